From an optimization exercise on the open Yosys and OpenROAD flow, aimed at small area and a short achievable clock period; shortcuts taken in it are not production practice.
At most, simulation tests tie the RTL to the original design; equivalence was not proved.
The runs stand in the order in which they began. Some may have run side by side, so a run need not build on the results above it, and the first need not be the original design.
The series may have gaps, and a smaller design here may also do less where the tests do not look.
Only the layout flow was run in runs 7 to 12, 20, 21, 27 to 29, 38, 41 to 47, 54 and 55; the RTL was not checked for function there.
No activity file was given, so power comes from the tool's default toggle rates.

<file path="flow/design.v">
module daisy_core (
    input  wire       clk,
    input  wire       rst,             
    input  wire       op_valid,
    input  wire [3:0] op,
    output wire       cmd_ready,       
    output wire       rx_active,       
    output wire       hop_request,     
    output reg        rdata_valid,
    output reg  [7:0] rdata,
    output reg        radio_req,
    output reg        radio_channel,
    output reg        sink_byte_valid,
    output reg  [7:0] sink_byte,
    output reg        sink_commit,
    output reg        sink_begin,
    output reg        sink_begin_chan
);
    localparam [2:0] PH_OFF     = 3'd0;
    localparam [2:0] PH_RESET   = 3'd1;
    localparam [2:0] PH_WAITPRE = 3'd2;
    localparam [2:0] PH_WAITSTA = 3'd3;
    localparam [2:0] PH_PREFETCH= 3'd4;
    localparam [2:0] PH_PAYLOAD = 3'd5;
    localparam [2:0] PH_HOP     = 3'd6;
    localparam [2:0] ERR_NONE    = 3'd0;
    localparam [2:0] ERR_NOSTART = 3'd1;
    localparam [2:0] ERR_STUFF   = 3'd2;
    localparam [2:0] ERR_NOEND   = 3'd3;
    localparam [2:0] ERR_CRC     = 3'd4;
    localparam [1:0] RW_IDLE  = 2'd0;
    localparam [1:0] RW_START = 2'd1;
    localparam [1:0] RW_HOP   = 2'd2;
    localparam [3:0] OP_START    = 4'h2;
    localparam [3:0] OP_STOP     = 4'h3;
    localparam [3:0] OP_SERVICE  = 4'h4;
    localparam [3:0] OP_RDONE    = 4'h5;
    localparam [3:0] OP_RD_PHASE = 4'h8;
    localparam [3:0] OP_RD_CHAN  = 4'h9;
    localparam [3:0] OP_RD_TAG   = 4'hA;
    localparam [3:0] OP_TAKE_ERR = 4'hB;
    localparam [15:0] PAT_PREAMBLE = 16'h5555;
    localparam [7:0]  PAT_FLAG     = 8'h7E;
    localparam [15:0] CRC_POLY     = 16'h8408;
    localparam [15:0] CRC_INIT     = 16'hFFFF;
    localparam [15:0] CRC_RESIDUAL = 16'hF0B8;
    reg [2:0]  phase;
    reg [15:0] shift_register;
    reg [15:0] bit_counter;
    reg [2:0]  ones_run;
    reg [7:0]  byte_accumulator;
    reg [15:0] crc;
    reg        prev_encoded_bit;
    reg        prev_decoded_bit;
    reg        channel;
    reg [2:0]  last_error;
    reg [5:0]  message_type_tag;
    reg [1:0]  radio_wait;
    reg [2:0]  phase_n;
    reg [15:0] shift_register_n;
    reg [15:0] bit_counter_n;
    reg [2:0]  ones_run_n;
    reg [7:0]  byte_accumulator_n;
    reg [15:0] crc_n;
    reg        prev_encoded_bit_n;
    reg        prev_decoded_bit_n;
    reg        channel_n;
    reg [2:0]  last_error_n;
    reg [5:0]  message_type_tag_n;
    reg [1:0]  radio_wait_n;
    reg        rdata_valid_n;
    reg [7:0]  rdata_n;
    reg        radio_req_n;
    reg        radio_channel_n;
    reg        sink_byte_valid_n;
    reg [7:0]  sink_byte_n;
    reg        sink_commit_n;
    reg        sink_begin_n;
    reg        sink_begin_chan_n;
    reg        d;
    reg        b;
    reg        do_reset;
    assign cmd_ready   = (radio_wait == RW_IDLE);
    assign rx_active   = (phase != PH_OFF);
    assign hop_request = (phase == PH_HOP) && (radio_wait == RW_IDLE);
    always @* begin
        phase_n            = phase;
        shift_register_n   = shift_register;
        bit_counter_n      = bit_counter;
        ones_run_n         = ones_run;
        byte_accumulator_n = byte_accumulator;
        crc_n              = crc;
        prev_encoded_bit_n = prev_encoded_bit;
        prev_decoded_bit_n = prev_decoded_bit;
        channel_n          = channel;
        last_error_n       = last_error;
        message_type_tag_n = message_type_tag;
        radio_wait_n       = radio_wait;
        rdata_valid_n      = 1'b0;
        rdata_n            = 8'h00;
        radio_req_n        = 1'b0;
        radio_channel_n    = 1'b0;
        sink_byte_valid_n  = 1'b0;
        sink_byte_n        = 8'h00;
        sink_commit_n      = 1'b0;
        sink_begin_n       = 1'b0;
        sink_begin_chan_n  = 1'b0;
        d        = 1'b0;
        b        = 1'b0;
        do_reset = 1'b0;
        if (op_valid) begin
            if (op[3:1] == 3'b000) begin
                d                  = ~(prev_encoded_bit ^ op[0]);
                prev_encoded_bit_n = op[0];
                shift_register_n   = {d, shift_register[15:1]};
                case (phase)
                    PH_RESET: begin
                        do_reset = 1'b1;
                    end
                    PH_WAITPRE: begin
                        bit_counter_n = bit_counter + 16'd1;
                        if (shift_register_n == PAT_PREAMBLE) begin
                            bit_counter_n = 16'd0;
                            phase_n       = PH_WAITSTA;
                        end else if (bit_counter_n >= 16'd6 && d == prev_decoded_bit) begin
                            phase_n = PH_HOP;
                        end
                    end
                    PH_WAITSTA: begin
                        bit_counter_n = bit_counter + 16'd1;
                        if (shift_register_n[15:8] == PAT_FLAG) begin
                            bit_counter_n = 16'd0;
                            phase_n       = PH_PREFETCH;
                        end else if (bit_counter_n >= 16'd16) begin
                            last_error_n = ERR_NOSTART;
                            do_reset     = 1'b1;
                        end
                    end
                    PH_PREFETCH: begin
                        bit_counter_n = bit_counter + 16'd1;
                        if (bit_counter_n == 16'd8) begin
                            message_type_tag_n = shift_register_n[15:10];
                            bit_counter_n      = 16'd0;
                            ones_run_n         = 3'd0;
                            byte_accumulator_n = 8'h00;
                            crc_n              = CRC_INIT;
                            phase_n            = PH_PAYLOAD;
                        end
                    end
                    PH_PAYLOAD: begin
                        b = shift_register_n[7];
                        if (ones_run == 3'd5 && b) begin
                            last_error_n = ERR_STUFF;
                            do_reset     = 1'b1;
                        end else begin
                            if (ones_run == 3'd5) begin
                                ones_run_n = 3'd0;
                            end else begin
                                byte_accumulator_n = {b, byte_accumulator[7:1]};
                                if (b ^ crc[0])
                                    crc_n = {1'b0, crc[15:1]} ^ CRC_POLY;
                                else
                                    crc_n = {1'b0, crc[15:1]};
                                ones_run_n    = b ? ones_run + 3'd1 : 3'd0;
                                bit_counter_n = bit_counter + 16'd1;
                                if (bit_counter_n[2:0] == 3'd0) begin
                                    sink_byte_valid_n  = 1'b1;
                                    sink_byte_n        = byte_accumulator_n;
                                    byte_accumulator_n = 8'h00;
                                end
                            end
                            if (shift_register_n[15:8] == PAT_FLAG) begin
                                if (crc_n != CRC_RESIDUAL)
                                    last_error_n = ERR_CRC;
                                else
                                    sink_commit_n = 1'b1;
                                do_reset = 1'b1;
                            end else if (bit_counter_n > 16'd1020) begin
                                last_error_n = ERR_NOEND;
                                do_reset     = 1'b1;
                            end
                        end
                    end
                    default: begin
                    end
                endcase
                prev_decoded_bit_n = d;
            end else if (op == OP_RDONE) begin
                if (radio_wait != RW_IDLE) begin
                    if (radio_wait == RW_START || phase == PH_HOP)
                        do_reset = 1'b1;
                    radio_wait_n = RW_IDLE;
                end
            end else if (radio_wait == RW_IDLE) begin
                case (op)
                    OP_START: begin
                        radio_req_n     = 1'b1;
                        radio_channel_n = channel;
                        radio_wait_n    = RW_START;
                    end
                    OP_STOP: begin
                        phase_n = PH_OFF;
                    end
                    OP_SERVICE: begin
                        if (phase == PH_HOP) begin
                            channel_n       = ~channel;
                            radio_req_n     = 1'b1;
                            radio_channel_n = ~channel;
                            radio_wait_n    = RW_HOP;
                        end
                    end
                    OP_RD_PHASE: begin
                        rdata_valid_n = 1'b1;
                        rdata_n       = {5'd0, phase};
                    end
                    OP_RD_CHAN: begin
                        rdata_valid_n = 1'b1;
                        rdata_n       = {7'd0, channel};
                    end
                    OP_RD_TAG: begin
                        rdata_valid_n = 1'b1;
                        rdata_n       = {2'd0, message_type_tag};
                    end
                    OP_TAKE_ERR: begin
                        rdata_valid_n = 1'b1;
                        rdata_n       = {5'd0, last_error};
                        last_error_n  = ERR_NONE;
                    end
                    default: begin
                    end
                endcase
            end
        end
        if (do_reset) begin
            shift_register_n  = 16'h0000;
            bit_counter_n     = 16'd0;
            phase_n           = PH_WAITPRE;
            sink_begin_n      = 1'b1;
            sink_begin_chan_n = channel;
        end
    end
    always @(posedge clk) begin
        if (rst) begin
            phase            <= PH_OFF;
            shift_register   <= 16'h0000;
            bit_counter      <= 16'd0;
            ones_run         <= 3'd0;
            byte_accumulator <= 8'h00;
            crc              <= 16'h0000;
            prev_encoded_bit <= 1'b0;
            prev_decoded_bit <= 1'b0;
            channel          <= 1'b0;
            last_error       <= ERR_NONE;
            message_type_tag <= 6'd0;
            radio_wait       <= RW_IDLE;
            rdata_valid      <= 1'b0;
            rdata            <= 8'h00;
            radio_req        <= 1'b0;
            radio_channel    <= 1'b0;
            sink_byte_valid  <= 1'b0;
            sink_byte        <= 8'h00;
            sink_commit      <= 1'b0;
            sink_begin       <= 1'b0;
            sink_begin_chan  <= 1'b0;
        end else begin
            phase            <= phase_n;
            shift_register   <= shift_register_n;
            bit_counter      <= bit_counter_n;
            ones_run         <= ones_run_n;
            byte_accumulator <= byte_accumulator_n;
            crc              <= crc_n;
            prev_encoded_bit <= prev_encoded_bit_n;
            prev_decoded_bit <= prev_decoded_bit_n;
            channel          <= channel_n;
            last_error       <= last_error_n;
            message_type_tag <= message_type_tag_n;
            radio_wait       <= radio_wait_n;
            rdata_valid      <= rdata_valid_n;
            rdata            <= rdata_n;
            radio_req        <= radio_req_n;
            radio_channel    <= radio_channel_n;
            sink_byte_valid  <= sink_byte_valid_n;
            sink_byte        <= sink_byte_n;
            sink_commit      <= sink_commit_n;
            sink_begin       <= sink_begin_n;
            sink_begin_chan  <= sink_begin_chan_n;
        end
    end
endmodule
</file>
<file path="flow/run.sh">
#!/bin/bash
# synth_recipe.tcl (not shown) runs the flow's synth.tcl, then flattens the netlist and writes it again
# the make line also repeats each setting of config.mk as NAME=value (left out here)
make -C /OpenROAD-flow-scripts/flow DESIGN_CONFIG=/design/flow/config.mk WORK_HOME=/design/flow/orfs CLKGATE_MAP_FILE= SYNTH_SCRIPT=/design/flow/synth_recipe.tcl finish
</file>
<file path="flow/config.mk">
export PLATFORM = sky130hd
export DESIGN_NAME = daisy_core
export DESIGN_NICKNAME = daisy_core
export VERILOG_FILES = /design/flow/design.v
export SDC_FILE = /design/flow/constraint.sdc
export NUM_CORES = 4
export LEC_CHECK = 0
export CAP_MARGIN = 20
export CORE_MARGIN = 2
export CORE_UTILIZATION = 40
export SLEW_MARGIN = 20
</file>
<file path="flow/constraint.sdc">
create_clock -name core_clock -period 3.5 [get_ports {clk}]
set_input_delay 0.7000 -clock core_clock [delete_from_list [all_inputs] [get_ports {clk}]]
set_output_delay 0.7000 -clock core_clock [all_outputs]
set_load 0.01 [all_outputs]
</file>
==> impl_results.md, run 1 <==
* TritonRoute pass-1 iters at 5
* Layout cell share with drive strength beyond 1 at 12.8%
* Tightest Pin Transition at roughly 700 ps
* Register-to-register setup slack at 240 ps
* Detailed placement HPWL at 9.93 mm
* Hold Vio Cnt, Final at 0
* H-tree Lvls at 3
* CTS clock-pin slew for the worst setup and hold paths at approximately 70 ps
* Worst vdd ir at ~0.16 mV
* Routed WL per cell at ~16 um
* Antenna violations before repair at 0
* Initial DRC Count at a little over 400
* Post-route ant nets at 0
* Max Fanout on Critical Path at 12
* Metal2 WL at between 6 and 7 mm
* WL met1 at between 6 and 7 mm
* DRC errors left at 0
* N_diodes at 0
* Post-synthesis sequential area ratio at approximately 37%
* Core ar. at about 13000 sq um
* Later-pin clock latency in the skew report at approximately 350 ps
* Worst hold margin at about 460 ps
* GRT overflow at 0
* Critical Path, Cell by Cell: nand3_1, nor4_1, buf_4, xor2_1, or4_4, or4_4, nand2_4, or4b_1, a21oi_1
* RSZ-0062 raised after global routing: no
* DIE HEIGHT at about 120 um
* Distinct cell type count after synthesis at 79
* Slew HR at 52.9%
* Top-area cell type share of the netlist area at between 30 and 40%
* PortBufs at 30
* Area growth syn-to-layout at 18.0%
* CTS Root Cell: clkbuf_16
* Routability cong. at between 0.9 and 1
* Pwr/cell area at between 300 and 400 nW/um^2
* Max cap viols at 0
* Clk sinks at 95
* Cell with the most instances after synthesis: dfxtp_1
* WL final at 13.7 mm
* Fin crit share at 93.0%
* Starting Density at slightly above 40%
* Leakage Power at between 0.002 and 0.0025 uW
* Setup TNS at 0 ps
* CP Launch Type: register
* Most frequent CP cell: or4_4
* Synth Area per Inst at about 8.2 sq um
* Max clock buf depth at 2
* Vias per inst at roughly 5.8
* CP peak stage delay at between 500 and 600 ps
* Slowest-stage cell, CP: dfxtp_1
* Min-Delay Path Class: reg -> reg
* Die X at 117 um
* Largest net degree at the start of global routing at 30
* Final setup viols at 0
* Flops & latches, synth at between 90 and 100
* Final Critical Period at between 3000 and 4000 ps
* Mapped Area at a little over 5000 sq um
* Synth Warn # at 1
* Slew Viols, Final at 0
* Yosys top cell by area: dfxtp_1
* Highest routing layer actually used: met4
* Commonest cells post-synth: dfxtp_1, nand2_1, nor2_1, a21oi_1, clkbuf_1
* Clock skew at around 7.4 ps
* Cts hold-fix bufs at 0
* Asr flop ratio synth at 0%
* Fin nets at around 670
* WL met3 at between 700 and 800 um
* Main synth FF type: dfxtp_1
* First-pass GRT wire length at approximately 22 mm
* Arrival time worst endpoint at about 3500 ps
* EDFF count, synth at 0
* Max Clock Freq at between 0.3 and 0.4 GHz
* Area contributors post-synth: dfxtp_1, nand2_1, nor2_1
* Setup Crit Path Kind: reg -> reg
* Gr usage total at between 20% and 30%
* Required @ worst endpoint at 3770 ps
* Vias at approximately 4800
* Cts bufs inserted at 9
* Number of global-route vias before repair at 4455
* # IOs at 33
* Status: complete, no violations
* CTS tree: built
* Die area at around 14000 sq um
* Gate Count Post-Synth at approximately 630
* Setup crit end kind: register
* Number of cell rows at 41
cells in the final DEF (no fill, tap or decap), types with 8 or more instances in the layout:
| master | n |
|---|---|
| clkbuf_16 | 9 |
| o221a_2 | 14 |
| or3_1 | 9 |
| inv_1 | 14 |
| nor3_1 | 19 |
| dfxtp_1 | 94 |
| a21oi_1 | 44 |
| nand3_1 | 20 |
| o21ai_0 | 19 |
| xor2_1 | 8 |
| buf_4 | 39 |
| nor2_1 | 63 |
| mux2i_1 | 15 |
| clkdlybuf4s50_1 | 30 |
| and3_1 | 12 |
| nand4_1 | 13 |
| a22oi_1 | 8 |
| a31oi_1 | 9 |
| nand2_1 | 71 |
| a211oi_1 | 9 |
| and2_1 | 13 |
worst max-delay path, delay by kind of cell, from the launching register on:
family                 cells  cell delay, ps
AND/OR/NAND/NOR            6            2160
buffers and inverters      1             180
AO/OA/AOI/OAI              1             170
flip-flops                 1             590
XOR/XNOR                   1              80
cell families after synthesis:
group | share of synthesized area [%]
compound gates | 22.3
simple gates | 28.0
flops | 37.1
buf+inv | 5.32
mux | 2.93
other cells | 0.0732
xor+xnor | 2.56
fa+ha+maj | 1.71
sequential cells by signal (all words and copies together) (netlist names), 2 cells and up:
name              flops
message_type_tag      6
crc                  16
rdata                 6
bit_counter          16
byte_accumulator      7
ones_run              3
shift_register       15
last_error            3
radio_wait            2
sink_byte             8
phase                 3
per-layer routing:
| metal | global-route usage (%) | vias to the layer above |
|---|---|---|
| met2 | 33.1 | 144 |
| met3 | 4.12 | 27 |
| li1 | - | 2371 |
| met4 | 8.16 | 0 |
| met5 | 0 | - |
| met1 | 27.7 | 2298 |
path summary, 6_finish.rpt:
check                                    startpoint      endpoint  depth (start not counted)
worst max-delay path                 bit_counter[4]      phase[0]                          9
worst min-delay path            byte_accumulator[1]  sink_byte[0]                          1
worst max register to register       bit_counter[4]      phase[0]                          9
worst min register to register  byte_accumulator[1]  sink_byte[0]                          1
where the power goes:
| group | switching [uW] | leakage (uW) | internal (uW) |
|---|---|---|---|
| clock | 398 | 0.000152 | 609 |
| combinational | 46.2 | 0.00125 | 23.9 |
| sequential | 1.32 | 0.000765 | 1080 |
metrics by stage:
stage / std cells / util, % / total power [uW] / worst slack [ps] / cell area (sq um)
2_1_floorplan: 627 / - / 1150 / 505 / 5130
3_3_place_gp: 817 / 45.4 / 1180 / 196 / 5710
3_5_place_dp: 817 / 45.4 / 1180 / 112 / 5710
4_1_cts: 832 / 47.9 / 2180 / 103 / 6020
5_1_grt: 834 / 48.1 / 2230 / 43.3 / 6050
6_report: 834 / 48.1 / 2160 / 244 / 6050
cell type report:
type                            instances  area [sq um]
Timing Repair Buffer                   69           593
Clock buffer                           13           270
Inverter                               15          56.3
Multi-Input combinational cell        468          2970
Tap cell                              172           215
Fill cell                            1215          6520
Sequential cell                        95          1900
Clock inverter                          2          38.8
repair_timing:
item / 4_1_cts / 5_1_grt
setup buffers: 0 / 2
gates resized for setup: 0 / 4
endpoints found under the setup margin: 0 / 47
==> run 2: changes to the inputs <==
==> flow/design.v (replaced) <==
module daisy_core (
    input  wire       clk,
    input  wire       rst,
    input  wire       op_valid,
    input  wire [3:0] op,
    output wire       cmd_ready,
    output wire       rx_active,
    output wire       hop_request,
    output reg        rdata_valid,
    output wire [7:0] rdata,
    output reg        radio_req,
    output wire       radio_channel,
    output reg        sink_byte_valid,
    output wire [7:0] sink_byte,
    output reg        sink_commit,
    output reg        sink_begin,
    output wire       sink_begin_chan
);
    localparam [2:0] PH_OFF      = 3'd0;
    localparam [2:0] PH_WAITPRE  = 3'd2;
    localparam [2:0] PH_WAITSTA  = 3'd3;
    localparam [2:0] PH_PREFETCH = 3'd4;
    localparam [2:0] PH_PAYLOAD  = 3'd5;
    localparam [2:0] PH_HOP      = 3'd6;
    localparam [2:0] ERR_NONE    = 3'd0;
    localparam [2:0] ERR_NOSTART = 3'd1;
    localparam [2:0] ERR_STUFF   = 3'd2;
    localparam [2:0] ERR_NOEND   = 3'd3;
    localparam [2:0] ERR_CRC     = 3'd4;
    localparam [15:0] CRC_POLY     = 16'h8408;
    localparam [15:0] CRC_RESIDUAL = 16'hF0B8;
    reg [2:0]  phase;
    reg [15:0] win;
    reg [9:0]  cnt;
    reg [7:0]  acc;
    reg [15:0] crc;
    reg        prev_e;
    reg        chan;
    reg [2:0]  err;
    reg [5:0]  tag;
    reg        busy;       
    reg [1:0]  rsel;       
    reg [2:0]  phase_n;
    reg [15:0] win_n;
    reg [9:0]  cnt_n;
    reg [7:0]  acc_n;
    reg [15:0] crc_n;
    reg        prev_e_n;
    reg        chan_n;
    reg [2:0]  err_n;
    reg [5:0]  tag_n;
    reg        busy_n;
    reg        rdata_valid_n, radio_req_n, sink_byte_valid_n, sink_commit_n, sink_begin_n;
    reg        d, b, stuff_due, do_reset;
    reg [15:0] crc_s;
    wire err_taken = rdata_valid & (rsel == 2'b11);
    assign cmd_ready       = ~busy;
    assign rx_active       = (phase != PH_OFF);
    assign hop_request     = (phase == PH_HOP) & ~busy;
    assign radio_channel   = chan;
    assign sink_begin_chan = chan;
    assign sink_byte       = acc;
    reg [5:0] rd;
    always @* begin
        case (rsel)
            2'b00:   rd = {3'd0, phase};
            2'b01:   rd = {5'd0, chan};
            2'b10:   rd = tag;
            default: rd = {3'd0, err};
        endcase
    end
    assign rdata = {2'b00, rd};
    always @* begin
        phase_n  = phase;
        win_n    = win;
        cnt_n    = cnt;
        acc_n    = acc;
        crc_n    = crc;
        prev_e_n = prev_e;
        chan_n   = chan;
        err_n    = err_taken ? ERR_NONE : err;
        tag_n    = tag;
        busy_n   = busy;
        rdata_valid_n     = 1'b0;
        radio_req_n       = 1'b0;
        sink_byte_valid_n = 1'b0;
        sink_commit_n     = 1'b0;
        sink_begin_n      = 1'b0;
        d         = ~(prev_e ^ op[0]);
        b         = win[8];
        stuff_due = &win[7:3];
        do_reset  = 1'b0;
        crc_s     = {1'b0, crc[15:1]} ^ ((b ^ crc[0]) ? CRC_POLY : 16'h0000);
        if (op_valid) begin
            if (op[3:1] == 3'b000) begin
                prev_e_n = op[0];
                win_n    = {d, win[15:1]};
                case (phase)
                    PH_WAITPRE: begin
                        cnt_n = cnt + 10'd1;
                        if (win_n == 16'h5555 && cnt >= 10'd15) begin
                            cnt_n   = 10'd0;
                            phase_n = PH_WAITSTA;
                        end else if (cnt >= 10'd5 && d == win[15]) begin
                            phase_n = PH_HOP;
                        end
                    end
                    PH_WAITSTA: begin
                        cnt_n = cnt + 10'd1;
                        if (win_n[15:8] == 8'h7E) begin
                            cnt_n   = 10'd0;
                            phase_n = PH_PREFETCH;
                        end else if (cnt[3:0] == 4'd15) begin
                            err_n    = ERR_NOSTART;
                            do_reset = 1'b1;
                        end
                    end
                    PH_PREFETCH: begin
                        cnt_n = cnt + 10'd1;
                        if (cnt[2:0] == 3'd7) begin
                            tag_n   = win_n[15:10];
                            cnt_n   = 10'd0;
                            crc_n   = 16'hFFFF;
                            phase_n = PH_PAYLOAD;
                        end
                    end
                    PH_PAYLOAD: begin
                        if (stuff_due && b) begin
                            err_n    = ERR_STUFF;
                            do_reset = 1'b1;
                        end else begin
                            if (!stuff_due) begin
                                acc_n = {b, acc[7:1]};
                                crc_n = crc_s;
                                cnt_n = cnt + 10'd1;
                                if (cnt[2:0] == 3'd7)
                                    sink_byte_valid_n = 1'b1;
                            end
                            if (win_n[15:8] == 8'h7E) begin
                                if (crc_n != CRC_RESIDUAL)
                                    err_n = ERR_CRC;
                                else
                                    sink_commit_n = 1'b1;
                                do_reset = 1'b1;
                            end else if (!stuff_due && cnt == 10'd1020) begin
                                err_n    = ERR_NOEND;
                                do_reset = 1'b1;
                            end
                        end
                    end
                    default: begin
                    end
                endcase
            end else if (op == 4'h5) begin
                if (busy) begin
                    do_reset = 1'b1;
                    busy_n   = 1'b0;
                end
            end else if (!busy) begin
                case (op)
                    4'h2: begin
                        radio_req_n = 1'b1;
                        busy_n      = 1'b1;
                    end
                    4'h3: begin
                        phase_n = PH_OFF;
                    end
                    4'h4: begin
                        if (phase == PH_HOP) begin
                            chan_n      = ~chan;
                            radio_req_n = 1'b1;
                            busy_n      = 1'b1;
                        end
                    end
                    4'h8, 4'h9, 4'hA: begin
                        rdata_valid_n = 1'b1;
                    end
                    4'hB: begin
                        rdata_valid_n = 1'b1;
                        err_n         = err_taken ? ERR_NONE : err;
                    end
                    default: begin
                    end
                endcase
            end
        end
        if (do_reset) begin
            cnt_n        = 10'd0;
            phase_n      = PH_WAITPRE;
            sink_begin_n = 1'b1;
        end
    end
    always @(posedge clk) begin
        win  <= win_n;
        cnt  <= cnt_n;
        acc  <= acc_n;
        crc  <= crc_n;
        rsel <= op[1:0];
        if (rst) begin
            phase           <= PH_OFF;
            prev_e          <= 1'b0;
            chan            <= 1'b0;
            err             <= ERR_NONE;
            tag             <= 6'd0;
            busy            <= 1'b0;
            rdata_valid     <= 1'b0;
            radio_req       <= 1'b0;
            sink_byte_valid <= 1'b0;
            sink_commit     <= 1'b0;
            sink_begin      <= 1'b0;
        end else begin
            phase           <= phase_n;
            prev_e          <= prev_e_n;
            chan            <= chan_n;
            err             <= err_n;
            tag             <= tag_n;
            busy            <= busy_n;
            rdata_valid     <= rdata_valid_n;
            radio_req       <= radio_req_n;
            sink_byte_valid <= sink_byte_valid_n;
            sink_commit     <= sink_commit_n;
            sink_begin      <= sink_begin_n;
        end
    end
endmodule
==> impl_results.md, run 2 <==
* Status: complete, no violations
* Flops & latches, synth at 71
* Slowest-stage cell, CP: clkdlybuf4s50_1
* Asr flop ratio synth at 0%
* DP Worst Slack at 215 ps
* Largest net degree at the start of global routing at 20
* GRT overflow at 0
* Fin nets at ~400
* Vias per inst at approximately 5.5
* Final Critical Period at about 3000 ps
* CTS clock-pin slew for the worst setup and hold paths at about 80 ps
* Gr usage total at 16.9%
* Required @ worst endpoint at ~3700 ps
* Compound-cell area share of the yosys netlist at 10.4%
* Leakage Power at 0.00144 uW
* Min-Delay Path Class: reg -> reg
* Worst vdd ir at approximately 0.15 mV
* Clock skew at about 10 ps
* Critical path's top delay family: simple AND/OR/NAND/NOR gates
* Layout cell share with drive strength beyond 1 at 10.2%
* Pint at 1380 uW
* Post-synthesis simple-gate area fraction at a little over a quarter
* Max clock buf depth at 2
* Largest family of logic cells by synthesized area: simple AND/OR/NAND/NOR gates
* Number of global-route vias before repair at roughly 2600
* Clk sinks at 71
* RSZ-0062 raised after global routing: no
* Synth Warn # at 1
* Fin crit share at a little under nine tenths
* Synth Area per Inst at approximately 10 sq um
* Max Fanout on Critical Path at 8
* Pwr/cell area at roughly 400 nW/um^2
* Die X at roughly 99 um
* Post-route ant nets at 0
* Routability cong. at around 0.95
* Vias at 2734
* Max Clock Freq at ~0.34 GHz
* Combinational share of power at under 10%
* Critical Path, Cell by Cell: clkdlybuf4s50_1, xnor2_1, inv_1, ha_1, nand3_1, nor4bb_1, and3_1, o21ai_1, o21bai_2, nor2_1
* Total chip power at roughly 1700 uW
* Core ar. at 8720 sq um
* Biggest regs: crc: 16 flops, win: 15 flops, cnt: 10 flops
* Cells resized by post-CTS repair at 0
* # IOs at 33
* Setup ws final at around 520 ps
* Antenna violations before repair at 0
* WL met1 at ~3.8 mm
* Later-pin clock latency in the skew report at 340 ps
* WL final at between 7 and 8 mm
* Setup crit end kind: register
* Initial DRC Count at around 160
* DIE HEIGHT at just under 100 um
* Commonest cells post-synth: nand2_1, edfxtp_1, nor2_1, dfxtp_1, nand3_1
* Max cap viols at 0
* Reg with most FFs: crc
* Metal2 WL at about 3.5 mm
* Area growth syn-to-layout at 17.8%
* Mapped Area at 3590 sq um
* Final setup viols at 0
* Area contributors post-synth: edfxtp_1, dfxtp_1, nand2_1
* Cts bufs inserted at 9
* Slew HR at 50.3%
* Arrival time worst endpoint at 3200 ps
* Yosys top cell by area: edfxtp_1
* Clk pwr share at 45.1%
* Bufs and invs on worst path at 2
* CTS Root Cell: clkbuf_8
* Post-CTS setup buffers at 0
* Hold Vio Cnt, Final at 0
* Die area at slightly below 10000 sq um
* FF-to-FF path depth at 6
* Register-to-register setup slack at roughly 1200 ps
* Starting Density at about two fifths
* Routed WL per cell at between 15 and 20 um
* First-pass GRT wire length at 13.2 mm
* H-tree Lvls at 3
* Crit. path cell count at 10
* WL met3 at roughly 400 um
* NetSw at roughly 360 uW
* DRC errors left at 0
* CP Launch Type: input pin
* Post-layout util at about half
* Top-area cell type share of the netlist area at around a third
* Cts hold-fix bufs at 0
* Tightest Pin Transition at around 740 ps
* N_diodes at 0
* Main synth FF type: edfxtp_1
* EDFF count, synth at 39
* Most frequent cells in the layout: nand2_1, edfxtp_1, nor2_1
* Slew Viols, Final at 0
* Setup TNS at 0 ps
* Post-synthesis adder-cell area fraction at 2.09%
* Setup Crit Path Kind: in -> reg
* Cell with the most instances after synthesis: nand2_1
* Detailed placement HPWL at approximately 5.7 mm
* CP peak stage delay at between 600 and 700 ps
* Distinct cell type count after synthesis at 62
* Commonest non-fill, non-tap cell in the layout: nand2_1
* Highest routing layer actually used: met4
* Number of cell rows at 34
* Gate Count Post-Synth at 357
* Seq pwr share at about half
* Post-synthesis sequential area ratio at roughly half
* TritonRoute pass-1 iters at 4
* Largest register FFs at 16
* XOR/XNOR Fraction of Synth Area at ~3.4%
* PortBufs at 30
* Mux contribution to synthesized area at 3.14%
* Hold depth at 0
* CTS tree: built
* Switch share at around a fifth
## run 2: per-layer routing
metal,up-vias,GRT usage (%)
met5,-,0
met4,0,6.32
met3,10,3.90
met2,70,25.4
met1,1309,24.0
li1,1345,-
## run 2: cell type report
class	count	area, sq um
Clock inverter	7	121
Timing Repair Buffer	37	353
Fill cell	801	4500
Clock buffer	9	124
Multi-Input combinational cell	259	1640
Inverter	8	35.0
Tap cell	108	135
Sequential cell	71	1810
## run 2: power by group through the flow
stage / sequential, uW / combinational [uW] / clock [uW]
global route: 892 / 71.2 / 841
CTS: 890 / 64.7 / 805
finish: 891 / 64.5 / 785
floorplan: 902 / 46.4 / 0
detailed placement: 909 / 64.0 / 0
global placement: 909 / 63.0 / 0
## run 2: cell families (layout without fill, tap and decap cells)
group                    after synthesis  in the layout
AO/OA/AOI/OAI                         51             51
XOR/XNOR                              14             14
adder cells (fa/ha/maj)                6              6
buffers and inverters                 28             61
flip-flops                            71             71
multiplexers                          10             10
other                                  1              2
AND/OR/NAND/NOR                      176            176
## run 2: stage by stage
| step | cells | instance area [sq um] | hold slack [ps] |
|---|---|---|---|
| after floorplan | 358 | 3600 | 421 |
| after global placement | 483 | 3980 | 434 |
| after detailed placement | 483 | 3980 | 444 |
| after CTS | 499 | 4220 | 451 |
| after global routing | 499 | 4220 | 459 |
| final | 499 | 4220 | 452 |
## run 2: worst paths after layout
| check | startpoint | end |
|---|---|---|
| setup / recovery | op[0] | cnt[4] |
| hold / removal | acc[6] | acc[5] |
| setup reg to reg | win[7] | cnt[4] |
| hold reg to reg | acc[6] | acc[5] |
==> run 3: changes to the inputs <==
--- a/flow/config.mk
+++ b/flow/config.mk
@@ -6,4 +6,5 @@
 export NUM_CORES = 4
 export LEC_CHECK = 0
+export ABC_AREA = 1
 export CAP_MARGIN = 20
 export CORE_MARGIN = 2
==> impl_results.md, run 3 <==
* Max Fanout on Critical Path at 7
* CP Launch Type: input pin
* Mapped Area at approximately 3700 sq um
* Yosys top cell by area: edfxtp_1
* Cells resized by post-CTS repair at 0
* Asr flop ratio synth at 0%
* Pwr/cell area at roughly 400 nW/um^2
* Later-pin clock latency in the skew report at between 300 and 400 ps
* RSZ-0062 raised after global routing: no
* Top-area cell type share of the netlist area at 31.4%
* Die area at 10100 sq um
* H-tree Lvls at 3
* Gr usage total at between 10% and 20%
* CTS clock-pin slew for the worst setup and hold paths at ~80 ps
* TritonRoute pass-1 iters at 4
* Slew HR at between 60% and 70%
* Routability cong. at 0.881
* Max clock buf depth at 2
* Critical Path, Cell by Cell: clkdlybuf4s50_1, xnor2_1, inv_1, ha_1, nand3_1, nor2_1, nor2_1, nand2_1, nand2_1, o21bai_2, nand3b_4, nand2_1, inv_1, nand2_1, nand2_1, nor2_1
* Required @ worst endpoint at around 3800 ps
* Flops & latches, synth at roughly 70
* Antenna violations before repair at 0
* Reg with most FFs: crc
* Slowest-stage cell, CP: clkdlybuf4s50_1
* Setup crit end kind: register
* Placed Cells at 591
* Initial DRC Count at ~190
* CTS tree: built
* Clk sinks at 71
* Slew Viols, Final at 0
* # IOs at 33
* Worst vdd ir at around 0.3 mV
* Cts bufs inserted at 9
* CTS Root Cell: clkbuf_8
* Largest register FFs at 16
* Cell with the most instances after synthesis: nand2_1
* Post-CTS setup buffers at 0
* Min-Delay Path Class: reg -> reg
* DRC errors left at 0
* Clock skew at between 10 and 15 ps
* Cts hold-fix bufs at 0
* Main synth FF type: edfxtp_1
* N_diodes at 0
* Number of cell rows at 35
* Layout cell share with drive strength beyond 1 at between 10% and 20%
* WL final at about 8 mm
* Finished Layout Cells at a little over 600
* DIE HEIGHT at between 100 and 150 um
* Setup Crit Path Kind: in -> reg
* GRT overflow at 0
* Distinct cell type count after synthesis at 43
* Status: complete, no violations
* Fin nets at around 500
* Hold Vio Cnt, Final at 0
* EDFF count, synth at 39
* Number of global-route vias before repair at ~2900
* PortBufs at 30
* Leakage Power at 0.00175 uW
* Fin crit share at about three quarters
* CP peak stage delay at about 490 ps
* Gate Count Post-Synth at approximately 460
* Die X at 101 um
* Post-route ant nets at 0
* Vias at about 3000
* Commonest cells post-synth: nand2_1, inv_1, nor2_1, edfxtp_1, nand3_1
* Core ar. at between 9000 and 10000 sq um
* Final Critical Period at roughly 2600 ps
* Post-layout util at between 40% and 50%
* Synth Warn # at 1
* Setup TNS at 0 ps
* Tightest Pin Transition at between 500 and 600 ps
* Post-synthesis sequential area ratio at 48.5%
* Detailed placement HPWL at between 5 and 6 mm
* Commonest non-fill, non-tap cell in the layout: nand2_1
* Routed WL per cell at between 10 and 15 um
* Area growth syn-to-layout at 15.7%
* Most frequent cells in the layout: nand2_1, inv_1, nor2_1
* Max Clock Freq at 0.382 GHz
* Max cap viols at 0
* Synth Area per Inst at 8.18 sq um
* Biggest regs: crc: 16 flops, win: 15 flops, cnt: 10 flops
* Starting Density at a little over 40%
* Largest net degree at the start of global routing at 21
* Area contributors post-synth: edfxtp_1, dfxtp_1, nand2_1
* Final setup viols at 0
* Arrival time worst endpoint at slightly below 3000 ps
* Vias per inst at around 4.9
* First-pass GRT wire length at around 14 mm
* Most frequent CP cell: nand2_1
[run 3: metrics by stage]
stage                     hold WS (ps)  area (sq um)  power, uW  setup WS, ps
after floorplan                    418          3740       1040          1140
after global placement             436          4130       1090           613
after detailed placement           436          4130       1090           557
after CTS                          451          4320       1720           886
after global routing               464          4320       1780           756
final                              452          4320       1700           880
[run 3: where the power goes]
| part | switching (uW) | total, uW | internal [uW] | leakage (uW) |
|---|---|---|---|---|
| Combinational | 91.9 | 146 | 54.3 | 0.00111 |
| Clock | 307 | 632 | 326 | 0.0000859 |
| Sequential | 29.4 | 925 | 896 | 0.000558 |
[run 3: path summary, 6_finish.rpt]
kind / start / endpoint / slack (ps) / cells after the start
max: op[0] / phase[1] / 880 / 16
min: acc[7] / acc[6] / 450 / 0
max reg2reg: prev_e / phase[1] / 1440 / 15
min reg2reg: acc[7] / acc[6] / 450 / 0
[run 3: final cells by class]
| type | count | area (sq um) |
|---|---|---|
| well taps | 111 | 139 |
| repair buffers | 33 | 323 |
| clock inverters | 6 | 61.3 |
| multi-input cells | 315 | 1630 |
| fillers | 889 | 4830 |
| flip-flops and latches | 71 | 1810 |
| clock buffers | 10 | 128 |
| inverters | 61 | 229 |
[run 3: cells by family (layout without fill, tap and decap cells)]
kind of cell	count (synthesis)	after routing	synth area share, %
AOI/OAI and AO/OA	47	47	7.34
and+or+nand+nor	255	255	32.9
DFF	71	71	48.5
xor gates and xnor gates	5	5	1.17
buffers and inverters	71	110	7.98
other	1	2	0.100
adders and majority gates	6	6	2.01
[run 3: critical path: cells and delay by family]
family | cells | cell delay [ps]
AND/OR/NAND/NOR | 10 | 930
buffers and inverters | 3 | 610
XOR/XNOR | 1 | 280
AO/OA/AOI/OAI | 1 | 140
adder cells (fa/ha/maj) | 1 | 230
[run 3: metal layers]
metal / wire (um) / part of all wire, % / GRT usage, %
met5: 0 / 0 / 0
met4: 82 / 1.0 / 4.43
met3: 423 / 5.3 / 4.51
met2: 3840 / 48 / 28.8
met1: 3660 / 46 / 21.5
==> run 4: changes to the inputs <==
--- a/flow/config.mk
+++ b/flow/config.mk
@@ -6,5 +6,5 @@
 export NUM_CORES = 4
 export LEC_CHECK = 0
-export ABC_AREA = 1
+export ABC_CLOCK_PERIOD_IN_PS = 3500
 export CAP_MARGIN = 20
 export CORE_MARGIN = 2
==> impl_results.md, run 4 <==
* Clk sinks at 71
* DIE HEIGHT at ~99 um
* Critical Path, Cell by Cell: clkdlybuf4s50_1, xnor2_1, inv_1, ha_1, nand3_1, nor4bb_1, and3_1, o21ai_1, o21bai_2, nor2_1
* Reg2Reg Launch Point: win[7]
* First-pass GRT wire length at 13.2 mm
* Setup crit end kind: register
* Commonest non-fill, non-tap cell in the layout: nand2_1
* Bufs and invs on worst path at 2
* Distinct cell type count after synthesis at 62
* Crit path from: op[0]
* Synth Warn # at 1
* Placement Cell Area at between 3000 and 4000 sq um
* Fin nets at between 300 and 400
* Asr flop ratio synth at 0%
* H-tree Lvls at 3
* HP Start: acc[6]
* WL met1 at ~3.8 mm
* CTS Root Cell: clkbuf_8
* Largest net degree at the start of global routing at 20
* Setup ws final at slightly above 500 ps
* Slew Viols, Final at 0
* Main synth FF type: edfxtp_1
* EDFF count, synth at 39
* Cts hold-fix bufs at 0
* Worst hold margin at ~450 ps
* Vias at approximately 2700
* Synth Area per Inst at around 10 sq um
* Crit. path cell count at 10
* Tightest Pin Transition at about 740 ps
* Gate Count Post-Synth at about 360
* Finished Cell Area at roughly 4200 sq um
* Starting Density at approximately 41%
* Worst vdd ir at roughly 0.15 mV
* Arrival time worst endpoint at 3200 ps
* R2r endpoint: cnt[4]
* Commonest cells post-synth: nand2_1, edfxtp_1, nor2_1, dfxtp_1, nand3_1
* PortBufs at 30
* Max cap viols at 0
* Area contributors post-synth: edfxtp_1, dfxtp_1, nand2_1
* Most frequent cells in the layout: nand2_1, edfxtp_1, nor2_1
* Required @ worst endpoint at 3720 ps
* Number of cell rows at 34
* Gr usage total at between 15 and 20%
* Cts bufs inserted at 9
* Routed WL per cell at 15.7 um
* Max Clock Freq at around 0.34 GHz
* Mapped Area at between 3000 and 4000 sq um
* TritonRoute pass-1 iters at 4
* Total chip power at around 1700 uW
* Max clock buf depth at 2
* Routability cong. at around 0.95
* Setup Crit Path Kind: in -> reg
* CTS clock-pin slew for the worst setup and hold paths at approximately 80 ps
* Initial DRC Count at about 160
* Slew HR at roughly half
* Die area at slightly below 10000 sq um
* Largest register FFs at 16
* Core ar. at between 8000 and 9000 sq um
* Cells resized by post-CTS repair at 0
* Area growth syn-to-layout at 17.8%
* Layout cell share with drive strength beyond 1 at 10.2%
* Number of global-route vias before repair at 2606
* Highest routing layer actually used: met4
* CP Launch Type: input pin
* Leakage Power at ~0.0014 uW
* Post-route ant nets at 0
* Top-area cell type share of the netlist area at around a third
* Slowest-stage cell, CP: clkdlybuf4s50_1
* Metal2 WL at ~3.5 mm
* Pwr/cell area at 412 nW/um^2
* Post-CTS setup buffers at 0
* Die X at a little under 100 um
* # IOs at 33
* Cell with the most instances after synthesis: nand2_1
* WL met3 at ~390 um
* Flops & latches, synth at 71
* CP peak stage delay at about 630 ps
* FF-to-FF path depth at 6
* DP Worst Slack at roughly 210 ps
* Clock skew at 10.4 ps
* Critical path's top delay family: simple AND/OR/NAND/NOR gates
* Vias per inst at around 5.5
* DRC errors left at 0
* Min-Delay Path Class: reg -> reg
* Max Fanout on Critical Path at 8
* Detailed placement HPWL at 5.65 mm
* Biggest regs: crc: 16 flops, win: 15 flops, cnt: 10 flops
* Antenna violations before repair at 0
* Hold Vio Cnt, Final at 0
* Status: complete, no violations
* Reg with most FFs: crc
* N_diodes at 0
* Post-synthesis sequential area ratio at roughly half
* Register-to-register setup slack at 1190 ps
* CTS tree: built
* RSZ-0062 raised after global routing: no
* GRT overflow at 0
* Fin crit share at ~85%
* Yosys top cell by area: edfxtp_1
* Critical path endpoint: cnt[4]
* Later-pin clock latency in the skew report at 340 ps
* Final setup viols at 0
* Setup TNS at 0 ps
* Final Critical Period at 2980 ps
* WL final at 7.84 mm
-- run 4: report_power, final --
part | switching (uW) | internal, uW | total (uW) | leakage (uW)
Clock | 310 | 475 | 785 | 0.000123
Sequential | 11.9 | 879 | 891 | 0.000562
Combinational | 36.2 | 28.3 | 64.5 | 0.000751
Total | 358 | 1380 | 1740 | 0.00144
-- run 4: kinds of logic after synthesis --
| logic type | synth area share [%] |
|---|---|
| AO/OA/AOI/OAI | 10.4 |
| XOR/XNOR | 3.42 |
| adder cells (fa/ha/maj) | 2.09 |
| buffers and inverters | 4.26 |
| flip-flops | 50.5 |
| multiplexers | 3.14 |
| other | 0.105 |
| AND/OR/NAND/NOR | 26.0 |
-- run 4: layer usage --
layer,vias up,GRT usage (%)
li1,1345,-
met1,1309,24.0
met2,70,25.4
met3,10,3.90
met4,0,6.32
met5,-,0
-- run 4: worst min path at each step --
stage,to,cells after the start
2_1_floorplan,win[3],0
3_3_place_gp,acc[5],0
3_5_place_dp,acc[0],0
4_1_cts,acc[5],0
5_1_grt,acc[5],0
6_report,acc[5],0
-- run 4: layout make-up --
class | instances | area, sq um
Fill cell | 801 | 4500
Clock inverter | 7 | 121
Clock buffer | 9 | 124
Tap cell | 108 | 135
Timing Repair Buffer | 37 | 353
Multi-Input combinational cell | 259 | 1640
Inverter | 8 | 35.0
Sequential cell | 71 | 1810
-- run 4: worst reg2reg max path, cell delays in order, from the launching register on --
cell,delay [ps]
edfxtp_1,370
nand3_1,290
nor4b_1,630
and3_1,340
o21ai_1,140
o21bai_2,340
nor2_1,90
-- run 4: per-stage QoR --
stage	util [%]	std cells
after floorplan	-	358
after global placement	45.6	483
after detailed placement	45.6	483
after CTS	48.4	499
after global routing	48.4	499
final	48.4	499
==> run 5: changes to the inputs <==
--- a/flow/config.mk
+++ b/flow/config.mk
@@ -6,7 +6,7 @@
 export NUM_CORES = 4
 export LEC_CHECK = 0
-export ABC_CLOCK_PERIOD_IN_PS = 3500
 export CAP_MARGIN = 20
 export CORE_MARGIN = 2
 export CORE_UTILIZATION = 40
+export SETUP_SLACK_MARGIN = 1.5
 export SLEW_MARGIN = 20
==> impl_results.md, run 5 <==
* Clock skew at 9.71 ps
* CP Launch Type: input pin
* First-pass GRT wire length at about 14 mm
* Flops & latches, synth at 71
* Max cap viols at 0
* Fin nets at approximately 430
* TritonRoute pass-1 iters at 5
* Vias per inst at approximately 5.6
* Commonest cells post-synth: nand2_1, edfxtp_1, nor2_1, dfxtp_1, nand3_1
* Gr usage total at between 10% and 20%
* Worst hold margin at ~450 ps
* H-tree Lvls at 3
* Leakage Power at between 0.0015 and 0.002 uW
* Most frequent cells in the layout: nand2_1, edfxtp_1, nor2_1
* Synth Area per Inst at approximately 10 sq um
* DP Worst Slack at 442 ps
* GRT overflow at 0
* Critical Path, Cell by Cell: clkdlybuf4s15_2, or3_4, buf_6, a2111oi_4, buf_4, buf_8
* Placement Cell Area at ~4000 sq um
* Post-layout util at a little over half
* Main synth FF type: edfxtp_1
* Synth Warn # at 1
* DRC errors left at 0
* Vias at a little under 3000
* Routability cong. at between 0.8 and 0.9
* Final setup viols at 0
* Slowest-stage cell, CP: or3_4
* Later-pin clock latency in the skew report at between 300 and 400 ps
* Met3 usage at ~4.2%
* N_diodes at 0
* Number of cell rows at 34
* Setup ws final at around 1400 ps
* Finished Layout Cells at approximately 530
* Hold Vio Cnt, Final at 0
* Final Critical Period at ~2100 ps
* Biggest regs: crc: 16 flops, win: 15 flops, cnt: 10 flops
* Status: complete, no violations
* Arrival time worst endpoint at 2160 ps
* Gate Count Post-Synth at about 360
* Setup TNS at 0 ps
* Fin crit share at 59.8%
* Required @ worst endpoint at approximately 3600 ps
* Max clock buf depth at 2
* Bufs and invs on worst path at 4
* GR Util met1 at about a quarter
* Commonest non-fill, non-tap cell in the layout: nand2_1
* Area growth syn-to-layout at 33.0%
* Starting Density at 41.1%
* Initial DRC Count at approximately 130
* Setup Crit Path Kind: in -> reg
* Gr busiest metal: met2
* Mapped Area at ~3600 sq um
* Placed Cells at a little under 500
* EDFF count, synth at 39
* Distinct cell type count after synthesis at just over 60
* Total chip power at around 1700 uW
* Finished Cell Area at 4770 sq um
* Post-route ant nets at 0
* Reg with most FFs: crc
* Critical path's top delay family: buffers and inverters
* Area contributors post-synth: edfxtp_1, dfxtp_1, nand2_1
* Min-Delay Path Class: reg -> reg
* Post-synthesis sequential area ratio at between 50% and 60%
* Largest net degree at the start of global routing at 19
* CTS tree: built
* Number of fill cells in the layout at 740
* WL final at 8.82 mm
* Number of global-route vias before repair at ~2800
* Die X at between 90 and 100 um
* Asr flop ratio synth at 0%
* Routed WL per cell at between 15 and 20 um
* CTS clock-pin slew for the worst setup and hold paths at around 80 ps
* DIE HEIGHT at about 100 um
* Clk sinks at between 70 and 80
* PortBufs at 30
* # IOs at 33
* Setup crit end kind: register
* Core ar. at 8720 sq um
* Met2 Use GR at a little over a quarter
* Yosys top cell by area: edfxtp_1
* Cts bufs inserted at 9
* RSZ-0062 raised after global routing: yes
* Max Clock Freq at about 0.48 GHz
* Detailed placement HPWL at approximately 5.7 mm
* Antenna violations before repair at 0
* Max Fanout on Critical Path at 8
* Top-area cell type share of the netlist area at about a third
* Pwr/cell area at about 360 nW/um^2
* Layout cell share with drive strength beyond 1 at 31.2%
* Cell with the most instances after synthesis: nand2_1
* Largest register FFs at 16
* Worst vdd ir at between 0.15 and 0.2 mV
* Die area at between 9000 and 10000 sq um
* CTS Root Cell: clkbuf_8
* CP peak stage delay at ~450 ps
* Slew Viols, Final at 0
## run 5: cell types whose count changed in the layout (fill, tap and decap cells not counted), moves of 4 or more
cell and change:
buf_2 +7, clkdlybuf4s50_1 -17, nand3_1 -5, o21ai_0 -4
buf_6 +7, dfxtp_4 +5, buf_4 +25, dfxtp_1 -8
## run 5: layer usage
layer  wire length [um]  part of all wire [%]  up-vias
met2               4190                    47       86
met1               4020                    46     1468
li1                   -                     -     1410
met3                449                   5.1       15
met4                164                   1.9        0
met5                  0                     0        -
## run 5: final timing paths
| path | startpoint | to | slack, ps | cells past startpoint |
|---|---|---|---|---|
| max | op[2] | crc[13] | 1410 | 6 |
| min | acc[4] | acc[3] | 450 | 0 |
| max reg2reg | prev_e | phase[0] | 1460 | 9 |
| min reg2reg | acc[4] | acc[3] | 450 | 0 |
## run 5: power breakdown
| group | internal (uW) | switching, uW | total, uW |
|---|---|---|---|
| Combinational | 42.2 | 47.7 | 89.9 |
| Sequential | 877 | 10.8 | 887 |
| Clock | 410 | 346 | 756 |
## run 5: worst register-to-register path, stage by stage, from the launching register on
cell and delay [ps]:
dfxtp_1 430, xnor2_4 110, inv_2 80, ha_4 130
nand3_4 120, nor4bb_4 380, nand3_2 160, nor3b_2 190
o21ai_0 100, a211oi_1 260
## run 5: area by class of cell
class                           instances  area (sq um)  area share [%]
Clock buffer                            9           124            2.60
Clock inverter                          7           103            2.15
Inverter                                8          35.0           0.734
Multi-Input combinational cell        259          1950            40.9
Sequential cell                        71          1830            38.4
Tap cell                              108           135            2.83
Timing Repair Buffer                   69           587            12.3
## run 5: cells by family after synthesis
| group | share of synthesized area [%] |
|---|---|
| AO/OA/AOI/OAI | 10.4 |
| adder cells (fa/ha/maj) | 2.09 |
| XOR/XNOR | 3.42 |
| flip-flops | 50.5 |
| buffers and inverters | 4.26 |
| other | 0.105 |
| multiplexers | 3.14 |
| AND/OR/NAND/NOR | 26.0 |
## run 5: what timing repair did
action	4_1_cts	5_1_grt
gates cloned	0	1
gates resized for setup	87	39
hold buffers	0	0
endpoints found under the setup margin	76	56
setup buffers	20	12
pin swaps	19	19
==> run 6: changes to the inputs <==
--- a/flow/config.mk
+++ b/flow/config.mk
@@ -9,4 +9,4 @@
 export CORE_MARGIN = 2
 export CORE_UTILIZATION = 40
-export SETUP_SLACK_MARGIN = 1.5
+export SETUP_SLACK_MARGIN = 2.0
 export SLEW_MARGIN = 20
==> impl_results.md, run 6 <==
* Status: complete, no violations
* Vias per inst at 5.52
* CTS clock-pin slew for the worst setup and hold paths at about 80 ps
* # IOs at 33
* DIE HEIGHT at just under 100 um
* Flops & latches, synth at just over 70
* CP Launch Type: input pin
* H-tree Lvls at 3
* Hold Vio Cnt, Final at 0
* Reg with most FFs: crc
* First-pass GRT wire length at between 15 and 20 mm
* Cts bufs inserted at 9
* Post-route ant nets at 0
* Die X at 98.7 um
* Min-Delay Path Class: reg -> reg
* Max clock buf depth at 2
* Cell with the most instances after synthesis: nand2_1
* FF-to-FF path depth at 9
* Fin nets at approximately 470
* Top-area cell type share of the netlist area at ~33%
* Core ar. at 8720 sq um
* Critical path's top delay family: simple AND/OR/NAND/NOR gates
* HP Start: acc[6]
* Reg2Reg Launch Point: prev_e
* Post-synthesis sequential area ratio at approximately half
* Die area at a little under 10000 sq um
* Setup Crit Path Kind: in -> reg
* Number of fill cells in the layout at 655
* Mapped Area at approximately 3600 sq um
* Pint at between 1000 and 1500 uW
* R2r endpoint: cnt[8]
* Final setup viols at 0
* Slew Viols, Final at 0
* Vias at 3127
* Final Critical Period at roughly 2100 ps
* Clk sinks at 71
* Largest register FFs at 16
* Hold endpoint: acc[5]
* Routed WL per cell at 17.7 um
* DRC errors left at 0
* NetSw at about 420 uW
* Worst hold margin at roughly 450 ps
* Routability cong. at roughly 0.87
* Detailed placement HPWL at 5.56 mm
* Register-to-register setup slack at 1410 ps
* TritonRoute pass-1 iters at 5
* RSZ-0062 raised after global routing: yes
* Max Fanout on Critical Path at 7
* Slowest-stage cell, CP: nor4bb_4
* Gate Count Post-Synth at approximately 360
* Multi-input logic area at 2180 sq um
* Area growth syn-to-layout at 49.4%
* Area contributors post-synth: edfxtp_1, dfxtp_1, nand2_1
* Switch share at 24.1%
* Setup ws final at ~1400 ps
* Synth Area per Inst at around 10 sq um
* N_diodes at 0
* Bufs and invs on worst path at 2
* PortBufs at 30
* Fin crit share at around three fifths
* Gr usage total at between 10% and 20%
* CTS Root Cell: clkbuf_8
* Asr flop ratio synth at 0%
* CP peak stage delay at approximately 420 ps
* Total chip power at approximately 1700 uW
* Most frequent cells in the layout: nand2_1, buf_4, edfxtp_1
* Max Clock Freq at approximately 0.47 GHz
* Seq pwr share at between 50 and 60%
* GRT overflow at 0
* Max cap viols at 0
* Leakage Power at about 0.0019 uW
* Pwr/cell area at 324 nW/um^2
* DP Worst Slack at ~420 ps
* Layout cell share with drive strength beyond 1 at 49.3%
* Clock skew at approximately 14 ps
* WL final at 10.0 mm
* Critical Path, Cell by Cell: buf_8, xnor2_4, inv_2, ha_4, nand3_4, nor4bb_4, and3_4, o21ai_4, o21bai_4, nor2_1
* Number of cell rows at 34
* Combinational share of power at under 10%
* Main synth FF type: edfxtp_1
* Yosys top cell by area: edfxtp_1
* Synth Warn # at 1
* EDFF count, synth at 39
* Hold depth at 0
* Seq. cell area at approximately 1800 sq um
* Later-pin clock latency in the skew report at ~360 ps
* Biggest regs: crc: 16 flops, win: 15 flops, cnt: 10 flops
* Initial DRC Count at ~220
* Largest net degree at the start of global routing at 19
* Setup crit end kind: register
* Antenna violations before repair at 0
* Setup TNS at 0 ps
* Number of global-route vias before repair at between 2000 and 3000
* Commonest cells post-synth: nand2_1, edfxtp_1, nor2_1, dfxtp_1, nand3_1
* CTS tree: built
* Required @ worst endpoint at 3740 ps
* Distinct cell type count after synthesis at 62
* Clk pwr share at 42.0%
* Arrival time worst endpoint at ~2400 ps
* Worst vdd ir at 0.194 mV
* Starting Density at between 40% and 50%
* Commonest non-fill, non-tap cell in the layout: nand2_1
## run 6: cell counts after synthesis
Identical to the previous run, type by type.
## run 6: what timing repair did
item	in CTS	in global routing
resized for setup	211	63
setup buffers	47	19
pin swaps	32	27
endpoints found under the setup margin	108	107
hold buffers	0	0
cloned	3	1
## run 6: power by group through the flow
| stage | Clock, uW | Sequential (uW) | Combinational (uW) |
|---|---|---|---|
| after floorplan | 0 | 903 | 51.4 |
| after global placement | 0 | 910 | 68.8 |
| after detailed placement | 0 | 910 | 69.5 |
| after CTS | 739 | 886 | 101 |
| after global routing | 776 | 887 | 127 |
| final | 729 | 886 | 119 |
## run 6: routing by layer
layer | wire (um) | vias to the layer above | track usage [%]
li1 | - | 1486 | -
met1 | 4680 | 1551 | 28.2
met2 | 4800 | 79 | 29.8
met3 | 416 | 11 | 4.33
met4 | 112 | 0 | 6.11
met5 | 0 | - | 0
## run 6: worst max-delay path by stage
stage	start	endpoint	slack (ps)	cells after the start
5_1_grt	op[0]	phase[0]	1300	10
3_3_place_gp	op[0]	tag[2]	410	10
4_1_cts	op[0]	cnt[5]	1380	10
2_1_floorplan	op[1]	crc[0]	1060	4
6_report	op[0]	cnt[8]	1380	10
3_5_place_dp	op[0]	tag[4]	420	10
## run 6: final cells by class
| cell class | instances | share of cell area (%) |
|---|---|---|
| Timing Repair Buffer | 102 | 17.0 |
| Sequential cell | 71 | 34.3 |
| Timing Repair inverter | 2 | 0.514 |
| Multi-Input combinational cell | 259 | 40.7 |
| Clock buffer | 10 | 2.78 |
| Clock inverter | 6 | 1.35 |
| Inverter | 8 | 0.794 |
| Tap cell | 108 | 2.52 |
## run 6: cells by family (layout without fill, tap and decap cells)
logic type                 after synthesis  count (layout)  share of synthesized area (%)
muxes                                   10              10                           3.14
other                                    1               2                          0.105
and+or+nand+nor                        176             176                           26.0
DFF                                     71              71                           50.5
AOI/OAI and AO/OA                       51              51                           10.4
adders and majority gates                6               6                           2.09
buffers and inverters                   28             128                           4.26
xor gates and xnor gates                14              14                           3.42
## run 6: stage by stage
stage	instances	area (sq um)	utilization [%]
after detailed placement	480	4060	46.6
final	566	5360	61.4
after global routing	566	5360	61.4
after CTS	546	4950	56.8
after global placement	480	4060	46.6
after floorplan	358	3740	-
==> run 7: changes to the inputs <==
--- a/flow/design.v
+++ b/flow/design.v
@@ -4,7 +4,7 @@
     input  wire       op_valid,
     input  wire [3:0] op,
-    output wire       cmd_ready,
-    output wire       rx_active,
-    output wire       hop_request,
+    output reg        cmd_ready,
+    output reg        rx_active,
+    output reg        hop_request,
     output reg        rdata_valid,
     output wire [7:0] rdata,
@@ -39,6 +39,5 @@
     reg [2:0]  err;
     reg [5:0]  tag;
-    reg        busy;       
-    reg [1:0]  rsel;       
+    reg [5:0]  rd;
     reg [2:0]  phase_n;
     reg [15:0] win_n;
@@ -50,25 +49,13 @@
     reg [2:0]  err_n;
     reg [5:0]  tag_n;
-    reg        busy_n;
+    reg [5:0]  rd_n;
+    reg        ready_n;
     reg        rdata_valid_n, radio_req_n, sink_byte_valid_n, sink_commit_n, sink_begin_n;
     reg        d, b, stuff_due, do_reset;
     reg [15:0] crc_s;
-    wire err_taken = rdata_valid & (rsel == 2'b11);
-    assign cmd_ready       = ~busy;
-    assign rx_active       = (phase != PH_OFF);
-    assign hop_request     = (phase == PH_HOP) & ~busy;
+    assign rdata           = {2'b00, rd};
     assign radio_channel   = chan;
     assign sink_begin_chan = chan;
     assign sink_byte       = acc;
-    reg [5:0] rd;
-    always @* begin
-        case (rsel)
-            2'b00:   rd = {3'd0, phase};
-            2'b01:   rd = {5'd0, chan};
-            2'b10:   rd = tag;
-            default: rd = {3'd0, err};
-        endcase
-    end
-    assign rdata = {2'b00, rd};
     always @* begin
         phase_n  = phase;
@@ -79,7 +66,7 @@
         prev_e_n = prev_e;
         chan_n   = chan;
-        err_n    = err_taken ? ERR_NONE : err;
+        err_n    = err;
         tag_n    = tag;
-        busy_n   = busy;
+        ready_n  = cmd_ready;
         rdata_valid_n     = 1'b0;
         radio_req_n       = 1'b0;
@@ -87,4 +74,10 @@
         sink_commit_n     = 1'b0;
         sink_begin_n      = 1'b0;
+        case (op[1:0])
+            2'b00:   rd_n = {3'd0, phase};
+            2'b01:   rd_n = {5'd0, chan};
+            2'b10:   rd_n = tag;
+            default: rd_n = {3'd0, err};
+        endcase
         d         = ~(prev_e ^ op[0]);
         b         = win[8];
@@ -153,13 +146,13 @@
                 endcase
             end else if (op == 4'h5) begin
-                if (busy) begin
+                if (!cmd_ready) begin
                     do_reset = 1'b1;
-                    busy_n   = 1'b0;
+                    ready_n  = 1'b1;
                 end
-            end else if (!busy) begin
+            end else if (cmd_ready) begin
                 case (op)
                     4'h2: begin
                         radio_req_n = 1'b1;
-                        busy_n      = 1'b1;
+                        ready_n     = 1'b0;
                     end
                     4'h3: begin
@@ -170,5 +163,5 @@
                             chan_n      = ~chan;
                             radio_req_n = 1'b1;
-                            busy_n      = 1'b1;
+                            ready_n     = 1'b0;
                         end
                     end
@@ -178,5 +171,5 @@
                     4'hB: begin
                         rdata_valid_n = 1'b1;
-                        err_n         = err_taken ? ERR_NONE : err;
+                        err_n         = ERR_NONE;
                     end
                     default: begin
@@ -196,5 +189,5 @@
         acc  <= acc_n;
         crc  <= crc_n;
-        rsel <= op[1:0];
+        rd   <= rd_n;
         if (rst) begin
             phase           <= PH_OFF;
@@ -203,5 +196,7 @@
             err             <= ERR_NONE;
             tag             <= 6'd0;
-            busy            <= 1'b0;
+            cmd_ready       <= 1'b1;
+            rx_active       <= 1'b0;
+            hop_request     <= 1'b0;
             rdata_valid     <= 1'b0;
             radio_req       <= 1'b0;
@@ -215,5 +210,7 @@
             err             <= err_n;
             tag             <= tag_n;
-            busy            <= busy_n;
+            cmd_ready       <= ready_n;
+            rx_active       <= (phase_n != PH_OFF);
+            hop_request     <= (phase_n == PH_HOP) & ready_n;
             rdata_valid     <= rdata_valid_n;
             radio_req       <= radio_req_n;
==> impl_results.md, run 7 <==
* FF-to-FF path depth at 6
* Fin crit share at ~62%
* WL met3 at a little over 400 um
* GR Util met1 at a little under a quarter
* Max Fanout on Critical Path at 4
* Setup crit end kind: register
* Finished Layout Cells at 530
* Starting Density at between 40 and 50%
* DIE HEIGHT at about 99 um
* Gr usage total at ~17%
* Commonest non-fill, non-tap cell in the layout: nand2_1
* Required @ worst endpoint at about 3700 ps
* Setup Crit Path Kind: in -> reg
* WL final at about 8.4 mm
* Metal2 WL at a little under 4 mm
* Switch share at 23.0%
* N_diodes at 0
* Reg with most FFs: crc
* Distinct cell type count after synthesis at 57
* TritonRoute pass-1 iters at 4
* Min-Delay Path Class: reg -> reg
* Critical Path, Cell by Cell: buf_8, xnor2_2, inv_1, ha_2, and3_4, nand4_1, a211o_1, nor3b_2, o221ai_2, and4_1
* Post-synthesis sequential area ratio at between 50% and 60%
* GRT overflow at 0
* Vias at 2838
* H-tree Lvls at 3
* Slowest-stage cell, CP: a211o_1
* Area contributors post-synth: edfxtp_1, dfxtp_1, nand2_1
* Asr flop ratio synth at 0%
* Area growth syn-to-layout at 30.5%
* Seq pwr share at 59.4%
* Die X at ~99 um
* Top-area cell type share of the netlist area at between 30 and 40%
* Largest register FFs at 16
* Final setup viols at 0
* Status: complete, no violations
* CP Launch Type: input pin
* Leakage Power at 0.00178 uW
* Later-pin clock latency in the skew report at between 300 and 400 ps
* Clk pwr share at between 30 and 40%
* R2r endpoint: err[1]
* Synth Area per Inst at ~10 sq um
* Register-to-register setup slack at about 1400 ps
* Layout cell share with drive strength beyond 1 at between 30% and 40%
* First-pass GRT wire length at approximately 14 mm
* Pint at between 1000 and 1500 uW
* Cts bufs inserted at 9
* Slew Viols, Final at 0
* Finished Cell Area at between 4000 and 5000 sq um
* CTS Root Cell: clkbuf_8
* Post-route ant nets at 0
* WL met1 at around 4 mm
* Hold Vio Cnt, Final at 0
* Cell with the most instances after synthesis: nand2_1
* Gr busiest metal: met2
* Antenna violations before repair at 0
* Initial DRC Count at 280
* Combinational share of power at roughly 4.4%
* Arrival time worst endpoint at 2400 ps
* Setup TNS at 0 ps
* Number of global-route vias before repair at approximately 2700
* Die area at between 9000 and 10000 sq um
* Vias per inst at 5.35
* PortBufs at 30
* Placement Cell Area at a little over 4000 sq um
* Detailed placement HPWL at 5.37 mm
* CP peak stage delay at ~350 ps
* Clock skew at roughly 9.9 ps
* Worst vdd ir at between 0.15 and 0.2 mV
* Placed Cells at 480
* RSZ-0062 raised after global routing: yes
* Crit path from: op[0]
* Number of fill cells in the layout at 750
* Clk sinks at 77
* Commonest cells post-synth: nand2_1, edfxtp_1, dfxtp_1, nor2_1, nand3_1
* Total chip power at 1590 uW
* Synth Warn # at 1
* Gate Count Post-Synth at roughly 350
* Flops & latches, synth at 77
* # IOs at 33
* Reg2Reg Launch Point: crc[4]
* Most frequent cells in the layout: nand2_1, edfxtp_1, buf_4
* Max Clock Freq at approximately 0.46 GHz
* EDFF count, synth at 39
* Max cap viols at 0
* Number of cell rows at 34
* CTS clock-pin slew for the worst setup and hold paths at about 80 ps
* Max clock buf depth at 2
* Core ar. at a little under 9000 sq um
* Biggest regs: crc: 16 flops, win: 15 flops, cnt: 10 flops
* Largest net degree at the start of global routing at 22
* Main synth FF type: edfxtp_1
* DRC errors left at 0
* Fin nets at 430
* Met2 Use GR at 27.1%
* Met3 usage at 4.54%
* CTS tree: built
* NetSw at about 370 uW
* Mapped Area at roughly 3600 sq um
* Routability cong. at 0.931
* Yosys top cell by area: edfxtp_1
* Final Critical Period at between 2000 and 2500 ps
* Highest routing layer actually used: met4
* Pwr/cell area at approximately 340 nW/um^2
* Critical path endpoint: hop_request
* Routed WL per cell at 15.9 um
## run 7: cell count changes after synthesis, moves of 4 or more
cell,delta
and2_1,+6
dfxtp_1,+6
nor2_1,-6
nor4_1,-6
o211ai_1,-4
xor2_1,-4
## run 7: logic make-up (layout without fill, tap and decap cells)
family	count (synthesis)	in the layout	synth area share [%]
buffers and inverters	25	92	3.19
muxes	12	12	3.67
xor gates and xnor gates	12	12	2.91
other	1	2	0.104
AOI/OAI and AO/OA	44	45	8.70
adders and majority gates	6	6	2.08
and+or+nand+nor	176	176	25.8
DFF	77	77	53.5
## run 7: timing repair
| item | 4_1_cts | 5_1_grt |
|---|---|---|
| setup endpoints to repair | 117 | 106 |
| pin swaps | 27 | 9 |
| gates resized for setup | 175 | 22 |
| hold buffers | 0 | 0 |
| setup buffers | 24 | 7 |
| gates cloned | 3 | 0 |
## run 7: through the flow
stage | setup slack (ps) | util (%) | hold slack, ps
floorplan | 972 | - | 417
global placement | 321 | 47.2 | 421
detailed placement | 258 | 47.2 | 432
CTS | 1330 | 52.5 | 447
global route | 1290 | 54.0 | 469
finish | 1340 | 54.0 | 444
## run 7: final cells by class
cell class	count	area (sq um)	area share, %
Multi-Input combinational cell	253	1840	39.0
Timing Repair inverter	1	11.3	0.239
Clock buffer	9	124	2.63
Sequential cell	77	1950	41.3
Inverter	7	38.8	0.823
Timing Repair Buffer	68	573	12.2
Clock inverter	7	42.5	0.903
Tap cell	108	135	2.87
## run 7: power by group through the flow
stage	Combinational (uW)	Sequential [uW]	Clock, uW
floorplan	38.9	968	0
global placement	56.2	969	0
finish	70.9	948	576
global route	77.4	949	630
detailed placement	57.1	969	0
CTS	67.4	948	595
## run 7: how the worst min path moves through the flow
| stage | end | from | cells after the start | slack, ps |
|---|---|---|---|---|
| finish | acc[3] | acc[4] | 0 | 440 |
| global route | acc[3] | acc[4] | 0 | 470 |
| CTS | acc[3] | acc[4] | 0 | 450 |
| detailed placement | acc[3] | acc[4] | 0 | 430 |
| global placement | win[4] | win[5] | 0 | 420 |
| floorplan | win[2] | win[3] | 0 | 420 |
## run 7: worst max-delay path, delay by kind of cell
kind                     cells  cell delay [ps]
AND/OR/NAND/NOR              4              750
AO/OA/AOI/OAI                2              500
buffers and inverters        2              180
adder cells (fa/ha/maj)      1              170
XOR/XNOR                     1              120
==> run 8: changes to the inputs <==
--- a/flow/config.mk
+++ b/flow/config.mk
@@ -9,4 +9,4 @@
 export CORE_MARGIN = 2
 export CORE_UTILIZATION = 40
-export SETUP_SLACK_MARGIN = 2.0
+export SETUP_SLACK_MARGIN = 1.5
 export SLEW_MARGIN = 20
==> impl_results.md, run 8 <==
* Status: complete, no violations
* DIE HEIGHT at 99.0 um
* Setup Crit Path Kind: in -> reg
* Setup ws final at roughly 1400 ps
* # IOs at 33
* CTS tree: built
* Area growth syn-to-layout at 28.1%
* Reg with most FFs: crc
* R2r endpoint: err[2]
* CTS clock-pin slew for the worst setup and hold paths at ~80 ps
* Gate Count Post-Synth at around 350
* PortBufs at 30
* Worst vdd ir at roughly 0.23 mV
* Core ar. at roughly 8700 sq um
* Number of global-route vias before repair at between 2000 and 3000
* Most frequent cells in the layout: nand2_1, edfxtp_1, dfxtp_1
* Seq. cell area at roughly 1900 sq um
* Initial DRC Count at around 190
* Starting Density at just over 40%
* CP Launch Type: input pin
* Max Clock Freq at between 0.4 and 0.5 GHz
* H-tree Lvls at 3
* Flops & latches, synth at 77
* HP Start: win[5]
* Number of fill cells in the layout at a little under 800
* Pwr/cell area at between 300 and 400 nW/um^2
* Leakage Power at between 0.0015 and 0.002 uW
* Final setup viols at 0
* Total chip power at ~1700 uW
* DP Worst Slack at 296 ps
* Arrival time worst endpoint at about 2400 ps
* Cell with the most instances after synthesis: nand2_1
* Hold Vio Cnt, Final at 0
* Top-area cell type share of the netlist area at about 32%
* CTS Root Cell: clkbuf_8
* Detailed placement HPWL at around 5.5 mm
* Clk sinks at 77
* Main synth FF type: edfxtp_1
* Largest register FFs at 16
* Largest net degree at the start of global routing at 21
* Antenna violations before repair at 0
* Commonest cells post-synth: nand2_1, edfxtp_1, dfxtp_1, nor2_1, nand3_1
* Fin crit share at 60.9%
* Asr flop ratio synth at 0%
* Yosys top cell by area: edfxtp_1
* Cts hold-fix bufs at 0
* Slew Viols, Final at 0
* Reg2Reg Launch Point: crc[12]
* Fin nets at 418
* TritonRoute pass-1 iters at 4
* WL final at slightly above 8 mm
* Placed Cells at a little under 500
* Synth Area per Inst at around 10 sq um
* Worst hold margin at 439 ps
* Routability cong. at 0.894
* Slowest-stage cell, CP: or3_4
* EDFF count, synth at 39
* Synth Warn # at 1
* Cts bufs inserted at 9
* Critical Path, Cell by Cell: buf_8, xnor2_4, inv_2, ha_4, and3_4, and2_4, or3_4, a41oi_4, a21o_4, nor2_1
* Vias per inst at 5.47
* Post-route ant nets at 0
* Gr usage total at 17.3%
* Multi-input logic area at between 1500 and 2000 sq um
* Layout cell share with drive strength beyond 1 at between 20 and 25%
* Hold endpoint: win[4]
* Setup TNS at 0 ps
* N_diodes at 0
* Post-synthesis sequential area ratio at 53.5%
* Later-pin clock latency in the skew report at 340 ps
* Max cap viols at 0
* Finished Layout Cells at about 520
* Mapped Area at between 3000 and 4000 sq um
* RSZ-0062 raised after global routing: yes
* Min-Delay Path Class: reg -> reg
* First-pass GRT wire length at approximately 14 mm
* Area contributors post-synth: edfxtp_1, dfxtp_1, nand2_1
* GRT overflow at 0
* Max clock buf depth at 2
* Final Critical Period at about 2100 ps
* Die area at 9800 sq um
* FF-to-FF path depth at 6
* DRC errors left at 0
* Hold depth at 0
* Register-to-register setup slack at 1410 ps
* Vias at 2833
* Routed WL per cell at approximately 16 um
* Required @ worst endpoint at between 3000 and 4000 ps
* Distinct cell type count after synthesis at 57
* Commonest non-fill, non-tap cell in the layout: nand2_1
* Biggest regs: crc: 16 flops, win: 15 flops, cnt: 10 flops
* Setup crit end kind: register
* Clock skew at roughly 11 ps
* CP peak stage delay at ~350 ps
* Max Fanout on Critical Path at 6
* Die X at 99.0 um
* Number of cell rows at 34
## run 8: layout make-up
class / instances / area share, %
clock inverter: 5 / 1.30
timing repair inverter: 1 / 0.189
multi-input combinational: 253 / 39.3
clock buffer: 11 / 2.84
sequential: 77 / 41.8
timing repair buffer: 56 / 10.8
inverter: 7 / 0.838
tap: 108 / 2.92
## run 8: through the flow
step / util [%] / cell area [sq um]
after CTS: 52.1 / 4540
after floorplan: - / 3710
final: 53.1 / 4630
after detailed placement: 46.9 / 4090
after global routing: 53.1 / 4630
after global placement: 46.9 / 4090
## run 8: per-layer routing
metal,part of all wire [%],up-vias,GRT usage (%)
met5,0,-,0
met4,1.6,0,6.01
met3,4.3,10,2.84
met2,48,74,27.8
met1,46,1374,23.9
li1,-,1375,-
## run 8: logic make-up (layout without fill, tap and decap cells)
kind of cell    Yosys count  in the layout  share of synthesized area [%]
simple gates            176            176                           25.8
flops                    77             77                           53.5
compound gates           44             45                           8.70
buf+inv                  25             80                           3.19
xor+xnor                 12             12                           2.91
mux                      12             12                           3.67
fa+ha+maj                 6              6                           2.08
other cells               1              2                          0.104
## run 8: power by group
group          internal [uW]  switching, uW
Clock                    332            319
Combinational           27.6           37.1
Sequential               944           4.79
## run 8: repair_timing
item | 4_1_cts | 5_1_grt
setup endpoints to repair | 56 | 32
cloned | 3 | 0
setup buffers | 15 | 2
pin swaps | 21 | 8
resized for setup | 57 | 15
## run 8: critical path, delay by kind of cell
family / cells / cell delay (ps)
AND/OR/NAND/NOR: 4 / 740
AO/OA/AOI/OAI: 2 / 450
buffers and inverters: 2 / 170
adder cells (fa/ha/maj): 1 / 150
XOR/XNOR: 1 / 130
## run 8: worst max path at each step
stage          startpoint     endpoint  slack [ps]
6_report            op[0]       cnt[7]        1370
2_1_floorplan       op[0]       cnt[8]         970
3_3_place_gp        op[0]       cnt[8]         340
5_1_grt           crc[12]       err[2]        1290
3_5_place_dp        op[0]       cnt[6]         300
4_1_cts             op[0]  hop_request        1330
--- run 9: outline of the changes from run 8 ---
flow/design.v: 222 -> 313 lines; modules unchanged: 0
  dc_step: new, 118 lines
  dc_sel: new, 82 lines
  daisy_core: edited, 222 -> 113 lines, shown in part
==> module dc_step as of run 9 <==
module dc_step (
    input  wire [2:0]  phase,
    input  wire [15:0] win,
    input  wire [9:0]  cnt,
    input  wire [7:0]  acc,
    input  wire [15:0] crc,
    input  wire        prev_e,
    input  wire [2:0]  err,
    input  wire [5:0]  tag,
    input  wire        ready,
    output reg  [9:0]  b_cnt,
    output reg  [7:0]  b_acc,
    output reg  [15:0] b_crc,
    output reg         b_byte,
    output reg  [2:0]  b_phase0, b_phase1,
    output reg         b_clr0,   b_clr1,
    output reg  [2:0]  b_err0,   b_err1,
    output reg  [5:0]  b_tag0,   b_tag1,
    output reg         b_commit0, b_commit1,
    output reg         b_reset0, b_reset1,
    output reg         b_hop0,   b_hop1,
    output wire        in_hop
);
    localparam [2:0] PH_WAITPRE  = 3'd2;
    localparam [2:0] PH_WAITSTA  = 3'd3;
    localparam [2:0] PH_PREFETCH = 3'd4;
    localparam [2:0] PH_PAYLOAD  = 3'd5;
    localparam [2:0] PH_HOP      = 3'd6;
    localparam [2:0] ERR_NOSTART = 3'd1;
    localparam [2:0] ERR_STUFF   = 3'd2;
    localparam [2:0] ERR_NOEND   = 3'd3;
    localparam [2:0] ERR_CRC     = 3'd4;
    localparam [15:0] CRC_POLY     = 16'h8408;
    localparam [15:0] CRC_RESIDUAL = 16'hF0B8;
    wire wp = (phase == PH_WAITPRE);
    wire ws = (phase == PH_WAITSTA);
    wire pf = (phase == PH_PREFETCH);
    wire pl = (phase == PH_PAYLOAD);
    assign in_hop = (phase == PH_HOP);
    wire        b         = win[8];
    wire        stuff_due = &win[7:3];
    wire        stuff_err = pl & stuff_due & b;
    wire        take      = pl & ~stuff_due;
    wire        c7        = (cnt[2:0] == 3'd7);
    wire [15:0] crc_s     = {1'b0, crc[15:1]} ^ ((b ^ crc[0]) ? CRC_POLY : 16'h0000);
    wire        crc_ok    = stuff_due ? (crc == CRC_RESIDUAL) : (crc_s == CRC_RESIDUAL);
    wire        flag_w    = (win[15:9] == 7'b1111110);
    wire        pre_w     = (win[15:1] == 15'h5555) & (cnt >= 10'd15);
    wire        hop_w     = (cnt >= 10'd5);
    wire        noend     = take & (cnt == 10'd1020);
    wire        nostart_w = ws & (cnt[3:0] == 4'd15);
    always @* begin
        b_cnt  = (wp | ws | pf | take) ? cnt + 10'd1 : cnt;
        b_acc  = take ? {b, acc[7:1]} : acc;
        b_crc  = (pf & c7) ? 16'hFFFF : (take ? crc_s : crc);
        b_byte = take & c7;
    end
    reg [5:0]  ph;
    reg [1:0]  clr;
    reg [5:0]  er;
    reg [11:0] tg;
    reg [1:0]  cm;
    reg [1:0]  rs;
    reg [1:0]  hp;
    reg       d, flag, pre, hopc;
    integer   i;
    always @* begin
        for (i = 0; i < 2; i = i + 1) begin
            d    = (i == 1) ? prev_e : ~prev_e;
            flag = ~d & flag_w;
            pre  = ~d & pre_w;
            hopc = hop_w & (d == win[15]);
            ph[3*i +: 3] = phase;
            er[3*i +: 3] = err;
            tg[6*i +: 6] = tag;
            cm[i] = 1'b0;
            rs[i] = 1'b0;
            if (wp) begin
                if (pre)       ph[3*i +: 3] = PH_WAITSTA;
                else if (hopc) ph[3*i +: 3] = PH_HOP;
            end
            if (ws) begin
                if (flag)      ph[3*i +: 3] = PH_PREFETCH;
                else if (nostart_w) begin
                    er[3*i +: 3] = ERR_NOSTART;
                    rs[i] = 1'b1;
                end
            end
            if (pf & c7) begin
                tg[6*i +: 6] = {d, win[15:11]};
                ph[3*i +: 3] = PH_PAYLOAD;
            end
            if (pl) begin
                if (stuff_err) begin
                    er[3*i +: 3] = ERR_STUFF;
                    rs[i] = 1'b1;
                end else if (flag) begin
                    if (crc_ok) cm[i] = 1'b1;
                    else        er[3*i +: 3] = ERR_CRC;
                    rs[i] = 1'b1;
                end else if (noend) begin
                    er[3*i +: 3] = ERR_NOEND;
                    rs[i] = 1'b1;
                end
            end
            if (rs[i]) ph[3*i +: 3] = PH_WAITPRE;
            clr[i] = rs[i] | (wp & pre) | (ws & flag) | (pf & c7);
            hp[i]  = (ph[3*i +: 3] == PH_HOP) & ready;
        end
        b_phase0 = ph[2:0]; b_phase1 = ph[5:3];
        b_clr0   = clr[0]; b_clr1   = clr[1];
        b_err0   = er[2:0]; b_err1   = er[5:3];
        b_tag0   = tg[5:0]; b_tag1   = tg[11:6];
        b_commit0 = cm[0]; b_commit1 = cm[1];
        b_reset0 = rs[0];  b_reset1 = rs[1];
        b_hop0   = hp[0];  b_hop1   = hp[1];
    end
endmodule
==> module dc_sel as of run 9 <==
module dc_sel (
    input  wire        op_valid,
    input  wire [3:0]  op,
    input  wire [2:0]  phase,
    input  wire [15:0] win,
    input  wire [9:0]  cnt,
    input  wire [7:0]  acc,
    input  wire [15:0] crc,
    input  wire        prev_e,
    input  wire        chan,
    input  wire [2:0]  err,
    input  wire [5:0]  tag,
    input  wire        ready,
    input  wire        active,
    input  wire        hopreq,
    input  wire        in_hop,
    input  wire [9:0]  b_cnt,
    input  wire [7:0]  b_acc,
    input  wire [15:0] b_crc,
    input  wire        b_byte,
    input  wire [2:0]  b_phase0, b_phase1,
    input  wire        b_clr0,   b_clr1,
    input  wire [2:0]  b_err0,   b_err1,
    input  wire [5:0]  b_tag0,   b_tag1,
    input  wire        b_commit0, b_commit1,
    input  wire        b_reset0, b_reset1,
    input  wire        b_hop0,   b_hop1,
    output wire [2:0]  phase_n,
    output wire [15:0] win_n,
    output wire [9:0]  cnt_n,
    output wire [7:0]  acc_n,
    output wire [15:0] crc_n,
    output wire        prev_e_n,
    output wire        chan_n,
    output wire [2:0]  err_n,
    output wire [5:0]  tag_n,
    output wire [5:0]  rd_n,
    output wire        ready_n,
    output wire        active_n,
    output wire        hopreq_n,
    output wire        rdata_valid_n,
    output wire        radio_req_n,
    output wire        sink_byte_valid_n,
    output wire        sink_commit_n,
    output wire        sink_begin_n
);
    wire e      = op[0];
    wire is_bit = op_valid & (op[3:1] == 3'b000);
    wire is_rd  = op_valid & (op == 4'h5);
    wire done   = is_rd & ~ready;                       
    wire task_  = op_valid & ready;
    wire start  = task_ & (op == 4'h2);
    wire stop   = task_ & (op == 4'h3);
    wire serv   = task_ & (op == 4'h4) & in_hop;
    wire read   = task_ & (op[3:2] == 2'b10);
    wire take   = task_ & (op == 4'hB);
    wire clr    = e ? b_clr1 : b_clr0;
    wire bres   = e ? b_reset1 : b_reset0;
    assign phase_n  = is_bit ? (e ? b_phase1 : b_phase0) :
                      done   ? 3'd2 :
                      stop   ? 3'd0 : phase;
    assign win_n    = is_bit ? {~(prev_e ^ e), win[15:1]} : win;
    assign prev_e_n = is_bit ? e : prev_e;
    assign cnt_n    = ((is_bit & clr) | done) ? 10'd0 : (is_bit ? b_cnt : cnt);
    assign acc_n    = is_bit ? b_acc : acc;
    assign crc_n    = is_bit ? b_crc : crc;
    assign err_n    = is_bit ? (e ? b_err1 : b_err0) : (take ? 3'd0 : err);
    assign tag_n    = is_bit ? (e ? b_tag1 : b_tag0) : tag;
    assign chan_n   = chan ^ serv;
    assign ready_n  = done | (ready & ~(start | serv));
    assign active_n = done | (active & ~stop);
    assign hopreq_n = is_bit ? (e ? b_hop1 : b_hop0) :
                      (done | start | stop | serv) ? 1'b0 : hopreq;
    assign rd_n     = (op[1:0] == 2'b00) ? {3'd0, phase} :
                      (op[1:0] == 2'b01) ? {5'd0, chan} :
                      (op[1:0] == 2'b10) ? tag : {3'd0, err};
    assign rdata_valid_n     = read;
    assign radio_req_n       = start | serv;
    assign sink_byte_valid_n = is_bit & b_byte;
    assign sink_commit_n     = is_bit & (e ? b_commit1 : b_commit0);
    assign sink_begin_n      = (is_bit & bres) | done;
endmodule
==> module daisy_core, changes in run 9, first 53 of 231 lines <==
@@ -17,17 +17,4 @@
     output wire       sink_begin_chan
 );
-    localparam [2:0] PH_OFF      = 3'd0;
-    localparam [2:0] PH_WAITPRE  = 3'd2;
-    localparam [2:0] PH_WAITSTA  = 3'd3;
-    localparam [2:0] PH_PREFETCH = 3'd4;
-    localparam [2:0] PH_PAYLOAD  = 3'd5;
-    localparam [2:0] PH_HOP      = 3'd6;
-    localparam [2:0] ERR_NONE    = 3'd0;
-    localparam [2:0] ERR_NOSTART = 3'd1;
-    localparam [2:0] ERR_STUFF   = 3'd2;
-    localparam [2:0] ERR_NOEND   = 3'd3;
-    localparam [2:0] ERR_CRC     = 3'd4;
-    localparam [15:0] CRC_POLY     = 16'h8408;
-    localparam [15:0] CRC_RESIDUAL = 16'hF0B8;
     reg [2:0]  phase;
     reg [15:0] win;
@@ -40,148 +27,52 @@
     reg [5:0]  tag;
     reg [5:0]  rd;
-    reg [2:0]  phase_n;
-    reg [15:0] win_n;
-    reg [9:0]  cnt_n;
-    reg [7:0]  acc_n;
-    reg [15:0] crc_n;
-    reg        prev_e_n;
-    reg        chan_n;
-    reg [2:0]  err_n;
-    reg [5:0]  tag_n;
-    reg [5:0]  rd_n;
-    reg        ready_n;
-    reg        rdata_valid_n, radio_req_n, sink_byte_valid_n, sink_commit_n, sink_begin_n;
-    reg        d, b, stuff_due, do_reset;
-    reg [15:0] crc_s;
+    wire [2:0]  phase_n;
+    wire [15:0] win_n;
+    wire [9:0]  cnt_n;
+    wire [7:0]  acc_n;
+    wire [15:0] crc_n;
+    wire        prev_e_n, chan_n;
+    wire [2:0]  err_n;
+    wire [5:0]  tag_n, rd_n;
+    wire        ready_n, active_n, hopreq_n;
+    wire        rdata_valid_n, radio_req_n, sink_byte_valid_n, sink_commit_n, sink_begin_n;
+    wire [9:0]  b_cnt;
+    wire [7:0]  b_acc;
+    wire [15:0] b_crc;
+    wire        b_byte;
+    wire [2:0]  b_phase0, b_phase1, b_err0, b_err1;
+    wire        b_clr0, b_clr1, b_commit0, b_commit1, b_reset0, b_reset1, b_hop0, b_hop1;
+    wire [5:0]  b_tag0, b_tag1;
+    wire        in_hop;
--- a/flow/config.mk
+++ b/flow/config.mk
@@ -11,2 +11,3 @@
 export SETUP_SLACK_MARGIN = 1.5
 export SLEW_MARGIN = 20
+export SYNTH_HIERARCHICAL = 1
==> impl_results.md, run 9 <==
* Gr usage total at between 10% and 20%
* Area growth syn-to-layout at 25.7%
* Biggest regs: crc: 16 flops, win: 15 flops, cnt: 10 flops
* Leakage Power at approximately 0.0024 uW
* Routability cong. at 0.971
* Slowest-stage cell, CP: or4bb_4
* H-tree Lvls at 3
* Synth Area per Inst at ~7.4 sq um
* # IOs at 33
* Most frequent CP cell: o21ai_1
* Vias at around 4200
* Seq. cell area at roughly 1600 sq um
* Core ar. at roughly 11000 sq um
* N_diodes at 0
* Later-pin clock latency in the skew report at around 370 ps
* Arrival time worst endpoint at approximately 2400 ps
* CTS tree: built
* Required @ worst endpoint at roughly 3800 ps
* Antenna violations before repair at 0
* Commonest non-fill, non-tap cell in the layout: nand2_1
* Post-layout util at ~52%
* DIE HEIGHT at approximately 110 um
* Mapped Area at 4490 sq um
* Worst vdd ir at approximately 0.23 mV
* Vias per inst at around 5.3
* Max clock buf depth at 2
* Most frequent cells in the layout: nand2_1, dfxtp_1, nand3_1
* Multi-input logic area at about 3000 sq um
* Setup Crit Path Kind: reg -> reg
* Pwr/cell area at roughly 310 nW/um^2
* Cts bufs inserted at 9
* Starting Density at 41.2%
* Critical Path, Cell by Cell: or4bb_4, nor4_4, o21ai_1, and3_1, o21ai_1, mux2i_1, o22ai_1, nor2b_1
* Fin nets at between 600 and 700
* Status: complete, no violations
* Number of fill cells in the layout at about 1000
* First-pass GRT wire length at around 19 mm
* Max Clock Freq at between 0.4 and 0.5 GHz
* CTS Root Cell: clkbuf_8
* DRC errors left at 0
* TritonRoute pass-1 iters at 4
* Hold Vio Cnt, Final at 0
* Max Fanout on Critical Path at 3
* Min-Delay Path Class: reg -> reg
* PortBufs at 30
* Post-route ant nets at 0
* CP Launch Type: register
* Detailed placement HPWL at 7.23 mm
* Slew HR at about 43%
* Routed WL per cell at approximately 15 um
* WL final at 11.7 mm
* Slew Viols, Final at 0
* Setup crit end kind: register
* Fin crit share at between 60% and 70%
* Largest register FFs at 16
* Initial DRC Count at approximately 270
* CP peak stage delay at ~550 ps
* Die X at between 100 and 150 um
* Max cap viols at 0
* Setup TNS at 0 ps
* Die area at between 10000 and 15000 sq um
* Final setup viols at 0
* GRT overflow at 0
* Clk sinks at between 70 and 80
* Reg with most FFs: crc
* CTS clock-pin slew for the worst setup and hold paths at 80 ps
* Number of global-route vias before repair at roughly 4000
* Tightest Pin Transition at approximately 850 ps
* Number of cell rows at 38
* Clock skew at between 8 and 9 ps
* RSZ-0062 raised after global routing: yes
* Largest net degree at the start of global routing at 39
* Synth Warn # at 8
* Gate Count Post-Synth at 609
* Final Critical Period at 2120 ps
* Layout cell share with drive strength beyond 1 at 21.2%
run 9: cell types whose count changed in the layout (fill, tap and decap cells not counted), moves of 13 or more:
cell,previous run,this run
nand2_1,51,222
edfxtp_1,39,0
dlygate4sd2_1,2,15
nor2_1,24,7
dfxtp_4,0,15
nor2b_1,3,26
dfxtp_1,36,53
run 9: metrics by stage:
step                      std cells  setup slack [ps]  total power [uW]  cell area, sq um  hold WS [ps]
final                           790              1380              1750              5650           447
after CTS                       778              1430              1760              5410           450
after global placement          745               595              1060              4820           432
after detailed placement        745               554              1060              4820           437
after floorplan                 610              1500              1020              4520           422
after global routing            790              1290              1820              5650           469
run 9: report_power, final:
part	switching, uW	internal [uW]	total (uW)
Sequential	40.1	893	933
Combinational	78.3	64.9	143
Clock	324	347	671
run 9: routing by layer:
layer | global-route usage (%) | up-vias | share of wire [%]
met5 | 0 | - | 0
met4 | 9.31 | 0 | 2.0
met3 | 3.79 | 20 | 4.4
met2 | 31.8 | 125 | 46
met1 | 25.5 | 1931 | 48
li1 | - | 2135 | -
run 9: final timing paths:
check / from / end / slack [ps] / cells after the start
worst max register to register: crc[11] / err[1] / 1380 / 8
worst max-delay path: crc[11] / err[1] / 1380 / 8
worst min-delay path: win[1] / win[1] / 450 / 2
worst min register to register: win[1] / win[1] / 450 / 2
run 9: cell type report:
cell class | count | share of cell area, %
Multi-Input combinational cell | 484 | 54.0
Clock buffer | 12 | 2.57
Inverter | 8 | 0.532
Sequential cell | 77 | 28.5
Timing Repair Buffer | 65 | 10.5
Tap cell | 140 | 3.10
Clock inverter | 4 | 0.842
run 9: critical path: cells and delay by family, from the launching register on:
kind | cells | cell delay (ps)
DFF | 1 | 360
AOI/OAI and AO/OA | 3 | 390
muxes | 1 | 100
and+or+nand+nor | 4 | 1180
run 9: what timing repair did:
action,CTS,global route
setup buffers,15,12
gates resized for setup,94,38
endpoints found under the hold margin,0,0
pin swaps,20,23
hold buffers,0,0
setup endpoints to repair,79,30
gates cloned,2,0
==> run 10: changes to the inputs <==
--- a/flow/config.mk
+++ b/flow/config.mk
@@ -9,5 +9,5 @@
 export CORE_MARGIN = 2
 export CORE_UTILIZATION = 40
-export SETUP_SLACK_MARGIN = 1.5
+export SETUP_SLACK_MARGIN = 1.9
 export SLEW_MARGIN = 20
 export SYNTH_HIERARCHICAL = 1
==> impl_results.md, run 10 <==
* Status: complete, no violations
* Worst vdd ir at 0.176 mV
* NetSw at around 460 uW
* Seq pwr share at between 50% and 60%
* Post-route ant nets at 0
* Initial DRC Count at between 150 and 200
* Die area at between 10000 and 15000 sq um
* Die X at 110 um
* TritonRoute pass-1 iters at 5
* Biggest regs: crc: 16 flops, win: 15 flops, cnt: 10 flops
* Final Critical Period at 2080 ps
* WL final at ~13 mm
* Placement Cell Area at approximately 5000 sq um
* Worst hold margin at around 450 ps
* Required @ worst endpoint at ~3700 ps
* Cts bufs inserted at 9
* Reg2Reg Launch Point: cnt[0]
* HP Start: win[1]
* Layout cell share with drive strength beyond 1 at between 30% and 40%
* Slew HR at 44.3%
* Max clock buf depth at 2
* Finished Cell Area at between 6000 and 7000 sq um
* First-pass GRT wire length at about 20 mm
* Clk pwr share at 36.1%
* Multi-input logic area at about 3200 sq um
* Hold Vio Cnt, Final at 0
* Clock skew at 9.19 ps
* Synth Area per Inst at around 7.4 sq um
* Synth Warn # at 8
* Setup crit end kind: register
* Slew Viols, Final at 0
* Leakage Power at 0.00267 uW
* DRC errors left at 0
* Routability cong. at about 1
* Final setup viols at 0
* Mapped Area at around 4500 sq um
* RSZ-0062 raised after global routing: yes
* CTS clock-pin slew for the worst setup and hold paths at roughly 80 ps
* N_diodes at 0
* Reg with most FFs: crc
* Gr usage total at about a fifth
* Routed WL per cell at around 16 um
* Cts hold-fix bufs at 0
* Setup ws final at approximately 1400 ps
* Max Fanout on Critical Path at 6
* CTS tree: built
* Combinational share of power at between 10% and 20%
* Most frequent cells in the layout: nand2_1, dfxtp_1, buf_4
* Largest net degree at the start of global routing at ~50
* Vias at ~4400
* Gate Count Post-Synth at 609
* Pwr/cell area at roughly 290 nW/um^2
* Min-Delay Path Class: reg -> reg
* DP Worst Slack at 499 ps
* Starting Density at between 40% and 50%
* Detailed placement HPWL at a little over 7 mm
* DIE HEIGHT at between 100 and 150 um
* Tightest Pin Transition at around 840 ps
* Antenna violations before repair at 0
* Clk sinks at just under 80
* Pint at between 1000 and 1500 uW
* Number of fill cells in the layout at approximately 970
* Fin crit share at 59.6%
* Vias per inst at about 5.4
* Crit path from: cnt[0]
* H-tree Lvls at 3
* Max cap viols at 0
* Arrival time worst endpoint at 2310 ps
* Area growth syn-to-layout at 38.4%
* # IOs at 33
* Setup Crit Path Kind: reg -> reg
* Fin nets at between 600 and 700
* Largest register FFs at 16
* Later-pin clock latency in the skew report at 370 ps
* Max Clock Freq at 0.480 GHz
* PortBufs at 30
* Total chip power at around 1800 uW
* Number of cell rows at 38
* Number of global-route vias before repair at 3947
* CTS Root Cell: clkbuf_8
* Setup TNS at 0 ps
* Switch share at 25.8%
* CP Launch Type: register
* Commonest non-fill, non-tap cell in the layout: nand2_1
* GRT overflow at 0
* Seq. cell area at between 1500 and 2000 sq um
* Core ar. at roughly 11000 sq um
-- run 10: cell type report --
class                           count  share of cell area [%]
Clock inverter                      1                  0.0805
Multi-Input combinational cell    483                    51.3
Sequential cell                    77                    26.0
Tap cell                          140                    2.82
Clock buffer                       12                    2.84
Timing Repair Buffer               99                    16.3
Inverter                            8                   0.604
-- run 10: power groups by stage --
stage               clock network (uW)  logic [uW]  registers [uW]
floorplan                            0        86.0             943
global route                       705         228             933
CTS                                664         162             928
global placement                     0         105             955
detailed placement                   0         107             957
finish                             645         213             930
-- run 10: worst paths after layout --
| path | endpoint | slack, ps | cells past startpoint |
|---|---|---|---|
| max | hop_request | 1420 | 10 |
| max reg2reg | hop_request | 1420 | 10 |
| min | win[1] | 450 | 2 |
| min reg2reg | win[1] | 450 | 2 |
-- run 10: layer usage --
metal	routed length (um)	vias to the layer above	GRT usage, %
met1	5950	2102	26.3
met5	0	-	0
li1	-	2197	-
met2	6240	95	35.0
met4	275	0	8.14
met3	480	21	4.09
-- run 10: timing repair --
item / CTS / global route
setup buffers: 31 / 22
resized for setup: 219 / 89
endpoints found under the hold margin: 0 / 0
endpoints found under the setup margin: 100 / 64
pin swaps: 22 / 24
gates cloned: 3 / 6
-- run 10: metrics by stage --
| step | util, % | std cells |
|---|---|---|
| final | 57.1 | 820 |
| after global placement | 45.3 | 745 |
| after floorplan | - | 610 |
| after detailed placement | 45.3 | 745 |
| after CTS | 51.7 | 792 |
| after global routing | 57.1 | 820 |
-- run 10: critical path: stages (launching register included) --
cell      delay [ps]
dfxtp_4          380
buf_4            150
ha_4             140
nand2b_4         150
a21oi_4          170
a311oi_2         130
a221o_1          330
nor4b_1          150
mux2i_1          120
o32ai_1           90
nor2b_1          140
==> run 11: changes to the inputs <==
==> flow/design.v: back to that of run 7 <==
==> flow/flow/run.sh (new file) <==
#!/bin/bash
# Standard ORFS layout, with two changes after the standard synthesis:
#  - ports are buffered with buf_4 instead of the smallest buffer the resizer picks;
#  - timing repair may swap a cell for one with another footprint.
set -euo pipefail
bash standard.sh synth > synth.log 2>&1
bash standard.sh MATCH_CELL_FOOTPRINT=0 "BUFFER_PORTS_ARGS=-buffer_cell sky130_fd_sc_hd__buf_4" finish > layout.log 2>&1
==> flow/standard.sh (new file) <==
#!/bin/bash
# synth_recipe.tcl (not shown) runs the flow's synth.tcl, then flattens the netlist and writes it again
# the make line also repeats each setting of config.mk as NAME=value (left out here)
make -C /OpenROAD-flow-scripts/flow DESIGN_CONFIG=/design/flow/config.mk WORK_HOME=/design/flow/orfs CLKGATE_MAP_FILE= SYNTH_SCRIPT=/design/flow/synth_recipe.tcl "${@:-finish}"
--- a/flow/config.mk
+++ b/flow/config.mk
@@ -9,5 +9,4 @@
 export CORE_MARGIN = 2
 export CORE_UTILIZATION = 40
-export SETUP_SLACK_MARGIN = 1.9
+export SETUP_SLACK_MARGIN = 1.5
 export SLEW_MARGIN = 20
-export SYNTH_HIERARCHICAL = 1
removed: flow/run.sh
==> impl_results.md, run 11 <==
* Biggest regs: crc: 16 flops, win: 15 flops, cnt: 10 flops
* Setup TNS at 0 ps
* TritonRoute pass-1 iters at 4
* Routed WL per cell at ~16 um
* Clk pwr share at slightly above 40%
* Initial DRC Count at about 160
* Max Fanout on Critical Path at 7
* GRT overflow at 0
* Arrival time worst endpoint at between 2000 and 2500 ps
* Die area at about 9800 sq um
* Area growth syn-to-layout at 23.6%
* Gate Count Post-Synth at 353
* Flops & latches, synth at 77
* Min-Delay Path Class: reg -> reg
* Clock skew at roughly 10 ps
* Max clock buf depth at 2
* Gr usage total at between 10% and 20%
* Synth Area per Inst at 10.2 sq um
* # IOs at 33
* CTS Root Cell: clkbuf_8
* Fin crit share at roughly three fifths
* Area contributors post-synth: edfxtp_1, dfxtp_1, nand2_1
* Final setup viols at 0
* Post-layout util at ~51%
* Starting Density at approximately two fifths
* Largest register FFs at 16
* EDFF count, synth at 39
* Combinational share of power at about 3.5%
* Later-pin clock latency in the skew report at approximately 350 ps
* PortBufs at 30
* Cts hold-fix bufs at 0
* Vias at 2769
* Synth Warn # at 1
* Clk sinks at 77
* Vias per inst at roughly 5.5
* CP Launch Type: input pin
* DRC errors left at 0
* WL final at approximately 8.2 mm
* CP peak stage delay at around 340 ps
* Cell with the most instances after synthesis: nand2_1
* Finished Layout Cells at 508
* Main synth FF type: edfxtp_1
* Switch share at around 23%
* Hold Vio Cnt, Final at 0
* Fin nets at a little over 400
* Antenna violations before repair at 0
* Yosys top cell by area: edfxtp_1
* CTS tree: built
* Distinct cell type count after synthesis at 57
* Pwr/cell area at between 300 and 400 nW/um^2
* Number of global-route vias before repair at approximately 2700
* Bufs and invs on worst path at 2
* Core ar. at ~8700 sq um
* Total chip power at about 1700 uW
* Max cap viols at 0
* Number of cell rows at 34
* Asr flop ratio synth at 0%
* N_diodes at 0
* Seq pwr share at between 50% and 60%
* Detailed placement HPWL at 5.34 mm
* H-tree Lvls at 3
* Largest net degree at the start of global routing at 21
* Worst vdd ir at between 0.15 and 0.2 mV
* Leakage Power at approximately 0.0016 uW
* Reg with most FFs: crc
* Slew Viols, Final at 0
* Setup crit end kind: register
* RSZ-0062 raised after global routing: yes
* Commonest non-fill, non-tap cell in the layout: nand2_1
* Slew HR at 65.9%
* Status: complete, no violations
* Cts bufs inserted at 9
* Most frequent cells in the layout: nand2_1, buf_4, edfxtp_1
* Max Clock Freq at between 0.4 and 0.5 GHz
* Die X at a little under 100 um
* Multi-input logic area at between 1500 and 2000 sq um
* NetSw at between 300 and 400 uW
* Number of fill cells in the layout at 790
* DP Worst Slack at about 600 ps
* Critical path's top delay family: simple AND/OR/NAND/NOR gates
* First-pass GRT wire length at between 10 and 15 mm
* Seq. cell area at ~1900 sq um
* Layout cell share with drive strength beyond 1 at 27.8%
* CTS clock-pin slew for the worst setup and hold paths at 90 ps
* Pint at about 1300 uW
* Setup ws final at between 1000 and 1500 ps
* Post-route ant nets at 0
* Critical Path, Cell by Cell: buf_12, xnor2_4, inv_2, ha_4, and3_4, and2_4, or3_4, a41oi_4, nor3_2, and4_1
* Commonest cells post-synth: nand2_1, edfxtp_1, dfxtp_1, nor2_1, nand3_1
* Setup Crit Path Kind: in -> reg
* Placed Cells at ~480
* Required @ worst endpoint at between 3000 and 4000 ps
* DIE HEIGHT at between 90 and 100 um
* Routability cong. at roughly 0.9
* Post-synthesis sequential area ratio at between 50% and 60%
* Top-area cell type share of the netlist area at ~32%
* Final Critical Period at roughly 2200 ps
* Mapped Area at ~3600 sq um
* Tightest Pin Transition at 509 ps
* Slowest-stage cell, CP: or3_4
==> run 11: cell types whose count changed in the layout (fill, tap and decap cells not counted), sizes merged, moves of 6 or more <==
cell    before  now
dfxtp       77   38
buf         92   46
nor3         1    7
nor2         8   31
nor2b       27    5
o21ai       24   10
nand2      223   52
edfxtp       0   39
nand3       36   25
clkbuf      18   11
nor4         7    1
==> run 11: per-layer routing <==
layer	up-vias	wire, um	global-route usage (%)
met3	6	359	2.84
met4	0	76	8.54
met2	71	3820	27.1
met5	-	0	0
li1	1354	-	-
met1	1338	3910	23.1
==> run 11: worst paths after layout <==
kind         startpoint           to  slack [ps]  cells after the start
max               op[0]  hop_request        1340                     10
min              win[5]       win[4]         450                      0
max reg2reg     crc[12]       err[2]        1380                      6
min reg2reg      win[5]       win[4]         450                      0
==> run 11: cell families after synthesis <==
kind of cell | count (synthesis) | share of synthesized area, %
buf+inv | 25 | 3.19
xor+xnor | 12 | 2.91
other cells | 1 | 0.104
fa+ha+maj | 6 | 2.08
compound gates | 44 | 8.70
simple gates | 176 | 25.8
mux | 12 | 3.67
flops | 77 | 53.5
==> run 11: worst reg2reg max path, stage by stage (launching register included) <==
cell,delay [ps]
edfxtp_1,410
or4b_1,520
or4_4,430
mux2i_4,210
a311o_2,260
o21ai_1,80
a21oi_1,140
==> run 11: area by class of cell <==
cell class                 count  area share [%]
clock inverter                 5           0.813
clock buffer                  11            3.90
inverter                       7           0.673
timing repair buffer          46            8.19
tap                          108            3.03
multi-input combinational    253            39.9
timing repair inverter         1           0.112
sequential                    77            43.4
==> run 11: what timing repair did <==
action                     CTS  global route
pin swaps                   12             2
hold endpoints to repair     0             0
cloned                       3             0
resized for setup           29            12
setup endpoints to repair   51            49
setup buffers               10             2
==> run 11: per-stage QoR <==
step / hold WS, ps / area (sq um)
2_1_floorplan: 417 / 3700
3_3_place_gp: 428 / 3960
3_5_place_dp: 430 / 3960
4_1_cts: 449 / 4390
5_1_grt: 481 / 4460
6_report: 452 / 4460
==> run 11: power by group through the flow <==
stage,clock network (uW),logic (uW),registers [uW]
floorplan,0,36.6,968
global placement,0,49.7,969
detailed placement,0,50.1,970
CTS,715,58.1,949
global route,748,65.7,950
finish,698,59.7,949
==> run 12: changes to the inputs <==
==> flow/run.sh (new file) <==
#!/bin/bash
# synth_recipe.tcl (not shown) runs the flow's synth.tcl, then flattens the netlist and writes it again
# the make line also repeats each setting of config.mk as NAME=value (left out here)
make -C /OpenROAD-flow-scripts/flow DESIGN_CONFIG=/design/flow/config.mk WORK_HOME=/design/flow/orfs CLKGATE_MAP_FILE= SYNTH_SCRIPT=/design/flow/synth_recipe.tcl finish
--- a/flow/config.mk
+++ b/flow/config.mk
@@ -9,4 +9,4 @@
 export CORE_MARGIN = 2
 export CORE_UTILIZATION = 40
-export SETUP_SLACK_MARGIN = 1.5
+export SETUP_SLACK_MARGIN = 1.2
 export SLEW_MARGIN = 20
removed: flow/flow/run.sh
removed: flow/standard.sh
==> impl_results.md, run 12 <==
* Status: complete, no violations
* Antenna violations before repair at 0
* Leakage Power at between 0.0015 and 0.002 uW
* Die X at just under 100 um
* DP Worst Slack at ~290 ps
* Core ar. at 8720 sq um
* Switch share at a little over a fifth
* Critical Path, Cell by Cell: or4b_1, or4_1, mux2i_4, a311o_2, o21ai_0, a21oi_1
* Max clock buf depth at 2
* Seq pwr share at a little under three fifths
* Setup ws final at 1230 ps
* Required @ worst endpoint at 3770 ps
* Flops & latches, synth at 77
* Later-pin clock latency in the skew report at between 300 and 400 ps
* Max Clock Freq at 0.441 GHz
* Clock skew at 11.7 ps
* # IOs at 33
* CTS Root Cell: clkbuf_8
* Hold Vio Cnt, Final at 0
* Setup TNS at 0 ps
* Vias at approximately 2700
* Slew HR at around 61%
* Arrival time worst endpoint at 2540 ps
* Multi-input logic area at about 1700 sq um
* Setup Crit Path Kind: reg -> reg
* PortBufs at 30
* Pint at 1290 uW
* Cts bufs inserted at 9
* Detailed placement HPWL at about 5.4 mm
* Final setup viols at 0
* Pwr/cell area at approximately 370 nW/um^2
* Post-route ant nets at 0
* NetSw at about 360 uW
* Critical path's top delay family: simple AND/OR/NAND/NOR gates
* Commonest cells post-synth: nand2_1, edfxtp_1, dfxtp_1, nor2_1, nand3_1
* Fin crit share at 64.7%
* Setup crit end kind: register
* TritonRoute pass-1 iters at 4
* Initial DRC Count at 200
* GRT overflow at 0
* Area growth syn-to-layout at 22.8%
* Main synth FF type: edfxtp_1
* DIE HEIGHT at 99.0 um
* Synth Warn # at 1
* CTS clock-pin slew for the worst setup and hold paths at roughly 80 ps
* Cts hold-fix bufs at 0
* Biggest regs: crc: 16 flops, win: 15 flops, cnt: 10 flops
* CTS tree: built
* Combinational share of power at under 10%
* Area contributors post-synth: edfxtp_1, dfxtp_1, nand2_1
* Clk pwr share at between 30% and 40%
* N_diodes at 0
* Most frequent cells in the layout: nand2_1, edfxtp_1, dfxtp_1
* Vias per inst at ~5.4
* CP peak stage delay at around 540 ps
* Worst vdd ir at approximately 0.18 mV
* Starting Density at approximately two fifths
* EDFF count, synth at 39
* Routed WL per cell at around 16 um
* DRC errors left at 0
* Top-area cell type share of the netlist area at ~32%
* Mapped Area at roughly 3600 sq um
* Worst hold margin at 451 ps
* Largest net degree at the start of global routing at 22
* Largest register FFs at 16
* Tightest Pin Transition at between 500 and 600 ps
* Fin nets at roughly 400
* Layout cell share with drive strength beyond 1 at ~18%
* Routability cong. at 0.867
* Total chip power at ~1700 uW
* Cell with the most instances after synthesis: nand2_1
* RSZ-0062 raised after global routing: no
* Slew Viols, Final at 0
* Min-Delay Path Class: reg -> reg
* WL final at between 7 and 8 mm
* First-pass GRT wire length at around 13 mm
* CP Launch Type: register
* Die area at ~10000 sq um
* Bufs and invs on worst path at 0
* Seq. cell area at roughly 1900 sq um
* Max cap viols at 0
* Number of fill cells in the layout at 798
* Gr usage total at 16.5%
* Commonest non-fill, non-tap cell in the layout: nand2_1
* Yosys top cell by area: edfxtp_1
* Post-synthesis sequential area ratio at 53.5%
* Max Fanout on Critical Path at 3
* Post-layout util at around half
* Asr flop ratio synth at 0%
* Reg with most FFs: crc
* Gate Count Post-Synth at around 350
* Synth Area per Inst at slightly above 10 sq um
* Final Critical Period at approximately 2300 ps
* H-tree Lvls at 3
* Clk sinks at a little under 80
* Distinct cell type count after synthesis at between 50 and 60
* Number of global-route vias before repair at 2600
* Number of cell rows at 34
* Slowest-stage cell, CP: or4b_1
==> run 12: cell types whose count changed in the layout (fill, tap and decap cells not counted), sizes merged <==
cell,previous run,this run
buf,46,15
clkdlybuf4s50,0,25
clkinv,1,5
inv,9,6
dlygate4sd2,0,2
bufinv,0,1
clkbuf,11,10
clkdlybuf4s15,0,1
==> run 12: logic make-up after synthesis <==
kind of cell / after synthesis / synth area share, %
XOR/XNOR: 12 / 2.91
AND/OR/NAND/NOR: 176 / 25.8
multiplexers: 12 / 3.67
other: 1 / 0.104
buffers and inverters: 25 / 3.19
adder cells (fa/ha/maj): 6 / 2.08
AO/OA/AOI/OAI: 44 / 8.70
flip-flops: 77 / 53.5
==> run 12: repair_timing <==
action / 4_1_cts / 5_1_grt
cloned: 3 / 0
pin swaps: 9 / 6
resized for setup: 25 / 14
endpoints found under the setup margin: 51 / 24
setup buffers: 3 / 4
==> run 12: area by class of cell <==
type                            instances  area share [%]
Tap cell                              108            3.05
Multi-Input combinational cell        253            38.8
Inverter                                7           0.875
Clock buffer                            9            2.79
Sequential cell                        77            43.6
Timing Repair inverter                  1           0.198
Timing Repair Buffer                   44            9.17
Clock inverter                          7            1.50
==> run 12: path summary, 6_finish.rpt <==
path         cells after the start     end    start  slack (ps)
max                              6  err[2]  crc[12]        1230
min                              0  acc[0]   acc[1]         450
max reg2reg                      6  err[2]  crc[12]        1230
min reg2reg                      0  acc[0]   acc[1]         450
==> run 12: power groups by stage <==
stage,sequential [uW],clock (uW),combinational (uW)
2_1_floorplan,968,0,37.1
3_3_place_gp,969,0,55.4
3_5_place_dp,969,0,56.2
4_1_cts,948,664,56.5
5_1_grt,949,702,63.4
6_report,948,646,57.0
==> run 12: layer usage <==
metal  track usage, %  vias to the layer above  share of wire (%)
met5                0                        -                  0
met1             23.3                     1301                 48
li1                 -                     1350                  -
met2             24.8                       68                 46
met3             3.26                       12                4.8
met4             6.85                        0                1.6
==> run 12: stage by stage <==
step | instance area [sq um] | cells
after floorplan | 3700 | 354
after global placement | 4070 | 480
after detailed placement | 4070 | 480
after CTS | 4380 | 502
after global routing | 4430 | 506
final | 4430 | 506
==> run 13: changes to the inputs <==
==> flow/design.v (replaced) <==
module dc_cond (
    input  wire [2:0]  phase,
    input  wire [15:0] win,
    input  wire [9:0]  cnt,
    input  wire [15:0] crc,
    input  wire        prev_e,
    output wire        wp, ws, pf, pl, in_hop,
    output wire        fl0, fl1,       
    output wire        pr0, pr1,       
    output wire        hc0, hc1,       
    output wire        nostart,        
    output wire        stuff_err,      
    output wire        noend,          
    output wire        take,           
    output wire        pf_end,         
    output wire        byte_end,       
    output wire        crc_ok,         
    output wire        cnt_en,         
    output wire [9:0]  cnt_inc,
    output wire [15:0] crc_s
);
    localparam [15:0] CRC_POLY     = 16'h8408;
    localparam [15:0] CRC_RESIDUAL = 16'hF0B8;
    assign wp     = (phase == 3'd2);
    assign ws     = (phase == 3'd3);
    assign pf     = (phase == 3'd4);
    assign pl     = (phase == 3'd5);
    assign in_hop = (phase == 3'd6);
    wire b         = win[8];
    wire stuff_due = &win[7:3];
    wire c7        = (cnt[2:0] == 3'd7);
    wire flag_w = (win[15:9] == 7'b1111110);
    wire pre_w  = (win[15:1] == 15'h5555) & (cnt >= 10'd15);
    wire hop_w  = (cnt >= 10'd5);
    assign fl0 = flag_w & prev_e;
    assign fl1 = flag_w & ~prev_e;
    assign pr0 = pre_w & prev_e;
    assign pr1 = pre_w & ~prev_e;
    assign hc0 = hop_w & (~prev_e == win[15]);
    assign hc1 = hop_w & (prev_e == win[15]);
    assign nostart   = ws & (cnt[3:0] == 4'd15);
    assign stuff_err = pl & stuff_due & b;
    assign take      = pl & ~stuff_due;
    assign noend     = take & (cnt == 10'd1020);
    assign pf_end    = pf & c7;
    assign byte_end  = take & c7;
    assign crc_s     = {1'b0, crc[15:1]} ^ ((b ^ crc[0]) ? CRC_POLY : 16'h0000);
    assign crc_ok    = stuff_due ? (crc == CRC_RESIDUAL) : (crc_s == CRC_RESIDUAL);
    assign cnt_en    = wp | ws | pf | take;
    assign cnt_inc   = cnt + 10'd1;
endmodule
module daisy_core (
    input  wire       clk,
    input  wire       rst,
    input  wire       op_valid,
    input  wire [3:0] op,
    output reg        cmd_ready,
    output reg        rx_active,
    output reg        hop_request,
    output reg        rdata_valid,
    output wire [7:0] rdata,
    output reg        radio_req,
    output wire       radio_channel,
    output reg        sink_byte_valid,
    output wire [7:0] sink_byte,
    output reg        sink_commit,
    output reg        sink_begin,
    output wire       sink_begin_chan
);
    localparam [2:0] PH_OFF      = 3'd0;
    localparam [2:0] PH_WAITPRE  = 3'd2;
    localparam [2:0] PH_WAITSTA  = 3'd3;
    localparam [2:0] PH_PREFETCH = 3'd4;
    localparam [2:0] PH_PAYLOAD  = 3'd5;
    localparam [2:0] PH_HOP      = 3'd6;
    localparam [2:0] ERR_NONE    = 3'd0;
    localparam [2:0] ERR_NOSTART = 3'd1;
    localparam [2:0] ERR_STUFF   = 3'd2;
    localparam [2:0] ERR_NOEND   = 3'd3;
    localparam [2:0] ERR_CRC     = 3'd4;
    reg [2:0]  phase;
    reg [15:0] win;
    reg [9:0]  cnt;
    reg [7:0]  acc;
    reg [15:0] crc;
    reg        prev_e;
    reg        chan;
    reg [2:0]  err;
    reg [5:0]  tag;
    reg [5:0]  rd;
    assign rdata           = {2'b00, rd};
    assign radio_channel   = chan;
    assign sink_begin_chan = chan;
    assign sink_byte       = acc;
    wire        wp, ws, pf, pl, in_hop, fl0, fl1, pr0, pr1, hc0, hc1;
    wire        nostart, stuff_err, noend, take, pf_end, byte_end, crc_ok, cnt_en;
    wire [9:0]  cnt_inc;
    wire [15:0] crc_s;
    dc_cond u_cond (
        .phase(phase), .win(win), .cnt(cnt), .crc(crc), .prev_e(prev_e),
        .wp(wp), .ws(ws), .pf(pf), .pl(pl), .in_hop(in_hop),
        .fl0(fl0), .fl1(fl1), .pr0(pr0), .pr1(pr1), .hc0(hc0), .hc1(hc1),
        .nostart(nostart), .stuff_err(stuff_err), .noend(noend), .take(take),
        .pf_end(pf_end), .byte_end(byte_end), .crc_ok(crc_ok), .cnt_en(cnt_en),
        .cnt_inc(cnt_inc), .crc_s(crc_s)
    );
    wire e      = op[0];
    wire is_bit = op_valid & (op[3:1] == 3'b000);
    wire done   = op_valid & (op == 4'h5) & ~cmd_ready;    
    wire task_  = op_valid & cmd_ready;
    wire start  = task_ & (op == 4'h2);
    wire stop   = task_ & (op == 4'h3);
    wire serv   = task_ & (op == 4'h4) & in_hop;
    wire read   = task_ & (op[3:2] == 2'b10);
    wire takeer = task_ & (op == 4'hB);
    wire fl  = e ? fl1 : fl0;
    wire pr  = e ? pr1 : pr0;
    wire hc  = e ? hc1 : hc0;
    wire d   = ~(prev_e ^ e);
    wire rs  = (nostart & ~fl) | stuff_err | (pl & fl) | noend;    
    wire clr = rs | (wp & pr) | (ws & fl) | pf_end;               
    reg [2:0] bphase;
    reg [2:0] berr;
    always @* begin
        bphase = phase;
        if (wp & pr)        bphase = PH_WAITSTA;
        else if (wp & hc)   bphase = PH_HOP;
        if (ws & fl)        bphase = PH_PREFETCH;
        if (pf_end)         bphase = PH_PAYLOAD;
        if (rs)             bphase = PH_WAITPRE;
        berr = err;
        if (nostart & ~fl)  berr = ERR_NOSTART;
        if (stuff_err)      berr = ERR_STUFF;
        else if (pl & fl)   berr = crc_ok ? err : ERR_CRC;
        else if (noend)     berr = ERR_NOEND;
    end
    wire [2:0] phase_n = is_bit ? bphase : done ? PH_WAITPRE : stop ? PH_OFF : phase;
    wire       ready_n = done | (cmd_ready & ~(start | serv));
    always @(posedge clk) begin
        if (is_bit) begin
            win    <= {d, win[15:1]};
            prev_e <= e;
        end
        if (is_bit & take) acc <= {win[8], acc[7:1]};
        if (is_bit & (take | pf_end)) crc <= pf_end ? 16'hFFFF : crc_s;
        if ((is_bit & clr) | done)  cnt <= 10'd0;
        else if (is_bit & cnt_en)   cnt <= cnt_inc;
        case (op[1:0])
            2'b00:   rd <= {3'd0, phase};
            2'b01:   rd <= {5'd0, chan};
            2'b10:   rd <= tag;
            default: rd <= {3'd0, err};
        endcase
        if (rst) begin
            phase           <= PH_OFF;
            prev_e          <= 1'b0;
            chan            <= 1'b0;
            err             <= ERR_NONE;
            tag             <= 6'd0;
            cmd_ready       <= 1'b1;
            rx_active       <= 1'b0;
            hop_request     <= 1'b0;
            rdata_valid     <= 1'b0;
            radio_req       <= 1'b0;
            sink_byte_valid <= 1'b0;
            sink_commit     <= 1'b0;
            sink_begin      <= 1'b0;
        end else begin
            phase           <= phase_n;
            chan            <= chan ^ serv;
            if (is_bit)      err <= berr;
            else if (takeer) err <= ERR_NONE;
            if (is_bit & pf_end) tag <= {d, win[15:11]};
            cmd_ready       <= ready_n;
            rx_active       <= done | (rx_active & ~stop);
            hop_request     <= (phase_n == PH_HOP) & ready_n;
            rdata_valid     <= read;
            radio_req       <= start | serv;
            sink_byte_valid <= is_bit & byte_end;
            sink_commit     <= is_bit & ~stuff_err & pl & fl & crc_ok;
            sink_begin      <= (is_bit & rs) | done;
        end
    end
endmodule
--- a/flow/config.mk
+++ b/flow/config.mk
@@ -9,4 +9,5 @@
 export CORE_MARGIN = 2
 export CORE_UTILIZATION = 40
-export SETUP_SLACK_MARGIN = 1.2
+export SETUP_SLACK_MARGIN = 1.6
 export SLEW_MARGIN = 20
+export SYNTH_HIERARCHICAL = 1
==> impl_results.md, run 13 <==
* Cts bufs inserted at 9
* Detailed placement HPWL at 5.12 mm
* Setup ws final at ~1300 ps
* Fin crit share at 62.8%
* Slew HR at 48.8%
* # IOs at 33
* CTS Root Cell: clkbuf_8
* Core ar. at 9060 sq um
* Setup Crit Path Kind: reg -> reg
* Biggest regs: crc: 16 flops, win: 15 flops, cnt: 10 flops
* Tightest Pin Transition at between 700 and 800 ps
* R2r endpoint: phase[1]
* Die X at 100 um
* Number of global-route vias before repair at between 2000 and 3000
* Slew Viols, Final at 0
* Mapped Area at between 3000 and 4000 sq um
* TritonRoute pass-1 iters at 4
* Synth Warn # at 7
* Layout cell share with drive strength beyond 1 at 32.5%
* Cts hold-fix bufs at 0
* Setup TNS at 0 ps
* Reg2Reg Launch Point: cnt[6]
* Pwr/cell area at between 300 and 400 nW/um^2
* RSZ-0062 raised after global routing: yes
* Final Critical Period at 2200 ps
* Gate Count Post-Synth at around 360
* Combinational share of power at under 10%
* Status: complete, no violations
* Critical path's top delay family: simple AND/OR/NAND/NOR gates
* Hold endpoint: acc[4]
* DP Worst Slack at ~640 ps
* PortBufs at 30
* Crit path from: cnt[6]
* Bufs and invs on worst path at 0
* Setup crit end kind: register
* Routed WL per cell at between 15 and 20 um
* Clk pwr share at 38.2%
* Seq pwr share at ~56%
* Vias at approximately 2800
* Pint at ~1300 uW
* Switch share at about a quarter
* Leakage Power at 0.00180 uW
* HP Start: acc[5]
* Worst vdd ir at about 0.19 mV
* First-pass GRT wire length at ~13 mm
* Worst hold margin at ~450 ps
* Later-pin clock latency in the skew report at 360 ps
* Fin nets at ~430
* Register-to-register setup slack at about 1300 ps
* Synth Area per Inst at just over 10 sq um
* Min-Delay Path Class: reg -> reg
* Multi-input logic area at about 1800 sq um
* Initial DRC Count at around 160
* Slowest-stage cell, CP: or3b_4
* Gr usage total at between 15 and 20%
* Max clock buf depth at 2
* Post-route ant nets at 0
* Clock skew at ~14 ps
* Largest net degree at the start of global routing at 26
* Reg with most FFs: crc
* Clk sinks at slightly below 80
* Number of fill cells in the layout at ~840
* DRC errors left at 0
* GRT overflow at 0
* Seq. cell area at ~2000 sq um
* Hold depth at 0
* Max Fanout on Critical Path at 2
* Most frequent cells in the layout: edfxtp_1, buf_4, nand3_1
* CP peak stage delay at about 380 ps
* Area growth syn-to-layout at 27.9%
* CTS clock-pin slew for the worst setup and hold paths at 90 ps
* N_diodes at 0
* Commonest non-fill, non-tap cell in the layout: edfxtp_1
* Final setup viols at 0
* Critical Path, Cell by Cell: nor4_4, nand2_2, a211oi_4, nor2_1, mux2_4, nand2_2, or3b_4, a211oi_4, nor3b_1
* CTS tree: built
* Antenna violations before repair at 0
* NetSw at 433 uW
* Arrival time worst endpoint at between 2000 and 2500 ps
* Max cap viols at 0
* H-tree Lvls at 3
* CP Launch Type: register
* FF-to-FF path depth at 9
* Vias per inst at between 5 and 6
* Max Clock Freq at about 0.45 GHz
* Die area at about 10000 sq um
* Largest register FFs at 16
* Required @ worst endpoint at roughly 3700 ps
* WL final at 7.98 mm
* Starting Density at between 40% and 50%
* Number of cell rows at 35
* Hold Vio Cnt, Final at 0
* Routability cong. at 0.837
* DIE HEIGHT at between 90 and 100 um
==> run 13: final cells by class <==
class | instances | share of cell area [%]
inverters | 13 | 1.12
flip-flops and latches | 77 | 41.4
multi-input cells | 245 | 37.8
well taps | 111 | 2.95
clock buffers | 9 | 2.63
repair buffers | 70 | 12.8
clock inverters | 7 | 1.35
==> run 13: routing by layer <==
metal / global-route usage (%) / vias up / share of wire [%]
li1: - / 1383 / -
met1: 23.3 / 1339 / 48
met2: 26.5 / 58 / 47
met5: 0 / - / 0
met3: 4.39 / 6 / 4.6
met4: 4.43 / 0 / 0.79
==> run 13: worst reg2reg max path: cells and delay by family (launching register included) <==
kind	cells	cell delay [ps]
multiplexers	1	280
flip-flops	1	340
AO/OA/AOI/OAI	2	450
AND/OR/NAND/NOR	6	990
==> run 13: metrics by stage <==
stage               utilization, %  total power [uW]  area [sq um]  instances
floorplan                        -              1020          3760        363
global placement              44.6              1050          4040        480
detailed placement            44.6              1050          4040        480
CTS                           50.8              1710          4600        525
global route                  52.0              1770          4710        532
finish                        52.0              1690          4710        532
==> run 13: worst max path at each step <==
stage                     cells after the start  slack [ps]           to
final                                         9        1300     phase[1]
after global routing                          9        1160     phase[1]
after CTS                                     9        1290     phase[1]
after detailed placement                      8         640  hop_request
after global placement                        7         700     phase[1]
after floorplan                               9        1470     phase[1]
==> run 13: power groups by stage <==
| stage | combinational (uW) | sequential [uW] | clock, uW |
|---|---|---|---|
| finish | 94.2 | 953 | 648 |
| global route | 103 | 954 | 711 |
| CTS | 85.6 | 953 | 672 |
| detailed placement | 72.6 | 974 | 0 |
| global placement | 71.9 | 974 | 0 |
| floorplan | 52.6 | 972 | 0 |
==> run 13: repair_timing <==
item                                    4_1_cts  5_1_grt
endpoints found under the setup margin       88       52
setup buffers                                28        7
gates cloned                                  1        0
resized for setup                            71       17
pin swaps                                    14        7
==> run 14: changes to the inputs <==
--- a/flow/config.mk
+++ b/flow/config.mk
@@ -11,3 +11,2 @@
 export SETUP_SLACK_MARGIN = 1.6
 export SLEW_MARGIN = 20
-export SYNTH_HIERARCHICAL = 1
==> impl_results.md, run 14 <==
* Starting Density at between 40% and 50%
* Setup TNS at 0 ps
* Area growth syn-to-layout at 33.2%
* Biggest regs: crc: 16 flops, win: 15 flops, cnt: 10 flops
* Commonest cells post-synth: edfxtp_1, dfxtp_1, nor2_1, nand2_1, nand3_1
* Antenna violations before repair at 0
* Commonest non-fill, non-tap cell in the layout: edfxtp_1
* Max Fanout on Critical Path at 8
* Slew HR at approximately 62%
* N_diodes at 0
* CP peak stage delay at approximately 640 ps
* Status: complete, no violations
* Synth Warn # at 1
* Bufs and invs on worst path at 2
* EDFF count, synth at 39
* Die area at around 9400 sq um
* Final setup viols at 0
* Final Critical Period at 2080 ps
* Worst vdd ir at 0.165 mV
* Hold Vio Cnt, Final at 0
* Clk sinks at 77
* TritonRoute pass-1 iters at 4
* Fin nets at approximately 390
* Later-pin clock latency in the skew report at between 300 and 400 ps
* Number of cell rows at 33
* WL final at 7.84 mm
* Critical path's top delay family: simple AND/OR/NAND/NOR gates
* Slowest-stage cell, CP: or4b_4
* Finished Cell Area at around 4600 sq um
* CP Launch Type: input pin
* Leakage Power at between 0.0015 and 0.002 uW
* Multi-input logic area at 1720 sq um
* Vias per inst at 5.36
* Max clock buf depth at 2
* Asr flop ratio synth at 0%
* Placement Cell Area at just under 4000 sq um
* Routed WL per cell at about 16 um
* DRC errors left at 0
* Vias at 2603
* Min-Delay Path Class: reg -> reg
* DIE HEIGHT at 97.1 um
* Cts bufs inserted at 9
* Cell with the most instances after synthesis: edfxtp_1
* First-pass GRT wire length at 12.6 mm
* Post-route ant nets at 0
* Gr usage total at 16.7%
* CTS tree: built
* Number of global-route vias before repair at between 2000 and 3000
* WL met3 at 348 um
* Clock skew at 16.2 ps
* Core ar. at between 8000 and 9000 sq um
* GRT overflow at 0
* Finished Layout Cells at about 490
* Routability cong. at 0.805
* Fin crit share at just under 60%
* Largest net degree at the start of global routing at 22
* CTS Root Cell: clkbuf_8
* RSZ-0062 raised after global routing: yes
* Largest register FFs at 16
* WL met1 at between 3 and 4 mm
* Mapped Area at ~3500 sq um
* PortBufs at 30
* Post-synthesis sequential area ratio at between 50% and 60%
* Main synth FF type: edfxtp_1
* H-tree Lvls at 3
* Area contributors post-synth: edfxtp_1, dfxtp_1, nor2_1
* Placed Cells at approximately 440
* Slew Viols, Final at 0
* Worst hold margin at around 430 ps
* DP Worst Slack at around 460 ps
* Number of fill cells in the layout at between 700 and 800
* Layout cell share with drive strength beyond 1 at about a third
* Highest routing layer actually used: met4
* Required @ worst endpoint at around 3500 ps
* Tightest Pin Transition at approximately 560 ps
* Gate Count Post-Synth at 314
* Cts hold-fix bufs at 0
* Synth Area per Inst at between 10 and 15 sq um
* Setup Crit Path Kind: in -> reg
* Seq. cell area at around 1900 sq um
* Top-area cell type share of the netlist area at between 30% and 40%
* Yosys top cell by area: edfxtp_1
* Flops & latches, synth at just under 80
* Metal2 WL at between 3 and 4 mm
* Pwr/cell area at between 300 and 400 nW/um^2
* Most frequent cells in the layout: edfxtp_1, dfxtp_1, buf_4
* Initial DRC Count at 106
* Arrival time worst endpoint at between 2000 and 2500 ps
* Reg with most FFs: crc
* Setup crit end kind: register
* CTS clock-pin slew for the worst setup and hold paths at 100 ps
* Distinct cell type count after synthesis at just over 60
* Setup ws final at ~1400 ps
* Die X at around 97 um
* Detailed placement HPWL at around 5 mm
* Max Clock Freq at between 0.4 and 0.5 GHz
* Critical Path, Cell by Cell: buf_6, or4b_4, or2_4, buf_4, nor2_4
* Max cap viols at 0
* # IOs at 33
run 14: worst paths after layout:
check	endpoint	cells after the start	from	slack (ps)
min	acc[5]	0	acc[6]	430
max	acc[6]	5	op[1]	1420
min reg2reg	acc[5]	0	acc[6]	430
max reg2reg	cnt[0]	8	win[14]	1440
run 14: area by class of cell:
type / count / share of cell area, %
Sequential cell: 77 / 42.2
Multi-Input combinational cell: 215 / 37.3
Clock inverter: 7 / 1.27
Inverter: 10 / 0.921
Tap cell: 105 / 2.85
Clock buffer: 9 / 2.68
Timing Repair Buffer: 63 / 12.8
run 14: cells by family (layout without fill, tap and decap cells):
kind of cell	Yosys count	after routing	synth area share (%)
compound gates	40	40	8.09
xor+xnor	14	14	4.19
mux	5	5	1.81
flops	77	77	55.7
other cells	1	2	0.108
buf+inv	23	89	2.92
simple gates	149	149	25.3
fa+ha+maj	5	5	1.81
run 14: repair_timing:
item	4_1_cts	5_1_grt
pin swaps	18	10
setup buffers	20	5
endpoints found under the setup margin	94	64
gates cloned	0	2
resized for setup	82	32
run 14: metrics by stage:
stage / power, uW / utilization (%)
after floorplan: 1030 / -
after detailed placement: 1060 / 47.4
after global routing: 1750 / 55.6
after CTS: 1690 / 52.9
final: 1690 / 55.6
after global placement: 1050 / 47.4
run 14: per-layer routing:
layer	global-route usage, %	vias up
li1	-	1265
met1	22.5	1279
met2	25.9	47
met3	3.45	12
met4	7.58	0
met5	0	-
run 14: report_power, final:
part	total [uW]	leakage, uW	internal [uW]	switching, uW
Combinational	93.4	0.000890	41.8	51.5
Clock	638	0.0000917	267	371
Sequential	960	0.000662	948	11.6
Total	1690	0.00164	1260	435
run 14: worst reg2reg max path, stage by stage, from the launching register on:
cell and delay, ps:
edfxtp_1 460, buf_4 170, nor4_2 240, nand3b_1 120, nor3_1 270, a31oi_2 230
a41oi_4 280, buf_6 150, nor2_1 40
==> run 15: changes to the inputs <==
==> flow/flow/run.sh (new file) <==
#!/bin/bash
# ORFS layout through standard.sh, with these changes:
#  - synthesis may not use the slow many-input OR / NOR cells (they are added to
#    the platform's don't-use list, which the platform's config appends to);
#  - ports are buffered with buf_4 instead of the smallest buffer the resizer picks;
#  - timing repair may swap a cell for one with another footprint.
# Each tool's output goes to a log file of its own in this folder.
set -euo pipefail
SLOW=""
for c in or3_1 or3_2 or3_4 or3b_1 or3b_2 or3b_4 or4_1 or4_2 or4_4 or4b_1 or4b_2 or4b_4 \
         or4bb_1 or4bb_2 or4bb_4 nor4_1 nor4_2 nor4_4 nor4b_1 nor4b_2 nor4b_4 nor4bb_1 nor4bb_2 nor4bb_4; do
  SLOW="$SLOW sky130_fd_sc_hd__$c"
done
export DONT_USE_CELLS="$SLOW"
bash standard.sh synth > synth.log 2>&1
bash standard.sh MATCH_CELL_FOOTPRINT=0 "BUFFER_PORTS_ARGS=-buffer_cell sky130_fd_sc_hd__buf_4" finish > layout.log 2>&1
==> flow/standard.sh (new file) <==
#!/bin/bash
# synth_recipe.tcl (not shown) runs the flow's synth.tcl, then flattens the netlist and writes it again
# the make line also repeats each setting of config.mk as NAME=value (left out here)
make -C /OpenROAD-flow-scripts/flow DESIGN_CONFIG=/design/flow/config.mk WORK_HOME=/design/flow/orfs CLKGATE_MAP_FILE= SYNTH_SCRIPT=/design/flow/synth_recipe.tcl "${@:-finish}"
removed: flow/run.sh
==> impl_results.md, run 15 <==
* Register-to-register setup slack at ~1400 ps
* Pwr/cell area at approximately 380 nW/um^2
* Synth Warn # at 1
* EDFF count, synth at 39
* Required @ worst endpoint at roughly 3800 ps
* Clk sinks at between 70 and 80
* Gr usage total at roughly 16%
* # IOs at 33
* Die area at 9430 sq um
* H-tree Lvls at 3
* Area contributors post-synth: edfxtp_1, dfxtp_1, nor2_1
* Setup crit end kind: register
* Cts bufs inserted at 9
* Max clock buf depth at 2
* Synth Area per Inst at about 11 sq um
* Leakage Power at 0.00169 uW
* CP Launch Type: register
* Worst hold margin at around 450 ps
* Max Clock Freq at just under 0.5 GHz
* Seq. cell area at 1940 sq um
* RSZ-0062 raised after global routing: yes
* Cell with the most instances after synthesis: edfxtp_1
* Biggest regs: crc: 16 flops, win: 15 flops, cnt: 10 flops
* Commonest non-fill, non-tap cell in the layout: buf_4
* Starting Density at about two fifths
* Status: complete, no violations
* HP Start: win[2]
* Hold Vio Cnt, Final at 0
* Clock skew at 15.9 ps
* Area growth syn-to-layout at 35.0%
* Multi-input logic area at between 1500 and 2000 sq um
* Worst vdd ir at around 0.17 mV
* TritonRoute pass-1 iters at 4
* Gate Count Post-Synth at 314
* Main synth FF type: edfxtp_1
* Max Fanout on Critical Path at 3
* Critical Path, Cell by Cell: nand4b_1, buf_4, nor3_4, nor3_2, or4_1, o211a_1, nor4_2
* Hold depth at 0
* Asr flop ratio synth at 0%
* Reg2Reg Launch Point: win[9]
* Die X at about 97 um
* FF-to-FF path depth at 7
* Final setup viols at 0
* Detailed placement HPWL at approximately 4.8 mm
* Min-Delay Path Class: reg -> reg
* Setup TNS at 0 ps
* Largest register FFs at 16
* DIE HEIGHT at about 97 um
* First-pass GRT wire length at roughly 12 mm
* Initial DRC Count at around 120
* Number of fill cells in the layout at about 690
* Distinct cell type count after synthesis at 61
* Bufs and invs on worst path at 1
* CTS clock-pin slew for the worst setup and hold paths at about 100 ps
* Arrival time worst endpoint at 2360 ps
* Top-area cell type share of the netlist area at about 34%
* PortBufs at 30
* Vias at approximately 2600
* Crit path from: win[9]
* N_diodes at 0
* Flops & latches, synth at 77
* Fin nets at 394
* Setup Crit Path Kind: reg -> reg
* DRC errors left at 0
* Routability cong. at between 0.8 and 0.9
* Core ar. at roughly 8300 sq um
* Post-route ant nets at 0
* Vias per inst at between 5 and 6
* Hold endpoint: win[1]
* Slew Viols, Final at 0
* Most frequent cells in the layout: buf_4, edfxtp_1, dfxtp_1
* Fin crit share at between 50% and 60%
* GRT overflow at 0
* Post-synthesis sequential area ratio at 55.7%
* Largest net degree at the start of global routing at 24
* Critical path's top delay family: simple AND/OR/NAND/NOR gates
* Commonest cells post-synth: edfxtp_1, dfxtp_1, nor2_1, nand2_1, nand3_1
* Number of global-route vias before repair at about 2500
* Later-pin clock latency in the skew report at 360 ps
* Final Critical Period at roughly 2100 ps
* Routed WL per cell at 15.6 um
* R2r endpoint: hop_request
* Antenna violations before repair at 0
* Reg with most FFs: crc
* Slowest-stage cell, CP: or4_1
* CP peak stage delay at roughly 540 ps
* Yosys top cell by area: edfxtp_1
* Mapped Area at 3470 sq um
* Max cap viols at 0
* Layout cell share with drive strength beyond 1 at 41.1%
* CTS Root Cell: clkbuf_8
* Number of cell rows at 33
* CTS tree: built
* WL final at ~7.7 mm
-- run 15: power breakdown --
part,total (uW),switching [uW],leakage (uW),internal [uW]
Sequential,961,11.8,0.000660,949
Clock,719,372,0.000106,348
Combinational,91.5,49.6,0.000921,42.0
Total,1770,433,0.00169,1340
-- run 15: worst max path at each step --
stage / end / slack (ps) / cells after the start
6_report: hop_request / 1420 / 7
4_1_cts: cnt[3] / 1440 / 8
3_3_place_gp: crc[1] / 830 / 6
5_1_grt: hop_request / 1300 / 7
3_5_place_dp: crc[2] / 800 / 6
2_1_floorplan: crc[0] / 1150 / 4
-- run 15: timing repair --
| item | CTS | global route |
|---|---|---|
| setup buffers | 25 | 12 |
| pin swaps | 20 | 16 |
| endpoints found under the setup margin | 64 | 36 |
| hold buffers | 0 | 0 |
| gates resized for setup | 33 | 35 |
-- run 15: cell families after synthesis --
family	after synthesis	synth area share (%)
and+or+nand+nor	149	25.3
DFF	77	55.7
AOI/OAI and AO/OA	40	8.09
buffers and inverters	23	2.92
xor gates and xnor gates	14	4.19
adders and majority gates	5	1.81
muxes	5	1.81
other	1	0.108
-- run 15: metrics by stage --
step / setup WS (ps) / utilization [%] / cell area [sq um] / cells / total power [uW]
detailed placement: 799 / 46.2 / 3840 / 439 / 1050
floorplan: 1150 / - / 3540 / 315 / 1030
CTS: 1440 / 53.4 / 4430 / 480 / 1780
finish: 1420 / 56.4 / 4680 / 492 / 1770
global route: 1300 / 56.4 / 4680 / 492 / 1840
global placement: 828 / 46.2 / 3840 / 439 / 1050
-- run 15: per-layer routing --
layer / up-vias / GRT usage, % / part of all wire [%]
li1: 1283 / - / -
met1: 1247 / 22.0 / 46
met2: 58 / 25.1 / 48
met3: 10 / 4.39 / 4.4
met4: 0 / 5.20 / 1.4
met5: - / 0 / 0
-- run 15: layout make-up --
| class | instances | area share [%] |
|---|---|---|
| multi-input cells | 215 | 37.7 |
| repair buffers | 69 | 12.8 |
| clock buffers | 9 | 2.65 |
| inverters | 10 | 0.856 |
| flip-flops and latches | 77 | 41.4 |
| well taps | 105 | 2.81 |
| clock inverters | 7 | 1.90 |
==> run 16: changes to the inputs <==
==> flow/flow/run.sh (replaced) <==
#!/bin/bash
# ORFS layout through standard.sh, with these changes:
#  - synthesis may not use the slow many-input OR / NOR / AND and 3-input XOR cells (added to the
#    platform's don't-use list);
#  - ports are buffered with buf_4 instead of the smallest buffer the resizer picks;
#  - timing repair may swap a cell for one with another footprint.
# Each tool's output goes to a log file of its own in this folder.
set -euo pipefail
BASE=$(make -s -C "$FLOW_HOME" DESIGN_CONFIG="$PWD/config.mk" WORK_HOME="$PWD/orfs" print-DONT_USE_CELLS 2>/dev/null \
       | sed -n 's/^DONT_USE_CELLS: //p' | tail -1)
SLOW=""
for c in or3_1 or3_2 or3_4 or3b_1 or3b_2 or3b_4 or4_1 or4_2 or4_4 or4b_1 or4b_2 or4b_4 \
         or4bb_1 or4bb_2 or4bb_4 xor3_1 xor3_2 xor3_4 xnor3_1 xnor3_2 xnor3_4 and4_1 and4_2 and4_4 and4b_1 and4b_2 and4b_4 and4bb_1 and4bb_2 and4bb_4 nor4_1 nor4_2 nor4_4 nor4b_1 nor4b_2 nor4b_4 nor4bb_1 nor4bb_2 nor4bb_4; do
  SLOW="$SLOW sky130_fd_sc_hd__$c"
done
echo "DONT_USE_CELLS=$BASE $SLOW" > dont_use.log
bash standard.sh "DONT_USE_CELLS=$BASE $SLOW" synth > synth.log 2>&1
bash standard.sh "DONT_USE_CELLS=$BASE $SLOW" MATCH_CELL_FOOTPRINT=0 \
  "BUFFER_PORTS_ARGS=-buffer_cell sky130_fd_sc_hd__buf_4" finish > layout.log 2>&1
--- a/flow/config.mk
+++ b/flow/config.mk
@@ -9,4 +9,4 @@
 export CORE_MARGIN = 2
 export CORE_UTILIZATION = 40
-export SETUP_SLACK_MARGIN = 1.6
+export SETUP_SLACK_MARGIN = 2.0
 export SLEW_MARGIN = 20
==> impl_results.md, run 16 <==
* Required @ worst endpoint at 3790 ps
* Starting Density at between 40 and 50%
* Largest register FFs at 16
* Crit. path cell count at 7
* Area contributors post-synth: edfxtp_1, dfxtp_1, nor2_1
* Arrival time worst endpoint at around 2300 ps
* Gate Count Post-Synth at 309
* Worst vdd ir at between 0.2 and 0.25 mV
* Vias at around 2500
* Vias per inst at between 5 and 6
* Synth Warn # at 1
* Final setup viols at 0
* # IOs at 33
* Multi-input logic area at ~1600 sq um
* Cell with the most instances after synthesis: edfxtp_1
* Commonest cells post-synth: edfxtp_1, dfxtp_1, nor2_1, nand2_1, nand2b_1
* Max Fanout on Critical Path at 5
* Area growth syn-to-layout at 36.3%
* Register-to-register setup slack at around 1500 ps
* CTS Root Cell: clkbuf_8
* Later-pin clock latency in the skew report at ~350 ps
* Reg with most FFs: crc
* PortBufs at 30
* Setup ws final at around 1500 ps
* Max cap viols at 0
* Placed Cells at between 400 and 500
* Number of cell rows at 33
* Number of global-route vias before repair at 2386
* Flops & latches, synth at 77
* Setup TNS at 0 ps
* Hold depth at 1
* TritonRoute pass-1 iters at 5
* Mapped Area at 3330 sq um
* Largest net degree at the start of global routing at 27
* DIE HEIGHT at between 90 and 100 um
* Slew Viols, Final at 0
* Biggest regs: crc: 16 flops, win: 15 flops, cnt: 10 flops
* DRC errors left at 0
* Die area at ~9100 sq um
* H-tree Lvls at 3
* Finished Layout Cells at ~490
* Critical Path, Cell by Cell: nand4b_1, nand3b_1, nand3_1, nand4b_1, a21o_1, a31oi_2, and3_1
* CTS tree: built
* Fin nets at between 300 and 400
* Max Clock Freq at slightly below 0.5 GHz
* FF-to-FF path depth at 7
* Clk sinks at 77
* Pwr/cell area at roughly 360 nW/um^2
* Fin crit share at between 50% and 60%
* Die X at between 90 and 100 um
* CTS clock-pin slew for the worst setup and hold paths at approximately 80 ps
* Final Critical Period at between 2000 and 2500 ps
* N_diodes at 0
* Status: complete, no violations
* Post-route ant nets at 0
* Cts bufs inserted at 9
* CP peak stage delay at ~390 ps
* Gr usage total at 17.3%
* EDFF count, synth at 39
* Commonest non-fill, non-tap cell in the layout: edfxtp_1
* First-pass GRT wire length at between 10 and 15 mm
* Distinct cell type count after synthesis at 47
* WL final at ~7.6 mm
* Leakage Power at between 0.0015 and 0.002 uW
* Hold Vio Cnt, Final at 0
* Critical path's top delay family: simple AND/OR/NAND/NOR gates
* Antenna violations before repair at 0
* Main synth FF type: edfxtp_1
* Setup Crit Path Kind: reg -> reg
* Max clock buf depth at 2
* DP Worst Slack at 1020 ps
* Top-area cell type share of the netlist area at about a third
* Most frequent CP cell: nand4b_1
* GRT overflow at 0
* Min-Delay Path Class: reg -> reg
* Most frequent cells in the layout: edfxtp_1, buf_4, buf_6
* Seq. cell area at between 1500 and 2000 sq um
* Layout cell share with drive strength beyond 1 at 38.3%
* RSZ-0062 raised after global routing: yes
* Routed WL per cell at between 15 and 20 um
* CP Launch Type: register
* Asr flop ratio synth at 0%
* Clock skew at 7.10 ps
* Slowest-stage cell, CP: edfxtp_1
* Synth Area per Inst at around 11 sq um
* Yosys top cell by area: edfxtp_1
* Number of fill cells in the layout at between 600 and 700
* Routability cong. at between 0.8 and 0.9
* Post-synthesis sequential area ratio at around 58%
* Setup crit end kind: register
* Detailed placement HPWL at about 4.6 mm
* Core ar. at a little over 8000 sq um
* Bufs and invs on worst path at 0
* Initial DRC Count at approximately 120
-- run 16: cell type report --
| class | count | area share (%) |
|---|---|---|
| Inverter | 6 | 0.826 |
| Sequential cell | 77 | 43.4 |
| Timing Repair Buffer | 66 | 14.0 |
| Clock buffer | 10 | 2.81 |
| Tap cell | 105 | 2.89 |
| Timing Repair inverter | 1 | 0.193 |
| Clock inverter | 6 | 0.881 |
| Multi-Input combinational cell | 215 | 35.0 |
-- run 16: timing repair --
action / 4_1_cts / 5_1_grt
gates resized for setup: 42 / 48
hold buffers: 0 / 0
setup buffers: 13 / 23
cloned: 0 / 2
pin swaps: 7 / 15
setup endpoints to repair: 87 / 90
-- run 16: worst reg2reg max path, cell delays in order, from the launching register on --
cell      delay (ps)
edfxtp_1         390
nand4b_1         250
nand3b_1         330
nand3_1          160
nand4b_1         280
a21o_1           260
a31oi_2          140
and3_1           170
-- run 16: path summary, 6_finish.rpt --
kind	from	endpoint
setup / recovery	win[9]	hop_request
hold / removal	tag[5]	rd[5]
setup reg to reg	win[9]	hop_request
hold reg to reg	tag[5]	rd[5]
-- run 16: per-layer routing --
metal / part of all wire (%) / GRT usage, % / wire length, um
met5: 0 / 0 / 0
met4: 1.2 / 5.31 / 91
met3: 5.8 / 6.01 / 438
met2: 47 / 25.2 / 3590
met1: 46 / 24.3 / 3450
-- run 16: cell families after synthesis --
group,count (synthesis),share of synthesized area (%)
AND/OR/NAND/NOR,146,22.8
flip-flops,77,58.0
AO/OA/AOI/OAI,38,7.47
buffers and inverters,19,2.74
XOR/XNOR,14,3.90
multiplexers,9,3.12
adder cells (fa/ha/maj),5,1.88
other,1,0.113
-- run 16: through the flow --
step	utilization [%]	power [uW]	hold WS [ps]	area [sq um]
after global placement	46.0	1040	434	3740
after CTS	51.2	1640	459	4160
after floorplan	-	1020	417	3490
after detailed placement	46.0	1040	440	3740
final	55.9	1620	458	4540
after global routing	55.9	1690	460	4540
-- run 16: power breakdown --
group	total (uW)	internal [uW]	switching [uW]
clock	588	258	330
combinational	79.6	35.6	43.9
sequential	957	945	11.7
total	1620	1240	386
==> run 17: changes to the inputs <==
--- a/flow/flow/run.sh
+++ b/flow/flow/run.sh
@@ -1,5 +1,5 @@
 #!/bin/bash
 # ORFS layout through standard.sh, with these changes:
-#  - synthesis may not use the slow many-input OR / NOR / AND and 3-input XOR cells (added to the
+#  - synthesis may not use the slow many-input OR / NOR cells (added to the
 #    platform's don't-use list);
 #  - ports are buffered with buf_4 instead of the smallest buffer the resizer picks;
@@ -11,5 +11,5 @@
 SLOW=""
 for c in or3_1 or3_2 or3_4 or3b_1 or3b_2 or3b_4 or4_1 or4_2 or4_4 or4b_1 or4b_2 or4b_4 \
-         or4bb_1 or4bb_2 or4bb_4 xor3_1 xor3_2 xor3_4 xnor3_1 xnor3_2 xnor3_4 and4_1 and4_2 and4_4 and4b_1 and4b_2 and4b_4 and4bb_1 and4bb_2 and4bb_4 nor4_1 nor4_2 nor4_4 nor4b_1 nor4b_2 nor4b_4 nor4bb_1 nor4bb_2 nor4bb_4; do
+         or4bb_1 or4bb_2 or4bb_4 nor4_1 nor4_2 nor4_4 nor4b_1 nor4b_2 nor4b_4 nor4bb_1 nor4bb_2 nor4bb_4; do
   SLOW="$SLOW sky130_fd_sc_hd__$c"
 done
==> impl_results.md, run 17 <==
* Clock skew at about 15 ps
* CTS clock-pin slew for the worst setup and hold paths at around 90 ps
* Cell with the most instances after synthesis: edfxtp_1
* Top-area cell type share of the netlist area at between 30% and 40%
* Status: complete, no violations
* Die X at roughly 98 um
* Required @ worst endpoint at around 3800 ps
* WL final at ~7.6 mm
* Leakage Power at around 0.0017 uW
* Main synth FF type: edfxtp_1
* Max Fanout on Critical Path at 10
* Commonest cells post-synth: edfxtp_1, dfxtp_1, nor2_1, nand2_1, nand2b_1
* Later-pin clock latency in the skew report at 350 ps
* Clk sinks at 77
* CTS tree: built
* Routability cong. at 0.773
* Min-Delay Path Class: reg -> reg
* Area growth syn-to-layout at 35.7%
* Fin nets at just under 400
* CTS Root Cell: clkbuf_8
* H-tree Lvls at 3
* Yosys top cell by area: edfxtp_1
* Post-synthesis sequential area ratio at a little under three fifths
* Setup TNS at 0 ps
* Antenna violations before repair at 0
* Most frequent cells in the layout: buf_4, edfxtp_1, nor2_1
* PortBufs at 30
* Layout cell share with drive strength beyond 1 at about 40%
* EDFF count, synth at 39
* Commonest non-fill, non-tap cell in the layout: buf_4
* Gr usage total at between 10% and 20%
* Synth Warn # at 1
* Cts bufs inserted at 9
* Reg with most FFs: crc
* Number of fill cells in the layout at 740
* DIE HEIGHT at 97.5 um
* Mapped Area at about 3500 sq um
* Routed WL per cell at around 15 um
* Synth Area per Inst at about 11 sq um
* Starting Density at between 40% and 50%
* Arrival time worst endpoint at about 2100 ps
* Multi-input logic area at 1760 sq um
* Detailed placement HPWL at just under 5 mm
* Setup crit end kind: register
* Largest net degree at the start of global routing at 23
* RSZ-0062 raised after global routing: yes
* Final setup viols at 0
* Distinct cell type count after synthesis at 57
* N_diodes at 0
* Worst hold margin at about 460 ps
* Max Clock Freq at roughly 0.55 GHz
* Flops & latches, synth at 77
* Die area at 9510 sq um
* Vias at ~2600
* Post-route ant nets at 0
* Fin crit share at between 50% and 60%
* Number of global-route vias before repair at 2462
* Gate Count Post-Synth at between 300 and 400
* CP Launch Type: input pin
* Area contributors post-synth: edfxtp_1, dfxtp_1, nand2b_1
* Max clock buf depth at 2
* GRT overflow at 0
* First-pass GRT wire length at around 12 mm
* Setup Crit Path Kind: in -> reg
* Max cap viols at 0
* Initial DRC Count at approximately 180
* # IOs at 33
* TritonRoute pass-1 iters at 4
* Pwr/cell area at 365 nW/um^2
* Seq. cell area at 1960 sq um
* Core ar. at roughly 8600 sq um
* Worst vdd ir at 0.151 mV
* Largest register FFs at 16
* Final Critical Period at around 1800 ps
* Slew Viols, Final at 0
* Biggest regs: crc: 16 flops, win: 15 flops, cnt: 10 flops
* DRC errors left at 0
* Cts hold-fix bufs at 0
* Asr flop ratio synth at 0%
* Hold Vio Cnt, Final at 0
* Vias per inst at 5.21
* Number of cell rows at 34
run 17: cell types whose count changed after synthesis, moves of 3 or more:
cell and change:
clkbuf_1 -4, nor3_1 -4, buf_2 +3, nand4_1 +3
mux2i_1 -3, o21ai_0 -4, and4b_1 +3, a211oi_1 +3
nor2_1 -8
run 17: area by class of cell:
cell class / instances / share of cell area [%]
well taps: 108 / 2.85
clock inverters: 7 / 1.66
repair buffers: 67 / 13.2
inverters: 8 / 1.00
repair inverters: 1 / 0.185
flip-flops and latches: 77 / 41.4
clock buffers: 9 / 2.61
multi-input cells: 217 / 37.1
run 17: logic make-up after synthesis:
logic type	after synthesis	share of synthesized area (%)
flops	77	55.2
simple gates	151	25.0
fa+ha+maj	5	1.79
mux	5	1.79
other cells	1	0.107
buf+inv	21	2.97
xor+xnor	13	3.90
compound gates	40	9.23
run 17: final timing paths:
check,cells past startpoint,to,slack (ps),start
max,8,hop_request,1680,op[0]
min,0,win[1],460,win[2]
max reg2reg,8,err[2],1680,win[8]
min reg2reg,0,win[1],460,win[2]
run 17: worst max-delay path, cell delays in order:
cell and delay [ps]:
buf_8 120, xor2_4 260, buf_4 150, nand3b_1 60
o31a_1 310, buf_4 160, a2bb2oi_2 130, and4b_1 180
run 17: repair_timing:
action / 4_1_cts / 5_1_grt
pin swaps: 10 / 9
gates cloned: 1 / 1
gates resized for setup: 68 / 34
endpoints found under the setup margin: 70 / 71
setup buffers: 26 / 11
run 17: metal layers:
metal	vias up	wire length (um)	global-route usage [%]
met4	0	95	6.30
met2	65	3680	25.8
li1	1270	-	-
met3	9	298	2.59
met5	-	0	0
met1	1230	3480	21.0
run 17: through the flow:
stage	std cells	power [uW]	cell area [sq um]	utilization, %	setup WS, ps
floorplan	314	1020	3610	-	1540
global route	494	1790	4740	55.2	1570
detailed placement	439	1040	3870	45.0	1140
CTS	482	1740	4530	52.7	1690
finish	494	1730	4740	55.2	1680
global placement	439	1040	3870	45.0	1190
run 17: report_power, final:
| group | internal, uW | switching, uW |
|---|---|---|
| logic | 36.9 | 45.7 |
| registers | 946 | 9.05 |
| clock network | 340 | 355 |
==> run 18: changes to the inputs <==
--- a/flow/config.mk
+++ b/flow/config.mk
@@ -9,4 +9,4 @@
 export CORE_MARGIN = 2
 export CORE_UTILIZATION = 40
-export SETUP_SLACK_MARGIN = 2.0
+export SETUP_SLACK_MARGIN = 1.6
 export SLEW_MARGIN = 20
==> impl_results.md, run 18 <==
* Area growth syn-to-layout at 23.0%
* Vias at ~2500
* Post-route ant nets at 0
* Main synth FF type: edfxtp_1
* Post-synthesis sequential area ratio at around 55%
* Synth Area per Inst at roughly 11 sq um
* Max cap viols at 0
* Later-pin clock latency in the skew report at between 300 and 400 ps
* RSZ-0062 raised after global routing: yes
* CTS Root Cell: clkbuf_8
* Yosys top cell by area: edfxtp_1
* Hold Vio Cnt, Final at 0
* Slew Viols, Final at 0
* WL final at 7.10 mm
* Flops & latches, synth at 77
* Number of fill cells in the layout at roughly 770
* Number of global-route vias before repair at between 2000 and 2500
* Final setup viols at 0
* FF-to-FF path depth at 7
* DIE HEIGHT at just under 100 um
* Setup Crit Path Kind: reg -> reg
* Setup TNS at 0 ps
* Fin crit share at between 50 and 60%
* Initial DRC Count at 106
* N_diodes at 0
* Pwr/cell area at approximately 380 nW/um^2
* CP Launch Type: register
* Number of cell rows at 34
* Routed WL per cell at ~15 um
* Biggest regs: crc: 16 flops, win: 15 flops, cnt: 10 flops
* Most frequent cells in the layout: buf_4, edfxtp_1, dfxtp_1
* Antenna violations before repair at 0
* Routability cong. at between 0.7 and 0.8
* Core ar. at 8590 sq um
* Cts bufs inserted at 9
* Cell with the most instances after synthesis: edfxtp_1
* Die X at just under 100 um
* Min-Delay Path Class: reg -> reg
* Largest net degree at the start of global routing at 23
* Reg with most FFs: crc
* Commonest cells post-synth: edfxtp_1, dfxtp_1, nor2_1, nand2_1, nand2b_1
* Setup crit end kind: register
* Met2 Use GR at 24.6%
* Largest register FFs at 16
* PortBufs at 30
* H-tree Lvls at 3
* # IOs at 33
* Total chip power at approximately 1600 uW
* GRT overflow at 0
* Commonest non-fill, non-tap cell in the layout: buf_4
* Leakage Power at ~0.0016 uW
* Crit path from: crc[0]
* Starting Density at 40.7%
* Gr busiest metal: met2
* Critical path endpoint: err[2]
* Max clock buf depth at 2
* GR Util met1 at between 20 and 25%
* Required @ worst endpoint at ~3700 ps
* EDFF count, synth at 39
* DRC errors left at 0
* Register-to-register setup slack at between 1500 and 2000 ps
* Final Critical Period at 1840 ps
* Top-area cell type share of the netlist area at about a third
* Area contributors post-synth: edfxtp_1, dfxtp_1, nand2b_1
* CTS clock-pin slew for the worst setup and hold paths at 90 ps
* R2r endpoint: err[2]
* CTS tree: built
* First-pass GRT wire length at approximately 12 mm
* Max Fanout on Critical Path at 3
* Clock skew at between 10 and 15 ps
* Met3 usage at slightly below 3%
* Detailed placement HPWL at around 4.8 mm
* Worst vdd ir at ~0.16 mV
* Fin nets at 370
* TritonRoute pass-1 iters at 4
* Synth Warn # at 1
* Gate Count Post-Synth at between 300 and 400
* Mapped Area at 3500 sq um
* Asr flop ratio synth at 0%
* Distinct cell type count after synthesis at 57
* Gr usage total at between 15 and 20%
* Vias per inst at about 5.3
* Reg2Reg Launch Point: crc[0]
* Max Clock Freq at roughly 0.54 GHz
* Layout cell share with drive strength beyond 1 at between 20 and 30%
* Status: complete, no violations
* Clk sinks at 77
* Arrival time worst endpoint at slightly above 2000 ps
* Die area at approximately 9500 sq um
## run 18: worst min-delay path by stage
stage | start | end | slack [ps] | depth (start not counted)
after detailed placement | win[2] | win[1] | 430 | 0
after floorplan | win[2] | win[1] | 420 | 0
after CTS | win[2] | win[1] | 450 | 0
final | acc[7] | acc[6] | 450 | 0
after global placement | win[2] | win[1] | 430 | 0
after global routing | acc[7] | acc[6] | 460 | 0
## run 18: logic make-up after synthesis
| kind of cell | Yosys count | synth area share (%) |
|---|---|---|
| multiplexers | 5 | 1.79 |
| AO/OA/AOI/OAI | 40 | 9.23 |
| AND/OR/NAND/NOR | 151 | 25.0 |
| other | 1 | 0.107 |
| XOR/XNOR | 13 | 3.90 |
| flip-flops | 77 | 55.2 |
| buffers and inverters | 21 | 2.97 |
| adder cells (fa/ha/maj) | 5 | 1.79 |
## run 18: stage by stage
stage	area [sq um]	hold slack, ps	setup WS [ps]	utilization (%)	instances
global placement	3860	431	1200	44.9	440
CTS	4160	452	1620	48.4	461
global route	4300	458	1520	50.1	471
finish	4300	450	1660	50.1	471
floorplan	3590	417	1540	-	314
detailed placement	3860	427	1090	44.9	440
## run 18: worst max-delay path: stages (launching register included)
cell      delay [ps]
edfxtp_1         420
xor3_1           400
o211ai_1         110
a221oi_2          90
buf_4            160
a211o_2          330
o21ai_1          130
a21oi_1           80
## run 18: final cells by class
type / instances / area (sq um) / area share [%]
clock buffer: 9 / 124 / 2.88
clock inverter: 7 / 55.1 / 1.28
inverter: 8 / 45.0 / 1.05
multi-input combinational: 217 / 1650 / 38.4
sequential: 77 / 1940 / 45.0
tap: 108 / 135 / 3.14
timing repair buffer: 45 / 354 / 8.23
## run 18: timing repair
action | 4_1_cts | 5_1_grt
resized for setup | 16 | 20
setup endpoints to repair | 31 | 31
setup buffers | 4 | 10
hold buffers | 0 | 0
pin swaps | 4 | 8
gates cloned | 1 | 0
## run 18: per-layer routing
metal | part of all wire (%) | vias up
li1 | - | 1229
met1 | 46 | 1194
met2 | 47 | 52
met3 | 4.0 | 15
met4 | 2.4 | 0
met5 | 0 | -
## run 18: where the power goes
part | total, uW | internal [uW] | switching (uW)
combinational | 68.6 | 28.6 | 40.1
sequential | 956 | 947 | 8.79
clock | 623 | 267 | 356
==> run 19: changes to the inputs <==
--- a/flow/config.mk
+++ b/flow/config.mk
@@ -9,4 +9,5 @@
 export CORE_MARGIN = 2
 export CORE_UTILIZATION = 40
-export SETUP_SLACK_MARGIN = 1.6
+export SETUP_SLACK_MARGIN = 1.8
 export SLEW_MARGIN = 20
+export SYNTH_HIERARCHICAL = 1
==> impl_results.md, run 19 <==
* Slew Viols, Final at 0
* Status: complete, no violations
* DIE HEIGHT at between 100 and 150 um
* Vias at around 2800
* Setup TNS at 0 ps
* CP peak stage delay at approximately 410 ps
* Reg with most FFs: crc
* Post-route ant nets at 0
* First-pass GRT wire length at roughly 14 mm
* Max Clock Freq at about 0.47 GHz
* Max cap viols at 0
* H-tree Lvls at 3
* Placed Cells at 481
* Biggest regs: crc: 16 flops, win: 15 flops, cnt: 10 flops
* Layout cell share with drive strength beyond 1 at between 40% and 50%
* Worst vdd ir at ~0.16 mV
* CP Launch Type: register
* Finished Layout Cells at 540
* Synth Area per Inst at 10.3 sq um
* Placement Cell Area at roughly 4000 sq um
* NetSw at roughly 430 uW
* CTS tree: built
* Arrival time worst endpoint at 2420 ps
* Max clock buf depth at 2
* RSZ-0062 raised after global routing: yes
* Leakage Power at 0.00179 uW
* Final Critical Period at between 2000 and 2500 ps
* Clk sinks at 77
* Pint at approximately 1300 uW
* Number of global-route vias before repair at between 2000 and 3000
* Combinational share of power at about 5.7%
* Most frequent cells in the layout: buf_4, edfxtp_1, nand2_1
* TritonRoute pass-1 iters at 4
* Critical path's top delay family: simple AND/OR/NAND/NOR gates
* Slowest-stage cell, CP: edfxtp_1
* Detailed placement HPWL at 5.11 mm
* Bufs and invs on worst path at 2
* GRT overflow at 0
* Crit. path cell count at 11
* Core ar. at about 9200 sq um
* DRC errors left at 0
* # IOs at 33
* Later-pin clock latency in the skew report at ~350 ps
* Setup Crit Path Kind: reg -> reg
* Vias per inst at 5.27
* Min-Delay Path Class: reg -> reg
* Worst hold margin at 454 ps
* Antenna violations before repair at 0
* Mapped Area at about 3800 sq um
* Fin nets at 436
* Gate Count Post-Synth at around 370
* Seq pwr share at between 50% and 60%
* Initial DRC Count at between 100 and 150
* Clk pwr share at 37.4%
* Commonest non-fill, non-tap cell in the layout: buf_4
* Starting Density at roughly 40%
* Area growth syn-to-layout at 27.9%
* Routed WL per cell at between 15 and 20 um
* Most frequent CP cell: nor2_2
* Setup crit end kind: register
* Required @ worst endpoint at ~3800 ps
* Clock skew at approximately 15 ps
* Die X at a little over 100 um
* Largest net degree at the start of global routing at 23
* Routability cong. at 0.770
* Cts hold-fix bufs at 0
* Max Fanout on Critical Path at 10
* Number of fill cells in the layout at slightly below 800
* Largest register FFs at 16
* Number of cell rows at 35
* Finished Cell Area at just under 5000 sq um
* PortBufs at 30
* N_diodes at 0
* Critical Path, Cell by Cell: nand3_2, nor2_2, nand4_1, nor2_2, mux2i_4, mux2i_2, buf_4, a211oi_4, a31oi_4, buf_12, a21oi_1
* Hold Vio Cnt, Final at 0
* Final setup viols at 0
* CTS Root Cell: clkbuf_8
* CTS clock-pin slew for the worst setup and hold paths at around 90 ps
* Cts bufs inserted at 9
* Gr usage total at between 15 and 20%
* Synth Warn # at 7
* Die area at about 10000 sq um
* Switch share at about a quarter
* Pwr/cell area at between 300 and 400 nW/um^2
* WL final at between 8 and 9 mm
* FF-to-FF path depth at 11
* Fin crit share at about three fifths
* Hold depth at 2
## run 19: final cells by class
| type | instances | area [sq um] | area share (%) |
|---|---|---|---|
| sequential | 77 | 1950 | 40.4 |
| timing repair buffer | 72 | 596 | 12.4 |
| clock inverter | 7 | 53.8 | 1.12 |
| clock buffer | 9 | 124 | 2.57 |
| inverter | 12 | 52.6 | 1.09 |
| tap | 111 | 139 | 2.88 |
| multi-input combinational | 252 | 1900 | 39.5 |
## run 19: path summary, 6_finish.rpt
check,from,end,slack (ps)
max reg2reg,win[15],cnt[2],1360
min,tag[3],tag[3],450
min reg2reg,tag[3],tag[3],450
max,win[15],cnt[2],1360
## run 19: routing by layer
metal / global-route usage [%] / wire length (um) / share of wire [%] / up-vias
li1: - / - / - / 1399
met1: 23.1 / 4030 / 47 / 1379
met2: 27.4 / 4130 / 48 / 58
met3: 4.02 / 314 / 3.6 / 11
met4: 8.00 / 152 / 1.8 / 0
met5: 0 / 0 / 0 / -
## run 19: power by group through the flow
| stage | registers, uW | clock network, uW | logic (uW) |
|---|---|---|---|
| after global routing | 962 | 686 | 107 |
| after detailed placement | 978 | 0 | 75.0 |
| after floorplan | 975 | 0 | 61.2 |
| after global placement | 978 | 0 | 74.8 |
| final | 961 | 632 | 96.2 |
| after CTS | 960 | 643 | 88.9 |
## run 19: tightest hold or removal path, delay by kind of cell, from the launching register on
kind	cells	cell delay [ps]
AND/OR/NAND/NOR	1	50
AO/OA/AOI/OAI	1	50
flip-flops	1	310
## run 19: repair_timing
action,4_1_cts,5_1_grt
gates resized for setup,47,27
setup endpoints to repair,73,59
pin swaps,13,9
setup buffers,31,10
gates cloned,2,0
## run 19: stage by stage
stage               power (uW)  util [%]  setup WS [ps]
floorplan                 1040         -           1440
global placement          1050      43.6           1120
detailed placement        1050      43.6           1110
CTS                       1690      50.3           1440
global route              1750      52.4           1220
finish                    1690      52.4           1360
==> run 20: changes to the inputs <==
==> flow/design.v (replaced) <==
module dc_cond (
    input  wire [2:0]  phase,
    input  wire [15:0] win,
    input  wire [9:0]  cnt,
    input  wire [15:0] crc,
    input  wire        crc_ok,
    input  wire        prev_e,
    input  wire [2:0]  err,
    output wire        in_hop,
    output wire        take,           
    output wire        pf_end,         
    output wire        byte_end,       
    output wire        cnt_en,         
    output wire [9:0]  cnt_inc,
    output wire [15:0] crc_nx,         
    output wire        crc_ok_nx,      
    output wire [1:0]  rs,             
    output wire [1:0]  clr,            
    output wire [1:0]  commit,
    output wire [1:0]  hop,            
    output wire [5:0]  ph,             
    output wire [5:0]  er              
);
    localparam [2:0] PH_WAITPRE  = 3'd2;
    localparam [2:0] PH_WAITSTA  = 3'd3;
    localparam [2:0] PH_PREFETCH = 3'd4;
    localparam [2:0] PH_PAYLOAD  = 3'd5;
    localparam [2:0] PH_HOP      = 3'd6;
    localparam [2:0] ERR_NOSTART = 3'd1;
    localparam [2:0] ERR_STUFF   = 3'd2;
    localparam [2:0] ERR_NOEND   = 3'd3;
    localparam [2:0] ERR_CRC     = 3'd4;
    localparam [15:0] CRC_POLY     = 16'h8408;
    localparam [15:0] CRC_RESIDUAL = 16'hF0B8;
    wire wp = (phase == PH_WAITPRE);
    wire ws = (phase == PH_WAITSTA);
    wire pf = (phase == PH_PREFETCH);
    wire pl = (phase == PH_PAYLOAD);
    assign in_hop = (phase == PH_HOP);
    wire b         = win[8];
    wire stuff_due = &win[7:3];
    wire c7        = (cnt[2:0] == 3'd7);
    wire stuff_err = pl & stuff_due & b;
    assign take     = pl & ~stuff_due;
    wire noend     = take & (cnt == 10'd1020);
    wire nostart   = ws & (cnt[3:0] == 4'd15);
    assign pf_end   = pf & c7;
    assign byte_end = take & c7;
    assign cnt_en   = wp | ws | pf | take;
    assign cnt_inc  = cnt + 10'd1;
    wire [15:0] crc_s = {1'b0, crc[15:1]} ^ ((b ^ crc[0]) ? CRC_POLY : 16'h0000);
    assign crc_nx = pf_end ? 16'hFFFF : (take ? crc_s : crc);
    wire stuff_nx = &win[8:4];
    assign crc_ok_nx = stuff_nx ? (crc_nx == CRC_RESIDUAL)
                                : ((win[9] ^ crc_nx[0]) & (crc_nx[15:1] == 15'h74B0));
    wire flag_w = (win[15:9] == 7'b1111110);
    wire pre_w  = (win[15:1] == 15'h5555) & (cnt >= 10'd15);
    wire hop_w  = (cnt >= 10'd5);
    genvar i;
    generate
        for (i = 0; i < 2; i = i + 1) begin : lvl
            wire nd   = (i == 1) ? ~prev_e : prev_e;     
            wire fl   = flag_w & nd;
            wire pr   = pre_w & nd;
            wire hc   = hop_w & (nd != win[15]);
            wire r    = (nostart & ~fl) | stuff_err | (pl & fl) | noend;
            wire crcb = pl & fl & ~stuff_err & ~crc_ok;
            assign rs[i]     = r;
            assign clr[i]    = r | (wp & pr) | (ws & fl) | pf_end;
            assign commit[i] = pl & fl & ~stuff_err & crc_ok;
            assign hop[i]    = in_hop | (wp & ~pr & hc);
            assign ph[3*i +: 3] = r               ? PH_WAITPRE  :
                                  (wp & pr)       ? PH_WAITSTA  :
                                  (wp & hc)       ? PH_HOP      :
                                  (ws & fl)       ? PH_PREFETCH :
                                  pf_end          ? PH_PAYLOAD  : phase;
            assign er[3*i +: 3] = stuff_err              ? ERR_STUFF   :
                                  crcb                   ? ERR_CRC     :
                                  (noend & ~(pl & fl))   ? ERR_NOEND   :
                                  (nostart & ~fl)        ? ERR_NOSTART : err;
        end
    endgenerate
endmodule
module daisy_core (
    input  wire       clk,
    input  wire       rst,
    input  wire       op_valid,
    input  wire [3:0] op,
    output reg        cmd_ready,
    output reg        rx_active,
    output reg        hop_request,
    output reg        rdata_valid,
    output wire [7:0] rdata,
    output reg        radio_req,
    output wire       radio_channel,
    output reg        sink_byte_valid,
    output wire [7:0] sink_byte,
    output reg        sink_commit,
    output reg        sink_begin,
    output wire       sink_begin_chan
);
    localparam [2:0] PH_OFF      = 3'd0;
    localparam [2:0] PH_WAITPRE  = 3'd2;
    localparam [2:0] ERR_NONE    = 3'd0;
    reg [2:0]  phase;
    reg [15:0] win;
    reg [9:0]  cnt;
    reg [7:0]  acc;
    reg [15:0] crc;
    reg        crc_ok;
    reg        prev_e;
    reg        chan;
    reg [2:0]  err;
    reg [5:0]  tag;
    reg [5:0]  rd;
    assign rdata           = {2'b00, rd};
    assign radio_channel   = chan;
    assign sink_begin_chan = chan;
    assign sink_byte       = acc;
    wire        in_hop, take, pf_end, byte_end, cnt_en, crc_ok_nx;
    wire [9:0]  cnt_inc;
    wire [15:0] crc_nx;
    wire [1:0]  rs, clr, commit, hop;
    wire [5:0]  ph, er;
    dc_cond u_cond (
        .phase(phase), .win(win), .cnt(cnt), .crc(crc), .crc_ok(crc_ok),
        .prev_e(prev_e), .err(err),
        .in_hop(in_hop), .take(take), .pf_end(pf_end), .byte_end(byte_end),
        .cnt_en(cnt_en), .cnt_inc(cnt_inc), .crc_nx(crc_nx), .crc_ok_nx(crc_ok_nx),
        .rs(rs), .clr(clr), .commit(commit), .hop(hop), .ph(ph), .er(er)
    );
    wire e      = op[0];
    wire is_bit = op_valid & (op[3:1] == 3'b000);
    wire done   = op_valid & (op == 4'h5) & ~cmd_ready;    
    wire task_  = op_valid & cmd_ready;
    wire start  = task_ & (op == 4'h2);
    wire stop   = task_ & (op == 4'h3);
    wire serv   = task_ & (op == 4'h4) & in_hop;
    wire read   = task_ & (op[3:2] == 2'b10);
    wire takeer = task_ & (op == 4'hB);
    wire radio  = op_valid & (op[3:1] == 3'b001 || op == 4'h4);    
    wire       d     = ~(prev_e ^ e);
    wire [2:0] bph   = e ? ph[5:3] : ph[2:0];
    wire [2:0] ber   = e ? er[5:3] : er[2:0];
    always @(posedge clk) begin
        if (is_bit) begin
            win    <= {d, win[15:1]};
            crc    <= crc_nx;
            crc_ok <= crc_ok_nx;
        end
        if (is_bit & take) acc <= {win[8], acc[7:1]};
        if ((is_bit & (e ? clr[1] : clr[0])) | done) cnt <= 10'd0;
        else if (is_bit & cnt_en)                    cnt <= cnt_inc;
        case (op[1:0])
            2'b00:   rd <= {3'd0, phase};
            2'b01:   rd <= {5'd0, chan};
            2'b10:   rd <= tag;
            default: rd <= {3'd0, err};
        endcase
        if (rst) begin
            phase           <= PH_OFF;
            prev_e          <= 1'b0;
            chan            <= 1'b0;
            err             <= ERR_NONE;
            tag             <= 6'd0;
            cmd_ready       <= 1'b1;
            rx_active       <= 1'b0;
            hop_request     <= 1'b0;
            rdata_valid     <= 1'b0;
            radio_req       <= 1'b0;
            sink_byte_valid <= 1'b0;
            sink_commit     <= 1'b0;
            sink_begin      <= 1'b0;
        end else begin
            if (is_bit) begin
                prev_e <= e;
                phase  <= bph;
                err    <= ber;
                if (pf_end) tag <= {d, win[15:11]};
            end else if (done) begin
                phase  <= PH_WAITPRE;
            end else if (stop) begin
                phase  <= PH_OFF;
            end else if (takeer) begin
                err    <= ERR_NONE;
            end
            chan            <= chan ^ serv;
            cmd_ready       <= done | (cmd_ready & ~(start | serv));
            rx_active       <= done | (rx_active & ~stop);
            hop_request     <= is_bit ? (cmd_ready & (e ? hop[1] : hop[0]))
                                      : (hop_request & ~radio);
            rdata_valid     <= read;
            radio_req       <= start | serv;
            sink_byte_valid <= is_bit & byte_end;
            sink_commit     <= is_bit & (e ? commit[1] : commit[0]);
            sink_begin      <= (is_bit & (e ? rs[1] : rs[0])) | done;
        end
    end
endmodule
--- a/flow/config.mk
+++ b/flow/config.mk
@@ -11,3 +11,2 @@
 export SETUP_SLACK_MARGIN = 1.8
 export SLEW_MARGIN = 20
-export SYNTH_HIERARCHICAL = 1
==> impl_results.md, run 20 <==
* Status: complete, no violations
* Biggest regs: crc: 16 flops, win: 15 flops, cnt: 10 flops
* DIE HEIGHT at 103 um
* Die area at 10600 sq um
* Total chip power at between 1500 and 2000 uW
* Post-synthesis simple-gate area fraction at between 20% and 30%
* Synth Warn # at 1
* Area contributors post-synth: edfxtp_1, dfxtp_1, nand2_1
* RSZ-0062 raised after global routing: yes
* Core ar. at a little under 10000 sq um
* CTS tree: built
* Synth Area per Inst at just under 10 sq um
* EDFF count, synth at 40
* Main synth FF type: edfxtp_1
* Mux contribution to synthesized area at under 10%
* Detailed placement HPWL at approximately 6 mm
* Compound-cell area share of the yosys netlist at roughly an eighth
* Post-synthesis sequential area ratio at around half
* Final Critical Period at roughly 2100 ps
* Final setup viols at 0
* Arrival time worst endpoint at about 2300 ps
* Max Clock Freq at 0.481 GHz
* Leakage Power at between 0.002 and 0.0025 uW
* Max cap viols at 0
* Vias at ~3500
* First-pass GRT wire length at between 15 and 20 mm
* Gr usage total at a little under a fifth
* Slew Viols, Final at 0
* Top-area cell type share of the netlist area at a little under a third
* Min-Delay Path Class: reg -> reg
* Gate Count Post-Synth at around 400
* Initial DRC Count at between 200 and 250
* Post-layout util at roughly 56%
* Largest net degree at the start of global routing at 24
* DP Worst Slack at approximately 860 ps
* Flops & latches, synth at slightly below 80
* GRT overflow at 0
* Setup TNS at 0 ps
* Routability cong. at 0.851
* CTS Root Cell: clkbuf_8
* Met2 Use GR at between 20% and 30%
* Pwr/cell area at 342 nW/um^2
* WL final at approximately 11 mm
* Reg with most FFs: crc
* Met3 usage at 4.68%
* Die X at 103 um
* Max Fanout on Critical Path at 5
* Later-pin clock latency in the skew report at about 360 ps
* CTS clock-pin slew for the worst setup and hold paths at about 80 ps
* Setup crit end kind: register
* N_diodes at 0
* Cts bufs inserted at 9
* XOR/XNOR Fraction of Synth Area at ~3.8%
* Layout cell share with drive strength beyond 1 at 38.9%
* Most frequent cells in the layout: buf_4, nand2_1, edfxtp_1
* Hold Vio Cnt, Final at 0
* GR Util met1 at 27.6%
* Mapped Area at around 3900 sq um
* Routed WL per cell at 17.5 um
* Cell with the most instances after synthesis: nand2_1
* Commonest non-fill, non-tap cell in the layout: buf_4
* Number of cell rows at 36
* DRC errors left at 0
* Clk sinks at 78
* Setup ws final at ~1400 ps
* Asr flop ratio synth at 0%
* Largest family of logic cells by synthesized area: simple AND/OR/NAND/NOR gates
* Number of global-route vias before repair at roughly 3000
* Cts hold-fix bufs at 0
* CP Launch Type: register
* TritonRoute pass-1 iters at 5
* Clock skew at approximately 11 ps
* Setup Crit Path Kind: reg -> reg
* Post-synthesis adder-cell area fraction at under 10%
* Fin crit share at 59.4%
* Max clock buf depth at 2
* Vias per inst at approximately 5.6
* PortBufs at 30
* # IOs at 33
* Required @ worst endpoint at roughly 3700 ps
* Area growth syn-to-layout at 38.7%
* Yosys top cell by area: edfxtp_1
* Worst vdd ir at 0.280 mV
* Post-route ant nets at 0
* Starting Density at between 40% and 50%
* Largest register FFs at 16
* Antenna violations before repair at 0
* H-tree Lvls at 3
* Distinct cell type count after synthesis at between 60 and 70
* Fin nets at 496
* Gr busiest metal: met2
* Commonest cells post-synth: nand2_1, edfxtp_1, dfxtp_1, nor2_1, nand3_1
==> run 20: report_power, final <==
part	internal (uW)	switching, uW	leakage [uW]
sequential	963	13.0	0.000674
combinational	56.1	67.8	0.00125
clock	408	349	0.000112
==> run 20: metrics by stage <==
step                      area [sq um]  cells  hold slack [ps]
after floorplan                   4000    403              427
after global placement            4260    545              439
after detailed placement          4260    545              443
after CTS                         4960    597              457
after global routing              5430    622              480
final                             5430    622              457
==> run 20: kinds of logic (layout without fill, tap and decap cells) <==
logic type | Yosys count | in the layout
xor gates and xnor gates | 17 | 17
buffers and inverters | 34 | 118
muxes | 8 | 8
DFF | 78 | 78
adders and majority gates | 5 | 5
and+or+nand+nor | 192 | 192
other | 1 | 2
AOI/OAI and AO/OA | 67 | 69
==> run 20: area by class of cell <==
cell class,count,area (sq um)
fillers,810,4210
multi-input cells,293,2220
flip-flops and latches,78,1990
repair buffers,94,808
well taps,133,166
clock buffers,10,128
clock inverters,6,90.1
inverters,8,30.0
==> run 20: worst max-delay path, stage by stage, from the launching register on <==
cell       delay, ps
edfxtp_1         470
nand4_1          200
o21ai_2          220
buf_6            160
nand4bb_1        120
a221oi_2         250
nand3_1          160
a2111oi_4        300
==> run 20: path summary, 6_finish.rpt <==
path / slack, ps / depth (start not counted) / end / from
worst max-delay path: 1420 / 7 / crc_ok / win[7]
worst max register to register: 1420 / 7 / crc_ok / win[7]
worst min register to register: 460 / 2 / tag[4] / tag[4]
worst min-delay path: 460 / 2 / tag[4] / tag[4]
==> run 20: routing by layer <==
layer	vias up	wire, um
li1	1635	-
met1	1669	4870
met2	142	5090
met3	27	681
met4	0	221
met5	-	0
==> run 20: repair_timing <==
item                                    4_1_cts  5_1_grt
gates cloned                                  2        2
hold endpoints to repair                      0        0
endpoints found under the setup margin       52       34
setup buffers                                34       23
pin swaps                                    21       43
resized for setup                            56       61
==> run 21: changes to the inputs <==
==> flow/design.v (replaced) <==
module dc_cond (
    input  wire [2:0]  phase,
    input  wire [15:0] win,
    input  wire [9:0]  cnt,
    input  wire [15:0] crc,
    input  wire        crc_ok,         
    input  wire        prev_e,
    output wire        wp, ws, pf, pl, in_hop,
    output wire        fl0, fl1,       
    output wire        pr0, pr1,       
    output wire        hc0, hc1,       
    output wire        nostart,        
    output wire        stuff_err,      
    output wire        noend,          
    output wire        take,           
    output wire        pf_end,         
    output wire        byte_end,       
    output wire        crc_ok_nx,      
    output wire        cnt_en,         
    output wire [9:0]  cnt_inc,
    output wire [15:0] crc_nx
);
    localparam [15:0] CRC_POLY     = 16'h8408;
    localparam [15:0] CRC_RESIDUAL = 16'hF0B8;
    assign wp     = (phase == 3'd2);
    assign ws     = (phase == 3'd3);
    assign pf     = (phase == 3'd4);
    assign pl     = (phase == 3'd5);
    assign in_hop = (phase == 3'd6);
    wire b         = win[8];
    wire stuff_due = &win[7:3];
    wire c7        = (cnt[2:0] == 3'd7);
    wire flag_w = (win[15:9] == 7'b1111110);
    wire pre_w  = (win[15:1] == 15'h5555) & (cnt >= 10'd15);
    wire hop_w  = (cnt >= 10'd5);
    assign fl0 = flag_w & prev_e;
    assign fl1 = flag_w & ~prev_e;
    assign pr0 = pre_w & prev_e;
    assign pr1 = pre_w & ~prev_e;
    assign hc0 = hop_w & (~prev_e == win[15]);
    assign hc1 = hop_w & (prev_e == win[15]);
    assign nostart   = ws & (cnt[3:0] == 4'd15);
    assign stuff_err = pl & stuff_due & b;
    assign take      = pl & ~stuff_due;
    assign noend     = take & (cnt == 10'd1020);
    assign pf_end    = pf & c7;
    assign byte_end  = take & c7;
    wire [15:0] crc_s = {1'b0, crc[15:1]} ^ ((b ^ crc[0]) ? CRC_POLY : 16'h0000);
    assign crc_nx    = pf_end ? 16'hFFFF : (take ? crc_s : crc);
    assign crc_ok_nx = (&win[8:4]) ? (crc_nx == CRC_RESIDUAL)
                                   : ((win[9] ^ crc_nx[0]) & (crc_nx[15:1] == 15'h74B0));
    assign cnt_en    = wp | ws | pf | take;
    assign cnt_inc   = cnt + 10'd1;
endmodule
module daisy_core (
    input  wire       clk,
    input  wire       rst,
    input  wire       op_valid,
    input  wire [3:0] op,
    output reg        cmd_ready,
    output reg        rx_active,
    output reg        hop_request,
    output reg        rdata_valid,
    output wire [7:0] rdata,
    output reg        radio_req,
    output wire       radio_channel,
    output reg        sink_byte_valid,
    output wire [7:0] sink_byte,
    output reg        sink_commit,
    output reg        sink_begin,
    output wire       sink_begin_chan
);
    localparam [2:0] PH_OFF      = 3'd0;
    localparam [2:0] PH_WAITPRE  = 3'd2;
    localparam [2:0] PH_WAITSTA  = 3'd3;
    localparam [2:0] PH_PREFETCH = 3'd4;
    localparam [2:0] PH_PAYLOAD  = 3'd5;
    localparam [2:0] PH_HOP      = 3'd6;
    localparam [2:0] ERR_NONE    = 3'd0;
    localparam [2:0] ERR_NOSTART = 3'd1;
    localparam [2:0] ERR_STUFF   = 3'd2;
    localparam [2:0] ERR_NOEND   = 3'd3;
    localparam [2:0] ERR_CRC     = 3'd4;
    reg [2:0]  phase;
    reg [15:0] win;
    reg [9:0]  cnt;
    reg [7:0]  acc;
    reg [15:0] crc;
    reg        crc_ok;     
    reg        prev_e;
    reg        chan;
    reg [2:0]  err;
    reg [5:0]  tag;
    reg [5:0]  rd;
    assign rdata           = {2'b00, rd};
    assign radio_channel   = chan;
    assign sink_begin_chan = chan;
    assign sink_byte       = acc;
    wire        wp, ws, pf, pl, in_hop, fl0, fl1, pr0, pr1, hc0, hc1;
    wire        nostart, stuff_err, noend, take, pf_end, byte_end, crc_ok_nx, cnt_en;
    wire [9:0]  cnt_inc;
    wire [15:0] crc_nx;
    dc_cond u_cond (
        .phase(phase), .win(win), .cnt(cnt), .crc(crc), .crc_ok(crc_ok), .prev_e(prev_e),
        .wp(wp), .ws(ws), .pf(pf), .pl(pl), .in_hop(in_hop),
        .fl0(fl0), .fl1(fl1), .pr0(pr0), .pr1(pr1), .hc0(hc0), .hc1(hc1),
        .nostart(nostart), .stuff_err(stuff_err), .noend(noend), .take(take),
        .pf_end(pf_end), .byte_end(byte_end), .crc_ok_nx(crc_ok_nx), .cnt_en(cnt_en),
        .cnt_inc(cnt_inc), .crc_nx(crc_nx)
    );
    wire e      = op[0];
    wire is_bit = op_valid & (op[3:1] == 3'b000);
    wire done   = op_valid & (op == 4'h5) & ~cmd_ready;    
    wire task_  = op_valid & cmd_ready;
    wire start  = task_ & (op == 4'h2);
    wire stop   = task_ & (op == 4'h3);
    wire serv   = task_ & (op == 4'h4) & in_hop;
    wire read   = task_ & (op[3:2] == 2'b10);
    wire takeer = task_ & (op == 4'hB);
    wire fl  = e ? fl1 : fl0;
    wire pr  = e ? pr1 : pr0;
    wire hc  = e ? hc1 : hc0;
    wire d   = ~(prev_e ^ e);
    wire rs  = (nostart & ~fl) | stuff_err | (pl & fl) | noend;    
    wire clr = rs | (wp & pr) | (ws & fl) | pf_end;               
    reg [2:0] bphase;
    reg [2:0] berr;
    always @* begin
        bphase = phase;
        if (wp & pr)        bphase = PH_WAITSTA;
        else if (wp & hc)   bphase = PH_HOP;
        if (ws & fl)        bphase = PH_PREFETCH;
        if (pf_end)         bphase = PH_PAYLOAD;
        if (rs)             bphase = PH_WAITPRE;
        berr = err;
        if (nostart & ~fl)  berr = ERR_NOSTART;
        if (stuff_err)      berr = ERR_STUFF;
        else if (pl & fl)   berr = crc_ok ? err : ERR_CRC;
        else if (noend)     berr = ERR_NOEND;
    end
    wire [2:0] phase_n = is_bit ? bphase : done ? PH_WAITPRE : stop ? PH_OFF : phase;
    wire       ready_n = done | (cmd_ready & ~(start | serv));
    always @(posedge clk) begin
        if (is_bit) begin
            win    <= {d, win[15:1]};
            prev_e <= e;
        end
        if (is_bit & take) acc <= {win[8], acc[7:1]};
        if (is_bit) begin
            crc    <= crc_nx;
            crc_ok <= crc_ok_nx;
        end
        if ((is_bit & clr) | done)  cnt <= 10'd0;
        else if (is_bit & cnt_en)   cnt <= cnt_inc;
        case (op[1:0])
            2'b00:   rd <= {3'd0, phase};
            2'b01:   rd <= {5'd0, chan};
            2'b10:   rd <= tag;
            default: rd <= {3'd0, err};
        endcase
        if (rst) begin
            phase           <= PH_OFF;
            prev_e          <= 1'b0;
            chan            <= 1'b0;
            err             <= ERR_NONE;
            tag             <= 6'd0;
            cmd_ready       <= 1'b1;
            rx_active       <= 1'b0;
            hop_request     <= 1'b0;
            rdata_valid     <= 1'b0;
            radio_req       <= 1'b0;
            sink_byte_valid <= 1'b0;
            sink_commit     <= 1'b0;
            sink_begin      <= 1'b0;
        end else begin
            phase           <= phase_n;
            chan            <= chan ^ serv;
            if (is_bit)      err <= berr;
            else if (takeer) err <= ERR_NONE;
            if (is_bit & pf_end) tag <= {d, win[15:11]};
            cmd_ready       <= ready_n;
            rx_active       <= done | (rx_active & ~stop);
            hop_request     <= (phase_n == PH_HOP) & ready_n;
            rdata_valid     <= read;
            radio_req       <= start | serv;
            sink_byte_valid <= is_bit & byte_end;
            sink_commit     <= is_bit & ~stuff_err & pl & fl & crc_ok;
            sink_begin      <= (is_bit & rs) | done;
        end
    end
endmodule
--- a/flow/config.mk
+++ b/flow/config.mk
@@ -9,4 +9,4 @@
 export CORE_MARGIN = 2
 export CORE_UTILIZATION = 40
-export SETUP_SLACK_MARGIN = 1.8
+export SETUP_SLACK_MARGIN = 1.6
 export SLEW_MARGIN = 20
==> impl_results.md, run 21 <==
* Flops & latches, synth at 78
* Gate Count Post-Synth at approximately 350
* Clk sinks at between 70 and 80
* Commonest cells post-synth: edfxtp_1, dfxtp_1, nand2_1, nor2_1, nand3_1
* Starting Density at 41.6%
* Die area at 9950 sq um
* CP Launch Type: register
* Yosys top cell by area: edfxtp_1
* # IOs at 33
* Cts hold-fix bufs at 0
* Cell with the most instances after synthesis: edfxtp_1
* Reg with most FFs: crc
* Worst vdd ir at 0.274 mV
* Number of cell rows at 34
* Setup crit end kind: register
* Fin nets at ~430
* Most frequent cells in the layout: buf_4, edfxtp_1, nand2_1
* N_diodes at 0
* PortBufs at 30
* Finished Cell Area at 4650 sq um
* Max clock buf depth at 2
* Arrival time worst endpoint at approximately 2200 ps
* Final setup viols at 0
* Gr usage total at 17.1%
* DIE HEIGHT at between 90 and 100 um
* Routability cong. at 0.791
* Placed Cells at 470
* Clock skew at roughly 11 ps
* Core ar. at between 8000 and 9000 sq um
* DRC errors left at 0
* Total chip power at 1740 uW
* Asr flop ratio synth at 0%
* Initial DRC Count at 189
* Synth Area per Inst at approximately 11 sq um
* Final Critical Period at between 1500 and 2000 ps
* Commonest non-fill, non-tap cell in the layout: buf_4
* Finished Layout Cells at 528
* Layout cell share with drive strength beyond 1 at between 30% and 40%
* Die X at ~100 um
* Main synth FF type: edfxtp_1
* Fin crit share at between 50% and 60%
* Largest register FFs at 16
* WL final at roughly 8.2 mm
* Vias at roughly 2800
* Mapped Area at 3670 sq um
* Number of global-route vias before repair at ~2600
* Post-synthesis sequential area ratio at between 50% and 60%
* Routed WL per cell at 15.6 um
* Later-pin clock latency in the skew report at between 300 and 400 ps
* Placement Cell Area at between 3000 and 4000 sq um
* Number of fill cells in the layout at 785
* Top-area cell type share of the netlist area at approximately a third
* Max Fanout on Critical Path at 7
* Largest net degree at the start of global routing at 40
* Synth Warn # at 1
* Antenna violations before repair at 0
* Min-Delay Path Class: reg -> reg
* Biggest regs: crc: 16 flops, win: 15 flops, cnt: 10 flops
* GRT overflow at 0
* Max Clock Freq at 0.510 GHz
* Distinct cell type count after synthesis at 59
* Max cap viols at 0
* Area contributors post-synth: edfxtp_1, dfxtp_1, nand2_1
* RSZ-0062 raised after global routing: yes
* CTS tree: built
* Detailed placement HPWL at 5.11 mm
* Cts bufs inserted at 9
* CTS Root Cell: clkbuf_8
* Post-layout util at 52.8%
* Pwr/cell area at 374 nW/um^2
* Slew Viols, Final at 0
* Leakage Power at roughly 0.0019 uW
* First-pass GRT wire length at between 10 and 15 mm
* Setup Crit Path Kind: reg -> reg
* Status: complete, no violations
* TritonRoute pass-1 iters at 4
* H-tree Lvls at 3
* CTS clock-pin slew for the worst setup and hold paths at approximately 90 ps
* Area growth syn-to-layout at 26.7%
* Register-to-register setup slack at 1540 ps
* Setup TNS at 0 ps
* EDFF count, synth at 40
* Hold Vio Cnt, Final at 0
* Vias per inst at approximately 5.3
* Post-route ant nets at 0
* Required @ worst endpoint at ~3700 ps
## run 21: cell families (layout without fill, tap and decap cells)
family | after synthesis | count (layout) | synth area share, %
flops | 78 | 78 | 53.5
fa+ha+maj | 5 | 5 | 1.71
other cells | 1 | 2 | 0.102
xor+xnor | 14 | 14 | 3.34
simple gates | 165 | 165 | 24.3
buf+inv | 29 | 99 | 3.86
compound gates | 46 | 47 | 10.2
mux | 10 | 10 | 3.07
## run 21: layer usage
metal  global-route usage, %  share of wire (%)  vias to the layer above
li1                        -                  -                     1393
met1                    24.3                 48                     1310
met2                    25.6                 45                       68
met3                    3.58                5.2                        7
met4                    6.64               0.97                        0
met5                       0                  0                        -
## run 21: repair_timing
action,in CTS,in global routing
setup buffers,26,14
resized for setup,19,20
cloned,1,1
pin swaps,7,13
setup endpoints to repair,42,16
## run 21: area by class of cell
cell class                      count  area [sq um]  area share (%)
Multi-Input combinational cell    243          1730            37.2
Tap cell                          108           135            2.91
Timing Repair inverter              1          8.76           0.188
Timing Repair Buffer               71           561            12.1
Clock buffer                       10           128            2.75
Clock inverter                      6          62.6            1.35
Inverter                           11          53.8            1.16
Sequential cell                    78          1970            42.4
## run 21: final timing paths
kind,start,end,cells after the start
min,win[2],win[1],0
max,win[6],crc_ok,7
max reg2reg,win[6],crc_ok,7
min reg2reg,win[2],win[1],0
## run 21: critical path: stages, from the launching register on
cell and delay (ps):
edfxtp_1 420, and4_4 230, a21o_4 250, buf_6 130, nor2_4 60, o211ai_1 90
a2111o_1 400, a211oi_2 220
## run 21: where the power goes
part	total, uW	switching (uW)	internal (uW)
sequential	982	15.3	967
combinational	84.4	48.4	36.0
clock	674	345	329
total	1740	409	1330
## run 21: metrics by stage
step	hold WS, ps	worst slack [ps]
after floorplan	419	1530
after global placement	428	938
after detailed placement	435	858
after CTS	451	1550
after global routing	472	1460
final	449	1540
==> run 22: changes to the inputs <==
--- a/flow/design.v
+++ b/flow/design.v
@@ -4,5 +4,4 @@
     input  wire [9:0]  cnt,
     input  wire [15:0] crc,
-    input  wire        crc_ok,         
     input  wire        prev_e,
     output wire        wp, ws, pf, pl, in_hop,
@@ -16,8 +15,8 @@
     output wire        pf_end,         
     output wire        byte_end,       
-    output wire        crc_ok_nx,      
+    output wire        crc_ok,         
     output wire        cnt_en,         
     output wire [9:0]  cnt_inc,
-    output wire [15:0] crc_nx
+    output wire [15:0] crc_s
 );
     localparam [15:0] CRC_POLY     = 16'h8408;
@@ -46,8 +45,6 @@
     assign pf_end    = pf & c7;
     assign byte_end  = take & c7;
-    wire [15:0] crc_s = {1'b0, crc[15:1]} ^ ((b ^ crc[0]) ? CRC_POLY : 16'h0000);
-    assign crc_nx    = pf_end ? 16'hFFFF : (take ? crc_s : crc);
-    assign crc_ok_nx = (&win[8:4]) ? (crc_nx == CRC_RESIDUAL)
-                                   : ((win[9] ^ crc_nx[0]) & (crc_nx[15:1] == 15'h74B0));
+    assign crc_s     = {1'b0, crc[15:1]} ^ ((b ^ crc[0]) ? CRC_POLY : 16'h0000);
+    assign crc_ok    = stuff_due ? (crc == CRC_RESIDUAL) : (crc_s == CRC_RESIDUAL);
     assign cnt_en    = wp | ws | pf | take;
     assign cnt_inc   = cnt + 10'd1;
@@ -87,5 +84,4 @@
     reg [7:0]  acc;
     reg [15:0] crc;
-    reg        crc_ok;     
     reg        prev_e;
     reg        chan;
@@ -98,14 +94,14 @@
     assign sink_byte       = acc;
     wire        wp, ws, pf, pl, in_hop, fl0, fl1, pr0, pr1, hc0, hc1;
-    wire        nostart, stuff_err, noend, take, pf_end, byte_end, crc_ok_nx, cnt_en;
+    wire        nostart, stuff_err, noend, take, pf_end, byte_end, crc_ok, cnt_en;
     wire [9:0]  cnt_inc;
-    wire [15:0] crc_nx;
+    wire [15:0] crc_s;
     dc_cond u_cond (
-        .phase(phase), .win(win), .cnt(cnt), .crc(crc), .crc_ok(crc_ok), .prev_e(prev_e),
+        .phase(phase), .win(win), .cnt(cnt), .crc(crc), .prev_e(prev_e),
         .wp(wp), .ws(ws), .pf(pf), .pl(pl), .in_hop(in_hop),
         .fl0(fl0), .fl1(fl1), .pr0(pr0), .pr1(pr1), .hc0(hc0), .hc1(hc1),
         .nostart(nostart), .stuff_err(stuff_err), .noend(noend), .take(take),
-        .pf_end(pf_end), .byte_end(byte_end), .crc_ok_nx(crc_ok_nx), .cnt_en(cnt_en),
-        .cnt_inc(cnt_inc), .crc_nx(crc_nx)
+        .pf_end(pf_end), .byte_end(byte_end), .crc_ok(crc_ok), .cnt_en(cnt_en),
+        .cnt_inc(cnt_inc), .crc_s(crc_s)
     );
     wire e      = op[0];
@@ -118,4 +114,5 @@
     wire read   = task_ & (op[3:2] == 2'b10);
     wire takeer = task_ & (op == 4'hB);
+    wire radio  = op_valid & (op[3:1] == 3'b001 || op == 4'h4);    
     wire fl  = e ? fl1 : fl0;
     wire pr  = e ? pr1 : pr0;
@@ -147,8 +144,5 @@
         end
         if (is_bit & take) acc <= {win[8], acc[7:1]};
-        if (is_bit) begin
-            crc    <= crc_nx;
-            crc_ok <= crc_ok_nx;
-        end
+        if (is_bit & (take | pf_end)) crc <= pf_end ? 16'hFFFF : crc_s;
         if ((is_bit & clr) | done)  cnt <= 10'd0;
         else if (is_bit & cnt_en)   cnt <= cnt_inc;
@@ -181,5 +175,6 @@
             cmd_ready       <= ready_n;
             rx_active       <= done | (rx_active & ~stop);
-            hop_request     <= (phase_n == PH_HOP) & ready_n;
+            hop_request     <= is_bit ? (cmd_ready & (in_hop | (wp & ~pr & hc)))
+                                      : (hop_request & ~radio);
             rdata_valid     <= read;
             radio_req       <= start | serv;
--- a/flow/config.mk
+++ b/flow/config.mk
@@ -8,5 +8,5 @@
 export CAP_MARGIN = 20
 export CORE_MARGIN = 2
-export CORE_UTILIZATION = 40
+export CORE_UTILIZATION = 60
 export SETUP_SLACK_MARGIN = 1.6
 export SLEW_MARGIN = 20
==> impl_results.md, run 22 <==
* Vias at ~2500
* Number of fill cells in the layout at a little over 400
* Flops & latches, synth at 77
* # IOs at 33
* TritonRoute pass-1 iters at 4
* First-pass GRT wire length at around 11 mm
* Post-synthesis sequential area ratio at a little under three fifths
* Hold Vio Cnt, Final at 0
* Max clock buf depth at 2
* Metal2 WL at between 3 and 4 mm
* Routed WL per cell at about 16 um
* GRT overflow at 0
* Reg with most FFs: crc
* Post-route ant nets at 0
* Commonest cells post-synth: edfxtp_1, dfxtp_1, nor2_1, nand2_1, nand2b_1
* Biggest regs: crc: 16 flops, win: 15 flops, cnt: 10 flops
* Mapped Area at between 3000 and 4000 sq um
* HP Start: win[3]
* Core ar. at between 5000 and 6000 sq um
* WL final at approximately 7 mm
* Status: complete, no violations
* Synth Warn # at 1
* CP peak stage delay at slightly below 400 ps
* Min-Delay Path Class: reg -> reg
* Reg2Reg Launch Point: win[9]
* Bufs and invs on worst path at 0
* Top-area cell type share of the netlist area at roughly 35%
* Max Clock Freq at between 0.5 and 0.6 GHz
* Setup crit end kind: register
* Max Fanout on Critical Path at 5
* Yosys top cell by area: edfxtp_1
* EDFF count, synth at 39
* Starting Density at around 62%
* PortBufs at 30
* Largest register FFs at 16
* Main synth FF type: edfxtp_1
* Antenna violations before repair at 0
* Max cap viols at 0
* Gate Count Post-Synth at between 300 and 400
* H-tree Lvls at 3
* Cts bufs inserted at 9
* Critical path's top delay family: simple AND/OR/NAND/NOR gates
* Asr flop ratio synth at 0%
* Slew Viols, Final at 0
* Clk sinks at 77
* Synth Area per Inst at 11.0 sq um
* Later-pin clock latency in the skew report at 360 ps
* Highest routing layer actually used: met4
* Setup TNS at 0 ps
* WL met3 at between 300 and 400 um
* Initial DRC Count at ~160
* Detailed placement HPWL at roughly 4.6 mm
* Crit path from: win[9]
* Slowest-stage cell, CP: edfxtp_1
* Seq. cell area at approximately 1900 sq um
* Die X at between 70 and 80 um
* Routability cong. at approximately 0.86
* Layout cell share with drive strength beyond 1 at about a quarter
* Worst hold margin at 452 ps
* Critical Path, Cell by Cell: nand4b_1, nor3_4, mux2i_4, and4_4, a221o_1, o21ai_1
* Required @ worst endpoint at about 3700 ps
* Finished Cell Area at around 4100 sq um
* Pwr/cell area at 428 nW/um^2
* Gr usage total at a little under a quarter
* Number of cell rows at 27
* Distinct cell type count after synthesis at 55
* DRC errors left at 0
* Clock skew at around 10 ps
* Fin crit share at 55.8%
* CP Launch Type: register
* Placement Cell Area at ~3700 sq um
* CTS Root Cell: clkbuf_8
* Cell with the most instances after synthesis: edfxtp_1
* Largest net degree at the start of global routing at 31
* CTS tree: built
* CTS clock-pin slew for the worst setup and hold paths at about 80 ps
* Cts hold-fix bufs at 0
* Most frequent cells in the layout: edfxtp_1, buf_4, dfxtp_1
* Final Critical Period at between 1500 and 2000 ps
* Worst vdd ir at between 0.3 and 0.4 mV
* Leakage Power at 0.00158 uW
* Final setup viols at 0
* Area growth syn-to-layout at 20.0%
* WL met1 at between 3 and 4 mm
* DIE HEIGHT at slightly below 80 um
* DP Worst Slack at roughly 1000 ps
* Number of global-route vias before repair at 2305
* Multi-input logic area at about 1500 sq um
* Setup Crit Path Kind: reg -> reg
* RSZ-0062 raised after global routing: yes
* Vias per inst at between 5 and 6
* Area contributors post-synth: edfxtp_1, dfxtp_1, nand2b_1
* Setup ws final at around 1500 ps
* Fin nets at around 360
* N_diodes at 0
* Arrival time worst endpoint at roughly 2200 ps
* Die area at about 6300 sq um
## run 22: final cells by class
cell class                      instances  share of cell area (%)
Clock buffer                           12                    3.84
Clock inverter                          4                    1.38
Multi-Input combinational cell        213                    36.4
Sequential cell                        77                    47.6
Inverter                                8                    1.05
Tap cell                               72                    2.21
Timing Repair Buffer                   40                    7.47
## run 22: worst reg2reg max path: cells and delay by family (launching register included)
family,cells,cell delay (ps)
compound gates,2,200
flops,1,390
mux,1,330
simple gates,3,910
## run 22: cells by family (layout without fill, tap and decap cells)
| family | Yosys count | in the layout | share of synthesized area, % |
|---|---|---|---|
| xor+xnor | 14 | 14 | 3.84 |
| compound gates | 45 | 45 | 8.97 |
| fa+ha+maj | 5 | 5 | 1.85 |
| flops | 77 | 77 | 57.0 |
| simple gates | 141 | 141 | 23.5 |
| other cells | 1 | 2 | 0.111 |
| mux | 6 | 6 | 2.14 |
| buf+inv | 20 | 64 | 2.62 |
## run 22: final timing paths
check / endpoint / slack (ps) / depth (start not counted)
worst max-delay path: phase[1] / 1550 / 6
worst min-delay path: win[2] / 450 / 0
worst max register to register: phase[1] / 1550 / 6
worst min register to register: win[2] / 450 / 0
## run 22: layer usage
metal  vias up  track usage (%)
li1       1189                -
met2        75             38.9
met1      1195             30.7
met5         -                0
met3        14             4.77
met4         0             10.5
## run 22: where the power goes
part	leakage (uW)	switching [uW]	internal [uW]
Clock	0.000106	331	377
Combinational	0.000812	46.4	29.3
Sequential	0.000660	8.50	949
## run 22: timing repair
item,CTS,global route
setup buffers,9,1
setup endpoints to repair,38,33
endpoints found under the hold margin,0,0
pin swaps,3,11
resized for setup,17,7
## run 22: per-stage QoR
step           total power [uW]  utilization [%]  cells
2_1_floorplan              1030                -    310
3_3_place_gp               1050             67.4    400
3_5_place_dp               1050             67.4    400
4_1_cts                    1750             73.7    425
5_1_grt                    1790             74.3    426
6_report                   1740             74.3    426
==> run 23: changes to the inputs <==
--- a/flow/config.mk
+++ b/flow/config.mk
@@ -8,5 +8,5 @@
 export CAP_MARGIN = 20
 export CORE_MARGIN = 2
-export CORE_UTILIZATION = 60
-export SETUP_SLACK_MARGIN = 1.6
+export CORE_UTILIZATION = 40
+export SETUP_SLACK_MARGIN = 1.7
 export SLEW_MARGIN = 20
==> impl_results.md, run 23 <==
* Status: complete, no violations
* CTS clock-pin slew for the worst setup and hold paths at about 80 ps
* Clk sinks at 77
* First-pass GRT wire length at between 10 and 15 mm
* Mux contribution to synthesized area at 2.14%
* Synth Area per Inst at 11.0 sq um
* Slew Viols, Final at 0
* Synth Warn # at 1
* DP Worst Slack at roughly 1000 ps
* Gr usage total at ~16%
* Gate Count Post-Synth at between 300 and 400
* Post-route ant nets at 0
* Worst vdd ir at ~0.17 mV
* Die X at 96.1 um
* Setup crit end kind: register
* Setup Crit Path Kind: in -> reg
* Cell with the most instances after synthesis: edfxtp_1
* Cts bufs inserted at 9
* DRC errors left at 0
* H-tree Lvls at 3
* Cts hold-fix bufs at 0
* Clock skew at ~14 ps
* XOR/XNOR Fraction of Synth Area at under 10%
* Distinct cell type count after synthesis at 55
* TritonRoute pass-1 iters at 4
* Die area at around 9200 sq um
* Commonest cells post-synth: edfxtp_1, dfxtp_1, nor2_1, nand2_1, nand2b_1
* PortBufs at 30
* Flops & latches, synth at 77
* Arrival time worst endpoint at roughly 2200 ps
* Met3 usage at 4.31%
* Routability cong. at a little under 0.8
* Starting Density at 41.3%
* Largest register FFs at 16
* DIE HEIGHT at 96.1 um
* Routed WL per cell at 15.7 um
* Reg with most FFs: crc
* Hold Vio Cnt, Final at 0
* Leakage Power at 0.00171 uW
* Vias per inst at roughly 5.2
* EDFF count, synth at 39
* Later-pin clock latency in the skew report at roughly 350 ps
* WL final at 7.46 mm
* Area growth syn-to-layout at 29.8%
* Yosys top cell by area: edfxtp_1
* Core ar. at 8220 sq um
* N_diodes at 0
* Max cap viols at 0
* Max Clock Freq at 0.524 GHz
* CTS Root Cell: clkbuf_8
* Area contributors post-synth: edfxtp_1, dfxtp_1, nand2b_1
* # IOs at 33
* Top-area cell type share of the netlist area at around 35%
* Number of cell rows at 33
* Fin nets at 378
* Max Fanout on Critical Path at 14
* Antenna violations before repair at 0
* Commonest non-fill, non-tap cell in the layout: buf_4
* CP Launch Type: input pin
* Fin crit share at a little over half
* Largest net degree at the start of global routing at 26
* Number of global-route vias before repair at 2212
* Vias at 2477
* Post-synthesis simple-gate area fraction at about a quarter
* Post-synthesis adder-cell area fraction at approximately 1.8%
* Mapped Area at 3390 sq um
* Pwr/cell area at 411 nW/um^2
* Largest family of logic cells by synthesized area: simple AND/OR/NAND/NOR gates
* Main synth FF type: edfxtp_1
* CTS tree: built
* Compound-cell area share of the yosys netlist at around 9%
* Final setup viols at 0
* Setup ws final at 1590 ps
* Max clock buf depth at 2
* Post-synthesis sequential area ratio at about 57%
* GR Util met1 at between 20% and 30%
* Initial DRC Count at 170
* Worst hold margin at approximately 440 ps
* Final Critical Period at between 1500 and 2000 ps
* RSZ-0062 raised after global routing: yes
* Detailed placement HPWL at ~4.6 mm
* Post-layout util at 53.6%
* Layout cell share with drive strength beyond 1 at 33.7%
* GRT overflow at 0
* Min-Delay Path Class: reg -> reg
* Biggest regs: crc: 16 flops, win: 15 flops, cnt: 10 flops
* Most frequent cells in the layout: buf_4, edfxtp_1, dfxtp_1
* Setup TNS at 0 ps
* Asr flop ratio synth at 0%
* Met2 Use GR at 22.2%
* Gr busiest metal: met1
* Required @ worst endpoint at 3790 ps
[run 23: cell counts after synthesis]
No cell type changed its count.
[run 23: metal layers]
| layer | part of all wire [%] | up-vias | routed length (um) |
|---|---|---|---|
| met5 | 0 | - | 0 |
| met4 | 1.4 | 0 | 108 |
| met3 | 4.7 | 7 | 351 |
| met2 | 45 | 57 | 3340 |
| met1 | 49 | 1192 | 3650 |
| li1 | - | 1221 | - |
[run 23: repair_timing]
action	4_1_cts	5_1_grt
setup endpoints to repair	61	33
gates cloned	1	1
resized for setup	25	32
pin swaps	8	12
setup buffers	12	13
[run 23: metrics by stage]
step | total power (uW) | cells | instance area (sq um)
6_report | 1810 | 476 | 4400
5_1_grt | 1890 | 476 | 4400
4_1_cts | 1820 | 462 | 4160
3_5_place_dp | 1050 | 433 | 3730
3_3_place_gp | 1050 | 433 | 3730
2_1_floorplan | 1030 | 310 | 3450
[run 23: power breakdown]
part / internal (uW) / switching [uW]
combinational: 37.7 / 52.6
clock: 421 / 343
sequential: 947 / 8.66
total: 1410 / 404
[run 23: worst paths after layout]
| path | cells after the start | start | slack [ps] | end |
|---|---|---|---|---|
| min reg2reg | 0 | win[2] | 440 | win[1] |
| min | 0 | win[2] | 440 | win[1] |
| max reg2reg | 9 | cnt[0] | 1590 | cnt[0] |
| max | 8 | op[0] | 1590 | cnt[0] |
[run 23: critical path: stages]
cell	delay, ps
buf_12	130
xnor2_4	140
nor3_4	260
mux2i_2	330
and4_4	320
o21ai_4	70
buf_12	150
nor2_2	90
[run 23: cell families (layout without fill, tap and decap cells)]
group	count (synthesis)	after routing
mux	6	6
compound gates	45	45
flops	77	77
buf+inv	20	80
fa+ha+maj	5	5
xor+xnor	14	14
simple gates	141	142
other cells	1	2
[run 23: area by class of cell]
cell class	count	area, sq um
Clock buffer	11	174
Inverter	8	42.5
Timing Repair inverter	1	8.76
Sequential cell	77	1940
Timing Repair Buffer	55	443
Clock inverter	5	61.3
Fill cell	707	3820
Multi-Input combinational cell	214	1600
Tap cell	105	131
==> run 24: changes to the inputs <==
--- a/flow/config.mk
+++ b/flow/config.mk
@@ -9,4 +9,4 @@
 export CORE_MARGIN = 2
 export CORE_UTILIZATION = 40
-export SETUP_SLACK_MARGIN = 1.7
+export SETUP_SLACK_MARGIN = 1.5
 export SLEW_MARGIN = 20
==> impl_results.md, run 24 <==
* Worst vdd ir at approximately 0.23 mV
* Initial DRC Count at 97
* HP Start: win[3]
* Fin nets at 355
* Top-area cell type share of the netlist area at 34.5%
* Synth Warn # at 1
* Status: complete, no violations
* Worst hold margin at about 440 ps
* Max Fanout on Critical Path at 5
* Max cap viols at 0
* Setup TNS at 0 ps
* Hold Vio Cnt, Final at 0
* Routed WL per cell at 15.0 um
* DIE HEIGHT at roughly 96 um
* GRT overflow at 0
* Hold depth at 0
* Antenna violations before repair at 0
* Commonest cells post-synth: edfxtp_1, dfxtp_1, nor2_1, nand2_1, nand2b_1
* Distinct cell type count after synthesis at 55
* Gate Count Post-Synth at slightly above 300
* Most frequent cells in the layout: edfxtp_1, dfxtp_1, buf_4
* Max Clock Freq at around 0.5 GHz
* Main synth FF type: edfxtp_1
* Cts bufs inserted at 9
* Clk sinks at slightly below 80
* Combinational share of power at 4.2%
* Post-synthesis sequential area ratio at approximately 57%
* CTS Root Cell: clkbuf_8
* Cts hold-fix bufs at 0
* Fin crit share at 55.7%
* Starting Density at 41.3%
* Largest net degree at the start of global routing at 31
* First-pass GRT wire length at 10.8 mm
* Register-to-register setup slack at 1550 ps
* TritonRoute pass-1 iters at 4
* Pint at approximately 1300 uW
* EDFF count, synth at 39
* N_diodes at 0
* Seq pwr share at between 50% and 60%
* Setup crit end kind: register
* Pwr/cell area at approximately 420 nW/um^2
* Required @ worst endpoint at between 3000 and 4000 ps
* Synth Area per Inst at 11.0 sq um
* CTS tree: built
* # IOs at 33
* Detailed placement HPWL at 4.63 mm
* Final setup viols at 0
* Final Critical Period at around 2000 ps
* Largest register FFs at 16
* Hold endpoint: win[2]
* Number of global-route vias before repair at between 2000 and 2500
* Slew Viols, Final at 0
* Number of fill cells in the layout at 755
* Crit path from: win[9]
* Setup Crit Path Kind: reg -> reg
* Arrival time worst endpoint at 2190 ps
* CP Launch Type: register
* PortBufs at 30
* Clk pwr share at ~39%
* Layout cell share with drive strength beyond 1 at between 20% and 30%
* Reg with most FFs: crc
* Switch share at around 23%
* Asr flop ratio synth at 0%
* R2r endpoint: phase[1]
* Later-pin clock latency in the skew report at roughly 350 ps
* H-tree Lvls at 3
* Number of cell rows at 33
* Vias at around 2400
* Max clock buf depth at 2
* Mapped Area at between 3000 and 4000 sq um
* Yosys top cell by area: edfxtp_1
* Routability cong. at 0.787
* Die area at 9230 sq um
* Area contributors post-synth: edfxtp_1, dfxtp_1, nand2b_1
* Gr usage total at between 10% and 20%
* Vias per inst at 5.24
* Post-route ant nets at 0
* Reg2Reg Launch Point: win[9]
* Min-Delay Path Class: reg -> reg
* WL final at slightly below 7 mm
* Leakage Power at about 0.0015 uW
* Commonest non-fill, non-tap cell in the layout: edfxtp_1
* Cell with the most instances after synthesis: edfxtp_1
* CTS clock-pin slew for the worst setup and hold paths at 80 ps
* Clock skew at 5.80 ps
* Area growth syn-to-layout at 18.2%
* FF-to-FF path depth at 6
* RSZ-0062 raised after global routing: yes
* Core ar. at approximately 8000 sq um
* Flops & latches, synth at just under 80
* Biggest regs: crc: 16 flops, win: 15 flops, cnt: 10 flops
* NetSw at ~380 uW
* DRC errors left at 0
* Die X at around 96 um
run 24: logic make-up after synthesis:
kind of cell / synth area share (%)
buf+inv: 2.62
simple gates: 23.5
fa+ha+maj: 1.85
xor+xnor: 3.84
mux: 2.14
other cells: 0.111
compound gates: 8.97
flops: 57.0
run 24: critical path, stage by stage (launching register included):
cell,delay (ps)
edfxtp_1,400
nand4b_1,250
nor3_4,330
mux2i_2,350
and4_4,300
a221o_1,150
o21ai_1,50
run 24: stage by stage:
stage / total power, uW / util (%) / instances / instance area, sq um / setup slack (ps)
finish: 1690 / 48.8 / 453 / 4010 / 1550
global route: 1750 / 48.8 / 453 / 4010 / 1440
CTS: 1710 / 48.2 / 452 / 3960 / 1500
detailed placement: 1050 / 45.2 / 433 / 3710 / 908
global placement: 1050 / 45.2 / 433 / 3710 / 920
floorplan: 1030 / - / 310 / 3420 / 1500
run 24: area by class of cell:
| type | instances | area, sq um | area share (%) |
|---|---|---|---|
| sequential | 77 | 1940 | 48.3 |
| tap | 105 | 131 | 3.28 |
| clock buffer | 10 | 128 | 3.18 |
| clock inverter | 6 | 63.8 | 1.59 |
| multi-input combinational | 213 | 1450 | 36.2 |
| inverter | 8 | 42.5 | 1.06 |
| timing repair buffer | 34 | 255 | 6.37 |
run 24: worst max-delay path by stage:
stage	to	slack (ps)	cells past startpoint
detailed placement	crc[15]	910	6
finish	phase[1]	1550	6
global placement	cnt[9]	920	8
CTS	cnt[5]	1500	6
global route	phase[2]	1440	6
floorplan	phase[1]	1500	6
run 24: timing repair:
item | in CTS | in global routing
resized for setup | 10 | 14
setup endpoints to repair | 40 | 47
pin swaps | 0 | 8
setup buffers | 3 | 1
run 24: power by group through the flow:
stage	logic [uW]	clock network [uW]	registers, uW
after global placement	68.3	0	978
after floorplan	49.6	0	976
after detailed placement	68.6	0	978
final	71.6	656	958
after CTS	70.1	679	957
after global routing	79.9	712	960
run 24: layer usage:
| metal | vias up | part of all wire [%] | global-route usage [%] |
|---|---|---|---|
| li1 | 1173 | - | - |
| met1 | 1143 | 47 | 19.9 |
| met2 | 48 | 47 | 24.8 |
| met4 | 0 | 1.4 | 7.26 |
| met5 | - | 0 | 0 |
| met3 | 10 | 4.0 | 4.46 |
==> run 25: changes to the inputs <==
--- a/flow/flow/run.sh
+++ b/flow/flow/run.sh
@@ -3,5 +3,5 @@
 #  - synthesis may not use the slow many-input OR / NOR cells (added to the
 #    platform's don't-use list);
-#  - ports are buffered with buf_4 instead of the smallest buffer the resizer picks;
+#  - ports are buffered with buf_2 instead of the smallest buffer the resizer picks;
 #  - timing repair may swap a cell for one with another footprint.
 # Each tool's output goes to a log file of its own in this folder.
@@ -17,3 +17,3 @@
 bash standard.sh "DONT_USE_CELLS=$BASE $SLOW" synth > synth.log 2>&1
 bash standard.sh "DONT_USE_CELLS=$BASE $SLOW" MATCH_CELL_FOOTPRINT=0 \
-  "BUFFER_PORTS_ARGS=-buffer_cell sky130_fd_sc_hd__buf_4" finish > layout.log 2>&1
+  "BUFFER_PORTS_ARGS=-buffer_cell sky130_fd_sc_hd__buf_2" finish > layout.log 2>&1
--- a/flow/config.mk
+++ b/flow/config.mk
@@ -9,4 +9,4 @@
 export CORE_MARGIN = 2
 export CORE_UTILIZATION = 40
-export SETUP_SLACK_MARGIN = 1.5
+export SETUP_SLACK_MARGIN = 1.6
 export SLEW_MARGIN = 20
==> impl_results.md, run 25 <==
* Final setup viols at 0
* Finished Layout Cells at 466
* Gr usage total at between 15 and 20%
* Required @ worst endpoint at approximately 3700 ps
* Commonest cells post-synth: edfxtp_1, dfxtp_1, nor2_1, nand2_1, nand2b_1
* Asr flop ratio synth at 0%
* Placed Cells at roughly 430
* Register-to-register setup slack at between 1500 and 2000 ps
* Setup crit end kind: register
* Vias per inst at approximately 5.1
* Post-synthesis sequential area ratio at roughly 57%
* Detailed placement HPWL at ~4.5 mm
* EDFF count, synth at 39
* Max Fanout on Critical Path at 4
* Hold Vio Cnt, Final at 0
* Clock skew at around 12 ps
* CTS tree: built
* RSZ-0062 raised after global routing: yes
* Setup Crit Path Kind: reg -> reg
* First-pass GRT wire length at ~11 mm
* Total chip power at 1740 uW
* Switch share at between 20% and 30%
* CP Launch Type: register
* Most frequent cells in the layout: edfxtp_1, dfxtp_1, nor2_1
* Clk sinks at 77
* Post-route ant nets at 0
* Main synth FF type: edfxtp_1
* WL final at 6.87 mm
* DP Worst Slack at around 1000 ps
* # IOs at 33
* DRC errors left at 0
* Mux contribution to synthesized area at under 10%
* Min-Delay Path Class: reg -> reg
* Largest family of logic cells by synthesized area: simple AND/OR/NAND/NOR gates
* Fin crit share at around 54%
* Leakage Power at between 0.0015 and 0.002 uW
* Post-layout util at about half
* Final Critical Period at between 1500 and 2000 ps
* Core ar. at ~8200 sq um
* N_diodes at 0
* Top-area cell type share of the netlist area at ~35%
* TritonRoute pass-1 iters at 5
* Synth Warn # at 1
* Vias at ~2400
* Starting Density at between 40% and 50%
* PortBufs at 30
* Yosys top cell by area: edfxtp_1
* Compound-cell area share of the yosys netlist at under 10%
* Die area at between 9000 and 10000 sq um
* Number of global-route vias before repair at approximately 2100
* Largest register FFs at 16
* Largest net degree at the start of global routing at 31
* Gate Count Post-Synth at 309
* Combinational share of power at 4.5%
* Max Clock Freq at about 0.53 GHz
* Pwr/cell area at approximately 420 nW/um^2
* Cell with the most instances after synthesis: edfxtp_1
* CTS clock-pin slew for the worst setup and hold paths at approximately 80 ps
* Worst vdd ir at 0.183 mV
* HP Start: win[7]
* Routed WL per cell at ~15 um
* Routability cong. at 0.774
* XOR/XNOR Fraction of Synth Area at under 10%
* Post-synthesis simple-gate area fraction at between 20% and 30%
* Area contributors post-synth: edfxtp_1, dfxtp_1, nand2b_1
* Clk pwr share at between 40% and 50%
* Slew Viols, Final at 0
* Post-synthesis adder-cell area fraction at about 1.8%
* Arrival time worst endpoint at between 2000 and 2500 ps
* Die X at approximately 96 um
* Synth Area per Inst at approximately 11 sq um
* Max clock buf depth at 2
* Initial DRC Count at between 100 and 150
* NetSw at approximately 390 uW
* Number of cell rows at 33
* CTS Root Cell: clkbuf_8
* Setup ws final at between 1500 and 2000 ps
* Area growth syn-to-layout at 21.3%
* FF-to-FF path depth at 6
* Commonest non-fill, non-tap cell in the layout: edfxtp_1
* Hold depth at 0
* Layout cell share with drive strength beyond 1 at around 28%
* Crit path from: win[9]
* Distinct cell type count after synthesis at 55
* Max cap viols at 0
* Mapped Area at roughly 3400 sq um
* Setup TNS at 0 ps
* Status: complete, no violations
* DIE HEIGHT at ~96 um
* H-tree Lvls at 3
* Pint at about 1300 uW
* Seq pwr share at a little under three fifths
* Reg with most FFs: crc
* Biggest regs: crc: 16 flops, win: 15 flops, cnt: 10 flops
* Number of fill cells in the layout at around 740
* Flops & latches, synth at 77
* Cts hold-fix bufs at 0
* Hold endpoint: win[6]
* R2r endpoint: phase[1]
* Fin nets at roughly 370
* Later-pin clock latency in the skew report at 350 ps
* Cts bufs inserted at 9
* GRT overflow at 0
* Antenna violations before repair at 0
* Reg2Reg Launch Point: win[9]
-- run 25: cell types whose count changed in the layout (fill, tap and decap cells not counted), sizes merged --
cell and delta:
inv +2, clkinvlp -2, clkbuf +2, buf +11
-- run 25: cell families (layout without fill, tap and decap cells) --
logic type,Yosys count,count (layout)
AOI/OAI and AO/OA,45,45
adders and majority gates,5,5
other,1,2
muxes,6,6
and+or+nand+nor,141,141
DFF,77,77
xor gates and xnor gates,14,14
buffers and inverters,20,71
-- run 25: critical path, cell delays in order, from the launching register on --
cell	delay, ps
edfxtp_1	390
nand4b_1	240
nor3_4	290
mux2i_2	310
and4_4	310
a221o_1	170
o21ai_1	60
-- run 25: layout make-up --
type / count / area (sq um) / area share [%]
Clock buffer: 11 / 151 / 3.68
Clock inverter: 5 / 56.3 / 1.37
Inverter: 8 / 42.5 / 1.03
Multi-Input combinational cell: 213 / 1500 / 36.5
Sequential cell: 77 / 1940 / 47.2
Tap cell: 105 / 131 / 3.20
Timing Repair Buffer: 46 / 279 / 6.79
Timing Repair inverter: 1 / 8.76 / 0.213
-- run 25: power groups by stage --
stage	clock network (uW)	registers (uW)	logic, uW
2_1_floorplan	0	976	51.4
3_3_place_gp	0	978	67.6
3_5_place_dp	0	978	68.6
4_1_cts	709	958	70.3
5_1_grt	749	960	87.8
6_report	699	959	78.2
-- run 25: stage by stage --
| step | hold WS, ps | instance area [sq um] |
|---|---|---|
| after floorplan | 417 | 3450 |
| after global placement | 421 | 3650 |
| after detailed placement | 429 | 3650 |
| after CTS | 447 | 3940 |
| after global routing | 465 | 4110 |
| final | 454 | 4110 |
-- run 25: worst max path at each step --
stage	endpoint	slack, ps	depth (start not counted)
final	phase[1]	1600	6
after CTS	phase[1]	1600	6
after global placement	cnt[9]	1060	8
after global routing	phase[1]	1540	6
after detailed placement	cnt[5]	1010	8
after floorplan	crc[0]	1610	6
-- run 25: metal layers --
metal  track usage, %  up-vias  share of wire [%]
li1                 -     1203                  -
met1             22.2     1128                 50
met2             21.9       42                 44
met3             3.99       10                3.6
met4             6.43        0                1.9
met5                0        -                  0
-- run 25: repair_timing --
item / CTS / global route
pin swaps: 1 / 6
resized for setup: 14 / 19
setup endpoints to repair: 40 / 32
setup buffers: 4 / 12
cloned: 0 / 1
==> run 26: changes to the inputs <==
--- a/flow/flow/run.sh
+++ b/flow/flow/run.sh
@@ -3,5 +3,5 @@
 #  - synthesis may not use the slow many-input OR / NOR cells (added to the
 #    platform's don't-use list);
-#  - ports are buffered with buf_2 instead of the smallest buffer the resizer picks;
+#  - ports are buffered with buf_4 instead of the smallest buffer the resizer picks;
 #  - timing repair may swap a cell for one with another footprint.
 # Each tool's output goes to a log file of its own in this folder.
@@ -17,3 +17,3 @@
 bash standard.sh "DONT_USE_CELLS=$BASE $SLOW" synth > synth.log 2>&1
 bash standard.sh "DONT_USE_CELLS=$BASE $SLOW" MATCH_CELL_FOOTPRINT=0 \
-  "BUFFER_PORTS_ARGS=-buffer_cell sky130_fd_sc_hd__buf_2" finish > layout.log 2>&1
+  "BUFFER_PORTS_ARGS=-buffer_cell sky130_fd_sc_hd__buf_4" finish > layout.log 2>&1
==> impl_results.md, run 26 <==
* Status: complete, no violations
* Number of fill cells in the layout at 740
* Later-pin clock latency in the skew report at roughly 350 ps
* Synth Area per Inst at approximately 11 sq um
* Flops & latches, synth at 77
* Largest register FFs at 16
* Routability cong. at roughly 0.77
* Leakage Power at approximately 0.0015 uW
* Starting Density at between 40% and 50%
* Largest net degree at the start of global routing at 31
* H-tree Lvls at 3
* Antenna violations before repair at 0
* Post-route ant nets at 0
* Final setup viols at 0
* Number of cell rows at 33
* RSZ-0062 raised after global routing: yes
* Fin crit share at 54.4%
* DIE HEIGHT at 96.1 um
* Cell with the most instances after synthesis: edfxtp_1
* Yosys top cell by area: edfxtp_1
* Biggest regs: crc: 16 flops, win: 15 flops, cnt: 10 flops
* Reg with most FFs: crc
* Mapped Area at ~3400 sq um
* Reg2Reg Launch Point: win[9]
* Vias per inst at between 5 and 6
* Cts bufs inserted at 9
* Final Critical Period at ~1900 ps
* Core ar. at ~8000 sq um
* Number of global-route vias before repair at ~2200
* Die X at around 96 um
* Max clock buf depth at 2
* Max Fanout on Critical Path at 30
* Slew Viols, Final at 0
* HP Start: win[2]
* Worst vdd ir at 0.214 mV
* Worst hold margin at between 400 and 500 ps
* Synth Warn # at 1
* Clock skew at roughly 14 ps
* Setup crit end kind: register
* PortBufs at 30
* Area contributors post-synth: edfxtp_1, dfxtp_1, nand2b_1
* Setup TNS at 0 ps
* DRC errors left at 0
* Clk sinks at 77
* Routed WL per cell at roughly 15 um
* Commonest non-fill, non-tap cell in the layout: edfxtp_1
* Finished Cell Area at ~4000 sq um
* WL final at roughly 6.9 mm
* N_diodes at 0
* CTS tree: built
* Max Clock Freq at 0.525 GHz
* EDFF count, synth at 39
* Hold Vio Cnt, Final at 0
* CTS Root Cell: clkbuf_8
* Max cap viols at 0
* Layout cell share with drive strength beyond 1 at around a quarter
* Asr flop ratio synth at 0%
* Initial DRC Count at 71
* Crit path from: op_valid
* Area growth syn-to-layout at 18.7%
* Fin nets at 355
* Vias at 2355
* GRT overflow at 0
* Main synth FF type: edfxtp_1
* # IOs at 33
* Detailed placement HPWL at roughly 4.8 mm
* CP Launch Type: input pin
* Gr usage total at between 10% and 20%
* Post-synthesis sequential area ratio at a little under three fifths
* TritonRoute pass-1 iters at 5
* Most frequent cells in the layout: edfxtp_1, dfxtp_1, buf_4
* Top-area cell type share of the netlist area at 34.5%
* Cts hold-fix bufs at 0
* Arrival time worst endpoint at ~2200 ps
* Distinct cell type count after synthesis at 55
* Pwr/cell area at between 400 and 500 nW/um^2
* First-pass GRT wire length at about 11 mm
* Setup Crit Path Kind: in -> reg
* Required @ worst endpoint at approximately 3800 ps
* Placement Cell Area at roughly 3700 sq um
* Gate Count Post-Synth at between 300 and 400
* Min-Delay Path Class: reg -> reg
* CTS clock-pin slew for the worst setup and hold paths at ~90 ps
* Commonest cells post-synth: edfxtp_1, dfxtp_1, nor2_1, nand2_1, nand2b_1
* Die area at ~9000 sq um
run 26: timing repair:
action,CTS,global route
endpoints found under the setup margin,41,33
pin swaps,2,5
gates resized for setup,16,6
setup buffers,3,0
cloned,0,1
run 26: cell families (layout without fill, tap and decap cells):
logic type                 after synthesis  count (layout)  share of synthesized area (%)
xor gates and xnor gates                14              14                           3.84
buffers and inverters                   20              57                           2.62
other                                    1               2                          0.111
muxes                                    6               6                           2.14
AOI/OAI and AO/OA                       45              45                           8.97
DFF                                     77              77                           57.0
and+or+nand+nor                        141             142                           23.5
adders and majority gates                5               5                           1.85
run 26: final timing paths:
| check | end | slack, ps | cells after the start |
|---|---|---|---|
| hold reg to reg | win[1] | 440 | 0 |
| setup / recovery | err[0] | 1600 | 8 |
| hold / removal | win[1] | 440 | 0 |
| setup reg to reg | phase[1] | 1610 | 6 |
run 26: layout make-up:
type	count	area (sq um)	share of cell area [%]
clock buffers	9	124	3.08
clock inverters	7	57.6	1.43
inverters	8	42.5	1.06
multi-input cells	214	1490	36.9
flip-flops and latches	77	1940	48.1
well taps	105	131	3.26
repair buffers	33	248	6.15
run 26: report_power, final:
part	switching, uW	total (uW)	internal, uW
Combinational	46.2	75.4	29.2
Clock	363	631	267
Sequential	8.57	958	949
Total	418	1660	1250
run 26: critical path, cell delays in order:
cell and delay, ps:
buf_4 120, nor2b_2 180, nand2_4 160, clkinv_8 160, and4_1 230, a31o_2 270, a2111oi_2 220, o21ba_1 150
run 26: metrics by stage:
step	utilization, %	power [uW]	std cells	setup slack [ps]
6_report	49.0	1660	453	1600
3_3_place_gp	45.4	1050	433	1090
4_1_cts	48.6	1680	452	1620
3_5_place_dp	45.4	1050	433	1050
5_1_grt	49.0	1730	453	1480
2_1_floorplan	-	1030	310	1610
run 26: metal layers:
metal,global-route usage (%),wire length (um),up-vias
li1,-,-,1176
met1,21.9,3340,1118
met2,25.1,3200,53
met3,5.09,323,8
met4,4.64,78,0
met5,0,0,-
==> run 27: changes to the inputs <==
--- a/flow/design.v
+++ b/flow/design.v
@@ -56,6 +56,6 @@
     input  wire [3:0] op,
     output reg        cmd_ready,
-    output reg        rx_active,
-    output reg        hop_request,
+    output wire       rx_active,
+    output wire       hop_request,
     output reg        rdata_valid,
     output wire [7:0] rdata,
@@ -93,4 +93,6 @@
     assign sink_begin_chan = chan;
     assign sink_byte       = acc;
+    assign rx_active       = (phase != PH_OFF);
+    assign hop_request     = (phase == PH_HOP) & cmd_ready;
     wire        wp, ws, pf, pl, in_hop, fl0, fl1, pr0, pr1, hc0, hc1;
     wire        nostart, stuff_err, noend, take, pf_end, byte_end, crc_ok, cnt_en;
@@ -114,5 +116,4 @@
     wire read   = task_ & (op[3:2] == 2'b10);
     wire takeer = task_ & (op == 4'hB);
-    wire radio  = op_valid & (op[3:1] == 3'b001 || op == 4'h4);    
     wire fl  = e ? fl1 : fl0;
     wire pr  = e ? pr1 : pr0;
@@ -160,6 +161,4 @@
             tag             <= 6'd0;
             cmd_ready       <= 1'b1;
-            rx_active       <= 1'b0;
-            hop_request     <= 1'b0;
             rdata_valid     <= 1'b0;
             radio_req       <= 1'b0;
@@ -174,7 +173,4 @@
             if (is_bit & pf_end) tag <= {d, win[15:11]};
             cmd_ready       <= ready_n;
-            rx_active       <= done | (rx_active & ~stop);
-            hop_request     <= is_bit ? (cmd_ready & (in_hop | (wp & ~pr & hc)))
-                                      : (hop_request & ~radio);
             rdata_valid     <= read;
             radio_req       <= start | serv;
==> impl_results.md, run 27 <==
* Layout cell share with drive strength beyond 1 at between 30 and 40%
* Register-to-register setup slack at approximately 1500 ps
* CTS tree: built
* Detailed placement HPWL at approximately 4.7 mm
* Status: complete, no violations
* Arrival time worst endpoint at roughly 2200 ps
* Placement Cell Area at roughly 3800 sq um
* N_diodes at 0
* Pwr/cell area at between 300 and 400 nW/um^2
* Main synth FF type: edfxtp_1
* Max clock buf depth at 2
* Fin nets at around 360
* Post-synthesis sequential area ratio at a little under three fifths
* DRC errors left at 0
* Area contributors post-synth: edfxtp_1, dfxtp_1, nor2_1
* H-tree Lvls at 3
* FF-to-FF path depth at 7
* Reg with most FFs: crc
* Reg2Reg Launch Point: win[12]
* Compound-cell area share of the yosys netlist at ~9%
* Mux contribution to synthesized area at about 3.9%
* Bufs and invs on worst path at 2
* RSZ-0062 raised after global routing: yes
* Hold Vio Cnt, Final at 0
* R2r endpoint: cnt[6]
* Number of global-route vias before repair at between 2000 and 2500
* Largest family of logic cells by synthesized area: simple AND/OR/NAND/NOR gates
* Top-area cell type share of the netlist area at ~34%
* Slowest-stage cell, CP: o32ai_4
* Seq. cell area at between 1500 and 2000 sq um
* Critical path's top delay family: compound AO/OA/AOI/OAI gates
* XOR/XNOR Fraction of Synth Area at about 4%
* Crit path from: op[0]
* Routability cong. at about 0.94
* CP peak stage delay at 390 ps
* Die X at 96.3 um
* Cts bufs inserted at 9
* Min-Delay Path Class: reg -> reg
* Biggest regs: crc: 16 flops, win: 15 flops, cnt: 10 flops
* CTS Root Cell: clkbuf_8
* Required @ worst endpoint at 3740 ps
* Area growth syn-to-layout at 26.2%
* PortBufs at 30
* Post-synthesis simple-gate area fraction at around 23%
* Most frequent cells in the layout: buf_4, edfxtp_1, dfxtp_1
* Mapped Area at roughly 3400 sq um
* Max Fanout on Critical Path at 12
* Leakage Power at between 0.0015 and 0.002 uW
* DIE HEIGHT at 96.3 um
* Worst vdd ir at approximately 0.23 mV
* Die area at approximately 9300 sq um
* Cell with the most instances after synthesis: edfxtp_1
* Clk sinks at between 70 and 80
* Core ar. at roughly 8300 sq um
* Flops & latches, synth at 75
* Critical Path, Cell by Cell: buf_4, xor2_4, and3_4, o32ai_4, nor2b_4, a31oi_4, clkbuf_16, nor2_1
* Gate Count Post-Synth at slightly below 300
* Max Clock Freq at ~0.5 GHz
* Synth Area per Inst at around 12 sq um
* Starting Density at 41.3%
* Number of fill cells in the layout at about 750
* TritonRoute pass-1 iters at 4
* Commonest cells post-synth: edfxtp_1, dfxtp_1, nor2_1, nand2_1, nand2b_1
* Finished Layout Cells at between 400 and 500
* Critical path endpoint: cnt[6]
* Synth Warn # at 1
* Post-layout util at between 50% and 60%
* Max cap viols at 0
* Routed WL per cell at 15.9 um
* Asr flop ratio synth at 0%
* WL final at ~7.2 mm
* Vias per inst at approximately 5.2
* Cts hold-fix bufs at 0
* Gr usage total at between 10% and 20%
* # IOs at 33
* Post-synthesis adder-cell area fraction at 1.83%
* Post-route ant nets at 0
* GRT overflow at 0
* Slew Viols, Final at 0
* CTS clock-pin slew for the worst setup and hold paths at roughly 80 ps
* Later-pin clock latency in the skew report at 350 ps
* Crit. path cell count at 8
* Largest register FFs at 16
* Fin crit share at approximately 56%
* Number of cell rows at 33
* EDFF count, synth at 39
* Multi-input logic area at 1650 sq um
* Final Critical Period at 1980 ps
* Vias at ~2400
* CP Launch Type: input pin
* Distinct cell type count after synthesis at 64
* Yosys top cell by area: edfxtp_1
* Clock skew at between 10 and 15 ps
* Placed Cells at between 400 and 500
* Final setup viols at 0
* Setup TNS at 0 ps
* Initial DRC Count at 121
* Largest net degree at the start of global routing at 18
* Setup crit end kind: register
* Setup Crit Path Kind: in -> reg
* Commonest non-fill, non-tap cell in the layout: buf_4
* First-pass GRT wire length at 11.0 mm
* Antenna violations before repair at 0
* Finished Cell Area at roughly 4300 sq um
run 27: per-layer routing:
layer	GRT usage (%)	vias up	routed length, um
met4	4.81	0	146
met3	4.31	14	350
met5	0	-	0
li1	-	1154	-
met2	25.6	54	3390
met1	20.6	1141	3360
run 27: logic make-up after synthesis:
family | after synthesis
flops | 75
fa+ha+maj | 5
buf+inv | 21
xor+xnor | 14
compound gates | 33
simple gates | 134
mux | 12
other cells | 1
run 27: final cells by class:
type | count | area share [%]
repair buffers | 49 | 9.53
clock buffers | 9 | 2.88
flip-flops and latches | 75 | 44.2
inverters | 8 | 0.785
clock inverters | 7 | 1.34
multi-input cells | 201 | 38.2
well taps | 105 | 3.05
run 27: how the worst min path moves through the flow:
| stage | startpoint | depth (start not counted) | to | slack [ps] |
|---|---|---|---|---|
| 2_1_floorplan | win[3] | 0 | win[2] | 420 |
| 3_3_place_gp | win[5] | 0 | win[4] | 420 |
| 3_5_place_dp | win[3] | 0 | win[2] | 420 |
| 4_1_cts | win[2] | 0 | win[1] | 440 |
| 5_1_grt | win[2] | 0 | win[1] | 450 |
| 6_report | win[3] | 0 | win[2] | 440 |
run 27: power breakdown:
| group | internal, uW | total [uW] | switching, uW |
|---|---|---|---|
| combinational | 35.4 | 82.4 | 47.0 |
| clock | 268 | 621 | 353 |
| sequential | 925 | 936 | 11.0 |
| total | 1230 | 1640 | 411 |
run 27: per-stage QoR:
stage          setup slack [ps]  total power (uW)  hold WS, ps
2_1_floorplan              1510              1010          417
3_3_place_gp               1100              1030          424
3_5_place_dp               1110              1030          424
4_1_cts                    1490              1650          443
5_1_grt                    1470              1710          448
6_report                   1520              1640          443
run 27: repair_timing:
item                       4_1_cts  5_1_grt
gates cloned                     0        2
setup endpoints to repair       50       34
pin swaps                        3       15
resized for setup               13       31
hold endpoints to repair         0        0
setup buffers                   11        7
==> run 28: changes to the inputs <==
--- a/flow/design.v
+++ b/flow/design.v
@@ -1,4 +1,4 @@
 module dc_cond (
-    input  wire [2:0]  phase,
+    input  wire [4:0]  ph1h,           
     input  wire [15:0] win,
     input  wire [9:0]  cnt,
@@ -22,9 +22,9 @@
     localparam [15:0] CRC_POLY     = 16'h8408;
     localparam [15:0] CRC_RESIDUAL = 16'hF0B8;
-    assign wp     = (phase == 3'd2);
-    assign ws     = (phase == 3'd3);
-    assign pf     = (phase == 3'd4);
-    assign pl     = (phase == 3'd5);
-    assign in_hop = (phase == 3'd6);
+    assign wp     = ph1h[0];
+    assign ws     = ph1h[1];
+    assign pf     = ph1h[2];
+    assign pl     = ph1h[3];
+    assign in_hop = ph1h[4];
     wire b         = win[8];
     wire stuff_due = &win[7:3];
@@ -56,6 +56,6 @@
     input  wire [3:0] op,
     output reg        cmd_ready,
-    output wire       rx_active,
-    output wire       hop_request,
+    output reg        rx_active,
+    output reg        hop_request,
     output reg        rdata_valid,
     output wire [7:0] rdata,
@@ -79,5 +79,5 @@
     localparam [2:0] ERR_NOEND   = 3'd3;
     localparam [2:0] ERR_CRC     = 3'd4;
-    reg [2:0]  phase;
+    reg [4:0]  ph1h;       
     reg [15:0] win;
     reg [9:0]  cnt;
@@ -93,6 +93,4 @@
     assign sink_begin_chan = chan;
     assign sink_byte       = acc;
-    assign rx_active       = (phase != PH_OFF);
-    assign hop_request     = (phase == PH_HOP) & cmd_ready;
     wire        wp, ws, pf, pl, in_hop, fl0, fl1, pr0, pr1, hc0, hc1;
     wire        nostart, stuff_err, noend, take, pf_end, byte_end, crc_ok, cnt_en;
@@ -100,5 +98,5 @@
     wire [15:0] crc_s;
     dc_cond u_cond (
-        .phase(phase), .win(win), .cnt(cnt), .crc(crc), .prev_e(prev_e),
+        .ph1h(ph1h), .win(win), .cnt(cnt), .crc(crc), .prev_e(prev_e),
         .wp(wp), .ws(ws), .pf(pf), .pl(pl), .in_hop(in_hop),
         .fl0(fl0), .fl1(fl1), .pr0(pr0), .pr1(pr1), .hc0(hc0), .hc1(hc1),
@@ -116,4 +114,5 @@
     wire read   = task_ & (op[3:2] == 2'b10);
     wire takeer = task_ & (op == 4'hB);
+    wire radio  = op_valid & (op[3:1] == 3'b001 || op == 4'h4);    
     wire fl  = e ? fl1 : fl0;
     wire pr  = e ? pr1 : pr0;
@@ -122,13 +121,12 @@
     wire rs  = (nostart & ~fl) | stuff_err | (pl & fl) | noend;    
     wire clr = rs | (wp & pr) | (ws & fl) | pf_end;               
-    reg [2:0] bphase;
+    wire [4:0] bphase;
+    assign bphase[0] = rs | (wp & ~pr & ~hc);
+    assign bphase[1] = (wp & pr) | (ws & ~fl & ~nostart);
+    assign bphase[2] = (ws & fl) | (pf & ~pf_end);
+    assign bphase[3] = pf_end | (pl & ~rs);
+    assign bphase[4] = in_hop | (wp & ~pr & hc);
     reg [2:0] berr;
     always @* begin
-        bphase = phase;
-        if (wp & pr)        bphase = PH_WAITSTA;
-        else if (wp & hc)   bphase = PH_HOP;
-        if (ws & fl)        bphase = PH_PREFETCH;
-        if (pf_end)         bphase = PH_PAYLOAD;
-        if (rs)             bphase = PH_WAITPRE;
         berr = err;
         if (nostart & ~fl)  berr = ERR_NOSTART;
@@ -137,5 +135,5 @@
         else if (noend)     berr = ERR_NOEND;
     end
-    wire [2:0] phase_n = is_bit ? bphase : done ? PH_WAITPRE : stop ? PH_OFF : phase;
+    wire [4:0] ph1h_n = is_bit ? bphase : done ? 5'b00001 : stop ? 5'b00000 : ph1h;
     wire       ready_n = done | (cmd_ready & ~(start | serv));
     always @(posedge clk) begin
@@ -149,5 +147,5 @@
         else if (is_bit & cnt_en)   cnt <= cnt_inc;
         case (op[1:0])
-            2'b00:   rd <= {3'd0, phase};
+            2'b00:   rd <= {3'd0, pf | pl | in_hop, wp | ws | in_hop, ws | pl};
             2'b01:   rd <= {5'd0, chan};
             2'b10:   rd <= tag;
@@ -155,5 +153,5 @@
         endcase
         if (rst) begin
-            phase           <= PH_OFF;
+            ph1h            <= 5'b00000;
             prev_e          <= 1'b0;
             chan            <= 1'b0;
@@ -161,4 +159,6 @@
             tag             <= 6'd0;
             cmd_ready       <= 1'b1;
+            rx_active       <= 1'b0;
+            hop_request     <= 1'b0;
             rdata_valid     <= 1'b0;
             radio_req       <= 1'b0;
@@ -167,5 +167,5 @@
             sink_begin      <= 1'b0;
         end else begin
-            phase           <= phase_n;
+            ph1h            <= ph1h_n;
             chan            <= chan ^ serv;
             if (is_bit)      err <= berr;
@@ -173,4 +173,6 @@
             if (is_bit & pf_end) tag <= {d, win[15:11]};
             cmd_ready       <= ready_n;
+            rx_active       <= done | (rx_active & ~stop);
+            hop_request     <= is_bit ? (cmd_ready & bphase[4]) : (hop_request & ~radio);
             rdata_valid     <= read;
             radio_req       <= start | serv;
==> impl_results.md, run 28 <==
* Status: complete, no violations
* CP Launch Type: register
* Setup Crit Path Kind: reg -> reg
* Fin crit share at around 56%
* Max Clock Freq at about 0.5 GHz
* Mapped Area at about 3400 sq um
* GRT overflow at 0
* Min-Delay Path Class: reg -> reg
* Vias at around 2500
* Post-synthesis sequential area ratio at 58.3%
* Max Fanout on Critical Path at 3
* TritonRoute pass-1 iters at 5
* Area growth syn-to-layout at 25.9%
* Layout cell share with drive strength beyond 1 at between 20 and 30%
* Final Critical Period at 1950 ps
* WL final at just over 7 mm
* Routed WL per cell at between 15 and 20 um
* Synth Area per Inst at 10.7 sq um
* Clk sinks at between 70 and 80
* CTS tree: built
* Clock skew at about 6.6 ps
* RSZ-0062 raised after global routing: yes
* Yosys top cell by area: edfxtp_1
* DIE HEIGHT at between 90 and 100 um
* Number of cell rows at 33
* Hold Vio Cnt, Final at 0
* Post-route ant nets at 0
* Later-pin clock latency in the skew report at ~360 ps
* Slew Viols, Final at 0
* Number of global-route vias before repair at 2311
* Gate Count Post-Synth at around 320
* CTS Root Cell: clkbuf_8
* Post-layout util at roughly half
* Slew HR at 57.7%
* CTS clock-pin slew for the worst setup and hold paths at 80 ps
* Setup crit end kind: register
* Antenna violations before repair at 0
* Largest register FFs at 16
* # IOs at 33
* H-tree Lvls at 3
* EDFF count, synth at 39
* Required @ worst endpoint at 3750 ps
* Distinct cell type count after synthesis at just over 50
* Synth Warn # at 1
* Reg with most FFs: crc
* Flops & latches, synth at between 70 and 80
* Tightest Pin Transition at around 630 ps
* Arrival time worst endpoint at ~2200 ps
* Area contributors post-synth: edfxtp_1, dfxtp_1, nor2_1
* Die area at 9200 sq um
* Starting Density at between 40% and 50%
* Most frequent cells in the layout: buf_4, edfxtp_1, dfxtp_1
* Core ar. at approximately 8000 sq um
* Fin nets at about 380
* Setup TNS at 0 ps
* Max cap viols at 0
* Gr usage total at around 17%
* Worst vdd ir at around 0.24 mV
* Routability cong. at roughly 0.8
* Die X at roughly 96 um
* Commonest cells post-synth: dfxtp_1, edfxtp_1, nor2_1, nand2_1, nand3_1
* First-pass GRT wire length at between 10 and 15 mm
* Leakage Power at around 0.0016 uW
* Cts bufs inserted at 9
* Asr flop ratio synth at 0%
* Commonest non-fill, non-tap cell in the layout: buf_4
* Cell with the most instances after synthesis: dfxtp_1
* Largest net degree at the start of global routing at 24
* Detailed placement HPWL at between 4 and 5 mm
* DRC errors left at 0
* Biggest regs: crc: 16 flops, win: 15 flops, cnt: 10 flops
* Max clock buf depth at 2
* Cts hold-fix bufs at 0
* Main synth FF type: dfxtp_1
* Pwr/cell area at between 400 and 500 nW/um^2
* Vias per inst at 5.20
* N_diodes at 0
* Top-area cell type share of the netlist area at approximately a third
* Final setup viols at 0
* Number of fill cells in the layout at 740
* PortBufs at 30
* Initial DRC Count at 159
## run 28: stage by stage
stage               hold slack [ps]  cell area (sq um)  instances  setup WS, ps  total power (uW)
global placement                435               3770        441           779              1080
floorplan                       427               3470        316          1490              1060
finish                          457               4260        475          1550              1810
detailed placement              439               3770        441           749              1080
CTS                             460               4140        468          1560              1820
global route                    480               4260        475          1490              1880
## run 28: layer usage
metal / routed length [um] / vias up / global-route usage (%) / share of wire (%)
li1: - / 1220 / - / -
met1: 3530 / 1178 / 24.7 / 49
met2: 3150 / 60 / 23.0 / 44
met3: 357 / 13 / 4.46 / 5.0
met4: 167 / 0 / 7.74 / 2.3
met5: 0 / - / 0 / 0
## run 28: worst max-delay path, stage by stage, from the launching register on
cell,delay (ps)
edfxtp_1,420
and4b_2,340
nand3_4,110
nor3_4,230
nand4b_1,220
nor3b_4,230
mux2_4,300
## run 28: kinds of logic (layout without fill, tap and decap cells)
group,Yosys count,after routing,share of synthesized area [%]
simple gates,144,144,21.9
buf+inv,17,71,2.22
fa+ha+maj,5,5,1.85
compound gates,51,51,10.2
flops,79,79,58.3
mux,4,4,1.59
other cells,1,2,0.111
xor+xnor,14,14,3.85
## run 28: final timing paths
path | from | end | slack, ps | depth (start not counted)
max | win[9] | err[0] | 1550 | 6
max reg2reg | win[9] | err[0] | 1550 | 6
min reg2reg | acc[7] | acc[6] | 460 | 0
min | acc[7] | acc[6] | 460 | 0
## run 28: layout make-up
type / count / area (sq um) / share of cell area (%)
Clock inverter: 5 / 61.3 / 1.44
Multi-Input combinational cell: 220 / 1500 / 35.3
Timing Repair inverter: 1 / 5.00 / 0.118
Clock buffer: 11 / 156 / 3.67
Timing Repair Buffer: 47 / 390 / 9.17
Sequential cell: 79 / 1980 / 46.5
Inverter: 7 / 30.0 / 0.705
Tap cell: 105 / 131 / 3.09
## run 28: repair_timing
item | 4_1_cts | 5_1_grt
setup endpoints to repair | 64 | 17
pin swaps | 5 | 8
cloned | 1 | 0
resized for setup | 14 | 20
setup buffers | 10 | 7
## run 28: report_power, final
group	internal (uW)	switching, uW	total [uW]
clock network	386	344	731
registers	974	11.6	986
logic	39.7	52.6	92.3
total	1400	409	1810
==> run 29: changes to the inputs <==
--- a/flow/design.v
+++ b/flow/design.v
@@ -56,6 +56,6 @@
     input  wire [3:0] op,
     output reg        cmd_ready,
-    output reg        rx_active,
-    output reg        hop_request,
+    output wire       rx_active,
+    output wire       hop_request,
     output reg        rdata_valid,
     output wire [7:0] rdata,
@@ -93,4 +93,6 @@
     assign sink_begin_chan = chan;
     assign sink_byte       = acc;
+    assign rx_active       = |ph1h;
+    assign hop_request     = ph1h[4] & cmd_ready;
     wire        wp, ws, pf, pl, in_hop, fl0, fl1, pr0, pr1, hc0, hc1;
     wire        nostart, stuff_err, noend, take, pf_end, byte_end, crc_ok, cnt_en;
@@ -114,5 +116,4 @@
     wire read   = task_ & (op[3:2] == 2'b10);
     wire takeer = task_ & (op == 4'hB);
-    wire radio  = op_valid & (op[3:1] == 3'b001 || op == 4'h4);    
     wire fl  = e ? fl1 : fl0;
     wire pr  = e ? pr1 : pr0;
@@ -159,6 +160,4 @@
             tag             <= 6'd0;
             cmd_ready       <= 1'b1;
-            rx_active       <= 1'b0;
-            hop_request     <= 1'b0;
             rdata_valid     <= 1'b0;
             radio_req       <= 1'b0;
@@ -173,6 +172,4 @@
             if (is_bit & pf_end) tag <= {d, win[15:11]};
             cmd_ready       <= ready_n;
-            rx_active       <= done | (rx_active & ~stop);
-            hop_request     <= is_bit ? (cmd_ready & bphase[4]) : (hop_request & ~radio);
             rdata_valid     <= read;
             radio_req       <= start | serv;
==> impl_results.md, run 29 <==
* Vias per inst at roughly 5.2
* Distinct cell type count after synthesis at 58
* PortBufs at 30
* Number of fill cells in the layout at around 740
* Routability cong. at 0.793
* Biggest regs: crc: 16 flops, win: 15 flops, cnt: 10 flops
* Finished Layout Cells at roughly 450
* Gate Count Post-Synth at 300
* Later-pin clock latency in the skew report at 360 ps
* CP peak stage delay at between 400 and 500 ps
* GRT overflow at 0
* Crit path from: win[6]
* Required @ worst endpoint at 3790 ps
* CTS tree: built
* Synth Area per Inst at 11.3 sq um
* DRC errors left at 0
* Fin crit share at a little over half
* Max clock buf depth at 2
* Layout cell share with drive strength beyond 1 at between 20 and 30%
* Setup TNS at 0 ps
* Most frequent cells in the layout: edfxtp_1, buf_4, dfxtp_1
* Vias at roughly 2300
* Arrival time worst endpoint at roughly 2200 ps
* Largest net degree at the start of global routing at 25
* Area contributors post-synth: edfxtp_1, dfxtp_1, nand2b_1
* Largest register FFs at 16
* H-tree Lvls at 3
* Cts hold-fix bufs at 0
* Number of global-route vias before repair at ~2200
* WL final at 6.73 mm
* Commonest cells post-synth: edfxtp_1, dfxtp_1, nor2_1, nand2_1, nand2b_1
* Starting Density at about two fifths
* Core ar. at just over 8000 sq um
* CTS clock-pin slew for the worst setup and hold paths at roughly 90 ps
* Finished Cell Area at a little over 4000 sq um
* Asr flop ratio synth at 0%
* Yosys top cell by area: edfxtp_1
* Min-Delay Path Class: reg -> reg
* Main synth FF type: edfxtp_1
* Final Critical Period at 1890 ps
* Slew HR at between 50 and 60%
* Max Fanout on Critical Path at 10
* Die X at between 90 and 100 um
* Cts bufs inserted at 9
* Tightest Pin Transition at ~630 ps
* Commonest non-fill, non-tap cell in the layout: edfxtp_1
* Number of cell rows at 33
* Setup ws final at ~1600 ps
* Antenna violations before repair at 0
* Hold Vio Cnt, Final at 0
* Post-route ant nets at 0
* Max cap viols at 0
* Max Clock Freq at 0.529 GHz
* Top-area cell type share of the netlist area at around a third
* Final setup viols at 0
* HP Start: tag[4]
* Initial DRC Count at between 100 and 150
* TritonRoute pass-1 iters at 6
* Post-synthesis sequential area ratio at 57.1%
* RSZ-0062 raised after global routing: yes
* Reg2Reg Launch Point: win[6]
* Placement Cell Area at between 3000 and 4000 sq um
* CP Launch Type: register
* Slowest-stage cell, CP: edfxtp_1
* Setup crit end kind: register
* # IOs at 33
* Detailed placement HPWL at roughly 4.6 mm
* Pwr/cell area at 435 nW/um^2
* Setup Crit Path Kind: reg -> reg
* Total chip power at approximately 1800 uW
* Clock skew at 9.97 ps
* Slew Viols, Final at 0
* Critical Path, Cell by Cell: nand2_1, o21ai_2, o21a_2, nand2_2, o31a_4, nor2_2
* Worst vdd ir at around 0.19 mV
* Leakage Power at between 0.0015 and 0.002 uW
* CTS Root Cell: clkbuf_8
* Placed Cells at between 400 and 500
* N_diodes at 0
* Clk sinks at 77
* Gr usage total at 15.9%
* Cell with the most instances after synthesis: edfxtp_1
* Mapped Area at ~3400 sq um
* Synth Warn # at 1
* Flops & latches, synth at between 70 and 80
* Status: complete, no violations
* DIE HEIGHT at around 96 um
* Routed WL per cell at ~15 um
* Die area at a little over 9000 sq um
* EDFF count, synth at 39
* Area growth syn-to-layout at 22.0%
* First-pass GRT wire length at ~11 mm
* Fin nets at between 300 and 400
* DP Worst Slack at between 800 and 900 ps
* Reg with most FFs: crc
## run 29: changes by cell type in the layout (fill, tap and decap cells not counted), sizes merged, moves of 3 or more
cell	previous run	this run
nor2	35	38
mux2i	2	8
clkinv	0	4
o21ai	15	7
nand2	33	24
nand2b	15	20
nor3	9	5
buf	47	37
clkinvlp	3	0
inv	9	5
nand3	17	11
## run 29: kinds of logic after synthesis
group	Yosys count	share of synthesized area, %
buf+inv	17	2.51
compound gates	44	9.95
flops	77	57.1
xor+xnor	14	4.29
simple gates	133	21.2
mux	9	3.03
other cells	1	0.111
fa+ha+maj	5	1.85
## run 29: what timing repair did
| item | 4_1_cts | 5_1_grt |
|---|---|---|
| cloned | 0 | 0 |
| setup buffers | 4 | 3 |
| endpoints found under the setup margin | 47 | 19 |
| resized for setup | 14 | 14 |
| pin swaps | 4 | 3 |
| endpoints found under the hold margin | 0 | 0 |
## run 29: final cells by class
cell class	instances	area (sq um)	share of cell area, %
Inverter	6	35.0	0.848
Sequential cell	77	1950	47.1
Clock buffer	12	178	4.30
Timing Repair Buffer	37	294	7.12
Multi-Input combinational cell	207	1490	36.2
Clock inverter	4	52.6	1.27
Tap cell	105	131	3.18
## run 29: report_power, final
| part | switching, uW | leakage (uW) | total (uW) | internal, uW |
|---|---|---|---|---|
| combinational | 47.4 | 0.000816 | 80.3 | 32.8 |
| sequential | 12.6 | 0.000661 | 963 | 950 |
| clock | 334 | 0.000117 | 751 | 418 |
## run 29: final timing paths
kind	cells past startpoint	slack, ps	to
worst max-delay path	6	1610	cnt[0]
worst min-delay path	1	460	rd[4]
worst max register to register	6	1610	cnt[0]
worst min register to register	1	460	rd[4]
## run 29: through the flow
step,utilization [%],hold slack [ps]
after floorplan,-,417
after detailed placement,45.4,427
after global placement,45.4,423
after CTS,49.3,456
after global routing,50.3,474
final,50.3,456
## run 29: critical path, delay by kind of cell, from the launching register on
kind / cells / cell delay (ps)
simple gates: 3 / 340
flops: 1 / 420
compound gates: 3 / 1060
## run 29: metal layers
layer	up-vias	track usage, %	share of wire (%)
met4	0	6.79	1.7
met1	1122	22.4	48
met3	9	4.46	3.6
met5	-	0	0
li1	1144	-	-
met2	42	22.8	47
==> run 30: changes to the inputs <==
==> flow/design.v: back to that of run 22 <==
--- a/flow/config.mk
+++ b/flow/config.mk
@@ -9,4 +9,5 @@
 export CORE_MARGIN = 2
 export CORE_UTILIZATION = 40
+export PLACE_DENSITY = 0.8
 export SETUP_SLACK_MARGIN = 1.6
 export SLEW_MARGIN = 20
==> impl_results.md, run 30 <==
* Die X at about 96 um
* Synth Area per Inst at approximately 11 sq um
* Largest family of logic cells by synthesized area: simple AND/OR/NAND/NOR gates
* Setup ws final at roughly 1600 ps
* Worst vdd ir at ~0.16 mV
* Clock skew at 14.7 ps
* Setup Crit Path Kind: reg -> reg
* Asr flop ratio synth at 0%
* DRC errors left at 0
* XOR/XNOR Fraction of Synth Area at 3.84%
* Hold Vio Cnt, Final at 0
* Cts hold-fix bufs at 0
* CP peak stage delay at about 400 ps
* Setup TNS at 0 ps
* GR Util met1 at 20.9%
* Yosys top cell by area: edfxtp_1
* CP Launch Type: register
* First-pass GRT wire length at between 10 and 15 mm
* GRT overflow at 0
* Reg with most FFs: crc
* Gr usage total at between 15 and 20%
* Combinational share of power at ~4.5%
* Initial DRC Count at ~170
* CTS clock-pin slew for the worst setup and hold paths at ~70 ps
* Cts bufs inserted at 9
* Number of cell rows at 33
* Final setup viols at 0
* Synth Warn # at 1
* Clk sinks at 77
* EDFF count, synth at 39
* Largest net degree at the start of global routing at 31
* Routed WL per cell at 15.0 um
* Post-synthesis simple-gate area fraction at between 20% and 30%
* Routability cong. at a little over 0.8
* Clk pwr share at 38.8%
* Fin crit share at 53.6%
* PortBufs at 30
* Required @ worst endpoint at 3740 ps
* Cell with the most instances after synthesis: edfxtp_1
* Gate Count Post-Synth at 309
* Slew Viols, Final at 0
* Gr busiest metal: met2
* Max Clock Freq at ~0.53 GHz
* Commonest non-fill, non-tap cell in the layout: buf_4
* Layout cell share with drive strength beyond 1 at between 20% and 30%
* Met2 Use GR at 24.3%
* Worst hold margin at between 400 and 500 ps
* Post-layout util at 50.3%
* Seq pwr share at between 50% and 60%
* Biggest regs: crc: 16 flops, win: 15 flops, cnt: 10 flops
* Slowest-stage cell, CP: edfxtp_1
* Number of global-route vias before repair at approximately 2300
* Distinct cell type count after synthesis at between 50 and 60
* Compound-cell area share of the yosys netlist at 8.97%
* Die area at approximately 9000 sq um
* H-tree Lvls at 3
* Area contributors post-synth: edfxtp_1, dfxtp_1, nand2b_1
* Pwr/cell area at between 400 and 500 nW/um^2
* Max clock buf depth at 2
* Number of fill cells in the layout at roughly 710
* Fin nets at between 300 and 400
* Post-synthesis sequential area ratio at 57.0%
* Most frequent cells in the layout: buf_4, edfxtp_1, dfxtp_1
* WL final at 6.97 mm
* Total chip power at around 1700 uW
* Final Critical Period at approximately 1900 ps
* Flops & latches, synth at 77
* Core ar. at around 8000 sq um
* Antenna violations before repair at 0
* Vias at about 2400
* Max cap viols at 0
* Mux contribution to synthesized area at approximately 2.1%
* CTS tree: built
* DIE HEIGHT at a little under 100 um
* TritonRoute pass-1 iters at 4
* Post-synthesis adder-cell area fraction at under 10%
* CTS Root Cell: clkbuf_8
* Critical Path, Cell by Cell: nand4b_1, nor3_4, mux2i_2, and3_4, a2111oi_4, o21ba_1
* Met3 usage at 3.29%
* Main synth FF type: edfxtp_1
* DP Worst Slack at roughly 1100 ps
* Pint at about 1300 uW
* N_diodes at 0
* NetSw at 374 uW
* Starting Density at around 41%
* Later-pin clock latency in the skew report at between 300 and 400 ps
* Arrival time worst endpoint at roughly 2100 ps
* RSZ-0062 raised after global routing: yes
* Largest register FFs at 16
* Post-route ant nets at 0
* Mapped Area at between 3000 and 4000 sq um
* Area growth syn-to-layout at 21.8%
* Min-Delay Path Class: reg -> reg
* Max Fanout on Critical Path at 5
* Switch share at approximately 22%
* Leakage Power at between 0.0015 and 0.002 uW
* Setup crit end kind: register
* Status: complete, no violations
* Commonest cells post-synth: edfxtp_1, dfxtp_1, nor2_1, nand2_1, nand2b_1
* Vias per inst at ~5.3
* # IOs at 33
* Detailed placement HPWL at 4.67 mm
* Top-area cell type share of the netlist area at about 35%
-- run 30: changes by cell type after synthesis, sizes merged, moves of 3 or more --
cell   delta
and3b     +3
mux2i     -3
nand3     +7
and4      +3
nor2      -8
nor3      -3
o21ai     +5
-- run 30: worst max-delay path, delay by kind of cell (launching register included) --
| family | cells | cell delay, ps |
|---|---|---|
| AND/OR/NAND/NOR | 3 | 850 |
| flip-flops | 1 | 400 |
| AO/OA/AOI/OAI | 2 | 230 |
| multiplexers | 1 | 300 |
-- run 30: cell families after synthesis --
| family | after synthesis |
|---|---|
| AO/OA/AOI/OAI | 45 |
| XOR/XNOR | 14 |
| adder cells (fa/ha/maj) | 5 |
| buffers and inverters | 20 |
| flip-flops | 77 |
| multiplexers | 6 |
| other | 1 |
| AND/OR/NAND/NOR | 141 |
-- run 30: stage by stage --
stage	std cells	area, sq um
finish	463	4130
global route	463	4130
CTS	457	4040
detailed placement	433	3730
global placement	433	3730
floorplan	310	3450
-- run 30: worst paths after layout --
kind / start / end / slack (ps) / cells past startpoint
worst min-delay path: win[2] / win[1] / 450 / 0
worst max register to register: win[9] / err[0] / 1620 / 6
worst max-delay path: win[9] / err[0] / 1620 / 6
worst min register to register: win[2] / win[1] / 450 / 0
-- run 30: what timing repair did --
| action | 4_1_cts | 5_1_grt |
|---|---|---|
| cloned | 1 | 1 |
| endpoints found under the setup margin | 36 | 24 |
| setup buffers | 7 | 5 |
| hold endpoints to repair | 0 | 0 |
| pin swaps | 2 | 6 |
| gates resized for setup | 15 | 14 |
-- run 30: cell type report --
cell class              instances  area [sq um]  share of cell area [%]
flip-flops and latches         77          1940                    46.9
multi-input cells             214          1500                    36.3
repair inverters                1          8.76                   0.212
inverters                       8          42.5                    1.03
well taps                     105           131                    3.18
repair buffers                 42           315                    7.63
clock buffers                  13           180                    4.36
clock inverters                 3          16.3                   0.394
-- run 30: power groups by stage --
stage          clock, uW  combinational (uW)  sequential (uW)
4_1_cts              667                73.1              958
2_1_floorplan          0                51.4              976
6_report             657                76.2              959
3_3_place_gp           0                67.5              977
5_1_grt              702                85.7              959
3_5_place_dp           0                70.8              978
-- run 30: per-layer routing --
layer,routed length [um],vias to the layer above
li1,-,1194
met1,3180,1181
met2,3380,55
met3,322,10
met4,81,0
met5,0,-
==> run 31: changes to the inputs <==
--- a/flow/config.mk
+++ b/flow/config.mk
@@ -6,8 +6,8 @@
 export NUM_CORES = 4
 export LEC_CHECK = 0
+export ABC_AREA = 1
 export CAP_MARGIN = 20
 export CORE_MARGIN = 2
 export CORE_UTILIZATION = 40
-export PLACE_DENSITY = 0.8
 export SETUP_SLACK_MARGIN = 1.6
 export SLEW_MARGIN = 20
==> impl_results.md, run 31 <==
* Post-route ant nets at 0
* Required @ worst endpoint at 3730 ps
* Die X at 101 um
* # IOs at 33
* Biggest regs: crc: 16 flops, win: 15 flops, cnt: 10 flops
* Most frequent cells in the layout: nand2_1, inv_1, nor2_1
* CP Launch Type: input pin
* Hold endpoint: rd[5]
* Final setup viols at 0
* Initial DRC Count at roughly 130
* Cell with the most instances after synthesis: nand2_1
* Worst vdd ir at ~0.18 mV
* Placement Cell Area at 4080 sq um
* Area contributors post-synth: edfxtp_1, dfxtp_1, nand2_1
* Distinct cell type count after synthesis at 34
* CTS clock-pin slew for the worst setup and hold paths at about 90 ps
* N_diodes at 0
* Critical Path, Cell by Cell: buf_4, or2_4, nor2_4, buf_12, nand2_1, nand2_4, nand2_2, o21ai_0, nand2_1, inv_1, a21oi_1
* Top-area cell type share of the netlist area at 31.3%
* Later-pin clock latency in the skew report at approximately 350 ps
* Fin crit share at between 50 and 60%
* HP Start: tag[5]
* Post-synthesis sequential area ratio at between 50 and 60%
* Min-Delay Path Class: reg -> reg
* H-tree Lvls at 3
* Register-to-register setup slack at roughly 1700 ps
* DIE HEIGHT at 101 um
* R2r endpoint: crc[10]
* Bufs and invs on worst path at 3
* FF-to-FF path depth at 6
* DRC errors left at 0
* Gr usage total at 16.3%
* Hold depth at 2
* Max Clock Freq at 0.549 GHz
* Mapped Area at 3740 sq um
* CTS Root Cell: clkbuf_8
* Number of global-route vias before repair at ~2800
* Routability cong. at about 0.9
* Largest register FFs at 16
* Setup TNS at 0 ps
* Synth Warn # at 1
* Reg with most FFs: crc
* Number of cell rows at 35
* Crit path from: op[3]
* PortBufs at 30
* TritonRoute pass-1 iters at 4
* Finished Cell Area at 4490 sq um
* Slowest-stage cell, CP: or2_4
* Vias per inst at 4.78
* EDFF count, synth at 39
* Critical path's top delay family: simple AND/OR/NAND/NOR gates
* Hold Vio Cnt, Final at 0
* Reg2Reg Launch Point: cnt[0]
* Yosys top cell by area: edfxtp_1
* Area growth syn-to-layout at 20.0%
* Status: complete, no violations
* Final Critical Period at around 1800 ps
* First-pass GRT wire length at 13.0 mm
* RSZ-0062 raised after global routing: yes
* Asr flop ratio synth at 0%
* Layout cell share with drive strength beyond 1 at between 10% and 20%
* Main synth FF type: edfxtp_1
* CTS tree: built
* Max cap viols at 0
* Gate Count Post-Synth at about 450
* Number of fill cells in the layout at a little under 900
* Starting Density at between 40% and 50%
* Detailed placement HPWL at roughly 5.7 mm
* Arrival time worst endpoint at 2050 ps
* Synth Area per Inst at ~8.2 sq um
* Commonest non-fill, non-tap cell in the layout: nand2_1
* Die area at around 10000 sq um
* Slew Viols, Final at 0
* Fin nets at 511
* Max Fanout on Critical Path at 11
* Flops & latches, synth at 77
* Core ar. at about 9200 sq um
* Vias at 2937
* Largest net degree at the start of global routing at 20
* WL final at between 7 and 8 mm
* Pwr/cell area at 439 nW/um^2
* Max clock buf depth at 2
* Most frequent CP cell: nand2_1
* GRT overflow at 0
* CP peak stage delay at about 260 ps
* Clock skew at 11.5 ps
* Cts bufs inserted at 9
* Leakage Power at 0.00199 uW
* Setup crit end kind: register
* Setup Crit Path Kind: in -> reg
* Commonest cells post-synth: nand2_1, inv_1, nor2_1, edfxtp_1, dfxtp_1
* Antenna violations before repair at 0
* Clk sinks at 77
* Routed WL per cell at around 13 um
* Cts hold-fix bufs at 0
-- run 31: cells by family after synthesis --
family / Yosys count / share of synthesized area (%)
and+or+nand+nor: 228 / 28.4
AOI/OAI and AO/OA: 48 / 6.78
other: 1 / 0.100
xor gates and xnor gates: 8 / 1.87
buffers and inverters: 87 / 9.59
adders and majority gates: 5 / 1.67
DFF: 77 / 51.6
-- run 31: through the flow --
stage               power (uW)  worst slack [ps]  cells  hold WS, ps  util, %
floorplan                 1150              1580    455          405        -
global route              2070              1580    615          447     49.1
global placement          1200               953    586          418     44.6
CTS                       1990              1610    607          433     48.2
finish                    1970              1680    615          435     49.1
detailed placement        1200               884    586          418     44.6
-- run 31: power breakdown --
part	total [uW]	internal [uW]	switching (uW)
sequential	999	970	28.7
combinational	194	72.1	122
clock	777	447	331
total	1970	1490	482
-- run 31: area by class of cell --
class	count	area, sq um	share of cell area (%)
Multi-Input combinational cell	291	1520	33.8
Inverter	75	284	6.32
Clock buffer	11	153	3.40
Tap cell	111	139	3.09
Clock inverter	5	82.6	1.84
Timing Repair Buffer	45	384	8.55
Sequential cell	77	1930	43.0
-- run 31: how the worst max path moves through the flow --
stage / cells after the start / endpoint / slack (ps)
3_5_place_dp: 11 / cnt[5] / 880
6_report: 11 / cnt[5] / 1680
5_1_grt: 11 / err[0] / 1580
2_1_floorplan: 10 / err[0] / 1580
4_1_cts: 11 / cnt[5] / 1610
3_3_place_gp: 11 / cnt[5] / 950
-- run 31: per-layer routing --
layer	track usage (%)	wire (um)	vias to the layer above	part of all wire, %
li1	-	-	1542	-
met1	21.8	3800	1344	49
met2	25.6	3610	42	46
met3	4.51	280	9	3.6
met4	5.37	124	0	1.6
met5	0	0	-	0
-- run 31: repair_timing --
item / 4_1_cts / 5_1_grt
resized for setup: 6 / 7
cloned: 1 / 0
pin swaps: 3 / 5
setup buffers: 4 / 8
endpoints found under the setup margin: 40 / 24
-- run 31: tightest hold or removal path, stage by stage, from the launching register on --
cell     delay, ps
dfxtp_1        320
inv_1           40
nor2_1          30
==> run 32: changes to the inputs <==
--- a/flow/flow/run.sh
+++ b/flow/flow/run.sh
@@ -1,5 +1,5 @@
 #!/bin/bash
 # ORFS layout through standard.sh, with these changes:
-#  - synthesis may not use the slow many-input OR / NOR cells (added to the
+#  - synthesis may not use the slow many-input OR / NOR and 5-input AOI / OAI cells (added to the
 #    platform's don't-use list);
 #  - ports are buffered with buf_4 instead of the smallest buffer the resizer picks;
@@ -11,5 +11,5 @@
 SLOW=""
 for c in or3_1 or3_2 or3_4 or3b_1 or3b_2 or3b_4 or4_1 or4_2 or4_4 or4b_1 or4b_2 or4b_4 \
-         or4bb_1 or4bb_2 or4bb_4 nor4_1 nor4_2 nor4_4 nor4b_1 nor4b_2 nor4b_4 nor4bb_1 nor4bb_2 nor4bb_4; do
+         or4bb_1 or4bb_2 or4bb_4 a2111oi_0 a2111oi_1 a2111oi_2 a2111oi_4 a2111o_1 a2111o_2 a2111o_4 o2111ai_1 o2111ai_2 o2111ai_4 o2111a_1 o2111a_2 o2111a_4 nor4_1 nor4_2 nor4_4 nor4b_1 nor4b_2 nor4b_4 nor4bb_1 nor4bb_2 nor4bb_4; do
   SLOW="$SLOW sky130_fd_sc_hd__$c"
 done
--- a/flow/config.mk
+++ b/flow/config.mk
@@ -6,5 +6,4 @@
 export NUM_CORES = 4
 export LEC_CHECK = 0
-export ABC_AREA = 1
 export CAP_MARGIN = 20
 export CORE_MARGIN = 2
==> impl_results.md, run 32 <==
* Status: complete, no violations
* Clk sinks at 77
* Core ar. at ~8300 sq um
* Asr flop ratio synth at 0%
* Min-Delay Path Class: reg -> reg
* Gate Count Post-Synth at between 300 and 400
* Main synth FF type: edfxtp_1
* Setup crit end kind: register
* N_diodes at 0
* Later-pin clock latency in the skew report at 340 ps
* CTS tree: built
* Clock skew at approximately 11 ps
* Routability cong. at ~0.84
* Initial DRC Count at between 200 and 250
* Final Critical Period at about 1900 ps
* PortBufs at 30
* Number of cell rows at 33
* Number of global-route vias before repair at approximately 2200
* Synth Area per Inst at about 11 sq um
* Worst hold margin at about 450 ps
* CTS clock-pin slew for the worst setup and hold paths at ~80 ps
* Largest net degree at the start of global routing at 31
* Distinct cell type count after synthesis at 54
* Fin crit share at between 50% and 60%
* Max Clock Freq at 0.526 GHz
* Post-synthesis sequential area ratio at between 50% and 60%
* Die area at roughly 9300 sq um
* First-pass GRT wire length at approximately 11 mm
* Worst vdd ir at ~0.21 mV
* Cell with the most instances after synthesis: edfxtp_1
* Detailed placement HPWL at around 4.8 mm
* CTS Root Cell: clkbuf_8
* Cts bufs inserted at 9
* Critical path's top delay family: simple AND/OR/NAND/NOR gates
* Reg with most FFs: crc
* Layout cell share with drive strength beyond 1 at around 24%
* Fin nets at between 300 and 400
* Slew Viols, Final at 0
* Max clock buf depth at 2
* Hold endpoint: tag[4]
* Placement Cell Area at 3750 sq um
* Top-area cell type share of the netlist area at between 30% and 40%
* Starting Density at 41.3%
* Post-route ant nets at 0
* Max Fanout on Critical Path at 5
* Flops & latches, synth at 77
* Hold Vio Cnt, Final at 0
* Required @ worst endpoint at 3730 ps
* CP peak stage delay at 390 ps
* Routed WL per cell at 15.1 um
* Vias at 2413
* Post-layout util at between 40% and 50%
* Vias per inst at 5.22
* Register-to-register setup slack at about 1600 ps
* Arrival time worst endpoint at 2130 ps
* R2r endpoint: phase[1]
* Setup TNS at 0 ps
* Commonest non-fill, non-tap cell in the layout: edfxtp_1
* Max cap viols at 0
* EDFF count, synth at 39
* Crit. path cell count at 6
* CP Launch Type: register
* TritonRoute pass-1 iters at 4
* H-tree Lvls at 3
* RSZ-0062 raised after global routing: yes
* Commonest cells post-synth: edfxtp_1, dfxtp_1, nor2_1, nand2_1, nand3_1
* Mapped Area at ~3400 sq um
* Reg2Reg Launch Point: win[9]
* Setup Crit Path Kind: reg -> reg
* Die X at between 90 and 100 um
* DRC errors left at 0
* Critical Path, Cell by Cell: nand4b_1, nor3_4, mux2i_2, and4_4, a221o_1, o21ai_1
* FF-to-FF path depth at 6
* DIE HEIGHT at 96.4 um
* GRT overflow at 0
* # IOs at 33
* Final setup viols at 0
* Area growth syn-to-layout at 19.6%
* Bufs and invs on worst path at 0
* Pwr/cell area at around 400 nW/um^2
* Gr usage total at around 16%
* HP Start: tag[4]
* Yosys top cell by area: edfxtp_1
* Synth Warn # at 1
* Area contributors post-synth: edfxtp_1, dfxtp_1, nand2b_1
* Antenna violations before repair at 0
* Biggest regs: crc: 16 flops, win: 15 flops, cnt: 10 flops
* Finished Cell Area at approximately 4100 sq um
* Largest register FFs at 16
* WL final at roughly 7.0 mm
* Leakage Power at roughly 0.0015 uW
* Hold depth at 2
* Total chip power at 1680 uW
* Slowest-stage cell, CP: edfxtp_1
* Most frequent cells in the layout: edfxtp_1, buf_4, dfxtp_1
-- run 32: tightest hold or removal path, delay by kind of cell (launching register included) --
family,cells,cell delay [ps]
AO/OA/AOI/OAI,1,50
flip-flops,1,310
AND/OR/NAND/NOR,1,50
-- run 32: routing by layer --
| layer | GRT usage, % | wire length, um | up-vias |
|---|---|---|---|
| met2 | 23.8 | 3040 | 60 |
| met1 | 23.1 | 3520 | 1142 |
| met3 | 3.84 | 315 | 7 |
| li1 | - | - | 1204 |
| met4 | 5.28 | 91 | 0 |
| met5 | 0 | 0 | - |
-- run 32: how the worst max path moves through the flow --
stage | startpoint | end | slack, ps
after CTS | phase[1] | phase[0] | 1600
after floorplan | op[3] | crc[0] | 1610
final | win[9] | phase[1] | 1600
after global routing | win[9] | cnt[9] | 1450
after global placement | op[1] | crc[14] | 1110
after detailed placement | op[1] | cnt[9] | 1050
-- run 32: cell type report --
cell class / instances / area (sq um)
repair buffers: 37 / 278
inverters: 9 / 41.3
flip-flops and latches: 77 / 1940
multi-input cells: 218 / 1500
well taps: 105 / 131
clock inverters: 5 / 32.5
clock buffers: 11 / 163
fillers: 792 / 4180
-- run 32: cell families (layout without fill, tap and decap cells) --
logic type,Yosys count,after routing,share of synthesized area (%)
simple gates,145,146,23.7
xor+xnor,13,13,3.56
flops,77,77,56.6
other cells,1,2,0.110
fa+ha+maj,5,5,1.83
compound gates,45,45,9.02
buf+inv,21,62,2.75
mux,7,7,2.42
-- run 32: where the power goes --
group | total (uW) | switching [uW] | leakage, uW | internal, uW
registers | 962 | 11.4 | 0.000660 | 950
logic | 74.2 | 44.6 | 0.000775 | 29.6
clock network | 644 | 326 | 0.0000941 | 318
total | 1680 | 382 | 0.00153 | 1300
-- run 32: stage by stage --
step / setup WS, ps / instances
6_report: 1600 / 462
5_1_grt: 1450 / 462
3_5_place_dp: 1050 / 438
4_1_cts: 1600 / 458
2_1_floorplan: 1610 / 315
3_3_place_gp: 1110 / 438
-- run 32: repair_timing --
| action | CTS | global route |
|---|---|---|
| pin swaps | 2 | 3 |
| setup buffers | 3 | 4 |
| gates cloned | 1 | 0 |
| endpoints found under the setup margin | 38 | 41 |
| hold buffers | 0 | 0 |
| resized for setup | 14 | 7 |
==> run 33: changes to the inputs <==
--- a/flow/flow/run.sh
+++ b/flow/flow/run.sh
@@ -1,5 +1,5 @@
 #!/bin/bash
 # ORFS layout through standard.sh, with these changes:
-#  - synthesis may not use the slow many-input OR / NOR and 5-input AOI / OAI cells (added to the
+#  - synthesis may not use the slow many-input OR / NOR and 3-input XOR cells (added to the
 #    platform's don't-use list);
 #  - ports are buffered with buf_4 instead of the smallest buffer the resizer picks;
@@ -11,5 +11,5 @@
 SLOW=""
 for c in or3_1 or3_2 or3_4 or3b_1 or3b_2 or3b_4 or4_1 or4_2 or4_4 or4b_1 or4b_2 or4b_4 \
-         or4bb_1 or4bb_2 or4bb_4 a2111oi_0 a2111oi_1 a2111oi_2 a2111oi_4 a2111o_1 a2111o_2 a2111o_4 o2111ai_1 o2111ai_2 o2111ai_4 o2111a_1 o2111a_2 o2111a_4 nor4_1 nor4_2 nor4_4 nor4b_1 nor4b_2 nor4b_4 nor4bb_1 nor4bb_2 nor4bb_4; do
+         or4bb_1 or4bb_2 or4bb_4 xor3_1 xor3_2 xor3_4 xnor3_1 xnor3_2 xnor3_4 nor4_1 nor4_2 nor4_4 nor4b_1 nor4b_2 nor4b_4 nor4bb_1 nor4bb_2 nor4bb_4; do
   SLOW="$SLOW sky130_fd_sc_hd__$c"
 done
==> impl_results.md, run 33 <==
* CP Launch Type: input pin
* Detailed placement HPWL at 4.62 mm
* WL final at a little over 7 mm
* Pwr/cell area at between 400 and 500 nW/um^2
* Fin nets at approximately 360
* Slowest-stage cell, CP: mux2i_2
* Area contributors post-synth: edfxtp_1, dfxtp_1, nor2_1
* Hold Vio Cnt, Final at 0
* Combinational share of power at under 10%
* RSZ-0062 raised after global routing: yes
* Largest register FFs at 16
* EDFF count, synth at 39
* Routability cong. at 0.760
* Max Clock Freq at 0.508 GHz
* H-tree Lvls at 3
* Cts bufs inserted at 9
* Initial DRC Count at 84
* Vias per inst at 5.18
* Synth Area per Inst at about 11 sq um
* Distinct cell type count after synthesis at 57
* Area growth syn-to-layout at 25.1%
* Post-layout util at between 50% and 60%
* CTS tree: built
* Seq. cell area at roughly 1900 sq um
* DIE HEIGHT at about 96 um
* Status: complete, no violations
* Starting Density at about two fifths
* Multi-input logic area at between 1500 and 2000 sq um
* Setup ws final at between 1500 and 2000 ps
* Clock skew at 11.2 ps
* Max cap viols at 0
* Flops & latches, synth at 77
* # IOs at 33
* Number of global-route vias before repair at approximately 2200
* NetSw at between 400 and 500 uW
* Routed WL per cell at between 15 and 20 um
* Required @ worst endpoint at between 3000 and 4000 ps
* Critical Path, Cell by Cell: buf_4, xnor2_4, nor3_4, mux2i_2, and4_4, a311oi_4, o31ai_1
* Worst hold margin at between 400 and 500 ps
* PortBufs at 30
* Seq pwr share at 56.4%
* DP Worst Slack at just under 1000 ps
* Vias at 2347
* Final setup viols at 0
* Main synth FF type: edfxtp_1
* Gate Count Post-Synth at approximately 300
* Most frequent cells in the layout: buf_4, edfxtp_1, dfxtp_1
* CP peak stage delay at about 300 ps
* Pint at ~1300 uW
* Reg with most FFs: crc
* Post-route ant nets at 0
* Slew Viols, Final at 0
* Clk pwr share at around two fifths
* Setup TNS at 0 ps
* Top-area cell type share of the netlist area at between 30% and 40%
* Core ar. at slightly above 8000 sq um
* Max clock buf depth at 2
* Setup crit end kind: register
* Cell with the most instances after synthesis: edfxtp_1
* CTS clock-pin slew for the worst setup and hold paths at around 90 ps
* Fin crit share at between 50% and 60%
* Post-synthesis sequential area ratio at 56.9%
* Die area at around 9000 sq um
* Commonest non-fill, non-tap cell in the layout: buf_4
* Layout cell share with drive strength beyond 1 at between 30% and 40%
* CTS Root Cell: clkbuf_8
* Number of cell rows at 33
* Later-pin clock latency in the skew report at 360 ps
* First-pass GRT wire length at ~11 mm
* Worst vdd ir at 0.189 mV
* Leakage Power at ~0.0016 uW
* Biggest regs: crc: 16 flops, win: 15 flops, cnt: 10 flops
* Max Fanout on Critical Path at 14
* Mapped Area at ~3400 sq um
* Yosys top cell by area: edfxtp_1
* Gr usage total at between 10% and 20%
* Clk sinks at between 70 and 80
* Setup Crit Path Kind: in -> reg
* Tightest Pin Transition at roughly 550 ps
* DRC errors left at 0
* Number of fill cells in the layout at approximately 750
* Final Critical Period at 1970 ps
* Slew HR at around 63%
* Synth Warn # at 1
* Asr flop ratio synth at 0%
* N_diodes at 0
* Commonest cells post-synth: edfxtp_1, dfxtp_1, nor2_1, nand2_1, nand2b_1
* Switch share at between 20% and 30%
* Antenna violations before repair at 0
* Critical path's top delay family: simple AND/OR/NAND/NOR gates
* GRT overflow at 0
* Largest net degree at the start of global routing at 26
* Total chip power at roughly 1700 uW
* Min-Delay Path Class: reg -> reg
* TritonRoute pass-1 iters at 4
* Bufs and invs on worst path at 1
* Arrival time worst endpoint at 2240 ps
* Die X at 96.1 um
## run 33: cell types whose count changed after synthesis, moves of 3 or more
cell / before / now
xor2_1: 3 / 10
nor2_1: 29 / 35
a21boi_0: 0 / 3
nand3_1: 21 / 12
nand2_1: 27 / 18
a21oi_1: 14 / 6
o21ai_0: 12 / 9
xnor2_1: 9 / 3
and3_1: 3 / 7
mux2i_1: 6 / 11
nor3_1: 7 / 1
## run 33: power by group through the flow
stage	Combinational [uW]	Clock (uW)	Sequential [uW]
global placement	72.5	0	979
detailed placement	74.1	0	980
CTS	83.1	668	959
finish	87.4	654	959
floorplan	54.3	0	977
global route	97.3	705	961
## run 33: kinds of logic after synthesis
family,synth area share (%)
buffers and inverters,2.80
AND/OR/NAND/NOR,22.0
other,0.111
adder cells (fa/ha/maj),1.84
XOR/XNOR,3.83
AO/OA/AOI/OAI,8.59
flip-flops,56.9
multiplexers,3.91
## run 33: worst paths after layout
check,end,cells past startpoint,slack (ps),startpoint
hold reg to reg,win[4],0,450,win[5]
setup reg to reg,phase[2],6,1540,win[9]
setup / recovery,phase[2],7,1530,op[0]
hold / removal,win[4],0,450,win[5]
## run 33: metal layers
layer | vias up | GRT usage, % | wire length, um
li1 | 1161 | - | -
met1 | 1129 | 22.1 | 3400
met2 | 41 | 24.5 | 3220
met3 | 16 | 3.37 | 284
met4 | 0 | 7.98 | 174
met5 | - | 0 | 0
## run 33: per-stage QoR
| stage | instances | area (sq um) |
|---|---|---|
| 2_1_floorplan | 300 | 3470 |
| 3_3_place_gp | 423 | 3750 |
| 3_5_place_dp | 423 | 3750 |
| 4_1_cts | 450 | 4170 |
| 5_1_grt | 453 | 4240 |
| 6_report | 453 | 4240 |
## run 33: timing repair
action,in CTS,in global routing
hold endpoints to repair,0,0
cloned,1,0
hold buffers,0,0
endpoints found under the setup margin,41,17
pin swaps,17,6
resized for setup,32,15
setup buffers,10,3
## run 33: area by class of cell
cell class	count	share of cell area, %
repair buffers	45	8.67
flip-flops and latches	77	45.6
clock inverters	6	1.24
inverters	8	0.914
clock buffers	10	3.24
well taps	105	3.10
multi-input cells	202	37.2
==> run 34: changes to the inputs <==
--- a/flow/flow/run.sh
+++ b/flow/flow/run.sh
@@ -1,5 +1,5 @@
 #!/bin/bash
 # ORFS layout through standard.sh, with these changes:
-#  - synthesis may not use the slow many-input OR / NOR and 3-input XOR cells (added to the
+#  - synthesis may not use the slow many-input OR / NOR cells (added to the
 #    platform's don't-use list);
 #  - ports are buffered with buf_4 instead of the smallest buffer the resizer picks;
@@ -11,5 +11,5 @@
 SLOW=""
 for c in or3_1 or3_2 or3_4 or3b_1 or3b_2 or3b_4 or4_1 or4_2 or4_4 or4b_1 or4b_2 or4b_4 \
-         or4bb_1 or4bb_2 or4bb_4 xor3_1 xor3_2 xor3_4 xnor3_1 xnor3_2 xnor3_4 nor4_1 nor4_2 nor4_4 nor4b_1 nor4b_2 nor4b_4 nor4bb_1 nor4bb_2 nor4bb_4; do
+         or4bb_1 or4bb_2 or4bb_4 nor4_1 nor4_2 nor4_4 nor4b_1 nor4b_2 nor4b_4 nor4bb_1 nor4bb_2 nor4bb_4; do
   SLOW="$SLOW sky130_fd_sc_hd__$c"
 done
--- a/flow/config.mk
+++ b/flow/config.mk
@@ -9,4 +9,5 @@
 export CORE_MARGIN = 2
 export CORE_UTILIZATION = 40
+export CTS_CLUSTER_SIZE = 30
 export SETUP_SLACK_MARGIN = 1.6
 export SLEW_MARGIN = 20
==> impl_results.md, run 34 <==
* Area contributors post-synth: edfxtp_1, dfxtp_1, nand2b_1
* FF-to-FF path depth at 6
* Final setup viols at 0
* Min-Delay Path Class: reg -> reg
* Bufs and invs on worst path at 2
* Die area at approximately 9200 sq um
* Initial DRC Count at between 70 and 80
* Distinct cell type count after synthesis at 55
* Hold depth at 0
* Register-to-register setup slack at 1610 ps
* Leakage Power at 0.00153 uW
* Detailed placement HPWL at approximately 4.8 mm
* Later-pin clock latency in the skew report at 350 ps
* Slew Viols, Final at 0
* Number of cell rows at 33
* Pint at approximately 1200 uW
* Asr flop ratio synth at 0%
* Post-synthesis sequential area ratio at 57.0%
* CP Launch Type: input pin
* Routed WL per cell at roughly 15 um
* Met2 Use GR at 25.1%
* Clock skew at 14.5 ps
* Fin crit share at 54.4%
* Critical path's top delay family: compound AO/OA/AOI/OAI gates
* Cell with the most instances after synthesis: edfxtp_1
* Largest net degree at the start of global routing at 31
* Met3 usage at between 5 and 6%
* CP peak stage delay at about 270 ps
* EDFF count, synth at 39
* Required @ worst endpoint at 3800 ps
* First-pass GRT wire length at about 11 mm
* Commonest cells post-synth: edfxtp_1, dfxtp_1, nor2_1, nand2_1, nand2b_1
* Fin nets at 355
* Synth Area per Inst at around 11 sq um
* DRC errors left at 0
* WL final at a little under 7 mm
* Area growth syn-to-layout at 18.7%
* Routability cong. at between 0.7 and 0.8
* Flops & latches, synth at 77
* Vias per inst at around 5.2
* RSZ-0062 raised after global routing: yes
* GRT overflow at 0
* Max Clock Freq at ~0.53 GHz
* Arrival time worst endpoint at around 2200 ps
* Top-area cell type share of the netlist area at about a third
* Number of global-route vias before repair at ~2200
* N_diodes at 0
* Max Fanout on Critical Path at 30
* PortBufs at 30
* Clk pwr share at between 30% and 40%
* Setup ws final at approximately 1600 ps
* Post-route ant nets at 0
* Number of fill cells in the layout at 740
* Die X at 96.1 um
* NetSw at between 400 and 500 uW
* Core ar. at ~8200 sq um
* Gr busiest metal: met2
* Reg2Reg Launch Point: win[9]
* Gr usage total at between 10% and 20%
* TritonRoute pass-1 iters at 5
* Vias at 2355
* Critical Path, Cell by Cell: buf_4, nor2b_2, nand2_4, clkinv_8, and4_1, a31o_2, a2111oi_2, o21ba_1
* Total chip power at roughly 1700 uW
* Most frequent cells in the layout: edfxtp_1, dfxtp_1, buf_4
* Hold Vio Cnt, Final at 0
* Layout cell share with drive strength beyond 1 at 23.9%
* Reg with most FFs: crc
* Gate Count Post-Synth at 309
* Finished Cell Area at 4030 sq um
* Max clock buf depth at 2
* Commonest non-fill, non-tap cell in the layout: edfxtp_1
* Combinational share of power at around 4.5%
* Hold endpoint: win[1]
* Status: complete, no violations
* Final Critical Period at ~1900 ps
* CTS clock-pin slew for the worst setup and hold paths at 90 ps
* Starting Density at around 41%
* DIE HEIGHT at a little under 100 um
* Seq pwr share at 57.6%
* Mapped Area at 3390 sq um
* Yosys top cell by area: edfxtp_1
* Largest register FFs at 16
* Cts bufs inserted at 9
* Worst vdd ir at 0.214 mV
* Switch share at 25.1%
* CTS Root Cell: clkbuf_8
* CTS tree: built
* Antenna violations before repair at 0
* Slowest-stage cell, CP: a31o_2
* Setup TNS at 0 ps
* Worst hold margin at roughly 440 ps
* Pwr/cell area at around 410 nW/um^2
* GR Util met1 at 21.9%
* R2r endpoint: phase[1]
* Cts hold-fix bufs at 0
* H-tree Lvls at 3
* Setup Crit Path Kind: in -> reg
* Clk sinks at 77
* Setup crit end kind: register
* DP Worst Slack at between 1000 and 1500 ps
* Main synth FF type: edfxtp_1
* Biggest regs: crc: 16 flops, win: 15 flops, cnt: 10 flops
* HP Start: win[2]
* Max cap viols at 0
* Synth Warn # at 1
* Placement Cell Area at 3730 sq um
* # IOs at 33
## run 34: worst max-delay path by stage
stage,startpoint,to,slack [ps],depth (start not counted)
after floorplan,op_valid,crc[0],1610,6
after global placement,op[1],cnt[6],1090,8
after detailed placement,op[1],cnt[9],1050,8
after CTS,win[9],phase[1],1620,6
after global routing,win[9],phase[1],1480,6
final,op_valid,err[0],1600,8
## run 34: per-layer routing
layer  vias to the layer above  part of all wire, %
met5                         -                    0
met3                         8                  4.7
li1                       1176                    -
met1                      1118                   48
met2                        53                   46
met4                         0                  1.1
## run 34: worst register-to-register path: cells and delay by family, from the launching register on
| kind | cells | cell delay [ps] |
|---|---|---|
| flip-flops | 1 | 400 |
| AND/OR/NAND/NOR | 3 | 870 |
| multiplexers | 1 | 310 |
| AO/OA/AOI/OAI | 2 | 220 |
## run 34: through the flow
| stage | util (%) | cells |
|---|---|---|
| floorplan | - | 310 |
| global placement | 45.4 | 433 |
| detailed placement | 45.4 | 433 |
| CTS | 48.6 | 452 |
| global route | 49.0 | 453 |
| finish | 49.0 | 453 |
## run 34: cell type report
cell class | instances | area, sq um | share of cell area [%]
clock buffer | 9 | 124 | 3.08
clock inverter | 7 | 57.6 | 1.43
inverter | 8 | 42.5 | 1.06
multi-input combinational | 214 | 1490 | 36.9
sequential | 77 | 1940 | 48.1
tap | 105 | 131 | 3.26
timing repair buffer | 33 | 248 | 6.15
## run 34: what timing repair did
action / 4_1_cts / 5_1_grt
endpoints found under the setup margin: 41 / 33
gates resized for setup: 16 / 6
setup buffers: 3 / 0
pin swaps: 2 / 5
hold endpoints to repair: 0 / 0
gates cloned: 0 / 1
## run 34: kinds of logic (layout without fill, tap and decap cells)
logic type / Yosys count / in the layout / synth area share (%)
compound gates: 45 / 45 / 8.97
xor+xnor: 14 / 14 / 3.84
fa+ha+maj: 5 / 5 / 1.85
buf+inv: 20 / 57 / 2.62
flops: 77 / 77 / 57.0
mux: 6 / 6 / 2.14
other cells: 1 / 2 / 0.111
simple gates: 141 / 142 / 23.5
## run 34: power by group through the flow
stage / logic [uW] / clock network, uW / registers (uW)
finish: 75.4 / 631 / 958
global route: 85.2 / 686 / 959
CTS: 74.2 / 645 / 958
detailed placement: 72.0 / 0 / 978
global placement: 69.6 / 0 / 978
floorplan: 51.4 / 0 / 976
==> run 35: changes to the inputs <==
--- a/flow/config.mk
+++ b/flow/config.mk
@@ -9,5 +9,6 @@
 export CORE_MARGIN = 2
 export CORE_UTILIZATION = 40
-export CTS_CLUSTER_SIZE = 30
+export CTS_CLUSTER_DIAMETER = 100
+export CTS_CLUSTER_SIZE = 50
 export SETUP_SLACK_MARGIN = 1.6
 export SLEW_MARGIN = 20
==> impl_results.md, run 35 <==
* Commonest non-fill, non-tap cell in the layout: edfxtp_1
* Number of cell rows at 33
* First-pass GRT wire length at 11.3 mm
* CP peak stage delay at between 200 and 300 ps
* Leakage Power at around 0.0015 uW
* Cell with the most instances after synthesis: edfxtp_1
* Max Clock Freq at roughly 0.53 GHz
* Largest family of logic cells by synthesized area: simple AND/OR/NAND/NOR gates
* FF-to-FF path depth at 6
* PortBufs at 30
* CTS Root Cell: clkbuf_8
* Min-Delay Path Class: reg -> reg
* XOR/XNOR Fraction of Synth Area at 3.84%
* R2r endpoint: phase[1]
* N_diodes at 0
* Setup Crit Path Kind: in -> reg
* Mux contribution to synthesized area at 2.14%
* Die area at 9230 sq um
* Max cap viols at 0
* Clock skew at between 10 and 15 ps
* Worst vdd ir at roughly 0.21 mV
* EDFF count, synth at 39
* Gr usage total at between 10% and 20%
* Fin crit share at 54.4%
* Hold endpoint: win[1]
* Number of global-route vias before repair at 2231
* Setup crit end kind: register
* Arrival time worst endpoint at approximately 2200 ps
* RSZ-0062 raised after global routing: yes
* GRT overflow at 0
* WL final at slightly below 7 mm
* Synth Warn # at 1
* Number of fill cells in the layout at 740
* Compound-cell area share of the yosys netlist at under 10%
* Routed WL per cell at between 15 and 20 um
* Setup TNS at 0 ps
* DRC errors left at 0
* Total chip power at approximately 1700 uW
* # IOs at 33
* Post-synthesis adder-cell area fraction at roughly 1.8%
* Clk sinks at 77
* Slew Viols, Final at 0
* Reg with most FFs: crc
* Area growth syn-to-layout at 18.7%
* Detailed placement HPWL at 4.77 mm
* Placed Cells at between 400 and 500
* Critical Path, Cell by Cell: buf_4, nor2b_2, nand2_4, clkinv_8, and4_1, a31o_2, a2111oi_2, o21ba_1
* Finished Layout Cells at 453
* Synth Area per Inst at approximately 11 sq um
* Slowest-stage cell, CP: a31o_2
* Mapped Area at around 3400 sq um
* Die X at a little under 100 um
* Post-synthesis simple-gate area fraction at between 20% and 30%
* CTS clock-pin slew for the worst setup and hold paths at roughly 90 ps
* Pwr/cell area at 413 nW/um^2
* CTS tree: built
* Post-route ant nets at 0
* Multi-input logic area at around 1500 sq um
* Top-area cell type share of the netlist area at 34.5%
* Initial DRC Count at ~70
* Status: complete, no violations
* Antenna violations before repair at 0
* Largest register FFs at 16
* Hold Vio Cnt, Final at 0
* Routability cong. at roughly 0.77
* Layout cell share with drive strength beyond 1 at roughly a quarter
* Max clock buf depth at 2
* Vias at between 2000 and 2500
* Post-layout util at between 40 and 50%
* Reg2Reg Launch Point: win[9]
* Flops & latches, synth at 77
* Main synth FF type: edfxtp_1
* Most frequent cells in the layout: edfxtp_1, dfxtp_1, buf_4
* Hold depth at 0
* Biggest regs: crc: 16 flops, win: 15 flops, cnt: 10 flops
* Max Fanout on Critical Path at 30
* Starting Density at just over 40%
* Commonest cells post-synth: edfxtp_1, dfxtp_1, nor2_1, nand2_1, nand2b_1
* Critical path's top delay family: compound AO/OA/AOI/OAI gates
* Core ar. at 8220 sq um
* Seq. cell area at 1940 sq um
* Later-pin clock latency in the skew report at 350 ps
* H-tree Lvls at 3
* Final setup viols at 0
* Register-to-register setup slack at between 1500 and 2000 ps
* Vias per inst at just over 5
* Post-synthesis sequential area ratio at between 50% and 60%
* Cts bufs inserted at 9
* Distinct cell type count after synthesis at between 50 and 60
* Final Critical Period at about 1900 ps
* Area contributors post-synth: edfxtp_1, dfxtp_1, nand2b_1
* HP Start: win[2]
* DIE HEIGHT at 96.1 um
* Gate Count Post-Synth at roughly 310
* TritonRoute pass-1 iters at 5
* Bufs and invs on worst path at 2
* Yosys top cell by area: edfxtp_1
* Fin nets at around 360
* Asr flop ratio synth at 0%
* CP Launch Type: input pin
* Required @ worst endpoint at 3800 ps
* Worst hold margin at around 440 ps
* Cts hold-fix bufs at 0
* Largest net degree at the start of global routing at 31
[run 35: cell counts after synthesis]
No cell type changed its count.
[run 35: how the worst max path moves through the flow]
stage / from / end / slack [ps] / cells past startpoint
floorplan: op_valid / crc[0] / 1610 / 6
global placement: op[1] / cnt[6] / 1090 / 8
global route: win[9] / phase[1] / 1480 / 6
detailed placement: op[1] / cnt[9] / 1050 / 8
finish: op_valid / err[0] / 1600 / 8
CTS: win[9] / phase[1] / 1620 / 6
[run 35: timing repair]
| item | CTS | global route |
|---|---|---|
| setup buffers | 3 | 0 |
| setup endpoints to repair | 41 | 33 |
| cloned | 0 | 1 |
| gates resized for setup | 16 | 6 |
| pin swaps | 2 | 5 |
[run 35: worst reg2reg max path, cell delays in order (launching register included)]
cell and delay (ps):
edfxtp_1 400, nand4b_1 250, nor3_4 310, mux2i_2 310, and4_4 310, a221o_1 160
o21ai_1 60
[run 35: cell type report]
class | count | area share, %
Timing Repair Buffer | 33 | 6.15
Inverter | 8 | 1.06
Tap cell | 105 | 3.26
Clock buffer | 9 | 3.08
Clock inverter | 7 | 1.43
Multi-Input combinational cell | 214 | 36.9
Sequential cell | 77 | 48.1
[run 35: through the flow]
step                area, sq um  setup WS [ps]
detailed placement         3730           1050
finish                     4030           1600
global route               4030           1480
floorplan                  3450           1610
CTS                        4000           1620
global placement           3730           1090
[run 35: layer usage]
layer | part of all wire, % | track usage [%]
met2 | 46 | 25.1
met5 | 0 | 0
met4 | 1.1 | 4.64
met1 | 48 | 21.9
met3 | 4.7 | 5.09
[run 35: cells by family after synthesis]
kind of cell | count (synthesis)
fa+ha+maj | 5
other cells | 1
compound gates | 45
buf+inv | 20
xor+xnor | 14
mux | 6
simple gates | 141
flops | 77
[run 35: power breakdown]
part           internal, uW  leakage [uW]  switching [uW]
clock                   267     0.0000881             363
sequential              949      0.000660            8.57
combinational          29.2      0.000784            46.2
total                  1250       0.00153             418
==> run 36: changes to the inputs <==
--- a/flow/flow/run.sh
+++ b/flow/flow/run.sh
@@ -3,5 +3,5 @@
 #  - synthesis may not use the slow many-input OR / NOR cells (added to the
 #    platform's don't-use list);
-#  - ports are buffered with buf_4 instead of the smallest buffer the resizer picks;
+#  - ports are buffered with buf_1 instead of the smallest buffer the resizer picks;
 #  - timing repair may swap a cell for one with another footprint.
 # Each tool's output goes to a log file of its own in this folder.
@@ -17,3 +17,3 @@
 bash standard.sh "DONT_USE_CELLS=$BASE $SLOW" synth > synth.log 2>&1
 bash standard.sh "DONT_USE_CELLS=$BASE $SLOW" MATCH_CELL_FOOTPRINT=0 \
-  "BUFFER_PORTS_ARGS=-buffer_cell sky130_fd_sc_hd__buf_4" finish > layout.log 2>&1
+  "BUFFER_PORTS_ARGS=-buffer_cell sky130_fd_sc_hd__buf_1" finish > layout.log 2>&1
--- a/flow/config.mk
+++ b/flow/config.mk
@@ -9,6 +9,4 @@
 export CORE_MARGIN = 2
 export CORE_UTILIZATION = 40
-export CTS_CLUSTER_DIAMETER = 100
-export CTS_CLUSTER_SIZE = 50
-export SETUP_SLACK_MARGIN = 1.6
+export SETUP_SLACK_MARGIN = 1.5
 export SLEW_MARGIN = 20
==> impl_results.md, run 36 <==
* Vias at ~2400
* Area growth syn-to-layout at 15.9%
* Number of fill cells in the layout at 750
* TritonRoute pass-1 iters at 4
* Max Clock Freq at between 0.5 and 0.6 GHz
* CTS clock-pin slew for the worst setup and hold paths at roughly 80 ps
* Metal2 WL at 3.35 mm
* Initial DRC Count at between 80 and 90
* DIE HEIGHT at 96.1 um
* Commonest cells post-synth: edfxtp_1, dfxtp_1, nor2_1, nand2_1, nand2b_1
* Finished Layout Cells at 457
* Mapped Area at 3390 sq um
* Post-route ant nets at 0
* WL final at about 7 mm
* WL met3 at roughly 240 um
* Placement Cell Area at approximately 3600 sq um
* Setup Crit Path Kind: reg -> reg
* Placed Cells at about 430
* GRT overflow at 0
* Number of cell rows at 33
* Antenna violations before repair at 0
* Slew HR at 66.3%
* Tightest Pin Transition at 505 ps
* CP Launch Type: register
* Post-synthesis sequential area ratio at a little under three fifths
* Starting Density at 41.3%
* DRC errors left at 0
* Vias per inst at 5.22
* Gate Count Post-Synth at 309
* Die area at 9230 sq um
* Finished Cell Area at just under 4000 sq um
* Worst vdd ir at between 0.15 and 0.2 mV
* Fin nets at around 360
* Number of global-route vias before repair at roughly 2200
* Pwr/cell area at between 400 and 500 nW/um^2
* Required @ worst endpoint at around 3800 ps
* First-pass GRT wire length at ~11 mm
* Cts bufs inserted at 9
* Core ar. at roughly 8000 sq um
* Flops & latches, synth at 77
* N_diodes at 0
* Final Critical Period at ~2000 ps
* Synth Warn # at 1
* Clk sinks at 77
* Routed WL per cell at between 15 and 20 um
* Hold Vio Cnt, Final at 0
* RSZ-0062 raised after global routing: no
* Commonest non-fill, non-tap cell in the layout: edfxtp_1
* Yosys top cell by area: edfxtp_1
* Min-Delay Path Class: reg -> reg
* Max clock buf depth at 2
* Arrival time worst endpoint at approximately 2300 ps
* Slew Viols, Final at 0
* Highest routing layer actually used: met4
* Status: complete, no violations
* PortBufs at 30
* Setup ws final at 1530 ps
* Layout cell share with drive strength beyond 1 at ~16%
* Distinct cell type count after synthesis at 55
* Max Fanout on Critical Path at 9
* Asr flop ratio synth at 0%
* Later-pin clock latency in the skew report at about 350 ps
* Biggest regs: crc: 16 flops, win: 15 flops, cnt: 10 flops
* Detailed placement HPWL at 4.77 mm
* # IOs at 33
* WL met1 at 3.31 mm
* Most frequent cells in the layout: edfxtp_1, dfxtp_1, nor2_1
* CTS tree: built
* Post-layout util at a little under half
* Area contributors post-synth: edfxtp_1, dfxtp_1, nand2b_1
* Max cap viols at 0
* EDFF count, synth at 39
* Cell with the most instances after synthesis: edfxtp_1
* Top-area cell type share of the netlist area at between 30% and 40%
* Gr usage total at between 15 and 20%
* Largest register FFs at 16
* Setup TNS at 0 ps
* Final setup viols at 0
* Die X at 96.1 um
* Largest net degree at the start of global routing at 31
* Main synth FF type: edfxtp_1
* Leakage Power at between 0.001 and 0.0015 uW
* H-tree Lvls at 3
* Setup crit end kind: register
* Reg with most FFs: crc
* Clock skew at between 9 and 10 ps
* Routability cong. at around 0.78
* Synth Area per Inst at about 11 sq um
* DP Worst Slack at 679 ps
* Fin crit share at 56.2%
* CTS Root Cell: clkbuf_8
-- run 36: timing repair --
item                                    in CTS  in global routing
hold buffers                                 0                  0
endpoints found under the setup margin      48                 28
cloned                                       1                  0
endpoints found under the hold margin        0                  0
gates resized for setup                     16                 13
pin swaps                                    2                  0
setup buffers                                2                  3
-- run 36: worst paths after layout --
check / depth (start not counted) / startpoint / end / slack [ps]
worst min register to register: 0 / win[7] / win[6] / 440
worst max-delay path: 6 / phase[0] / err[0] / 1530
worst min-delay path: 0 / win[7] / win[6] / 440
worst max register to register: 6 / phase[0] / err[0] / 1530
-- run 36: cells by family (layout without fill, tap and decap cells) --
family | count (synthesis) | count (layout) | synth area share (%)
and+or+nand+nor | 141 | 142 | 23.5
DFF | 77 | 77 | 57.0
AOI/OAI and AO/OA | 45 | 45 | 8.97
buffers and inverters | 20 | 61 | 2.62
xor gates and xnor gates | 14 | 14 | 3.84
muxes | 6 | 6 | 2.14
adders and majority gates | 5 | 5 | 1.85
other | 1 | 2 | 0.111
-- run 36: per-stage QoR --
stage / hold WS [ps] / total power (uW)
2_1_floorplan: 417 / 1030
3_3_place_gp: 421 / 1040
3_5_place_dp: 428 / 1040
4_1_cts: 442 / 1630
5_1_grt: 444 / 1680
6_report: 440 / 1620
-- run 36: where the power goes --
group	total [uW]	internal [uW]	switching (uW)
clock network	586	255	331
registers	958	949	8.80
logic	72.2	27.4	44.8
total	1620	1230	385
-- run 36: critical path, stage by stage (launching register included) --
cell	delay [ps]
dfxtp_2	480
and3b_2	350
and4_1	280
a31oi_4	70
and3_4	240
a2111oi_2	340
o21ba_1	150
-- run 36: final cells by class --
type	instances	area, sq um	share of cell area (%)
flip-flops and latches	77	1940	49.3
multi-input cells	214	1480	37.6
clock inverters	6	40.0	1.02
well taps	105	131	3.34
clock buffers	10	128	3.25
repair buffers	37	175	4.46
inverters	8	42.5	1.08
-- run 36: layer usage --
layer / global-route usage (%) / up-vias
met2: 26.2 / 42
met5: 0 / -
met3: 3.99 / 11
met4: 6.07 / 0
li1: - / 1183
met1: 20.9 / 1148
==> run 37: changes to the inputs <==
--- a/flow/config.mk
+++ b/flow/config.mk
@@ -9,4 +9,4 @@
 export CORE_MARGIN = 2
 export CORE_UTILIZATION = 40
-export SETUP_SLACK_MARGIN = 1.5
+export SETUP_SLACK_MARGIN = 1.6
 export SLEW_MARGIN = 20
==> impl_results.md, run 37 <==
* Status: complete, no violations
* Starting Density at around two fifths
* Post-layout util at between 40% and 50%
* Slowest-stage cell, CP: mux2i_4
* Seq pwr share at 57.6%
* First-pass GRT wire length at ~11 mm
* Largest net degree at the start of global routing at 31
* DRC errors left at 0
* Routability cong. at 0.806
* Later-pin clock latency in the skew report at roughly 360 ps
* Post-synthesis adder-cell area fraction at 1.85%
* PortBufs at 30
* Slew HR at 66.4%
* Asr flop ratio synth at 0%
* Critical path endpoint: phase[1]
* Commonest non-fill, non-tap cell in the layout: edfxtp_1
* Tightest Pin Transition at around 500 ps
* Synth Warn # at 1
* Setup crit end kind: register
* Switch share at 24.9%
* Vias per inst at between 5 and 6
* Post-synthesis sequential area ratio at between 50% and 60%
* Post-synthesis simple-gate area fraction at about a quarter
* Area growth syn-to-layout at 20.7%
* Initial DRC Count at about 150
* Final Critical Period at ~1900 ps
* Hold Vio Cnt, Final at 0
* FF-to-FF path depth at 6
* Flops & latches, synth at 77
* Slew Viols, Final at 0
* Combinational share of power at under 10%
* Leakage Power at 0.00151 uW
* Reg with most FFs: crc
* Final setup viols at 0
* Crit path from: op[0]
* Number of cell rows at 33
* Setup TNS at 0 ps
* CP Launch Type: input pin
* Routed WL per cell at between 15 and 20 um
* Yosys top cell by area: edfxtp_1
* Most frequent cells in the layout: edfxtp_1, dfxtp_1, nor2_1
* Gr usage total at between 10% and 20%
* DP Worst Slack at roughly 840 ps
* CTS tree: built
* Antenna violations before repair at 0
* Critical Path, Cell by Cell: buf_6, xnor2_4, nor3_4, mux2i_4, and4_4, a221o_1, o21ai_1
* Biggest regs: crc: 16 flops, win: 15 flops, cnt: 10 flops
* R2r endpoint: phase[1]
* # IOs at 33
* Cell with the most instances after synthesis: edfxtp_1
* RSZ-0062 raised after global routing: yes
* CTS Root Cell: clkbuf_8
* Compound-cell area share of the yosys netlist at roughly 9.0%
* Max clock buf depth at 2
* N_diodes at 0
* Core ar. at roughly 8200 sq um
* WL final at just over 7 mm
* Commonest cells post-synth: edfxtp_1, dfxtp_1, nor2_1, nand2_1, nand2b_1
* Main synth FF type: edfxtp_1
* Number of global-route vias before repair at about 2200
* NetSw at around 410 uW
* Arrival time worst endpoint at 2150 ps
* Mapped Area at roughly 3400 sq um
* Max cap viols at 0
* Setup ws final at between 1500 and 2000 ps
* Pwr/cell area at 407 nW/um^2
* Clock skew at between 10 and 15 ps
* Die X at between 90 and 100 um
* HP Start: win[2]
* Top-area cell type share of the netlist area at between 30% and 40%
* H-tree Lvls at 3
* Worst hold margin at 451 ps
* Max Fanout on Critical Path at 5
* Number of fill cells in the layout at between 700 and 800
* Clk sinks at 77
* Cts hold-fix bufs at 0
* Cts bufs inserted at 9
* Min-Delay Path Class: reg -> reg
* Largest register FFs at 16
* Layout cell share with drive strength beyond 1 at between 20% and 30%
* Clk pwr share at 37.4%
* Gate Count Post-Synth at 309
* EDFF count, synth at 39
* Synth Area per Inst at around 11 sq um
* Worst vdd ir at between 0.2 and 0.25 mV
* Largest family of logic cells by synthesized area: simple AND/OR/NAND/NOR gates
* Die area at around 9200 sq um
* Distinct cell type count after synthesis at 55
* Area contributors post-synth: edfxtp_1, dfxtp_1, nand2b_1
* TritonRoute pass-1 iters at 5
* Reg2Reg Launch Point: win[9]
* Post-route ant nets at 0
* CTS clock-pin slew for the worst setup and hold paths at about 90 ps
* DIE HEIGHT at approximately 96 um
* Pint at between 1000 and 1500 uW
* Finished Layout Cells at 469
* Max Clock Freq at 0.523 GHz
* Seq. cell area at roughly 1900 sq um
* Mux contribution to synthesized area at ~2.1%
* Fin nets at roughly 370
* Required @ worst endpoint at 3740 ps
* GRT overflow at 0
* Vias at between 2000 and 2500
* Register-to-register setup slack at between 1500 and 2000 ps
* Multi-input logic area at around 1500 sq um
* XOR/XNOR Fraction of Synth Area at approximately 3.8%
* Placed Cells at between 400 and 500
* Detailed placement HPWL at roughly 4.7 mm
* Setup Crit Path Kind: in -> reg
* CP peak stage delay at roughly 320 ps
* Fin crit share at between 50 and 60%
-- run 37: kinds of logic after synthesis --
| logic type | Yosys count |
|---|---|
| compound gates | 45 |
| xor+xnor | 14 |
| fa+ha+maj | 5 |
| buf+inv | 20 |
| flops | 77 |
| mux | 6 |
| other cells | 1 |
| simple gates | 141 |
-- run 37: how the worst min path moves through the flow --
stage	endpoint	slack, ps	cells past startpoint
final	win[1]	450	0
after global routing	win[1]	460	0
after CTS	win[1]	450	0
after detailed placement	win[1]	440	0
after global placement	win[6]	420	0
after floorplan	win[2]	420	0
-- run 37: cell type report --
type | instances | area share (%)
clock inverters | 7 | 1.31
inverters | 8 | 1.04
flip-flops and latches | 77 | 47.4
repair buffers | 47 | 6.27
multi-input cells | 215 | 37.5
well taps | 105 | 3.21
repair inverters | 1 | 0.214
clock buffers | 9 | 3.03
-- run 37: critical path: cells and delay by family --
family / cells / cell delay, ps
buffers and inverters: 1 / 110
and+or+nand+nor: 2 / 610
muxes: 1 / 320
AOI/OAI and AO/OA: 2 / 250
xor gates and xnor gates: 1 / 160
-- run 37: timing repair --
| action | in CTS | in global routing |
|---|---|---|
| endpoints found under the setup margin | 48 | 46 |
| gates cloned | 1 | 2 |
| resized for setup | 21 | 23 |
| setup buffers | 4 | 12 |
| pin swaps | 4 | 8 |
-- run 37: metrics by stage --
stage / power, uW / area, sq um
finish: 1660 / 4090
global route: 1730 / 4090
detailed placement: 1050 / 3620
CTS: 1660 / 3910
floorplan: 1030 / 3450
global placement: 1040 / 3620
-- run 37: layer usage --
layer	global-route usage (%)	wire, um	vias to the layer above
li1	-	-	1211
met1	23.1	3540	1169
met2	24.4	3210	43
met3	5.01	261	9
met4	5.12	118	0
met5	0	0	-
-- run 37: power by group through the flow --
| stage | registers, uW | clock network, uW | logic (uW) |
|---|---|---|---|
| final | 958 | 622 | 82.7 |
| after global routing | 960 | 682 | 92.2 |
| after CTS | 958 | 634 | 71.6 |
| after detailed placement | 978 | 0 | 67.5 |
| after global placement | 978 | 0 | 66.6 |
| after floorplan | 976 | 0 | 51.4 |
==> run 38: changes to the inputs <==
--- a/flow/design.v
+++ b/flow/design.v
@@ -31,6 +31,6 @@
     wire c7        = (cnt[2:0] == 3'd7);
     wire flag_w = (win[15:9] == 7'b1111110);
-    wire pre_w  = (win[15:1] == 15'h5555) & (cnt >= 10'd15);
-    wire hop_w  = (cnt >= 10'd5);
+    wire pre_w  = (win[15:1] == 15'h5555) & (cnt[4] | (cnt[3:0] == 4'd15));
+    wire hop_w  = cnt[4] | cnt[3] | (cnt[2] & (cnt[1] | cnt[0]));
     assign fl0 = flag_w & prev_e;
     assign fl1 = flag_w & ~prev_e;
--- a/flow/flow/run.sh
+++ b/flow/flow/run.sh
@@ -3,5 +3,5 @@
 #  - synthesis may not use the slow many-input OR / NOR cells (added to the
 #    platform's don't-use list);
-#  - ports are buffered with buf_1 instead of the smallest buffer the resizer picks;
+#  - ports are buffered with buf_4 instead of the smallest buffer the resizer picks;
 #  - timing repair may swap a cell for one with another footprint.
 # Each tool's output goes to a log file of its own in this folder.
@@ -17,3 +17,3 @@
 bash standard.sh "DONT_USE_CELLS=$BASE $SLOW" synth > synth.log 2>&1
 bash standard.sh "DONT_USE_CELLS=$BASE $SLOW" MATCH_CELL_FOOTPRINT=0 \
-  "BUFFER_PORTS_ARGS=-buffer_cell sky130_fd_sc_hd__buf_1" finish > layout.log 2>&1
+  "BUFFER_PORTS_ARGS=-buffer_cell sky130_fd_sc_hd__buf_4" finish > layout.log 2>&1
==> impl_results.md, run 38 <==
* Status: complete, no violations
* Clk sinks at between 70 and 80
* Mapped Area at 3380 sq um
* Core ar. at between 8000 and 9000 sq um
* Commonest non-fill, non-tap cell in the layout: buf_4
* Biggest regs: crc: 16 flops, win: 15 flops, cnt: 10 flops
* TritonRoute pass-1 iters at 4
* Fin crit share at 55.4%
* Clock skew at approximately 11 ps
* Reg with most FFs: crc
* GRT overflow at 0
* Synth Warn # at 1
* Slew HR at 55.5%
* Largest family of logic cells by synthesized area: simple AND/OR/NAND/NOR gates
* EDFF count, synth at 39
* Hold depth at 2
* Detailed placement HPWL at about 4.8 mm
* CTS Root Cell: clkbuf_8
* Main synth FF type: edfxtp_1
* Post-synthesis adder-cell area fraction at around 1.5%
* Finished Layout Cells at 468
* Max Fanout on Critical Path at 5
* Layout cell share with drive strength beyond 1 at 29.5%
* Flops & latches, synth at between 70 and 80
* Fin nets at 369
* Arrival time worst endpoint at 2190 ps
* Yosys top cell by area: edfxtp_1
* Most frequent cells in the layout: buf_4, edfxtp_1, dfxtp_1
* Leakage Power at around 0.0016 uW
* Post-layout util at around 52%
* Slew Viols, Final at 0
* Die X at ~96 um
* Asr flop ratio synth at 0%
* Max Clock Freq at roughly 0.52 GHz
* Routability cong. at between 0.7 and 0.8
* Commonest cells post-synth: edfxtp_1, dfxtp_1, nand2_1, nor2_1, nand2b_1
* H-tree Lvls at 3
* WL final at between 7 and 8 mm
* Total chip power at 1610 uW
* Mux contribution to synthesized area at 1.55%
* Vias per inst at 5.25
* Post-synthesis sequential area ratio at 57.1%
* Worst vdd ir at 0.145 mV
* CTS tree: built
* Antenna violations before repair at 0
* RSZ-0062 raised after global routing: yes
* Die area at between 9000 and 10000 sq um
* Routed WL per cell at about 16 um
* Min-Delay Path Class: reg -> reg
* # IOs at 33
* Setup crit end kind: register
* Setup TNS at 0 ps
* Number of cell rows at 33
* Later-pin clock latency in the skew report at 360 ps
* Largest net degree at the start of global routing at 29
* Vias at around 2500
* Max clock buf depth at 2
* Pwr/cell area at between 300 and 400 nW/um^2
* Largest register FFs at 16
* Gate Count Post-Synth at 312
* Cell with the most instances after synthesis: edfxtp_1
* CTS clock-pin slew for the worst setup and hold paths at around 80 ps
* Area contributors post-synth: edfxtp_1, dfxtp_1, nand2_1
* Number of global-route vias before repair at 2273
* DRC errors left at 0
* Gr usage total at between 10% and 20%
* DIE HEIGHT at 96.0 um
* Required @ worst endpoint at between 3000 and 4000 ps
* Compound-cell area share of the yosys netlist at under 10%
* Starting Density at 41.2%
* Tightest Pin Transition at about 670 ps
* Final setup viols at 0
* First-pass GRT wire length at roughly 11 mm
* Cts bufs inserted at 9
* Synth Area per Inst at ~11 sq um
* CP Launch Type: register
* PortBufs at 30
* Max cap viols at 0
* Initial DRC Count at between 90 and 100
* Placed Cells at 434
* Distinct cell type count after synthesis at 50
* N_diodes at 0
* Post-route ant nets at 0
* FF-to-FF path depth at 8
* Post-synthesis simple-gate area fraction at 24.4%
* Final Critical Period at about 1900 ps
* Top-area cell type share of the netlist area at between 30% and 40%
* Number of fill cells in the layout at around 730
* Area growth syn-to-layout at 26.3%
* Setup Crit Path Kind: reg -> reg
* XOR/XNOR Fraction of Synth Area at between 3 and 4%
* Hold Vio Cnt, Final at 0
[run 38: routing by layer]
| metal | vias to the layer above | global-route usage [%] | part of all wire, % |
|---|---|---|---|
| met2 | 35 | 25.0 | 46 |
| met4 | 0 | 7.50 | 2.1 |
| met5 | - | 0 | 0 |
| met1 | 1197 | 22.9 | 49 |
| met3 | 15 | 3.29 | 2.7 |
| li1 | 1211 | - | - |
[run 38: worst paths after layout]
| check | slack, ps | endpoint | from |
|---|---|---|---|
| worst min-delay path | 450 | tag[4] | tag[4] |
| worst min register to register | 450 | tag[4] | tag[4] |
| worst max-delay path | 1560 | cnt[8] | win[9] |
| worst max register to register | 1560 | cnt[8] | win[9] |
[run 38: timing repair]
item | in CTS | in global routing
gates cloned | 0 | 1
endpoints found under the hold margin | 0 | 0
hold buffers | 0 | 0
pin swaps | 8 | 8
resized for setup | 32 | 19
setup endpoints to repair | 35 | 32
setup buffers | 10 | 7
[run 38: layout make-up]
| cell class | count | area, sq um | share of cell area [%] |
|---|---|---|---|
| flip-flops and latches | 77 | 1940 | 45.4 |
| repair buffers | 48 | 407 | 9.51 |
| clock buffers | 10 | 128 | 2.99 |
| clock inverters | 6 | 38.8 | 0.907 |
| well taps | 105 | 131 | 3.07 |
| multi-input cells | 214 | 1590 | 37.2 |
| inverters | 8 | 37.5 | 0.878 |
[run 38: power breakdown]
group	switching, uW	internal (uW)
clock	330	256
sequential	8.21	946
combinational	39.7	29.7
[run 38: cell families after synthesis]
family	after synthesis
XOR/XNOR	14
flip-flops	77
AO/OA/AOI/OAI	47
AND/OR/NAND/NOR	143
other	1
adder cells (fa/ha/maj)	4
multiplexers	4
buffers and inverters	22
[run 38: through the flow]
stage | cell area, sq um | hold slack (ps) | setup slack [ps]
after detailed placement | 3730 | 439 | 945
final | 4270 | 451 | 1560
after floorplan | 3460 | 427 | 1600
after global placement | 3730 | 433 | 960
after global routing | 4270 | 473 | 1490
after CTS | 4110 | 456 | 1590
[run 38: worst max-delay path: stages, from the launching register on]
cell       delay (ps)
edfxtp_1          400
nand4b_1          250
nor3_4            350
buf_6             160
a21oi_4            50
nor2b_4           130
o211ai_4          240
clkbuf_16         200
nor2_1             40
==> run 39: changes to the inputs <==
--- a/flow/design.v
+++ b/flow/design.v
@@ -31,6 +31,6 @@
     wire c7        = (cnt[2:0] == 3'd7);
     wire flag_w = (win[15:9] == 7'b1111110);
-    wire pre_w  = (win[15:1] == 15'h5555) & (cnt[4] | (cnt[3:0] == 4'd15));
-    wire hop_w  = cnt[4] | cnt[3] | (cnt[2] & (cnt[1] | cnt[0]));
+    wire pre_w  = (win[15:1] == 15'h5555) & (cnt >= 10'd15);
+    wire hop_w  = (cnt >= 10'd5);
     assign fl0 = flag_w & prev_e;
     assign fl1 = flag_w & ~prev_e;
--- a/flow/config.mk
+++ b/flow/config.mk
@@ -9,4 +9,5 @@
 export CORE_MARGIN = 2
 export CORE_UTILIZATION = 40
+export GPL_ROUTABILITY_DRIVEN = 0
 export SETUP_SLACK_MARGIN = 1.6
 export SLEW_MARGIN = 20
==> impl_results.md, run 39 <==
* Status: complete, no violations
* Number of cell rows at 33
* Main synth FF type: edfxtp_1
* Vias at approximately 2400
* Pint at 1250 uW
* Mapped Area at roughly 3400 sq um
* Worst vdd ir at around 0.21 mV
* Die X at 96.1 um
* # IOs at 33
* EDFF count, synth at 39
* Core ar. at ~8200 sq um
* DIE HEIGHT at slightly below 100 um
* Antenna violations before repair at 0
* Leakage Power at 0.00153 uW
* Clk pwr share at between 30% and 40%
* Distinct cell type count after synthesis at between 50 and 60
* Slowest-stage cell, CP: a31o_2
* Fin nets at about 360
* Finished Cell Area at just over 4000 sq um
* CP peak stage delay at 270 ps
* H-tree Lvls at 3
* Cts bufs inserted at 9
* Asr flop ratio synth at 0%
* Initial DRC Count at 71
* CTS tree: built
* CTS clock-pin slew for the worst setup and hold paths at roughly 90 ps
* Starting Density at 41.3%
* Post-route ant nets at 0
* Setup Crit Path Kind: in -> reg
* Synth Area per Inst at between 10 and 15 sq um
* Setup TNS at 0 ps
* Largest register FFs at 16
* Cell with the most instances after synthesis: edfxtp_1
* Post-synthesis sequential area ratio at 57.0%
* Hold Vio Cnt, Final at 0
* Pwr/cell area at 413 nW/um^2
* Reg with most FFs: crc
* Gate Count Post-Synth at between 300 and 400
* Routed WL per cell at about 15 um
* Commonest non-fill, non-tap cell in the layout: edfxtp_1
* Critical Path, Cell by Cell: buf_4, nor2b_2, nand2_4, clkinv_8, and4_1, a31o_2, a2111oi_2, o21ba_1
* Setup ws final at about 1600 ps
* Flops & latches, synth at 77
* Final Critical Period at 1900 ps
* Area growth syn-to-layout at 18.7%
* Top-area cell type share of the netlist area at about a third
* Number of global-route vias before repair at roughly 2200
* Fin crit share at between 50% and 60%
* Yosys top cell by area: edfxtp_1
* Seq. cell area at around 1900 sq um
* Total chip power at 1660 uW
* Vias per inst at between 5 and 6
* Max cap viols at 0
* Setup crit end kind: register
* Most frequent cells in the layout: edfxtp_1, dfxtp_1, buf_4
* Max Clock Freq at about 0.53 GHz
* DP Worst Slack at around 1000 ps
* Max clock buf depth at 2
* Later-pin clock latency in the skew report at ~350 ps
* Clk sinks at 77
* Max Fanout on Critical Path at 30
* Required @ worst endpoint at about 3800 ps
* Gr usage total at approximately 16%
* PortBufs at 30
* Switch share at 25.1%
* Placement Cell Area at 3730 sq um
* CP Launch Type: input pin
* Layout cell share with drive strength beyond 1 at 23.9%
* Detailed placement HPWL at about 4.8 mm
* Biggest regs: crc: 16 flops, win: 15 flops, cnt: 10 flops
* Synth Warn # at 1
* Min-Delay Path Class: reg -> reg
* Die area at roughly 9200 sq um
* WL final at a little under 7 mm
* TritonRoute pass-1 iters at 5
* GRT overflow at 0
* Arrival time worst endpoint at roughly 2200 ps
* Post-layout util at about half
* Clock skew at around 14 ps
* RSZ-0062 raised after global routing: yes
* Commonest cells post-synth: edfxtp_1, dfxtp_1, nor2_1, nand2_1, nand2b_1
* N_diodes at 0
* Area contributors post-synth: edfxtp_1, dfxtp_1, nand2b_1
* Seq pwr share at between 50% and 60%
* CTS Root Cell: clkbuf_8
* NetSw at 418 uW
* Critical path's top delay family: compound AO/OA/AOI/OAI gates
* Slew Viols, Final at 0
* Combinational share of power at under 10%
* DRC errors left at 0
* Final setup viols at 0
* Largest net degree at the start of global routing at 31
* Number of fill cells in the layout at between 700 and 800
* Bufs and invs on worst path at 2
* First-pass GRT wire length at 11.3 mm
* Multi-input logic area at ~1500 sq um
run 39: cell types whose count changed after synthesis, moves of 5 or more:
cell and change:
nand2_1 -6, nor2_1 +6, nor3_1 -6, xnor2_1 -6
and4b_1 -5, xor2_1 +5
run 39: power groups by stage:
| stage | Combinational (uW) | Sequential [uW] | Clock, uW |
|---|---|---|---|
| after floorplan | 51.4 | 976 | 0 |
| after global placement | 69.6 | 978 | 0 |
| after detailed placement | 72.0 | 978 | 0 |
| after CTS | 74.2 | 958 | 645 |
| after global routing | 85.2 | 959 | 686 |
| final | 75.4 | 958 | 631 |
run 39: area by class of cell:
type                            count  area share [%]
Tap cell                          105            3.26
Clock inverter                      7            1.43
Sequential cell                    77            48.1
Timing Repair Buffer               33            6.15
Clock buffer                        9            3.08
Multi-Input combinational cell    214            36.9
Inverter                            8            1.06
run 39: cell families (layout without fill, tap and decap cells):
family / count (synthesis) / count (layout) / synth area share [%]
flip-flops: 77 / 77 / 57.0
buffers and inverters: 20 / 57 / 2.62
multiplexers: 6 / 6 / 2.14
AND/OR/NAND/NOR: 141 / 142 / 23.5
other: 1 / 2 / 0.111
XOR/XNOR: 14 / 14 / 3.84
adder cells (fa/ha/maj): 5 / 5 / 1.85
AO/OA/AOI/OAI: 45 / 45 / 8.97
run 39: through the flow:
step,cells,hold WS (ps)
CTS,452,438
detailed placement,433,426
global route,453,455
floorplan,310,417
finish,453,436
global placement,433,424
run 39: worst paths after layout:
path                  from        to  slack (ps)  depth (start not counted)
setup / recovery  op_valid    err[0]        1600                          8
hold / removal      win[2]    win[1]         440                          0
setup reg to reg    win[9]  phase[1]        1610                          6
hold reg to reg     win[2]    win[1]         440                          0
run 39: layer usage:
layer  wire, um  GRT usage (%)  part of all wire [%]
met5          0              0                     0
met3        323           5.09                   4.7
met1       3340           21.9                    48
met2       3200           25.1                    46
met4         78           4.64                   1.1
run 39: repair_timing:
item	in CTS	in global routing
setup buffers	3	0
gates resized for setup	16	6
endpoints found under the setup margin	41	33
gates cloned	0	1
hold buffers	0	0
pin swaps	2	5
==> run 40: changes to the inputs <==
--- a/flow/config.mk
+++ b/flow/config.mk
@@ -9,5 +9,5 @@
 export CORE_MARGIN = 2
 export CORE_UTILIZATION = 40
-export GPL_ROUTABILITY_DRIVEN = 0
+export MIN_ROUTING_LAYER = met2
 export SETUP_SLACK_MARGIN = 1.6
 export SLEW_MARGIN = 20
==> impl_results.md, run 40 <==
* Status: complete, no violations
* Cell with the most instances after synthesis: edfxtp_1
* CP Launch Type: register
* Final Critical Period at approximately 1900 ps
* Critical Path, Cell by Cell: nor3b_1, and3_1, o2111ai_1, and4_4, o21ai_4, nor2_1
* Antenna violations before repair at 0
* CP peak stage delay at roughly 500 ps
* Slew Viols, Final at 0
* H-tree Lvls at 3
* Number of fill cells in the layout at approximately 730
* Bufs and invs on worst path at 0
* CTS Root Cell: clkbuf_8
* Setup TNS at 0 ps
* Slowest-stage cell, CP: dfxtp_1
* Largest net degree at the start of global routing at 31
* Fin crit share at between 50% and 60%
* Biggest regs: crc: 16 flops, win: 15 flops, cnt: 10 flops
* Cts bufs inserted at 9
* DRC errors left at 0
* Post-route ant nets at 0
* Synth Warn # at 1
* Gate Count Post-Synth at 309
* Max clock buf depth at 2
* Routability cong. at 0.767
* EDFF count, synth at 39
* Setup Crit Path Kind: reg -> reg
* Clock skew at 21.1 ps
* Distinct cell type count after synthesis at 55
* Later-pin clock latency in the skew report at between 300 and 400 ps
* Routed WL per cell at approximately 16 um
* PortBufs at 30
* TritonRoute pass-1 iters at 6
* RSZ-0062 raised after global routing: yes
* Commonest non-fill, non-tap cell in the layout: edfxtp_1
* Arrival time worst endpoint at between 2000 and 2500 ps
* First-pass GRT wire length at between 10 and 15 mm
* Synth Area per Inst at roughly 11 sq um
* Die X at between 90 and 100 um
* Reg with most FFs: crc
* Worst vdd ir at approximately 0.21 mV
* WL final at between 7 and 8 mm
* Area contributors post-synth: edfxtp_1, dfxtp_1, nand2b_1
* Largest register FFs at 16
* N_diodes at 0
* Required @ worst endpoint at ~3700 ps
* Fin nets at 355
* GRT overflow at 0
* Critical path's top delay family: simple AND/OR/NAND/NOR gates
* # IOs at 33
* Asr flop ratio synth at 0%
* Main synth FF type: edfxtp_1
* Max Clock Freq at around 0.52 GHz
* Final setup viols at 0
* Top-area cell type share of the netlist area at ~35%
* Gr usage total at between 20% and 30%
* Detailed placement HPWL at about 4.8 mm
* Vias per inst at just over 7
* Most frequent cells in the layout: edfxtp_1, dfxtp_1, buf_4
* Starting Density at 41.3%
* Slew HR at 64.9%
* Pwr/cell area at 414 nW/um^2
* Tightest Pin Transition at about 530 ps
* Core ar. at between 8000 and 9000 sq um
* Number of global-route vias before repair at 3503
* Commonest cells post-synth: edfxtp_1, dfxtp_1, nor2_1, nand2_1, nand2b_1
* Cts hold-fix bufs at 0
* Max Fanout on Critical Path at 10
* Hold Vio Cnt, Final at 0
* Finished Layout Cells at ~450
* Post-synthesis sequential area ratio at between 50 and 60%
* Die area at just over 9000 sq um
* DIE HEIGHT at 96.1 um
* Yosys top cell by area: edfxtp_1
* Area growth syn-to-layout at 19.3%
* Mapped Area at between 3000 and 4000 sq um
* Max cap viols at 0
* Clk sinks at 77
* Number of cell rows at 33
* Min-Delay Path Class: reg -> reg
* CTS tree: built
* Initial DRC Count at ~400
* Layout cell share with drive strength beyond 1 at between 20% and 30%
* Placed Cells at 433
* Flops & latches, synth at 77
* Leakage Power at 0.00154 uW
* Setup crit end kind: register
* Total chip power at approximately 1700 uW
* Vias at approximately 3300
* CTS clock-pin slew for the worst setup and hold paths at approximately 90 ps
[run 40: cell counts after synthesis]
Identical to the previous run, type by type.
[run 40: power breakdown]
group / switching [uW] / internal [uW]
Sequential: 9.22 / 949
Combinational: 48.7 / 29.5
Clock: 372 / 267
[run 40: area by class of cell]
cell class / count / area, sq um / area share (%)
clock buffer: 9 / 124 / 3.06
clock inverter: 7 / 57.6 / 1.42
inverter: 8 / 42.5 / 1.05
multi-input combinational: 214 / 1510 / 37.2
sequential: 77 / 1940 / 47.9
tap: 105 / 131 / 3.25
timing repair buffer: 33 / 248 / 6.12
[run 40: kinds of logic (layout without fill, tap and decap cells)]
family | after synthesis | in the layout | synth area share, %
mux | 6 | 6 | 2.14
fa+ha+maj | 5 | 5 | 1.85
simple gates | 141 | 142 | 23.5
other cells | 1 | 2 | 0.111
compound gates | 45 | 45 | 8.97
flops | 77 | 77 | 57.0
xor+xnor | 14 | 14 | 3.84
buf+inv | 20 | 57 | 2.62
[run 40: final timing paths]
path                            endpoint  slack (ps)  cells past startpoint     start
worst max-delay path              cnt[0]        1570                      6  phase[1]
worst min-delay path              win[1]         430                      0    win[2]
worst max register to register    cnt[0]        1570                      6  phase[1]
worst min register to register    win[1]         430                      0    win[2]
[run 40: what timing repair did]
action | in CTS | in global routing
setup endpoints to repair | 41 | 33
setup buffers | 3 | 0
gates cloned | 0 | 1
resized for setup | 16 | 13
pin swaps | 2 | 6
hold endpoints to repair | 0 | 0
[run 40: layer usage]
| layer | track usage [%] | part of all wire (%) |
|---|---|---|
| met3 | 34.2 | 41 |
| met2 | 28.9 | 55 |
| met4 | 4.29 | 4.4 |
| met1 | - | 0 |
| met5 | 5.95 | 0 |
[run 40: per-stage QoR]
stage / util [%] / setup WS, ps / cell area [sq um] / hold slack [ps]
6_report: 49.2 / 1570 / 4050 / 434
5_1_grt: 49.2 / 1470 / 4050 / 454
4_1_cts: 48.6 / 1620 / 4000 / 438
3_5_place_dp: 45.4 / 1050 / 3730 / 426
3_3_place_gp: 45.4 / 1090 / 3730 / 424
2_1_floorplan: - / 1610 / 3450 / 417
==> run 41: changes to the inputs <==
==> flow/design.v: back to that of run 20 <==
--- a/flow/config.mk
+++ b/flow/config.mk
@@ -9,5 +9,5 @@
 export CORE_MARGIN = 2
 export CORE_UTILIZATION = 40
-export MIN_ROUTING_LAYER = met2
-export SETUP_SLACK_MARGIN = 1.6
+export SETUP_SLACK_MARGIN = 1.8
 export SLEW_MARGIN = 20
+export SYNTH_HIERARCHICAL = 1
==> impl_results.md, run 41 <==
* RSZ-0062 raised after global routing: yes
* Clock skew at 6.95 ps
* Max clock buf depth at 2
* CP Launch Type: register
* Fin nets at about 500
* Setup Crit Path Kind: reg -> reg
* Synth Area per Inst at between 9 and 10 sq um
* TritonRoute pass-1 iters at 5
* H-tree Lvls at 3
* Number of fill cells in the layout at slightly below 900
* Fin crit share at 70.5%
* Pwr/cell area at roughly 350 nW/um^2
* Hold Vio Cnt, Final at 0
* Required @ worst endpoint at roughly 3700 ps
* Most frequent cells in the layout: nand2_1, buf_4, edfxtp_1
* Vias per inst at ~5.5
* Highest routing layer actually used: met4
* Switch share at between 20 and 25%
* Clk sinks at a little under 80
* # IOs at 33
* Pint at 1380 uW
* Leakage Power at between 0.0015 and 0.002 uW
* Core ar. at approximately 9800 sq um
* DRC errors left at 0
* Max Clock Freq at roughly 0.41 GHz
* Max cap viols at 0
* Detailed placement HPWL at approximately 6.2 mm
* Worst hold margin at roughly 450 ps
* Layout cell share with drive strength beyond 1 at a little under a third
* Antenna violations before repair at 0
* Largest register FFs at 16
* Gr usage total at approximately 18%
* WL final at roughly 9.9 mm
* Combinational share of power at under 10%
* Cts hold-fix bufs at 0
* Slew HR at around 62%
* Clk pwr share at around two fifths
* Largest net degree at the start of global routing at 29
* Routability cong. at between 0.8 and 0.9
* Biggest regs: crc: 16 flops, win: 15 flops, cnt: 10 flops
* Post-route ant nets at 0
* Setup TNS at 0 ps
* Synth Warn # at 7
* Cts bufs inserted at 9
* Commonest non-fill, non-tap cell in the layout: nand2_1
* GRT overflow at 0
* Number of global-route vias before repair at around 3100
* Setup crit end kind: register
* Die area at 10900 sq um
* Later-pin clock latency in the skew report at roughly 350 ps
* PortBufs at 30
* Max Fanout on Critical Path at 6
* Die X at around 100 um
* Arrival time worst endpoint at between 2000 and 3000 ps
* Min-Delay Path Class: reg -> reg
* Initial DRC Count at 256
* WL met3 at about 410 um
* Routed WL per cell at between 15 and 20 um
* NetSw at approximately 380 uW
* Number of cell rows at 36
* WL met1 at 4.70 mm
* CTS clock-pin slew for the worst setup and hold paths at roughly 80 ps
* Metal2 WL at ~4.6 mm
* Final setup viols at 0
* CTS tree: built
* Final Critical Period at 2470 ps
* Mapped Area at a little over 4000 sq um
* Worst vdd ir at between 0.15 and 0.2 mV
* DIE HEIGHT at 104 um
* First-pass GRT wire length at 16.1 mm
* Gate Count Post-Synth at between 400 and 500
* Starting Density at 41.3%
* Status: complete, no violations
* Area growth syn-to-layout at 25.5%
* CTS Root Cell: clkbuf_8
* Slew Viols, Final at 0
* Seq pwr share at 54.6%
* Tightest Pin Transition at between 500 and 600 ps
* Reg with most FFs: crc
* N_diodes at 0
* Vias at 3366
-- run 41: what timing repair did --
item,4_1_cts,5_1_grt
pin swaps,20,21
resized for setup,34,40
hold endpoints to repair,0,0
cloned,2,0
setup buffers,21,7
setup endpoints to repair,83,65
-- run 41: per-layer routing --
metal,vias up,track usage [%]
li1,1637,-
met1,1628,26.9
met2,89,27.6
met3,12,3.57
met4,0,4.83
met5,-,0
-- run 41: critical path, cell delays in order (launching register included) --
cell and delay, ps:
edfxtp_1 390, buf_4 140, nand4b_1 210, nor2_2 160, nand2_2 130, nor2_1 230
nand4bb_1 180, mux2i_2 110, a2111o_1 510, a22oi_1 220, nor2_1 60
-- run 41: path summary, 6_finish.rpt --
path	cells after the start	slack [ps]	to	start
hold / removal	2	450	tag[4]	tag[4]
setup reg to reg	10	1030	cnt[7]	win[14]
setup / recovery	10	1030	cnt[7]	win[14]
hold reg to reg	2	450	tag[4]	tag[4]
-- run 41: cell type report --
cell class | count | area (sq um) | share of cell area, %
Multi-Input combinational cell | 314 | 2160 | 42.5
Sequential cell | 78 | 1990 | 39.2
Timing Repair Buffer | 61 | 493 | 9.72
Tap cell | 133 | 166 | 3.28
Clock buffer | 10 | 128 | 2.52
Clock inverter | 6 | 85.1 | 1.68
Inverter | 10 | 55.1 | 1.09
-- run 41: power groups by stage --
stage / Clock, uW / Combinational (uW) / Sequential (uW)
floorplan: 0 / 41.2 / 987
global placement: 0 / 57.5 / 990
detailed placement: 0 / 57.8 / 990
CTS: 752 / 64.2 / 967
global route: 790 / 72.1 / 967
finish: 735 / 66.1 / 965
-- run 41: stage by stage --
step	power (uW)	setup WS, ps	utilization [%]	cells	cell area, sq um
4_1_cts	1780	1040	49.7	605	4860
3_3_place_gp	1050	945	44.5	566	4350
6_report	1770	1030	51.9	612	5070
2_1_floorplan	1030	1280	-	423	4080
5_1_grt	1830	884	51.9	612	5070
3_5_place_dp	1050	877	44.5	566	4350
==> run 42: changes to the inputs <==
--- a/flow/design.v
+++ b/flow/design.v
@@ -4,5 +4,4 @@
     input  wire [9:0]  cnt,
     input  wire [15:0] crc,
-    input  wire        crc_ok,
     input  wire        prev_e,
     input  wire [2:0]  err,
@@ -14,5 +13,4 @@
     output wire [9:0]  cnt_inc,
     output wire [15:0] crc_nx,         
-    output wire        crc_ok_nx,      
     output wire [1:0]  rs,             
     output wire [1:0]  clr,            
@@ -51,7 +49,5 @@
     wire [15:0] crc_s = {1'b0, crc[15:1]} ^ ((b ^ crc[0]) ? CRC_POLY : 16'h0000);
     assign crc_nx = pf_end ? 16'hFFFF : (take ? crc_s : crc);
-    wire stuff_nx = &win[8:4];
-    assign crc_ok_nx = stuff_nx ? (crc_nx == CRC_RESIDUAL)
-                                : ((win[9] ^ crc_nx[0]) & (crc_nx[15:1] == 15'h74B0));
+    wire crc_ok = stuff_due ? (crc == CRC_RESIDUAL) : (crc_s == CRC_RESIDUAL);
     wire flag_w = (win[15:9] == 7'b1111110);
     wire pre_w  = (win[15:1] == 15'h5555) & (cnt >= 10'd15);
@@ -108,5 +104,4 @@
     reg [7:0]  acc;
     reg [15:0] crc;
-    reg        crc_ok;
     reg        prev_e;
     reg        chan;
@@ -118,5 +113,5 @@
     assign sink_begin_chan = chan;
     assign sink_byte       = acc;
-    wire        in_hop, take, pf_end, byte_end, cnt_en, crc_ok_nx;
+    wire        in_hop, take, pf_end, byte_end, cnt_en;
     wire [9:0]  cnt_inc;
     wire [15:0] crc_nx;
@@ -124,8 +119,8 @@
     wire [5:0]  ph, er;
     dc_cond u_cond (
-        .phase(phase), .win(win), .cnt(cnt), .crc(crc), .crc_ok(crc_ok),
+        .phase(phase), .win(win), .cnt(cnt), .crc(crc),
         .prev_e(prev_e), .err(err),
         .in_hop(in_hop), .take(take), .pf_end(pf_end), .byte_end(byte_end),
-        .cnt_en(cnt_en), .cnt_inc(cnt_inc), .crc_nx(crc_nx), .crc_ok_nx(crc_ok_nx),
+        .cnt_en(cnt_en), .cnt_inc(cnt_inc), .crc_nx(crc_nx),
         .rs(rs), .clr(clr), .commit(commit), .hop(hop), .ph(ph), .er(er)
     );
@@ -147,5 +142,4 @@
             win    <= {d, win[15:1]};
             crc    <= crc_nx;
-            crc_ok <= crc_ok_nx;
         end
         if (is_bit & take) acc <= {win[8], acc[7:1]};
==> impl_results.md, run 42 <==
* Post-route ant nets at 0
* Final setup viols at 0
* Clock skew at approximately 11 ps
* Max clock buf depth at 2
* Hold Vio Cnt, Final at 0
* Status: complete, no violations
* Initial DRC Count at between 200 and 250
* Largest net degree at the start of global routing at 28
* Min-Delay Path Class: reg -> reg
* Antenna violations before repair at 0
* N_diodes at 0
* Leakage Power at ~0.0018 uW
* Die X at just over 100 um
* Vias at about 3300
* Setup TNS at 0 ps
* HP Start: win[2]
* Gate Count Post-Synth at around 400
* RSZ-0062 raised after global routing: yes
* Most frequent cells in the layout: nand2_1, buf_4, edfxtp_1
* Slew Viols, Final at 0
* Fin crit share at between 70% and 80%
* Reg2Reg Launch Point: cnt[0]
* Final Critical Period at approximately 2500 ps
* Required @ worst endpoint at approximately 3700 ps
* CTS Root Cell: clkbuf_8
* Starting Density at 40.7%
* Biggest regs: crc: 16 flops, win: 15 flops, cnt: 10 flops
* WL final at ~9.4 mm
* H-tree Lvls at 3
* Gr usage total at 18.3%
* Pwr/cell area at about 360 nW/um^2
* Commonest non-fill, non-tap cell in the layout: nand2_1
* Post-layout util at between 40% and 50%
* CTS tree: built
* Layout cell share with drive strength beyond 1 at between 20% and 30%
* CTS clock-pin slew for the worst setup and hold paths at roughly 90 ps
* Number of cell rows at 36
* Routability cong. at ~0.87
* CP Launch Type: register
* Setup Crit Path Kind: reg -> reg
* Worst vdd ir at about 0.16 mV
* Clk sinks at 77
* Detailed placement HPWL at 6.10 mm
* Routed WL per cell at 16.1 um
* First-pass GRT wire length at between 10 and 15 mm
* Core ar. at approximately 9600 sq um
* Cts bufs inserted at 9
* Setup crit end kind: register
* PortBufs at 30
* Area growth syn-to-layout at 21.7%
* DIE HEIGHT at about 100 um
* Max cap viols at 0
* Reg with most FFs: crc
* Multi-input logic area at 2000 sq um
* Vias per inst at roughly 5.6
* Fin nets at 460
* Synth Warn # at 7
* Arrival time worst endpoint at roughly 2800 ps
* Number of fill cells in the layout at 926
* Die area at approximately 11000 sq um
* # IOs at 33
* Largest register FFs at 16
* Seq. cell area at between 1500 and 2000 sq um
* Max Fanout on Critical Path at 5
* Crit path from: cnt[0]
* DRC errors left at 0
* Synth Area per Inst at just under 10 sq um
* TritonRoute pass-1 iters at 5
* Slew HR at about three fifths
* GRT overflow at 0
* Number of global-route vias before repair at between 2000 and 3000
* Max Clock Freq at roughly 0.4 GHz
* Tightest Pin Transition at between 500 and 600 ps
* Mapped Area at 3920 sq um
* Later-pin clock latency in the skew report at between 300 and 400 ps
run 42: cell count changes in the layout (fill, tap and decap cells not counted), sizes merged, moves of 3 or more:
| cell | before | now |
|---|---|---|
| and3 | 3 | 6 |
| buf | 61 | 49 |
| nand2b | 6 | 3 |
| nand3 | 32 | 39 |
| nand3b | 5 | 2 |
| nand4b | 6 | 2 |
| nor2 | 40 | 32 |
| nor2b | 8 | 5 |
| nor3 | 11 | 8 |
run 42: routing by layer:
metal	wire length (um)	up-vias	global-route usage, %	part of all wire [%]
met5	0	-	0	0
met4	155	0	5.97	1.6
met3	468	28	4.61	5.0
met2	4270	123	27.8	45
met1	4510	1567	25.5	48
li1	-	1553	-	-
run 42: through the flow:
stage               hold slack, ps  total power (uW)  std cells  setup WS [ps]  cell area (sq um)
global route                   473              1800        586            846               4770
floorplan                      418              1010        409           1250               3960
global placement               435              1030        555            953               4240
finish                         453              1740        586            984               4770
detailed placement             439              1030        555            952               4240
CTS                            456              1750        583           1090               4690
run 42: cell type report:
cell class	instances	share of cell area [%]
timing repair buffer	49	7.79
sequential	77	40.9
tap	133	3.49
clock inverter	6	1.42
multi-input combinational	299	41.8
clock buffer	10	3.12
timing repair inverter	1	0.105
inverter	11	1.34
run 42: worst max-delay path: stages (launching register included):
cell and delay (ps):
dfxtp_4 370, inv_4 70, ha_4 120, and4_4 240
o2111ai_4 120, a21oi_2 170, and3b_2 240, nand4_1 120
mux2i_2 110, a2111o_1 570, a22oi_1 220, nor2_1 50
run 42: where the power goes:
| group | total (uW) | switching (uW) | internal, uW |
|---|---|---|---|
| clock | 724 | 347 | 377 |
| sequential | 952 | 6.80 | 945 |
| combinational | 64.9 | 41.2 | 23.7 |
run 42: path summary, 6_finish.rpt:
kind                            slack, ps  endpoint  depth (start not counted)
worst max-delay path                  980    cnt[8]                         11
worst min-delay path                  450    win[1]                          0
worst max register to register        980    cnt[8]                         11
worst min register to register        450    win[1]                          0
run 42: what timing repair did:
| action | CTS | global route |
|---|---|---|
| pin swaps | 18 | 5 |
| cloned | 2 | 0 |
| hold buffers | 0 | 0 |
| hold endpoints to repair | 0 | 0 |
| gates resized for setup | 43 | 19 |
| endpoints found under the setup margin | 78 | 34 |
| setup buffers | 10 | 3 |
==> run 43: changes to the inputs <==
--- a/flow/flow/run.sh
+++ b/flow/flow/run.sh
@@ -1,5 +1,5 @@
 #!/bin/bash
 # ORFS layout through standard.sh, with these changes:
-#  - synthesis may not use the slow many-input OR / NOR cells (added to the
+#  - synthesis may not use the slow many-input OR / NOR and 5-input AOI / OAI cells (added to the
 #    platform's don't-use list);
 #  - ports are buffered with buf_4 instead of the smallest buffer the resizer picks;
@@ -11,5 +11,5 @@
 SLOW=""
 for c in or3_1 or3_2 or3_4 or3b_1 or3b_2 or3b_4 or4_1 or4_2 or4_4 or4b_1 or4b_2 or4b_4 \
-         or4bb_1 or4bb_2 or4bb_4 nor4_1 nor4_2 nor4_4 nor4b_1 nor4b_2 nor4b_4 nor4bb_1 nor4bb_2 nor4bb_4; do
+         or4bb_1 or4bb_2 or4bb_4 a2111oi_0 a2111oi_1 a2111oi_2 a2111oi_4 a2111o_1 a2111o_2 a2111o_4 o2111ai_1 o2111ai_2 o2111ai_4 o2111a_1 o2111a_2 o2111a_4 nor4_1 nor4_2 nor4_4 nor4b_1 nor4b_2 nor4b_4 nor4bb_1 nor4bb_2 nor4bb_4; do
   SLOW="$SLOW sky130_fd_sc_hd__$c"
 done
==> impl_results.md, run 43 <==
* Status: complete, no violations
* Fin nets at roughly 490
* Crit. path cell count at 11
* Required @ worst endpoint at approximately 3800 ps
* Slowest-stage cell, CP: edfxtp_1
* Clk sinks at 77
* Clock skew at 10.6 ps
* Final Critical Period at 2270 ps
* Min-Delay Path Class: reg -> reg
* Worst vdd ir at around 0.21 mV
* Gate Count Post-Synth at between 400 and 500
* Synth Area per Inst at 9.72 sq um
* Vias per inst at about 5.4
* Worst hold margin at approximately 450 ps
* First-pass GRT wire length at around 16 mm
* Setup Crit Path Kind: reg -> reg
* Cts bufs inserted at 9
* Mapped Area at a little over 4000 sq um
* CP peak stage delay at about 420 ps
* # IOs at 33
* Routed WL per cell at 15.9 um
* Max clock buf depth at 2
* Vias at about 3300
* DIE HEIGHT at 105 um
* Leakage Power at just over 0.002 uW
* Initial DRC Count at 175
* Critical path's top delay family: simple AND/OR/NAND/NOR gates
* GRT overflow at 0
* Slew Viols, Final at 0
* Arrival time worst endpoint at about 2600 ps
* Reg with most FFs: crc
* FF-to-FF path depth at 11
* Max cap viols at 0
* Max Fanout on Critical Path at 10
* Critical Path, Cell by Cell: and4b_2, buf_4, nand4_4, o21ai_4, a21oi_4, nand4_1, mux2_4, o211ai_4, buf_12, a22oi_1, nor2_1
* H-tree Lvls at 3
* Number of global-route vias before repair at about 3100
* Post-route ant nets at 0
* PortBufs at 30
* Largest net degree at the start of global routing at 46
* Post-layout util at between 50 and 60%
* Later-pin clock latency in the skew report at roughly 350 ps
* Hold depth at 0
* Max Clock Freq at approximately 0.44 GHz
* CTS clock-pin slew for the worst setup and hold paths at 90 ps
* Core ar. at between 9000 and 10000 sq um
* CTS tree: built
* Placement Cell Area at around 4300 sq um
* CTS Root Cell: clkbuf_8
* Routability cong. at about 0.86
* Die X at 105 um
* Gr usage total at between 15 and 20%
* Hold Vio Cnt, Final at 0
* Setup crit end kind: register
* DRC errors left at 0
* TritonRoute pass-1 iters at 5
* Most frequent cells in the layout: nand2_1, buf_4, edfxtp_1
* Synth Warn # at 7
* Tightest Pin Transition at approximately 600 ps
* Largest register FFs at 16
* N_diodes at 0
* Bufs and invs on worst path at 2
* Placed Cells at 558
* WL final at between 9 and 10 mm
* Die area at about 11000 sq um
* Starting Density at 41.4%
* Finished Cell Area at 5090 sq um
* Detailed placement HPWL at between 6 and 7 mm
* Biggest regs: crc: 16 flops, win: 15 flops, cnt: 10 flops
* Pwr/cell area at around 330 nW/um^2
* RSZ-0062 raised after global routing: yes
* Area growth syn-to-layout at 26.0%
* CP Launch Type: register
* Layout cell share with drive strength beyond 1 at 33.3%
* Antenna violations before repair at 0
* Slew HR at 60.7%
* Setup TNS at 0 ps
* Final setup viols at 0
* Finished Layout Cells at between 600 and 700
* Fin crit share at around 65%
* Number of cell rows at 36
## run 43: power by group
part           switching [uW]  total [uW]  leakage [uW]  internal (uW)
clock network             374         646     0.0000939            273
registers                6.82         951      0.000664            944
logic                    42.8        68.5       0.00125           25.7
total                     423        1670       0.00201           1240
## run 43: final timing paths
kind,start,to,slack [ps]
setup reg to reg,win[14],cnt[7],1230
hold reg to reg,win[2],win[1],450
hold / removal,win[2],win[1],450
setup / recovery,win[14],cnt[7],1230
## run 43: cell type report
| type | count | area, sq um |
|---|---|---|
| fill | 886 | 4680 |
| multi-input combinational | 306 | 2160 |
| sequential | 77 | 1950 |
| timing repair buffer | 71 | 568 |
| tap | 133 | 166 |
| clock buffer | 9 | 124 |
| clock inverter | 7 | 65.1 |
| inverter | 10 | 57.6 |
## run 43: layer usage
metal	share of wire [%]	global-route usage, %	routed length, um
met1	47	25.1	4570
met2	48	28.1	4650
met3	4.2	3.49	412
met4	1.4	5.60	138
met5	0	0	0
## run 43: what timing repair did
item,4_1_cts,5_1_grt
setup buffers,31,8
hold buffers,0,0
endpoints found under the setup margin,84,79
gates resized for setup,55,20
pin swaps,17,12
gates cloned,0,0
## run 43: metrics by stage
step / total power, uW / setup slack (ps)
floorplan: 1020 / 1330
global route: 1720 / 1140
finish: 1670 / 1230
CTS: 1680 / 1270
global placement: 1030 / 970
detailed placement: 1030 / 904
==> run 44: changes to the inputs <==
==> flow/design.v (replaced) <==
module dc_cond (
    input  wire [2:0]  phase,
    input  wire [15:0] win,
    input  wire [9:0]  cnt,
    input  wire [15:0] crc,
    input  wire        prev_e,
    input  wire        flag_r,         
    input  wire        stuff_r,        
    output wire        flag_nx,        
    output wire        stuff_nx,       
    output wire        wp, ws, pf, pl, in_hop,
    output wire        fl0, fl1,       
    output wire        pr0, pr1,       
    output wire        hc0, hc1,       
    output wire        nostart,        
    output wire        stuff_err,      
    output wire        noend,          
    output wire        take,           
    output wire        pf_end,         
    output wire        byte_end,       
    output wire        crc_ok,         
    output wire        cnt_en,         
    output wire [9:0]  cnt_inc,
    output wire [15:0] crc_s
);
    localparam [15:0] CRC_POLY     = 16'h8408;
    localparam [15:0] CRC_RESIDUAL = 16'hF0B8;
    assign wp     = (phase == 3'd2);
    assign ws     = (phase == 3'd3);
    assign pf     = (phase == 3'd4);
    assign pl     = (phase == 3'd5);
    assign in_hop = (phase == 3'd6);
    wire b         = win[8];
    wire stuff_due = stuff_r;
    wire c7        = (cnt[2:0] == 3'd7);
    wire flag_w = flag_r;
    wire pre_w  = (win[15:1] == 15'h5555) & (cnt[4] | (cnt[3:0] == 4'd15));
    wire hop_w  = cnt[4] | cnt[3] | (cnt[2] & (cnt[1] | cnt[0]));
    assign flag_nx  = (win[15:10] == 6'b111110);
    assign stuff_nx = &win[8:4];
    assign fl0 = flag_w & prev_e;
    assign fl1 = flag_w & ~prev_e;
    assign pr0 = pre_w & prev_e;
    assign pr1 = pre_w & ~prev_e;
    assign hc0 = hop_w & (~prev_e == win[15]);
    assign hc1 = hop_w & (prev_e == win[15]);
    assign nostart   = ws & (cnt[3:0] == 4'd15);
    assign stuff_err = pl & stuff_due & b;
    assign take      = pl & ~stuff_due;
    assign noend     = take & (&cnt[9:2]);
    assign pf_end    = pf & c7;
    assign byte_end  = take & c7;
    assign crc_s     = {1'b0, crc[15:1]} ^ ((b ^ crc[0]) ? CRC_POLY : 16'h0000);
    assign crc_ok    = stuff_due ? (crc == CRC_RESIDUAL) : (crc_s == CRC_RESIDUAL);
    assign cnt_en    = wp | ws | pf | take;
    assign cnt_inc   = cnt + 10'd1;
endmodule
module daisy_core (
    input  wire       clk,
    input  wire       rst,
    input  wire       op_valid,
    input  wire [3:0] op,
    output reg        cmd_ready,
    output reg        rx_active,
    output reg        hop_request,
    output reg        rdata_valid,
    output wire [7:0] rdata,
    output reg        radio_req,
    output wire       radio_channel,
    output reg        sink_byte_valid,
    output wire [7:0] sink_byte,
    output reg        sink_commit,
    output reg        sink_begin,
    output wire       sink_begin_chan
);
    localparam [2:0] PH_OFF      = 3'd0;
    localparam [2:0] PH_WAITPRE  = 3'd2;
    localparam [2:0] PH_WAITSTA  = 3'd3;
    localparam [2:0] PH_PREFETCH = 3'd4;
    localparam [2:0] PH_PAYLOAD  = 3'd5;
    localparam [2:0] PH_HOP      = 3'd6;
    localparam [2:0] ERR_NONE    = 3'd0;
    localparam [2:0] ERR_NOSTART = 3'd1;
    localparam [2:0] ERR_STUFF   = 3'd2;
    localparam [2:0] ERR_NOEND   = 3'd3;
    localparam [2:0] ERR_CRC     = 3'd4;
    reg [2:0]  phase;
    reg [15:0] win;
    reg [9:0]  cnt;
    reg [7:0]  acc;
    reg [15:0] crc;
    reg        flag_r, stuff_r;    
    reg        prev_e;
    reg        chan;
    reg [2:0]  err;
    reg [5:0]  tag;
    reg [5:0]  rd;
    assign rdata           = {2'b00, rd};
    assign radio_channel   = chan;
    assign sink_begin_chan = chan;
    assign sink_byte       = acc;
    wire        wp, ws, pf, pl, in_hop, fl0, fl1, pr0, pr1, hc0, hc1;
    wire        nostart, stuff_err, noend, take, pf_end, byte_end, crc_ok, cnt_en;
    wire [9:0]  cnt_inc;
    wire [15:0] crc_s;
    wire        flag_nx, stuff_nx;
    dc_cond u_cond (
        .phase(phase), .win(win), .cnt(cnt), .crc(crc), .prev_e(prev_e),
        .flag_r(flag_r), .stuff_r(stuff_r), .flag_nx(flag_nx), .stuff_nx(stuff_nx),
        .wp(wp), .ws(ws), .pf(pf), .pl(pl), .in_hop(in_hop),
        .fl0(fl0), .fl1(fl1), .pr0(pr0), .pr1(pr1), .hc0(hc0), .hc1(hc1),
        .nostart(nostart), .stuff_err(stuff_err), .noend(noend), .take(take),
        .pf_end(pf_end), .byte_end(byte_end), .crc_ok(crc_ok), .cnt_en(cnt_en),
        .cnt_inc(cnt_inc), .crc_s(crc_s)
    );
    wire e      = op[0];
    wire is_bit = op_valid & (op[3:1] == 3'b000);
    wire done   = op_valid & (op == 4'h5) & ~cmd_ready;    
    wire task_  = op_valid & cmd_ready;
    wire start  = task_ & (op == 4'h2);
    wire stop   = task_ & (op == 4'h3);
    wire serv   = task_ & (op == 4'h4) & in_hop;
    wire read   = task_ & (op[3:2] == 2'b10);
    wire takeer = task_ & (op == 4'hB);
    wire radio  = op_valid & (op[3:1] == 3'b001 || op == 4'h4);    
    wire fl  = e ? fl1 : fl0;
    wire pr  = e ? pr1 : pr0;
    wire hc  = e ? hc1 : hc0;
    wire d   = ~(prev_e ^ e);
    wire rs  = (nostart & ~fl) | stuff_err | (pl & fl) | noend;    
    wire clr = rs | (wp & pr) | (ws & fl) | pf_end;               
    reg [2:0] bphase;
    reg [2:0] berr;
    always @* begin
        bphase = phase;
        if (wp & pr)        bphase = PH_WAITSTA;
        else if (wp & hc)   bphase = PH_HOP;
        if (ws & fl)        bphase = PH_PREFETCH;
        if (pf_end)         bphase = PH_PAYLOAD;
        if (rs)             bphase = PH_WAITPRE;
        berr = err;
        if (nostart & ~fl)  berr = ERR_NOSTART;
        if (stuff_err)      berr = ERR_STUFF;
        else if (pl & fl)   berr = crc_ok ? err : ERR_CRC;
        else if (noend)     berr = ERR_NOEND;
    end
    wire [2:0] phase_n = is_bit ? bphase : done ? PH_WAITPRE : stop ? PH_OFF : phase;
    wire       ready_n = done | (cmd_ready & ~(start | serv));
    always @(posedge clk) begin
        if (is_bit) begin
            win    <= {d, win[15:1]};
            flag_r  <= d & flag_nx;
            stuff_r <= stuff_nx;
            prev_e <= e;
        end
        if (is_bit & take) acc <= {win[8], acc[7:1]};
        if (is_bit & (take | pf_end)) crc <= pf_end ? 16'hFFFF : crc_s;
        if ((is_bit & clr) | done)  cnt <= 10'd0;
        else if (is_bit & cnt_en)   cnt <= cnt_inc;
        case (op[1:0])
            2'b00:   rd <= {3'd0, phase};
            2'b01:   rd <= {5'd0, chan};
            2'b10:   rd <= tag;
            default: rd <= {3'd0, err};
        endcase
        if (rst) begin
            phase           <= PH_OFF;
            prev_e          <= 1'b0;
            chan            <= 1'b0;
            err             <= ERR_NONE;
            tag             <= 6'd0;
            cmd_ready       <= 1'b1;
            rx_active       <= 1'b0;
            hop_request     <= 1'b0;
            rdata_valid     <= 1'b0;
            radio_req       <= 1'b0;
            sink_byte_valid <= 1'b0;
            sink_commit     <= 1'b0;
            sink_begin      <= 1'b0;
        end else begin
            phase           <= phase_n;
            chan            <= chan ^ serv;
            if (is_bit)      err <= berr;
            else if (takeer) err <= ERR_NONE;
            if (is_bit & pf_end) tag <= {d, win[15:11]};
            cmd_ready       <= ready_n;
            rx_active       <= done | (rx_active & ~stop);
            hop_request     <= is_bit ? (cmd_ready & (in_hop | (wp & ~pr & hc)))
                                      : (hop_request & ~radio);
            rdata_valid     <= read;
            radio_req       <= start | serv;
            sink_byte_valid <= is_bit & byte_end;
            sink_commit     <= is_bit & ~stuff_err & pl & fl & crc_ok;
            sink_begin      <= (is_bit & rs) | done;
        end
    end
endmodule
--- a/flow/flow/run.sh
+++ b/flow/flow/run.sh
@@ -1,5 +1,5 @@
 #!/bin/bash
 # ORFS layout through standard.sh, with these changes:
-#  - synthesis may not use the slow many-input OR / NOR and 5-input AOI / OAI cells (added to the
+#  - synthesis may not use the slow many-input OR / NOR cells (added to the
 #    platform's don't-use list);
 #  - ports are buffered with buf_4 instead of the smallest buffer the resizer picks;
@@ -11,5 +11,5 @@
 SLOW=""
 for c in or3_1 or3_2 or3_4 or3b_1 or3b_2 or3b_4 or4_1 or4_2 or4_4 or4b_1 or4b_2 or4b_4 \
-         or4bb_1 or4bb_2 or4bb_4 a2111oi_0 a2111oi_1 a2111oi_2 a2111oi_4 a2111o_1 a2111o_2 a2111o_4 o2111ai_1 o2111ai_2 o2111ai_4 o2111a_1 o2111a_2 o2111a_4 nor4_1 nor4_2 nor4_4 nor4b_1 nor4b_2 nor4b_4 nor4bb_1 nor4bb_2 nor4bb_4; do
+         or4bb_1 or4bb_2 or4bb_4 nor4_1 nor4_2 nor4_4 nor4b_1 nor4b_2 nor4b_4 nor4bb_1 nor4bb_2 nor4bb_4; do
   SLOW="$SLOW sky130_fd_sc_hd__$c"
 done
--- a/flow/config.mk
+++ b/flow/config.mk
@@ -9,5 +9,4 @@
 export CORE_MARGIN = 2
 export CORE_UTILIZATION = 40
-export SETUP_SLACK_MARGIN = 1.8
+export SETUP_SLACK_MARGIN = 1.75
 export SLEW_MARGIN = 20
-export SYNTH_HIERARCHICAL = 1
==> impl_results.md, run 44 <==
* Status: complete, no violations
* Arrival time worst endpoint at between 2000 and 2500 ps
* Fin nets at ~370
* Vias at around 2500
* Hold Vio Cnt, Final at 0
* Post-synthesis sequential area ratio at 56.1%
* Detailed placement HPWL at 4.98 mm
* Cts bufs inserted at 9
* Critical Path, Cell by Cell: buf_4, nor2b_4, nand3_4, a2111oi_4, a211oi_4, mux2_4
* Gr usage total at about 16%
* Die area at between 9000 and 10000 sq um
* Worst hold margin at between 400 and 500 ps
* Mapped Area at roughly 3600 sq um
* HP Start: win[7]
* Flops & latches, synth at between 70 and 80
* CP peak stage delay at 470 ps
* Antenna violations before repair at 0
* Pwr/cell area at around 400 nW/um^2
* Synth Area per Inst at between 10 and 15 sq um
* Core ar. at ~8700 sq um
* Worst vdd ir at between 0.15 and 0.2 mV
* Later-pin clock latency in the skew report at about 350 ps
* Largest register FFs at 16
* Reg with most FFs: crc
* EDFF count, synth at 41
* Max clock buf depth at 2
* Distinct cell type count after synthesis at 54
* Number of global-route vias before repair at around 2400
* # IOs at 33
* DRC errors left at 0
* Asr flop ratio synth at 0%
* Crit path from: op[3]
* Routability cong. at roughly 0.78
* Setup Crit Path Kind: in -> reg
* Max Clock Freq at 0.526 GHz
* Biggest regs: crc: 16 flops, win: 15 flops, cnt: 10 flops
* Max Fanout on Critical Path at 7
* Initial DRC Count at 170
* Final setup viols at 0
* Placement Cell Area at 3930 sq um
* Synth Warn # at 1
* TritonRoute pass-1 iters at 4
* Finished Cell Area at 4510 sq um
* N_diodes at 0
* PortBufs at 30
* Clock skew at 8.32 ps
* CP Launch Type: input pin
* Layout cell share with drive strength beyond 1 at around a third
* Register-to-register setup slack at about 1600 ps
* Area growth syn-to-layout at 26.8%
* CTS clock-pin slew for the worst setup and hold paths at 80 ps
* Reg2Reg Launch Point: phase[2]
* H-tree Lvls at 3
* RSZ-0062 raised after global routing: yes
* GRT overflow at 0
* Number of cell rows at 34
* Post-route ant nets at 0
* Final Critical Period at 1900 ps
* Most frequent cells in the layout: buf_4, edfxtp_1, dfxtp_1
* WL final at 7.69 mm
* Commonest non-fill, non-tap cell in the layout: buf_4
* Main synth FF type: edfxtp_1
* Bufs and invs on worst path at 1
* Slew Viols, Final at 0
* Cell with the most instances after synthesis: edfxtp_1
* Routed WL per cell at roughly 16 um
* Total chip power at ~1800 uW
* Setup crit end kind: register
* Min-Delay Path Class: reg -> reg
* Largest net degree at the start of global routing at 33
* Slowest-stage cell, CP: a2111oi_4
* Starting Density at approximately two fifths
* DP Worst Slack at between 1000 and 1500 ps
* First-pass GRT wire length at ~12 mm
* Area contributors post-synth: edfxtp_1, dfxtp_1, nand2b_1
* Gate Count Post-Synth at about 310
* CTS tree: built
* Setup ws final at 1600 ps
* Max cap viols at 0
* Setup TNS at 0 ps
* Vias per inst at 5.35
* Fin crit share at a little over half
* Commonest cells post-synth: edfxtp_1, dfxtp_1, nor2_1, nand2b_1, nand2_1
* Critical path's top delay family: compound AO/OA/AOI/OAI gates
* DIE HEIGHT at approximately 98 um
* Top-area cell type share of the netlist area at about 35%
* Clk sinks at 79
* Leakage Power at 0.00166 uW
* CTS Root Cell: clkbuf_8
* Required @ worst endpoint at 3740 ps
* Yosys top cell by area: edfxtp_1
* Die X at ~100 um
-- run 44: stage by stage --
step           util [%]  cells
2_1_floorplan         -    313
3_3_place_gp       45.2    436
3_5_place_dp       45.2    436
4_1_cts            51.6    475
5_1_grt            51.9    476
6_report           51.9    476
-- run 44: power breakdown --
| part | internal, uW | leakage, uW | total [uW] | switching, uW |
|---|---|---|---|---|
| sequential | 984 | 0.000681 | 1010 | 21.3 |
| combinational | 74.1 | 0.000891 | 150 | 76.1 |
| clock | 266 | 0.0000894 | 621 | 355 |
-- run 44: cells by family (layout without fill, tap and decap cells) --
| logic type | Yosys count | after routing | synth area share [%] |
|---|---|---|---|
| and+or+nand+nor | 136 | 136 | 22.1 |
| DFF | 79 | 79 | 56.1 |
| AOI/OAI and AO/OA | 43 | 44 | 9.54 |
| buffers and inverters | 24 | 78 | 3.06 |
| xor gates and xnor gates | 13 | 13 | 3.84 |
| muxes | 12 | 12 | 3.87 |
| adders and majority gates | 4 | 4 | 1.41 |
| other | 1 | 2 | 0.106 |
-- run 44: cell type report --
cell class | instances | area (sq um)
Clock buffer | 9 | 124
Clock inverter | 7 | 57.6
Fill cell | 764 | 4170
Inverter | 8 | 37.5
Multi-Input combinational cell | 211 | 1690
Sequential cell | 79 | 2010
Tap cell | 108 | 135
Timing Repair Buffer | 54 | 454
-- run 44: per-layer routing --
metal	share of wire, %	global-route usage, %	wire [um]
met5	0	0	0
met1	47	21.4	3580
met4	2.0	6.22	150
met2	47	26.3	3650
met3	4.0	4.22	306
-- run 44: what timing repair did --
action | 4_1_cts | 5_1_grt
setup buffers | 21 | 1
resized for setup | 42 | 5
pin swaps | 12 | 4
gates cloned | 2 | 0
hold buffers | 0 | 0
setup endpoints to repair | 49 | 40
-- run 44: worst paths after layout --
check | to | depth (start not counted)
max | err[2] | 6
min reg2reg | win[6] | 0
max reg2reg | err[2] | 5
min | win[6] | 0
==> run 45: changes to the inputs <==
--- a/flow/config.mk
+++ b/flow/config.mk
@@ -9,4 +9,4 @@
 export CORE_MARGIN = 2
 export CORE_UTILIZATION = 40
-export SETUP_SLACK_MARGIN = 1.75
+export SETUP_SLACK_MARGIN = 1.6
 export SLEW_MARGIN = 20
==> impl_results.md, run 45 <==
* Status: complete, no violations
* GRT overflow at 0
* Hold depth at 0
* Flops & latches, synth at between 70 and 80
* Vias per inst at roughly 5.3
* Hold endpoint: win[4]
* Max Fanout on Critical Path at 4
* Post-layout util at roughly half
* # IOs at 33
* Setup crit end kind: register
* Main synth FF type: edfxtp_1
* CTS Root Cell: clkbuf_8
* Number of cell rows at 34
* Post-synthesis adder-cell area fraction at 1.41%
* CTS clock-pin slew for the worst setup and hold paths at about 80 ps
* Top-area cell type share of the netlist area at between 30% and 40%
* Core ar. at between 8000 and 9000 sq um
* Worst hold margin at roughly 450 ps
* Cell with the most instances after synthesis: edfxtp_1
* Compound-cell area share of the yosys netlist at about a tenth
* CTS tree: built
* CP Launch Type: register
* Starting Density at between 40 and 50%
* Post-synthesis simple-gate area fraction at around 22%
* Routability cong. at between 0.7 and 0.8
* Initial DRC Count at between 100 and 150
* Detailed placement HPWL at around 4.9 mm
* Setup Crit Path Kind: reg -> reg
* CP peak stage delay at around 460 ps
* Area contributors post-synth: edfxtp_1, dfxtp_1, nand2b_1
* Max Clock Freq at roughly 0.53 GHz
* Pwr/cell area at around 390 nW/um^2
* Largest family of logic cells by synthesized area: simple AND/OR/NAND/NOR gates
* Required @ worst endpoint at ~3800 ps
* RSZ-0062 raised after global routing: yes
* Biggest regs: crc: 16 flops, win: 15 flops, cnt: 10 flops
* Gr usage total at around 16%
* Critical Path, Cell by Cell: and4bb_2, nand4b_1, a2111oi_4, a211oi_4, mux2_4
* XOR/XNOR Fraction of Synth Area at 3.84%
* Final Critical Period at around 1900 ps
* Critical path's top delay family: compound AO/OA/AOI/OAI gates
* Die X at between 90 and 100 um
* Reg2Reg Launch Point: crc[4]
* Multi-input logic area at about 1600 sq um
* Largest register FFs at 16
* Yosys top cell by area: edfxtp_1
* Hold Vio Cnt, Final at 0
* Leakage Power at around 0.0017 uW
* Setup TNS at 0 ps
* Area growth syn-to-layout at 25.6%
* Worst vdd ir at approximately 0.16 mV
* Antenna violations before repair at 0
* Synth Area per Inst at ~11 sq um
* Die area at 9650 sq um
* Gate Count Post-Synth at ~310
* Mux contribution to synthesized area at slightly below 4%
* R2r endpoint: err[2]
* Cts bufs inserted at 9
* Reg with most FFs: crc
* Max cap viols at 0
* Min-Delay Path Class: reg -> reg
* HP Start: win[5]
* Commonest cells post-synth: edfxtp_1, dfxtp_1, nor2_1, nand2b_1, nand2_1
* TritonRoute pass-1 iters at 4
* EDFF count, synth at 41
* PortBufs at 30
* Routed WL per cell at roughly 16 um
* Post-route ant nets at 0
* N_diodes at 0
* Asr flop ratio synth at 0%
* Clk sinks at roughly 80
* First-pass GRT wire length at approximately 12 mm
* Number of fill cells in the layout at around 780
* FF-to-FF path depth at 5
* Clock skew at about 6.9 ps
* Largest net degree at the start of global routing at 33
* Max clock buf depth at 2
* Slew Viols, Final at 0
* Slowest-stage cell, CP: edfxtp_1
* Fin crit share at approximately 54%
* Layout cell share with drive strength beyond 1 at a little under a third
* Mapped Area at roughly 3600 sq um
* Later-pin clock latency in the skew report at around 350 ps
* Distinct cell type count after synthesis at 54
* DIE HEIGHT at around 100 um
* Register-to-register setup slack at between 1500 and 2000 ps
* Bufs and invs on worst path at 0
* Final setup viols at 0
* Most frequent cells in the layout: buf_4, edfxtp_1, dfxtp_1
* Arrival time worst endpoint at about 2200 ps
* Seq. cell area at roughly 2000 sq um
* Number of global-route vias before repair at 2435
* H-tree Lvls at 3
* Fin nets at 380
* DRC errors left at 0
* Synth Warn # at 1
* Cts hold-fix bufs at 0
* Post-synthesis sequential area ratio at 56.1%
* Vias at between 2000 and 3000
* Commonest non-fill, non-tap cell in the layout: buf_4
* WL final at around 7.6 mm
==> run 45: cell counts after synthesis <==
No cell type changed its count.
==> run 45: through the flow <==
stage | std cells | setup WS [ps] | area [sq um] | power (uW)
CTS | 466 | 1600 | 4270 | 1740
global route | 482 | 1540 | 4460 | 1830
floorplan | 313 | 1490 | 3590 | 1090
finish | 482 | 1600 | 4460 | 1750
global placement | 437 | 990 | 3890 | 1120
detailed placement | 437 | 923 | 3890 | 1120
==> run 45: metal layers <==
layer | up-vias | track usage [%] | wire length, um
li1 | 1247 | - | -
met1 | 1214 | 21.6 | 3550
met2 | 65 | 24.8 | 3570
met3 | 14 | 3.72 | 319
met4 | 0 | 6.53 | 155
met5 | - | 0 | 0
==> run 45: cell type report <==
type                            instances  area share (%)
Inverter                                8            1.26
Tap cell                              108            3.03
Clock buffer                           10            2.86
Timing Repair Buffer                   61            11.2
Sequential cell                        79            44.9
Multi-Input combinational cell        210            35.8
Clock inverter                          6            1.01
==> run 45: worst max-delay path by stage <==
stage                    end  cells after the start  slack, ps  startpoint
detailed placement  phase[2]                      7        920       op[1]
CTS                   err[2]                      6       1600      cnt[1]
global route          err[2]                      6       1540     stuff_r
global placement      cnt[2]                      7        990       op[1]
finish                err[2]                      5       1600      crc[4]
floorplan             err[2]                      5       1490       op[0]
==> run 45: logic make-up after synthesis <==
kind of cell	after synthesis
other	1
muxes	12
xor gates and xnor gates	13
and+or+nand+nor	136
adders and majority gates	4
buffers and inverters	24
AOI/OAI and AO/OA	43
DFF	79
==> run 45: power by group <==
group	switching, uW	leakage, uW	internal [uW]
clock network	350	0.0000793	261
logic	69.4	0.000929	64.5
registers	21.3	0.000680	986
total	441	0.00169	1310
==> run 45: repair_timing <==
| item | CTS | global route |
|---|---|---|
| pin swaps | 4 | 9 |
| setup buffers | 13 | 16 |
| gates resized for setup | 21 | 18 |
| endpoints found under the setup margin | 39 | 32 |
==> run 45: worst reg2reg max path, delay by kind of cell (launching register included) <==
family,cells,cell delay [ps]
DFF,1,460
AOI/OAI and AO/OA,2,530
muxes,1,300
and+or+nand+nor,2,500
==> run 46: changes to the inputs <==
--- a/flow/flow/run.sh
+++ b/flow/flow/run.sh
@@ -1,5 +1,5 @@
 #!/bin/bash
 # ORFS layout through standard.sh, with these changes:
-#  - synthesis may not use the slow many-input OR / NOR cells (added to the
+#  - synthesis may not use the slow many-input OR / NOR and 5-input AOI / OAI cells (added to the
 #    platform's don't-use list);
 #  - ports are buffered with buf_4 instead of the smallest buffer the resizer picks;
@@ -11,5 +11,5 @@
 SLOW=""
 for c in or3_1 or3_2 or3_4 or3b_1 or3b_2 or3b_4 or4_1 or4_2 or4_4 or4b_1 or4b_2 or4b_4 \
-         or4bb_1 or4bb_2 or4bb_4 nor4_1 nor4_2 nor4_4 nor4b_1 nor4b_2 nor4b_4 nor4bb_1 nor4bb_2 nor4bb_4; do
+         or4bb_1 or4bb_2 or4bb_4 a2111oi_0 a2111oi_1 a2111oi_2 a2111oi_4 a2111o_1 a2111o_2 a2111o_4 o2111ai_1 o2111ai_2 o2111ai_4 o2111a_1 o2111a_2 o2111a_4 nor4_1 nor4_2 nor4_4 nor4b_1 nor4b_2 nor4b_4 nor4bb_1 nor4bb_2 nor4bb_4; do
   SLOW="$SLOW sky130_fd_sc_hd__$c"
 done
==> impl_results.md, run 46 <==
* WL met3 at about 320 um
* Reg with most FFs: crc
* Post-synthesis sequential area ratio at between 50% and 60%
* Pwr/cell area at ~420 nW/um^2
* Synth Warn # at 1
* Post-synthesis simple-gate area fraction at between 20% and 30%
* Die X at approximately 96 um
* Area growth syn-to-layout at 26.1%
* Gate Count Post-Synth at between 300 and 400
* Layout cell share with drive strength beyond 1 at 28.0%
* Setup Crit Path Kind: reg -> reg
* First-pass GRT wire length at approximately 12 mm
* EDFF count, synth at 41
* Detailed placement HPWL at roughly 4.8 mm
* Initial DRC Count at 137
* Required @ worst endpoint at roughly 3800 ps
* Vias per inst at 5.29
* Fin nets at 381
* Max cap viols at 0
* Area contributors post-synth: edfxtp_1, dfxtp_1, nand2_1
* GRT overflow at 0
* Antenna violations before repair at 0
* Later-pin clock latency in the skew report at 360 ps
* DIE HEIGHT at roughly 96 um
* Top-area cell type share of the netlist area at 36.0%
* # IOs at 33
* Slew HR at roughly 61%
* Die area at 9310 sq um
* Hold Vio Cnt, Final at 0
* Routability cong. at roughly 0.8
* CP Launch Type: register
* PortBufs at 30
* Commonest non-fill, non-tap cell in the layout: buf_4
* Asr flop ratio synth at 0%
* Metal2 WL at ~3.5 mm
* Highest routing layer actually used: met4
* Tightest Pin Transition at 581 ps
* XOR/XNOR Fraction of Synth Area at approximately 3.5%
* RSZ-0062 raised after global routing: yes
* Post-route ant nets at 0
* Post-layout util at ~52%
* Largest net degree at the start of global routing at 21
* Slew Viols, Final at 0
* Status: complete, no violations
* CTS tree: built
* Number of global-route vias before repair at between 2000 and 2500
* Setup TNS at 0 ps
* H-tree Lvls at 3
* WL final at about 7.6 mm
* Setup crit end kind: register
* Routed WL per cell at between 15 and 20 um
* Starting Density at between 40% and 50%
* Cts hold-fix bufs at 0
* Synth Area per Inst at 10.8 sq um
* Cts bufs inserted at 9
* Main synth FF type: edfxtp_1
* Flops & latches, synth at 79
* Gr usage total at 17.3%
* Final setup viols at 0
* Max Fanout on Critical Path at 4
* CTS clock-pin slew for the worst setup and hold paths at roughly 90 ps
* Largest family of logic cells by synthesized area: simple AND/OR/NAND/NOR gates
* Final Critical Period at 1950 ps
* Yosys top cell by area: edfxtp_1
* Compound-cell area share of the yosys netlist at ~11%
* Max clock buf depth at 2
* Largest register FFs at 16
* Worst vdd ir at ~0.16 mV
* Clock skew at 15.4 ps
* Arrival time worst endpoint at between 2000 and 2500 ps
* Max Clock Freq at 0.512 GHz
* Cell with the most instances after synthesis: edfxtp_1
* TritonRoute pass-1 iters at 4
* Leakage Power at approximately 0.0016 uW
* Number of cell rows at 33
* Commonest cells post-synth: edfxtp_1, dfxtp_1, nand2_1, nor2_1, a21oi_1
* WL met1 at around 3.6 mm
* Mapped Area at about 3400 sq um
* CTS Root Cell: clkbuf_8
* Fin crit share at a little under three fifths
* N_diodes at 0
* Min-Delay Path Class: reg -> reg
* Vias at 2538
* DRC errors left at 0
* Distinct cell type count after synthesis at 54
* Post-synthesis adder-cell area fraction at under 10%
* Core ar. at about 8300 sq um
* Most frequent cells in the layout: buf_4, edfxtp_1, nand2_1
* Biggest regs: crc: 16 flops, win: 15 flops, cnt: 10 flops
* Clk sinks at slightly below 80
* Mux contribution to synthesized area at roughly 1.2%
## run 46: routing by layer
layer | vias up | track usage [%]
met3 | 16 | 2.87
met2 | 58 | 25.5
li1 | 1236 | -
met4 | 0 | 8.10
met1 | 1228 | 24.7
met5 | - | 0
## run 46: logic make-up (layout without fill, tap and decap cells)
kind of cell | Yosys count | in the layout
adders and majority gates | 4 | 4
DFF | 79 | 79
and+or+nand+nor | 141 | 141
buffers and inverters | 22 | 78
xor gates and xnor gates | 13 | 13
AOI/OAI and AO/OA | 54 | 55
muxes | 3 | 3
other | 1 | 2
## run 46: worst max-delay path: stages, from the launching register on
cell	delay (ps)
dfxtp_2	360
ha_4	160
nand3_4	100
ha_4	180
nor2b_1	90
and4b_1	200
nand4b_1	230
nand2_4	200
o21ai_2	70
a32o_1	240
## run 46: cell type report
cell class              instances  area, sq um
inverters                       9         37.5
repair inverters                1         7.51
clock inverters                 7         80.1
fillers                       737         3940
well taps                     105          131
clock buffers                   9          124
multi-input cells             218         1530
repair buffers                 52          404
flip-flops and latches         79         2000
## run 46: path summary, 6_finish.rpt
check	startpoint	to	slack, ps	cells after the start
max reg2reg	cnt[1]	phase[0]	1550	9
min reg2reg	win[9]	win[8]	450	0
max	cnt[1]	phase[0]	1550	9
min	win[9]	win[8]	450	0
## run 46: what timing repair did
action / 4_1_cts / 5_1_grt
endpoints found under the setup margin: 42 / 58
resized for setup: 20 / 15
pin swaps: 16 / 3
gates cloned: 2 / 1
setup buffers: 13 / 7
## run 46: where the power goes
part	total (uW)	switching, uW	leakage, uW	internal [uW]
Sequential	992	12.3	0.000680	980
Clock	705	365	0.000104	340
Combinational	96.0	54.4	0.000853	41.6
## run 46: through the flow
| step | setup slack [ps] | power (uW) | instance area [sq um] | std cells | hold WS (ps) |
|---|---|---|---|---|---|
| floorplan | 1420 | 1060 | 3460 | 318 | 417 |
| global placement | 883 | 1080 | 3760 | 441 | 430 |
| detailed placement | 806 | 1080 | 3760 | 441 | 436 |
| CTS | 1560 | 1800 | 4200 | 472 | 450 |
| global route | 1430 | 1860 | 4310 | 480 | 463 |
| finish | 1550 | 1790 | 4310 | 480 | 451 |
==> run 47: changes to the inputs <==
--- a/flow/flow/run.sh
+++ b/flow/flow/run.sh
@@ -1,5 +1,5 @@
 #!/bin/bash
 # ORFS layout through standard.sh, with these changes:
-#  - synthesis may not use the slow many-input OR / NOR and 5-input AOI / OAI cells (added to the
+#  - synthesis may not use the slow many-input OR / NOR , 5-input AOI / OAI, 3-input XOR and some slow complex cells (added to the
 #    platform's don't-use list);
 #  - ports are buffered with buf_4 instead of the smallest buffer the resizer picks;
@@ -11,5 +11,5 @@
 SLOW=""
 for c in or3_1 or3_2 or3_4 or3b_1 or3b_2 or3b_4 or4_1 or4_2 or4_4 or4b_1 or4b_2 or4b_4 \
-         or4bb_1 or4bb_2 or4bb_4 a2111oi_0 a2111oi_1 a2111oi_2 a2111oi_4 a2111o_1 a2111o_2 a2111o_4 o2111ai_1 o2111ai_2 o2111ai_4 o2111a_1 o2111a_2 o2111a_4 nor4_1 nor4_2 nor4_4 nor4b_1 nor4b_2 nor4b_4 nor4bb_1 nor4bb_2 nor4bb_4; do
+         or4bb_1 or4bb_2 or4bb_4 and4bb_1 and4bb_2 and4bb_4 nand4bb_1 nand4bb_2 nand4bb_4 xor3_1 xor3_2 xor3_4 xnor3_1 xnor3_2 xnor3_4 a311oi_1 a311oi_2 a311oi_4 a311o_1 a311o_2 a311o_4 o311ai_0 o311ai_1 o311ai_2 o311ai_4 o311a_1 o311a_2 o311a_4 a2111oi_0 a2111oi_1 a2111oi_2 a2111oi_4 a2111o_1 a2111o_2 a2111o_4 o2111ai_1 o2111ai_2 o2111ai_4 o2111a_1 o2111a_2 o2111a_4 nor4_1 nor4_2 nor4_4 nor4b_1 nor4b_2 nor4b_4 nor4bb_1 nor4bb_2 nor4bb_4; do
   SLOW="$SLOW sky130_fd_sc_hd__$c"
 done
==> impl_results.md, run 47 <==
* Area growth syn-to-layout at 22.7%
* Number of global-route vias before repair at 2308
* TritonRoute pass-1 iters at 5
* Cell with the most instances after synthesis: edfxtp_1
* Max Clock Freq at between 0.5 and 0.6 GHz
* Largest net degree at the start of global routing at 27
* Fin crit share at between 50% and 60%
* Synth Warn # at 1
* WL final at between 7 and 8 mm
* Top-area cell type share of the netlist area at between 30% and 40%
* CTS tree: built
* Flops & latches, synth at 79
* Number of cell rows at 33
* Main synth FF type: edfxtp_1
* Yosys top cell by area: edfxtp_1
* Area contributors post-synth: edfxtp_1, dfxtp_1, nor2_1
* Worst vdd ir at about 0.24 mV
* Vias at between 2000 and 2500
* CP Launch Type: input pin
* Critical path's top delay family: compound AO/OA/AOI/OAI gates
* Clock skew at around 18 ps
* DP Worst Slack at around 1100 ps
* Slew Viols, Final at 0
* Min-Delay Path Class: reg -> reg
* Setup Crit Path Kind: in -> reg
* WL met3 at roughly 260 um
* Arrival time worst endpoint at between 2000 and 2500 ps
* Clk sinks at slightly below 80
* PortBufs at 30
* NetSw at about 450 uW
* Met3 usage at around 5%
* RSZ-0062 raised after global routing: yes
* Cts bufs inserted at 9
* Antenna violations before repair at 0
* Max cap viols at 0
* Seq pwr share at ~56%
* H-tree Lvls at 3
* Critical Path, Cell by Cell: buf_4, xor2_4, a21boi_1, o211ai_2, o211a_1, mux2_4
* Bufs and invs on worst path at 1
* Final Critical Period at about 1900 ps
* # IOs at 33
* Vias per inst at 5.12
* Setup crit end kind: register
* Biggest regs: crc: 16 flops, win: 15 flops, cnt: 10 flops
* Die area at ~9300 sq um
* Initial DRC Count at 103
* Gate Count Post-Synth at ~310
* Gr usage total at between 15 and 20%
* Final setup viols at 0
* Met2 Use GR at approximately 28%
* Detailed placement HPWL at ~4.7 mm
* Core ar. at 8260 sq um
* CTS Root Cell: clkbuf_8
* Distinct cell type count after synthesis at between 40 and 50
* EDFF count, synth at 41
* Mapped Area at 3410 sq um
* Die X at between 90 and 100 um
* WL met1 at between 3 and 4 mm
* Reg with most FFs: crc
* Asr flop ratio synth at 0%
* Setup ws final at roughly 1600 ps
* Commonest cells post-synth: edfxtp_1, dfxtp_1, nor2_1, nand2_1, nand2b_1
* Highest routing layer actually used: met4
* Number of fill cells in the layout at roughly 750
* Post-route ant nets at 0
* DRC errors left at 0
* Post-synthesis sequential area ratio at just under 60%
* Slowest-stage cell, CP: mux2_4
* N_diodes at 0
* Combinational share of power at 5.0%
* Setup TNS at 0 ps
* Routability cong. at roughly 0.83
* Pwr/cell area at around 420 nW/um^2
* First-pass GRT wire length at between 10 and 15 mm
* Largest register FFs at 16
* GRT overflow at 0
* Routed WL per cell at ~15 um
* Commonest non-fill, non-tap cell in the layout: buf_4
* Fin nets at approximately 370
* DIE HEIGHT at ~96 um
* Leakage Power at roughly 0.0016 uW
* Metal2 WL at about 3.5 mm
* Synth Area per Inst at 10.9 sq um
* Status: complete, no violations
* Required @ worst endpoint at 3770 ps
* Gr busiest metal: met2
* Layout cell share with drive strength beyond 1 at between 20% and 30%
* Clk pwr share at between 30% and 40%
* Starting Density at about two fifths
* Pint at about 1300 uW
* Max Fanout on Critical Path at 13
* Hold Vio Cnt, Final at 0
* Max clock buf depth at 2
* Switch share at 26.0%
* CTS clock-pin slew for the worst setup and hold paths at roughly 100 ps
* Most frequent cells in the layout: buf_4, edfxtp_1, dfxtp_1
* Later-pin clock latency in the skew report at about 370 ps
* CP peak stage delay at slightly above 300 ps
* GR Util met1 at a little over a fifth
## run 47: cell types whose count changed after synthesis, moves of 3 or more
cell and delta:
nand2_1 -9, nand2b_1 +4, and3_1 -3, a21oi_1 -6, a21o_1 -3, nor2_1 +6, mux2i_1 +6, nor2b_1 +3
## run 47: final timing paths
check | cells after the start | from | slack [ps] | to
min | 0 | acc[6] | 450 | acc[5]
max | 6 | op[0] | 1610 | err[2]
min reg2reg | 0 | acc[6] | 450 | acc[5]
max reg2reg | 6 | phase[0] | 1640 | err[2]
## run 47: kinds of logic (layout without fill, tap and decap cells)
logic type	count (synthesis)	after routing	synth area share [%]
adders and majority gates	4	4	1.47
other	1	2	0.110
xor gates and xnor gates	13	13	3.56
muxes	10	10	3.45
and+or+nand+nor	141	141	21.9
buffers and inverters	23	72	2.97
DFF	79	79	58.4
AOI/OAI and AO/OA	42	44	8.07
## run 47: metrics by stage
| stage | utilization (%) | hold slack (ps) | total power (uW) | instance area [sq um] | std cells |
|---|---|---|---|---|---|
| after floorplan | - | 417 | 1060 | 3490 | 314 |
| after global placement | 45.7 | 428 | 1080 | 3770 | 436 |
| after detailed placement | 45.7 | 438 | 1080 | 3770 | 436 |
| after CTS | 50.3 | 458 | 1770 | 4150 | 467 |
| after global routing | 50.7 | 474 | 1820 | 4180 | 470 |
| final | 50.7 | 454 | 1750 | 4180 | 470 |
## run 47: area by class of cell
cell class                      count  area (sq um)  share of cell area [%]
Clock buffer                        9           124                    2.96
Timing Repair Buffer               45           338                    8.08
Inverter                           10          41.3                   0.987
Sequential cell                    79          2000                    47.8
Clock inverter                      7          71.3                    1.71
Timing Repair inverter              1          5.00                   0.120
Multi-Input combinational cell    214          1470                    35.2
Tap cell                          105           131                    3.14
## run 47: power groups by stage
stage	Clock, uW	Combinational (uW)	Sequential (uW)
floorplan	0	53.4	1010
CTS	699	86.2	989
detailed placement	0	71.6	1010
global placement	0	69.7	1010
finish	674	87.6	990
global route	732	95.9	991
## run 47: what timing repair did
item / 4_1_cts / 5_1_grt
hold endpoints to repair: 0 / 0
pin swaps: 7 / 5
resized for setup: 15 / 3
setup buffers: 12 / 3
cloned: 3 / 0
hold buffers: 0 / 0
setup endpoints to repair: 46 / 23
==> run 48: changes to the inputs <==
--- a/flow/design.v
+++ b/flow/design.v
@@ -5,8 +5,4 @@
     input  wire [15:0] crc,
     input  wire        prev_e,
-    input  wire        flag_r,         
-    input  wire        stuff_r,        
-    output wire        flag_nx,        
-    output wire        stuff_nx,       
     output wire        wp, ws, pf, pl, in_hop,
     output wire        fl0, fl1,       
@@ -32,11 +28,9 @@
     assign in_hop = (phase == 3'd6);
     wire b         = win[8];
-    wire stuff_due = stuff_r;
+    wire stuff_due = &win[7:3];
     wire c7        = (cnt[2:0] == 3'd7);
-    wire flag_w = flag_r;
-    wire pre_w  = (win[15:1] == 15'h5555) & (cnt[4] | (cnt[3:0] == 4'd15));
-    wire hop_w  = cnt[4] | cnt[3] | (cnt[2] & (cnt[1] | cnt[0]));
-    assign flag_nx  = (win[15:10] == 6'b111110);
-    assign stuff_nx = &win[8:4];
+    wire flag_w = (win[15:9] == 7'b1111110);
+    wire pre_w  = (win[15:1] == 15'h5555) & (cnt >= 10'd15);
+    wire hop_w  = (cnt >= 10'd5);
     assign fl0 = flag_w & prev_e;
     assign fl1 = flag_w & ~prev_e;
@@ -48,5 +42,5 @@
     assign stuff_err = pl & stuff_due & b;
     assign take      = pl & ~stuff_due;
-    assign noend     = take & (&cnt[9:2]);
+    assign noend     = take & (cnt == 10'd1020);
     assign pf_end    = pf & c7;
     assign byte_end  = take & c7;
@@ -90,5 +84,4 @@
     reg [7:0]  acc;
     reg [15:0] crc;
-    reg        flag_r, stuff_r;    
     reg        prev_e;
     reg        chan;
@@ -104,8 +97,6 @@
     wire [9:0]  cnt_inc;
     wire [15:0] crc_s;
-    wire        flag_nx, stuff_nx;
     dc_cond u_cond (
         .phase(phase), .win(win), .cnt(cnt), .crc(crc), .prev_e(prev_e),
-        .flag_r(flag_r), .stuff_r(stuff_r), .flag_nx(flag_nx), .stuff_nx(stuff_nx),
         .wp(wp), .ws(ws), .pf(pf), .pl(pl), .in_hop(in_hop),
         .fl0(fl0), .fl1(fl1), .pr0(pr0), .pr1(pr1), .hc0(hc0), .hc1(hc1),
@@ -150,6 +141,4 @@
         if (is_bit) begin
             win    <= {d, win[15:1]};
-            flag_r  <= d & flag_nx;
-            stuff_r <= stuff_nx;
             prev_e <= e;
         end
==> flow/flow/run.sh (replaced) <==
#!/bin/bash
# ORFS layout through standard.sh, with these changes:
#  - synthesis may not use the slow 3- and 4-input OR / NOR cells (added to the
#    platform's don't-use list);
#  - ports are buffered with buf_4 instead of the smallest buffer the resizer picks;
#  - timing repair may swap a cell for one with another footprint.
# Each tool's output goes to a log file of its own in this folder.
set -euo pipefail
BASE=$(make -s -C "$FLOW_HOME" DESIGN_CONFIG="$PWD/config.mk" WORK_HOME="$PWD/orfs" print-DONT_USE_CELLS 2>/dev/null \
       | sed -n 's/^DONT_USE_CELLS: //p' | tail -1)
SLOW=""
for c in or3_1 or3_2 or3_4 or3b_1 or3b_2 or3b_4 or4_1 or4_2 or4_4 or4b_1 or4b_2 or4b_4 \
         or4bb_1 or4bb_2 or4bb_4 nor3_1 nor3_2 nor3_4 nor3b_1 nor3b_2 nor3b_4 nor4_1 nor4_2 nor4_4 nor4b_1 nor4b_2 nor4b_4 nor4bb_1 nor4bb_2 nor4bb_4; do
  SLOW="$SLOW sky130_fd_sc_hd__$c"
done
echo "DONT_USE_CELLS=$BASE $SLOW" > dont_use.log
bash standard.sh "DONT_USE_CELLS=$BASE $SLOW" synth > synth.log 2>&1
bash standard.sh "DONT_USE_CELLS=$BASE $SLOW" MATCH_CELL_FOOTPRINT=0 \
  "BUFFER_PORTS_ARGS=-buffer_cell sky130_fd_sc_hd__buf_4" finish > layout.log 2>&1
==> impl_results.md, run 48 <==
* DRC errors left at 0
* Most frequent cells in the layout: buf_4, edfxtp_1, dfxtp_1
* WL met3 at ~360 um
* Pwr/cell area at 389 nW/um^2
* Distinct cell type count after synthesis at 56
* Number of global-route vias before repair at about 2300
* Setup ws final at between 1500 and 2000 ps
* Seq. cell area at slightly below 2000 sq um
* Routability cong. at just over 0.8
* Max cap viols at 0
* Clk pwr share at roughly 36%
* CP Launch Type: input pin
* Final setup viols at 0
* CTS tree: built
* Cts bufs inserted at 9
* Number of cell rows at 33
* Area growth syn-to-layout at 28.2%
* Arrival time worst endpoint at around 2200 ps
* Synth Area per Inst at 11.1 sq um
* Area contributors post-synth: edfxtp_1, dfxtp_1, and3_1
* TritonRoute pass-1 iters at 4
* Detailed placement HPWL at approximately 4.8 mm
* CTS clock-pin slew for the worst setup and hold paths at roughly 90 ps
* Placement Cell Area at 3790 sq um
* Later-pin clock latency in the skew report at roughly 360 ps
* GRT overflow at 0
* Core ar. at slightly above 8000 sq um
* Fin crit share at 55.6%
* Routed WL per cell at 15.9 um
* Metal2 WL at between 3 and 4 mm
* Biggest regs: crc: 16 flops, win: 15 flops, cnt: 10 flops
* Gr usage total at 17.2%
* Min-Delay Path Class: reg -> reg
* Max Clock Freq at 0.514 GHz
* Antenna violations before repair at 0
* WL final at ~7.4 mm
* Post-route ant nets at 0
* Main synth FF type: edfxtp_1
* Vias at between 2000 and 2500
* Largest net degree at the start of global routing at 25
* H-tree Lvls at 3
* Setup TNS at 0 ps
* Vias per inst at 5.34
* Final Critical Period at around 1900 ps
* Gate Count Post-Synth at 308
* Worst vdd ir at 0.264 mV
* Status: complete, no violations
* Worst hold margin at around 450 ps
* # IOs at 33
* Cell with the most instances after synthesis: edfxtp_1
* DIE HEIGHT at roughly 96 um
* Die area at approximately 9000 sq um
* Post-synthesis sequential area ratio at between 50% and 60%
* First-pass GRT wire length at between 10 and 15 mm
* Cts hold-fix bufs at 0
* Initial DRC Count at roughly 160
* Layout cell share with drive strength beyond 1 at between 30% and 40%
* Commonest non-fill, non-tap cell in the layout: buf_4
* Setup crit end kind: register
* Largest register FFs at 16
* Yosys top cell by area: edfxtp_1
* Number of fill cells in the layout at 711
* Finished Cell Area at roughly 4400 sq um
* EDFF count, synth at 39
* N_diodes at 0
* Flops & latches, synth at 77
* DP Worst Slack at around 1100 ps
* Switch share at between 20% and 30%
* Highest routing layer actually used: met4
* Synth Warn # at 1
* RSZ-0062 raised after global routing: yes
* Max clock buf depth at 2
* Max Fanout on Critical Path at 14
* NetSw at about 430 uW
* Pint at about 1300 uW
* Combinational share of power at 6.8%
* CTS Root Cell: clkbuf_8
* Slew Viols, Final at 0
* Starting Density at 41.3%
* Multi-input logic area at roughly 1700 sq um
* Setup Crit Path Kind: in -> reg
* PortBufs at 30
* Leakage Power at around 0.0017 uW
* Asr flop ratio synth at 0%
* Clock skew at 9.67 ps
* Commonest cells post-synth: edfxtp_1, dfxtp_1, nor2_1, nand2_1, and3_1
* Seq pwr share at 56.8%
* Fin nets at about 370
* Top-area cell type share of the netlist area at approximately a third
* Die X at 96.3 um
* WL met1 at between 3 and 4 mm
* Mapped Area at between 3000 and 4000 sq um
* Hold Vio Cnt, Final at 0
* Required @ worst endpoint at ~3800 ps
* Reg with most FFs: crc
* Clk sinks at 77
[run 48: area by class of cell]
class | instances | share of cell area, %
Timing Repair Buffer | 47 | 8.73
Clock buffer | 9 | 2.84
Multi-Input combinational cell | 211 | 38.4
Tap cell | 105 | 3.01
Inverter | 10 | 1.20
Sequential cell | 77 | 44.5
Clock inverter | 7 | 1.32
[run 48: cells by family after synthesis]
family	count (synthesis)	synth area share, %
flops	77	56.7
mux	12	4.30
fa+ha+maj	5	1.84
buf+inv	23	2.94
xor+xnor	12	3.30
compound gates	40	8.26
simple gates	138	22.6
other cells	1	0.110
[run 48: through the flow]
step	instances	utilization, %	power, uW
final	466	52.9	1700
after CTS	455	50.1	1700
after floorplan	309	-	1050
after global placement	432	45.9	1080
after detailed placement	432	45.9	1080
after global routing	466	52.9	1780
[run 48: repair_timing]
item	4_1_cts	5_1_grt
resized for setup	23	31
cloned	2	0
pin swaps	7	10
setup endpoints to repair	38	33
setup buffers	5	11
[run 48: final timing paths]
check         start      to  slack, ps  cells after the start
max           op[0]  err[0]       1560                      7
min          acc[4]  acc[3]        450                      0
max reg2reg  win[9]  err[0]       1580                      6
min reg2reg  acc[4]  acc[3]        450                      0
[run 48: per-layer routing]
layer	vias up	track usage (%)
li1	1205	-
met1	1211	23.9
met2	60	25.8
met3	12	3.84
met4	0	7.51
met5	-	0
[run 48: worst max-delay path, cell delays in order]
cell and delay, ps:
buf_6 150, xor2_4 210, nand3_4 150, a311oi_4 300, nand4_1 240, a311o_1 390, o41ai_2 60
[run 48: power groups by stage]
stage	registers, uW	clock network [uW]	logic, uW
finish	966	619	116
global route	969	679	133
CTS	965	641	97.5
detailed placement	985	0	92.1
global placement	984	0	91.1
floorplan	982	0	66.8
==> run 49: changes to the inputs <==
--- a/flow/flow/run.sh
+++ b/flow/flow/run.sh
@@ -1,5 +1,5 @@
 #!/bin/bash
 # ORFS layout through standard.sh, with these changes:
-#  - synthesis may not use the slow 3- and 4-input OR / NOR cells (added to the
+#  - synthesis may not use the slow many-input OR / NOR, 5-input AOI and MUX2 cells (added to the
 #    platform's don't-use list);
 #  - ports are buffered with buf_4 instead of the smallest buffer the resizer picks;
@@ -11,5 +11,5 @@
 SLOW=""
 for c in or3_1 or3_2 or3_4 or3b_1 or3b_2 or3b_4 or4_1 or4_2 or4_4 or4b_1 or4b_2 or4b_4 \
-         or4bb_1 or4bb_2 or4bb_4 nor3_1 nor3_2 nor3_4 nor3b_1 nor3b_2 nor3b_4 nor4_1 nor4_2 nor4_4 nor4b_1 nor4b_2 nor4b_4 nor4bb_1 nor4bb_2 nor4bb_4; do
+         or4bb_1 or4bb_2 or4bb_4 mux2_1 mux2_2 mux2_4 mux2_8 a2111oi_0 a2111oi_1 a2111oi_2 a2111oi_4 a2111o_1 a2111o_2 a2111o_4 nor4_1 nor4_2 nor4_4 nor4b_1 nor4b_2 nor4b_4 nor4bb_1 nor4bb_2 nor4bb_4; do
   SLOW="$SLOW sky130_fd_sc_hd__$c"
 done
==> impl_results.md, run 49 <==
* Tightest Pin Transition at between 500 and 600 ps
* Finished Cell Area at 4120 sq um
* Leakage Power at around 0.0016 uW
* Largest register FFs at 16
* Final setup viols at 0
* Starting Density at about two fifths
* Later-pin clock latency in the skew report at 360 ps
* Routability cong. at about 0.75
* CTS tree: built
* Slowest-stage cell, CP: and4_4
* CTS Root Cell: clkbuf_8
* Worst hold margin at approximately 450 ps
* Fin crit share at a little over half
* Number of cell rows at 33
* NetSw at approximately 420 uW
* # IOs at 33
* Gate Count Post-Synth at between 300 and 400
* Max cap viols at 0
* Biggest regs: crc: 16 flops, win: 15 flops, cnt: 10 flops
* Min-Delay Path Class: reg -> reg
* Die X at between 90 and 100 um
* Commonest cells post-synth: edfxtp_1, dfxtp_1, nor2_1, nand2_1
* CP peak stage delay at between 300 and 400 ps
* WL final at approximately 6.8 mm
* EDFF count, synth at 39
* Vias per inst at 5.15
* Slew HR at ~66%
* GRT overflow at 0
* Pint at roughly 1300 uW
* Layout cell share with drive strength beyond 1 at between 20 and 30%
* Cts bufs inserted at 9
* Clock skew at between 10 and 15 ps
* Setup crit end kind: register
* N_diodes at 0
* Post-synthesis sequential area ratio at 57.0%
* Area growth syn-to-layout at 21.5%
* Max clock buf depth at 2
* H-tree Lvls at 3
* Final Critical Period at between 1500 and 2000 ps
* Largest net degree at the start of global routing at 31
* Placement Cell Area at around 3700 sq um
* Required @ worst endpoint at approximately 3800 ps
* Number of global-route vias before repair at about 2200
* Core ar. at roughly 8200 sq um
* Pwr/cell area at about 420 nW/um^2
* Detailed placement HPWL at 4.56 mm
* Asr flop ratio synth at 0%
* Cts hold-fix bufs at 0
* Combinational share of power at 4.2%
* Synth Area per Inst at 10.9 sq um
* Setup Crit Path Kind: in -> reg
* Cell with the most instances after synthesis: edfxtp_1
* Die area at 9230 sq um
* Synth Warn # at 1
* First-pass GRT wire length at approximately 11 mm
* Flops & latches, synth at 77
* Main synth FF type: edfxtp_1
* Slew Viols, Final at 0
* Setup TNS at 0 ps
* DIE HEIGHT at around 96 um
* Max Fanout on Critical Path at 14
* Yosys top cell by area: edfxtp_1
* Multi-input logic area at about 1500 sq um
* Seq pwr share at between 50% and 60%
* Most frequent cells in the layout: edfxtp_1, buf_4, dfxtp_1
* Number of fill cells in the layout at approximately 760
* PortBufs at 30
* Max Clock Freq at about 0.54 GHz
* Initial DRC Count at approximately 110
* Antenna violations before repair at 0
* Post-route ant nets at 0
* TritonRoute pass-1 iters at 4
* Seq. cell area at a little under 2000 sq um
* Vias at approximately 2400
* Distinct cell type count after synthesis at between 50 and 60
* Mapped Area at ~3400 sq um
* Fin nets at about 370
* Status: complete, no violations
* CTS clock-pin slew for the worst setup and hold paths at about 90 ps
* Gr usage total at about 16%
* CP Launch Type: input pin
* Area contributors post-synth: edfxtp_1, dfxtp_1, nand2b_1
* Reg with most FFs: crc
* Critical Path, Cell by Cell: buf_12, xnor2_4, nor3_4, mux2i_2, and4_4, a221o_1, o21ai_1
* Worst vdd ir at approximately 0.21 mV
* Switch share at about a quarter
* Clk pwr share at between 40% and 50%
* Hold Vio Cnt, Final at 0
* Routed WL per cell at between 10 and 15 um
* Clk sinks at between 70 and 80
* RSZ-0062 raised after global routing: yes
* Arrival time worst endpoint at 2100 ps
* DRC errors left at 0
* Top-area cell type share of the netlist area at about a third
run 49: cell types whose count changed after synthesis, moves of 6 or more:
cell and change:
xor2_1 +8, and3_1 -13, nand3_1 +6, a21oi_1 +8, xnor2_1 -6, nand2_1 +6
run 49: per-stage QoR:
stage	utilization, %	setup WS [ps]	instances	total power, uW
2_1_floorplan	-	1630	313	1030
3_3_place_gp	45.4	1090	435	1050
3_5_place_dp	45.4	1040	435	1050
4_1_cts	48.9	1600	455	1760
5_1_grt	50.2	1570	463	1820
6_report	50.2	1650	463	1750
run 49: path summary, 6_finish.rpt:
kind,start,endpoint,slack (ps),cells after the start
worst max register to register,cnt[0],phase[1],1680,8
worst max-delay path,op[0],phase[1],1650,7
worst min register to register,win[2],win[1],450,0
worst min-delay path,win[2],win[1],450,0
run 49: critical path: cells and delay by family:
family	cells	cell delay, ps
AOI/OAI and AO/OA	2	200
xor gates and xnor gates	1	170
and+or+nand+nor	2	610
buffers and inverters	1	130
muxes	1	280
run 49: final cells by class:
cell class | instances | area share, %
clock inverters | 7 | 2.12
well taps | 105 | 3.19
repair buffers | 40 | 7.59
clock buffers | 9 | 3.00
flip-flops and latches | 77 | 47.0
inverters | 8 | 0.910
multi-input cells | 217 | 36.1
run 49: power groups by stage:
stage	combinational (uW)	clock [uW]	sequential (uW)
3_5_place_dp	69.2	0	978
2_1_floorplan	52.4	0	976
5_1_grt	85.1	775	960
6_report	74.1	718	958
3_3_place_gp	69.1	0	978
4_1_cts	70.3	733	958
run 49: routing by layer:
| layer | global-route usage [%] | share of wire [%] | vias to the layer above |
|---|---|---|---|
| met5 | 0 | 0 | - |
| met4 | 6.07 | 1.4 | 0 |
| met3 | 4.15 | 3.0 | 9 |
| met2 | 24.8 | 46 | 29 |
| met1 | 20.9 | 50 | 1146 |
| li1 | - | - | 1200 |
run 49: kinds of logic after synthesis:
kind of cell,count (synthesis),share of synthesized area [%]
adder cells (fa/ha/maj),5,1.84
flip-flops,77,57.0
buffers and inverters,21,2.80
multiplexers,6,2.14
XOR/XNOR,14,3.84
AND/OR/NAND/NOR,144,23.9
AO/OA/AOI/OAI,44,8.45
other,1,0.111
run 49: timing repair:
action	CTS	global route
resized for setup	12	14
gates cloned	2	0
setup buffers	2	8
endpoints found under the setup margin	49	32
pin swaps	3	6
==> run 50: changes to the inputs <==
--- a/flow/config.mk
+++ b/flow/config.mk
@@ -9,4 +9,4 @@
 export CORE_MARGIN = 2
 export CORE_UTILIZATION = 40
-export SETUP_SLACK_MARGIN = 1.6
+export SETUP_SLACK_MARGIN = 1.7
 export SLEW_MARGIN = 20
==> impl_results.md, run 50 <==
* Status: complete, no violations
* Mapped Area at ~3400 sq um
* FF-to-FF path depth at 6
* Pwr/cell area at approximately 400 nW/um^2
* CTS tree: built
* HP Start: win[2]
* Cts bufs inserted at 9
* Critical path's top delay family: simple AND/OR/NAND/NOR gates
* Antenna violations before repair at 0
* Largest net degree at the start of global routing at 31
* EDFF count, synth at 39
* Fin crit share at a little over half
* Most frequent cells in the layout: buf_4, edfxtp_1, dfxtp_1
* Die X at 96.1 um
* Synth Warn # at 1
* # IOs at 33
* Commonest non-fill, non-tap cell in the layout: buf_4
* Setup Crit Path Kind: reg -> reg
* Post-route ant nets at 0
* Vias per inst at about 5.2
* Vias at between 2000 and 2500
* First-pass GRT wire length at 10.8 mm
* Number of cell rows at 33
* Setup crit end kind: register
* Final Critical Period at 1880 ps
* GRT overflow at 0
* CTS Root Cell: clkbuf_8
* Distinct cell type count after synthesis at 56
* Final setup viols at 0
* Worst vdd ir at about 0.19 mV
* Max Fanout on Critical Path at 4
* Layout cell share with drive strength beyond 1 at between 20% and 30%
* Cell with the most instances after synthesis: edfxtp_1
* R2r endpoint: phase[1]
* Biggest regs: crc: 16 flops, win: 15 flops, cnt: 10 flops
* RSZ-0062 raised after global routing: yes
* Routed WL per cell at 15.0 um
* Main synth FF type: edfxtp_1
* DRC errors left at 0
* Slowest-stage cell, CP: edfxtp_1
* Required @ worst endpoint at about 3800 ps
* Leakage Power at 0.00166 uW
* Later-pin clock latency in the skew report at 360 ps
* Fin nets at 378
* Reg2Reg Launch Point: win[9]
* Clock skew at about 12 ps
* Placed Cells at between 400 and 500
* DIE HEIGHT at 96.1 um
* Max Clock Freq at about 0.53 GHz
* Hold Vio Cnt, Final at 0
* Max clock buf depth at 2
* Asr flop ratio synth at 0%
* Bufs and invs on worst path at 0
* CP peak stage delay at around 380 ps
* Clk sinks at 77
* Die area at roughly 9000 sq um
* Reg with most FFs: crc
* Arrival time worst endpoint at approximately 2200 ps
* Synth Area per Inst at ~11 sq um
* Area contributors post-synth: edfxtp_1, dfxtp_1, nand2b_1
* H-tree Lvls at 3
* Min-Delay Path Class: reg -> reg
* N_diodes at 0
* Post-synthesis sequential area ratio at a little under three fifths
* CTS clock-pin slew for the worst setup and hold paths at roughly 90 ps
* Yosys top cell by area: edfxtp_1
* Gate Count Post-Synth at between 300 and 400
* Hold depth at 0
* TritonRoute pass-1 iters at 4
* Commonest cells post-synth: edfxtp_1, dfxtp_1, nor2_1, nand2_1
* Hold endpoint: win[1]
* Flops & latches, synth at between 70 and 80
* Area growth syn-to-layout at 26.6%
* Max cap viols at 0
* Initial DRC Count at around 140
* WL final at ~7 mm
* Core ar. at between 8000 and 9000 sq um
* Number of global-route vias before repair at around 2100
* Setup TNS at 0 ps
* Slew Viols, Final at 0
* Routability cong. at ~0.77
* Finished Layout Cells at between 400 and 500
* Starting Density at between 40% and 50%
* Largest register FFs at 16
* CP Launch Type: register
* Detailed placement HPWL at about 4.6 mm
* PortBufs at 30
* Gr usage total at between 15 and 20%
* Critical Path, Cell by Cell: nand4b_1, nor3_4, mux2i_2, and4_4, a21oi_1, o21ai_1
* Top-area cell type share of the netlist area at approximately a third
* Register-to-register setup slack at approximately 1600 ps
run 50: cell counts after synthesis:
Identical to the previous run, type by type.
run 50: per-layer routing:
layer	global-route usage, %	routed length (um)	vias up
met3	3.45	277	16
li1	-	-	1231
met1	21.6	3360	1192
met4	8.45	193	0
met5	0	0	-
met2	23.2	3310	38
run 50: where the power goes:
part | switching (uW) | leakage [uW] | internal, uW
logic | 47.3 | 0.000901 | 33.6
clock network | 346 | 0.0000988 | 337
registers | 8.90 | 0.000660 | 949
run 50: per-stage QoR:
step,setup slack (ps),util (%),total power [uW],hold WS (ps),area (sq um)
finish,1620,52.3,1720,450,4300
global route,1510,52.3,1780,452,4300
CTS,1700,49.7,1730,448,4090
detailed placement,1020,45.6,1050,431,3740
global placement,1090,45.6,1050,425,3740
floorplan,1630,-,1030,417,3470
run 50: worst register-to-register path, cell delays in order, from the launching register on:
cell and delay, ps:
edfxtp_1 380, nand4b_1 240, nor3_4 270, mux2i_2 330
and4_4 330, a21oi_1 120, o21ai_1 140
run 50: worst max-delay path by stage:
stage / from / endpoint / cells after the start
3_3_place_gp: op[1] / cnt[9] / 8
2_1_floorplan: op[0] / phase[1] / 6
5_1_grt: win[9] / phase[1] / 6
6_report: win[9] / phase[1] / 6
3_5_place_dp: op[1] / cnt[9] / 8
4_1_cts: win[9] / phase[1] / 6
run 50: cells by family after synthesis:
| logic type | count (synthesis) | share of synthesized area, % |
|---|---|---|
| mux | 6 | 2.14 |
| buf+inv | 21 | 2.80 |
| flops | 77 | 57.0 |
| compound gates | 44 | 8.45 |
| other cells | 1 | 0.111 |
| fa+ha+maj | 5 | 1.84 |
| simple gates | 144 | 23.9 |
| xor+xnor | 14 | 3.84 |
run 50: timing repair:
action / in CTS / in global routing
gates resized for setup: 17 / 21
gates cloned: 0 / 3
pin swaps: 4 / 7
hold buffers: 0 / 0
setup endpoints to repair: 59 / 33
setup buffers: 12 / 10
run 50: cell type report:
| cell class | count | area (sq um) |
|---|---|---|
| clock buffer | 10 | 128 |
| clock inverter | 6 | 71.3 |
| fill | 731 | 3920 |
| inverter | 8 | 45.0 |
| multi-input combinational | 217 | 1570 |
| sequential | 77 | 1940 |
| tap | 105 | 131 |
| timing repair buffer | 52 | 402 |
| timing repair inverter | 1 | 8.76 |
==> run 51: changes to the inputs <==
--- a/flow/flow/run.sh
+++ b/flow/flow/run.sh
@@ -11,5 +11,5 @@
 SLOW=""
 for c in or3_1 or3_2 or3_4 or3b_1 or3b_2 or3b_4 or4_1 or4_2 or4_4 or4b_1 or4b_2 or4b_4 \
-         or4bb_1 or4bb_2 or4bb_4 mux2_1 mux2_2 mux2_4 mux2_8 a2111oi_0 a2111oi_1 a2111oi_2 a2111oi_4 a2111o_1 a2111o_2 a2111o_4 nor4_1 nor4_2 nor4_4 nor4b_1 nor4b_2 nor4b_4 nor4bb_1 nor4bb_2 nor4bb_4; do
+         or4bb_1 or4bb_2 or4bb_4 mux2_1 mux2_2 mux2_4 mux2_8 and4bb_1 and4bb_2 and4bb_4 and4b_1 and4b_2 and4b_4 a2111oi_0 a2111oi_1 a2111oi_2 a2111oi_4 a2111o_1 a2111o_2 a2111o_4 nor4_1 nor4_2 nor4_4 nor4b_1 nor4b_2 nor4b_4 nor4bb_1 nor4bb_2 nor4bb_4; do
   SLOW="$SLOW sky130_fd_sc_hd__$c"
 done
--- a/flow/config.mk
+++ b/flow/config.mk
@@ -9,4 +9,4 @@
 export CORE_MARGIN = 2
 export CORE_UTILIZATION = 40
-export SETUP_SLACK_MARGIN = 1.7
+export SETUP_SLACK_MARGIN = 1.6
 export SLEW_MARGIN = 20
==> impl_results.md, run 51 <==
* Status: complete, no violations
* Worst vdd ir at around 0.22 mV
* Area contributors post-synth: edfxtp_1, dfxtp_1, nand2b_1
* Routed WL per cell at 15.3 um
* Fin nets at 378
* TritonRoute pass-1 iters at 4
* Max clock buf depth at 2
* R2r endpoint: cnt[3]
* Leakage Power at between 0.0015 and 0.002 uW
* Tightest Pin Transition at 512 ps
* Distinct cell type count after synthesis at 54
* Hold depth at 0
* Vias per inst at 5.13
* DIE HEIGHT at around 96 um
* Min-Delay Path Class: reg -> reg
* Synth Warn # at 1
* Commonest non-fill, non-tap cell in the layout: buf_4
* Detailed placement HPWL at about 4.6 mm
* Biggest regs: crc: 16 flops, win: 15 flops, cnt: 10 flops
* Post-synthesis sequential area ratio at 56.5%
* Routability cong. at 0.811
* Antenna violations before repair at 0
* Required @ worst endpoint at around 3700 ps
* Layout cell share with drive strength beyond 1 at roughly 29%
* Vias at roughly 2400
* Mapped Area at between 3000 and 4000 sq um
* Most frequent cells in the layout: buf_4, edfxtp_1, dfxtp_1
* Arrival time worst endpoint at approximately 2200 ps
* Reg2Reg Launch Point: cnt[0]
* Slew Viols, Final at 0
* DRC errors left at 0
* Largest register FFs at 16
* Final setup viols at 0
* Core ar. at roughly 8300 sq um
* Hold endpoint: acc[5]
* Main synth FF type: edfxtp_1
* EDFF count, synth at 39
* CP Launch Type: register
* Max cap viols at 0
* Register-to-register setup slack at between 1500 and 2000 ps
* Initial DRC Count at ~130
* Cts bufs inserted at 9
* # IOs at 33
* Largest net degree at the start of global routing at 28
* CTS clock-pin slew for the worst setup and hold paths at around 90 ps
* H-tree Lvls at 3
* Number of cell rows at 33
* CP peak stage delay at approximately 370 ps
* N_diodes at 0
* Final Critical Period at 1960 ps
* Total chip power at 1730 uW
* Synth Area per Inst at between 10 and 15 sq um
* Yosys top cell by area: edfxtp_1
* CTS Root Cell: clkbuf_8
* Gr usage total at between 10% and 20%
* Critical Path, Cell by Cell: ha_2, ha_4, nand4bb_4, buf_12, o21a_1, and4_4, o21ai_4, clkbuf_16, nor2_4
* HP Start: acc[6]
* Later-pin clock latency in the skew report at 360 ps
* Number of global-route vias before repair at around 2200
* Slew HR at 65.6%
* Post-route ant nets at 0
* Clk sinks at between 70 and 80
* Setup Crit Path Kind: reg -> reg
* Slowest-stage cell, CP: dfxtp_2
* Setup crit end kind: register
* GRT overflow at 0
* Cts hold-fix bufs at 0
* CTS tree: built
* Die X at between 90 and 100 um
* Cell with the most instances after synthesis: edfxtp_1
* Gate Count Post-Synth at 314
* RSZ-0062 raised after global routing: yes
* Top-area cell type share of the netlist area at approximately 34%
* Pwr/cell area at about 400 nW/um^2
* Commonest cells post-synth: edfxtp_1, dfxtp_1, nand2_1, nor2_1, nand2b_1
* Max Fanout on Critical Path at 5
* Reg with most FFs: crc
* Die area at 9310 sq um
* Clock skew at ~17 ps
* Starting Density at between 40% and 50%
* Asr flop ratio synth at 0%
* Setup TNS at 0 ps
* Fin crit share at between 50 and 60%
* First-pass GRT wire length at around 12 mm
* WL final at 7.29 mm
* Max Clock Freq at slightly above 0.5 GHz
* Hold Vio Cnt, Final at 0
* PortBufs at 30
* Flops & latches, synth at 77
* Area growth syn-to-layout at 27.5%
* FF-to-FF path depth at 9
==> run 51: cell count changes after synthesis, moves of 3 or more <==
cell / previous run / this run
xnor2_1: 3 / 6
nor2_1: 30 / 26
o21ai_1: 4 / 1
o21ai_0: 8 / 19
nand3_1: 19 / 10
buf_2: 4 / 1
nor2b_1: 4 / 9
nor3b_1: 3 / 7
==> run 51: metrics by stage <==
stage	instances	hold WS, ps	cell area (sq um)	setup WS [ps]	util [%]
after floorplan	315	417	3490	1540	-
after global placement	438	432	3780	976	45.8
after detailed placement	438	438	3780	888	45.8
after CTS	467	436	4190	1600	50.8
after global routing	476	445	4360	1450	52.8
final	476	441	4360	1540	52.8
==> run 51: worst max-delay path, delay by kind of cell, from the launching register on <==
kind / cells / cell delay (ps)
compound gates: 2 / 310
fa+ha+maj: 2 / 380
buf+inv: 2 / 380
flops: 1 / 370
simple gates: 3 / 410
==> run 51: where the power goes <==
part           internal (uW)  switching [uW]
Combinational           38.4            51.3
Sequential               949            8.84
Clock                    337             347
Total                   1330             407
==> run 51: worst max path at each step <==
stage | start | endpoint
after floorplan | op_valid | cnt[6]
after detailed placement | op[1] | cnt[5]
final | cnt[0] | cnt[3]
after global routing | phase[1] | cnt[5]
after global placement | op[1] | cnt[5]
after CTS | cnt[0] | phase[0]
==> run 51: area by class of cell <==
class | count | area [sq um]
clock inverters | 6 | 70.1
repair inverters | 1 | 5.00
repair buffers | 52 | 467
inverters | 7 | 30.0
clock buffers | 10 | 128
fillers | 765 | 3890
well taps | 105 | 131
multi-input cells | 218 | 1600
flip-flops and latches | 77 | 1940
==> run 51: per-layer routing <==
layer	share of wire (%)	GRT usage, %
met2	46	24.3
met5	0	0
met3	4.2	4.65
met4	1.0	4.93
met1	49	23.9
==> run 51: cells by family after synthesis <==
group / Yosys count / synth area share (%)
AOI/OAI and AO/OA: 54 / 10.4
xor gates and xnor gates: 15 / 3.84
adders and majority gates: 5 / 1.83
buffers and inverters: 20 / 2.56
DFF: 77 / 56.5
muxes: 6 / 2.23
other: 1 / 0.110
and+or+nand+nor: 136 / 22.6
==> run 51: timing repair <==
item                                    in CTS  in global routing
setup buffers                               11                  8
pin swaps                                    4                 16
gates resized for setup                     16                 25
endpoints found under the setup margin      42                 22
gates cloned                                 2                  1
==> run 52: changes to the inputs <==
--- a/flow/flow/run.sh
+++ b/flow/flow/run.sh
@@ -1,5 +1,5 @@
 #!/bin/bash
 # ORFS layout through standard.sh, with these changes:
-#  - synthesis may not use the slow many-input OR / NOR, 5-input AOI and MUX2 cells (added to the
+#  - synthesis may not use the slow many-input OR / NOR cells (added to the
 #    platform's don't-use list);
 #  - ports are buffered with buf_4 instead of the smallest buffer the resizer picks;
@@ -11,5 +11,5 @@
 SLOW=""
 for c in or3_1 or3_2 or3_4 or3b_1 or3b_2 or3b_4 or4_1 or4_2 or4_4 or4b_1 or4b_2 or4b_4 \
-         or4bb_1 or4bb_2 or4bb_4 mux2_1 mux2_2 mux2_4 mux2_8 and4bb_1 and4bb_2 and4bb_4 and4b_1 and4b_2 and4b_4 a2111oi_0 a2111oi_1 a2111oi_2 a2111oi_4 a2111o_1 a2111o_2 a2111o_4 nor4_1 nor4_2 nor4_4 nor4b_1 nor4b_2 nor4b_4 nor4bb_1 nor4bb_2 nor4bb_4; do
+         or4bb_1 or4bb_2 or4bb_4 nor4_1 nor4_2 nor4_4 nor4b_1 nor4b_2 nor4b_4 nor4bb_1 nor4bb_2 nor4bb_4; do
   SLOW="$SLOW sky130_fd_sc_hd__$c"
 done
--- a/flow/config.mk
+++ b/flow/config.mk
@@ -8,5 +8,5 @@
 export CAP_MARGIN = 20
 export CORE_MARGIN = 2
-export CORE_UTILIZATION = 40
+export CORE_UTILIZATION = 50
 export SETUP_SLACK_MARGIN = 1.6
 export SLEW_MARGIN = 20
==> impl_results.md, run 52 <==
* Status: complete, no violations
* Slew Viols, Final at 0
* EDFF count, synth at 39
* DIE HEIGHT at approximately 86 um
* Later-pin clock latency in the skew report at approximately 350 ps
* First-pass GRT wire length at ~11 mm
* Routed WL per cell at between 15 and 20 um
* Post-synthesis sequential area ratio at between 50% and 60%
* Final Critical Period at 1900 ps
* Met2 Use GR at between 20% and 30%
* Gr usage total at 19.6%
* RSZ-0062 raised after global routing: yes
* DRC errors left at 0
* Synth Warn # at 1
* GR Util met1 at ~29%
* Post-layout util at 62.4%
* Min-Delay Path Class: reg -> reg
* Antenna violations before repair at 0
* N_diodes at 0
* Cell with the most instances after synthesis: edfxtp_1
* Top-area cell type share of the netlist area at between 30 and 40%
* Initial DRC Count at between 150 and 200
* Starting Density at between 50% and 60%
* Yosys top cell by area: edfxtp_1
* Largest net degree at the start of global routing at 31
* Area growth syn-to-layout at 23.0%
* TritonRoute pass-1 iters at 4
* CTS clock-pin slew for the worst setup and hold paths at around 90 ps
* Max Clock Freq at ~0.53 GHz
* Gate Count Post-Synth at between 300 and 400
* Gr busiest metal: met2
* Die X at 86.4 um
* Setup TNS at 0 ps
* Final setup viols at 0
* Worst vdd ir at 0.257 mV
* Vias per inst at ~5.5
* Setup Crit Path Kind: in -> reg
* Asr flop ratio synth at 0%
* Clock skew at roughly 8.4 ps
* GRT overflow at 0
* Flops & latches, synth at 77
* PortBufs at 30
* Clk sinks at a little under 80
* # IOs at 33
* DP Worst Slack at roughly 1100 ps
* Commonest non-fill, non-tap cell in the layout: buf_4
* Distinct cell type count after synthesis at 55
* Number of global-route vias before repair at between 2000 and 2500
* Mapped Area at roughly 3400 sq um
* Cts bufs inserted at 9
* Total chip power at between 1500 and 2000 uW
* WL final at between 7 and 8 mm
* Synth Area per Inst at ~11 sq um
* Largest register FFs at 16
* Area contributors post-synth: edfxtp_1, dfxtp_1, nand2b_1
* Met3 usage at under 10%
* Setup ws final at between 1500 and 2000 ps
* Die area at 7460 sq um
* Hold Vio Cnt, Final at 0
* CTS tree: built
* Biggest regs: crc: 16 flops, win: 15 flops, cnt: 10 flops
* CTS Root Cell: clkbuf_8
* Detailed placement HPWL at about 4.6 mm
* Reg with most FFs: crc
* CP Launch Type: input pin
* Number of cell rows at 30
* Commonest cells post-synth: edfxtp_1, dfxtp_1, nor2_1, nand2_1, nand2b_1
* Pwr/cell area at between 400 and 500 nW/um^2
* Setup crit end kind: register
* H-tree Lvls at 3
* Required @ worst endpoint at roughly 3700 ps
* Core ar. at between 6000 and 7000 sq um
* Routability cong. at between 0.7 and 0.8
* Cts hold-fix bufs at 0
* Max Fanout on Critical Path at 14
* Most frequent cells in the layout: buf_4, edfxtp_1, dfxtp_1
* Fin crit share at approximately 54%
* Fin nets at approximately 370
* Max clock buf depth at 2
* Vias at roughly 2400
* Arrival time worst endpoint at around 2100 ps
* Leakage Power at about 0.0016 uW
* Layout cell share with drive strength beyond 1 at between 20% and 30%
* Max cap viols at 0
* Post-route ant nets at 0
* Main synth FF type: edfxtp_1
run 52: report_power, final:
group          leakage [uW]  switching (uW)  internal (uW)  total (uW)
clock network      0.000110             362            363         725
registers          0.000660            9.24            949         958
logic              0.000850            46.6           30.8        77.4
run 52: layout make-up:
class,count,area [sq um]
sequential,77,1940
clock inverter,6,76.3
tap,80,100
timing repair buffer,46,345
multi-input combinational,214,1520
clock buffer,10,138
fill,567,2510
inverter,8,42.5
timing repair inverter,1,8.76
run 52: cells by family (layout without fill, tap and decap cells):
family | count (synthesis) | count (layout) | share of synthesized area, %
compound gates | 45 | 45 | 8.97
fa+ha+maj | 5 | 5 | 1.85
buf+inv | 20 | 71 | 2.62
flops | 77 | 77 | 57.0
other cells | 1 | 2 | 0.111
mux | 6 | 6 | 2.14
simple gates | 141 | 142 | 23.5
xor+xnor | 14 | 14 | 3.84
run 52: through the flow:
step | area (sq um) | cells | hold slack (ps)
after floorplan | 3450 | 310 | 417
after global placement | 3700 | 408 | 422
after detailed placement | 3700 | 408 | 434
after CTS | 4020 | 431 | 441
after global routing | 4170 | 442 | 462
final | 4170 | 442 | 441
run 52: per-layer routing:
| metal | up-vias | wire, um |
|---|---|---|
| li1 | 1199 | - |
| met4 | 0 | 64 |
| met1 | 1168 | 3450 |
| met3 | 6 | 276 |
| met2 | 50 | 3360 |
| met5 | - | 0 |
run 52: worst paths after layout:
kind | to | depth (start not counted) | slack [ps] | start
worst min register to register | win[1] | 0 | 440 | win[2]
worst max register to register | phase[1] | 6 | 1600 | win[9]
worst max-delay path | phase[1] | 7 | 1600 | op[0]
worst min-delay path | win[1] | 0 | 440 | win[2]
run 52: what timing repair did:
action                                  CTS  global route
cloned                                    0             2
setup buffers                             7             9
resized for setup                        13            15
endpoints found under the setup margin   38            48
pin swaps                                 2            12
run 52: worst max-delay path, cell delays in order:
cell	delay, ps
buf_4	170
xnor2_4	190
nor3_4	240
mux2i_2	310
and4_4	300
a221o_1	150
o21ai_1	60
==> run 53: changes to the inputs <==
--- a/flow/config.mk
+++ b/flow/config.mk
@@ -8,5 +8,5 @@
 export CAP_MARGIN = 20
 export CORE_MARGIN = 2
-export CORE_UTILIZATION = 50
+export CORE_UTILIZATION = 30
 export SETUP_SLACK_MARGIN = 1.6
 export SLEW_MARGIN = 20
==> impl_results.md, run 53 <==
* Initial DRC Count at about 150
* Cell with the most instances after synthesis: edfxtp_1
* Post-route ant nets at 0
* EDFF count, synth at 39
* Vias per inst at 4.86
* Critical path's top delay family: compound AO/OA/AOI/OAI gates
* Slowest-stage cell, CP: a2111oi_2
* Largest net degree at the start of global routing at 31
* Worst hold margin at roughly 440 ps
* Mapped Area at about 3400 sq um
* Hold Vio Cnt, Final at 0
* Main synth FF type: edfxtp_1
* CTS Root Cell: clkbuf_16
* Post-synthesis sequential area ratio at between 50% and 60%
* Asr flop ratio synth at 0%
* N_diodes at 0
* RSZ-0062 raised after global routing: yes
* Metal2 WL at 3.50 mm
* Area growth syn-to-layout at 31.6%
* WL final at ~7.5 mm
* Routability cong. at 0.773
* Distinct cell type count after synthesis at 55
* DIE HEIGHT at 110 um
* Max clock buf depth at 2
* Arrival time worst endpoint at 2230 ps
* Total chip power at between 2000 and 2500 uW
* Status: complete, no violations
* Most frequent CP cell: buf_4
* Later-pin clock latency in the skew report at 340 ps
* Number of fill cells in the layout at roughly 1100
* Highest routing layer actually used: met4
* Core ar. at about 11000 sq um
* WL met1 at 3.59 mm
* Vias at approximately 2500
* Gate Count Post-Synth at 309
* Commonest cells post-synth: edfxtp_1, dfxtp_1, nor2_1, nand2_1, nand2b_1
* CP peak stage delay at approximately 330 ps
* Number of global-route vias before repair at 2273
* PortBufs at 30
* Fin crit share at a little under three fifths
* Detailed placement HPWL at around 4.7 mm
* Reg with most FFs: crc
* Synth Area per Inst at between 10 and 15 sq um
* Clk sinks at just under 80
* Die area at about 12000 sq um
* GRT overflow at 0
* Cts bufs inserted at 9
* Flops & latches, synth at 77
* Critical Path, Cell by Cell: buf_4, xnor2_4, nor3_4, mux2i_2, buf_4, and3_4, a2111oi_2, o21ba_1
* Routed WL per cell at between 10 and 15 um
* WL met3 at ~310 um
* Antenna violations before repair at 0
* Setup Crit Path Kind: in -> reg
* Yosys top cell by area: edfxtp_1
* Max Fanout on Critical Path at 14
* Largest register FFs at 16
* CTS clock-pin slew for the worst setup and hold paths at about 60 ps
* Gr usage total at about an eighth
* Leakage Power at 0.00170 uW
* Layout cell share with drive strength beyond 1 at between 30% and 40%
* Final Critical Period at a little under 2000 ps
* Setup TNS at 0 ps
* Top-area cell type share of the netlist area at around 35%
* Number of cell rows at 38
* Worst vdd ir at 0.337 mV
* Cts hold-fix bufs at 0
* Fin nets at roughly 370
* Min-Delay Path Class: reg -> reg
* Biggest regs: crc: 16 flops, win: 15 flops, cnt: 10 flops
* TritonRoute pass-1 iters at 4
* Starting Density at a little under a third
* # IOs at 33
* Clock skew at around 10 ps
* Most frequent cells in the layout: buf_4, edfxtp_1, dfxtp_1
* Bufs and invs on worst path at 2
* DRC errors left at 0
* Max Clock Freq at ~0.51 GHz
* CTS tree: built
* Setup crit end kind: register
* Die X at 110 um
* H-tree Lvls at 3
* Max cap viols at 0
* First-pass GRT wire length at between 10 and 15 mm
* Required @ worst endpoint at ~3800 ps
* Pwr/cell area at ~470 nW/um^2
* Synth Warn # at 1
* Final setup viols at 0
* Commonest non-fill, non-tap cell in the layout: buf_4
* Post-layout util at 40.8%
* Area contributors post-synth: edfxtp_1, dfxtp_1, nand2b_1
* Slew Viols, Final at 0
* CP Launch Type: input pin
[run 53: cell counts after synthesis]
No cell type changed its count.
[run 53: layout make-up]
cell class / count / area, sq um / area share, %
Inverter: 8 / 42.5 / 0.953
Timing Repair inverter: 1 / 8.76 / 0.196
Clock buffer: 10 / 229 / 5.13
Sequential cell: 77 / 1940 / 43.4
Clock inverter: 6 / 103 / 2.30
Timing Repair Buffer: 48 / 390 / 8.75
Multi-Input combinational cell: 214 / 1580 / 35.4
Tap cell: 140 / 175 / 3.92
[run 53: path summary, 6_finish.rpt]
| kind | from | end | slack, ps | cells after the start |
|---|---|---|---|---|
| hold reg to reg | win[5] | win[4] | 440 | 0 |
| setup / recovery | op[0] | err[0] | 1550 | 8 |
| setup reg to reg | win[9] | cnt[7] | 1560 | 7 |
| hold / removal | win[5] | win[4] | 440 | 0 |
[run 53: repair_timing]
item                       4_1_cts  5_1_grt
gates resized for setup         16       31
setup endpoints to repair       51       40
gates cloned                     1        2
setup buffers                    6       11
pin swaps                        6       17
[run 53: through the flow]
step	cells	area [sq um]	worst slack [ps]
after floorplan	310	3450	1610
after global placement	468	3770	1110
after detailed placement	468	3770	1060
after CTS	491	4230	1610
after global routing	504	4460	1460
final	504	4460	1550
[run 53: cell families after synthesis]
family | count (synthesis) | share of synthesized area [%]
XOR/XNOR | 14 | 3.84
AND/OR/NAND/NOR | 141 | 23.5
other | 1 | 0.111
flip-flops | 77 | 57.0
AO/OA/AOI/OAI | 45 | 8.97
adder cells (fa/ha/maj) | 5 | 1.85
buffers and inverters | 20 | 2.62
multiplexers | 6 | 2.14
[run 53: power breakdown]
group	internal [uW]	switching, uW
logic	34.4	50.6
registers	951	8.77
clock network	690	356
total	1680	416
[run 53: layer usage]
layer  GRT usage (%)  up-vias
met5               0        -
met2            19.5       45
met3            4.06       10
li1                -     1202
met1            17.0     1194
met4            3.30        0
==> run 54: changes to the inputs <==
--- a/flow/design.v
+++ b/flow/design.v
@@ -88,5 +88,15 @@
     reg [2:0]  err;
     reg [5:0]  tag;
-    reg [5:0]  rd;
+    reg [1:0]  rsel;       
+    wire err_taken = rdata_valid & (rsel == 2'b11);
+    reg [5:0] rd;
+    always @* begin
+        case (rsel)
+            2'b00:   rd = {3'd0, phase};
+            2'b01:   rd = {5'd0, chan};
+            2'b10:   rd = tag;
+            default: rd = {3'd0, err};
+        endcase
+    end
     assign rdata           = {2'b00, rd};
     assign radio_channel   = chan;
@@ -113,5 +123,4 @@
     wire serv   = task_ & (op == 4'h4) & in_hop;
     wire read   = task_ & (op[3:2] == 2'b10);
-    wire takeer = task_ & (op == 4'hB);
     wire radio  = op_valid & (op[3:1] == 3'b001 || op == 4'h4);    
     wire fl  = e ? fl1 : fl0;
@@ -130,8 +139,8 @@
         if (pf_end)         bphase = PH_PAYLOAD;
         if (rs)             bphase = PH_WAITPRE;
-        berr = err;
+        berr = err_taken ? ERR_NONE : err;
         if (nostart & ~fl)  berr = ERR_NOSTART;
         if (stuff_err)      berr = ERR_STUFF;
-        else if (pl & fl)   berr = crc_ok ? err : ERR_CRC;
+        else if (pl & fl)   berr = crc_ok ? (err_taken ? ERR_NONE : err) : ERR_CRC;
         else if (noend)     berr = ERR_NOEND;
     end
@@ -147,10 +156,5 @@
         if ((is_bit & clr) | done)  cnt <= 10'd0;
         else if (is_bit & cnt_en)   cnt <= cnt_inc;
-        case (op[1:0])
-            2'b00:   rd <= {3'd0, phase};
-            2'b01:   rd <= {5'd0, chan};
-            2'b10:   rd <= tag;
-            default: rd <= {3'd0, err};
-        endcase
+        rsel <= op[1:0];
         if (rst) begin
             phase           <= PH_OFF;
@@ -170,6 +174,6 @@
             phase           <= phase_n;
             chan            <= chan ^ serv;
-            if (is_bit)      err <= berr;
-            else if (takeer) err <= ERR_NONE;
+            if (is_bit)          err <= berr;
+            else if (err_taken)  err <= ERR_NONE;
             if (is_bit & pf_end) tag <= {d, win[15:11]};
             cmd_ready       <= ready_n;
--- a/flow/flow/run.sh
+++ b/flow/flow/run.sh
@@ -1,5 +1,5 @@
 #!/bin/bash
 # ORFS layout through standard.sh, with these changes:
-#  - synthesis may not use the slow many-input OR / NOR cells (added to the
+#  - synthesis may not use the slow many-input OR / NOR, 5-input AOI and MUX2 cells (added to the
 #    platform's don't-use list);
 #  - ports are buffered with buf_4 instead of the smallest buffer the resizer picks;
@@ -11,5 +11,5 @@
 SLOW=""
 for c in or3_1 or3_2 or3_4 or3b_1 or3b_2 or3b_4 or4_1 or4_2 or4_4 or4b_1 or4b_2 or4b_4 \
-         or4bb_1 or4bb_2 or4bb_4 nor4_1 nor4_2 nor4_4 nor4b_1 nor4b_2 nor4b_4 nor4bb_1 nor4bb_2 nor4bb_4; do
+         or4bb_1 or4bb_2 or4bb_4 mux2_1 mux2_2 mux2_4 mux2_8 a2111oi_0 a2111oi_1 a2111oi_2 a2111oi_4 a2111o_1 a2111o_2 a2111o_4 nor4_1 nor4_2 nor4_4 nor4b_1 nor4b_2 nor4b_4 nor4bb_1 nor4bb_2 nor4bb_4; do
   SLOW="$SLOW sky130_fd_sc_hd__$c"
 done
--- a/flow/config.mk
+++ b/flow/config.mk
@@ -8,5 +8,5 @@
 export CAP_MARGIN = 20
 export CORE_MARGIN = 2
-export CORE_UTILIZATION = 30
+export CORE_UTILIZATION = 40
 export SETUP_SLACK_MARGIN = 1.6
 export SLEW_MARGIN = 20
==> impl_results.md, run 54 <==
* Top-area cell type share of the netlist area at 34.7%
* Vias at 2479
* Metal2 WL at between 3 and 4 mm
* Area growth syn-to-layout at 23.7%
* Status: complete, no violations
* Finished Layout Cells at 467
* Setup Crit Path Kind: reg -> out
* Die X at roughly 96 um
* Routability cong. at 0.784
* Yosys top cell by area: edfxtp_1
* N_diodes at 0
* Setup crit end kind: output port
* Gate Count Post-Synth at a little over 300
* NetSw at 360 uW
* DRC errors left at 0
* Layout cell share with drive strength beyond 1 at between 30% and 40%
* Core ar. at around 8200 sq um
* TritonRoute pass-1 iters at 4
* Area contributors post-synth: edfxtp_1, dfxtp_1, nor2_1
* Min-Delay Path Class: reg -> reg
* Main synth FF type: edfxtp_1
* Cts bufs inserted at 9
* CTS Root Cell: clkbuf_8
* Largest register FFs at 16
* CTS clock-pin slew for the worst setup and hold paths at approximately 80 ps
* Arrival time worst endpoint at 1330 ps
* Tightest Pin Transition at between 500 and 600 ps
* Final setup viols at 0
* Gr usage total at between 10% and 20%
* Synth Area per Inst at about 11 sq um
* CTS tree: built
* WL met1 at about 3.4 mm
* Cell with the most instances after synthesis: edfxtp_1
* Clk pwr share at a little under two fifths
* Clk sinks at 73
* Initial DRC Count at 114
* Asr flop ratio synth at 0%
* WL final at between 7 and 8 mm
* Antenna violations before repair at 0
* Fin nets at roughly 370
* Final Critical Period at 2030 ps
* Distinct cell type count after synthesis at 60
* GRT overflow at 0
* Pwr/cell area at about 380 nW/um^2
* Highest routing layer actually used: met4
* Required @ worst endpoint at ~2800 ps
* Later-pin clock latency in the skew report at around 340 ps
* WL met3 at roughly 360 um
* Most frequent cells in the layout: buf_4, edfxtp_1, nand2_1
* Routed WL per cell at 15.7 um
* Max cap viols at 0
* Commonest non-fill, non-tap cell in the layout: buf_4
* Max Clock Freq at between 0.4 and 0.5 GHz
* Leakage Power at roughly 0.0015 uW
* Vias per inst at 5.31
* Slew Viols, Final at 0
* CP Launch Type: register
* Synth Warn # at 1
* Detailed placement HPWL at 4.97 mm
* H-tree Lvls at 3
* Total chip power at 1590 uW
* Max clock buf depth at 2
* Setup ws final at roughly 1500 ps
* Combinational share of power at around 4.8%
* # IOs at 33
* Die area at 9180 sq um
* PortBufs at 30
* EDFF count, synth at 39
* Largest net degree at the start of global routing at 25
* Reg with most FFs: crc
* DP Worst Slack at between 1000 and 1500 ps
* Mapped Area at roughly 3400 sq um
* Number of cell rows at 33
* Placed Cells at roughly 440
* Flops & latches, synth at 73
* Number of global-route vias before repair at 2421
* Biggest regs: crc: 16 flops, win: 15 flops, cnt: 10 flops
* Setup TNS at 0 ps
* Hold Vio Cnt, Final at 0
* Slew HR at ~63%
* Pint at 1230 uW
* Seq pwr share at between 50 and 60%
* Fin crit share at just under 60%
* Post-synthesis sequential area ratio at a little over half
* Max Fanout on Critical Path at 2
* Starting Density at 41.2%
* DIE HEIGHT at 95.8 um
* Switch share at 22.6%
* First-pass GRT wire length at 11.8 mm
* Commonest cells post-synth: edfxtp_1, nor2_1, dfxtp_1, nand2_1, nand3_1
* RSZ-0062 raised after global routing: yes
* Clock skew at ~9.4 ps
* Post-route ant nets at 0
* Worst vdd ir at between 0.2 and 0.25 mV
==> run 54: cell types whose count changed after synthesis, sizes merged, moves of 3 or more <==
cell | before | now
dfxtp | 38 | 34
nand2b | 20 | 15
xor2 | 10 | 7
and4 | 4 | 1
nor2 | 30 | 35
xnor2 | 4 | 8
o21ai | 12 | 15
==> run 54: path summary, 6_finish.rpt <==
kind	startpoint	endpoint	slack [ps]	cells past startpoint
hold / removal	tag[4]	tag[4]	460	2
hold reg to reg	tag[4]	tag[4]	460	2
setup / recovery	rsel[0]	rdata[0]	1470	2
setup reg to reg	phase[0]	cnt[3]	1560	8
==> run 54: worst max-delay path, stage by stage, from the launching register on <==
cell and delay [ps]:
dfxtp_4 350, mux4_2 500, buf_6 140
==> run 54: cell families after synthesis <==
group / share of synthesized area, %
simple gates: 23.9
flops: 54.9
compound gates: 9.69
buf+inv: 3.23
xor+xnor: 4.45
fa+ha+maj: 1.86
mux: 1.86
other cells: 0.111
==> run 54: repair_timing <==
item | CTS | global route
gates cloned | 0 | 1
setup endpoints to repair | 48 | 36
hold buffers | 0 | 0
resized for setup | 22 | 30
pin swaps | 3 | 8
setup buffers | 7 | 6
==> run 54: cell type report <==
cell class              instances  area [sq um]
flip-flops and latches         73          1870
well taps                     105           131
clock buffers                  11           151
clock inverters                 5          30.0
fillers                       753          4010
multi-input cells             219          1560
inverters                       7          26.3
repair buffers                 47           398
==> run 54: layer usage <==
layer	global-route usage [%]	vias up
met3	3.29	16
met2	27.2	72
met1	22.0	1188
met5	0	-
li1	-	1203
met4	8.10	0
==> run 54: through the flow <==
| step | hold slack (ps) | util, % | area (sq um) |
|---|---|---|---|
| 6_report | 458 | 51.0 | 4170 |
| 5_1_grt | 470 | 51.0 | 4170 |
| 4_1_cts | 458 | 48.9 | 4000 |
| 3_5_place_dp | 447 | 45.0 | 3680 |
| 3_3_place_gp | 424 | 45.0 | 3680 |
| 2_1_floorplan | 418 | - | 3390 |
==> run 54: power groups by stage <==
stage          Combinational (uW)  Sequential [uW]  Clock [uW]
2_1_floorplan                46.1              931           0
3_3_place_gp                 59.9              935           0
3_5_place_dp                 61.5              935           0
4_1_cts                      71.0              914         617
5_1_grt                      85.1              917         654
6_report                     76.0              916         597
==> run 55: changes to the inputs <==
--- a/flow/flow/run.sh
+++ b/flow/flow/run.sh
@@ -1,5 +1,5 @@
 #!/bin/bash
 # ORFS layout through standard.sh, with these changes:
-#  - synthesis may not use the slow many-input OR / NOR, 5-input AOI and MUX2 cells (added to the
+#  - synthesis may not use the slow many-input OR / NOR cells (added to the
 #    platform's don't-use list);
 #  - ports are buffered with buf_4 instead of the smallest buffer the resizer picks;
@@ -11,5 +11,5 @@
 SLOW=""
 for c in or3_1 or3_2 or3_4 or3b_1 or3b_2 or3b_4 or4_1 or4_2 or4_4 or4b_1 or4b_2 or4b_4 \
-         or4bb_1 or4bb_2 or4bb_4 mux2_1 mux2_2 mux2_4 mux2_8 a2111oi_0 a2111oi_1 a2111oi_2 a2111oi_4 a2111o_1 a2111o_2 a2111o_4 nor4_1 nor4_2 nor4_4 nor4b_1 nor4b_2 nor4b_4 nor4bb_1 nor4bb_2 nor4bb_4; do
+         or4bb_1 or4bb_2 or4bb_4 nor4_1 nor4_2 nor4_4 nor4b_1 nor4b_2 nor4b_4 nor4bb_1 nor4bb_2 nor4bb_4; do
   SLOW="$SLOW sky130_fd_sc_hd__$c"
 done
==> impl_results.md, run 55 <==
* Vias at around 2400
* Worst vdd ir at about 0.18 mV
* Antenna violations before repair at 0
* NetSw at ~360 uW
* WL final at 7.15 mm
* Top-area cell type share of the netlist area at 35.1%
* Min-Delay Path Class: reg -> reg
* Die area at 9090 sq um
* Clk sinks at 73
* Setup Crit Path Kind: reg -> out
* Setup TNS at 0 ps
* Yosys top cell by area: edfxtp_1
* Routed WL per cell at about 16 um
* Post-route ant nets at 0
* Later-pin clock latency in the skew report at between 300 and 400 ps
* PortBufs at 30
* Leakage Power at ~0.0015 uW
* Final setup viols at 0
* Fin crit share at ~60%
* Worst hold margin at 445 ps
* Fin nets at between 300 and 400
* Pint at 1210 uW
* Number of fill cells in the layout at about 730
* # IOs at 33
* Max Clock Freq at roughly 0.48 GHz
* DIE HEIGHT at roughly 95 um
* GRT overflow at 0
* Main synth FF type: edfxtp_1
* Synth Warn # at 1
* Starting Density at 41.0%
* First-pass GRT wire length at between 10 and 15 mm
* Clk pwr share at 36.9%
* Setup crit end kind: output port
* Total chip power at 1570 uW
* Routability cong. at about 0.8
* Clock skew at 10.0 ps
* Largest register FFs at 16
* Gate Count Post-Synth at between 300 and 400
* Max Fanout on Critical Path at 5
* CTS Root Cell: clkbuf_8
* Detailed placement HPWL at 4.84 mm
* Area contributors post-synth: edfxtp_1, dfxtp_1, nand2b_1
* Biggest regs: crc: 16 flops, win: 15 flops, cnt: 10 flops
* Synth Area per Inst at around 11 sq um
* Reg with most FFs: crc
* Slew HR at about two thirds
* Hold Vio Cnt, Final at 0
* DRC errors left at 0
* Metal2 WL at around 3.3 mm
* Layout cell share with drive strength beyond 1 at a little under a third
* CP Launch Type: register
* Cell with the most instances after synthesis: edfxtp_1
* Max clock buf depth at 2
* TritonRoute pass-1 iters at 4
* Required @ worst endpoint at ~2800 ps
* Die X at 95.3 um
* Mapped Area at about 3300 sq um
* Commonest non-fill, non-tap cell in the layout: edfxtp_1
* WL met3 at about 280 um
* Seq pwr share at between 50% and 60%
* Gr usage total at 17.0%
* Most frequent cells in the layout: edfxtp_1, buf_4, nor2_1
* N_diodes at 0
* Distinct cell type count after synthesis at 58
* RSZ-0062 raised after global routing: yes
* Area growth syn-to-layout at 20.7%
* EDFF count, synth at 39
* Combinational share of power at under 10%
* Vias per inst at approximately 5.4
* Cts bufs inserted at 9
* Number of cell rows at 33
* CTS clock-pin slew for the worst setup and hold paths at ~70 ps
* Commonest cells post-synth: edfxtp_1, dfxtp_1, nor2_1, nand2_1, nand2b_1
* WL met1 at 3.38 mm
* Pwr/cell area at between 300 and 400 nW/um^2
* Arrival time worst endpoint at around 1400 ps
* Flops & latches, synth at 73
* CTS tree: built
* H-tree Lvls at 3
* Initial DRC Count at 73
* Tightest Pin Transition at ~510 ps
* Switch share at between 20% and 30%
* Slew Viols, Final at 0
* Number of global-route vias before repair at 2395
* Max cap viols at 0
* Final Critical Period at 2090 ps
* Asr flop ratio synth at 0%
* Cts hold-fix bufs at 0
* Status: complete, no violations
* Core ar. at between 8000 and 9000 sq um
* Highest routing layer actually used: met4
* Post-synthesis sequential area ratio at a little under three fifths
* Largest net degree at the start of global routing at 29
[run 55: changes by cell type after synthesis, sizes merged, moves of 3 or more]
cell	change
mux2	+3
nor2	-5
nand2	-8
o21ai	-3
nand2b	+3
[run 55: path summary, 6_finish.rpt]
kind	from	endpoint	slack (ps)	cells after the start
max	rsel[0]	rdata[0]	1410	2
min	win[2]	win[1]	440	0
max reg2reg	win[15]	cnt[3]	1610	6
min reg2reg	win[2]	win[1]	440	0
[run 55: area by class of cell]
cell class	instances	area, sq um	share of cell area (%)
multi-input cells	212	1530	38.0
flip-flops and latches	73	1870	46.4
clock inverters	5	31.3	0.777
well taps	105	131	3.26
inverters	5	23.8	0.590
clock buffers	11	141	3.51
repair buffers	39	300	7.46
[run 55: repair_timing]
item / CTS / global route
setup endpoints to repair: 21 / 39
cloned: 1 / 0
resized for setup: 15 / 29
pin swaps: 3 / 5
hold endpoints to repair: 0 / 0
setup buffers: 6 / 0
[run 55: power groups by stage]
| stage | Sequential, uW | Clock, uW | Combinational (uW) |
|---|---|---|---|
| 2_1_floorplan | 931 | 0 | 45.9 |
| 3_3_place_gp | 935 | 0 | 59.9 |
| 3_5_place_dp | 935 | 0 | 60.9 |
| 4_1_cts | 915 | 594 | 65.4 |
| 5_1_grt | 920 | 636 | 83.0 |
| 6_report | 919 | 579 | 72.5 |
[run 55: worst max-delay path, stage by stage, from the launching register on]
cell     delay (ps)
dfxtp_4         390
mux4_2          530
buf_6           140
[run 55: layer usage]
metal	global-route usage [%]	vias up
met5	0	-
met4	7.61	0
met3	4.19	13
met2	26.3	66
met1	22.6	1162
li1	-	1169
[run 55: kinds of logic after synthesis]
family	after synthesis	synth area share, %
other	1	0.112
buffers and inverters	18	2.51
DFF	73	55.5
xor gates and xnor gates	15	4.16
and+or+nand+nor	134	23.2
AOI/OAI and AO/OA	48	9.94
muxes	7	2.70
adders and majority gates	5	1.87
[run 55: through the flow]
step | setup WS, ps | instance area (sq um) | utilization, % | cells
global route | 1360 | 4030 | 49.5 | 450
finish | 1410 | 4030 | 49.5 | 450
floorplan | 1530 | 3370 | - | 302
global placement | 1230 | 3680 | 45.2 | 427
detailed placement | 1200 | 3680 | 45.2 | 427
CTS | 1400 | 3950 | 48.5 | 450

what the ideal ports hide:
The results above use ideal ports. As a check the final layouts listed here were re-extracted and re-timed, cells and wires unchanged. Step 1 assumes that a clkbuf_16 drives the clock port and a buf_2 every other input. Step 2 moves the port delays by t, midway between the first and last clock arrival at a register: inputs arrive t later, outputs are due t later. That takes back most of the time a late clock gives input paths. Three values: ideal, step 1, step 2; two values: the first two.
| run | t (ns) | setup WS [ns] | worst data-port slew with drivers (ns) | pins driven straight from the clock port |
|---|---|---|---|---|
| run 1 | 0.388 | 0.244 / 0.244 / 0.244 | 0.03 | 1 |
| run 2 | 0.370 | 0.519 / 0.530 / 0.159 | 0.03 | 1 |
| run 3 | 0.370 | 0.880 / 0.890 / 0.520 | 0.03 | 1 |
| run 4 | 0.370 | 0.519 / 0.530 / 0.159 | 0.03 | 1 |
| run 5 | 0.384 | 1.408 / 1.411 / 1.027 | 0.05 | 1 |
| run 6 | 0.382 | 1.375 / 1.361 / 0.979 | 0.06 | 1 |
| run 7 | 0.377 | 1.342 / 1.336 / 0.959 | 0.05 | 1 |
| run 8 | 0.365 | 1.370 / 1.365 / 1.000 | 0.05 | 1 |
| run 9 | 0.403 | 1.382 / 1.382 / 1.205 | 0.03 | 1 |
| run 10 | 0.398 | 1.415 / 1.415 / 1.361 | 0.06 | 1 |
| run 11 | 0.380 | 1.336 / 1.320 / 0.941 | 0.06 | 1 |
| run 12 | 0.374 | 1.234 / 1.234 / 0.902 | 0.04 | 1 |
| run 13 | 0.382 | 1.302 / 1.302 / 1.039 | 0.03 | 1 |
| run 14 | 0.394 | 1.416 / 1.415 / 1.021 | 0.04 | 1 |
| run 15 | 0.384 | 1.421 / 1.421 / 1.038 | 0.05 | 1 |
| run 16 | 0.381 | 1.474 / 1.474 / 1.150 | 0.05 | 1 |
| run 17 | 0.373 | 1.676 / 1.664 / 1.291 | 0.05 | 1 |
| run 18 | 0.383 | 1.658 / 1.658 / 1.280 | 0.04 | 1 |
| run 19 | 0.380 | 1.356 / 1.356 / 1.176 | 0.03 | 1 |
| run 20 | 0.385 | 1.421 / 1.421 / 1.199 | 0.03 | 1 |
| run 21 | 0.385 | 1.540 / 1.540 / 1.243 | 0.03 | 1 |
| run 22 | 0.384 | 1.548 / 1.548 / 1.188 | 0.04 | 1 |
| run 23 | 0.382 | 1.590 / 1.574 / 1.192 | 0.06 | 1 |
| run 24 | 0.381 | 1.550 / 1.550 / 1.182 | 0.03 | 1 |
| run 25 | 0.378 | 1.601 / 1.601 / 1.264 | 0.04 | 1 |
| run 26 | 0.379 | 1.595 / 1.606 / 1.227 | 0.03 | 1 |
| run 27 | 0.375 | 1.524 / 1.526 / 1.157 | 0.03 | 1 |
| run 28 | 0.388 | 1.552 / 1.552 / 1.187 | 0.06 | 1 |
| run 29 | 0.383 | 1.610 / 1.593 / 1.243 | 0.03 | 1 |
| run 30 | 0.378 | 1.624 / 1.624 / 1.257 | 0.03 | 1 |
| run 31 | 0.374 | 1.679 / 1.690 / 1.315 | 0.03 | 1 |
| run 32 | 0.371 | 1.598 / 1.598 / 1.248 | 0.03 | 1 |
| run 33 | 0.382 | 1.533 / 1.542 / 1.160 | 0.03 | 1 |
| run 34 | 0.379 | 1.595 / 1.606 / 1.227 | 0.03 | 1 |
| run 35 | 0.379 | 1.595 / 1.606 / 1.227 | 0.03 | 1 |
| run 36 | 0.377 | 1.532 / 1.532 / 1.226 | 0.03 | 1 |
| run 37 | 0.387 | 1.588 / 1.592 / 1.205 | 0.04 | 1 |
| run 38 | 0.384 | 1.563 / 1.563 / 1.216 | 0.07 | 1 |
| run 39 | 0.379 | 1.595 / 1.606 / 1.227 | 0.03 | 1 |
| run 40 | 0.387 | 1.569 / 1.569 / 1.210 | 0.03 | 1 |
| run 41 | 0.379 | 1.034 / 1.034 / 1.034 | 0.03 | 1 |
| run 42 | 0.379 | 0.984 / 0.985 / 0.985 | 0.03 | 1 |
| run 43 | 0.379 | 1.233 / 1.233 / 1.233 | 0.04 | 1 |
| run 44 | 0.380 | 1.599 / 1.607 / 1.227 | 0.05 | 1 |
| run 45 | 0.386 | 1.603 / 1.603 / 1.254 | 0.04 | 1 |
| run 46 | 0.387 | 1.546 / 1.546 / 1.179 | 0.03 | 1 |
| run 47 | 0.392 | 1.606 / 1.610 / 1.218 | 0.03 | 1 |
| run 48 | 0.385 | 1.556 / 1.550 / 1.166 | 0.04 | 1 |
| run 49 | 0.385 | 1.650 / 1.632 / 1.248 | 0.06 | 1 |
| run 50 | 0.387 | 1.623 / 1.623 / 1.266 | 0.04 | 1 |
| run 51 | 0.384 | 1.541 / 1.541 / 1.177 | 0.04 | 1 |
| run 52 | 0.376 | 1.602 / 1.602 / 1.236 | 0.03 | 1 |
| run 53 | 0.368 | 1.555 / 1.561 / 1.197 | 0.03 | 1 |
| run 54 | 0.369 | 1.474 / 1.443 / 1.246 | 0.03 | 1 |
| run 55 | 0.372 | 1.406 / 1.376 / 1.247 | 0.03 | 1 |
After both steps every run listed still meets setup and hold. For run 49, which loses most, drivers alone change the setup slack by -0.018 ns; drivers and shift together by -0.402 ns.
